This is an optimization exercise on Yosys and OpenROAD, whose aim is small area, a short achievable clock period and few clock cycles, not a production implementation. Where RTL was checked, it was by simulation tests only, not by an equivalence proof against the original. Order is by start time. A run may have started before the one above it ended, and the first run may already hold edits. The series may have gaps, and a smaller design here may also do less where the tests do not look. Only the layout flow was run in runs 2 to 8; the RTL was not checked for function there. Power figures rest on the tool's default switching activity, not on a simulated workload.

## design/flow/run.sh

```bash
#!/bin/bash
# synth_recipe.tcl (not shown) runs the flow's synth.tcl, then flattens the netlist and writes it again
# the make line also repeats each setting of config.mk as NAME=value (left out here)
make -C /OpenROAD-flow-scripts/flow DESIGN_CONFIG=/design/flow/config.mk WORK_HOME=/design/flow/orfs CLKGATE_MAP_FILE= SYNTH_SCRIPT=/design/flow/synth_recipe.tcl finish
```

## design/flow/config.mk

```make
export PLATFORM = sky130hd
export DESIGN_NAME = ww_enc
export DESIGN_NICKNAME = ww_enc
export VERILOG_FILES = /design/flow/design.v
export SDC_FILE = /design/flow/constraint.sdc
export NUM_CORES = 4
export LEC_CHECK = 0
export CAP_MARGIN = 20
export CORE_MARGIN = 2
export CORE_UTILIZATION = 40
export SLEW_MARGIN = 20
export SYNTH_MEMORY_MAX_BITS = 16384
```

## design/flow/constraint.sdc

```tcl
create_clock -name core_clock -period 6.0 [get_ports {clk}]
set_input_delay 1.2000 -clock core_clock [delete_from_list [all_inputs] [get_ports {clk}]]
set_output_delay 1.2000 -clock core_clock [all_outputs]
set_load 0.01 [all_outputs]
```

## design/flow/design.v

```verilog
module ww_asc_code (
    input  wire [6:0] sym,
    output reg  [3:0]  len,
    output reg  [10:0] code
);
    always @(*) begin
        case (sym)
            7'd0: begin len = 4'd11; code = 11'b11111111010; end
            7'd1: begin len = 4'd11; code = 11'b11111111011; end
            7'd2: begin len = 4'd11; code = 11'b11111111100; end
            7'd3: begin len = 4'd11; code = 11'b11111111101; end
            7'd4: begin len = 4'd11; code = 11'b11111111110; end
            7'd5: begin len = 4'd11; code = 11'b11111111111; end
            7'd6: begin len = 4'd10; code = 11'b01111000000; end
            7'd7: begin len = 4'd10; code = 11'b01111000001; end
            7'd8: begin len = 4'd10; code = 11'b01111000010; end
            7'd9: begin len = 4'd10; code = 11'b01111000011; end
            7'd10: begin len = 4'd10; code = 11'b01111000100; end
            7'd11: begin len = 4'd10; code = 11'b01111000101; end
            7'd12: begin len = 4'd10; code = 11'b01111000110; end
            7'd13: begin len = 4'd10; code = 11'b01111000111; end
            7'd14: begin len = 4'd10; code = 11'b01111001000; end
            7'd15: begin len = 4'd10; code = 11'b01111001001; end
            7'd16: begin len = 4'd10; code = 11'b01111001010; end
            7'd17: begin len = 4'd10; code = 11'b01111001011; end
            7'd18: begin len = 4'd10; code = 11'b01111001100; end
            7'd19: begin len = 4'd10; code = 11'b01111001101; end
            7'd20: begin len = 4'd10; code = 11'b01111001110; end
            7'd21: begin len = 4'd10; code = 11'b01111001111; end
            7'd22: begin len = 4'd10; code = 11'b01111010000; end
            7'd23: begin len = 4'd10; code = 11'b01111010001; end
            7'd24: begin len = 4'd10; code = 11'b01111010010; end
            7'd25: begin len = 4'd10; code = 11'b01111010011; end
            7'd26: begin len = 4'd10; code = 11'b01111010100; end
            7'd27: begin len = 4'd10; code = 11'b01111010101; end
            7'd28: begin len = 4'd10; code = 11'b01111010110; end
            7'd29: begin len = 4'd10; code = 11'b01111010111; end
            7'd30: begin len = 4'd10; code = 11'b01111011000; end
            7'd31: begin len = 4'd10; code = 11'b01111011001; end
            7'd32: begin len = 4'd10; code = 11'b01111011010; end
            7'd33: begin len = 4'd10; code = 11'b01111011011; end
            7'd34: begin len = 4'd10; code = 11'b01111011100; end
            7'd35: begin len = 4'd10; code = 11'b01111011101; end
            7'd36: begin len = 4'd10; code = 11'b01111011110; end
            7'd37: begin len = 4'd10; code = 11'b01111011111; end
            7'd38: begin len = 4'd10; code = 11'b01111100000; end
            7'd39: begin len = 4'd10; code = 11'b01111100001; end
            7'd40: begin len = 4'd10; code = 11'b01111100010; end
            7'd41: begin len = 4'd10; code = 11'b01111100011; end
            7'd42: begin len = 4'd10; code = 11'b01111100100; end
            7'd43: begin len = 4'd10; code = 11'b01111100101; end
            7'd44: begin len = 4'd10; code = 11'b01111100110; end
            7'd45: begin len = 4'd10; code = 11'b01111100111; end
            7'd46: begin len = 4'd10; code = 11'b01111101000; end
            7'd47: begin len = 4'd10; code = 11'b01111101001; end
            7'd48: begin len = 4'd7; code = 11'b00001101110; end
            7'd49: begin len = 4'd7; code = 11'b00001101111; end
            7'd50: begin len = 4'd7; code = 11'b00001110000; end
            7'd51: begin len = 4'd7; code = 11'b00001110001; end
            7'd52: begin len = 4'd7; code = 11'b00001110010; end
            7'd53: begin len = 4'd7; code = 11'b00001110011; end
            7'd54: begin len = 4'd7; code = 11'b00001110100; end
            7'd55: begin len = 4'd7; code = 11'b00001110101; end
            7'd56: begin len = 4'd7; code = 11'b00001110110; end
            7'd57: begin len = 4'd7; code = 11'b00001110111; end
            7'd58: begin len = 4'd10; code = 11'b01111101010; end
            7'd59: begin len = 4'd10; code = 11'b01111101011; end
            7'd60: begin len = 4'd10; code = 11'b01111101100; end
            7'd61: begin len = 4'd10; code = 11'b01111101101; end
            7'd62: begin len = 4'd10; code = 11'b01111101110; end
            7'd63: begin len = 4'd10; code = 11'b01111101111; end
            7'd64: begin len = 4'd10; code = 11'b01111110000; end
            7'd65: begin len = 4'd6; code = 11'b00000000110; end
            7'd66: begin len = 4'd6; code = 11'b00000000111; end
            7'd67: begin len = 4'd6; code = 11'b00000001000; end
            7'd68: begin len = 4'd6; code = 11'b00000001001; end
            7'd69: begin len = 4'd6; code = 11'b00000001010; end
            7'd70: begin len = 4'd6; code = 11'b00000001011; end
            7'd71: begin len = 4'd6; code = 11'b00000001100; end
            7'd72: begin len = 4'd6; code = 11'b00000001101; end
            7'd73: begin len = 4'd6; code = 11'b00000001110; end
            7'd74: begin len = 4'd6; code = 11'b00000001111; end
            7'd75: begin len = 4'd6; code = 11'b00000010000; end
            7'd76: begin len = 4'd6; code = 11'b00000010001; end
            7'd77: begin len = 4'd6; code = 11'b00000010010; end
            7'd78: begin len = 4'd6; code = 11'b00000010011; end
            7'd79: begin len = 4'd6; code = 11'b00000010100; end
            7'd80: begin len = 4'd6; code = 11'b00000010101; end
            7'd81: begin len = 4'd6; code = 11'b00000010110; end
            7'd82: begin len = 4'd6; code = 11'b00000010111; end
            7'd83: begin len = 4'd6; code = 11'b00000011000; end
            7'd84: begin len = 4'd6; code = 11'b00000011001; end
            7'd85: begin len = 4'd6; code = 11'b00000011010; end
            7'd86: begin len = 4'd6; code = 11'b00000011011; end
            7'd87: begin len = 4'd6; code = 11'b00000011100; end
            7'd88: begin len = 4'd6; code = 11'b00000011101; end
            7'd89: begin len = 4'd6; code = 11'b00000011110; end
            7'd90: begin len = 4'd6; code = 11'b00000011111; end
            7'd91: begin len = 4'd10; code = 11'b01111110001; end
            7'd92: begin len = 4'd10; code = 11'b01111110010; end
            7'd93: begin len = 4'd10; code = 11'b01111110011; end
            7'd94: begin len = 4'd10; code = 11'b01111110100; end
            7'd95: begin len = 4'd10; code = 11'b01111110101; end
            7'd96: begin len = 4'd10; code = 11'b01111110110; end
            7'd97: begin len = 4'd6; code = 11'b00000100000; end
            7'd98: begin len = 4'd6; code = 11'b00000100001; end
            7'd99: begin len = 4'd6; code = 11'b00000100010; end
            7'd100: begin len = 4'd6; code = 11'b00000100011; end
            7'd101: begin len = 4'd6; code = 11'b00000100100; end
            7'd102: begin len = 4'd6; code = 11'b00000100101; end
            7'd103: begin len = 4'd6; code = 11'b00000100110; end
            7'd104: begin len = 4'd6; code = 11'b00000100111; end
            7'd105: begin len = 4'd6; code = 11'b00000101000; end
            7'd106: begin len = 4'd6; code = 11'b00000101001; end
            7'd107: begin len = 4'd6; code = 11'b00000101010; end
            7'd108: begin len = 4'd6; code = 11'b00000101011; end
            7'd109: begin len = 4'd6; code = 11'b00000101100; end
            7'd110: begin len = 4'd6; code = 11'b00000101101; end
            7'd111: begin len = 4'd6; code = 11'b00000101110; end
            7'd112: begin len = 4'd6; code = 11'b00000101111; end
            7'd113: begin len = 4'd6; code = 11'b00000110000; end
            7'd114: begin len = 4'd6; code = 11'b00000110001; end
            7'd115: begin len = 4'd6; code = 11'b00000110010; end
            7'd116: begin len = 4'd6; code = 11'b00000110011; end
            7'd117: begin len = 4'd6; code = 11'b00000110100; end
            7'd118: begin len = 4'd6; code = 11'b00000110101; end
            7'd119: begin len = 4'd6; code = 11'b00000110110; end
            7'd120: begin len = 4'd5; code = 11'b00000000000; end
            7'd121: begin len = 4'd5; code = 11'b00000000001; end
            7'd122: begin len = 4'd5; code = 11'b00000000010; end
            7'd123: begin len = 4'd10; code = 11'b01111110111; end
            7'd124: begin len = 4'd10; code = 11'b01111111000; end
            7'd125: begin len = 4'd10; code = 11'b01111111001; end
            7'd126: begin len = 4'd10; code = 11'b01111111010; end
            7'd127: begin len = 4'd10; code = 11'b01111111011; end
        endcase
    end
endmodule
module ww_fbc_code (
    input  wire [7:0] sym,
    output reg  [3:0]  len,
    output reg  [10:0] code
);
    always @(*) begin
        case (sym)
            8'd0: begin len = 4'd11; code = 11'b11110111110; end
            8'd1: begin len = 4'd11; code = 11'b11110111111; end
            8'd2: begin len = 4'd11; code = 11'b11111000000; end
            8'd3: begin len = 4'd11; code = 11'b11111000001; end
            8'd4: begin len = 4'd11; code = 11'b11111000010; end
            8'd5: begin len = 4'd11; code = 11'b11111000011; end
            8'd6: begin len = 4'd11; code = 11'b11111000100; end
            8'd7: begin len = 4'd11; code = 11'b11111000101; end
            8'd8: begin len = 4'd11; code = 11'b11111000110; end
            8'd9: begin len = 4'd11; code = 11'b11111000111; end
            8'd10: begin len = 4'd11; code = 11'b11111001000; end
            8'd11: begin len = 4'd11; code = 11'b11111001001; end
            8'd12: begin len = 4'd11; code = 11'b11111001010; end
            8'd13: begin len = 4'd11; code = 11'b11111001011; end
            8'd14: begin len = 4'd11; code = 11'b11111001100; end
            8'd15: begin len = 4'd11; code = 11'b11111001101; end
            8'd16: begin len = 4'd11; code = 11'b11111001110; end
            8'd17: begin len = 4'd11; code = 11'b11111001111; end
            8'd18: begin len = 4'd11; code = 11'b11111010000; end
            8'd19: begin len = 4'd11; code = 11'b11111010001; end
            8'd20: begin len = 4'd11; code = 11'b11111010010; end
            8'd21: begin len = 4'd11; code = 11'b11111010011; end
            8'd22: begin len = 4'd11; code = 11'b11111010100; end
            8'd23: begin len = 4'd11; code = 11'b11111010101; end
            8'd24: begin len = 4'd11; code = 11'b11111010110; end
            8'd25: begin len = 4'd11; code = 11'b11111010111; end
            8'd26: begin len = 4'd11; code = 11'b11111011000; end
            8'd27: begin len = 4'd11; code = 11'b11111011001; end
            8'd28: begin len = 4'd11; code = 11'b11111011010; end
            8'd29: begin len = 4'd11; code = 11'b11111011011; end
            8'd30: begin len = 4'd11; code = 11'b11111011100; end
            8'd31: begin len = 4'd11; code = 11'b11111011101; end
            8'd32: begin len = 4'd11; code = 11'b11111011110; end
            8'd33: begin len = 4'd11; code = 11'b11111011111; end
            8'd34: begin len = 4'd11; code = 11'b11111100000; end
            8'd35: begin len = 4'd11; code = 11'b11111100001; end
            8'd36: begin len = 4'd11; code = 11'b11111100010; end
            8'd37: begin len = 4'd11; code = 11'b11111100011; end
            8'd38: begin len = 4'd11; code = 11'b11111100100; end
            8'd39: begin len = 4'd11; code = 11'b11111100101; end
            8'd40: begin len = 4'd11; code = 11'b11111100110; end
            8'd41: begin len = 4'd11; code = 11'b11111100111; end
            8'd42: begin len = 4'd11; code = 11'b11111101000; end
            8'd43: begin len = 4'd11; code = 11'b11111101001; end
            8'd44: begin len = 4'd11; code = 11'b11111101010; end
            8'd45: begin len = 4'd11; code = 11'b11111101011; end
            8'd46: begin len = 4'd11; code = 11'b11111101100; end
            8'd47: begin len = 4'd11; code = 11'b11111101101; end
            8'd48: begin len = 4'd8; code = 11'b00010011100; end
            8'd49: begin len = 4'd8; code = 11'b00010011101; end
            8'd50: begin len = 4'd8; code = 11'b00010011110; end
            8'd51: begin len = 4'd8; code = 11'b00010011111; end
            8'd52: begin len = 4'd8; code = 11'b00010100000; end
            8'd53: begin len = 4'd8; code = 11'b00010100001; end
            8'd54: begin len = 4'd8; code = 11'b00010100010; end
            8'd55: begin len = 4'd8; code = 11'b00010100011; end
            8'd56: begin len = 4'd8; code = 11'b00010100100; end
            8'd57: begin len = 4'd8; code = 11'b00010100101; end
            8'd58: begin len = 4'd11; code = 11'b11111101110; end
            8'd59: begin len = 4'd11; code = 11'b11111101111; end
            8'd60: begin len = 4'd11; code = 11'b11111110000; end
            8'd61: begin len = 4'd11; code = 11'b11111110001; end
            8'd62: begin len = 4'd11; code = 11'b11111110010; end
            8'd63: begin len = 4'd11; code = 11'b11111110011; end
            8'd64: begin len = 4'd11; code = 11'b11111110100; end
            8'd65: begin len = 4'd7; code = 11'b00000110100; end
            8'd66: begin len = 4'd7; code = 11'b00000110101; end
            8'd67: begin len = 4'd7; code = 11'b00000110110; end
            8'd68: begin len = 4'd7; code = 11'b00000110111; end
            8'd69: begin len = 4'd7; code = 11'b00000111000; end
            8'd70: begin len = 4'd7; code = 11'b00000111001; end
            8'd71: begin len = 4'd7; code = 11'b00000111010; end
            8'd72: begin len = 4'd7; code = 11'b00000111011; end
            8'd73: begin len = 4'd7; code = 11'b00000111100; end
            8'd74: begin len = 4'd7; code = 11'b00000111101; end
            8'd75: begin len = 4'd7; code = 11'b00000111110; end
            8'd76: begin len = 4'd7; code = 11'b00000111111; end
            8'd77: begin len = 4'd7; code = 11'b00001000000; end
            8'd78: begin len = 4'd7; code = 11'b00001000001; end
            8'd79: begin len = 4'd7; code = 11'b00001000010; end
            8'd80: begin len = 4'd7; code = 11'b00001000011; end
            8'd81: begin len = 4'd7; code = 11'b00001000100; end
            8'd82: begin len = 4'd7; code = 11'b00001000101; end
            8'd83: begin len = 4'd7; code = 11'b00001000110; end
            8'd84: begin len = 4'd7; code = 11'b00001000111; end
            8'd85: begin len = 4'd7; code = 11'b00001001000; end
            8'd86: begin len = 4'd7; code = 11'b00001001001; end
            8'd87: begin len = 4'd7; code = 11'b00001001010; end
            8'd88: begin len = 4'd7; code = 11'b00001001011; end
            8'd89: begin len = 4'd7; code = 11'b00001001100; end
            8'd90: begin len = 4'd7; code = 11'b00001001101; end
            8'd91: begin len = 4'd11; code = 11'b11111110101; end
            8'd92: begin len = 4'd11; code = 11'b11111110110; end
            8'd93: begin len = 4'd11; code = 11'b11111110111; end
            8'd94: begin len = 4'd11; code = 11'b11111111000; end
            8'd95: begin len = 4'd11; code = 11'b11111111001; end
            8'd96: begin len = 4'd11; code = 11'b11111111010; end
            8'd97: begin len = 4'd6; code = 11'b00000000000; end
            8'd98: begin len = 4'd6; code = 11'b00000000001; end
            8'd99: begin len = 4'd6; code = 11'b00000000010; end
            8'd100: begin len = 4'd6; code = 11'b00000000011; end
            8'd101: begin len = 4'd6; code = 11'b00000000100; end
            8'd102: begin len = 4'd6; code = 11'b00000000101; end
            8'd103: begin len = 4'd6; code = 11'b00000000110; end
            8'd104: begin len = 4'd6; code = 11'b00000000111; end
            8'd105: begin len = 4'd6; code = 11'b00000001000; end
            8'd106: begin len = 4'd6; code = 11'b00000001001; end
            8'd107: begin len = 4'd6; code = 11'b00000001010; end
            8'd108: begin len = 4'd6; code = 11'b00000001011; end
            8'd109: begin len = 4'd6; code = 11'b00000001100; end
            8'd110: begin len = 4'd6; code = 11'b00000001101; end
            8'd111: begin len = 4'd6; code = 11'b00000001110; end
            8'd112: begin len = 4'd6; code = 11'b00000001111; end
            8'd113: begin len = 4'd6; code = 11'b00000010000; end
            8'd114: begin len = 4'd6; code = 11'b00000010001; end
            8'd115: begin len = 4'd6; code = 11'b00000010010; end
            8'd116: begin len = 4'd6; code = 11'b00000010011; end
            8'd117: begin len = 4'd6; code = 11'b00000010100; end
            8'd118: begin len = 4'd6; code = 11'b00000010101; end
            8'd119: begin len = 4'd6; code = 11'b00000010110; end
            8'd120: begin len = 4'd6; code = 11'b00000010111; end
            8'd121: begin len = 4'd6; code = 11'b00000011000; end
            8'd122: begin len = 4'd6; code = 11'b00000011001; end
            8'd123: begin len = 4'd11; code = 11'b11111111011; end
            8'd124: begin len = 4'd11; code = 11'b11111111100; end
            8'd125: begin len = 4'd11; code = 11'b11111111101; end
            8'd126: begin len = 4'd11; code = 11'b11111111110; end
            8'd127: begin len = 4'd11; code = 11'b11111111111; end
            8'd128: begin len = 4'd9; code = 11'b00110010010; end
            8'd129: begin len = 4'd9; code = 11'b00110010011; end
            8'd130: begin len = 4'd9; code = 11'b00110010100; end
            8'd131: begin len = 4'd9; code = 11'b00110010101; end
            8'd132: begin len = 4'd9; code = 11'b00110010110; end
            8'd133: begin len = 4'd9; code = 11'b00110010111; end
            8'd134: begin len = 4'd9; code = 11'b00110011000; end
            8'd135: begin len = 4'd9; code = 11'b00110011001; end
            8'd136: begin len = 4'd9; code = 11'b00110011010; end
            8'd137: begin len = 4'd9; code = 11'b00110011011; end
            8'd138: begin len = 4'd9; code = 11'b00110011100; end
            8'd139: begin len = 4'd9; code = 11'b00110011101; end
            8'd140: begin len = 4'd9; code = 11'b00110011110; end
            8'd141: begin len = 4'd9; code = 11'b00110011111; end
            8'd142: begin len = 4'd9; code = 11'b00110100000; end
            8'd143: begin len = 4'd9; code = 11'b00110100001; end
            8'd144: begin len = 4'd9; code = 11'b00110100010; end
            8'd145: begin len = 4'd9; code = 11'b00110100011; end
            8'd146: begin len = 4'd9; code = 11'b00110100100; end
            8'd147: begin len = 4'd9; code = 11'b00110100101; end
            8'd148: begin len = 4'd9; code = 11'b00110100110; end
            8'd149: begin len = 4'd9; code = 11'b00110100111; end
            8'd150: begin len = 4'd9; code = 11'b00110101000; end
            8'd151: begin len = 4'd9; code = 11'b00110101001; end
            8'd152: begin len = 4'd9; code = 11'b00110101010; end
            8'd153: begin len = 4'd9; code = 11'b00110101011; end
            8'd154: begin len = 4'd9; code = 11'b00110101100; end
            8'd155: begin len = 4'd9; code = 11'b00110101101; end
            8'd156: begin len = 4'd9; code = 11'b00110101110; end
            8'd157: begin len = 4'd9; code = 11'b00110101111; end
            8'd158: begin len = 4'd9; code = 11'b00110110000; end
            8'd159: begin len = 4'd9; code = 11'b00110110001; end
            8'd160: begin len = 4'd9; code = 11'b00110110010; end
            8'd161: begin len = 4'd9; code = 11'b00110110011; end
            8'd162: begin len = 4'd9; code = 11'b00110110100; end
            8'd163: begin len = 4'd9; code = 11'b00110110101; end
            8'd164: begin len = 4'd9; code = 11'b00110110110; end
            8'd165: begin len = 4'd9; code = 11'b00110110111; end
            8'd166: begin len = 4'd9; code = 11'b00110111000; end
            8'd167: begin len = 4'd9; code = 11'b00110111001; end
            8'd168: begin len = 4'd9; code = 11'b00110111010; end
            8'd169: begin len = 4'd9; code = 11'b00110111011; end
            8'd170: begin len = 4'd9; code = 11'b00110111100; end
            8'd171: begin len = 4'd9; code = 11'b00110111101; end
            8'd172: begin len = 4'd9; code = 11'b00110111110; end
            8'd173: begin len = 4'd9; code = 11'b00110111111; end
            8'd174: begin len = 4'd9; code = 11'b00111000000; end
            8'd175: begin len = 4'd9; code = 11'b00111000001; end
            8'd176: begin len = 4'd9; code = 11'b00111000010; end
            8'd177: begin len = 4'd9; code = 11'b00111000011; end
            8'd178: begin len = 4'd9; code = 11'b00111000100; end
            8'd179: begin len = 4'd9; code = 11'b00111000101; end
            8'd180: begin len = 4'd9; code = 11'b00111000110; end
            8'd181: begin len = 4'd9; code = 11'b00111000111; end
            8'd182: begin len = 4'd9; code = 11'b00111001000; end
            8'd183: begin len = 4'd9; code = 11'b00111001001; end
            8'd184: begin len = 4'd9; code = 11'b00111001010; end
            8'd185: begin len = 4'd9; code = 11'b00111001011; end
            8'd186: begin len = 4'd9; code = 11'b00111001100; end
            8'd187: begin len = 4'd9; code = 11'b00111001101; end
            8'd188: begin len = 4'd9; code = 11'b00111001110; end
            8'd189: begin len = 4'd9; code = 11'b00111001111; end
            8'd190: begin len = 4'd9; code = 11'b00111010000; end
            8'd191: begin len = 4'd9; code = 11'b00111010001; end
            8'd192: begin len = 4'd9; code = 11'b00111010010; end
            8'd193: begin len = 4'd9; code = 11'b00111010011; end
            8'd194: begin len = 4'd9; code = 11'b00111010100; end
            8'd195: begin len = 4'd9; code = 11'b00111010101; end
            8'd196: begin len = 4'd9; code = 11'b00111010110; end
            8'd197: begin len = 4'd9; code = 11'b00111010111; end
            8'd198: begin len = 4'd9; code = 11'b00111011000; end
            8'd199: begin len = 4'd9; code = 11'b00111011001; end
            8'd200: begin len = 4'd9; code = 11'b00111011010; end
            8'd201: begin len = 4'd9; code = 11'b00111011011; end
            8'd202: begin len = 4'd9; code = 11'b00111011100; end
            8'd203: begin len = 4'd9; code = 11'b00111011101; end
            8'd204: begin len = 4'd9; code = 11'b00111011110; end
            8'd205: begin len = 4'd9; code = 11'b00111011111; end
            8'd206: begin len = 4'd9; code = 11'b00111100000; end
            8'd207: begin len = 4'd9; code = 11'b00111100001; end
            8'd208: begin len = 4'd9; code = 11'b00111100010; end
            8'd209: begin len = 4'd9; code = 11'b00111100011; end
            8'd210: begin len = 4'd9; code = 11'b00111100100; end
            8'd211: begin len = 4'd9; code = 11'b00111100101; end
            8'd212: begin len = 4'd9; code = 11'b00111100110; end
            8'd213: begin len = 4'd9; code = 11'b00111100111; end
            8'd214: begin len = 4'd9; code = 11'b00111101000; end
            8'd215: begin len = 4'd9; code = 11'b00111101001; end
            8'd216: begin len = 4'd9; code = 11'b00111101010; end
            8'd217: begin len = 4'd9; code = 11'b00111101011; end
            8'd218: begin len = 4'd9; code = 11'b00111101100; end
            8'd219: begin len = 4'd9; code = 11'b00111101101; end
            8'd220: begin len = 4'd9; code = 11'b00111101110; end
            8'd221: begin len = 4'd8; code = 11'b00010100110; end
            8'd222: begin len = 4'd8; code = 11'b00010100111; end
            8'd223: begin len = 4'd8; code = 11'b00010101000; end
            8'd224: begin len = 4'd8; code = 11'b00010101001; end
            8'd225: begin len = 4'd8; code = 11'b00010101010; end
            8'd226: begin len = 4'd8; code = 11'b00010101011; end
            8'd227: begin len = 4'd8; code = 11'b00010101100; end
            8'd228: begin len = 4'd8; code = 11'b00010101101; end
            8'd229: begin len = 4'd8; code = 11'b00010101110; end
            8'd230: begin len = 4'd8; code = 11'b00010101111; end
            8'd231: begin len = 4'd8; code = 11'b00010110000; end
            8'd232: begin len = 4'd8; code = 11'b00010110001; end
            8'd233: begin len = 4'd8; code = 11'b00010110010; end
            8'd234: begin len = 4'd8; code = 11'b00010110011; end
            8'd235: begin len = 4'd8; code = 11'b00010110100; end
            8'd236: begin len = 4'd8; code = 11'b00010110101; end
            8'd237: begin len = 4'd8; code = 11'b00010110110; end
            8'd238: begin len = 4'd8; code = 11'b00010110111; end
            8'd239: begin len = 4'd8; code = 11'b00010111000; end
            8'd240: begin len = 4'd8; code = 11'b00010111001; end
            8'd241: begin len = 4'd8; code = 11'b00010111010; end
            8'd242: begin len = 4'd8; code = 11'b00010111011; end
            8'd243: begin len = 4'd8; code = 11'b00010111100; end
            8'd244: begin len = 4'd8; code = 11'b00010111101; end
            8'd245: begin len = 4'd8; code = 11'b00010111110; end
            8'd246: begin len = 4'd8; code = 11'b00010111111; end
            8'd247: begin len = 4'd8; code = 11'b00011000000; end
            8'd248: begin len = 4'd8; code = 11'b00011000001; end
            8'd249: begin len = 4'd8; code = 11'b00011000010; end
            8'd250: begin len = 4'd8; code = 11'b00011000011; end
            8'd251: begin len = 4'd8; code = 11'b00011000100; end
            8'd252: begin len = 4'd8; code = 11'b00011000101; end
            8'd253: begin len = 4'd8; code = 11'b00011000110; end
            8'd254: begin len = 4'd8; code = 11'b00011000111; end
            8'd255: begin len = 4'd8; code = 11'b00011001000; end
        endcase
    end
endmodule
module ww_enc (
    input  wire        clk,
    input  wire        rst,
    input  wire        in_valid,
    output wire        in_ready,
    input  wire [2:0]  in_op,
    input  wire        in_end,
    input  wire [31:0] in_data,
    output wire        out_valid,
    input  wire        out_ready,
    output wire [7:0]  out_data
);
    localparam [2:0] OP_ASCII = 3'd0,
                     OP_UTF8  = 3'd1,
                     OP_RAW   = 3'd2,
                     OP_SYM   = 3'd3,
                     OP_ALIGN = 3'd4;
    reg  [37:0] sreg;              
    reg  [5:0]  scnt;              
    reg  [6:0]  acc;               
    reg  [2:0]  acnt;              
    reg         in_value;          
    reg         ov;
    reg  [7:0]  odata;
    assign out_valid = ov;
    assign out_data  = odata;
    assign in_ready  = (scnt == 6'd0);
    wire take = in_valid && in_ready;
    wire [3:0]  asc_sym_len;
    wire [10:0] asc_sym_code;
    wire [3:0]  fbc_sym_len;
    wire [10:0] fbc_sym_code;
    ww_asc_code u_asc (.sym(in_data[6:0]), .len(asc_sym_len), .code(asc_sym_code));
    ww_fbc_code u_fbc (.sym(in_data[7:0]), .len(fbc_sym_len), .code(fbc_sym_code));
    wire [3:0]  asc_len  = in_end ? 4'd10 : asc_sym_len;
    wire [10:0] asc_code = in_end ? 11'b01111111100 : asc_sym_code;
    wire [3:0]  fbc_len  = in_end ? 4'd10 : fbc_sym_len;
    wire [10:0] fbc_code = in_end ? 11'b01111011110 : fbc_sym_code;
    reg  [1:0]  tag_len;
    reg  [2:0]  tag_code;
    always @(*) begin
        tag_len  = 2'd0;
        tag_code = 3'b000;
        if (!in_value) begin
            case (in_op)
                OP_ASCII: begin tag_len = 2'd1; tag_code = 3'b000; end
                OP_UTF8:  begin tag_len = 2'd2; tag_code = 3'b010; end
                OP_RAW:   begin tag_len = 2'd3; tag_code = 3'b110; end
                OP_SYM:   begin tag_len = 2'd3; tag_code = 3'b111; end
                default:  ;
            endcase
        end
    end
    reg  [5:0]  body_len;
    reg  [34:0] body_code;         
    always @(*) begin
        body_len  = 6'd0;
        body_code = 35'd0;
        case (in_op)
            OP_ASCII: begin
                if (in_end || !in_data[7]) begin
                    body_len  = {2'd0, asc_len};
                    body_code = {24'd0, asc_code};
                end
            end
            OP_UTF8: begin
                body_len  = {2'd0, fbc_len};
                body_code = {24'd0, fbc_code};
            end
            OP_RAW: begin
                if (in_end) begin
                    body_len  = 6'd8;
                    body_code = 35'd0;
                end else if (in_data[7:0] != 8'd0) begin
                    body_len  = 6'd8;
                    body_code = {27'd0, in_data[7:0]};
                end
            end
            OP_SYM: begin
                if (in_data < 32'd16) begin
                    body_len  = 6'd5;
                    body_code = {30'd0, 1'b0, in_data[3:0]};
                end else if (in_data < 32'd256) begin
                    body_len  = 6'd10;
                    body_code = {25'd0, 2'b10, in_data[7:0]};
                end else if (in_data < 32'd65536) begin
                    body_len  = 6'd19;
                    body_code = {16'd0, 3'b110, in_data[15:0]};
                end else begin
                    body_len  = 6'd35;
                    body_code = {3'b111, in_data};
                end
            end
            OP_ALIGN: begin
                body_len  = (acnt == 3'd0) ? 6'd0 : {3'd0, 3'd0 - acnt};
                body_code = 35'd0;
            end
            default: ;
        endcase
    end
    wire [2:0]  tag_la  = tag_code << (2'd3 - tag_len);
    wire [34:0] body_la = body_code << (6'd35 - body_len);
    wire [37:0] beat_bits = {tag_la, 35'd0} | ({3'd0, body_la} << (2'd3 - tag_len));
    wire [5:0]  beat_len  = {4'd0, tag_len} + body_len;
    wire step = (scnt != 6'd0) && (!ov || out_ready);
    always @(posedge clk) begin
        if (rst) begin
            scnt     <= 6'd0;
            acnt     <= 3'd0;
            in_value <= 1'b0;
            ov       <= 1'b0;
        end else begin
            if (ov && out_ready)
                ov <= 1'b0;
            if (take) begin
                sreg <= beat_bits;
                scnt <= beat_len;
                if (in_op == OP_ASCII || in_op == OP_UTF8 || in_op == OP_RAW)
                    in_value <= !in_end;
            end else if (step) begin
                sreg <= {sreg[36:0], 1'b0};
                scnt <= scnt - 6'd1;
                if (acnt == 3'd7) begin
                    ov    <= 1'b1;
                    odata <= {acc, sreg[37]};
                    acnt  <= 3'd0;
                end else begin
                    acc  <= {acc[5:0], sreg[37]};
                    acnt <= acnt + 3'd1;
                end
            end
        end
    end
endmodule
```

==> results of run 1 <==
==> sequential cells by signal, summed over array words and instances, names as in the netlist <==
signal	cells
acnt	3
ov	1
scnt	6
sreg	38
acc	7
in_value	1
odata	8
==> final timing paths <==
check             start       end  slack, ns  cells after the start
max          in_data[4]  sreg[16]       0.65                     13
min              acc[6]  odata[7]       0.42                      0
max reg2reg     acnt[0]  sreg[16]       1.73                     14
min reg2reg      acc[6]  odata[7]       0.42                      0
==> worst max-delay path, delay by kind of cell <==
family | cells | cell delay [ns]
simple gates | 1 | 0.37
mux | 2 | 0.83
buf+inv | 2 | 0.96
compound gates | 8 | 2.09
==> cells in the mapped netlist, types with 11 or more instances <==
cell type	count
o21ai_0	39
a31oi_1	21
nand2_1	111
nor4_1	17
dfxtp_1	11
a211oi_1	24
clkbuf_1	44
nand3_1	22
ha_1	27
o221ai_1	11
nor2b_1	12
nand2b_1	13
a21oi_1	56
inv_1	24
mux2i_1	19
nor2_1	91
edfxtp_1	53
buf_2	25
nor3_1	25
o211ai_1	20
==> layout make-up <==
type / instances / area [sq um] / share of cell area (%)
inverter: 29 / 109 / 1.29
sequential: 64 / 1810 / 21.4
multi-input combinational: 758 / 5020 / 59.4
clock inverter: 4 / 32.5 / 0.385
tap: 229 / 287 / 3.39
timing repair buffer: 103 / 903 / 10.7
clock buffer: 12 / 289 / 3.42
==> through the flow <==
step	std cells	util (%)
2_1_floorplan	931	-
3_3_place_gp	1182	45.3
3_5_place_dp	1182	45.3
4_1_cts	1198	47.1
5_1_grt	1199	47.2
6_report	1199	47.2
==> layer usage <==
layer / track usage, % / up-vias
met4: 9.20 / 0
li1: - / 3676
met1: 36.2 / 3719
met5: 0 / -
met2: 41.2 / 366
met3: 3.38 / 52
==> logic make-up after synthesis <==
group / Yosys count / share of synthesized area, %
AOI/OAI and AO/OA: 334 / 34.4
adders and majority gates: 28 / 4.91
and+or+nand+nor: 365 / 24.9
buffers and inverters: 109 / 6.41
muxes: 23 / 3.54
DFF: 64 / 24.9
xor gates and xnor gates: 8 / 0.962
==> power breakdown <==
part	internal [uW]	switching, uW
combinational	443	702
clock	343	208
sequential	711	60.7
==> results.sh, run 1 <==
export IMPL_post_place_ws_ns=0.389
export IMPL_fin_tns_setup_ns=0
export IMPL_io_buffers=49
export IMPL_avgSynthCellArea_sq_um=7.82
export IMPL_hold_worst_slack_ns=0.421
export IMPL_rsz0062_at_grt="no"
export IMPL_gr_total_overflow=0
export IMPL_routed_wl_mm=25.5
export IMPL_nNetsFinal=1033
export IMPL_wl_met2_mm=11.7
export IMPL_root_buffer="clkbuf_16"
export IMPL_ant_nets=0
export IMPL_wl_met1_mm=11.2
export IMPL_place_congestion=0.969
export IMPL_period_share_pct=89.2
export IMPL_coreArea_sq_mm=0.0179
export IMPL_avgViaCountPerCell=6.52
export IMPL_fin_crit_ns=5.35
export IMPL_via_count=7813
export IMPL_clock_sinks=64
export IMPL_critPathKind="in2reg"
export IMPL_finalHoldViolations=0
export IMPL_critPathMostFrequentCell="a211oi_2"
export IMPL_power_uw=2470
export IMPL_drc=0
export IMPL_die_area_sq_mm=0.0193
export IMPL_pin_count=50
export IMPL_synth_edff_count=53
export IMPL_antenna_found_initial=0
export IMPL_p_leak_uw=0.00301
export IMPL_clock_fmax_mhz=187
export IMPL_synthCells=931
export IMPL_critical_path_slowest_cell="clkdlybuf4s50_1"
export IMPL_drv_cap=0
export IMPL_synth_area_sq_mm=0.00728
export IMPL_ctsResizeCount=0
export IMPL_setup_slack_ns=0.647
export IMPL_ys_seq_area_share_pct=24.9
export IMPL_route_met3_wl_mm=1.78
export IMPL_worstSetupStartpointType="input port"
export IMPL_postPlaceCellArea_sq_mm=0.00811
export IMPL_grt_max_degree=48
export IMPL_status="complete, no violations"
export IMPL_detail_route_wl_per_cell_um=21.3
export IMPL_post_dp_hpwl_mm=19.2
export IMPL_top_layer_used="met4"
export IMPL_final_common_cell="nand2_1"
export IMPL_clock_latency_ns=0.33
export IMPL_final_layout_size_suffix_gt1_share_pct=12.4
export IMPL_timing_worst_slew_pin_value_ns=0.918
export IMPL_drt_iter0_drc=1005
export IMPL_layout_common_cells="nand2_1, nor2_1, a21oi_1, edfxtp_1, buf_4"
export IMPL_netlist_top_cell_by_area="edfxtp_1"
export IMPL_synthesis_nets=999
export IMPL_yosysWarnings=3
export IMPL_cp_cell_sequence="clkdlybuf4s50_1 > buf_4 > and2_1 > mux4_2 > a32oi_1 > o211ai_1 > a211oi_2 > a211oi_1 > a211oi_2 > mux2i_1 > a22oi_1 > o32ai_1 > a21o_1"
export IMPL_critPathMaxFanout=21
export IMPL_synth_async_reset_ratio_pct=0
export IMPL_grt_pass1_wl_mm=40.8
export IMPL_clk_pin_slew_ns=0.06
export IMPL_fin_skew_ns=0.0110
export IMPL_ys_seq_elements=64
export IMPL_hold_class="reg2reg"
export IMPL_setup_viol=0
export IMPL_cp_arrival_ns=5.44
export IMPL_drt_pass1_iterations=6
export IMPL_vdd_ir_drop_max_v=0.000225
export IMPL_antenna_cells=0
export IMPL_clock_path_buffers=2
export IMPL_cpPeakStageDelay_ns=0.64
export IMPL_die_h_um=139
export IMPL_areaGrowthSynthToFinish_pct=16.1
export IMPL_grt_pass1_vias=7288
export IMPL_synthTopCellsByArea="edfxtp_1, nand2_1, nor2_1, ha_1, a21oi_1"
export IMPL_relSlewSlack_pct=38.4
export IMPL_numCtsBuffers=9
export IMPL_synthDominantCellAreaShare_pct=21.8
export IMPL_power_density_mw_per_mm2=292
export IMPL_synth_ff_type="edfxtp_1"
export IMPL_cts_max_level=3
export IMPL_cts_hold_buf=0
export IMPL_cp_data_required_time_ns=6.09
export IMPL_track_usage_pct=25.9
export IMPL_start_util_pct=40.7
export IMPL_rows=49
export IMPL_cts_tree="done"
export IMPL_fillers=1771
export IMPL_synthDistinctLibCells=97
export IMPL_finalInstanceArea_sq_mm=0.00845
export IMPL_end_kind="flip-flop"
export IMPL_post_cts_setup_buffer_count=0
export IMPL_slew_viol_final=0
export IMPL_chipWidth_um=139
Testbench counts, summed over its fixed seeds: cycles 59,962.
==> run 2: changes to the inputs <==
==> design/flow/design.v (replaced) <==
module ww_asc_code (
    input  wire [6:0] sym,
    output reg  [3:0]  len,
    output reg  [10:0] code
);
    always @(*) begin
        case (sym)
            7'd0: begin len = 4'd11; code = 11'b11111111010; end
            7'd1: begin len = 4'd11; code = 11'b11111111011; end
            7'd2: begin len = 4'd11; code = 11'b11111111100; end
            7'd3: begin len = 4'd11; code = 11'b11111111101; end
            7'd4: begin len = 4'd11; code = 11'b11111111110; end
            7'd5: begin len = 4'd11; code = 11'b11111111111; end
            7'd6: begin len = 4'd10; code = 11'b11110000000; end
            7'd7: begin len = 4'd10; code = 11'b11110000010; end
            7'd8: begin len = 4'd10; code = 11'b11110000100; end
            7'd9: begin len = 4'd10; code = 11'b11110000110; end
            7'd10: begin len = 4'd10; code = 11'b11110001000; end
            7'd11: begin len = 4'd10; code = 11'b11110001010; end
            7'd12: begin len = 4'd10; code = 11'b11110001100; end
            7'd13: begin len = 4'd10; code = 11'b11110001110; end
            7'd14: begin len = 4'd10; code = 11'b11110010000; end
            7'd15: begin len = 4'd10; code = 11'b11110010010; end
            7'd16: begin len = 4'd10; code = 11'b11110010100; end
            7'd17: begin len = 4'd10; code = 11'b11110010110; end
            7'd18: begin len = 4'd10; code = 11'b11110011000; end
            7'd19: begin len = 4'd10; code = 11'b11110011010; end
            7'd20: begin len = 4'd10; code = 11'b11110011100; end
            7'd21: begin len = 4'd10; code = 11'b11110011110; end
            7'd22: begin len = 4'd10; code = 11'b11110100000; end
            7'd23: begin len = 4'd10; code = 11'b11110100010; end
            7'd24: begin len = 4'd10; code = 11'b11110100100; end
            7'd25: begin len = 4'd10; code = 11'b11110100110; end
            7'd26: begin len = 4'd10; code = 11'b11110101000; end
            7'd27: begin len = 4'd10; code = 11'b11110101010; end
            7'd28: begin len = 4'd10; code = 11'b11110101100; end
            7'd29: begin len = 4'd10; code = 11'b11110101110; end
            7'd30: begin len = 4'd10; code = 11'b11110110000; end
            7'd31: begin len = 4'd10; code = 11'b11110110010; end
            7'd32: begin len = 4'd10; code = 11'b11110110100; end
            7'd33: begin len = 4'd10; code = 11'b11110110110; end
            7'd34: begin len = 4'd10; code = 11'b11110111000; end
            7'd35: begin len = 4'd10; code = 11'b11110111010; end
            7'd36: begin len = 4'd10; code = 11'b11110111100; end
            7'd37: begin len = 4'd10; code = 11'b11110111110; end
            7'd38: begin len = 4'd10; code = 11'b11111000000; end
            7'd39: begin len = 4'd10; code = 11'b11111000010; end
            7'd40: begin len = 4'd10; code = 11'b11111000100; end
            7'd41: begin len = 4'd10; code = 11'b11111000110; end
            7'd42: begin len = 4'd10; code = 11'b11111001000; end
            7'd43: begin len = 4'd10; code = 11'b11111001010; end
            7'd44: begin len = 4'd10; code = 11'b11111001100; end
            7'd45: begin len = 4'd10; code = 11'b11111001110; end
            7'd46: begin len = 4'd10; code = 11'b11111010000; end
            7'd47: begin len = 4'd10; code = 11'b11111010010; end
            7'd48: begin len = 4'd7; code = 11'b11011100000; end
            7'd49: begin len = 4'd7; code = 11'b11011110000; end
            7'd50: begin len = 4'd7; code = 11'b11100000000; end
            7'd51: begin len = 4'd7; code = 11'b11100010000; end
            7'd52: begin len = 4'd7; code = 11'b11100100000; end
            7'd53: begin len = 4'd7; code = 11'b11100110000; end
            7'd54: begin len = 4'd7; code = 11'b11101000000; end
            7'd55: begin len = 4'd7; code = 11'b11101010000; end
            7'd56: begin len = 4'd7; code = 11'b11101100000; end
            7'd57: begin len = 4'd7; code = 11'b11101110000; end
            7'd58: begin len = 4'd10; code = 11'b11111010100; end
            7'd59: begin len = 4'd10; code = 11'b11111010110; end
            7'd60: begin len = 4'd10; code = 11'b11111011000; end
            7'd61: begin len = 4'd10; code = 11'b11111011010; end
            7'd62: begin len = 4'd10; code = 11'b11111011100; end
            7'd63: begin len = 4'd10; code = 11'b11111011110; end
            7'd64: begin len = 4'd10; code = 11'b11111100000; end
            7'd65: begin len = 4'd6; code = 11'b00011000000; end
            7'd66: begin len = 4'd6; code = 11'b00011100000; end
            7'd67: begin len = 4'd6; code = 11'b00100000000; end
            7'd68: begin len = 4'd6; code = 11'b00100100000; end
            7'd69: begin len = 4'd6; code = 11'b00101000000; end
            7'd70: begin len = 4'd6; code = 11'b00101100000; end
            7'd71: begin len = 4'd6; code = 11'b00110000000; end
            7'd72: begin len = 4'd6; code = 11'b00110100000; end
            7'd73: begin len = 4'd6; code = 11'b00111000000; end
            7'd74: begin len = 4'd6; code = 11'b00111100000; end
            7'd75: begin len = 4'd6; code = 11'b01000000000; end
            7'd76: begin len = 4'd6; code = 11'b01000100000; end
            7'd77: begin len = 4'd6; code = 11'b01001000000; end
            7'd78: begin len = 4'd6; code = 11'b01001100000; end
            7'd79: begin len = 4'd6; code = 11'b01010000000; end
            7'd80: begin len = 4'd6; code = 11'b01010100000; end
            7'd81: begin len = 4'd6; code = 11'b01011000000; end
            7'd82: begin len = 4'd6; code = 11'b01011100000; end
            7'd83: begin len = 4'd6; code = 11'b01100000000; end
            7'd84: begin len = 4'd6; code = 11'b01100100000; end
            7'd85: begin len = 4'd6; code = 11'b01101000000; end
            7'd86: begin len = 4'd6; code = 11'b01101100000; end
            7'd87: begin len = 4'd6; code = 11'b01110000000; end
            7'd88: begin len = 4'd6; code = 11'b01110100000; end
            7'd89: begin len = 4'd6; code = 11'b01111000000; end
            7'd90: begin len = 4'd6; code = 11'b01111100000; end
            7'd91: begin len = 4'd10; code = 11'b11111100010; end
            7'd92: begin len = 4'd10; code = 11'b11111100100; end
            7'd93: begin len = 4'd10; code = 11'b11111100110; end
            7'd94: begin len = 4'd10; code = 11'b11111101000; end
            7'd95: begin len = 4'd10; code = 11'b11111101010; end
            7'd96: begin len = 4'd10; code = 11'b11111101100; end
            7'd97: begin len = 4'd6; code = 11'b10000000000; end
            7'd98: begin len = 4'd6; code = 11'b10000100000; end
            7'd99: begin len = 4'd6; code = 11'b10001000000; end
            7'd100: begin len = 4'd6; code = 11'b10001100000; end
            7'd101: begin len = 4'd6; code = 11'b10010000000; end
            7'd102: begin len = 4'd6; code = 11'b10010100000; end
            7'd103: begin len = 4'd6; code = 11'b10011000000; end
            7'd104: begin len = 4'd6; code = 11'b10011100000; end
            7'd105: begin len = 4'd6; code = 11'b10100000000; end
            7'd106: begin len = 4'd6; code = 11'b10100100000; end
            7'd107: begin len = 4'd6; code = 11'b10101000000; end
            7'd108: begin len = 4'd6; code = 11'b10101100000; end
            7'd109: begin len = 4'd6; code = 11'b10110000000; end
            7'd110: begin len = 4'd6; code = 11'b10110100000; end
            7'd111: begin len = 4'd6; code = 11'b10111000000; end
            7'd112: begin len = 4'd6; code = 11'b10111100000; end
            7'd113: begin len = 4'd6; code = 11'b11000000000; end
            7'd114: begin len = 4'd6; code = 11'b11000100000; end
            7'd115: begin len = 4'd6; code = 11'b11001000000; end
            7'd116: begin len = 4'd6; code = 11'b11001100000; end
            7'd117: begin len = 4'd6; code = 11'b11010000000; end
            7'd118: begin len = 4'd6; code = 11'b11010100000; end
            7'd119: begin len = 4'd6; code = 11'b11011000000; end
            7'd120: begin len = 4'd5; code = 11'b00000000000; end
            7'd121: begin len = 4'd5; code = 11'b00001000000; end
            7'd122: begin len = 4'd5; code = 11'b00010000000; end
            7'd123: begin len = 4'd10; code = 11'b11111101110; end
            7'd124: begin len = 4'd10; code = 11'b11111110000; end
            7'd125: begin len = 4'd10; code = 11'b11111110010; end
            7'd126: begin len = 4'd10; code = 11'b11111110100; end
            7'd127: begin len = 4'd10; code = 11'b11111110110; end
            default: begin len = 4'd0; code = 11'd0; end
        endcase
    end
endmodule
module ww_fbc_code (
    input  wire [7:0] sym,
    output reg  [3:0]  len,
    output reg  [10:0] code
);
    always @(*) begin
        case (sym)
            8'd0: begin len = 4'd11; code = 11'b11110111110; end
            8'd1: begin len = 4'd11; code = 11'b11110111111; end
            8'd2: begin len = 4'd11; code = 11'b11111000000; end
            8'd3: begin len = 4'd11; code = 11'b11111000001; end
            8'd4: begin len = 4'd11; code = 11'b11111000010; end
            8'd5: begin len = 4'd11; code = 11'b11111000011; end
            8'd6: begin len = 4'd11; code = 11'b11111000100; end
            8'd7: begin len = 4'd11; code = 11'b11111000101; end
            8'd8: begin len = 4'd11; code = 11'b11111000110; end
            8'd9: begin len = 4'd11; code = 11'b11111000111; end
            8'd10: begin len = 4'd11; code = 11'b11111001000; end
            8'd11: begin len = 4'd11; code = 11'b11111001001; end
            8'd12: begin len = 4'd11; code = 11'b11111001010; end
            8'd13: begin len = 4'd11; code = 11'b11111001011; end
            8'd14: begin len = 4'd11; code = 11'b11111001100; end
            8'd15: begin len = 4'd11; code = 11'b11111001101; end
            8'd16: begin len = 4'd11; code = 11'b11111001110; end
            8'd17: begin len = 4'd11; code = 11'b11111001111; end
            8'd18: begin len = 4'd11; code = 11'b11111010000; end
            8'd19: begin len = 4'd11; code = 11'b11111010001; end
            8'd20: begin len = 4'd11; code = 11'b11111010010; end
            8'd21: begin len = 4'd11; code = 11'b11111010011; end
            8'd22: begin len = 4'd11; code = 11'b11111010100; end
            8'd23: begin len = 4'd11; code = 11'b11111010101; end
            8'd24: begin len = 4'd11; code = 11'b11111010110; end
            8'd25: begin len = 4'd11; code = 11'b11111010111; end
            8'd26: begin len = 4'd11; code = 11'b11111011000; end
            8'd27: begin len = 4'd11; code = 11'b11111011001; end
            8'd28: begin len = 4'd11; code = 11'b11111011010; end
            8'd29: begin len = 4'd11; code = 11'b11111011011; end
            8'd30: begin len = 4'd11; code = 11'b11111011100; end
            8'd31: begin len = 4'd11; code = 11'b11111011101; end
            8'd32: begin len = 4'd11; code = 11'b11111011110; end
            8'd33: begin len = 4'd11; code = 11'b11111011111; end
            8'd34: begin len = 4'd11; code = 11'b11111100000; end
            8'd35: begin len = 4'd11; code = 11'b11111100001; end
            8'd36: begin len = 4'd11; code = 11'b11111100010; end
            8'd37: begin len = 4'd11; code = 11'b11111100011; end
            8'd38: begin len = 4'd11; code = 11'b11111100100; end
            8'd39: begin len = 4'd11; code = 11'b11111100101; end
            8'd40: begin len = 4'd11; code = 11'b11111100110; end
            8'd41: begin len = 4'd11; code = 11'b11111100111; end
            8'd42: begin len = 4'd11; code = 11'b11111101000; end
            8'd43: begin len = 4'd11; code = 11'b11111101001; end
            8'd44: begin len = 4'd11; code = 11'b11111101010; end
            8'd45: begin len = 4'd11; code = 11'b11111101011; end
            8'd46: begin len = 4'd11; code = 11'b11111101100; end
            8'd47: begin len = 4'd11; code = 11'b11111101101; end
            8'd48: begin len = 4'd8; code = 11'b10011100000; end
            8'd49: begin len = 4'd8; code = 11'b10011101000; end
            8'd50: begin len = 4'd8; code = 11'b10011110000; end
            8'd51: begin len = 4'd8; code = 11'b10011111000; end
            8'd52: begin len = 4'd8; code = 11'b10100000000; end
            8'd53: begin len = 4'd8; code = 11'b10100001000; end
            8'd54: begin len = 4'd8; code = 11'b10100010000; end
            8'd55: begin len = 4'd8; code = 11'b10100011000; end
            8'd56: begin len = 4'd8; code = 11'b10100100000; end
            8'd57: begin len = 4'd8; code = 11'b10100101000; end
            8'd58: begin len = 4'd11; code = 11'b11111101110; end
            8'd59: begin len = 4'd11; code = 11'b11111101111; end
            8'd60: begin len = 4'd11; code = 11'b11111110000; end
            8'd61: begin len = 4'd11; code = 11'b11111110001; end
            8'd62: begin len = 4'd11; code = 11'b11111110010; end
            8'd63: begin len = 4'd11; code = 11'b11111110011; end
            8'd64: begin len = 4'd11; code = 11'b11111110100; end
            8'd65: begin len = 4'd7; code = 11'b01101000000; end
            8'd66: begin len = 4'd7; code = 11'b01101010000; end
            8'd67: begin len = 4'd7; code = 11'b01101100000; end
            8'd68: begin len = 4'd7; code = 11'b01101110000; end
            8'd69: begin len = 4'd7; code = 11'b01110000000; end
            8'd70: begin len = 4'd7; code = 11'b01110010000; end
            8'd71: begin len = 4'd7; code = 11'b01110100000; end
            8'd72: begin len = 4'd7; code = 11'b01110110000; end
            8'd73: begin len = 4'd7; code = 11'b01111000000; end
            8'd74: begin len = 4'd7; code = 11'b01111010000; end
            8'd75: begin len = 4'd7; code = 11'b01111100000; end
            8'd76: begin len = 4'd7; code = 11'b01111110000; end
            8'd77: begin len = 4'd7; code = 11'b10000000000; end
            8'd78: begin len = 4'd7; code = 11'b10000010000; end
            8'd79: begin len = 4'd7; code = 11'b10000100000; end
            8'd80: begin len = 4'd7; code = 11'b10000110000; end
            8'd81: begin len = 4'd7; code = 11'b10001000000; end
            8'd82: begin len = 4'd7; code = 11'b10001010000; end
            8'd83: begin len = 4'd7; code = 11'b10001100000; end
            8'd84: begin len = 4'd7; code = 11'b10001110000; end
            8'd85: begin len = 4'd7; code = 11'b10010000000; end
            8'd86: begin len = 4'd7; code = 11'b10010010000; end
            8'd87: begin len = 4'd7; code = 11'b10010100000; end
            8'd88: begin len = 4'd7; code = 11'b10010110000; end
            8'd89: begin len = 4'd7; code = 11'b10011000000; end
            8'd90: begin len = 4'd7; code = 11'b10011010000; end
            8'd91: begin len = 4'd11; code = 11'b11111110101; end
            8'd92: begin len = 4'd11; code = 11'b11111110110; end
            8'd93: begin len = 4'd11; code = 11'b11111110111; end
            8'd94: begin len = 4'd11; code = 11'b11111111000; end
            8'd95: begin len = 4'd11; code = 11'b11111111001; end
            8'd96: begin len = 4'd11; code = 11'b11111111010; end
            8'd97: begin len = 4'd6; code = 11'b00000000000; end
            8'd98: begin len = 4'd6; code = 11'b00000100000; end
            8'd99: begin len = 4'd6; code = 11'b00001000000; end
            8'd100: begin len = 4'd6; code = 11'b00001100000; end
            8'd101: begin len = 4'd6; code = 11'b00010000000; end
            8'd102: begin len = 4'd6; code = 11'b00010100000; end
            8'd103: begin len = 4'd6; code = 11'b00011000000; end
            8'd104: begin len = 4'd6; code = 11'b00011100000; end
            8'd105: begin len = 4'd6; code = 11'b00100000000; end
            8'd106: begin len = 4'd6; code = 11'b00100100000; end
            8'd107: begin len = 4'd6; code = 11'b00101000000; end
            8'd108: begin len = 4'd6; code = 11'b00101100000; end
            8'd109: begin len = 4'd6; code = 11'b00110000000; end
            8'd110: begin len = 4'd6; code = 11'b00110100000; end
            8'd111: begin len = 4'd6; code = 11'b00111000000; end
            8'd112: begin len = 4'd6; code = 11'b00111100000; end
            8'd113: begin len = 4'd6; code = 11'b01000000000; end
            8'd114: begin len = 4'd6; code = 11'b01000100000; end
            8'd115: begin len = 4'd6; code = 11'b01001000000; end
            8'd116: begin len = 4'd6; code = 11'b01001100000; end
            8'd117: begin len = 4'd6; code = 11'b01010000000; end
            8'd118: begin len = 4'd6; code = 11'b01010100000; end
            8'd119: begin len = 4'd6; code = 11'b01011000000; end
            8'd120: begin len = 4'd6; code = 11'b01011100000; end
            8'd121: begin len = 4'd6; code = 11'b01100000000; end
            8'd122: begin len = 4'd6; code = 11'b01100100000; end
            8'd123: begin len = 4'd11; code = 11'b11111111011; end
            8'd124: begin len = 4'd11; code = 11'b11111111100; end
            8'd125: begin len = 4'd11; code = 11'b11111111101; end
            8'd126: begin len = 4'd11; code = 11'b11111111110; end
            8'd127: begin len = 4'd11; code = 11'b11111111111; end
            8'd128: begin len = 4'd9; code = 11'b11001001000; end
            8'd129: begin len = 4'd9; code = 11'b11001001100; end
            8'd130: begin len = 4'd9; code = 11'b11001010000; end
            8'd131: begin len = 4'd9; code = 11'b11001010100; end
            8'd132: begin len = 4'd9; code = 11'b11001011000; end
            8'd133: begin len = 4'd9; code = 11'b11001011100; end
            8'd134: begin len = 4'd9; code = 11'b11001100000; end
            8'd135: begin len = 4'd9; code = 11'b11001100100; end
            8'd136: begin len = 4'd9; code = 11'b11001101000; end
            8'd137: begin len = 4'd9; code = 11'b11001101100; end
            8'd138: begin len = 4'd9; code = 11'b11001110000; end
            8'd139: begin len = 4'd9; code = 11'b11001110100; end
            8'd140: begin len = 4'd9; code = 11'b11001111000; end
            8'd141: begin len = 4'd9; code = 11'b11001111100; end
            8'd142: begin len = 4'd9; code = 11'b11010000000; end
            8'd143: begin len = 4'd9; code = 11'b11010000100; end
            8'd144: begin len = 4'd9; code = 11'b11010001000; end
            8'd145: begin len = 4'd9; code = 11'b11010001100; end
            8'd146: begin len = 4'd9; code = 11'b11010010000; end
            8'd147: begin len = 4'd9; code = 11'b11010010100; end
            8'd148: begin len = 4'd9; code = 11'b11010011000; end
            8'd149: begin len = 4'd9; code = 11'b11010011100; end
            8'd150: begin len = 4'd9; code = 11'b11010100000; end
            8'd151: begin len = 4'd9; code = 11'b11010100100; end
            8'd152: begin len = 4'd9; code = 11'b11010101000; end
            8'd153: begin len = 4'd9; code = 11'b11010101100; end
            8'd154: begin len = 4'd9; code = 11'b11010110000; end
            8'd155: begin len = 4'd9; code = 11'b11010110100; end
            8'd156: begin len = 4'd9; code = 11'b11010111000; end
            8'd157: begin len = 4'd9; code = 11'b11010111100; end
            8'd158: begin len = 4'd9; code = 11'b11011000000; end
            8'd159: begin len = 4'd9; code = 11'b11011000100; end
            8'd160: begin len = 4'd9; code = 11'b11011001000; end
            8'd161: begin len = 4'd9; code = 11'b11011001100; end
            8'd162: begin len = 4'd9; code = 11'b11011010000; end
            8'd163: begin len = 4'd9; code = 11'b11011010100; end
            8'd164: begin len = 4'd9; code = 11'b11011011000; end
            8'd165: begin len = 4'd9; code = 11'b11011011100; end
            8'd166: begin len = 4'd9; code = 11'b11011100000; end
            8'd167: begin len = 4'd9; code = 11'b11011100100; end
            8'd168: begin len = 4'd9; code = 11'b11011101000; end
            8'd169: begin len = 4'd9; code = 11'b11011101100; end
            8'd170: begin len = 4'd9; code = 11'b11011110000; end
            8'd171: begin len = 4'd9; code = 11'b11011110100; end
            8'd172: begin len = 4'd9; code = 11'b11011111000; end
            8'd173: begin len = 4'd9; code = 11'b11011111100; end
            8'd174: begin len = 4'd9; code = 11'b11100000000; end
            8'd175: begin len = 4'd9; code = 11'b11100000100; end
            8'd176: begin len = 4'd9; code = 11'b11100001000; end
            8'd177: begin len = 4'd9; code = 11'b11100001100; end
            8'd178: begin len = 4'd9; code = 11'b11100010000; end
            8'd179: begin len = 4'd9; code = 11'b11100010100; end
            8'd180: begin len = 4'd9; code = 11'b11100011000; end
            8'd181: begin len = 4'd9; code = 11'b11100011100; end
            8'd182: begin len = 4'd9; code = 11'b11100100000; end
            8'd183: begin len = 4'd9; code = 11'b11100100100; end
            8'd184: begin len = 4'd9; code = 11'b11100101000; end
            8'd185: begin len = 4'd9; code = 11'b11100101100; end
            8'd186: begin len = 4'd9; code = 11'b11100110000; end
            8'd187: begin len = 4'd9; code = 11'b11100110100; end
            8'd188: begin len = 4'd9; code = 11'b11100111000; end
            8'd189: begin len = 4'd9; code = 11'b11100111100; end
            8'd190: begin len = 4'd9; code = 11'b11101000000; end
            8'd191: begin len = 4'd9; code = 11'b11101000100; end
            8'd192: begin len = 4'd9; code = 11'b11101001000; end
            8'd193: begin len = 4'd9; code = 11'b11101001100; end
            8'd194: begin len = 4'd9; code = 11'b11101010000; end
            8'd195: begin len = 4'd9; code = 11'b11101010100; end
            8'd196: begin len = 4'd9; code = 11'b11101011000; end
            8'd197: begin len = 4'd9; code = 11'b11101011100; end
            8'd198: begin len = 4'd9; code = 11'b11101100000; end
            8'd199: begin len = 4'd9; code = 11'b11101100100; end
            8'd200: begin len = 4'd9; code = 11'b11101101000; end
            8'd201: begin len = 4'd9; code = 11'b11101101100; end
            8'd202: begin len = 4'd9; code = 11'b11101110000; end
            8'd203: begin len = 4'd9; code = 11'b11101110100; end
            8'd204: begin len = 4'd9; code = 11'b11101111000; end
            8'd205: begin len = 4'd9; code = 11'b11101111100; end
            8'd206: begin len = 4'd9; code = 11'b11110000000; end
            8'd207: begin len = 4'd9; code = 11'b11110000100; end
            8'd208: begin len = 4'd9; code = 11'b11110001000; end
            8'd209: begin len = 4'd9; code = 11'b11110001100; end
            8'd210: begin len = 4'd9; code = 11'b11110010000; end
            8'd211: begin len = 4'd9; code = 11'b11110010100; end
            8'd212: begin len = 4'd9; code = 11'b11110011000; end
            8'd213: begin len = 4'd9; code = 11'b11110011100; end
            8'd214: begin len = 4'd9; code = 11'b11110100000; end
            8'd215: begin len = 4'd9; code = 11'b11110100100; end
            8'd216: begin len = 4'd9; code = 11'b11110101000; end
            8'd217: begin len = 4'd9; code = 11'b11110101100; end
            8'd218: begin len = 4'd9; code = 11'b11110110000; end
            8'd219: begin len = 4'd9; code = 11'b11110110100; end
            8'd220: begin len = 4'd9; code = 11'b11110111000; end
            8'd221: begin len = 4'd8; code = 11'b10100110000; end
            8'd222: begin len = 4'd8; code = 11'b10100111000; end
            8'd223: begin len = 4'd8; code = 11'b10101000000; end
            8'd224: begin len = 4'd8; code = 11'b10101001000; end
            8'd225: begin len = 4'd8; code = 11'b10101010000; end
            8'd226: begin len = 4'd8; code = 11'b10101011000; end
            8'd227: begin len = 4'd8; code = 11'b10101100000; end
            8'd228: begin len = 4'd8; code = 11'b10101101000; end
            8'd229: begin len = 4'd8; code = 11'b10101110000; end
            8'd230: begin len = 4'd8; code = 11'b10101111000; end
            8'd231: begin len = 4'd8; code = 11'b10110000000; end
            8'd232: begin len = 4'd8; code = 11'b10110001000; end
            8'd233: begin len = 4'd8; code = 11'b10110010000; end
            8'd234: begin len = 4'd8; code = 11'b10110011000; end
            8'd235: begin len = 4'd8; code = 11'b10110100000; end
            8'd236: begin len = 4'd8; code = 11'b10110101000; end
            8'd237: begin len = 4'd8; code = 11'b10110110000; end
            8'd238: begin len = 4'd8; code = 11'b10110111000; end
            8'd239: begin len = 4'd8; code = 11'b10111000000; end
            8'd240: begin len = 4'd8; code = 11'b10111001000; end
            8'd241: begin len = 4'd8; code = 11'b10111010000; end
            8'd242: begin len = 4'd8; code = 11'b10111011000; end
            8'd243: begin len = 4'd8; code = 11'b10111100000; end
            8'd244: begin len = 4'd8; code = 11'b10111101000; end
            8'd245: begin len = 4'd8; code = 11'b10111110000; end
            8'd246: begin len = 4'd8; code = 11'b10111111000; end
            8'd247: begin len = 4'd8; code = 11'b11000000000; end
            8'd248: begin len = 4'd8; code = 11'b11000001000; end
            8'd249: begin len = 4'd8; code = 11'b11000010000; end
            8'd250: begin len = 4'd8; code = 11'b11000011000; end
            8'd251: begin len = 4'd8; code = 11'b11000100000; end
            8'd252: begin len = 4'd8; code = 11'b11000101000; end
            8'd253: begin len = 4'd8; code = 11'b11000110000; end
            8'd254: begin len = 4'd8; code = 11'b11000111000; end
            8'd255: begin len = 4'd8; code = 11'b11001000000; end
            default: begin len = 4'd0; code = 11'd0; end
        endcase
    end
endmodule
module ww_enc #(
    parameter W = 34               
) (
    input  wire        clk,
    input  wire        rst,
    input  wire        in_valid,
    output wire        in_ready,
    input  wire [2:0]  in_op,
    input  wire        in_end,
    input  wire [31:0] in_data,
    output wire        out_valid,
    input  wire        out_ready,
    output wire [7:0]  out_data
);
    localparam [2:0] OP_ASCII = 3'd0,
                     OP_UTF8  = 3'd1,
                     OP_RAW   = 3'd2,
                     OP_SYM   = 3'd3,
                     OP_ALIGN = 3'd4;
    reg         r_v;
    reg  [2:0]  r_op;
    reg         r_end;
    reg  [31:0] r_d;
    reg         r_hi, r_mid, r_lo;  
    reg         r_part;            
    reg         in_value;          
    reg         x_v;
    reg  [21:0] x_chunk;           
    reg  [4:0]  x_len;             
    reg         x_wait;            
    reg  [W-1:0] q;
    reg  [5:0]   n;
    reg  [5:0]   m;
    wire first = !in_value;
    wire [3:0]  asc_len;
    wire [10:0] asc_code;
    wire [3:0]  fbc_len;
    wire [10:0] fbc_code;
    ww_asc_code u_asc (.sym(r_d[6:0]), .len(asc_len), .code(asc_code));
    ww_fbc_code u_fbc (.sym(r_d[7:0]), .len(fbc_len), .code(fbc_code));
    wire is_asc = (r_op == OP_ASCII);
    wire is_utf = (r_op == OP_UTF8);
    wire is_raw = (r_op == OP_RAW);
    wire is_sym = (r_op == OP_SYM);
    wire is_aln = r_op[2];
    reg  [3:0]  b_len;
    reg  [10:0] b_code;
    always @(*) begin
        b_len  = 4'd0;
        b_code = 11'd0;
        if (is_asc) begin
            if (r_end) begin
                b_len = 4'd10; b_code = 11'b11111111000;
            end else if (!r_d[7]) begin
                b_len = asc_len; b_code = asc_code;
            end
        end else if (is_utf) begin
            if (r_end) begin
                b_len = 4'd10; b_code = 11'b11110111100;
            end else begin
                b_len = fbc_len; b_code = fbc_code;
            end
        end else if (is_raw) begin
            if (r_end || r_d[7:0] != 8'd0) begin
                b_len = 4'd8; b_code = {r_d[7:0], 3'b000};
            end
        end
    end
    reg  [1:0]  t_len;
    reg  [2:0]  t_code;
    always @(*) begin
        t_len  = 2'd0;
        t_code = 3'b000;
        if (first) begin
            if (is_asc)      begin t_len = 2'd1; t_code = 3'b000; end
            else if (is_utf) begin t_len = 2'd2; t_code = 3'b100; end
            else if (is_raw) begin t_len = 2'd3; t_code = 3'b110; end
        end
    end
    wire [13:0] t_chunk = {t_code, 11'd0} | ({b_code, 3'd0} >> t_len);
    wire v_hi  = r_hi;
    wire v_mid = r_mid;
    wire v_lo  = r_lo;
    reg  [21:0] s_chunk;
    reg  [4:0]  s_len;
    always @(*) begin
        if (r_part) begin
            s_chunk = {r_d[15:0], 6'd0};            s_len = 5'd16;
        end else if (v_hi) begin
            s_chunk = {6'b111111, r_d[31:16]};      s_len = 5'd22;
        end else if (v_mid) begin
            s_chunk = {6'b111110, r_d[15:0]};       s_len = 5'd22;
        end else if (v_lo) begin
            s_chunk = {5'b11110, r_d[7:0], 9'd0};   s_len = 5'd13;
        end else begin
            s_chunk = {4'b1110, r_d[3:0], 14'd0};   s_len = 5'd8;
        end
    end
    wire last = !(is_sym && v_hi && !r_part);
    wire [2:0]  a_len = 3'd0 - m[2:0];
    wire [21:0] chunk = is_sym ? s_chunk : is_aln ? 22'd0 : {t_chunk, 8'd0};
    wire [4:0]  clen  = is_sym ? s_len : is_aln ? {2'd0, a_len}
                                       : {1'b0, b_len} + {3'd0, t_len};
    wire ov = (n >= 6'd8);
    wire [5:0] rn;                 
    wire [5:0] rs;                 
    assign rn = {m <= W - 22, m <= W - 16, m <= W - 13, m <= W - 11, m <= W - 8, m <= W - 7};
    assign rs = {m <= W - 14, m <= W - 8,  m <= W - 5,  m <= W - 3,  m <= W,     m <= W + 1};
    wire [5:0] rc = ov ? rs : rn;
    wire c_int22 = is_sym && !r_part && (v_hi || v_mid);
    wire c_int16 = is_sym && r_part;
    wire c_int13 = is_sym && !r_part && !v_hi && !v_mid && v_lo;
    wire c_int8  = is_sym && !r_part && !v_hi && !v_mid && !v_lo;
    wire c_aln   = is_aln;
    wire c_txt13 = !is_sym && !is_aln && first;
    wire c_txt11 = !is_sym && !is_aln && !first;
    wire room_now = (c_int22 & rn[5]) | (c_int16 & rn[4]) | ((c_int13 | c_txt13) & rn[3]) |
                    (c_txt11 & rn[2]) | (c_int8 & rn[1]) | (c_aln & rn[0]);
    wire room     = (c_int22 & rc[5]) | (c_int16 & rc[4]) | ((c_int13 | c_txt13) & rc[3]) |
                    (c_txt11 & rc[2]) | (c_int8 & rc[1]) | (c_aln & rc[0]);
    wire adv   = r_v && !x_wait && room;
    wire r_go  = adv && last;
    assign in_ready = !r_v || r_go;
    wire pop = ov && out_ready;
    assign out_valid = ov;
    assign out_data  = q[W-1:W-8];
    wire [W-1:0] q_ins = x_wait ? q : (q | ({x_chunk, {(W-22){1'b0}}} >> n));
    wire [5:0]   n_ins = x_wait ? n : (n + {1'b0, x_len});
    wire [5:0]   m_adv = adv ? (m + {1'b0, clen}) : m;
    always @(posedge clk) begin
        if (in_ready) begin
            r_op  <= in_op;
            r_end <= in_end;
            r_d   <= in_data;
            r_hi  <= |in_data[31:16];
            r_mid <= |in_data[15:8];
            r_lo  <= |in_data[7:4];
        end
        if (rst) begin
            r_v      <= 1'b0;
            r_part   <= 1'b0;
            in_value <= 1'b0;
            x_v      <= 1'b0;
            x_chunk  <= 22'd0;
            x_len    <= 5'd0;
            x_wait   <= 1'b0;
            n        <= 6'd0;
            m        <= 6'd0;
            q        <= {W{1'b0}};
        end else begin
            if (in_ready)
                r_v <= in_valid;
            if (adv)
                r_part <= !last;
            if (r_go && !r_op[2] && r_op != OP_SYM)
                in_value <= !r_end;
            if (!x_wait) begin
                x_v     <= adv;
                x_chunk <= adv ? chunk : 22'd0;
                x_len   <= adv ? clen : 5'd0;
                x_wait  <= adv && !room_now && !out_ready;
            end else begin
                x_wait  <= !pop;
            end
            m <= {m_adv[5:3] - {2'd0, pop}, m_adv[2:0]};
            n <= {n_ins[5:3] - {2'd0, pop}, n_ins[2:0]};
            q <= pop ? {q_ins[W-9:0], 8'd0} : q_ins;
        end
    end
endmodule
--- a/design/flow/config.mk
+++ b/design/flow/config.mk
@@ -5,8 +5,11 @@
 export SDC_FILE = /design/flow/constraint.sdc
 export NUM_CORES = 4
 export LEC_CHECK = 0
+export ABC_CLOCK_PERIOD_IN_PS = 2500
 export CAP_MARGIN = 20
 export CORE_MARGIN = 2
 export CORE_UTILIZATION = 40
+export SETUP_SLACK_MARGIN = 3.5
 export SLEW_MARGIN = 20
+export SYNTH_HIERARCHICAL = 1
 export SYNTH_MEMORY_MAX_BITS = 16384
==> run 2 against run 1 <==
Against the previous run:
- synthesized cell count is 25% higher
- clock-buffer cell count grew 6
- via count increased by 28%
- combinational power increased by 95%
- non-clock buffer count up 80
- final cell count up 34%
- still clean
- highest routed layer unchanged
- total power increased by 77%
- critical path depth is 9 higher
- hold slack improved by 0.039 ns
==> results.sh, run 2 <==
export IMPL_drt_iter0_drc=1256
export IMPL_critPathKind="reg2reg"
export IMPL_netlist_top_cell_by_area="dfxtp_1"
export IMPL_yosys_top_cells_count="nand2_1, nor2_1, a21oi_1"
export IMPL_finalHoldViolations=0
export IMPL_final_common_cell="nand2_1"
export IMPL_dp_cells=1464
export IMPL_grt_pass1_wl_mm=50.2
export IMPL_relSlewSlack_pct=52.0
export IMPL_cts_max_level=4
export IMPL_synth_compound_area_share_pct=28.7
export IMPL_largest_register_ff_count=34
export IMPL_place_congestion=0.964
export IMPL_stdcell_count=1602
export IMPL_cts_tree="done"
export IMPL_start_util_pct=40.5
export IMPL_clock_latency_ns=0.42
export IMPL_layout_common_cells="nand2_1, nor2_1, buf_4, a21oi_1, dfxtp_1"
export IMPL_final_layout_size_suffix_gt1_share_pct=26.7
export IMPL_yosys_area_share_adder_pct=6.51
export IMPL_nNetsFinal=1358
export IMPL_slew_viol_final=0
export IMPL_detail_route_wl_per_cell_um=20.6
export IMPL_die_area_sq_mm=0.0249
export IMPL_cp_arrival_ns=4.66
export IMPL_routed_wl_mm=33.0
export IMPL_multi_input_area_sq_mm=0.00671
export IMPL_grt_pass1_vias=9089
export IMPL_avgViaCountPerCell=6.24
export IMPL_rrSetupSlack_ns=1.68
export IMPL_fin_crit_ns=4.32
export IMPL_synth_area_sq_mm=0.00946
export IMPL_r2r_cells=22
export IMPL_p_leak_uw=0.00480
export IMPL_yosysWarnings=9
export IMPL_hold_depth=2
export IMPL_synthCells=1163
export IMPL_clock_sinks=116
export IMPL_grt_max_degree=51
export IMPL_power_density_mw_per_mm2=353
export IMPL_rows=56
export IMPL_root_buffer="clkbuf_16"
export IMPL_clk_pin_slew_ns=0.06
export IMPL_via_count=9991
export IMPL_io_buffers=49
export IMPL_track_usage_pct=25.7
export IMPL_pin_count=50
export IMPL_numCtsBuffers=17
export IMPL_setup_viol=0
export IMPL_seq_area_sq_mm=0.00274
export IMPL_synth_xor_area_share_pct=1.30
export IMPL_rsz0062_at_grt="yes"
export IMPL_drt_pass1_iterations=6
export IMPL_ys_seq_elements=116
export IMPL_vdd_ir_drop_max_v=0.000135
export IMPL_synth_comb_area_leader="compound AO/OA/AOI/OAI gates"
export IMPL_areaGrowthSynthToFinish_pct=31.0
export IMPL_top_regs="q x34, r_d x32, x_chunk x22"
export IMPL_hold_path_end="q[7]"
export IMPL_fin_skew_ns=0.0155
export IMPL_r2r_end="m[5]"
export IMPL_drc=0
export IMPL_drv_cap=0
export IMPL_synth_async_reset_ratio_pct=0
export IMPL_clock_fmax_mhz=231
export IMPL_end_kind="flip-flop"
export IMPL_coreArea_sq_mm=0.0233
export IMPL_chipWidth_um=158
export IMPL_crit_start="r_d[0]"
export IMPL_yosys_area_share_simple_pct=20.2
export IMPL_synthDistinctLibCells=91
export IMPL_rr_startpoint="r_d[0]"
export IMPL_antenna_found_initial=0
export IMPL_hold_start="q[7]"
export IMPL_gr_total_overflow=0
export IMPL_synthDominantCellAreaShare_pct=16.3
export IMPL_die_h_um=158
export IMPL_worstSetupStartpointType="flip-flop"
export IMPL_synthesis_nets=1251
export IMPL_cp_data_required_time_ns=6.34
export IMPL_period_share_pct=72.0
export IMPL_synth_ff_type="dfxtp_1"
export IMPL_synthMuxAreaShare_pct=7.89
export IMPL_fin_util_pct=53.1
export IMPL_ys_seq_area_share_pct=28.7
export IMPL_post_dp_hpwl_mm=22.0
export IMPL_status="complete, no violations"
export IMPL_fin_tns_setup_ns=0
export IMPL_ant_nets=0
export IMPL_timing_worst_slew_pin_value_ns=0.720
export IMPL_avgSynthCellArea_sq_um=8.13
export IMPL_cts_hold_buf=0
export IMPL_hold_class="reg2reg"
export IMPL_antenna_cells=0
export IMPL_synth_edff_count=39
export IMPL_clock_path_buffers=2
export IMPL_fillers=2154
export IMPL_synthTopCellsByArea="dfxtp_1, edfxtp_1, ha_1, a21oi_1, nand2_1"
export IMPL_critPathMaxFanout=4
export IMPL_regMostFlops="q"
[run 2: logic make-up after synthesis]
logic type,Yosys count
AOI/OAI and AO/OA,398
xor gates and xnor gates,14
and+or+nand+nor,395
adders and majority gates,48
buffers and inverters,140
DFF,116
muxes,52
[run 2: repair_timing]
item,4_1_cts,5_1_grt
resized for setup,97,110
endpoints found under the hold margin,0,0
setup buffers,59,41
gates cloned,3,3
pin swaps,22,36
setup endpoints to repair,91,96
[run 2: cell type report]
class	count	area share (%)
clock buffers	18	3.55
clock inverters	14	0.990
inverters	44	1.68
multi-input cells	908	54.2
flip-flops and latches	116	22.1
well taps	319	3.22
repair buffers	183	14.3
[run 2: per-layer routing]
metal	track usage [%]	part of all wire, %	vias up
met4	7.32	2.2	0
met3	5.28	8.3	63
met5	0	0	-
met2	38.7	45	532
met1	36.9	45	4823
li1	-	-	4573
[run 2: per-module statistics from Yosys (local to each module, per instance)]
module | area, sq um | cells inside | flip-flops and latches
ww_fbc_code | 1100 | 169 | 0
ww_asc_code | 907 | 141 | 0
ww_enc | 7440 | 853 | 116
[run 2: stage by stage]
| stage | total power, uW | cell area (sq um) | hold slack, ns | worst slack (ns) |
|---|---|---|---|---|
| 3_5_place_dp | 2880 | 10200 | 0.448 | 0.947 |
| 5_1_grt | 4600 | 12400 | 0.489 | 1.50 |
| 6_report | 4370 | 12400 | 0.460 | 1.68 |
| 3_3_place_gp | 2890 | 10200 | 0.443 | 1.04 |
| 4_1_cts | 4100 | 11600 | 0.462 | 1.68 |
| 2_1_floorplan | 2420 | 9600 | 0.424 | 1.51 |
[run 2: worst max path at each step]
| stage | to | slack [ns] | depth (start not counted) |
|---|---|---|---|
| 3_3_place_gp | m[5] | 1.04 | 21 |
| 6_report | m[5] | 1.68 | 22 |
| 3_5_place_dp | m[5] | 0.95 | 21 |
| 4_1_cts | m[5] | 1.68 | 22 |
| 5_1_grt | m[5] | 1.50 | 24 |
| 2_1_floorplan | m[5] | 1.51 | 22 |
[run 2: power by group]
part	switching [uW]	internal (uW)
clock	402	584
sequential	153	989
combinational	1290	954
total	1840	2530
[run 2: worst max-delay path, stage by stage (launching register included)]
cell and delay [ns]:
edfxtp_1 0.50, inv_2 0.14, ha_4 0.15, or3b_4 0.40, o22ai_4 0.18, a21oi_2 0.08
nor2_2 0.10, a22o_1 0.19, ha_4 0.16, ha_4 0.19, a222oi_1 0.22, buf_4 0.20
inv_4 0.04, ha_4 0.22, a21o_1 0.16, a21oi_2 0.16, xnor2_1 0.13, mux2i_1 0.09
ha_2 0.20, ha_4 0.15, xor2_1 0.14, or3_1 0.32, a21oi_1 0.12
==> run 3: changes to the inputs <==
--- a/design/flow/config.mk
+++ b/design/flow/config.mk
@@ -5,7 +5,7 @@
 export SDC_FILE = /design/flow/constraint.sdc
 export NUM_CORES = 4
 export LEC_CHECK = 0
-export ABC_CLOCK_PERIOD_IN_PS = 2500
+export ABC_AREA = 1
 export CAP_MARGIN = 20
 export CORE_MARGIN = 2
 export CORE_UTILIZATION = 40
==> run 3 against run 2 <==
Against the previous run:
- first-iteration DRC count shrank 15%
- synthesized area grew 2.1%
- clock power grew 6%
- sequential power shrank 4%
- critical path depth grew 7
- maximum frequency grew 2.8%
==> results.sh, run 3 <==
export IMPL_rsz0062_at_grt="yes"
export IMPL_clk_pin_slew_ns=0.06
export IMPL_ys_seq_area_share_pct=28.1
export IMPL_crit_buf_inv=6
export IMPL_antenna_cells=0
export IMPL_critPathMaxFanout=4
export IMPL_start_util_pct=40.9
export IMPL_drt_iter0_drc=1072
export IMPL_gr_total_overflow=0
export IMPL_synth_edff_count=39
export IMPL_cp_top_family="adder cells"
export IMPL_antenna_found_initial=0
export IMPL_rrSetupSlack_ns=1.80
export IMPL_r2r_cells=29
export IMPL_critical_path_slowest_cell="edfxtp_1"
export IMPL_fin_tns_setup_ns=0
export IMPL_io_buffers=49
export IMPL_p_int_uw=2370
export IMPL_final_common_cell="nand2_1"
export IMPL_wl_met2_mm=15.2
export IMPL_synthDistinctLibCells=59
export IMPL_largest_register_ff_count=34
export IMPL_die_area_sq_mm=0.0254
export IMPL_synthTopCellsByArea="nand2_1, dfxtp_1, edfxtp_1, o21ai_0, nand3_1"
export IMPL_status="complete, no violations"
export IMPL_via_count=10600
export IMPL_rows=56
export IMPL_end_kind="flip-flop"
export IMPL_critPathKind="reg2reg"
export IMPL_hold_worst_slack_ns=0.467
export IMPL_avgSynthCellArea_sq_um=6.38
export IMPL_top_regs="q x34, r_d x32, x_chunk x22"
export IMPL_r2r_end="m[5]"
export IMPL_post_dp_hpwl_mm=22.8
export IMPL_numCtsBuffers=17
export IMPL_hold_class="reg2reg"
export IMPL_yosys_top_cells_count="nand2_1, inv_1, o21ai_0"
export IMPL_synthDominantCellAreaShare_pct=19.1
export IMPL_final_layout_size_suffix_gt1_share_pct=20.5
export IMPL_synth_area_sq_mm=0.00965
export IMPL_hold_depth=2
export IMPL_p_seq_share_pct=26.1
export IMPL_worstSetupStartpointType="flip-flop"
export IMPL_place_congestion=0.970
export IMPL_top_layer_used="met4"
export IMPL_netlist_top_cell_by_area="nand2_1"
export IMPL_p_sw_share_pct=43.8
export IMPL_relSlewSlack_pct=38.7
export IMPL_layout_common_cells="nand2_1, inv_1, o21ai_0, nand3_1, nor2_1"
export IMPL_rr_startpoint="r_d[1]"
export IMPL_synth_ff_type="dfxtp_1"
export IMPL_ys_seq_elements=116
export IMPL_cpPeakStageDelay_ns=0.48
export IMPL_cts_hold_buf=0
export IMPL_seq_area_sq_mm=0.00273
export IMPL_comb_power_share_pct=49.2
export IMPL_clock_path_buffers=2
export IMPL_critPathMostFrequentCell="ha_4"
export IMPL_hold_path_end="q[0]"
export IMPL_clock_latency_ns=0.43
export IMPL_die_h_um=159
export IMPL_avgViaCountPerCell=5.48
export IMPL_regMostFlops="q"
export IMPL_clock_fmax_mhz=238
export IMPL_chipWidth_um=159
export IMPL_drv_cap=0
export IMPL_wl_met1_mm=15.2
export IMPL_routed_wl_mm=33.6
export IMPL_pin_count=50
export IMPL_grt_pass1_vias=10000
export IMPL_cp_data_required_time_ns=6.27
export IMPL_synth_async_reset_ratio_pct=0
export IMPL_clock_sinks=116
export IMPL_clock_power_share_pct=24.6
export IMPL_fin_skew_ns=0.0175
export IMPL_hold_start="q[0]"
export IMPL_post_place_ws_ns=1.43
export IMPL_finalHoldViolations=0
export IMPL_fillers=2352
export IMPL_areaGrowthSynthToFinish_pct=28.5
export IMPL_yosysWarnings=9
export IMPL_multi_input_area_sq_mm=0.00666
export IMPL_period_share_pct=70.1
export IMPL_fin_util_pct=52.5
export IMPL_power_density_mw_per_mm2=340
export IMPL_fin_crit_ns=4.20
export IMPL_yosys_cell_count_top_type="nand2_1"
export IMPL_vdd_ir_drop_max_v=0.000187
export IMPL_setup_slack_ns=1.80
export IMPL_nNetsFinal=1698
export IMPL_p_sw_uw=1850
export IMPL_track_usage_pct=25.6
export IMPL_cts_max_level=4
export IMPL_drc=0
export IMPL_synthCells=1512
export IMPL_route_met3_wl_mm=2.29
export IMPL_timing_worst_slew_pin_value_ns=0.920
export IMPL_slew_viol_final=0
export IMPL_cts_tree="done"
export IMPL_setup_viol=0
export IMPL_coreArea_sq_mm=0.0236
export IMPL_detail_route_wl_per_cell_um=17.3
export IMPL_root_buffer="clkbuf_16"
export IMPL_ant_nets=0
export IMPL_grt_max_degree=43
export IMPL_cp_arrival_ns=4.48
export IMPL_p_leak_uw=0.00545
export IMPL_drt_pass1_iterations=7
export IMPL_grt_pass1_wl_mm=52.5
export IMPL_synthesis_nets=1600
-- run 3: cell types whose count changed in the layout (fill, tap and decap cells not counted), moves of 27 or more --
cell      before  now
nand3_2        0   28
a211oi_1      27    0
nand3_1       23  106
o21ai_0       51  114
inv_1         30  115
nand2_1      110  469
nor3_1        31    4
-- run 3: kinds of logic after synthesis --
logic type	count (synthesis)	share of synthesized area, %
AOI/OAI and AO/OA	319	18.8
and+or+nand+nor	793	35.4
muxes	4	0.415
DFF	116	28.1
buffers and inverters	224	10.2
adders and majority gates	48	6.38
xor gates and xnor gates	8	0.726
-- run 3: metal layers --
| layer | vias up | global-route usage, % |
|---|---|---|
| met5 | - | 0 |
| met4 | 0 | 7.98 |
| met3 | 95 | 4.45 |
| met2 | 480 | 41.4 |
| met1 | 4845 | 34.8 |
| li1 | 5218 | - |
-- run 3: metrics by stage --
step	total power, uW	area [sq um]	instances
3_3_place_gp	2820	10300	1822
2_1_floorplan	2360	9760	1512
6_report	4220	12400	1942
4_1_cts	4060	11900	1921
3_5_place_dp	2810	10300	1822
5_1_grt	4490	12400	1942
-- run 3: power groups by stage --
stage	clock, uW	combinational, uW	sequential, uW
3_3_place_gp	0	1690	1130
3_5_place_dp	0	1680	1130
2_1_floorplan	0	1300	1050
6_report	1040	2080	1100
5_1_grt	1090	2280	1120
4_1_cts	1050	1900	1100
-- run 3: worst min-delay path, delay by kind of cell, from the launching register on --
| family | cells | cell delay [ns] |
|---|---|---|
| buffers and inverters | 1 | 0.06 |
| DFF | 1 | 0.29 |
| AOI/OAI and AO/OA | 1 | 0.06 |
-- run 3: timing repair --
action,CTS,global route
setup buffers,62,21
setup endpoints to repair,119,97
pin swaps,30,50
gates cloned,5,0
resized for setup,97,101
-- run 3: layout make-up --
class                   instances  share of cell area, %
multi-input cells            1174                   53.7
inverters                     152                   4.97
well taps                     319                   3.22
repair buffers                148                   11.3
repair inverters                1                 0.0403
clock inverters                11                   1.02
flip-flops and latches        116                   22.0
clock buffers                  21                   3.80
-- run 3: Yosys stat by module, one instance, submodules excluded --
module	flip-flops and latches	cells
ww_fbc_code	0	227
ww_asc_code	0	174
ww_enc	116	1111
-- run 3: worst max-delay path by stage --
stage | cells past startpoint | start | endpoint
after floorplan | 30 | r_d[1] | m[5]
after global placement | 25 | r_d[6] | m[5]
after detailed placement | 25 | r_d[6] | m[5]
after CTS | 31 | r_d[1] | m[5]
after global routing | 29 | r_d[1] | m[5]
final | 29 | r_d[1] | m[5]
==> run 4: changes to the inputs <==
--- a/design/flow/design.v
+++ b/design/flow/design.v
@@ -405,7 +405,7 @@
     end
 endmodule
 module ww_enc #(
-    parameter W = 34               
+    parameter W = 38               
 ) (
     input  wire        clk,
     input  wire        rst,
@@ -428,15 +428,20 @@
     reg         r_end;
     reg  [31:0] r_d;
     reg         r_hi, r_mid, r_lo;  
-    reg         r_part;            
+    reg  [6:0]  r_c;
+    wire        r_part = r_c[5];   
     reg         in_value;          
     reg         x_v;
     reg  [21:0] x_chunk;           
     reg  [4:0]  x_len;             
     reg         x_wait;            
+    reg  [4:0]  x_lmax;            
     reg  [W-1:0] q;
     reg  [5:0]   n;
     reg  [5:0]   m;
+    reg          ov;               
+    reg  [5:0]   rn;               
+    reg  [5:0]   rs;               
     wire first = !in_value;
     wire [3:0]  asc_len;
     wire [10:0] asc_code;
@@ -502,24 +507,23 @@
             s_chunk = {4'b1110, r_d[3:0], 14'd0};   s_len = 5'd8;
         end
     end
-    wire last = !(is_sym && v_hi && !r_part);
-    wire [2:0]  a_len = 3'd0 - m[2:0];
+    wire last = !(r_c[6] && v_hi);
+    wire [2:0]  n_x   = n[2:0] + (x_v ? x_len[2:0] : 3'd0);
+    wire [2:0]  a_len = 3'd0 - n_x;
     wire [21:0] chunk = is_sym ? s_chunk : is_aln ? 22'd0 : {t_chunk, 8'd0};
     wire [4:0]  clen  = is_sym ? s_len : is_aln ? {2'd0, a_len}
                                        : {1'b0, b_len} + {3'd0, t_len};
-    wire ov = (n >= 6'd8);
-    wire [5:0] rn;                 
-    wire [5:0] rs;                 
-    assign rn = {m <= W - 22, m <= W - 16, m <= W - 13, m <= W - 11, m <= W - 8, m <= W - 7};
-    assign rs = {m <= W - 14, m <= W - 8,  m <= W - 5,  m <= W - 3,  m <= W,     m <= W + 1};
     wire [5:0] rc = ov ? rs : rn;
-    wire c_int22 = is_sym && !r_part && (v_hi || v_mid);
-    wire c_int16 = is_sym && r_part;
-    wire c_int13 = is_sym && !r_part && !v_hi && !v_mid && v_lo;
-    wire c_int8  = is_sym && !r_part && !v_hi && !v_mid && !v_lo;
-    wire c_aln   = is_aln;
-    wire c_txt13 = !is_sym && !is_aln && first;
-    wire c_txt11 = !is_sym && !is_aln && !first;
+    wire c_int22 = r_c[6];
+    wire c_int16 = r_c[5];
+    wire c_int13 = r_c[4];
+    wire c_int8  = r_c[3];
+    wire c_aln   = r_c[2];
+    wire c_txt13 = r_c[1];
+    wire c_txt11 = r_c[0];
+    wire [4:0] lmax = ({5{c_int22}} & 5'd22) | ({5{c_int16}} & 5'd16) |
+                      ({5{c_int13 | c_txt13}} & 5'd13) | ({5{c_txt11}} & 5'd11) |
+                      ({5{c_int8}} & 5'd8) | ({5{c_aln}} & 5'd7);
     wire room_now = (c_int22 & rn[5]) | (c_int16 & rn[4]) | ((c_int13 | c_txt13) & rn[3]) |
                     (c_txt11 & rn[2]) | (c_int8 & rn[1]) | (c_aln & rn[0]);
     wire room     = (c_int22 & rc[5]) | (c_int16 & rc[4]) | ((c_int13 | c_txt13) & rc[3]) |
@@ -527,12 +531,26 @@
     wire adv   = r_v && !x_wait && room;
     wire r_go  = adv && last;
     assign in_ready = !r_v || r_go;
+    wire        in_value_nx = (r_go && !r_op[2] && r_op != OP_SYM) ? !r_end : in_value;
+    wire        in_hi  = |in_data[31:16];
+    wire        in_mid = |in_data[15:8];
+    wire        in_lo  = |in_data[7:4];
+    wire [6:0]  in_c = (in_op == OP_SYM) ? {in_hi | in_mid, 1'b0, !in_hi && !in_mid && in_lo,
+                                            !in_hi && !in_mid && !in_lo, 3'b000} :
+                       in_op[2]          ? 7'b0000100 :
+                       in_value_nx       ? 7'b0000001 : 7'b0000010;
     wire pop = ov && out_ready;
     assign out_valid = ov;
     assign out_data  = q[W-1:W-8];
-    wire [W-1:0] q_ins = x_wait ? q : (q | ({x_chunk, {(W-22){1'b0}}} >> n));
-    wire [5:0]   n_ins = x_wait ? n : (n + {1'b0, x_len});
-    wire [5:0]   m_adv = adv ? (m + {1'b0, clen}) : m;
+    wire         x_in  = x_v && !x_wait;    
+    wire [21:0]  x_bits = x_in ? x_chunk : 22'd0;
+    wire [W-1:0] q_ins = q | ({x_bits, {(W-22){1'b0}}} >> n);
+    wire [5:0]   n_ins = n + (x_in ? {1'b0, x_len} : 6'd0);
+    wire [5:0]   m_a   = n_ins + {1'b0, lmax};
+    wire [5:0]   m_b   = n + (x_wait ? {1'b0, x_lmax} : x_v ? {1'b0, x_len} : 6'd0);
+    wire [5:0]   m_adv = adv ? m_a : m_b;
+    wire [5:0]   m_nx  = {m_adv[5:3] - {2'd0, pop}, m_adv[2:0]};
+    wire [5:0]   n_nx  = {n_ins[5:3] - {2'd0, pop}, n_ins[2:0]};
     always @(posedge clk) begin
         if (in_ready) begin
             r_op  <= in_op;
@@ -542,34 +560,43 @@
             r_mid <= |in_data[15:8];
             r_lo  <= |in_data[7:4];
         end
+        if (in_ready)
+            r_c <= in_c;
+        else if (adv)
+            r_c <= 7'b0100000;         
         if (rst) begin
             r_v      <= 1'b0;
-            r_part   <= 1'b0;
             in_value <= 1'b0;
             x_v      <= 1'b0;
-            x_chunk  <= 22'd0;
-            x_len    <= 5'd0;
+            ov       <= 1'b0;
+            rn       <= 6'b111111;
+            rs       <= 6'b111111;
             x_wait   <= 1'b0;
+            x_lmax   <= 5'd0;
             n        <= 6'd0;
             m        <= 6'd0;
             q        <= {W{1'b0}};
         end else begin
             if (in_ready)
                 r_v <= in_valid;
-            if (adv)
-                r_part <= !last;
             if (r_go && !r_op[2] && r_op != OP_SYM)
                 in_value <= !r_end;
             if (!x_wait) begin
                 x_v     <= adv;
-                x_chunk <= adv ? chunk : 22'd0;
-                x_len   <= adv ? clen : 5'd0;
+                x_chunk <= chunk;
+                x_len   <= clen;
+                x_lmax  <= lmax;
                 x_wait  <= adv && !room_now && !out_ready;
             end else begin
                 x_wait  <= !pop;
             end
-            m <= {m_adv[5:3] - {2'd0, pop}, m_adv[2:0]};
-            n <= {n_ins[5:3] - {2'd0, pop}, n_ins[2:0]};
+            m  <= m_nx;
+            n  <= n_nx;
+            ov <= (n_nx >= 6'd8);
+            rn <= {m_nx <= W - 22, m_nx <= W - 16, m_nx <= W - 13,
+                   m_nx <= W - 11, m_nx <= W - 8,  m_nx <= W - 7};
+            rs <= {m_nx <= W - 14, m_nx <= W - 8,  m_nx <= W - 5,
+                   m_nx <= W - 3,  m_nx <= W,      m_nx <= W + 1};
             q <= pop ? {q_ins[W-9:0], 8'd0} : q_ins;
         end
     end
--- a/design/flow/config.mk
+++ b/design/flow/config.mk
@@ -5,7 +5,7 @@
 export SDC_FILE = /design/flow/constraint.sdc
 export NUM_CORES = 4
 export LEC_CHECK = 0
-export ABC_AREA = 1
+export ABC_CLOCK_PERIOD_IN_PS = 2500
 export CAP_MARGIN = 20
 export CORE_MARGIN = 2
 export CORE_UTILIZATION = 40
==> run 4 against run 3 <==
Against the previous run:
- clock power about the same
- critical path depth shrank 22
- critical endpoint is now in_ready
- register-to-register slack improved by 0.87 ns
- still clean on timing, DRC and antenna
- clock-buffer cell count fell by 2
- hold slack gained 0.00092 ns
==> results.sh, run 4 <==
export IMPL_antenna_found_initial=0
export IMPL_yosys_cell_count_top_type="nor2_1"
export IMPL_gr_total_overflow=0
export IMPL_avgViaCountPerCell=6.17
export IMPL_antenna_cells=0
export IMPL_clock_latency_ns=0.43
export IMPL_synthTopCellsByArea="edfxtp_1, dfxtp_1, ha_1, mux2i_1, a21oi_1"
export IMPL_fin_skew_ns=0.0165
export IMPL_drt_iter0_drc=992
export IMPL_fillers=2453
export IMPL_p_sw_share_pct=40.6
export IMPL_multi_input_area_sq_mm=0.00791
export IMPL_timing_worst_slew_pin_value_ns=0.968
export IMPL_largest_register_ff_count=38
export IMPL_ant_nets=0
export IMPL_cp_data_required_time_ns=4.80
export IMPL_via_count=10900
export IMPL_drc=0
export IMPL_routed_wl_mm=36.3
export IMPL_final_layout_size_suffix_gt1_share_pct=27.1
export IMPL_p_leak_uw=0.00529
export IMPL_finalHoldViolations=0
export IMPL_synth_area_sq_mm=0.0111
export IMPL_start_util_pct=40.9
export IMPL_root_buffer="clkbuf_16"
export IMPL_rsz0062_at_grt="yes"
export IMPL_avgSynthCellArea_sq_um=8.59
export IMPL_worstSetupStartpointType="flip-flop"
export IMPL_dp_cells=1627
export IMPL_slew_viol_final=0
export IMPL_period_share_pct=55.7
export IMPL_end_kind="output pin"
export IMPL_die_h_um=171
export IMPL_ys_seq_elements=138
export IMPL_synthesis_nets=1385
export IMPL_detail_route_wl_per_cell_um=20.6
export IMPL_layout_common_cells="nor2_1, buf_4, nand2_1, a21oi_1, edfxtp_1"
export IMPL_top_regs="q x38, r_d x32, x_chunk x22"
export IMPL_stdcell_count=1762
export IMPL_p_seq_share_pct=29.0
export IMPL_fin_tns_setup_ns=0
export IMPL_cp_arrival_ns=2.14
export IMPL_p_sw_uw=1840
export IMPL_clk_pin_slew_ns=0.07
export IMPL_clock_power_share_pct=22.6
export IMPL_drv_cap=0
export IMPL_rows=60
export IMPL_vdd_ir_drop_max_v=0.000219
export IMPL_drt_pass1_iterations=6
export IMPL_pin_count=50
export IMPL_critPathKind="reg2out"
export IMPL_p_int_uw=2690
export IMPL_yosysWarnings=9
export IMPL_hold_class="reg2reg"
export IMPL_clock_path_buffers=2
export IMPL_place_congestion=0.930
export IMPL_io_buffers=49
export IMPL_numCtsBuffers=17
export IMPL_synth_edff_count=73
export IMPL_die_area_sq_mm=0.0291
export IMPL_status="complete, no violations"
export IMPL_grt_max_degree=59
export IMPL_ys_seq_area_share_pct=31.5
export IMPL_cts_tree="done"
export IMPL_seq_area_sq_mm=0.00351
export IMPL_synth_async_reset_ratio_pct=0
export IMPL_chipWidth_um=171
export IMPL_comb_power_share_pct=48.4
export IMPL_yosys_top_cells_count="nor2_1, a21oi_1, nand2_1"
export IMPL_post_dp_hpwl_mm=22.8
export IMPL_grt_pass1_wl_mm=57.0
export IMPL_clock_fmax_mhz=299
export IMPL_fin_util_pct=52.7
export IMPL_synth_ff_type="edfxtp_1"
export IMPL_clock_sinks=138
export IMPL_areaGrowthSynthToFinish_pct=28.7
export IMPL_finalInstanceArea_sq_mm=0.0143
export IMPL_critPathMaxFanout=2
export IMPL_track_usage_pct=24.9
export IMPL_synthDominantCellAreaShare_pct=19.8
export IMPL_synthCells=1292
export IMPL_regMostFlops="q"
export IMPL_coreArea_sq_mm=0.0271
export IMPL_relSlewSlack_pct=35.0
export IMPL_grt_pass1_vias=10200
export IMPL_final_common_cell="nor2_1"
export IMPL_cts_max_level=4
export IMPL_synthDistinctLibCells=95
export IMPL_nNetsFinal=1470
export IMPL_setup_viol=0
export IMPL_netlist_top_cell_by_area="edfxtp_1"
export IMPL_fin_crit_ns=3.34
export IMPL_postPlaceCellArea_sq_mm=0.0119
export IMPL_power_density_mw_per_mm2=317
## run 4: changes by cell type in the layout (fill, tap and decap cells not counted), sizes merged, moves of 44 or more
cell / delta
inv: -104
nor3: +44
mux2i: +46
o21ai: -75
nand2: -410
nand3: -113
## run 4: stage by stage
step | power, uW | hold WS, ns | setup WS, ns
after global routing | 4760 | 0.496 | 2.53
after global placement | 3020 | 0.446 | 1.68
final | 4530 | 0.467 | 2.66
after floorplan | 2630 | 0.428 | 2.58
after CTS | 4340 | 0.471 | 2.62
after detailed placement | 3040 | 0.456 | 1.60
## run 4: cell families (layout without fill, tap and decap cells)
group	after synthesis	in the layout	share of synthesized area, %
and+or+nand+nor	432	435	19.8
muxes	79	79	8.51
AOI/OAI and AO/OA	422	422	26.4
xor gates and xnor gates	16	16	1.26
adders and majority gates	54	54	6.34
buffers and inverters	151	246	6.15
DFF	138	138	31.5
## run 4: area by class of cell
cell class,count,area share [%]
well taps,372,3.26
inverters,43,1.45
flip-flops and latches,138,24.6
repair buffers,171,11.4
clock buffers,19,3.03
multi-input cells,1006,55.4
clock inverters,13,0.824
## run 4: timing repair
action                                  in CTS  in global routing
gates cloned                                 7                  0
pin swaps                                   61                 47
setup buffers                               64                 32
hold buffers                                 0                  0
endpoints found under the setup margin      80                 77
gates resized for setup                    145                 82
## run 4: worst paths after layout
kind                   end  slack (ns)  startpoint  depth (start not counted)
hold / removal        q[0]        0.47        q[0]                          2
hold reg to reg       q[0]        0.47        q[0]                          2
setup / recovery  in_ready        2.66      r_c[5]                          7
setup reg to reg     rs[4]        2.67    x_len[0]                         17
## run 4: worst max-delay path, cell delays in order, from the launching register on
cell,delay (ns)
edfxtp_1,0.41
a222oi_1,0.46
nand4b_1,0.21
buf_4,0.18
o211a_4,0.16
nand2_8,0.07
nand2_8,0.07
buf_6,0.14
## run 4: power by group through the flow
stage / combinational, uW / clock [uW] / sequential [uW]
finish: 2190 / 1030 / 1310
global route: 2350 / 1080 / 1330
CTS: 1990 / 1040 / 1310
detailed placement: 1690 / 0 / 1340
global placement: 1670 / 0 / 1350
floorplan: 1350 / 0 / 1280
## run 4: per-layer routing
layer	share of wire, %	vias up	global-route usage, %
li1	-	5095	-
met3	6.9	88	4.63
met1	44	5209	33.9
met4	3.0	0	8.25
met5	0	-	0
met2	46	475	40.0
## run 4: per-module statistics from Yosys, one instance, submodules excluded
module / cell area, sq um / copies in the design
ww_fbc_code: 1140 / 1
ww_enc: 9030 / 1
ww_asc_code: 917 / 1
==> run 5: changes to the inputs <==
--- a/design/flow/config.mk
+++ b/design/flow/config.mk
@@ -5,7 +5,7 @@
 export SDC_FILE = /design/flow/constraint.sdc
 export NUM_CORES = 4
 export LEC_CHECK = 0
-export ABC_CLOCK_PERIOD_IN_PS = 2500
+export ABC_AREA = 1
 export CAP_MARGIN = 20
 export CORE_MARGIN = 2
 export CORE_UTILIZATION = 40
==> run 5 against run 4 <==
Against the previous run:
- die area shrank 4.5%
- sequential share of layout area is 1.2 points higher
- via count is 0.48% higher
- clock power is 4% higher
- highest routed layer unchanged
- non-clock buffer count fell by 17
- synthesized area is 4.6% lower
- hold slack lost 0.011 ns
- setup slack better by 0.16 ns
- synthesized cell count rose by 18%
- combinational power decreased by about 10%
- maximum frequency is 4.9% higher
==> results.sh, run 5 <==
export IMPL_cts_max_level=4
export IMPL_ant_nets=0
export IMPL_end_kind="output pin"
export IMPL_cpPeakStageDelay_ns=0.41
export IMPL_clock_sinks=138
export IMPL_stdcell_count=1990
export IMPL_finalHoldViolations=0
export IMPL_cp_cell_sequence="nor2_4 > inv_2 > a22oi_2 > nand3_1 > nand2_2 > nor2_4 > inv_4 > a21oi_4 > or2_4 > buf_6"
export IMPL_gr_total_overflow=0
export IMPL_fin_tns_setup_ns=0
export IMPL_final_common_cell="nand2_1"
export IMPL_rows=59
export IMPL_cp_data_required_time_ns=4.80
export IMPL_final_layout_size_suffix_gt1_share_pct=22.5
export IMPL_critPathKind="reg2out"
export IMPL_setup_slack_ns=2.81
export IMPL_die_h_um=167
export IMPL_routed_wl_mm=33.0
export IMPL_clock_fmax_mhz=314
export IMPL_dp_cells=1857
export IMPL_pin_count=50
export IMPL_rr_startpoint="x_len[0]"
export IMPL_synth_async_reset_ratio_pct=0
export IMPL_synthDistinctLibCells=61
export IMPL_setup_viol=0
export IMPL_critPathMostFrequentCell="nor2_4"
export IMPL_layout_common_cells="nand2_1, inv_1, nand3_1, nor2_1, buf_4"
export IMPL_top_regs="q x38, r_d x32, x_chunk x22"
export IMPL_post_place_ws_ns=2.00
export IMPL_fin_skew_ns=0.0138
export IMPL_numCtsBuffers=17
export IMPL_synthDominantCellAreaShare_pct=20.7
export IMPL_yosys_top_cells_count="nand2_1, inv_1, nor2_1"
export IMPL_drv_cap=0
export IMPL_start_util_pct=40.7
export IMPL_cts_tree="done"
export IMPL_postPlaceCellArea_sq_mm=0.0113
export IMPL_hold_start="q[6]"
export IMPL_clk_pin_slew_ns=0.07
export IMPL_worstSetupStartpointType="flip-flop"
export IMPL_p_leak_uw=0.00590
export IMPL_clock_latency_ns=0.43
export IMPL_fin_crit_ns=3.19
export IMPL_netlist_top_cell_by_area="edfxtp_1"
export IMPL_rsz0062_at_grt="yes"
export IMPL_finalInstanceArea_sq_mm=0.0136
export IMPL_largest_register_ff_count=38
export IMPL_timing_worst_slew_pin_value_ns=0.990
export IMPL_drt_pass1_iterations=5
export IMPL_power_density_mw_per_mm2=322
export IMPL_drt_iter0_drc=1009
export IMPL_root_buffer="clkbuf_16"
export IMPL_yosysWarnings=9
export IMPL_critical_path_slowest_cell="edfxtp_1"
export IMPL_relSlewSlack_pct=33.8
export IMPL_areaGrowthSynthToFinish_pct=28.6
export IMPL_synthesis_nets=1624
export IMPL_grt_max_degree=39
export IMPL_hold_path_end="q[6]"
export IMPL_chipWidth_um=167
export IMPL_track_usage_pct=23.0
export IMPL_critPathMaxFanout=3
export IMPL_vdd_ir_drop_max_v=0.000199
export IMPL_io_buffers=49
export IMPL_hold_class="reg2reg"
export IMPL_nNetsFinal=1735
export IMPL_synth_edff_count=73
export IMPL_antenna_cells=0
export IMPL_regMostFlops="q"
export IMPL_avgSynthCellArea_sq_um=6.91
export IMPL_synthTopCellsByArea="edfxtp_1, nand2_1, dfxtp_1, nand3_1, ha_1"
export IMPL_drc=0
export IMPL_r2r_end="rs[4]"
export IMPL_ys_seq_elements=138
export IMPL_coreArea_sq_mm=0.0260
export IMPL_grt_pass1_wl_mm=52.2
export IMPL_hold_worst_slack_ns=0.457
export IMPL_synth_area_sq_mm=0.0106
export IMPL_r2r_cells=16
export IMPL_status="complete, no violations"
export IMPL_ys_seq_area_share_pct=33.0
export IMPL_rrSetupSlack_ns=2.90
export IMPL_yosys_cell_count_top_type="nand2_1"
export IMPL_synth_ff_type="edfxtp_1"
export IMPL_avgViaCountPerCell=5.49
export IMPL_period_share_pct=53.1
export IMPL_hold_depth=2
export IMPL_post_dp_hpwl_mm=22.0
export IMPL_grt_pass1_vias=10200
export IMPL_cp_arrival_ns=1.99
export IMPL_via_count=10900
export IMPL_detail_route_wl_per_cell_um=16.6
export IMPL_clock_path_buffers=2
export IMPL_place_congestion=0.927
export IMPL_antenna_found_initial=0
export IMPL_die_area_sq_mm=0.0278
export IMPL_synthCells=1531
export IMPL_slew_viol_final=0
## run 5: changes by cell type after synthesis, moves of 16 or more
cell | before | now
mux2i_1 | 50 | 4
clkbuf_1 | 60 | 15
a211oi_1 | 43 | 1
o221ai_1 | 19 | 3
nand3_1 | 23 | 124
inv_1 | 37 | 131
nand2b_1 | 25 | 0
nor3_1 | 50 | 10
nand2_1 | 90 | 470
o21ai_1 | 5 | 35
a21oi_1 | 93 | 74
o21ai_0 | 72 | 102
nor2b_1 | 25 | 1
## run 5: worst max path at each step
stage | depth (start not counted) | end | from | slack, ns
2_1_floorplan | 19 | rn[3] | x_wait | 2.95
3_3_place_gp | 8 | in_ready | r_c[5] | 2.05
3_5_place_dp | 8 | in_ready | r_c[5] | 2.00
4_1_cts | 10 | in_ready | r_c[4] | 2.83
5_1_grt | 10 | in_ready | r_c[1] | 2.72
6_report | 10 | in_ready | r_c[1] | 2.81
## run 5: critical path: cells and delay by family, from the launching register on
family,cells,cell delay (ns)
DFF,1,0.41
buffers and inverters,3,0.26
and+or+nand+nor,5,0.70
AOI/OAI and AO/OA,2,0.18
## run 5: per-module statistics from Yosys, one instance, submodules excluded
module,cells inside,area [sq um],flip-flops and latches
ww_asc_code,171,965,0
ww_enc,1134,8430,138
ww_fbc_code,226,1180,0
## run 5: through the flow
step | total power, uW | util [%]
2_1_floorplan | 2530 | -
5_1_grt | 4670 | 52.3
6_report | 4380 | 52.3
4_1_cts | 4230 | 49.4
3_3_place_gp | 2920 | 43.4
3_5_place_dp | 2920 | 43.4
## run 5: layout make-up
type	instances	area (sq um)
Fill cell	2522	12400
Multi-Input combinational cell	1180	6930
Sequential cell	138	3510
Timing Repair Buffer	154	1480
Inverter	148	641
Clock buffer	19	454
Tap cell	335	419
Clock inverter	13	143
Timing Repair inverter	3	17.5
## run 5: power breakdown
group / switching (uW) / internal (uW)
Sequential: 134 / 1220
Combinational: 1200 / 766
Clock: 451 / 616
Total: 1780 / 2600
## run 5: logic make-up after synthesis
kind of cell / count (synthesis) / share of synthesized area (%)
simple gates: 782 / 31.2
flops: 138 / 33.0
buf+inv: 216 / 9.26
fa+ha+maj: 53 / 6.55
xor+xnor: 11 / 0.911
mux: 4 / 0.379
compound gates: 327 / 18.7
## run 5: metal layers
| layer | vias to the layer above | track usage [%] | part of all wire (%) |
|---|---|---|---|
| met5 | - | 0 | 0 |
| met4 | 0 | 7.80 | 2.4 |
| met3 | 71 | 3.18 | 5.5 |
| met2 | 404 | 36.4 | 45 |
| met1 | 5073 | 32.4 | 47 |
| li1 | 5371 | - | - |
## run 5: timing repair
| item | 4_1_cts | 5_1_grt |
|---|---|---|
| endpoints found under the setup margin | 125 | 53 |
| hold buffers | 0 | 0 |
| cloned | 6 | 4 |
| pin swaps | 54 | 82 |
| setup buffers | 60 | 31 |
| gates resized for setup | 127 | 142 |
==> run 6: changes to the inputs <==
--- a/design/flow/design.v
+++ b/design/flow/design.v
@@ -405,7 +405,7 @@
     end
 endmodule
 module ww_enc #(
-    parameter W = 38               
+    parameter W = 34               
 ) (
     input  wire        clk,
     input  wire        rst,
@@ -427,7 +427,7 @@
     reg  [2:0]  r_op;
     reg         r_end;
     reg  [31:0] r_d;
-    reg         r_hi, r_mid, r_lo;  
+    reg         r_hi;              
     reg  [6:0]  r_c;
     wire        r_part = r_c[5];   
     reg         in_value;          
@@ -435,7 +435,6 @@
     reg  [21:0] x_chunk;           
     reg  [4:0]  x_len;             
     reg         x_wait;            
-    reg  [4:0]  x_lmax;            
     reg  [W-1:0] q;
     reg  [5:0]   n;
     reg  [5:0]   m;
@@ -489,25 +488,22 @@
         end
     end
     wire [13:0] t_chunk = {t_code, 11'd0} | ({b_code, 3'd0} >> t_len);
-    wire v_hi  = r_hi;
-    wire v_mid = r_mid;
-    wire v_lo  = r_lo;
     reg  [21:0] s_chunk;
     reg  [4:0]  s_len;
     always @(*) begin
         if (r_part) begin
             s_chunk = {r_d[15:0], 6'd0};            s_len = 5'd16;
-        end else if (v_hi) begin
+        end else if (r_c[6] && r_hi) begin
             s_chunk = {6'b111111, r_d[31:16]};      s_len = 5'd22;
-        end else if (v_mid) begin
+        end else if (r_c[6]) begin
             s_chunk = {6'b111110, r_d[15:0]};       s_len = 5'd22;
-        end else if (v_lo) begin
+        end else if (r_c[4]) begin
             s_chunk = {5'b11110, r_d[7:0], 9'd0};   s_len = 5'd13;
         end else begin
             s_chunk = {4'b1110, r_d[3:0], 14'd0};   s_len = 5'd8;
         end
     end
-    wire last = !(r_c[6] && v_hi);
+    wire last = !(r_c[6] && r_hi);
     wire [2:0]  n_x   = n[2:0] + (x_v ? x_len[2:0] : 3'd0);
     wire [2:0]  a_len = 3'd0 - n_x;
     wire [21:0] chunk = is_sym ? s_chunk : is_aln ? 22'd0 : {t_chunk, 8'd0};
@@ -535,10 +531,19 @@
     wire        in_hi  = |in_data[31:16];
     wire        in_mid = |in_data[15:8];
     wire        in_lo  = |in_data[7:4];
+    wire [7:0]  in_b = in_data[7:0];
+    wire        in_letter = !in_b[7] && in_b[6] && (in_b[4:0] != 5'd0) && (in_b[4:0] <= 5'd26);
+    wire        in_digit  = (in_b[7:4] == 4'd3) && (in_b[3:0] <= 4'd9);
+    wire        in_c7 = !in_end && (in_op == OP_ASCII ? (in_letter || in_digit) :
+                                    in_op == OP_UTF8  ? in_letter : 1'b0);
+    wire        in_c8 = !in_end && (in_op == OP_RAW || (in_op == OP_UTF8 && in_digit))
+                        || in_end && in_op == OP_RAW;
     wire [6:0]  in_c = (in_op == OP_SYM) ? {in_hi | in_mid, 1'b0, !in_hi && !in_mid && in_lo,
                                             !in_hi && !in_mid && !in_lo, 3'b000} :
                        in_op[2]          ? 7'b0000100 :
-                       in_value_nx       ? 7'b0000001 : 7'b0000010;
+                       !in_value_nx      ? 7'b0000010 :
+                       in_c7             ? 7'b0000100 :
+                       in_c8             ? 7'b0001000 : 7'b0000001;
     wire pop = ov && out_ready;
     assign out_valid = ov;
     assign out_data  = q[W-1:W-8];
@@ -547,7 +552,7 @@
     wire [W-1:0] q_ins = q | ({x_bits, {(W-22){1'b0}}} >> n);
     wire [5:0]   n_ins = n + (x_in ? {1'b0, x_len} : 6'd0);
     wire [5:0]   m_a   = n_ins + {1'b0, lmax};
-    wire [5:0]   m_b   = n + (x_wait ? {1'b0, x_lmax} : x_v ? {1'b0, x_len} : 6'd0);
+    wire [5:0]   m_b   = x_wait ? m : n_ins;
     wire [5:0]   m_adv = adv ? m_a : m_b;
     wire [5:0]   m_nx  = {m_adv[5:3] - {2'd0, pop}, m_adv[2:0]};
     wire [5:0]   n_nx  = {n_ins[5:3] - {2'd0, pop}, n_ins[2:0]};
@@ -556,9 +561,7 @@
             r_op  <= in_op;
             r_end <= in_end;
             r_d   <= in_data;
-            r_hi  <= |in_data[31:16];
-            r_mid <= |in_data[15:8];
-            r_lo  <= |in_data[7:4];
+            r_hi  <= in_hi;
         end
         if (in_ready)
             r_c <= in_c;
@@ -572,7 +575,6 @@
             rn       <= 6'b111111;
             rs       <= 6'b111111;
             x_wait   <= 1'b0;
-            x_lmax   <= 5'd0;
             n        <= 6'd0;
             m        <= 6'd0;
             q        <= {W{1'b0}};
@@ -585,7 +587,6 @@
                 x_v     <= adv;
                 x_chunk <= chunk;
                 x_len   <= clen;
-                x_lmax  <= lmax;
                 x_wait  <= adv && !room_now && !out_ready;
             end else begin
                 x_wait  <= !pop;
--- a/design/flow/config.mk
+++ b/design/flow/config.mk
@@ -8,8 +8,8 @@
 export ABC_AREA = 1
 export CAP_MARGIN = 20
 export CORE_MARGIN = 2
-export CORE_UTILIZATION = 40
-export SETUP_SLACK_MARGIN = 3.5
+export CORE_UTILIZATION = 60
+export SETUP_SLACK_MARGIN = 2.0
 export SLEW_MARGIN = 20
 export SYNTH_HIERARCHICAL = 1
 export SYNTH_MEMORY_MAX_BITS = 16384
==> run 6 against run 5 <==
Against the previous run:
- still clean on timing, DRC and antenna
- critical path depth down 1
- hold slack worse by 0.00099 ns
- clock power shrank 6%
- setup slack got worse by 0.62 ns
- register-to-register slack worse by 0.51 ns
- synthesized area fell by 2.2%
- maximum frequency is 16% lower
- sequential share of layout area increased by 3.8 points
- clock skew hardly changed
- clock-buffer cell count is the same
- combinational power decreased by 17%
- critical endpoint unchanged
- largest cell class unchanged
- largest power group unchanged
- highest routed layer unchanged
==> results.sh, run 6 <==
export IMPL_chipWidth_um=135
export IMPL_cts_max_level=4
export IMPL_clock_path_buffers=2
export IMPL_critPathKind="reg2out"
export IMPL_drt_iter0_drc=1195
export IMPL_end_kind="output pin"
export IMPL_die_h_um=135
export IMPL_hold_depth=2
export IMPL_timing_worst_slew_pin_value_ns=0.943
export IMPL_postPlaceCellArea_sq_mm=0.0108
export IMPL_synth_async_reset_ratio_pct=0
export IMPL_finalHoldViolations=0
export IMPL_track_usage_pct=31.9
export IMPL_rr_startpoint="x_v"
export IMPL_clock_fmax_mhz=263
export IMPL_avgViaCountPerCell=5.80
export IMPL_largest_register_ff_count=34
export IMPL_drc=0
export IMPL_period_share_pct=63.5
export IMPL_critical_path_slowest_cell="clkdlybuf4s50_1"
export IMPL_slew_viol_final=0
export IMPL_layout_common_cells="nand2_1, inv_1, nand3_1, nor2_1, o21ai_0"
export IMPL_ys_seq_area_share_pct=32.6
export IMPL_cp_data_required_time_ns=4.80
export IMPL_hold_start="q[3]"
export IMPL_final_common_cell="nand2_1"
export IMPL_yosys_area_share_simple_pct=32.0
export IMPL_via_count=10200
export IMPL_fin_skew_ns=0.0140
export IMPL_synth_edff_count=71
export IMPL_routed_wl_mm=28.7
export IMPL_grt_max_degree=43
export IMPL_status="complete, no violations"
export IMPL_antenna_found_initial=0
export IMPL_clk_pin_slew_ns=0.06
export IMPL_synthMuxAreaShare_pct=0.484
export IMPL_areaGrowthSynthToFinish_pct=10.3
export IMPL_synthDominantCellAreaShare_pct=20.6
export IMPL_io_buffers=49
export IMPL_synthDistinctLibCells=62
export IMPL_root_buffer="clkbuf_16"
export IMPL_grt_pass1_wl_mm=46.2
export IMPL_yosys_area_share_adder_pct=5.90
export IMPL_synthTopCellsByArea="edfxtp_1, nand2_1, dfxtp_1, nand3_1, ha_1"
export IMPL_synth_comb_area_leader="simple AND/OR/NAND/NOR gates"
export IMPL_post_dp_hpwl_mm=21.4
export IMPL_ant_nets=0
export IMPL_detail_route_wl_per_cell_um=16.3
export IMPL_cts_hold_buf=0
export IMPL_yosysWarnings=9
export IMPL_multi_input_area_sq_mm=0.00599
export IMPL_hold_class="reg2reg"
export IMPL_pin_count=50
export IMPL_yosys_cell_count_top_type="nand2_1"
export IMPL_finalInstanceArea_sq_mm=0.0114
export IMPL_drt_pass1_iterations=6
export IMPL_p_leak_uw=0.00512
export IMPL_seq_area_sq_mm=0.00338
export IMPL_final_layout_size_suffix_gt1_share_pct=8.49
export IMPL_setup_viol=0
export IMPL_place_congestion=0.999
export IMPL_synth_xor_area_share_pct=0.762
export IMPL_drv_cap=0
export IMPL_gr_total_overflow=0
export IMPL_top_regs="q x34, r_d x32, x_chunk x22"
export IMPL_fillers=1528
export IMPL_relSlewSlack_pct=36.9
export IMPL_cpPeakStageDelay_ns=0.60
export IMPL_critPathMaxFanout=42
export IMPL_start_util_pct=60.7
export IMPL_worstSetupStartpointType="flip-flop"
export IMPL_regMostFlops="q"
export IMPL_antenna_cells=0
export IMPL_synth_area_sq_mm=0.0103
export IMPL_netlist_top_cell_by_area="edfxtp_1"
export IMPL_crit_start="r_c[4]"
export IMPL_fin_tns_setup_ns=0
export IMPL_cp_arrival_ns=2.61
export IMPL_synthesis_nets=1588
export IMPL_r2r_cells=18
export IMPL_synthCells=1501
export IMPL_cts_tree="done"
export IMPL_numCtsBuffers=17
export IMPL_vdd_ir_drop_max_v=0.000266
export IMPL_rsz0062_at_grt="no"
export IMPL_synth_ff_type="edfxtp_1"
export IMPL_rows=48
export IMPL_nNetsFinal=1606
export IMPL_power_density_mw_per_mm2=350
export IMPL_avgSynthCellArea_sq_um=6.89
export IMPL_ys_seq_elements=133
export IMPL_grt_pass1_vias=9066
export IMPL_synth_compound_area_share_pct=18.6
export IMPL_yosys_top_cells_count="nand2_1, inv_1, nand3_1"
export IMPL_clock_sinks=133
export IMPL_fin_util_pct=66.9
export IMPL_die_area_sq_mm=0.0183
export IMPL_cp_cell_sequence="inv_2 > nand2_2 > a21oi_2 > a21oi_4 > nand2_2 > nor2_4 > inv_2 > nand2_8 > clkdlybuf4s50_1"
export IMPL_fin_crit_ns=3.81
export IMPL_coreArea_sq_mm=0.0171
export IMPL_clock_latency_ns=0.43
run 6: logic make-up after synthesis:
| kind of cell | count (synthesis) |
|---|---|
| adders and majority gates | 47 |
| DFF | 133 |
| and+or+nand+nor | 769 |
| buffers and inverters | 220 |
| AOI/OAI and AO/OA | 318 |
| xor gates and xnor gates | 9 |
| muxes | 5 |
run 6: path summary, 6_finish.rpt:
kind / to / slack, ns
worst min-delay path: q[3] / 0.46
worst max-delay path: in_ready / 2.19
worst max register to register: rs[4] / 2.39
worst min register to register: q[3] / 0.46
run 6: power breakdown:
group	switching (uW)	internal, uW	leakage (uW)	total (uW)
combinational	1070	568	0.00360	1640
sequential	149	1190	0.00124	1340
clock	426	587	0.000285	1010
run 6: cell type report:
| cell class | count | area share [%] |
|---|---|---|
| multi-input combinational | 1148 | 52.5 |
| sequential | 133 | 29.6 |
| timing repair buffer | 65 | 5.35 |
| inverter | 154 | 5.14 |
| clock buffer | 19 | 3.88 |
| tap | 225 | 2.47 |
| clock inverter | 13 | 1.04 |
run 6: critical path: cells and delay by family (launching register included):
family                 cells  cell delay, ns
and+or+nand+nor            4            0.68
buffers and inverters      3            0.79
DFF                        1            0.48
AOI/OAI and AO/OA          2            0.22
run 6: Yosys stat by module (local to each module, per instance):
module | flip-flops and latches | times used
ww_asc_code | 0 | 1
ww_enc | 133 | 1
ww_fbc_code | 0 | 1
run 6: stage by stage:
stage / instances / power, uW / hold slack [ns] / setup WS [ns]
2_1_floorplan: 1501 / 2560 / 0.436 / 2.48
3_3_place_gp: 1721 / 2920 / 0.446 / 2.17
3_5_place_dp: 1721 / 2940 / 0.449 / 2.12
4_1_cts: 1753 / 3960 / 0.459 / 2.07
5_1_grt: 1757 / 4260 / 0.476 / 2.01
6_report: 1757 / 3990 / 0.456 / 2.19
run 6: timing repair:
action / 4_1_cts / 5_1_grt
gates resized for setup: 2 / 4
setup endpoints to repair: 1 / 11
setup buffers: 0 / 4
run 6: layer usage:
metal  share of wire, %  global-route usage, %  up-vias
li1                   -                      -     5069
met1                 45                   45.7     4628
met3                8.3                   5.95       42
met4                1.7                   7.35        0
met5                  0                      0        -
met2                 44                   50.1      460
==> run 7: changes to the inputs <==
--- a/design/flow/config.mk
+++ b/design/flow/config.mk
@@ -9,7 +9,7 @@
 export CAP_MARGIN = 20
 export CORE_MARGIN = 2
 export CORE_UTILIZATION = 60
-export SETUP_SLACK_MARGIN = 2.0
+export SETUP_SLACK_MARGIN = 3.0
 export SLEW_MARGIN = 20
 export SYNTH_HIERARCHICAL = 1
 export SYNTH_MEMORY_MAX_BITS = 16384
==> run 7 against run 6 <==
Against the previous run:
- still clean
- clock skew is 0.0071 ns higher
- total power is 12% higher
- largest cell class unchanged
- critical path type is now reg2reg
- via count is 5.5% higher
- maximum frequency is 15% higher
- synthesized cell count stayed put
- critical path depth is 13 higher
- core utilization is 4.6 points higher
- wire length is 8.6% higher
- final area is 6.9% higher
- hold slack worse by 0.0014 ns
- synthesized area stayed put
==> results.sh, run 7 <==
export IMPL_synth_ff_type="edfxtp_1"
export IMPL_root_buffer="clkbuf_16"
export IMPL_worstSetupStartpointType="flip-flop"
export IMPL_cts_hold_buf=0
export IMPL_track_usage_pct=33.4
export IMPL_clock_latency_ns=0.44
export IMPL_largest_register_ff_count=34
export IMPL_finalHoldViolations=0
export IMPL_grt_max_degree=38
export IMPL_clock_fmax_mhz=302
export IMPL_hold_class="reg2reg"
export IMPL_synthDominantCellAreaShare_pct=20.6
export IMPL_drt_pass1_iterations=6
export IMPL_fillers=1431
export IMPL_synth_edff_count=71
export IMPL_end_kind="flip-flop"
export IMPL_synth_area_sq_mm=0.0103
export IMPL_gr_total_overflow=0
export IMPL_ys_seq_elements=133
export IMPL_final_layout_size_suffix_gt1_share_pct=15.1
export IMPL_yosysWarnings=9
export IMPL_clk_pin_slew_ns=0.06
export IMPL_die_h_um=135
export IMPL_p_leak_uw=0.00542
export IMPL_netlist_top_cell_by_area="edfxtp_1"
export IMPL_fin_skew_ns=0.0212
export IMPL_rows=48
export IMPL_critPathMaxFanout=5
export IMPL_drc=0
export IMPL_cpPeakStageDelay_ns=0.40
export IMPL_layout_common_cells="nand2_1, inv_1, nand3_1, nor2_1, o21ai_0"
export IMPL_grt_pass1_vias=9595
export IMPL_slew_viol_final=0
export IMPL_final_common_cell="nand2_1"
export IMPL_yosys_top_cells_count="nand2_1, inv_1, nand3_1"
export IMPL_ys_seq_area_share_pct=32.6
export IMPL_critical_path_slowest_cell="edfxtp_1"
export IMPL_hold_worst_slack_ns=0.454
export IMPL_critPathMostFrequentCell="buf_4"
export IMPL_relSlewSlack_pct=35.2
export IMPL_chipWidth_um=135
export IMPL_antenna_found_initial=0
export IMPL_cts_max_level=4
export IMPL_stdcell_count=1808
export IMPL_die_area_sq_mm=0.0183
export IMPL_vdd_ir_drop_max_v=0.000423
export IMPL_nNetsFinal=1657
export IMPL_fin_crit_ns=3.31
export IMPL_top_regs="q x34, r_d x32, x_chunk x22"
export IMPL_clock_sinks=133
export IMPL_coreArea_sq_mm=0.0171
export IMPL_regMostFlops="q"
export IMPL_place_congestion=0.967
export IMPL_cp_data_required_time_ns=6.32
export IMPL_status="complete, no violations"
export IMPL_synthDistinctLibCells=62
export IMPL_routed_wl_mm=31.2
export IMPL_areaGrowthSynthToFinish_pct=17.9
export IMPL_cp_top_family="adder cells"
export IMPL_dp_cells=1719
export IMPL_drv_cap=0
export IMPL_synthCells=1501
export IMPL_cp_cell_sequence="nand2_2 > nor2_2 > ha_2 > fa_2 > a21oi_2 > o21bai_1 > xnor2_1 > inv_1 > buf_4 > buf_4 > buf_4 > buf_4 > nor2_2 > o21ai_1 > inv_1 > ha_4 > inv_6 > nand2_8 > nor2_4 > nand3_2 > nand2_1 > nand2_1"
export IMPL_synthTopCellsByArea="edfxtp_1, nand2_1, dfxtp_1, nand3_1, ha_1"
export IMPL_setup_viol=0
export IMPL_avgViaCountPerCell=5.95
export IMPL_post_place_ws_ns=2.17
export IMPL_yosys_cell_count_top_type="nand2_1"
export IMPL_crit_buf_inv=7
export IMPL_grt_pass1_wl_mm=48.3
export IMPL_power_density_mw_per_mm2=366
export IMPL_fin_tns_setup_ns=0
export IMPL_cp_arrival_ns=3.63
export IMPL_numCtsBuffers=17
export IMPL_cts_tree="done"
export IMPL_ant_nets=0
export IMPL_timing_worst_slew_pin_value_ns=0.970
export IMPL_avgSynthCellArea_sq_um=6.89
export IMPL_post_dp_hpwl_mm=21.2
export IMPL_drt_iter0_drc=1242
export IMPL_pin_count=50
export IMPL_critPathKind="reg2reg"
export IMPL_synthesis_nets=1588
export IMPL_via_count=10800
export IMPL_detail_route_wl_per_cell_um=17.3
export IMPL_clock_path_buffers=2
export IMPL_start_util_pct=60.7
export IMPL_synth_async_reset_ratio_pct=0
export IMPL_antenna_cells=0
export IMPL_setup_slack_ns=2.69
export IMPL_rsz0062_at_grt="yes"
export IMPL_period_share_pct=55.1
export IMPL_io_buffers=49
[run 7: cell counts after synthesis]
No cell type changed its count.
[run 7: layer usage]
metal / wire, um / up-vias / global-route usage (%) / share of wire [%]
li1: - / 5179 / - / -
met1: 13700 / 4946 / 46.9 / 44
met2: 14000 / 547 / 52.0 / 45
met3: 2610 / 89 / 6.36 / 8.4
met4: 908 / 0 / 11.2 / 2.9
met5: 0 / - / 0 / 0
[run 7: logic make-up (layout without fill, tap and decap cells)]
group                      Yosys count  count (layout)  share of synthesized area [%]
xor gates and xnor gates             9               9                          0.762
muxes                                5               5                          0.484
adders and majority gates           47              47                           5.90
buffers and inverters              220             299                           9.69
AOI/OAI and AO/OA                  318             318                           18.6
and+or+nand+nor                    769             772                           32.0
DFF                                133             133                           32.6
[run 7: modules after synthesis (local to each module, per instance)]
module / copies in the design / cells inside / flops+latches
ww_enc: 1 / 1104 / 133
ww_fbc_code: 1 / 226 / 0
ww_asc_code: 1 / 171 / 0
[run 7: through the flow]
step / power (uW) / utilization [%] / cell area, sq um
after floorplan: 2620 / - / 10400
after global placement: 2980 / 63.6 / 10900
after detailed placement: 3000 / 63.6 / 10900
after CTS: 4240 / 69.6 / 11900
after global routing: 4710 / 71.5 / 12200
final: 4460 / 71.5 / 12200
[run 7: power breakdown]
group	switching, uW	internal [uW]	leakage, uW	total, uW
Combinational	1280	775	0.00388	2060
Sequential	137	1190	0.00124	1330
Clock	440	633	0.000304	1070
[run 7: timing repair]
item	in CTS	in global routing
gates resized for setup	43	37
setup buffers	32	22
cloned	2	1
pin swaps	34	20
endpoints found under the setup margin	32	35
[run 7: path summary, 6_finish.rpt]
path / start / end / slack [ns] / cells past startpoint
setup / recovery: x_len[0] / rs[4] / 2.69 / 22
hold reg to reg: q[5] / q[5] / 0.45 / 2
setup reg to reg: x_len[0] / rs[4] / 2.69 / 22
hold / removal: q[5] / q[5] / 0.45 / 2
[run 7: final cells by class]
type / count / area [sq um] / share of cell area, %
clock buffers: 19 / 475 / 3.90
repair buffers: 113 / 1010 / 8.29
well taps: 225 / 282 / 2.31
inverters: 154 / 608 / 4.99
flip-flops and latches: 133 / 3390 / 27.8
clock inverters: 13 / 131 / 1.08
multi-input cells: 1151 / 6300 / 51.7
[run 7: worst reg2reg max path, cell delays in order, from the launching register on]
cell	delay, ns
edfxtp_1	0.40
nand2_2	0.10
nor2_2	0.04
ha_2	0.19
fa_2	0.40
a21oi_2	0.16
o21bai_1	0.09
xnor2_1	0.18
inv_1	0.11
buf_4	0.14
buf_4	0.12
buf_4	0.12
buf_4	0.13
nor2_2	0.07
o21ai_1	0.07
inv_1	0.09
ha_4	0.24
inv_6	0.10
nand2_8	0.07
nor2_4	0.13
nand3_2	0.09
nand2_1	0.08
nand2_1	0.05
==> run 8: changes to the inputs <==
==> design/flow/design.v (replaced) <==
module ww_asc_code(sym, len, code);
  input [6:0] sym;
  wire [6:0] sym;
  output [3:0] len;
  wire [3:0] len;
  output [10:0] code;
  wire [10:0] code;
  wire _000_;
  wire _001_;
  wire _002_;
  wire _003_;
  wire _004_;
  wire _005_;
  wire _006_;
  wire _007_;
  wire _008_;
  wire _009_;
  wire _010_;
  wire _011_;
  wire _012_;
  wire _013_;
  wire _014_;
  wire _015_;
  wire _016_;
  wire _017_;
  wire _018_;
  wire _019_;
  wire _020_;
  wire _021_;
  wire _022_;
  wire _023_;
  wire _024_;
  wire _025_;
  wire _026_;
  wire _027_;
  wire _028_;
  wire _029_;
  wire _030_;
  wire _031_;
  wire _032_;
  wire _033_;
  wire _034_;
  wire _035_;
  wire _036_;
  wire _037_;
  wire _038_;
  wire _039_;
  wire _040_;
  wire _041_;
  wire _042_;
  wire _043_;
  wire _044_;
  wire _045_;
  wire _046_;
  wire _047_;
  wire _048_;
  wire _049_;
  wire _050_;
  wire _051_;
  wire _052_;
  wire _053_;
  wire _054_;
  wire _055_;
  wire _056_;
  wire _057_;
  wire _058_;
  wire _059_;
  wire _060_;
  wire _061_;
  wire _062_;
  wire _063_;
  wire _064_;
  wire _065_;
  wire _066_;
  wire _067_;
  wire _068_;
  wire _069_;
  wire _070_;
  wire _071_;
  wire _072_;
  wire _073_;
  wire _074_;
  wire _075_;
  wire _076_;
  wire _077_;
  wire _078_;
  wire _079_;
  wire _080_;
  wire _081_;
  wire _082_;
  wire _083_;
  wire _084_;
  wire _085_;
  wire _086_;
  wire _087_;
  wire _088_;
  wire _089_;
  wire _090_;
  wire _091_;
  wire _092_;
  wire _093_;
  wire _094_;
  wire _095_;
  wire _096_;
  wire _097_;
  wire _098_;
  wire _099_;
  wire _100_;
  wire _101_;
  wire _102_;
  wire _103_;
  wire _104_;
  wire _105_;
  wire _106_;
  wire _107_;
  wire _108_;
  wire _109_;
  wire _110_;
  wire _111_;
  wire _112_;
  wire _113_;
  wire _114_;
  wire _115_;
  wire _116_;
  wire _117_;
  wire _118_;
  wire _119_;
  wire _120_;
  wire _121_;
  wire _122_;
  wire _123_;
  wire _124_;
  wire _125_;
  wire _126_;
  wire _127_;
  wire _128_;
  wire _129_;
  wire _130_;
  wire _131_;
  wire _132_;
  wire _133_;
  wire _134_;
  wire _135_;
  wire _136_;
  wire _137_;
  wire _138_;
  wire _139_;
  wire _140_;
  wire _141_;
  wire _142_;
  wire _143_;
  wire _144_;
  wire _145_;
  wire _146_;
  wire _147_;
  wire _148_;
  wire _149_;
  wire _150_;
  wire _151_;
  wire _152_;
  wire _153_;
  wire _154_;
  wire _155_;
  wire _156_;
  wire _157_;
  wire _158_;
  wire _159_;
  wire _160_;
  wire _161_;
  wire _162_;
  wire _163_;
  wire _164_;
  wire _165_;
  wire _166_;
  wire _167_;
  wire _168_;
  wire _169_;
  wire _170_;
  wire _171_;
  wire _172_;
  wire _173_;
  wire _174_;
  wire _175_;
  wire _176_;
  wire _177_;
  wire _178_;
  wire _179_;
  wire _180_;
  wire _181_;
  wire _182_;
  wire _183_;
  wire _184_;
  wire _185_;
  wire _186_;
  wire _187_;
  wire _188_;
  wire _189_;
  wire _190_;
  wire _191_;
  wire _192_;
  wire _193_;
  wire _194_;
  wire _195_;
  wire _196_;
  wire _197_;
  wire _198_;
  wire _199_;
  wire _200_;
  wire _201_;
  wire _202_;
  wire _203_;
  wire _204_;
  wire _205_;
  wire _206_;
  wire _207_;
  wire _208_;
  wire _209_;
  wire _210_;
  wire _211_;
  wire _212_;
  wire _213_;
  wire _214_;
  wire _215_;
  wire _216_;
  wire _217_;
  wire _218_;
  wire _219_;
  wire _220_;
  wire _221_;
  wire _222_;
  wire _223_;
  wire _224_;
  wire _225_;
  wire _226_;
  wire _227_;
  wire _228_;
  wire _229_;
  wire _230_;
  wire _231_;
  wire _232_;
  wire _233_;
  wire _234_;
  wire _235_;
  wire _236_;
  wire _237_;
  wire _238_;
  wire _239_;
  wire _240_;
  wire _241_;
  wire _242_;
  wire _243_;
  wire _244_;
  wire _245_;
  wire _246_;
  wire _247_;
  wire _248_;
  wire _249_;
  wire _250_;
  wire _251_;
  wire _252_;
  wire _253_;
  wire _254_;
  wire _255_;
  wire _256_;
  wire _257_;
  wire _258_;
  wire _259_;
  wire _260_;
  wire _261_;
  wire _262_;
  wire _263_;
  wire _264_;
  wire _265_;
  wire _266_;
  wire _267_;
  wire _268_;
  wire _269_;
  wire _270_;
  wire _271_;
  wire _272_;
  wire _273_;
  wire _274_;
  wire _275_;
  wire _276_;
  wire _277_;
  wire _278_;
  wire _279_;
  wire _280_;
  wire _281_;
  wire _282_;
  wire _283_;
  wire _284_;
  wire _285_;
  wire _286_;
  wire _287_;
  wire _288_;
  wire _289_;
  wire _290_;
  wire _291_;
  wire _292_;
  wire _293_;
  wire _294_;
  wire _295_;
  wire _296_;
  wire _297_;
  wire _298_;
  wire _299_;
  wire _300_;
  wire _301_;
  wire _302_;
  wire _303_;
  wire _304_;
  wire _305_;
  wire _306_;
  wire _307_;
  wire _308_;
  wire _309_;
  wire _310_;
  wire _311_;
  wire _312_;
  wire _313_;
  wire _314_;
  wire _315_;
  wire _316_;
  wire _317_;
  wire _318_;
  wire _319_;
  wire _320_;
  wire _321_;
  wire _322_;
  wire _323_;
  wire _324_;
  wire _325_;
  wire _326_;
  wire _327_;
  wire _328_;
  wire _329_;
  wire _330_;
  wire _331_;
  wire _332_;
  wire _333_;
  wire _334_;
  wire _335_;
  wire _336_;
  wire _337_;
  wire _338_;
  wire _339_;
  wire _340_;
  wire _341_;
  wire _342_;
  wire _343_;
  wire _344_;
  wire _345_;
  wire _346_;
  wire _347_;
  wire _348_;
  wire _349_;
  wire _350_;
  wire _351_;
  wire _352_;
  wire _353_;
  wire _354_;
  wire _355_;
  wire _356_;
  wire _357_;
  wire _358_;
  wire _359_;
  wire _360_;
  wire _361_;
  wire _362_;
  wire _363_;
  wire _364_;
  wire _365_;
  wire _366_;
  wire _367_;
  wire _368_;
  wire _369_;
  wire _370_;
  wire _371_;
  wire _372_;
  wire _373_;
  wire _374_;
  wire _375_;
  wire _376_;
  wire _377_;
  wire _378_;
  wire _379_;
  wire _380_;
  wire _381_;
  wire _382_;
  wire _383_;
  wire _384_;
  wire _385_;
  wire _386_;
  wire _387_;
  wire _388_;
  wire _389_;
  wire _390_;
  wire _391_;
  wire _392_;
  wire _393_;
  wire _394_;
  wire _395_;
  wire _396_;
  wire _397_;
  wire _398_;
  wire _399_;
  wire _400_;
  wire _401_;
  wire _402_;
  wire _403_;
  wire _404_;
  wire _405_;
  wire _406_;
  wire [14:0] e;
  assign _129_ = ~sym[0];
  assign _139_ = ~(sym[5] | sym[6]);
  assign _150_ = sym[4] & _139_;
  assign _161_ = sym[3] & ~(sym[2]);
  assign _172_ = sym[0] & ~(sym[1]);
  assign _182_ = ~(_161_ & _172_);
  assign _193_ = sym[2] & sym[3];
  assign _204_ = ~(sym[0] | sym[1]);
  assign _215_ = _193_ & ~(sym[1]);
  assign _225_ = ~(_193_ & _204_);
  assign _236_ = ~(_182_ & _225_);
  assign _246_ = sym[1] & sym[3];
  assign _256_ = sym[1] & _161_;
  assign _267_ = sym[0] & sym[1];
  assign _277_ = ~(_129_ & _161_);
  assign _288_ = _161_ & ~(_267_);
  assign _297_ = _288_ & ~(_204_);
  assign _308_ = sym[3] & _267_;
  assign _316_ = _161_ & _267_;
  assign _326_ = _225_ & ~(_316_);
  assign _336_ = _297_ | ~(_326_);
  assign _347_ = ~(_150_ & _256_);
  assign _352_ = ~(_150_ & _336_);
  assign _353_ = ~(sym[2] | sym[3]);
  assign _354_ = _129_ & _353_;
  assign _355_ = _204_ & _353_;
  assign _356_ = sym[5] & ~(sym[6]);
  assign _357_ = _356_ & ~(sym[4]);
  assign _358_ = _353_ & ~(sym[1]);
  assign _359_ = ~(_357_ & _358_);
  assign _360_ = ~(_355_ & _357_);
  assign _361_ = _193_ & ~(_204_);
  assign _362_ = _172_ & _193_;
  assign _363_ = sym[1] & _193_;
  assign _364_ = ~(_150_ & _361_);
  assign _365_ = _360_ & _364_;
  assign _366_ = sym[2] & ~(sym[3]);
  assign _367_ = _172_ & ~(sym[3]);
  assign _368_ = _172_ & _366_;
  assign _369_ = ~(_172_ & _366_);
  assign _370_ = ~(_150_ & _368_);
  assign _371_ = sym[1] & _366_;
  assign _372_ = ~(sym[1] & _366_);
  assign _373_ = ~(_161_ & _204_);
  assign _374_ = _372_ & _373_;
  assign _375_ = ~(_150_ & _371_);
  assign _376_ = _374_ | ~(_150_);
  assign _377_ = _370_ & _376_;
  assign _378_ = _365_ & _377_;
  assign _379_ = _352_ & _378_;
  assign _380_ = sym[4] & sym[6];
  assign _381_ = _380_ & ~(sym[5]);
  assign _382_ = _129_ & _193_;
  assign _383_ = _129_ & _363_;
  assign _384_ = _129_ ? _363_ : _215_;
  assign _385_ = ~(_381_ & _384_);
  assign _386_ = sym[6] & ~(sym[4]);
  assign _387_ = sym[5] & _386_;
  assign _388_ = ~_387_;
  assign _389_ = ~(_355_ & _387_);
  assign _390_ = _193_ & _267_;
  assign _391_ = ~(_381_ & _390_);
  assign _392_ = _389_ & _391_;
  assign _393_ = _385_ & _392_;
  assign _394_ = sym[5] & sym[4];
  assign _395_ = sym[5] & _380_;
  assign _396_ = ~(_355_ & _395_);
  assign _397_ = ~(_387_ & _390_);
  assign _398_ = _396_ & _397_;
  assign _399_ = ~(_384_ & _387_);
  assign _400_ = _398_ & _399_;
  assign _401_ = _393_ & _400_;
  assign _402_ = _326_ | ~(_381_);
  assign _403_ = ~(_336_ & _381_);
  assign _404_ = ~(_129_ & _366_);
  assign _405_ = _204_ & _366_;
  assign _406_ = _204_ ? _366_ : _353_;
  assign _000_ = _172_ & _353_;
  assign _001_ = ~(_150_ & _358_);
  assign _002_ = sym[1] & _353_;
  assign _003_ = ~(_150_ & _002_);
  assign _004_ = ~(_150_ & _406_);
  assign _005_ = ~(_267_ & _366_);
  assign _006_ = _373_ & _005_;
  assign _007_ = _386_ & ~(sym[5]);
  assign _008_ = sym[6] & ~(sym[5]);
  assign _009_ = _006_ | ~(_008_);
  assign _010_ = _004_ & _009_;
  assign _011_ = _403_ & _010_;
  assign _012_ = _401_ & _011_;
  assign _013_ = _379_ & _012_;
  assign _014_ = _139_ & ~(sym[4]);
  assign _015_ = sym[1] & _014_;
  assign _016_ = ~(_363_ & _014_);
  assign _017_ = ~(sym[2] & _015_);
  assign _018_ = _353_ | ~(_015_);
  assign _019_ = ~(_405_ & _014_);
  assign _020_ = ~(_150_ & _355_);
  assign _021_ = _019_ & _020_;
  assign _022_ = _018_ & _021_;
  assign _023_ = ~(_236_ & _014_);
  assign _024_ = _362_ | ~(_373_);
  assign _025_ = ~(_014_ & _024_);
  assign _026_ = _023_ & _025_;
  assign _027_ = _022_ & _026_;
  assign _028_ = ~(_353_ & _014_);
  assign _029_ = _267_ | _028_;
  assign _030_ = _027_ & _029_;
  assign _031_ = ~(_357_ & _363_);
  assign _032_ = ~(_256_ & _357_);
  assign _033_ = ~(_336_ & _357_);
  assign _034_ = _031_ & _033_;
  assign _035_ = _394_ & ~(sym[6]);
  assign _036_ = ~_035_;
  assign _037_ = _129_ & _002_;
  assign _038_ = ~(_035_ & _037_);
  assign _039_ = ~(_215_ & _357_);
  assign _040_ = ~(_357_ & _362_);
  assign _041_ = _038_ & _040_;
  assign _042_ = _034_ & _041_;
  assign _043_ = ~(_355_ & _007_);
  assign _044_ = ~(_193_ & _035_);
  assign _045_ = _267_ & ~(_044_);
  assign _046_ = _043_ & ~(_045_);
  assign _047_ = ~(_267_ & _353_);
  assign _048_ = ~(_369_ & _047_);
  assign _049_ = _048_ | ~(_404_);
  assign _050_ = ~(_035_ & _048_);
  assign _051_ = ~(_129_ & _371_);
  assign _052_ = _036_ | _051_;
  assign _053_ = ~(_035_ & _049_);
  assign _054_ = _046_ & _053_;
  assign _055_ = _405_ | ~(_047_);
  assign _056_ = ~(_381_ & _055_);
  assign _057_ = ~(_014_ & _048_);
  assign _058_ = _056_ & _057_;
  assign _059_ = _054_ & _058_;
  assign _060_ = _042_ & _059_;
  assign _061_ = _030_ & _060_;
  assign _062_ = ~(_384_ & _035_);
  assign _063_ = _182_ & _005_;
  assign _064_ = _277_ & _326_;
  assign _065_ = ~(_063_ & _064_);
  assign _066_ = _129_ & _256_;
  assign _067_ = _036_ | _063_;
  assign _068_ = _326_ | _036_;
  assign _069_ = ~(_035_ & _065_);
  assign _070_ = _062_ & _069_;
  assign _071_ = ~(_336_ & _387_);
  assign _072_ = _070_ & _071_;
  assign _073_ = ~(_297_ & _007_);
  assign _074_ = ~(_369_ & _051_);
  assign _075_ = _297_ | _074_;
  assign _076_ = ~(_007_ & _075_);
  assign _077_ = _366_ & ~(sym[1]);
  assign _078_ = ~(_357_ & _368_);
  assign _079_ = ~(_357_ & _077_);
  assign _080_ = ~(_369_ & _374_);
  assign _081_ = _406_ | _080_;
  assign _082_ = ~(_357_ & _002_);
  assign _083_ = ~(_357_ & _406_);
  assign _084_ = ~(_357_ & _371_);
  assign _085_ = ~(_357_ & _081_);
  assign _086_ = ~(_308_ & _395_);
  assign _087_ = ~(_316_ & _395_);
  assign _088_ = ~(_193_ & _395_);
  assign _089_ = _087_ & _088_;
  assign _090_ = ~(_007_ & _055_);
  assign _091_ = _089_ & _090_;
  assign _092_ = ~(_381_ & _074_);
  assign _093_ = _091_ & _092_;
  assign _094_ = _085_ & _093_;
  assign _095_ = _076_ & _094_;
  assign _096_ = _072_ & _095_;
  assign _097_ = _061_ & _096_;
  assign code[8] = ~(_013_ & _097_);
  assign _098_ = ~(_390_ & _007_);
  assign _099_ = ~(_353_ & _035_);
  assign _100_ = ~(_358_ & _035_);
  assign _101_ = ~(_355_ & _035_);
  assign _102_ = _068_ & _101_;
  assign _103_ = _098_ & _102_;
  assign _104_ = ~(_394_ & _066_);
  assign _105_ = _073_ & _104_;
  assign _106_ = _373_ | ~(_387_);
  assign _107_ = _374_ | _388_;
  assign _108_ = ~(_008_ & _037_);
  assign _109_ = _107_ & _108_;
  assign _110_ = _105_ & _109_;
  assign _111_ = _103_ & _110_;
  assign _112_ = ~(_000_ & _035_);
  assign _113_ = _057_ & _112_;
  assign _114_ = ~(_000_ & _007_);
  assign _115_ = _113_ & _114_;
  assign _116_ = _034_ & _115_;
  assign _117_ = _111_ & _116_;
  assign _118_ = ~(_395_ & _074_);
  assign _119_ = _395_ & ~(_005_);
  assign _120_ = _089_ & ~(_119_);
  assign _121_ = _118_ & _120_;
  assign _122_ = _085_ & _121_;
  assign _123_ = ~(_367_ & _387_);
  assign _124_ = ~(_368_ & _387_);
  assign _125_ = ~(_358_ & _381_);
  assign _126_ = _124_ & _125_;
  assign _127_ = _040_ & _126_;
  assign _128_ = _046_ & _127_;
  assign _130_ = _062_ & _128_;
  assign _131_ = _030_ & _130_;
  assign _132_ = _122_ & _131_;
  assign _133_ = _117_ & _132_;
  assign _134_ = ~(_354_ & _381_);
  assign _135_ = ~(_381_ & _037_);
  assign code[7] = ~(_013_ & _133_);
  assign _136_ = ~(_362_ & _007_);
  assign _137_ = _135_ & _136_;
  assign _138_ = ~(_326_ & _006_);
  assign _140_ = ~(_387_ & _138_);
  assign _141_ = _137_ & _140_;
  assign _142_ = ~(_395_ & _405_);
  assign _143_ = _101_ & _142_;
  assign _144_ = _383_ | _037_;
  assign _145_ = ~(_007_ & _144_);
  assign _146_ = _143_ & _145_;
  assign _147_ = _141_ & _146_;
  assign _148_ = _046_ & _092_;
  assign _149_ = ~(_387_ & _405_);
  assign _151_ = _029_ & _149_;
  assign _152_ = _120_ & _151_;
  assign _153_ = _148_ & _152_;
  assign _154_ = _147_ & _153_;
  assign _155_ = _070_ & _154_;
  assign _156_ = _374_ & ~(_384_);
  assign _157_ = _156_ | ~(_357_);
  assign _158_ = _076_ & _115_;
  assign _159_ = _157_ & _158_;
  assign _160_ = _392_ & _398_;
  assign _162_ = _403_ & _033_;
  assign _163_ = _160_ & _162_;
  assign _164_ = ~(_357_ & _390_);
  assign _165_ = ~(_182_ & _047_);
  assign _166_ = ~(_395_ & _165_);
  assign _167_ = _164_ & _166_;
  assign _168_ = _052_ & _167_;
  assign _169_ = _129_ | _125_;
  assign _170_ = _388_ | _047_;
  assign _171_ = _019_ & _170_;
  assign _173_ = _169_ & _171_;
  assign _174_ = _385_ & _173_;
  assign _175_ = _168_ & _174_;
  assign _176_ = _163_ & _175_;
  assign _177_ = _159_ & _176_;
  assign code[6] = ~(_155_ & _177_);
  assign _178_ = _365_ & _376_;
  assign _179_ = ~(_277_ & _404_);
  assign _180_ = ~(_008_ & _179_);
  assign _181_ = _089_ & _180_;
  assign _183_ = _178_ & _181_;
  assign _184_ = _225_ | ~(_007_);
  assign _185_ = _182_ | ~(_035_);
  assign _186_ = _184_ & _185_;
  assign _187_ = _078_ & _134_;
  assign _188_ = _186_ & _187_;
  assign _189_ = _396_ & _043_;
  assign _190_ = _019_ & _106_;
  assign _191_ = _189_ & _190_;
  assign _192_ = _188_ & _191_;
  assign _194_ = _183_ & _192_;
  assign _195_ = _373_ & ~(_077_);
  assign _196_ = _036_ | _195_;
  assign _197_ = _083_ & _196_;
  assign _198_ = _402_ & _197_;
  assign _199_ = _393_ & _198_;
  assign _200_ = _194_ & _199_;
  assign _201_ = _037_ | ~(_051_);
  assign _202_ = ~(_395_ & _201_);
  assign _203_ = _145_ & _202_;
  assign _205_ = _382_ | _066_;
  assign _206_ = ~(_387_ & _205_);
  assign _207_ = ~(_387_ & _201_);
  assign _208_ = _206_ & _207_;
  assign _209_ = _203_ & _208_;
  assign _210_ = _352_ & _113_;
  assign _211_ = _143_ & _151_;
  assign _212_ = _210_ & _211_;
  assign _213_ = _209_ & _212_;
  assign _214_ = ~(_387_ & _037_);
  assign code[5] = ~(_200_ & _213_);
  assign _216_ = ~(_215_ & _035_);
  assign _217_ = _067_ & _216_;
  assign _218_ = sym[4] ? _139_ : _356_;
  assign _219_ = sym[1] ? _353_ : _366_;
  assign _220_ = ~(_150_ & _077_);
  assign _221_ = ~(_218_ & _219_);
  assign _222_ = _050_ & _221_;
  assign _223_ = _217_ & _222_;
  assign _224_ = _359_ & _001_;
  assign _226_ = _016_ & _224_;
  assign _227_ = ~(_246_ & _035_);
  assign _228_ = _088_ & _227_;
  assign _229_ = _112_ & _228_;
  assign _230_ = ~(_014_ & _077_);
  assign _231_ = _028_ & _230_;
  assign _232_ = ~(_363_ & _218_);
  assign _233_ = _231_ & _232_;
  assign _234_ = _229_ & _233_;
  assign _235_ = _226_ & _234_;
  assign code[4] = ~(_223_ & _235_);
  assign _237_ = _389_ & _087_;
  assign _238_ = _028_ & _237_;
  assign _239_ = ~(_363_ & _381_);
  assign _240_ = _238_ & _239_;
  assign _241_ = ~(_139_ & _215_);
  assign _242_ = sym[1] ? _161_ : _366_;
  assign _243_ = ~(_014_ & _242_);
  assign _244_ = _044_ & _241_;
  assign _245_ = _032_ & _039_;
  assign _247_ = _347_ & _245_;
  assign _248_ = _244_ & _247_;
  assign _249_ = _243_ & _248_;
  assign _250_ = _221_ & _240_;
  assign code[3] = ~(_249_ & _250_);
  assign _251_ = _001_ & _220_;
  assign _252_ = _025_ & _251_;
  assign _253_ = _023_ & _252_;
  assign _254_ = ~(_014_ & _219_);
  assign _255_ = ~(_215_ & _381_);
  assign _257_ = ~(_363_ & _395_);
  assign _258_ = _255_ & _257_;
  assign _259_ = _237_ & _258_;
  assign _260_ = _254_ & _259_;
  assign _261_ = sym[3] & ~(sym[1]);
  assign _262_ = ~(_357_ & _261_);
  assign _263_ = _227_ & _262_;
  assign _264_ = ~(_150_ & _261_);
  assign _265_ = _359_ & _264_;
  assign _266_ = _079_ & _265_;
  assign _268_ = _263_ & _266_;
  assign _269_ = _260_ & _268_;
  assign code[2] = ~(_253_ & _269_);
  assign _270_ = ~(_316_ & _381_);
  assign _271_ = ~(_358_ & _014_);
  assign _272_ = _270_ & _271_;
  assign _273_ = ~(_316_ & _035_);
  assign _274_ = _086_ & _273_;
  assign _275_ = _272_ & _274_;
  assign _276_ = _370_ & _078_;
  assign _278_ = ~(_362_ & _380_);
  assign _279_ = _230_ & _278_;
  assign _280_ = _276_ & _279_;
  assign _281_ = _391_ & _280_;
  assign _282_ = _275_ & _281_;
  assign _283_ = ~(_308_ | _362_);
  assign _284_ = ~(_063_ & _283_);
  assign _285_ = _139_ | _357_;
  assign _286_ = ~(_284_ & _285_);
  assign _287_ = _001_ & _044_;
  assign _289_ = ~(_353_ & _357_);
  assign _290_ = _003_ & _289_;
  assign _291_ = ~(_287_ & _290_);
  assign _292_ = ~(sym[0] & _291_);
  assign _293_ = _286_ & _292_;
  assign code[1] = ~(_282_ & _293_);
  assign _294_ = _129_ | _271_;
  assign code[0] = ~(_057_ & _294_);
  assign _295_ = _043_ & _270_;
  assign _296_ = _216_ & _243_;
  assign _298_ = _266_ & _296_;
  assign _299_ = _295_ & _298_;
  assign _300_ = _347_ & _375_;
  assign _301_ = _017_ & _300_;
  assign _302_ = _003_ & _082_;
  assign _303_ = _232_ & _302_;
  assign _304_ = _301_ & _303_;
  assign _305_ = _084_ & _255_;
  assign _306_ = _263_ & _305_;
  assign _307_ = _304_ & _306_;
  assign _309_ = _032_ & _088_;
  assign _310_ = _240_ & _309_;
  assign _311_ = _307_ & _310_;
  assign _312_ = _253_ & _311_;
  assign len[2] = _299_ & _312_;
  assign len[3] = ~len[2];
  assign len[1] = ~(_288_ & _395_);
  assign _313_ = _099_ & len[1];
  assign _314_ = _052_ & _313_;
  assign _315_ = _196_ & _231_;
  assign _317_ = _067_ & _315_;
  assign len[0] = ~(_314_ & _317_);
  assign _318_ = ~(_395_ & _406_);
  assign _319_ = _053_ & _318_;
  assign _320_ = _379_ & _319_;
  assign _321_ = _042_ & _122_;
  assign _322_ = _320_ & _321_;
  assign _323_ = _170_ & _214_;
  assign _324_ = _107_ & _123_;
  assign _325_ = _323_ & _324_;
  assign _327_ = _402_ & _151_;
  assign _328_ = _325_ & _327_;
  assign _329_ = _057_ & _100_;
  assign _330_ = _046_ & _329_;
  assign _331_ = _328_ & _330_;
  assign _332_ = _004_ & _027_;
  assign _333_ = _401_ & _332_;
  assign _334_ = _331_ & _333_;
  assign _335_ = _072_ & _334_;
  assign code[10] = ~(_322_ & _335_);
  assign _337_ = sym[0] ? _246_ : _193_;
  assign _338_ = ~(_007_ & _337_);
  assign _339_ = _046_ & _058_;
  assign _340_ = ~(_381_ & _080_);
  assign _341_ = _403_ & _340_;
  assign _342_ = _125_ & _338_;
  assign _343_ = _029_ & _342_;
  assign _344_ = _100_ & _137_;
  assign _345_ = _343_ & _344_;
  assign _346_ = _341_ & _345_;
  assign _348_ = _332_ & _346_;
  assign _349_ = _393_ & _339_;
  assign _350_ = _070_ & _349_;
  assign _351_ = _348_ & _350_;
  assign code[9] = ~(_322_ & _351_);
  assign e = { len, code };
endmodule
module ww_fbc_code(sym, len, code);
  input [7:0] sym;
  wire [7:0] sym;
  output [3:0] len;
  wire [3:0] len;
  output [10:0] code;
  wire [10:0] code;
  wire _0000_;
  wire _0001_;
  wire _0002_;
  wire _0003_;
  wire _0004_;
  wire _0005_;
  wire _0006_;
  wire _0007_;
  wire _0008_;
  wire _0009_;
  wire _0010_;
  wire _0011_;
  wire _0012_;
  wire _0013_;
  wire _0014_;
  wire _0015_;
  wire _0016_;
  wire _0017_;
  wire _0018_;
  wire _0019_;
  wire _0020_;
  wire _0021_;
  wire _0022_;
  wire _0023_;
  wire _0024_;
  wire _0025_;
  wire _0026_;
  wire _0027_;
  wire _0028_;
  wire _0029_;
  wire _0030_;
  wire _0031_;
  wire _0032_;
  wire _0033_;
  wire _0034_;
  wire _0035_;
  wire _0036_;
  wire _0037_;
  wire _0038_;
  wire _0039_;
  wire _0040_;
  wire _0041_;
  wire _0042_;
  wire _0043_;
  wire _0044_;
  wire _0045_;
  wire _0046_;
  wire _0047_;
  wire _0048_;
  wire _0049_;
  wire _0050_;
  wire _0051_;
  wire _0052_;
  wire _0053_;
  wire _0054_;
  wire _0055_;
  wire _0056_;
  wire _0057_;
  wire _0058_;
  wire _0059_;
  wire _0060_;
  wire _0061_;
  wire _0062_;
  wire _0063_;
  wire _0064_;
  wire _0065_;
  wire _0066_;
  wire _0067_;
  wire _0068_;
  wire _0069_;
  wire _0070_;
  wire _0071_;
  wire _0072_;
  wire _0073_;
  wire _0074_;
  wire _0075_;
  wire _0076_;
  wire _0077_;
  wire _0078_;
  wire _0079_;
  wire _0080_;
  wire _0081_;
  wire _0082_;
  wire _0083_;
  wire _0084_;
  wire _0085_;
  wire _0086_;
  wire _0087_;
  wire _0088_;
  wire _0089_;
  wire _0090_;
  wire _0091_;
  wire _0092_;
  wire _0093_;
  wire _0094_;
  wire _0095_;
  wire _0096_;
  wire _0097_;
  wire _0098_;
  wire _0099_;
  wire _0100_;
  wire _0101_;
  wire _0102_;
  wire _0103_;
  wire _0104_;
  wire _0105_;
  wire _0106_;
  wire _0107_;
  wire _0108_;
  wire _0109_;
  wire _0110_;
  wire _0111_;
  wire _0112_;
  wire _0113_;
  wire _0114_;
  wire _0115_;
  wire _0116_;
  wire _0117_;
  wire _0118_;
  wire _0119_;
  wire _0120_;
  wire _0121_;
  wire _0122_;
  wire _0123_;
  wire _0124_;
  wire _0125_;
  wire _0126_;
  wire _0127_;
  wire _0128_;
  wire _0129_;
  wire _0130_;
  wire _0131_;
  wire _0132_;
  wire _0133_;
  wire _0134_;
  wire _0135_;
  wire _0136_;
  wire _0137_;
  wire _0138_;
  wire _0139_;
  wire _0140_;
  wire _0141_;
  wire _0142_;
  wire _0143_;
  wire _0144_;
  wire _0145_;
  wire _0146_;
  wire _0147_;
  wire _0148_;
  wire _0149_;
  wire _0150_;
  wire _0151_;
  wire _0152_;
  wire _0153_;
  wire _0154_;
  wire _0155_;
  wire _0156_;
  wire _0157_;
  wire _0158_;
  wire _0159_;
  wire _0160_;
  wire _0161_;
  wire _0162_;
  wire _0163_;
  wire _0164_;
  wire _0165_;
  wire _0166_;
  wire _0167_;
  wire _0168_;
  wire _0169_;
  wire _0170_;
  wire _0171_;
  wire _0172_;
  wire _0173_;
  wire _0174_;
  wire _0175_;
  wire _0176_;
  wire _0177_;
  wire _0178_;
  wire _0179_;
  wire _0180_;
  wire _0181_;
  wire _0182_;
  wire _0183_;
  wire _0184_;
  wire _0185_;
  wire _0186_;
  wire _0187_;
  wire _0188_;
  wire _0189_;
  wire _0190_;
  wire _0191_;
  wire _0192_;
  wire _0193_;
  wire _0194_;
  wire _0195_;
  wire _0196_;
  wire _0197_;
  wire _0198_;
  wire _0199_;
  wire _0200_;
  wire _0201_;
  wire _0202_;
  wire _0203_;
  wire _0204_;
  wire _0205_;
  wire _0206_;
  wire _0207_;
  wire _0208_;
  wire _0209_;
  wire _0210_;
  wire _0211_;
  wire _0212_;
  wire _0213_;
  wire _0214_;
  wire _0215_;
  wire _0216_;
  wire _0217_;
  wire _0218_;
  wire _0219_;
  wire _0220_;
  wire _0221_;
  wire _0222_;
  wire _0223_;
  wire _0224_;
  wire _0225_;
  wire _0226_;
  wire _0227_;
  wire _0228_;
  wire _0229_;
  wire _0230_;
  wire _0231_;
  wire _0232_;
  wire _0233_;
  wire _0234_;
  wire _0235_;
  wire _0236_;
  wire _0237_;
  wire _0238_;
  wire _0239_;
  wire _0240_;
  wire _0241_;
  wire _0242_;
  wire _0243_;
  wire _0244_;
  wire _0245_;
  wire _0246_;
  wire _0247_;
  wire _0248_;
  wire _0249_;
  wire _0250_;
  wire _0251_;
  wire _0252_;
  wire _0253_;
  wire _0254_;
  wire _0255_;
  wire _0256_;
  wire _0257_;
  wire _0258_;
  wire _0259_;
  wire _0260_;
  wire _0261_;
  wire _0262_;
  wire _0263_;
  wire _0264_;
  wire _0265_;
  wire _0266_;
  wire _0267_;
  wire _0268_;
  wire _0269_;
  wire _0270_;
  wire _0271_;
  wire _0272_;
  wire _0273_;
  wire _0274_;
  wire _0275_;
  wire _0276_;
  wire _0277_;
  wire _0278_;
  wire _0279_;
  wire _0280_;
  wire _0281_;
  wire _0282_;
  wire _0283_;
  wire _0284_;
  wire _0285_;
  wire _0286_;
  wire _0287_;
  wire _0288_;
  wire _0289_;
  wire _0290_;
  wire _0291_;
  wire _0292_;
  wire _0293_;
  wire _0294_;
  wire _0295_;
  wire _0296_;
  wire _0297_;
  wire _0298_;
  wire _0299_;
  wire _0300_;
  wire _0301_;
  wire _0302_;
  wire _0303_;
  wire _0304_;
  wire _0305_;
  wire _0306_;
  wire _0307_;
  wire _0308_;
  wire _0309_;
  wire _0310_;
  wire _0311_;
  wire _0312_;
  wire _0313_;
  wire _0314_;
  wire _0315_;
  wire _0316_;
  wire _0317_;
  wire _0318_;
  wire _0319_;
  wire _0320_;
  wire _0321_;
  wire _0322_;
  wire _0323_;
  wire _0324_;
  wire _0325_;
  wire _0326_;
  wire _0327_;
  wire _0328_;
  wire _0329_;
  wire _0330_;
  wire _0331_;
  wire _0332_;
  wire _0333_;
  wire _0334_;
  wire _0335_;
  wire _0336_;
  wire _0337_;
  wire _0338_;
  wire _0339_;
  wire _0340_;
  wire _0341_;
  wire _0342_;
  wire _0343_;
  wire _0344_;
  wire _0345_;
  wire _0346_;
  wire _0347_;
  wire _0348_;
  wire _0349_;
  wire _0350_;
  wire _0351_;
  wire _0352_;
  wire _0353_;
  wire _0354_;
  wire _0355_;
  wire _0356_;
  wire _0357_;
  wire _0358_;
  wire _0359_;
  wire _0360_;
  wire _0361_;
  wire _0362_;
  wire _0363_;
  wire _0364_;
  wire _0365_;
  wire _0366_;
  wire _0367_;
  wire _0368_;
  wire _0369_;
  wire _0370_;
  wire _0371_;
  wire _0372_;
  wire _0373_;
  wire _0374_;
  wire _0375_;
  wire _0376_;
  wire _0377_;
  wire _0378_;
  wire _0379_;
  wire _0380_;
  wire _0381_;
  wire _0382_;
  wire _0383_;
  wire _0384_;
  wire _0385_;
  wire _0386_;
  wire _0387_;
  wire _0388_;
  wire _0389_;
  wire _0390_;
  wire _0391_;
  wire _0392_;
  wire _0393_;
  wire _0394_;
  wire _0395_;
  wire _0396_;
  wire _0397_;
  wire _0398_;
  wire _0399_;
  wire _0400_;
  wire _0401_;
  wire _0402_;
  wire _0403_;
  wire _0404_;
  wire _0405_;
  wire _0406_;
  wire _0407_;
  wire _0408_;
  wire _0409_;
  wire _0410_;
  wire _0411_;
  wire _0412_;
  wire _0413_;
  wire _0414_;
  wire _0415_;
  wire _0416_;
  wire _0417_;
  wire _0418_;
  wire _0419_;
  wire _0420_;
  wire _0421_;
  wire _0422_;
  wire _0423_;
  wire _0424_;
  wire _0425_;
  wire _0426_;
  wire _0427_;
  wire _0428_;
  wire _0429_;
  wire _0430_;
  wire _0431_;
  wire _0432_;
  wire _0433_;
  wire _0434_;
  wire _0435_;
  wire _0436_;
  wire _0437_;
  wire _0438_;
  wire _0439_;
  wire _0440_;
  wire _0441_;
  wire _0442_;
  wire _0443_;
  wire _0444_;
  wire _0445_;
  wire _0446_;
  wire _0447_;
  wire _0448_;
  wire _0449_;
  wire _0450_;
  wire _0451_;
  wire _0452_;
  wire _0453_;
  wire _0454_;
  wire _0455_;
  wire _0456_;
  wire _0457_;
  wire _0458_;
  wire _0459_;
  wire _0460_;
  wire _0461_;
  wire _0462_;
  wire _0463_;
  wire _0464_;
  wire _0465_;
  wire _0466_;
  wire _0467_;
  wire _0468_;
  wire _0469_;
  wire _0470_;
  wire _0471_;
  wire _0472_;
  wire _0473_;
  wire _0474_;
  wire _0475_;
  wire _0476_;
  wire _0477_;
  wire _0478_;
  wire _0479_;
  wire _0480_;
  wire _0481_;
  wire _0482_;
  wire _0483_;
  wire _0484_;
  wire _0485_;
  wire _0486_;
  wire _0487_;
  wire _0488_;
  wire _0489_;
  wire _0490_;
  wire _0491_;
  wire _0492_;
  wire _0493_;
  wire _0494_;
  wire _0495_;
  wire _0496_;
  wire _0497_;
  wire _0498_;
  wire _0499_;
  wire _0500_;
  wire _0501_;
  wire _0502_;
  wire _0503_;
  wire _0504_;
  wire _0505_;
  wire _0506_;
  wire _0507_;
  wire _0508_;
  wire _0509_;
  wire _0510_;
  wire _0511_;
  wire _0512_;
  wire _0513_;
  wire _0514_;
  wire _0515_;
  wire _0516_;
  wire _0517_;
  wire _0518_;
  wire _0519_;
  wire _0520_;
  wire _0521_;
  wire _0522_;
  wire _0523_;
  wire _0524_;
  wire _0525_;
  wire _0526_;
  wire _0527_;
  wire _0528_;
  wire _0529_;
  wire _0530_;
  wire _0531_;
  wire _0532_;
  wire _0533_;
  wire _0534_;
  wire _0535_;
  wire _0536_;
  wire _0537_;
  wire _0538_;
  wire _0539_;
  wire _0540_;
  wire _0541_;
  wire _0542_;
  wire _0543_;
  wire _0544_;
  wire _0545_;
  wire _0546_;
  wire _0547_;
  wire _0548_;
  wire _0549_;
  wire _0550_;
  wire _0551_;
  wire _0552_;
  wire _0553_;
  wire _0554_;
  wire _0555_;
  wire _0556_;
  wire _0557_;
  wire _0558_;
  wire _0559_;
  wire _0560_;
  wire _0561_;
  wire _0562_;
  wire _0563_;
  wire _0564_;
  wire _0565_;
  wire _0566_;
  wire _0567_;
  wire _0568_;
  wire _0569_;
  wire _0570_;
  wire _0571_;
  wire _0572_;
  wire _0573_;
  wire _0574_;
  wire _0575_;
  wire _0576_;
  wire _0577_;
  wire _0578_;
  wire _0579_;
  wire _0580_;
  wire _0581_;
  wire _0582_;
  wire _0583_;
  wire _0584_;
  wire _0585_;
  wire _0586_;
  wire _0587_;
  wire _0588_;
  wire _0589_;
  wire _0590_;
  wire _0591_;
  wire _0592_;
  wire _0593_;
  wire _0594_;
  wire _0595_;
  wire _0596_;
  wire _0597_;
  wire _0598_;
  wire _0599_;
  wire _0600_;
  wire _0601_;
  wire _0602_;
  wire _0603_;
  wire _0604_;
  wire _0605_;
  wire _0606_;
  wire _0607_;
  wire _0608_;
  wire _0609_;
  wire _0610_;
  wire _0611_;
  wire _0612_;
  wire _0613_;
  wire _0614_;
  wire _0615_;
  wire _0616_;
  wire _0617_;
  wire _0618_;
  wire _0619_;
  wire _0620_;
  wire _0621_;
  wire _0622_;
  wire _0623_;
  wire _0624_;
  wire _0625_;
  wire _0626_;
  wire _0627_;
  wire _0628_;
  wire _0629_;
  wire _0630_;
  wire _0631_;
  wire _0632_;
  wire _0633_;
  wire _0634_;
  wire _0635_;
  wire _0636_;
  wire _0637_;
  wire _0638_;
  wire _0639_;
  wire _0640_;
  wire _0641_;
  wire _0642_;
  wire [14:0] e;
  assign _0137_ = sym[6] & ~(sym[7]);
  assign _0148_ = ~(sym[4] | sym[5]);
  assign _0159_ = _0137_ & ~(sym[5]);
  assign _0170_ = _0137_ & _0148_;
  assign _0181_ = sym[0] & ~(sym[1]);
  assign _0191_ = sym[2] & sym[3];
  assign _0202_ = sym[3] & ~(sym[1]);
  assign _0213_ = ~(sym[0] & sym[2]);
  assign _0224_ = sym[1] | ~(sym[2]);
  assign _0234_ = _0191_ & ~(sym[1]);
  assign _0245_ = _0181_ & _0191_;
  assign _0256_ = ~(_0170_ & _0245_);
  assign _0267_ = sym[4] & ~(sym[5]);
  assign _0278_ = _0137_ & _0267_;
  assign _0288_ = sym[0] | sym[3];
  assign _0299_ = sym[1] | sym[2];
  assign _0310_ = ~(sym[2] | sym[3]);
  assign _0321_ = ~(sym[1] | sym[0]);
  assign _0332_ = _0310_ & ~(sym[1]);
  assign _0342_ = _0310_ & _0321_;
  assign _0353_ = ~(_0278_ & _0342_);
  assign _0363_ = sym[1] & sym[3];
  assign _0374_ = sym[1] & ~(sym[2]);
  assign _0384_ = sym[1] ^ sym[2];
  assign _0395_ = sym[3] & ~(sym[2]);
  assign _0406_ = sym[1] & _0395_;
  assign _0417_ = sym[3] & _0384_;
  assign _0428_ = sym[2] & ~(sym[3]);
  assign _0439_ = sym[1] & _0428_;
  assign _0450_ = sym[1] ? _0428_ : _0395_;
  assign _0460_ = ~(sym[1] & _0310_);
  assign _0471_ = _0428_ & ~(sym[1]);
  assign _0482_ = ~(_0181_ & _0428_);
  assign _0493_ = _0321_ & _0428_;
  assign _0504_ = _0460_ & ~(_0493_);
  assign _0515_ = sym[1] ? _0310_ : _0428_;
  assign _0525_ = _0450_ | _0515_;
  assign _0536_ = ~(sym[3] & _0299_);
  assign _0547_ = sym[1] & _0191_;
  assign _0558_ = ~(_0170_ & _0547_);
  assign _0569_ = _0353_ & _0558_;
  assign _0579_ = _0256_ & _0569_;
  assign _0590_ = sym[5] & ~(sym[4]);
  assign _0600_ = _0137_ & _0590_;
  assign _0610_ = sym[1] & ~(sym[0]);
  assign _0612_ = _0181_ | _0610_;
  assign _0613_ = sym[2] & _0612_;
  assign _0614_ = ~(_0600_ & _0613_);
  assign _0615_ = _0428_ & _0612_;
  assign _0616_ = ~(_0600_ & _0615_);
  assign _0617_ = _0515_ & ~(_0612_);
  assign _0618_ = ~(_0600_ & _0617_);
  assign _0619_ = _0616_ & _0618_;
  assign _0620_ = _0579_ & _0619_;
  assign _0621_ = sym[2] | ~(_0612_);
  assign _0622_ = _0600_ & ~(_0621_);
  assign _0623_ = _0321_ & _0395_;
  assign _0624_ = sym[1] & sym[0];
  assign _0625_ = _0428_ & _0624_;
  assign _0626_ = _0450_ & ~(_0612_);
  assign _0627_ = ~(_0600_ & _0626_);
  assign _0628_ = _0395_ & _0612_;
  assign _0629_ = ~(_0278_ & _0628_);
  assign _0630_ = _0627_ & _0629_;
  assign _0631_ = _0630_ & ~(_0622_);
  assign _0632_ = _0428_ & _0610_;
  assign _0633_ = ~(_0439_ | _0623_);
  assign _0634_ = ~(_0482_ & _0633_);
  assign _0635_ = ~(_0159_ & _0634_);
  assign _0636_ = _0181_ & _0310_;
  assign _0637_ = _0636_ | ~(_0504_);
  assign _0638_ = ~(_0170_ & _0637_);
  assign _0639_ = _0635_ & _0638_;
  assign _0640_ = _0631_ & _0639_;
  assign _0641_ = _0620_ & _0640_;
  assign _0642_ = sym[4] & sym[5];
  assign _0000_ = _0642_ & ~(sym[7]);
  assign _0001_ = _0137_ & _0642_;
  assign _0002_ = ~(_0342_ & _0001_);
  assign _0003_ = sym[2] & _0624_;
  assign _0004_ = _0191_ & _0624_;
  assign _0005_ = ~(_0600_ & _0004_);
  assign _0006_ = _0002_ & _0005_;
  assign _0007_ = _0417_ & ~(_0612_);
  assign _0008_ = ~(_0600_ & _0007_);
  assign _0009_ = _0006_ & _0008_;
  assign _0010_ = _0191_ & _0612_;
  assign _0011_ = ~(_0600_ & _0010_);
  assign _0012_ = _0009_ & _0011_;
  assign _0013_ = ~(_0634_ & _0001_);
  assign _0014_ = _0621_ | ~(_0001_);
  assign _0015_ = ~(_0617_ & _0001_);
  assign _0016_ = ~(_0628_ & _0001_);
  assign _0017_ = _0310_ & _0612_;
  assign _0018_ = _0014_ & _0015_;
  assign _0019_ = _0013_ & _0018_;
  assign _0020_ = ~(_0159_ & _0628_);
  assign _0021_ = ~(_0170_ & _0628_);
  assign _0022_ = ~(_0278_ & _0617_);
  assign _0023_ = _0170_ & ~(_0612_);
  assign _0024_ = ~(_0170_ & _0007_);
  assign _0025_ = ~(_0278_ & _0017_);
  assign _0026_ = _0024_ & _0025_;
  assign _0027_ = _0022_ & _0026_;
  assign _0028_ = _0021_ & _0027_;
  assign _0029_ = _0019_ & _0028_;
  assign _0030_ = _0012_ & _0029_;
  assign _0031_ = ~(_0600_ & _0628_);
  assign _0032_ = _0310_ & _0610_;
  assign _0033_ = ~(_0600_ & _0032_);
  assign len[3] = _0641_ & _0030_;
  assign len[2] = ~len[3];
  assign _0034_ = ~(sym[7] | sym[6]);
  assign _0035_ = _0590_ & _0034_;
  assign _0036_ = ~(_0626_ | _0628_);
  assign _0037_ = _0612_ ? _0428_ : _0515_;
  assign _0038_ = ~(_0007_ | _0010_);
  assign _0039_ = _0037_ | ~(_0038_);
  assign _0040_ = ~(_0036_ & _0038_);
  assign _0041_ = _0037_ | _0040_;
  assign _0042_ = ~(_0035_ & _0041_);
  assign _0043_ = _0267_ & _0034_;
  assign _0044_ = ~(_0040_ & _0043_);
  assign _0045_ = ~(_0032_ & _0035_);
  assign _0046_ = ~(_0332_ & _0035_);
  assign _0047_ = ~(_0547_ & _0043_);
  assign _0048_ = ~(_0004_ & _0043_);
  assign _0049_ = _0046_ & _0047_;
  assign _0050_ = _0046_ & _0048_;
  assign _0051_ = _0045_ & _0050_;
  assign _0052_ = _0044_ & _0051_;
  assign _0053_ = _0042_ & _0052_;
  assign _0054_ = ~(_0037_ & _0043_);
  assign _0055_ = _0642_ & _0034_;
  assign _0056_ = ~(_0191_ & _0055_);
  assign _0057_ = _0191_ & _0321_;
  assign _0058_ = ~(_0055_ & _0057_);
  assign _0059_ = ~(_0363_ & _0055_);
  assign _0060_ = ~(_0406_ & _0055_);
  assign _0061_ = ~(_0547_ & _0035_);
  assign _0062_ = ~(_0004_ & _0035_);
  assign _0063_ = _0060_ & _0062_;
  assign _0064_ = _0058_ & _0063_;
  assign _0065_ = _0321_ | _0056_;
  assign _0066_ = ~(_0032_ & _0043_);
  assign _0067_ = _0034_ & ~(sym[4]);
  assign _0068_ = _0148_ & _0034_;
  assign _0069_ = ~(_0004_ & _0068_);
  assign _0070_ = ~(_0332_ & _0043_);
  assign _0071_ = _0069_ & _0070_;
  assign _0072_ = _0066_ & _0071_;
  assign _0073_ = ~(sym[3] | _0003_);
  assign _0074_ = sym[0] | _0299_;
  assign _0075_ = _0073_ & _0074_;
  assign _0076_ = ~(_0068_ & _0075_);
  assign _0077_ = _0406_ | _0625_;
  assign _0078_ = ~(_0068_ & _0077_);
  assign _0079_ = ~(_0202_ & _0068_);
  assign _0080_ = _0191_ & _0610_;
  assign _0081_ = ~(_0068_ & _0080_);
  assign _0082_ = _0079_ & _0081_;
  assign _0083_ = _0078_ & _0082_;
  assign _0084_ = ~(_0332_ & _0068_);
  assign _0085_ = ~(_0342_ & _0068_);
  assign _0086_ = _0137_ | ~(_0085_);
  assign _0087_ = _0054_ & _0072_;
  assign _0088_ = _0056_ & _0063_;
  assign _0089_ = _0076_ & ~(_0086_);
  assign _0090_ = _0088_ & _0089_;
  assign _0091_ = _0087_ & _0090_;
  assign _0092_ = _0083_ & _0091_;
  assign len[1] = ~(_0053_ & _0092_);
  assign _0093_ = _0071_ & _0081_;
  assign _0094_ = _0547_ | ~(_0043_);
  assign _0095_ = _0332_ | _0094_;
  assign _0096_ = _0093_ & _0095_;
  assign _0097_ = ~(_0515_ & _0035_);
  assign _0098_ = _0049_ & _0097_;
  assign _0099_ = _0417_ | _0450_;
  assign _0100_ = ~(_0068_ & _0099_);
  assign _0101_ = _0098_ & _0100_;
  assign _0102_ = _0096_ & _0101_;
  assign _0103_ = sym[7] & sym[6];
  assign _0104_ = _0267_ & _0103_;
  assign _0105_ = ~(_0625_ & _0104_);
  assign _0106_ = _0395_ | _0057_;
  assign _0107_ = ~(_0104_ & _0106_);
  assign _0108_ = _0105_ & _0107_;
  assign _0109_ = ~(_0075_ & _0104_);
  assign _0110_ = ~(_0342_ & _0104_);
  assign _0111_ = _0148_ & _0103_;
  assign _0112_ = ~(_0547_ & _0111_);
  assign _0113_ = _0110_ & _0112_;
  assign _0114_ = _0109_ & _0113_;
  assign _0115_ = _0108_ & _0114_;
  assign _0116_ = ~(_0342_ & _0600_);
  assign _0117_ = _0395_ & _0624_;
  assign _0118_ = ~(_0001_ & _0117_);
  assign _0119_ = _0116_ & _0118_;
  assign _0120_ = ~(_0191_ & _0278_);
  assign _0121_ = ~(_0278_ & _0547_);
  assign _0122_ = _0119_ & _0121_;
  assign _0123_ = ~(_0234_ & _0278_);
  assign _0124_ = ~(_0170_ & _0342_);
  assign _0125_ = ~(_0278_ & _0117_);
  assign _0126_ = _0124_ & _0125_;
  assign _0127_ = _0123_ & _0126_;
  assign _0128_ = _0122_ & _0127_;
  assign _0129_ = ~(_0234_ & _0001_);
  assign _0130_ = _0202_ | _0395_;
  assign _0131_ = ~(_0111_ & _0130_);
  assign _0132_ = ~(_0417_ & _0111_);
  assign _0133_ = _0129_ & _0131_;
  assign _0134_ = _0128_ & _0133_;
  assign _0135_ = _0115_ & _0134_;
  assign _0136_ = _0102_ & _0135_;
  assign _0138_ = ~(_0170_ & _0075_);
  assign _0139_ = _0084_ & _0138_;
  assign _0140_ = _0060_ & _0061_;
  assign _0141_ = _0056_ & _0140_;
  assign _0142_ = ~(_0035_ & _0099_);
  assign _0143_ = _0141_ & _0142_;
  assign _0144_ = ~(_0515_ & _0068_);
  assign _0145_ = sym[7] & ~(sym[6]);
  assign _0146_ = _0148_ & _0145_;
  assign _0147_ = _0146_ & ~(sym[3]);
  assign _0149_ = sym[0] & _0310_;
  assign _0150_ = ~(_0074_ & _0147_);
  assign _0151_ = _0024_ & _0150_;
  assign _0152_ = _0144_ & _0151_;
  assign _0153_ = _0143_ & _0152_;
  assign _0154_ = _0139_ & _0153_;
  assign _0155_ = ~(_0547_ & _0001_);
  assign _0156_ = _0074_ | ~(_0147_);
  assign _0157_ = _0155_ & _0156_;
  assign _0158_ = ~(_0278_ & _0634_);
  assign _0160_ = _0036_ | ~(_0170_);
  assign _0161_ = _0158_ & _0160_;
  assign _0162_ = _0157_ & _0161_;
  assign _0163_ = sym[3] | ~(_0111_);
  assign _0164_ = sym[5] & _0145_;
  assign _0165_ = _0642_ & _0145_;
  assign _0166_ = _0267_ & _0145_;
  assign _0167_ = ~_0166_;
  assign _0168_ = sym[4] & _0145_;
  assign _0169_ = sym[5] & ~(sym[3]);
  assign _0171_ = _0145_ & _0169_;
  assign _0172_ = ~(_0168_ | _0171_);
  assign _0173_ = _0163_ & _0172_;
  assign _0174_ = ~(sym[3] & _0164_);
  assign _0175_ = ~(sym[3] & _0146_);
  assign _0176_ = _0174_ & _0175_;
  assign _0177_ = _0173_ & _0176_;
  assign _0178_ = _0629_ & _0025_;
  assign _0179_ = _0177_ & _0178_;
  assign _0180_ = _0579_ & _0022_;
  assign _0182_ = _0179_ & _0180_;
  assign _0183_ = _0162_ & _0182_;
  assign _0184_ = _0154_ & _0183_;
  assign _0185_ = _0590_ & _0145_;
  assign _0186_ = ~_0185_;
  assign _0187_ = ~(_0130_ & _0146_);
  assign _0188_ = ~(_0547_ & _0146_);
  assign len[0] = ~(_0136_ & _0184_);
  assign _0189_ = ~(_0310_ & _0055_);
  assign _0190_ = ~(_0342_ & _0055_);
  assign _0192_ = _0181_ & _0395_;
  assign _0193_ = ~(_0055_ & _0192_);
  assign _0194_ = _0190_ & _0193_;
  assign _0195_ = ~(_0493_ & _0055_);
  assign _0196_ = sym[0] & _0428_;
  assign _0197_ = ~(_0055_ & _0196_);
  assign _0198_ = ~(_0623_ & _0055_);
  assign _0199_ = _0197_ & _0198_;
  assign _0200_ = _0189_ | ~(_0612_);
  assign _0201_ = _0395_ & _0610_;
  assign _0203_ = _0636_ | _0201_;
  assign _0204_ = _0525_ | _0203_;
  assign _0205_ = ~(_0278_ & _0204_);
  assign _0206_ = ~(_0632_ & _0055_);
  assign _0207_ = _0055_ & _0149_;
  assign _0208_ = ~(sym[1] & _0207_);
  assign _0209_ = _0206_ & _0208_;
  assign _0210_ = _0195_ & _0200_;
  assign _0211_ = _0199_ & _0210_;
  assign _0212_ = _0128_ & _0194_;
  assign _0214_ = _0085_ & _0205_;
  assign _0215_ = _0212_ & _0214_;
  assign _0216_ = _0076_ & _0087_;
  assign _0217_ = _0088_ & _0216_;
  assign _0218_ = _0215_ & _0217_;
  assign _0219_ = _0569_ & ~(sym[7]);
  assign _0220_ = _0155_ & _0219_;
  assign _0221_ = _0256_ & _0129_;
  assign _0222_ = _0209_ & _0221_;
  assign _0223_ = _0211_ & _0222_;
  assign _0225_ = _0083_ & _0223_;
  assign _0226_ = _0220_ & _0225_;
  assign _0227_ = _0053_ & _0226_;
  assign code[10] = ~(_0218_ & _0227_);
  assign _0228_ = _0642_ & _0103_;
  assign _0229_ = ~(_0040_ & _0228_);
  assign _0230_ = _0115_ & _0229_;
  assign _0231_ = _0098_ & _0142_;
  assign _0232_ = _0095_ & _0140_;
  assign _0233_ = _0231_ & _0232_;
  assign _0235_ = _0536_ ? _0111_ : _0165_;
  assign _0236_ = _0132_ & ~(_0235_);
  assign _0237_ = _0122_ & _0236_;
  assign _0238_ = _0233_ & _0237_;
  assign _0239_ = _0230_ & _0238_;
  assign _0240_ = _0100_ & _0144_;
  assign _0241_ = _0093_ & _0240_;
  assign _0242_ = _0139_ & _0241_;
  assign _0243_ = _0056_ & _0127_;
  assign _0244_ = _0024_ & _0129_;
  assign _0246_ = _0160_ & _0244_;
  assign _0247_ = _0243_ & _0246_;
  assign _0248_ = ~(_0439_ & _0146_);
  assign _0249_ = sym[2] & _0181_;
  assign _0250_ = ~(_0515_ & _0146_);
  assign _0251_ = _0248_ & _0250_;
  assign _0252_ = ~(_0636_ & _0146_);
  assign _0253_ = _0157_ & _0252_;
  assign _0254_ = _0251_ & _0253_;
  assign _0255_ = _0247_ & _0254_;
  assign _0257_ = ~(_0332_ & _0166_);
  assign _0258_ = _0188_ & _0257_;
  assign _0259_ = _0187_ & _0258_;
  assign _0260_ = ~(_0536_ & _0185_);
  assign _0261_ = _0536_ ? _0186_ : _0167_;
  assign _0262_ = ~(_0332_ & _0165_);
  assign _0263_ = ~(_0547_ & _0185_);
  assign _0264_ = _0262_ & _0263_;
  assign _0265_ = _0261_ & _0264_;
  assign _0266_ = _0259_ & _0265_;
  assign _0268_ = ~(_0525_ & _0168_);
  assign _0269_ = ~(_0417_ & _0185_);
  assign _0270_ = ~(sym[3] & _0228_);
  assign _0271_ = ~(_0004_ & _0228_);
  assign _0272_ = _0269_ & _0271_;
  assign _0273_ = _0268_ & _0272_;
  assign _0274_ = _0266_ & _0273_;
  assign _0275_ = _0019_ & _0274_;
  assign _0276_ = _0255_ & _0275_;
  assign _0277_ = _0242_ & _0276_;
  assign _0279_ = ~(_0525_ & _0166_);
  assign _0280_ = ~(_0525_ & _0165_);
  assign _0281_ = _0237_ & _0246_;
  assign code[9] = ~(_0239_ & _0277_);
  assign _0282_ = _0590_ & _0103_;
  assign _0283_ = ~(_0032_ & _0282_);
  assign _0284_ = ~(_0332_ & _0282_);
  assign _0285_ = ~(_0004_ & _0104_);
  assign _0286_ = _0342_ | _0037_;
  assign _0287_ = ~(_0228_ & _0286_);
  assign _0289_ = ~(_0004_ & _0282_);
  assign _0290_ = ~(_0017_ & _0228_);
  assign _0291_ = _0289_ & _0290_;
  assign _0292_ = _0287_ & _0291_;
  assign _0293_ = ~(_0007_ & _0282_);
  assign _0294_ = ~(_0626_ & _0282_);
  assign _0295_ = sym[3] & _0612_;
  assign _0296_ = ~(_0282_ & _0295_);
  assign _0297_ = _0294_ & _0296_;
  assign _0298_ = _0293_ & _0297_;
  assign _0300_ = _0292_ & _0298_;
  assign _0301_ = ~(_0617_ & _0282_);
  assign _0302_ = ~(_0615_ & _0282_);
  assign _0303_ = ~(_0080_ & _0104_);
  assign _0304_ = _0193_ & _0303_;
  assign _0305_ = _0104_ & _0249_;
  assign _0306_ = _0195_ & _0206_;
  assign _0307_ = _0199_ & _0306_;
  assign _0308_ = _0031_ & _0307_;
  assign _0309_ = sym[0] | ~(_0282_);
  assign _0311_ = _0283_ & _0285_;
  assign _0312_ = ~(_0245_ & _0104_);
  assign _0313_ = _0302_ & _0312_;
  assign _0314_ = _0311_ & _0313_;
  assign _0315_ = _0301_ & _0304_;
  assign _0316_ = _0108_ & _0315_;
  assign _0317_ = _0314_ & _0316_;
  assign _0318_ = _0308_ & _0317_;
  assign _0319_ = _0264_ & _0280_;
  assign _0320_ = _0016_ & _0113_;
  assign _0322_ = _0319_ & _0320_;
  assign _0323_ = _0012_ & _0322_;
  assign _0324_ = _0155_ & _0284_;
  assign _0325_ = _0109_ & _0324_;
  assign _0326_ = _0243_ & _0325_;
  assign _0327_ = _0323_ & _0326_;
  assign _0328_ = _0300_ & _0327_;
  assign _0329_ = _0318_ & _0328_;
  assign _0330_ = _0233_ & _0242_;
  assign _0331_ = _0281_ & _0330_;
  assign code[8] = ~(_0329_ & _0331_);
  assign _0333_ = _0128_ & _0143_;
  assign _0334_ = ~(_0170_ & _0634_);
  assign _0335_ = _0279_ & _0334_;
  assign _0336_ = _0333_ & _0335_;
  assign _0337_ = _0614_ & _0189_;
  assign _0338_ = _0013_ & _0337_;
  assign _0339_ = _0158_ & _0244_;
  assign _0340_ = _0338_ & _0339_;
  assign _0341_ = _0258_ & _0269_;
  assign _0343_ = _0084_ & _0155_;
  assign _0344_ = _0261_ & _0343_;
  assign _0345_ = _0341_ & _0344_;
  assign _0346_ = _0006_ & _0144_;
  assign _0347_ = _0627_ & _0020_;
  assign _0348_ = _0346_ & _0347_;
  assign _0349_ = _0345_ & _0348_;
  assign _0350_ = _0340_ & _0349_;
  assign _0351_ = _0102_ & _0115_;
  assign _0352_ = _0350_ & _0351_;
  assign _0354_ = _0336_ & _0352_;
  assign code[7] = ~(_0300_ & _0354_);
  assign _0355_ = _0618_ & _0141_;
  assign _0356_ = _0272_ & _0355_;
  assign _0357_ = _0163_ & _0260_;
  assign _0358_ = _0285_ & _0357_;
  assign _0359_ = _0630_ & _0358_;
  assign _0360_ = _0638_ & _0015_;
  assign _0361_ = _0359_ & _0360_;
  assign _0362_ = _0356_ & _0361_;
  assign _0364_ = _0028_ & _0134_;
  assign _0365_ = _0362_ & _0364_;
  assign _0366_ = _0231_ & _0254_;
  assign _0367_ = ~(_0073_ & _0282_);
  assign _0368_ = _0187_ & _0189_;
  assign _0369_ = _0367_ & _0368_;
  assign _0370_ = ~(_0626_ & _0001_);
  assign _0371_ = ~(_0547_ & _0168_);
  assign _0372_ = _0370_ & _0371_;
  assign _0373_ = _0369_ & _0372_;
  assign _0375_ = _0009_ & _0373_;
  assign _0376_ = _0096_ & _0240_;
  assign _0377_ = _0375_ & _0376_;
  assign _0378_ = _0366_ & _0377_;
  assign _0379_ = _0292_ & _0378_;
  assign code[6] = ~(_0365_ & _0379_);
  assign _0380_ = _0191_ | ~(_0001_);
  assign _0381_ = _0310_ | ~(_0600_);
  assign _0382_ = _0380_ & _0381_;
  assign _0383_ = sym[0] | _0382_;
  assign _0385_ = ~(_0010_ & _0282_);
  assign _0386_ = _0383_ & _0385_;
  assign _0387_ = sym[0] & ~(sym[5]);
  assign _0388_ = ~(sym[0] & _0166_);
  assign _0389_ = ~(_0186_ & _0388_);
  assign _0390_ = ~(_0439_ & _0389_);
  assign _0391_ = ~(_0234_ & _0166_);
  assign _0392_ = ~(_0245_ & _0111_);
  assign _0393_ = _0391_ & _0392_;
  assign _0394_ = _0155_ & _0393_;
  assign _0396_ = _0633_ | ~(sym[4]);
  assign _0397_ = _0321_ | ~(_0417_);
  assign _0398_ = ~(_0057_ | _0192_);
  assign _0399_ = _0397_ & _0398_;
  assign _0400_ = ~(_0396_ & _0399_);
  assign _0401_ = ~(_0164_ & _0400_);
  assign _0402_ = ~(_0039_ & _0228_);
  assign _0403_ = _0633_ & ~(_0201_);
  assign _0404_ = ~(_0398_ & _0403_);
  assign _0405_ = ~(_0111_ & _0404_);
  assign _0407_ = ~(_0159_ & _0626_);
  assign _0408_ = _0084_ & _0129_;
  assign _0409_ = sym[3] ? sym[1] : _0384_;
  assign _0410_ = ~(_0023_ & _0409_);
  assign _0411_ = _0198_ & _0248_;
  assign _0412_ = ~(_0111_ & _0117_);
  assign _0413_ = ~(_0632_ & _0166_);
  assign _0414_ = ~(_0395_ & _0166_);
  assign _0415_ = ~(_0623_ & _0185_);
  assign _0416_ = ~(_0632_ & _0104_);
  assign _0418_ = ~(_0170_ & _0057_);
  assign _0419_ = _0412_ & _0413_;
  assign _0420_ = _0313_ & _0419_;
  assign _0421_ = _0353_ & _0045_;
  assign _0422_ = _0033_ & _0421_;
  assign _0423_ = _0065_ & _0422_;
  assign _0424_ = _0420_ & _0423_;
  assign _0425_ = _0415_ & _0416_;
  assign _0426_ = _0394_ & _0425_;
  assign _0427_ = _0064_ & _0426_;
  assign _0429_ = _0424_ & _0427_;
  assign _0430_ = _0315_ & _0410_;
  assign _0431_ = _0402_ & _0430_;
  assign _0432_ = _0042_ & _0431_;
  assign _0433_ = _0429_ & _0432_;
  assign _0434_ = _0105_ & _0129_;
  assign _0435_ = _0414_ & _0434_;
  assign _0436_ = _0293_ & _0405_;
  assign _0437_ = _0435_ & _0436_;
  assign _0438_ = _0022_ & _0107_;
  assign _0440_ = _0411_ & _0418_;
  assign _0441_ = _0084_ & _0189_;
  assign _0442_ = _0440_ & _0441_;
  assign _0443_ = _0438_ & _0442_;
  assign _0444_ = _0187_ & _0443_;
  assign _0445_ = _0437_ & _0444_;
  assign _0446_ = _0390_ & _0407_;
  assign _0447_ = _0386_ & _0446_;
  assign _0448_ = _0128_ & _0401_;
  assign _0449_ = _0447_ & _0448_;
  assign _0451_ = _0445_ & _0449_;
  assign code[5] = ~(_0433_ & _0451_);
  assign _0452_ = sym[7] & _0267_;
  assign _0453_ = _0185_ | _0452_;
  assign _0454_ = _0055_ | _0453_;
  assign _0455_ = ~(_0032_ & _0454_);
  assign _0456_ = _0250_ & _0394_;
  assign _0457_ = _0455_ & _0456_;
  assign _0458_ = ~(_0384_ & _0165_);
  assign _0459_ = _0412_ & _0458_;
  assign _0461_ = ~(_0406_ & _0166_);
  assign _0462_ = _0610_ & ~(sym[2]);
  assign _0463_ = ~(_0111_ & _0462_);
  assign _0464_ = _0461_ & _0463_;
  assign _0465_ = _0459_ & _0464_;
  assign _0466_ = _0303_ & ~(_0305_);
  assign _0467_ = _0283_ & _0418_;
  assign _0468_ = _0466_ & _0467_;
  assign _0469_ = _0465_ & _0468_;
  assign _0470_ = ~(_0146_ & _0201_);
  assign _0472_ = ~(_0278_ & _0032_);
  assign _0473_ = _0470_ & _0472_;
  assign _0474_ = ~(_0471_ & _0166_);
  assign _0475_ = _0482_ | ~(_0111_);
  assign _0476_ = _0474_ & _0475_;
  assign _0477_ = _0473_ & _0476_;
  assign _0478_ = _0050_ & _0477_;
  assign _0479_ = _0469_ & _0478_;
  assign _0480_ = _0457_ & _0479_;
  assign _0481_ = _0617_ | _0057_;
  assign _0483_ = _0406_ | _0481_;
  assign _0484_ = ~(_0104_ & _0483_);
  assign _0485_ = _0044_ & _0484_;
  assign _0486_ = _0480_ & _0485_;
  assign _0487_ = _0128_ & _0209_;
  assign _0488_ = ~(_0111_ & _0481_);
  assign _0489_ = _0395_ | _0428_;
  assign _0490_ = sym[1] | _0489_;
  assign _0491_ = ~(_0170_ & _0490_);
  assign _0492_ = _0332_ | _0489_;
  assign _0494_ = ~(_0278_ & _0492_);
  assign _0495_ = _0491_ & _0494_;
  assign _0496_ = sym[0] | _0495_;
  assign _0497_ = _0488_ & _0496_;
  assign _0498_ = _0487_ & _0497_;
  assign _0499_ = ~(_0636_ & _0282_);
  assign _0500_ = _0408_ & _0499_;
  assign _0501_ = _0460_ | _0388_;
  assign _0502_ = ~(_0613_ & _0228_);
  assign _0503_ = _0501_ & _0502_;
  assign _0505_ = _0500_ & _0503_;
  assign _0506_ = _0056_ & _0066_;
  assign _0507_ = _0302_ & _0506_;
  assign _0508_ = _0290_ & _0296_;
  assign _0509_ = _0507_ & _0508_;
  assign _0510_ = _0505_ & _0509_;
  assign _0511_ = sym[1] & ~(_0197_);
  assign _0512_ = _0628_ & _0228_;
  assign _0513_ = ~(_0511_ | _0512_);
  assign _0514_ = ~(_0288_ & _0374_);
  assign _0516_ = ~(_0224_ & _0514_);
  assign _0517_ = ~(_0185_ & _0516_);
  assign _0518_ = _0234_ | _0117_;
  assign _0519_ = ~(_0146_ & _0518_);
  assign _0520_ = _0517_ & _0519_;
  assign _0521_ = _0513_ & _0520_;
  assign _0522_ = _0054_ & _0521_;
  assign _0523_ = _0510_ & _0522_;
  assign _0524_ = _0498_ & _0523_;
  assign code[4] = ~(_0486_ & _0524_);
  assign _0526_ = ~(_0417_ & _0043_);
  assign _0527_ = _0304_ & _0408_;
  assign _0528_ = _0526_ & _0527_;
  assign _0529_ = _0197_ & _0262_;
  assign _0530_ = _0140_ & _0529_;
  assign _0531_ = _0049_ & ~(_0207_);
  assign _0532_ = _0530_ & _0531_;
  assign _0533_ = _0288_ | ~(_0228_);
  assign _0534_ = ~(_0406_ & _0067_);
  assign _0535_ = _0533_ & _0534_;
  assign _0537_ = ~(_0234_ & _0035_);
  assign _0538_ = _0309_ & _0537_;
  assign _0539_ = _0535_ & _0538_;
  assign _0540_ = _0224_ | ~(_0166_);
  assign _0541_ = ~(_0234_ & _0068_);
  assign _0542_ = ~(_0493_ & _0165_);
  assign _0543_ = _0541_ & _0542_;
  assign _0544_ = _0540_ & _0543_;
  assign _0545_ = _0539_ & _0544_;
  assign _0546_ = _0532_ & _0545_;
  assign _0548_ = _0528_ & _0546_;
  assign _0549_ = _0257_ & _0270_;
  assign _0550_ = sym[0] | _0549_;
  assign _0551_ = ~(_0191_ & _0387_);
  assign _0552_ = ~(_0213_ & _0169_);
  assign _0553_ = ~(_0551_ & _0552_);
  assign _0554_ = ~(sym[4] & _0553_);
  assign _0555_ = ~(sym[6] & sym[5]);
  assign _0556_ = sym[6] | sym[5];
  assign _0557_ = sym[7] & ~(sym[1]);
  assign _0559_ = _0556_ & _0557_;
  assign _0560_ = _0555_ & _0559_;
  assign _0561_ = ~(_0554_ & _0560_);
  assign _0562_ = _0234_ | _0493_;
  assign _0563_ = _0181_ & ~(sym[3]);
  assign _0564_ = _0562_ | _0563_;
  assign _0565_ = ~(_0146_ & _0564_);
  assign _0566_ = _0561_ & _0565_;
  assign _0567_ = _0550_ & _0566_;
  assign _0568_ = _0122_ & _0157_;
  assign _0570_ = ~(_0288_ & _0166_);
  assign _0571_ = _0175_ & _0570_;
  assign _0572_ = _0299_ | _0571_;
  assign _0573_ = _0093_ & _0572_;
  assign _0574_ = _0568_ & _0573_;
  assign _0575_ = _0567_ & _0574_;
  assign code[3] = ~(_0548_ & _0575_);
  assign _0576_ = _0129_ & _0388_;
  assign _0577_ = _0191_ | ~(_0104_);
  assign _0578_ = ~(_0111_ | _0164_);
  assign _0580_ = _0175_ & _0578_;
  assign _0581_ = ~(_0577_ & _0580_);
  assign _0582_ = ~(sym[0] & _0581_);
  assign _0583_ = _0034_ & ~(_0642_);
  assign _0584_ = ~(_0450_ & _0583_);
  assign _0585_ = ~(sym[0] & _0147_);
  assign _0586_ = _0343_ & _0576_;
  assign _0587_ = _0140_ & _0586_;
  assign _0588_ = _0093_ & _0587_;
  assign _0589_ = _0049_ & _0584_;
  assign _0591_ = _0127_ & _0589_;
  assign _0592_ = _0585_ & _0591_;
  assign _0593_ = _0582_ & _0592_;
  assign code[2] = ~(_0588_ & _0593_);
  assign _0594_ = ~(_0471_ & _0068_);
  assign _0595_ = ~(sym[1] | _0148_);
  assign _0596_ = ~(_0583_ & _0595_);
  assign _0597_ = _0059_ & _0079_;
  assign _0598_ = _0596_ & _0597_;
  assign _0599_ = _0123_ & _0594_;
  assign _0601_ = _0343_ & _0599_;
  assign _0602_ = _0119_ & _0601_;
  assign code[1] = ~(_0598_ & _0602_);
  assign _0603_ = ~(_0417_ & _0000_);
  assign _0604_ = _0120_ & ~(_0583_);
  assign _0605_ = ~(_0603_ & _0604_);
  assign _0606_ = ~(sym[0] & _0605_);
  assign _0607_ = _0624_ & ~(_0056_);
  assign _0608_ = ~(_0001_ & _0004_);
  assign _0609_ = _0125_ & _0608_;
  assign _0611_ = _0609_ & ~(_0607_);
  assign code[0] = ~(_0606_ & _0611_);
  assign e = { len, code };
endmodule
module ww_enc #(
    parameter W = 34               
) (
    input  wire        clk,
    input  wire        rst,
    input  wire        in_valid,
    output wire        in_ready,
    input  wire [2:0]  in_op,
    input  wire        in_end,
    input  wire [31:0] in_data,
    output wire        out_valid,
    input  wire        out_ready,
    output wire [7:0]  out_data
);
    localparam [2:0] OP_ASCII = 3'd0,
                     OP_UTF8  = 3'd1,
                     OP_RAW   = 3'd2,
                     OP_SYM   = 3'd3,
                     OP_ALIGN = 3'd4;
    reg         r_v;
    reg  [2:0]  r_op;
    reg         r_end;
    reg  [31:0] r_d;
    reg         r_hi;              
    reg  [6:0]  r_c;
    wire        r_part = r_c[5];   
    reg         in_value;          
    reg         x_v;
    reg  [21:0] x_chunk;           
    reg  [4:0]  x_len;             
    reg         x_wait;            
    reg  [W-1:0] q;
    reg  [5:0]   n;
    reg  [5:0]   m;
    reg          ov;               
    reg  [5:0]   rn;               
    reg  [5:0]   rs;               
    wire first = !in_value;
    wire [3:0]  asc_len;
    wire [10:0] asc_code;
    wire [3:0]  fbc_len;
    wire [10:0] fbc_code;
    ww_asc_code u_asc (.sym(r_d[6:0]), .len(asc_len), .code(asc_code));
    ww_fbc_code u_fbc (.sym(r_d[7:0]), .len(fbc_len), .code(fbc_code));
    wire is_asc = (r_op == OP_ASCII);
    wire is_utf = (r_op == OP_UTF8);
    wire is_raw = (r_op == OP_RAW);
    wire is_sym = (r_op == OP_SYM);
    wire is_aln = r_op[2];
    reg  [3:0]  b_len;
    reg  [10:0] b_code;
    always @(*) begin
        b_len  = 4'd0;
        b_code = 11'd0;
        if (is_asc) begin
            if (r_end) begin
                b_len = 4'd10; b_code = 11'b11111111000;
            end else if (!r_d[7]) begin
                b_len = asc_len; b_code = asc_code;
            end
        end else if (is_utf) begin
            if (r_end) begin
                b_len = 4'd10; b_code = 11'b11110111100;
            end else begin
                b_len = fbc_len; b_code = fbc_code;
            end
        end else if (is_raw) begin
            if (r_end || r_d[7:0] != 8'd0) begin
                b_len = 4'd8; b_code = {r_d[7:0], 3'b000};
            end
        end
    end
    reg  [1:0]  t_len;
    reg  [2:0]  t_code;
    always @(*) begin
        t_len  = 2'd0;
        t_code = 3'b000;
        if (first) begin
            if (is_asc)      begin t_len = 2'd1; t_code = 3'b000; end
            else if (is_utf) begin t_len = 2'd2; t_code = 3'b100; end
            else if (is_raw) begin t_len = 2'd3; t_code = 3'b110; end
        end
    end
    wire [13:0] t_chunk = {t_code, 11'd0} | ({b_code, 3'd0} >> t_len);
    reg  [21:0] s_chunk;
    reg  [4:0]  s_len;
    always @(*) begin
        if (r_part) begin
            s_chunk = {r_d[15:0], 6'd0};            s_len = 5'd16;
        end else if (r_c[6] && r_hi) begin
            s_chunk = {6'b111111, r_d[31:16]};      s_len = 5'd22;
        end else if (r_c[6]) begin
            s_chunk = {6'b111110, r_d[15:0]};       s_len = 5'd22;
        end else if (r_c[4]) begin
            s_chunk = {5'b11110, r_d[7:0], 9'd0};   s_len = 5'd13;
        end else begin
            s_chunk = {4'b1110, r_d[3:0], 14'd0};   s_len = 5'd8;
        end
    end
    wire last = !(r_c[6] && r_hi);
    wire [2:0]  n_x   = n[2:0] + (x_v ? x_len[2:0] : 3'd0);
    wire [2:0]  a_len = 3'd0 - n_x;
    wire [21:0] chunk = is_sym ? s_chunk : is_aln ? 22'd0 : {t_chunk, 8'd0};
    wire [4:0]  clen  = is_sym ? s_len : is_aln ? {2'd0, a_len}
                                       : {1'b0, b_len} + {3'd0, t_len};
    wire [5:0] rc = ov ? rs : rn;
    wire c_int22 = r_c[6];
    wire c_int16 = r_c[5];
    wire c_int13 = r_c[4];
    wire c_int8  = r_c[3];
    wire c_aln   = r_c[2];
    wire c_txt13 = r_c[1];
    wire c_txt11 = r_c[0];
    wire [4:0] lmax = ({5{c_int22}} & 5'd22) | ({5{c_int16}} & 5'd16) |
                      ({5{c_int13 | c_txt13}} & 5'd13) | ({5{c_txt11}} & 5'd11) |
                      ({5{c_int8}} & 5'd8) | ({5{c_aln}} & 5'd7);
    wire room_now = (c_int22 & rn[5]) | (c_int16 & rn[4]) | ((c_int13 | c_txt13) & rn[3]) |
                    (c_txt11 & rn[2]) | (c_int8 & rn[1]) | (c_aln & rn[0]);
    wire room     = (c_int22 & rc[5]) | (c_int16 & rc[4]) | ((c_int13 | c_txt13) & rc[3]) |
                    (c_txt11 & rc[2]) | (c_int8 & rc[1]) | (c_aln & rc[0]);
    wire adv   = r_v && !x_wait && room;
    wire r_go  = adv && last;
    assign in_ready = !r_v || r_go;
    wire   take     = in_valid && in_ready;
    wire        in_value_nx = (r_go && !r_op[2] && r_op != OP_SYM) ? !r_end : in_value;
    wire        in_hi  = |in_data[31:16];
    wire        in_mid = |in_data[15:8];
    wire        in_lo  = |in_data[7:4];
    wire [7:0]  in_b = in_data[7:0];
    wire        in_letter = !in_b[7] && in_b[6] && (in_b[4:0] != 5'd0) && (in_b[4:0] <= 5'd26);
    wire        in_digit  = (in_b[7:4] == 4'd3) && (in_b[3:0] <= 4'd9);
    wire        in_c7 = !in_end && (in_op == OP_ASCII ? (in_letter || in_digit) :
                                    in_op == OP_UTF8  ? in_letter : 1'b0);
    wire        in_c8 = !in_end && (in_op == OP_RAW || (in_op == OP_UTF8 && in_digit))
                        || in_end && in_op == OP_RAW;
    wire [6:0]  in_c = (in_op == OP_SYM) ? {in_hi | in_mid, 1'b0, !in_hi && !in_mid && in_lo,
                                            !in_hi && !in_mid && !in_lo, 3'b000} :
                       in_op[2]          ? 7'b0000100 :
                       !in_value_nx      ? 7'b0000010 :
                       in_c7             ? 7'b0000100 :
                       in_c8             ? 7'b0001000 : 7'b0000001;
    wire pop = ov && out_ready;
    assign out_valid = ov;
    assign out_data  = q[W-1:W-8];
    wire         x_in  = x_v && !x_wait;    
    wire [21:0]  x_bits = x_in ? x_chunk : 22'd0;
    wire [W-1:0] q_ins = q | ({x_bits, {(W-22){1'b0}}} >> n);
    wire [5:0]   n_ins = n + (x_in ? {1'b0, x_len} : 6'd0);
    wire [5:0]   m_a   = n_ins + {1'b0, lmax};
    wire [5:0]   m_b   = x_wait ? m : n_ins;
    wire [5:0]   m_adv = adv ? m_a : m_b;
    wire [5:0]   m_nx  = {m_adv[5:3] - {2'd0, pop}, m_adv[2:0]};
    wire [5:0]   n_nx  = {n_ins[5:3] - {2'd0, pop}, n_ins[2:0]};
    always @(posedge clk) begin
        if (take) begin
            r_op  <= in_op;
            r_end <= in_end;
            r_d   <= in_data;
            r_hi  <= in_hi;
        end
        if (take)
            r_c <= in_c;
        else if (adv)
            r_c <= 7'b0100000;         
        if (rst) begin
            r_v      <= 1'b0;
            in_value <= 1'b0;
            x_v      <= 1'b0;
            ov       <= 1'b0;
            rn       <= 6'b111111;
            rs       <= 6'b111111;
            x_wait   <= 1'b0;
            n        <= 6'd0;
            m        <= 6'd0;
            q        <= {W{1'b0}};
        end else begin
            if (in_ready)
                r_v <= in_valid;
            if (r_go && !r_op[2] && r_op != OP_SYM)
                in_value <= !r_end;
            if (!x_wait) begin
                x_v     <= adv;
                x_chunk <= chunk;
                x_len   <= clen;
                x_wait  <= adv && !room_now && !out_ready;
            end else begin
                x_wait  <= !pop;
            end
            m  <= m_nx;
            n  <= n_nx;
            ov <= (n_nx >= 6'd8);
            rn <= {m_nx <= W - 22, m_nx <= W - 16, m_nx <= W - 13,
                   m_nx <= W - 11, m_nx <= W - 8,  m_nx <= W - 7};
            rs <= {m_nx <= W - 14, m_nx <= W - 8,  m_nx <= W - 5,
                   m_nx <= W - 3,  m_nx <= W,      m_nx <= W + 1};
            q <= pop ? {q_ins[W-9:0], 8'd0} : q_ins;
        end
    end
endmodule
--- a/design/flow/config.mk
+++ b/design/flow/config.mk
@@ -8,8 +8,8 @@
 export ABC_AREA = 1
 export CAP_MARGIN = 20
 export CORE_MARGIN = 2
-export CORE_UTILIZATION = 60
-export SETUP_SLACK_MARGIN = 3.0
+export CORE_UTILIZATION = 70
+export SETUP_SLACK_MARGIN = 3.3
 export SLEW_MARGIN = 20
 export SYNTH_HIERARCHICAL = 1
 export SYNTH_MEMORY_MAX_BITS = 16384
==> run 8 against run 7 <==
Against the previous run:
- the run now fails in global routing
- synthesized area rose by 25%
- synthesized cell count grew 41%
==> results.sh, run 8 <==
export IMPL_yosys_top_cells_count="nand2_1, nor2_1, inv_1"
export IMPL_synth_area_sq_mm=0.0129
export IMPL_post_place_ws_ns=1.71
export IMPL_synthDominantCellAreaShare_pct=19.7
export IMPL_post_dp_hpwl_mm=32.3
export IMPL_io_buffers=49
export IMPL_synth_ff_type="edfxtp_1"
export IMPL_chipWidth_um=140
export IMPL_grt_max_degree=32
export IMPL_track_usage_pct=82.3
export IMPL_die_h_um=140
export IMPL_start_util_pct=71.7
export IMPL_cts_hold_buf=0
export IMPL_synthCells=2115
export IMPL_synth_edff_count=71
export IMPL_synthDistinctLibCells=62
export IMPL_firstError="[ERROR GRT-0232] Routing congestion too high. Check the congestion heatmap in the GUI."
export IMPL_clock_sinks=133
export IMPL_rows=49
export IMPL_netlist_top_cell_by_area="nand2_1"
export IMPL_gr_total_overflow=366
export IMPL_cts_max_level=4
export IMPL_yosys_cell_count_top_type="nand2_1"
export IMPL_synthTopCellsByArea="nand2_1, edfxtp_1, dfxtp_1, nor2_1, nand3_1"
export IMPL_pin_count=50
export IMPL_status="stopped before the end"
export IMPL_root_buffer="clkbuf_16"
export IMPL_ys_seq_elements=133
export IMPL_clock_path_buffers=2
export IMPL_stop_stage="global routing"
export IMPL_avgSynthCellArea_sq_um=6.11
export IMPL_yosysWarnings=7
export IMPL_synth_async_reset_ratio_pct=0
export IMPL_ys_seq_area_share_pct=26.1
export IMPL_synthesis_nets=2188
export IMPL_place_congestion=1.31
export IMPL_numCtsBuffers=17
-- run 8: cell types whose count changed after synthesis, sizes merged, moves of 6 or more --
cell	change
a21oi	-6
a22oi	+6
buf	+9
ha	-14
inv	+61
nand2	+237
nand3	+72
nand4	+7
nor2	+170
nor3	+18
o21ai	+30
o221ai	-7
o22ai	+9
-- run 8: power groups by stage --
stage	clock, uW	sequential (uW)	combinational (uW)
floorplan	0	1190	1030
global placement	0	1240	1270
detailed placement	0	1240	1300
CTS	1010	1220	1520
-- run 8: repair_timing --
item / 4_1_cts
gates cloned: 5
resized for setup: 258
pin swaps: 82
setup buffers: 95
endpoints found under the setup margin: 77
-- run 8: per-module statistics from Yosys (local to each module, per instance) --
module / flops+latches / cells
ww_fbc_code: 0 / 617
ww_enc: 133 / 1113
ww_asc_code: 0 / 385
-- run 8: kinds of logic after synthesis --
logic type	synth area share (%)
XOR/XNOR	0.542
adder cells (fa/ha/maj)	3.37
flip-flops	26.1
multiplexers	0.232
AND/OR/NAND/NOR	43.0
AO/OA/AOI/OAI	16.9
buffers and inverters	9.91
-- run 8: layer usage --
metal / GRT usage (%) / GRT overflow
met5: 41.1 / 10
met4: 79.8 / 90
met3: 70.3 / 44
met2: 97.4 / 207
met1: 81.8 / 15
-- run 8: worst max-delay path by stage --
stage                      start  endpoint  slack, ns  cells past startpoint
after floorplan           x_wait     rs[4]       2.65                     19
after detailed placement    n[1]     rs[4]       1.71                     15
after CTS                    x_v     rs[4]       2.72                     18
after global placement      n[1]     rs[4]       1.84                     15
-- run 8: through the flow --
step | cell area (sq um) | total power (uW) | instances | hold slack, ns
floorplan | 13200 | 2220 | 2115 | 0.421
global placement | 13500 | 2510 | 2326 | 0.438
detailed placement | 13500 | 2550 | 2326 | 0.444
CTS | 15700 | 3750 | 2458 | 0.458
==> run 9: changes to the inputs <==
==> design/flow/design.v (replaced) <==
module ww_txt_code(utf, fin, sym, len, code);
  input utf;
  wire utf;
  input fin;
  wire fin;
  input [7:0] sym;
  wire [7:0] sym;
  output [3:0] len;
  wire [3:0] len;
  output [10:0] code;
  wire [10:0] code;
  wire _000_;
  wire _001_;
  wire _002_;
  wire _003_;
  wire _004_;
  wire _005_;
  wire _006_;
  wire _007_;
  wire _008_;
  wire _009_;
  wire _010_;
  wire _011_;
  wire _012_;
  wire _013_;
  wire _014_;
  wire _015_;
  wire _016_;
  wire _017_;
  wire _018_;
  wire _019_;
  wire _020_;
  wire _021_;
  wire _022_;
  wire _023_;
  wire _024_;
  wire _025_;
  wire _026_;
  wire _027_;
  wire _028_;
  wire _029_;
  wire _030_;
  wire _031_;
  wire _032_;
  wire _033_;
  wire _034_;
  wire _035_;
  wire _036_;
  wire _037_;
  wire _038_;
  wire _039_;
  wire _040_;
  wire _041_;
  wire _042_;
  wire _043_;
  wire _044_;
  wire _045_;
  wire _046_;
  wire _047_;
  wire _048_;
  wire _049_;
  wire _050_;
  wire _051_;
  wire _052_;
  wire _053_;
  wire _054_;
  wire _055_;
  wire _056_;
  wire _057_;
  wire _058_;
  wire _059_;
  wire _060_;
  wire _061_;
  wire _062_;
  wire _063_;
  wire _064_;
  wire _065_;
  wire _066_;
  wire _067_;
  wire _068_;
  wire _069_;
  wire _070_;
  wire _071_;
  wire _072_;
  wire _073_;
  wire _074_;
  wire _075_;
  wire _076_;
  wire _077_;
  wire _078_;
  wire _079_;
  wire _080_;
  wire _081_;
  wire _082_;
  wire _083_;
  wire _084_;
  wire _085_;
  wire _086_;
  wire _087_;
  wire _088_;
  wire _089_;
  wire _090_;
  wire _091_;
  wire _092_;
  wire _093_;
  wire _094_;
  wire _095_;
  wire _096_;
  wire _097_;
  wire _098_;
  wire _099_;
  wire _100_;
  wire _101_;
  wire _102_;
  wire _103_;
  wire _104_;
  wire _105_;
  wire _106_;
  wire _107_;
  wire _108_;
  wire _109_;
  wire _110_;
  wire _111_;
  wire _112_;
  wire _113_;
  wire _114_;
  wire _115_;
  wire _116_;
  wire _117_;
  wire _118_;
  wire _119_;
  wire _120_;
  wire _121_;
  wire _122_;
  wire _123_;
  wire _124_;
  wire _125_;
  wire _126_;
  wire _127_;
  wire _128_;
  wire _129_;
  wire _130_;
  wire _131_;
  wire _132_;
  wire _133_;
  wire _134_;
  wire _135_;
  wire _136_;
  wire _137_;
  wire _138_;
  wire _139_;
  wire _140_;
  wire _141_;
  wire _142_;
  wire _143_;
  wire _144_;
  wire _145_;
  wire _146_;
  wire _147_;
  wire _148_;
  wire _149_;
  wire _150_;
  wire _151_;
  wire _152_;
  wire _153_;
  wire _154_;
  wire _155_;
  wire _156_;
  wire _157_;
  wire _158_;
  wire _159_;
  wire _160_;
  wire _161_;
  wire _162_;
  wire _163_;
  wire _164_;
  wire _165_;
  wire _166_;
  wire _167_;
  wire _168_;
  wire _169_;
  wire _170_;
  wire _171_;
  wire _172_;
  wire _173_;
  wire _174_;
  wire _175_;
  wire _176_;
  wire _177_;
  wire _178_;
  wire _179_;
  wire _180_;
  wire _181_;
  wire _182_;
  wire _183_;
  wire _184_;
  wire _185_;
  wire _186_;
  wire _187_;
  wire _188_;
  wire _189_;
  wire _190_;
  wire _191_;
  wire _192_;
  wire _193_;
  wire _194_;
  wire _195_;
  wire _196_;
  wire _197_;
  wire _198_;
  wire _199_;
  wire _200_;
  wire _201_;
  wire _202_;
  wire _203_;
  wire _204_;
  wire _205_;
  wire _206_;
  wire _207_;
  wire _208_;
  wire _209_;
  wire _210_;
  wire _211_;
  wire _212_;
  wire _213_;
  wire _214_;
  wire _215_;
  wire _216_;
  wire _217_;
  wire _218_;
  wire _219_;
  wire _220_;
  wire _221_;
  wire _222_;
  wire _223_;
  wire _224_;
  wire _225_;
  wire _226_;
  wire _227_;
  wire _228_;
  wire _229_;
  wire _230_;
  wire _231_;
  wire _232_;
  wire _233_;
  wire _234_;
  wire _235_;
  wire _236_;
  wire _237_;
  wire _238_;
  wire _239_;
  wire _240_;
  wire _241_;
  wire _242_;
  wire _243_;
  wire _244_;
  wire _245_;
  wire _246_;
  wire _247_;
  wire _248_;
  wire _249_;
  wire _250_;
  wire _251_;
  wire _252_;
  wire _253_;
  wire _254_;
  wire _255_;
  wire _256_;
  wire _257_;
  wire _258_;
  wire _259_;
  wire _260_;
  wire _261_;
  wire _262_;
  wire _263_;
  wire _264_;
  wire _265_;
  wire _266_;
  wire _267_;
  wire _268_;
  wire _269_;
  wire _270_;
  wire _271_;
  wire _272_;
  wire _273_;
  wire _274_;
  wire _275_;
  wire _276_;
  wire _277_;
  wire _278_;
  wire _279_;
  wire _280_;
  wire _281_;
  wire _282_;
  wire _283_;
  wire _284_;
  wire _285_;
  wire _286_;
  wire _287_;
  wire _288_;
  wire _289_;
  wire _290_;
  wire _291_;
  wire _292_;
  wire _293_;
  wire _294_;
  wire _295_;
  wire _296_;
  wire _297_;
  wire _298_;
  wire _299_;
  wire _300_;
  wire _301_;
  wire _302_;
  wire _303_;
  wire _304_;
  wire _305_;
  wire _306_;
  wire _307_;
  wire _308_;
  wire _309_;
  wire _310_;
  wire _311_;
  wire _312_;
  wire _313_;
  wire _314_;
  wire _315_;
  wire _316_;
  wire _317_;
  wire _318_;
  wire _319_;
  wire _320_;
  wire _321_;
  wire _322_;
  wire _323_;
  wire _324_;
  wire _325_;
  wire _326_;
  wire _327_;
  wire _328_;
  wire _329_;
  wire _330_;
  wire _331_;
  wire _332_;
  wire _333_;
  wire _334_;
  wire _335_;
  wire _336_;
  wire _337_;
  wire _338_;
  wire _339_;
  wire _340_;
  wire _341_;
  wire _342_;
  wire _343_;
  wire _344_;
  wire _345_;
  wire _346_;
  wire _347_;
  wire _348_;
  wire _349_;
  wire _350_;
  wire _351_;
  wire _352_;
  wire _353_;
  wire _354_;
  wire _355_;
  wire _356_;
  wire _357_;
  wire _358_;
  wire _359_;
  wire _360_;
  wire _361_;
  wire _362_;
  wire _363_;
  wire _364_;
  wire _365_;
  assign _156_ = ~sym[5];
  assign _167_ = ~sym[1];
  assign _178_ = ~sym[7];
  assign _189_ = ~(fin | utf);
  assign _199_ = sym[5] & sym[6];
  assign _210_ = ~(sym[2] | sym[1]);
  assign _221_ = ~(sym[3] | sym[2]);
  assign _231_ = _210_ & ~(sym[3]);
  assign _242_ = sym[1] | sym[0];
  assign _253_ = sym[0] | ~(_231_);
  assign _263_ = sym[1] & sym[0];
  assign _273_ = sym[2] | sym[0];
  assign _283_ = ~(sym[2] | _263_);
  assign _292_ = ~(sym[3] & sym[2]);
  assign _301_ = sym[3] & sym[1];
  assign _308_ = _210_ | ~(sym[3]);
  assign _309_ = _283_ | ~(sym[3]);
  assign _310_ = _253_ & _309_;
  assign _311_ = sym[6] & ~(sym[4]);
  assign _312_ = _310_ & _311_;
  assign _313_ = _199_ | _312_;
  assign _314_ = sym[4] & sym[5];
  assign _315_ = sym[0] | ~(_210_);
  assign _316_ = sym[3] | ~(_315_);
  assign _317_ = ~(_283_ & _316_);
  assign _318_ = ~(_314_ & _317_);
  assign _319_ = ~(sym[3] | sym[4]);
  assign _320_ = sym[4] | sym[1];
  assign _321_ = ~(_210_ & _319_);
  assign _322_ = sym[4] | ~(_221_);
  assign _323_ = sym[0] | _321_;
  assign _324_ = _156_ | _323_;
  assign _325_ = _318_ & _324_;
  assign _326_ = ~(_313_ & _325_);
  assign _327_ = ~(_178_ & _326_);
  assign _328_ = ~(_189_ & _327_);
  assign _329_ = sym[5] & ~(sym[6]);
  assign _330_ = sym[4] & _329_;
  assign _331_ = _292_ & _314_;
  assign _332_ = sym[6] | ~(_331_);
  assign _333_ = ~(_308_ & _330_);
  assign _334_ = _178_ & _333_;
  assign _335_ = sym[2] & _242_;
  assign _336_ = ~(sym[2] & _242_);
  assign _337_ = _242_ & ~(_292_);
  assign _338_ = sym[4] | _337_;
  assign _339_ = sym[3] & sym[4];
  assign _340_ = sym[2] & _339_;
  assign _341_ = ~(_273_ & _339_);
  assign _342_ = _283_ | ~(_339_);
  assign _343_ = sym[6] & _342_;
  assign _344_ = _338_ & _343_;
  assign _345_ = _199_ | _344_;
  assign _346_ = ~(_253_ & _314_);
  assign _347_ = _324_ & _345_;
  assign _348_ = ~(_346_ & _347_);
  assign _349_ = ~(_334_ & _348_);
  assign _350_ = sym[2] & sym[1];
  assign _351_ = sym[2] & _263_;
  assign _352_ = sym[3] | _351_;
  assign _353_ = _314_ & _352_;
  assign _354_ = ~(sym[7] & _353_);
  assign _355_ = _335_ & _339_;
  assign _356_ = ~(sym[6] & _355_);
  assign _357_ = sym[7] & ~(_199_);
  assign _358_ = ~(_356_ & _357_);
  assign _359_ = utf & ~(fin);
  assign _360_ = _354_ & _359_;
  assign _361_ = _358_ & _360_;
  assign _362_ = ~(_349_ & _361_);
  assign code[9] = _328_ & _362_;
  assign _363_ = ~(_221_ & _330_);
  assign _364_ = sym[3] ^ _315_;
  assign _365_ = _156_ | _364_;
  assign _000_ = ~(_345_ & _365_);
  assign _001_ = ~(_363_ & _000_);
  assign _002_ = ~(_178_ & _001_);
  assign _003_ = _353_ | ~(sym[6]);
  assign _004_ = sym[1] & ~(_292_);
  assign _005_ = ~(sym[4] | _004_);
  assign _006_ = _005_ | ~(_329_);
  assign _007_ = sym[7] & _006_;
  assign _008_ = ~(_003_ & _007_);
  assign _009_ = utf & _008_;
  assign _010_ = ~(_002_ & _009_);
  assign _011_ = sym[4] ? _310_ : _364_;
  assign _012_ = ~(_199_ & _011_);
  assign _013_ = sym[6] & ~(sym[5]);
  assign _014_ = sym[4] | _309_;
  assign _015_ = sym[4] & ~(sym[3]);
  assign _016_ = ~(_283_ & _015_);
  assign _017_ = _242_ & ~(_263_);
  assign _018_ = _322_ | ~(_017_);
  assign _019_ = _016_ & _018_;
  assign _020_ = ~(_014_ & _019_);
  assign _021_ = ~(_013_ & _020_);
  assign _022_ = sym[1] | _363_;
  assign _023_ = ~(sym[7] | utf);
  assign _024_ = _022_ & _023_;
  assign _025_ = _021_ & _024_;
  assign _026_ = _012_ & _025_;
  assign _027_ = ~(fin | _026_);
  assign code[8] = ~(_010_ & _027_);
  assign _028_ = ~(_315_ & _336_);
  assign _029_ = _339_ | ~(_028_);
  assign _030_ = _210_ | ~(_339_);
  assign _031_ = _199_ & _030_;
  assign _032_ = ~(sym[4] & _210_);
  assign _033_ = ~(_029_ & _031_);
  assign _034_ = _263_ & ~(sym[2]);
  assign _035_ = ~(sym[2] ^ _263_);
  assign _036_ = _339_ | ~(_013_);
  assign _037_ = _035_ | _036_;
  assign _038_ = ~(sym[3] ^ _210_);
  assign _039_ = ~(_330_ & _038_);
  assign _040_ = _023_ & _037_;
  assign _041_ = _039_ & _040_;
  assign _042_ = ~(_033_ & _041_);
  assign _043_ = _156_ & ~(_005_);
  assign _044_ = _355_ | ~(_043_);
  assign _045_ = ~(sym[6] | _005_);
  assign _046_ = sym[5] | _045_;
  assign _047_ = sym[4] | ~(_352_);
  assign _048_ = _351_ | ~(_015_);
  assign _049_ = sym[6] & _048_;
  assign _050_ = ~(_047_ & _049_);
  assign _051_ = ~(_046_ & _050_);
  assign _052_ = ~(_044_ & _051_);
  assign _053_ = ~(_007_ & _052_);
  assign _054_ = _319_ & _028_;
  assign _055_ = _335_ ? sym[4] : sym[3];
  assign _056_ = _054_ | _055_;
  assign _057_ = ~(_013_ & _056_);
  assign _058_ = ~(_221_ | _301_);
  assign _059_ = _331_ & _058_;
  assign _060_ = sym[6] | _059_;
  assign _061_ = _339_ & ~(_017_);
  assign _062_ = _028_ | _061_;
  assign _063_ = ~(_199_ & _062_);
  assign _064_ = _060_ & _063_;
  assign _065_ = ~(_057_ & _064_);
  assign _066_ = _178_ & _065_;
  assign _067_ = ~(fin | _066_);
  assign _068_ = _053_ & _067_;
  assign _069_ = _189_ | _068_;
  assign code[7] = ~(_042_ & _069_);
  assign _070_ = sym[3] | _350_;
  assign _071_ = _319_ & ~(_350_);
  assign _072_ = sym[5] | _071_;
  assign _073_ = sym[5] & ~(_070_);
  assign _074_ = ~(_032_ & _073_);
  assign _075_ = _072_ & _074_;
  assign _076_ = sym[6] | _075_;
  assign _077_ = ~(sym[6] & _030_);
  assign _078_ = _156_ & ~(_017_);
  assign _079_ = ~(_321_ & _078_);
  assign _080_ = _077_ | _079_;
  assign _081_ = _199_ & _017_;
  assign _082_ = _199_ & _339_;
  assign _083_ = _081_ | _082_;
  assign _084_ = ~(_341_ & _083_);
  assign _085_ = sym[4] | _231_;
  assign _086_ = _080_ & _084_;
  assign _087_ = _178_ & _076_;
  assign _088_ = _086_ & _087_;
  assign _089_ = ~(fin | _088_);
  assign _090_ = utf | _089_;
  assign _091_ = _263_ & ~(_292_);
  assign _092_ = ~(_263_ & _340_);
  assign _093_ = ~(_043_ & _092_);
  assign _094_ = sym[5] & ~(_091_);
  assign _095_ = ~(_352_ & _094_);
  assign _096_ = ~(_093_ & _095_);
  assign _097_ = ~(sym[6] & _096_);
  assign _098_ = sym[7] & _359_;
  assign _099_ = ~(sym[1] & _339_);
  assign _100_ = ~(_339_ & _350_);
  assign _101_ = ~(_045_ & _100_);
  assign _102_ = _098_ & _101_;
  assign _103_ = ~(_097_ & _102_);
  assign _104_ = ~(fin | sym[7]);
  assign _105_ = _178_ & _359_;
  assign _106_ = _156_ & ~(_321_);
  assign _107_ = _060_ | _106_;
  assign _108_ = _340_ | ~(_017_);
  assign _109_ = sym[6] & _108_;
  assign _110_ = _013_ | _109_;
  assign _111_ = sym[5] | _340_;
  assign _112_ = _028_ & ~(_111_);
  assign _113_ = ~(_322_ & _112_);
  assign _114_ = ~(_110_ & _113_);
  assign _115_ = ~(_107_ & _114_);
  assign _116_ = ~(_105_ & _115_);
  assign _117_ = _103_ & _116_;
  assign code[6] = ~(_090_ & _117_);
  assign _118_ = ~(_013_ & _108_);
  assign _119_ = ~(sym[5] | sym[6]);
  assign _120_ = _321_ | ~(_119_);
  assign _121_ = _178_ & _120_;
  assign _122_ = ~(sym[0] & _030_);
  assign _123_ = ~(_199_ & _122_);
  assign _124_ = ~(sym[2] & _015_);
  assign _125_ = _321_ & _329_;
  assign _126_ = ~(_124_ & _125_);
  assign _127_ = _123_ & _126_;
  assign _128_ = _121_ & _127_;
  assign _129_ = ~(_118_ & _128_);
  assign _130_ = _004_ | ~(_070_);
  assign _131_ = ~(sym[4] & _070_);
  assign _132_ = sym[0] | _131_;
  assign _133_ = ~(_130_ & _132_);
  assign _134_ = ~(_013_ & _133_);
  assign _135_ = sym[6] | _130_;
  assign _136_ = _035_ | ~(_199_);
  assign _137_ = sym[7] & _136_;
  assign _138_ = _135_ & _137_;
  assign _139_ = ~(_134_ & _138_);
  assign _140_ = utf & _129_;
  assign _141_ = ~(_139_ & _140_);
  assign _142_ = _339_ ? _283_ : sym[0];
  assign _143_ = _156_ | _142_;
  assign _144_ = sym[6] & ~(_122_);
  assign _145_ = _199_ | _144_;
  assign _146_ = ~(_143_ & _145_);
  assign _147_ = sym[5] | _131_;
  assign _148_ = ~(sym[6] | _071_);
  assign _149_ = ~(_167_ & _331_);
  assign _150_ = _148_ & _149_;
  assign _151_ = ~(_147_ & _150_);
  assign _152_ = _023_ & _151_;
  assign _153_ = _146_ & _152_;
  assign _154_ = ~(fin | _153_);
  assign code[5] = ~(_141_ & _154_);
  assign _155_ = _323_ & _342_;
  assign _157_ = _156_ | _155_;
  assign _158_ = ~(_145_ & _157_);
  assign _159_ = ~(_210_ & _015_);
  assign _160_ = _156_ & _159_;
  assign _161_ = ~(_085_ & _160_);
  assign _162_ = ~(sym[1] & _015_);
  assign _163_ = ~(_321_ & _162_);
  assign _164_ = ~(sym[5] & _163_);
  assign _165_ = _292_ | ~(_314_);
  assign _166_ = sym[6] | ~(_165_);
  assign _168_ = _161_ & ~(_166_);
  assign _169_ = ~(_164_ & _168_);
  assign _170_ = ~(_158_ & _169_);
  assign _171_ = ~(_178_ & _170_);
  assign _172_ = _308_ | _351_;
  assign _173_ = ~(_032_ & _131_);
  assign _174_ = ~(_172_ & _173_);
  assign _175_ = ~(_210_ | _350_);
  assign _176_ = sym[4] | _175_;
  assign _177_ = _013_ & _176_;
  assign _179_ = ~(_174_ & _177_);
  assign _180_ = sym[6] | ~(_175_);
  assign _181_ = sym[7] & ~(_081_);
  assign _182_ = _180_ & _181_;
  assign _183_ = ~(_179_ & _182_);
  assign _184_ = utf & _183_;
  assign _185_ = ~(_171_ & _184_);
  assign _186_ = _314_ | _135_;
  assign _187_ = ~(sym[6] & _165_);
  assign _188_ = sym[0] | _301_;
  assign _190_ = sym[0] | _333_;
  assign _191_ = _187_ & _190_;
  assign _192_ = _023_ & _191_;
  assign _193_ = _186_ & _192_;
  assign _194_ = ~(fin | _193_);
  assign code[4] = ~(_185_ & _194_);
  assign _195_ = ~(sym[6] & _111_);
  assign _196_ = sym[0] | ~(sym[6]);
  assign _197_ = _195_ ? sym[1] : sym[0];
  assign _198_ = _178_ | _197_;
  assign _200_ = sym[5] | _100_;
  assign _201_ = sym[6] & _200_;
  assign _202_ = ~(_157_ & _201_);
  assign _203_ = _314_ | _038_;
  assign _204_ = ~(_331_ & _188_);
  assign _205_ = ~(_203_ & _204_);
  assign _206_ = sym[6] | _205_;
  assign _207_ = _178_ & _206_;
  assign _208_ = ~(_202_ & _207_);
  assign _209_ = ~(_198_ & _208_);
  assign _211_ = ~(utf & _209_);
  assign _212_ = _339_ & _034_;
  assign _213_ = ~(sym[5] & _212_);
  assign _214_ = _201_ & _213_;
  assign _215_ = ~(_324_ & _214_);
  assign _216_ = _329_ & ~(_176_);
  assign _217_ = ~(_167_ & _319_);
  assign _218_ = _119_ & _217_;
  assign _219_ = _175_ | ~(_218_);
  assign _220_ = _332_ & _023_;
  assign _222_ = _219_ & _220_;
  assign _223_ = _222_ & ~(_216_);
  assign _224_ = _215_ & _223_;
  assign _225_ = ~(fin | _224_);
  assign code[3] = ~(_211_ & _225_);
  assign _226_ = _156_ & ~(_350_);
  assign _227_ = _226_ & ~(_155_);
  assign _228_ = _187_ | _227_;
  assign _229_ = ~(_119_ & _175_);
  assign _230_ = _178_ & _229_;
  assign _232_ = sym[2] | _099_;
  assign _233_ = _176_ & _232_;
  assign _234_ = ~(_329_ & _233_);
  assign _235_ = _230_ & _234_;
  assign _236_ = ~(_228_ & _235_);
  assign _237_ = sym[7] & sym[0];
  assign _238_ = _195_ & _237_;
  assign _239_ = ~(fin | _238_);
  assign _240_ = ~(_236_ & _239_);
  assign _241_ = ~(utf & _240_);
  assign _243_ = _167_ | _341_;
  assign _244_ = sym[5] & _243_;
  assign _245_ = ~(_323_ & _244_);
  assign _246_ = sym[5] | ~(sym[1]);
  assign _247_ = _111_ & _246_;
  assign _248_ = ~(_245_ & _247_);
  assign _249_ = ~(sym[6] & _248_);
  assign _250_ = _320_ & _329_;
  assign _251_ = ~(_099_ & _250_);
  assign _252_ = _178_ & _251_;
  assign _254_ = _249_ & _252_;
  assign _255_ = ~(sym[1] & _119_);
  assign _256_ = _255_ | ~(_322_);
  assign _257_ = _189_ & _256_;
  assign _258_ = _120_ & _257_;
  assign _259_ = ~(_254_ & _258_);
  assign code[2] = ~(_241_ & _259_);
  assign _260_ = _359_ & _255_;
  assign _261_ = ~(_254_ & _260_);
  assign _262_ = sym[0] & ~(_015_);
  assign _264_ = ~(_032_ & _262_);
  assign _265_ = ~(_329_ & _264_);
  assign _266_ = ~(sym[0] & _322_);
  assign _267_ = ~(_218_ & _266_);
  assign _268_ = _178_ & _189_;
  assign _269_ = _196_ & _268_;
  assign _270_ = _077_ & _269_;
  assign _271_ = _267_ & _270_;
  assign _272_ = ~(_265_ & _271_);
  assign code[1] = ~(_261_ & _272_);
  assign _274_ = _071_ & _119_;
  assign _275_ = utf | _274_;
  assign _276_ = ~(_333_ & _077_);
  assign _277_ = ~(utf & _276_);
  assign _278_ = _104_ & _275_;
  assign _279_ = sym[0] & _278_;
  assign code[0] = _277_ & _279_;
  assign _280_ = ~(sym[6] & _155_);
  assign _281_ = sym[6] & _105_;
  assign _282_ = ~(_155_ & _281_);
  assign _284_ = ~(_333_ & _280_);
  assign _285_ = sym[7] | _284_;
  assign _286_ = ~(_189_ & _285_);
  assign len[3] = _282_ & _286_;
  assign _287_ = _268_ | ~(_282_);
  assign len[2] = _284_ & _287_;
  assign _288_ = ~(_283_ & _082_);
  assign _289_ = ~(_178_ & _288_);
  assign _290_ = ~(_189_ & _289_);
  assign _291_ = _334_ | ~(_359_);
  assign len[1] = _290_ & _291_;
  assign _293_ = _156_ | _280_;
  assign _294_ = ~(_334_ & _293_);
  assign _295_ = ~(_358_ & _294_);
  assign _296_ = ~(_359_ & _295_);
  assign _297_ = ~(_333_ & _288_);
  assign _298_ = _274_ | _297_;
  assign _299_ = ~(_268_ & _298_);
  assign len[0] = ~(_296_ & _299_);
  assign _300_ = _253_ & ~(_338_);
  assign _302_ = sym[5] | _300_;
  assign _303_ = _281_ & _302_;
  assign _304_ = ~(_157_ & _303_);
  assign _305_ = _189_ & _013_;
  assign _306_ = ~(_155_ & _305_);
  assign _307_ = _290_ & _306_;
  assign code[10] = _304_ & _307_;
endmodule
module ww_enc #(
    parameter W = 32               
) (
    input  wire        clk,
    input  wire        rst,
    input  wire        in_valid,
    output wire        in_ready,
    input  wire [2:0]  in_op,
    input  wire        in_end,
    input  wire [31:0] in_data,
    output wire        out_valid,
    input  wire        out_ready,
    output wire [7:0]  out_data
);
    localparam [2:0] OP_ASCII = 3'd0,
                     OP_UTF8  = 3'd1,
                     OP_RAW   = 3'd2,
                     OP_SYM   = 3'd3,
                     OP_ALIGN = 3'd4;
    localparam C16 = 4,            
               C13 = 3,            
               C11 = 2,            
               C8  = 1,            
               C7  = 0;            
    reg         r_v;
    reg  [2:0]  r_op;
    reg         r_end;
    reg  [31:0] r_d;
    reg         r_big;             
    reg         r_mid;             
    reg         r_byte;            
    reg  [1:0]  r_ph;              
    reg  [4:0]  r_c;               
    reg         in_value;          
    reg         x_v;
    reg  [15:0] x_chunk;           
    reg  [4:0]  x_len;
    reg         x_wait;            
    reg  [W-1:0] q;
    reg  [5:0]   n;
    reg  [5:0]   m;
    reg          ov;               
    reg  [4:0]   rc;               
    wire first = !in_value;
    wire [3:0]  tx_len;
    wire [10:0] tx_code;
    ww_txt_code u_txt (.utf(r_op[0]), .fin(r_end), .sym(r_d[7:0]),
                       .len(tx_len), .code(tx_code));
    wire is_asc = (r_op == OP_ASCII);
    wire is_utf = (r_op == OP_UTF8);
    wire is_raw = (r_op == OP_RAW);
    wire is_sym = (r_op == OP_SYM);
    wire is_aln = r_op[2];
    reg  [3:0]  b_len;
    reg  [10:0] b_code;
    always @(*) begin
        b_len  = tx_len;
        b_code = tx_code;
        if (is_raw) begin
            b_len  = (r_end || r_d[7:0] != 8'd0) ? 4'd8 : 4'd0;
            b_code = r_end ? 11'd0 : {r_d[7:0], 3'b000};
        end
    end
    reg  [1:0]  t_len;
    reg  [2:0]  t_code;
    always @(*) begin
        t_len  = 2'd0;
        t_code = 3'b000;
        if (first) begin
            if (is_asc)      begin t_len = 2'd1; t_code = 3'b000; end
            else if (is_utf) begin t_len = 2'd2; t_code = 3'b100; end
            else if (is_raw) begin t_len = 2'd3; t_code = 3'b110; end
        end
    end
    wire [13:0] t_chunk = {t_code, 11'd0} | ({b_code, 3'd0} >> t_len);
    reg  [15:0] s_chunk;
    reg  [4:0]  s_len;
    always @(*) begin
        if (r_ph == 2'd2) begin
            s_chunk = {r_d[5:0], 10'd0};            s_len = 5'd6;
        end else if (r_ph == 2'd1) begin
            s_chunk = r_d[21:6];                    s_len = 5'd16;
        end else if (r_big) begin
            s_chunk = {6'b111111, r_d[31:22]};      s_len = 5'd16;
        end else if (r_mid) begin
            s_chunk = {6'b111110, r_d[15:6]};       s_len = 5'd16;
        end else if (r_byte) begin
            s_chunk = {5'b11110, r_d[7:0], 3'd0};   s_len = 5'd13;
        end else begin
            s_chunk = {4'b1110, r_d[3:0], 8'd0};    s_len = 5'd8;
        end
    end
    wire last = !is_sym || r_ph == 2'd2 || (r_ph == 2'd0 && !r_big && !r_mid);
    wire [2:0]  n_x   = n[2:0] + (x_v ? x_len[2:0] : 3'd0);
    wire [2:0]  a_len = 3'd0 - n_x;
    wire [15:0] chunk = is_sym ? s_chunk : is_aln ? 16'd0 : {t_chunk, 2'd0};
    wire [4:0]  clen  = is_sym ? s_len : is_aln ? {2'd0, a_len}
                                       : {1'b0, b_len} + {3'd0, t_len};
    wire [4:0] rn = {m <= W - 16, m <= W - 13, m <= W - 11, m <= W - 8, m <= W - 7};
    wire [4:0] lmax = ({5{r_c[C16]}} & 5'd16) | ({5{r_c[C13]}} & 5'd13) |
                      ({5{r_c[C11]}} & 5'd11) | ({5{r_c[C8]}} & 5'd8) |
                      ({5{r_c[C7]}} & 5'd7);
    wire room_now = |(r_c & rn);
    wire room     = |(r_c & rc);
    wire adv   = r_v && !x_wait && room;
    wire r_go  = adv && last;
    assign in_ready = !r_v || r_go;
    wire   take     = in_valid && in_ready;
    wire        in_value_nx = (r_go && !r_op[2] && r_op != OP_SYM) ? !r_end : in_value;
    wire        in_big  = |in_data[31:16];
    wire        in_mid  = |in_data[15:8];
    wire        in_byte = |in_data[7:4];
    wire [7:0]  in_b = in_data[7:0];
    wire        in_letter = !in_b[7] && in_b[6] && (in_b[4:0] != 5'd0) && (in_b[4:0] <= 5'd26);
    wire        in_digit  = (in_b[7:4] == 4'd3) && (in_b[3:0] <= 4'd9);
    wire        in_c7 = !in_end && (in_op == OP_ASCII ? (in_letter || in_digit) :
                                    in_op == OP_UTF8  ? in_letter : 1'b0);
    wire        in_c8 = !in_end && (in_op == OP_RAW || (in_op == OP_UTF8 && in_digit))
                        || in_end && in_op == OP_RAW;
    wire [4:0]  in_c = (in_op == OP_SYM) ? ((in_big | in_mid) ? 5'b10000 :
                                            in_byte ? 5'b01000 : 5'b00010) :
                       in_op[2]          ? 5'b00001 :
                       !in_value_nx      ? 5'b01000 :
                       in_c7             ? 5'b00001 :
                       in_c8             ? 5'b00010 : 5'b00100;
    wire pop = ov && out_ready;
    assign out_valid = ov;
    assign out_data  = q[W-1:W-8];
    wire         x_in  = x_v && !x_wait;    
    wire [15:0]  x_bits = x_in ? x_chunk : 16'd0;
    wire [W-1:0] q_ins = q | ({x_bits, {(W-16){1'b0}}} >> n);
    wire [5:0]   n_ins = n + (x_in ? {1'b0, x_len} : 6'd0);
    wire [5:0]   m_a   = n + (x_in ? {1'b0, x_len} : 6'd0) + {1'b0, lmax};
    wire [5:0]   m_b   = x_wait ? m : n_ins;
    wire [5:0]   m_adv = adv ? m_a : m_b;
    wire [5:0]   m_nx  = {m_adv[5:3] - {2'd0, pop}, m_adv[2:0]};
    wire [5:0]   n_nx  = {n_ins[5:3] - {2'd0, pop}, n_ins[2:0]};
    function [4:0] fits(input [5:0] v, input [1:0] k);
        fits = {v <= W - 16 + 8 * k, v <= W - 13 + 8 * k, v <= W - 11 + 8 * k,
                v <= W - 8 + 8 * k,  v <= W - 7 + 8 * k};
    endfunction
    wire [4:0]   fa0 = fits(m_a, 2'd0), fa1 = fits(m_a, 2'd1), fa2 = fits(m_a, 2'd2);
    wire [4:0]   fb0 = fits(m_b, 2'd0), fb1 = fits(m_b, 2'd1), fb2 = fits(m_b, 2'd2);
    wire [4:0]   f0  = adv ? fa0 : fb0;
    wire [4:0]   f1  = adv ? fa1 : fb1;
    wire [4:0]   f2  = adv ? fa2 : fb2;
    wire         ge8  = (n_ins >= 6'd8);
    wire         ge16 = (n_ins >= 6'd16);
    wire [4:0]   rc_nx = pop ? (ge16 ? f2 : f1) : (ge8 ? f1 : f0);
    always @(posedge clk) begin
        if (take) begin
            r_op   <= in_op;
            r_end  <= in_end;
            r_d    <= in_data;
            r_big  <= in_big;
            r_mid  <= in_mid;
            r_byte <= in_byte;
        end
        if (take) begin
            r_c  <= in_c;
            r_ph <= 2'd0;
        end else if (adv) begin
            r_c  <= (r_ph == 2'd0 && r_big) ? 5'b10000 : 5'b00001;
            r_ph <= (r_ph == 2'd0 && r_big) ? 2'd1 : 2'd2;
        end
        if (rst) begin
            r_v      <= 1'b0;
            in_value <= 1'b0;
            x_v      <= 1'b0;
            ov       <= 1'b0;
            rc       <= 5'b11111;
            x_wait   <= 1'b0;
            n        <= 6'd0;
            m        <= 6'd0;
            q        <= {W{1'b0}};
        end else begin
            if (in_ready)
                r_v <= in_valid;
            if (r_go && !r_op[2] && r_op != OP_SYM)
                in_value <= !r_end;
            if (!x_wait) begin
                x_v     <= adv;
                x_chunk <= chunk;
                x_len   <= clen;
                x_wait  <= adv && !room_now && !out_ready;
            end else begin
                x_wait  <= !pop;
            end
            m  <= m_nx;
            n  <= n_nx;
            ov <= (n_nx >= 6'd8);
            rc <= rc_nx;
            q <= pop ? {q_ins[W-9:0], 8'd0} : q_ins;
        end
    end
endmodule
--- a/design/flow/config.mk
+++ b/design/flow/config.mk
@@ -8,8 +8,9 @@
 export ABC_AREA = 1
 export CAP_MARGIN = 20
 export CORE_MARGIN = 2
-export CORE_UTILIZATION = 70
-export SETUP_SLACK_MARGIN = 3.3
+export CORE_UTILIZATION = 60
+export SETUP_SLACK_MARGIN = 2.6
 export SLEW_MARGIN = 20
 export SYNTH_HIERARCHICAL = 1
 export SYNTH_MEMORY_MAX_BITS = 16384
+export TNS_END_PERCENT = 10
==> run 9 against run 8 <==
Against the previous run:
- synthesized area decreased by 26%
- synthesized cell count decreased by 34%
- now clean on timing, DRC and antenna
==> results.sh, run 9 <==
export IMPL_synthDistinctLibCells=63
export IMPL_cp_data_required_time_ns=6.23
export IMPL_netlist_top_cell_by_area="edfxtp_1"
export IMPL_track_usage_pct=34.7
export IMPL_die_h_um=130
export IMPL_end_kind="flip-flop"
export IMPL_hold_class="reg2reg"
export IMPL_stdcell_count=1655
export IMPL_critical_path_slowest_cell="edfxtp_1"
export IMPL_grt_max_degree=46
export IMPL_drt_iter0_drc=1122
export IMPL_avgSynthCellArea_sq_um=6.88
export IMPL_clk_pin_slew_ns=0.06
export IMPL_slew_viol_final=0
export IMPL_rsz0062_at_grt="yes"
export IMPL_areaGrowthSynthToFinish_pct=13.0
export IMPL_synth_area_sq_mm=0.00956
export IMPL_ant_nets=0
export IMPL_antenna_found_initial=0
export IMPL_ys_seq_elements=121
export IMPL_cp_arrival_ns=3.65
export IMPL_status="complete, no violations"
export IMPL_place_congestion=1.05
export IMPL_io_buffers=49
export IMPL_coreArea_sq_mm=0.0157
export IMPL_start_util_pct=60.8
export IMPL_root_buffer="clkbuf_16"
export IMPL_grt_pass1_wl_mm=45.3
export IMPL_dp_cells=1606
export IMPL_synthDominantCellAreaShare_pct=20.4
export IMPL_clock_fmax_mhz=292
export IMPL_avgViaCountPerCell=5.93
export IMPL_chipWidth_um=130
export IMPL_critPathMostFrequentCell="nand2_1"
export IMPL_drv_cap=0
export IMPL_cts_max_level=4
export IMPL_critPathKind="reg2reg"
export IMPL_clock_latency_ns=0.42
export IMPL_yosys_cell_count_top_type="nand2_1"
export IMPL_pin_count=50
export IMPL_fin_util_pct=68.7
export IMPL_finalHoldViolations=0
export IMPL_clock_path_buffers=2
export IMPL_power_uw=3770
export IMPL_via_count=9822
export IMPL_fin_tns_setup_ns=0
export IMPL_synth_ff_type="edfxtp_1"
export IMPL_grt_pass1_vias=9026
export IMPL_die_area_sq_mm=0.0170
export IMPL_synthesis_nets=1459
export IMPL_top_regs="q x32, r_d x32, x_chunk x16"
export IMPL_synthCells=1390
export IMPL_routed_wl_mm=28.9
export IMPL_period_share_pct=57.0
export IMPL_drc=0
export IMPL_yosysWarnings=7
export IMPL_yosys_top_cells_count="nand2_1, inv_1, nor2_1"
export IMPL_synth_edff_count=65
export IMPL_detail_route_wl_per_cell_um=17.5
export IMPL_setup_viol=0
export IMPL_synthTopCellsByArea="edfxtp_1, nand2_1, dfxtp_1, inv_1, nor2_1"
export IMPL_cts_hold_buf=0
export IMPL_antenna_cells=0
export IMPL_final_common_cell="nand2_1"
export IMPL_power_density_mw_per_mm2=349
export IMPL_cp_cell_sequence="nand2_4 > o21ai_4 > o31ai_1 > nand2_1 > nand2_1 > nand2_1 > nand2_1 > inv_1 > ha_1 > inv_1 > fa_1 > or2_2 > o32ai_1"
export IMPL_fin_skew_ns=0.00803
export IMPL_gr_total_overflow=0
export IMPL_nNetsFinal=1495
export IMPL_fin_crit_ns=3.42
export IMPL_cpPeakStageDelay_ns=1.02
export IMPL_p_leak_uw=0.00475
export IMPL_relSlewSlack_pct=32.2
export IMPL_numCtsBuffers=17
export IMPL_timing_worst_slew_pin_value_ns=1.02
export IMPL_hold_worst_slack_ns=0.453
export IMPL_synth_async_reset_ratio_pct=0
export IMPL_critPathMaxFanout=17
export IMPL_worstSetupStartpointType="flip-flop"
export IMPL_drt_pass1_iterations=6
export IMPL_clock_sinks=121
export IMPL_ys_seq_area_share_pct=32.2
export IMPL_final_layout_size_suffix_gt1_share_pct=12.0
export IMPL_layout_common_cells="nand2_1, inv_1, nor2_1, o21ai_0, nand3_1"
export IMPL_cts_tree="done"
export IMPL_vdd_ir_drop_max_v=0.000288
export IMPL_rows=46
export IMPL_post_dp_hpwl_mm=21.4
run 9: per-layer routing:
| layer | global-route usage [%] | share of wire, % | up-vias |
|---|---|---|---|
| met4 | 14.0 | 3.2 | 0 |
| li1 | - | - | 4732 |
| met5 | 0 | 0 | - |
| met3 | 8.28 | 11 | 84 |
| met1 | 46.2 | 41 | 4468 |
| met2 | 54.6 | 45 | 538 |
run 9: Yosys stat by module, one instance, submodules excluded:
module / cells / flops+latches
ww_enc: 1056 / 121
ww_txt_code: 334 / 0
run 9: cells by family (layout without fill, tap and decap cells):
group	count (synthesis)	in the layout	share of synthesized area (%)
DFF	121	121	32.2
xor gates and xnor gates	6	6	0.746
muxes	6	6	0.759
buffers and inverters	212	261	9.52
adders and majority gates	29	29	4.03
AOI/OAI and AO/OA	308	308	19.5
and+or+nand+nor	708	708	33.3
run 9: per-stage QoR:
stage	setup WS, ns	cell area [sq um]
finish	2.58	10800
global route	2.46	10800
CTS	2.57	10700
detailed placement	2.12	10000
global placement	2.24	10000
floorplan	2.96	9560
run 9: what timing repair did:
action,4_1_cts,5_1_grt
setup buffers,12,5
setup endpoints to repair,12,28
resized for setup,8,15
pin swaps,2,2
endpoints found under the hold margin,0,0
run 9: path summary, 6_finish.rpt:
path | from | to | slack, ns | depth (start not counted)
max | r_d[3] | x_len[4] | 2.58 | 13
min | q[1] | q[1] | 0.45 | 2
max reg2reg | r_d[3] | x_len[4] | 2.58 | 13
min reg2reg | q[1] | q[1] | 0.45 | 2
run 9: cell type report:
| cell class | instances | area, sq um |
|---|---|---|
| clock buffers | 17 | 425 |
| clock inverters | 15 | 131 |
| fillers | 1419 | 4910 |
| inverters | 159 | 617 |
| multi-input cells | 1057 | 5620 |
| flip-flops and latches | 121 | 3090 |
| well taps | 216 | 270 |
| repair buffers | 70 | 651 |
run 9: where the power goes:
group	switching, uW	internal [uW]	total (uW)
clock network	431	543	974
logic	1060	566	1630
registers	122	1050	1170
total	1620	2150	3770
run 9: worst max-delay path: cells and delay by family, from the launching register on:
| family | cells | cell delay, ns |
|---|---|---|
| AO/OA/AOI/OAI | 3 | 0.70 |
| adder cells (fa/ha/maj) | 2 | 0.52 |
| buffers and inverters | 2 | 0.15 |
| flip-flops | 1 | 1.02 |
| AND/OR/NAND/NOR | 6 | 0.84 |
Testbench counts for the RTL of run 9, summed over its fixed seeds: cycles 7,403.
==> run 10: changes to the inputs <==
--- a/design/flow/config.mk
+++ b/design/flow/config.mk
@@ -9,6 +9,8 @@
 export CAP_MARGIN = 20
 export CORE_MARGIN = 2
 export CORE_UTILIZATION = 60
+export CTS_BUF_LIST = sky130_fd_sc_hd__clkbuf_4 sky130_fd_sc_hd__clkbuf_8
+export CTS_CLUSTER_SIZE = 40
 export SETUP_SLACK_MARGIN = 2.6
 export SLEW_MARGIN = 20
 export SYNTH_HIERARCHICAL = 1
==> run 10 against run 9 <==
Against the previous run:
- final cell count up 0.24%
- register-to-register slack better by 0.02 ns
- sequential share of layout area up 0.48 points
- critical path depth down 1
- via count up 0.19%
- combinational power about the same
- setup slack better by 0.022 ns
- first-iteration DRC count down 0.62%
- clock power down 28%
- sequential power about the same
- still clean
- flip-flop and latch count unchanged
- maximum frequency up 0.66%
==> results.sh, run 10 <==
export IMPL_status="complete, no violations"
export IMPL_route_met3_wl_mm=2.72
export IMPL_clock_latency_ns=0.46
export IMPL_crit_cells=12
export IMPL_crit_buf_inv=3
export IMPL_drv_cap=0
export IMPL_cp_data_required_time_ns=6.28
export IMPL_grt_max_degree=46
export IMPL_synth_edff_count=65
export IMPL_critPathMaxFanout=16
export IMPL_grt_pass1_wl_mm=45.2
export IMPL_layout_common_cells="nand2_1, inv_1, nor2_1, o21ai_0, nand3_1"
export IMPL_fin_crit_ns=3.40
export IMPL_p_sw_share_pct=45.2
export IMPL_cp_arrival_ns=3.67
export IMPL_detail_route_wl_per_cell_um=17.3
export IMPL_synth_area_sq_mm=0.00956
export IMPL_post_dp_hpwl_mm=21.4
export IMPL_routed_wl_mm=28.7
export IMPL_synthCells=1390
export IMPL_crit_start="r_d[5]"
export IMPL_final_layout_size_suffix_gt1_share_pct=12.3
export IMPL_period_share_pct=56.7
export IMPL_via_count=9841
export IMPL_drt_iter0_drc=1115
export IMPL_p_sw_uw=1570
export IMPL_drc=0
export IMPL_clock_fmax_mhz=294
export IMPL_fin_util_pct=67.6
export IMPL_coreArea_sq_mm=0.0157
export IMPL_cts_max_level=4
export IMPL_relSlewSlack_pct=38.2
export IMPL_worstSetupStartpointType="flip-flop"
export IMPL_track_usage_pct=34.5
export IMPL_top_layer_used="met4"
export IMPL_drt_pass1_iterations=5
export IMPL_yosys_cell_count_top_type="nand2_1"
export IMPL_timing_worst_slew_pin_value_ns=0.926
export IMPL_avgViaCountPerCell=5.93
export IMPL_clock_power_share_pct=20.1
export IMPL_synth_async_reset_ratio_pct=0
export IMPL_p_seq_share_pct=33.4
export IMPL_ys_seq_area_share_pct=32.2
export IMPL_die_area_sq_mm=0.0170
export IMPL_postPlaceCellArea_sq_mm=0.0100
export IMPL_yosysWarnings=7
export IMPL_wl_met2_mm=12.8
export IMPL_comb_power_share_pct=46.5
export IMPL_cp_top_family="simple AND/OR/NAND/NOR gates"
export IMPL_synthDominantCellAreaShare_pct=20.4
export IMPL_critical_path_slowest_cell="edfxtp_1"
export IMPL_antenna_cells=0
export IMPL_nNetsFinal=1499
export IMPL_io_buffers=49
export IMPL_top_regs="q x32, r_d x32, x_chunk x16"
export IMPL_clk_pin_slew_ns=0.08
export IMPL_root_buffer="clkbuf_8"
export IMPL_place_congestion=1.05
export IMPL_gr_total_overflow=0
export IMPL_setup_viol=0
export IMPL_r2r_cells=12
export IMPL_start_util_pct=60.8
export IMPL_finalHoldViolations=0
export IMPL_rsz0062_at_grt="yes"
export IMPL_ant_nets=0
export IMPL_hold_class="reg2reg"
export IMPL_critPathMostFrequentCell="nand2_1"
export IMPL_power_density_mw_per_mm2=327
export IMPL_ys_seq_elements=121
export IMPL_cp_cell_sequence="inv_2 > nand2_1 > nor3_1 > o31ai_1 > nand2_1 > nand2_1 > inv_1 > ha_1 > inv_1 > fa_1 > or2_2 > o32ai_1"
export IMPL_p_leak_uw=0.00467
export IMPL_finalInstanceArea_sq_mm=0.0106
export IMPL_rows=46
export IMPL_netlist_top_cell_by_area="edfxtp_1"
export IMPL_fin_tns_setup_ns=0
export IMPL_avgSynthCellArea_sq_um=6.88
export IMPL_cts_hold_buf=0
export IMPL_rrSetupSlack_ns=2.60
export IMPL_end_kind="flip-flop"
export IMPL_wl_met1_mm=12.2
export IMPL_slew_viol_final=0
export IMPL_clock_path_buffers=2
export IMPL_areaGrowthSynthToFinish_pct=11.2
export IMPL_synthTopCellsByArea="edfxtp_1, nand2_1, dfxtp_1, inv_1, nor2_1"
export IMPL_numCtsBuffers=17
export IMPL_pin_count=50
export IMPL_clock_sinks=121
export IMPL_chipWidth_um=130
export IMPL_yosys_top_cells_count="nand2_1, inv_1, nor2_1"
export IMPL_rr_startpoint="r_d[5]"
export IMPL_endpoint="x_len[4]"
export IMPL_vdd_ir_drop_max_v=0.000225
export IMPL_synthesis_nets=1459
export IMPL_critPathKind="reg2reg"
export IMPL_cpPeakStageDelay_ns=0.76
export IMPL_synthDistinctLibCells=63
export IMPL_p_int_uw=1910
export IMPL_die_h_um=130
export IMPL_final_common_cell="nand2_1"
export IMPL_r2r_end="x_len[4]"
export IMPL_synth_ff_type="edfxtp_1"
export IMPL_cts_tree="done"
export IMPL_fin_skew_ns=0.0136
export IMPL_grt_pass1_vias=9051
export IMPL_antenna_found_initial=0
## run 10: through the flow
step | instances | worst slack, ns | power, uW | hold slack, ns
6_report | 1659 | 2.60 | 3480 | 0.458
5_1_grt | 1659 | 2.51 | 3720 | 0.476
4_1_cts | 1648 | 2.55 | 3430 | 0.457
3_5_place_dp | 1606 | 2.12 | 2710 | 0.438
3_3_place_gp | 1606 | 2.24 | 2700 | 0.432
2_1_floorplan | 1390 | 2.96 | 2340 | 0.421
## run 10: how the worst min path moves through the flow
stage / from / to / slack [ns] / cells after the start
floorplan: q[1] / q[1] / 0.42 / 2
global placement: q[7] / q[7] / 0.43 / 2
detailed placement: q[6] / q[6] / 0.44 / 2
CTS: q[6] / q[6] / 0.46 / 2
global route: q[4] / q[4] / 0.48 / 2
finish: q[1] / q[1] / 0.46 / 2
## run 10: timing repair
item / in CTS / in global routing
gates resized for setup: 9 / 16
pin swaps: 2 / 3
setup buffers: 10 / 11
endpoints found under the setup margin: 12 / 20
## run 10: routing by layer
layer  vias to the layer above  GRT usage [%]
li1                       4735              -
met1                      4518           46.9
met2                       503           53.8
met3                        85           7.46
met4                         0           13.7
met5                         -              0
## run 10: logic make-up (layout without fill, tap and decap cells)
family	after synthesis	after routing	synth area share, %
AND/OR/NAND/NOR	708	708	33.3
multiplexers	6	6	0.759
XOR/XNOR	6	6	0.746
flip-flops	121	121	32.2
adder cells (fa/ha/maj)	29	29	4.03
buffers and inverters	212	265	9.52
AO/OA/AOI/OAI	308	308	19.5
## run 10: power groups by stage
stage          combinational (uW)  sequential, uW  clock (uW)
2_1_floorplan                1220            1120           0
3_5_place_dp                 1520            1190           0
6_report                     1620            1160         698
4_1_cts                      1560            1170         705
3_3_place_gp                 1510            1190           0
5_1_grt                      1800            1180         736
## run 10: layout make-up
class | count | area (sq um)
multi-input cells | 1057 | 5610
fillers | 1436 | 5080
flip-flops and latches | 121 | 3090
repair buffers | 74 | 677
inverters | 159 | 617
well taps | 216 | 270
clock buffers | 17 | 234
clock inverters | 15 | 131
## run 10: tightest hold or removal path: stages, from the launching register on
cell and delay, ns:
dfxtp_1 0.31, a21oi_1 0.04, nor2_1 0.07
## run 10: Yosys stat by module (local to each module, per instance)
module | cells | times used | flip-flops and latches | area (sq um)
ww_enc | 1056 | 1 | 121 | 7870
ww_txt_code | 334 | 1 | 0 | 1690
==> run 11: changes to the inputs <==
--- a/design/flow/design.v
+++ b/design/flow/design.v
@@ -784,7 +784,7 @@
     reg         r_v;
     reg  [2:0]  r_op;
     reg         r_end;
-    reg  [31:0] r_d;
+    reg  [31:0] r_d;               
     reg         r_big;             
     reg         r_mid;             
     reg         r_byte;            
@@ -801,10 +801,8 @@
     reg          ov;               
     reg  [4:0]   rc;               
     wire first = !in_value;
-    wire [3:0]  tx_len;
-    wire [10:0] tx_code;
-    ww_txt_code u_txt (.utf(r_op[0]), .fin(r_end), .sym(r_d[7:0]),
-                       .len(tx_len), .code(tx_code));
+    wire [3:0]  tx_len  = r_d[22:19];
+    wire [10:0] tx_code = r_d[18:8];
     wire is_asc = (r_op == OP_ASCII);
     wire is_utf = (r_op == OP_UTF8);
     wire is_raw = (r_op == OP_RAW);
@@ -866,6 +864,12 @@
     assign in_ready = !r_v || r_go;
     wire   take     = in_valid && in_ready;
     wire        in_value_nx = (r_go && !r_op[2] && r_op != OP_SYM) ? !r_end : in_value;
+    wire [3:0]  in_tlen;
+    wire [10:0] in_tcode;
+    ww_txt_code u_txt (.utf(in_op[0]), .fin(in_end), .sym(in_data[7:0]),
+                       .len(in_tlen), .code(in_tcode));
+    wire        in_text = !in_op[2] && in_op != OP_SYM;
+    wire [31:0] in_d    = in_text ? {9'd0, in_tlen, in_tcode, in_data[7:0]} : in_data;
     wire        in_big  = |in_data[31:16];
     wire        in_mid  = |in_data[15:8];
     wire        in_byte = |in_data[7:4];
@@ -910,7 +914,7 @@
         if (take) begin
             r_op   <= in_op;
             r_end  <= in_end;
-            r_d    <= in_data;
+            r_d    <= in_d;
             r_big  <= in_big;
             r_mid  <= in_mid;
             r_byte <= in_byte;
--- a/design/flow/config.mk
+++ b/design/flow/config.mk
@@ -11,7 +11,7 @@
 export CORE_UTILIZATION = 60
 export CTS_BUF_LIST = sky130_fd_sc_hd__clkbuf_4 sky130_fd_sc_hd__clkbuf_8
 export CTS_CLUSTER_SIZE = 40
-export SETUP_SLACK_MARGIN = 2.6
+export SETUP_SLACK_MARGIN = 2.9
 export SLEW_MARGIN = 20
 export SYNTH_HIERARCHICAL = 1
 export SYNTH_MEMORY_MAX_BITS = 16384
==> run 11 against run 10 <==
Against the previous run:
- core utilization up 1.7 points
- flip-flop and latch count did not move
- combinational power up 3%
- global-route usage is 1.1 points higher
- setup slack improved by 0.17 ns
- register-to-register slack gained 0.33 ns
- final cell count grew 2.8%
- critical path type is now reg2out
- largest power group unchanged
- highest routed layer unchanged
==> results.sh, run 11 <==
export IMPL_hold_class="reg2reg"
export IMPL_start_util_pct=60.9
export IMPL_cts_hold_buf=0
export IMPL_cp_arrival_ns=2.03
export IMPL_rows=46
export IMPL_vdd_ir_drop_max_v=0.000242
export IMPL_cpPeakStageDelay_ns=0.43
export IMPL_synth_async_reset_ratio_pct=0
export IMPL_die_area_sq_mm=0.0170
export IMPL_synth_ff_type="edfxtp_1"
export IMPL_avgSynthCellArea_sq_um=6.69
export IMPL_netlist_top_cell_by_area="edfxtp_1"
export IMPL_nNetsFinal=1546
export IMPL_worstSetupStartpointType="flip-flop"
export IMPL_cts_max_level=4
export IMPL_detail_route_wl_per_cell_um=17.6
export IMPL_cp_cell_sequence="a22o_1 > o21ai_4 > clkinvlp_4 > nand2_2 > nand2_2 > clkdlybuf4s15_1"
export IMPL_relSlewSlack_pct=44.5
export IMPL_drt_pass1_iterations=7
export IMPL_layout_common_cells="nand2_1, inv_1, nor2_1, o21ai_0, nand3_1"
export IMPL_cp_top_family="compound AO/OA/AOI/OAI gates"
export IMPL_final_common_cell="nand2_1"
export IMPL_yosys_cell_count_top_type="nand2_1"
export IMPL_ys_seq_area_share_pct=32.0
export IMPL_final_layout_size_suffix_gt1_share_pct=12.9
export IMPL_clock_sinks=121
export IMPL_post_place_ws_ns=2.01
export IMPL_top_regs="q x32, r_d x32, x_chunk x16"
export IMPL_io_buffers=49
export IMPL_clk_pin_slew_ns=0.08
export IMPL_period_share_pct=53.9
export IMPL_rsz0062_at_grt="yes"
export IMPL_slew_viol_final=0
export IMPL_via_count=10300
export IMPL_avgViaCountPerCell=6.02
export IMPL_critPathKind="reg2out"
export IMPL_setup_viol=0
export IMPL_synthesis_nets=1505
export IMPL_finalHoldViolations=0
export IMPL_postPlaceCellArea_sq_mm=0.0101
export IMPL_clock_path_buffers=2
export IMPL_ys_seq_elements=121
export IMPL_coreArea_sq_mm=0.0158
export IMPL_yosysWarnings=7
export IMPL_drt_iter0_drc=1281
export IMPL_numCtsBuffers=17
export IMPL_track_usage_pct=35.6
export IMPL_cts_tree="done"
export IMPL_p_leak_uw=0.00484
export IMPL_antenna_found_initial=0
export IMPL_antenna_cells=0
export IMPL_clock_latency_ns=0.46
export IMPL_synth_edff_count=65
export IMPL_grt_max_degree=43
export IMPL_post_dp_hpwl_mm=22.2
export IMPL_cp_data_required_time_ns=4.80
export IMPL_setup_slack_ns=2.77
export IMPL_die_h_um=131
export IMPL_chipWidth_um=131
export IMPL_yosys_top_cells_count="nand2_1, inv_1, nor2_1"
export IMPL_timing_worst_slew_pin_value_ns=0.832
export IMPL_drc=0
export IMPL_synthTopCellsByArea="edfxtp_1, nand2_1, dfxtp_1, inv_1, nor2_1"
export IMPL_synthDistinctLibCells=61
export IMPL_status="complete, no violations"
export IMPL_clock_fmax_mhz=309
export IMPL_pin_count=50
export IMPL_areaGrowthSynthToFinish_pct=13.8
export IMPL_critPathMostFrequentCell="nand2_2"
export IMPL_crit_buf_inv=2
export IMPL_drv_cap=0
export IMPL_hold_worst_slack_ns=0.454
export IMPL_fin_tns_setup_ns=0
export IMPL_critical_path_slowest_cell="edfxtp_1"
export IMPL_dp_cells=1655
export IMPL_end_kind="output pin"
export IMPL_grt_pass1_vias=9241
export IMPL_routed_wl_mm=30.1
export IMPL_finalInstanceArea_sq_mm=0.0109
export IMPL_synthCells=1437
export IMPL_root_buffer="clkbuf_8"
export IMPL_fin_skew_ns=0.0210
export IMPL_place_congestion=1.01
export IMPL_fin_crit_ns=3.23
export IMPL_stdcell_count=1706
export IMPL_gr_total_overflow=0
export IMPL_critPathMaxFanout=3
export IMPL_synth_area_sq_mm=0.00961
export IMPL_synthDominantCellAreaShare_pct=20.3
export IMPL_grt_pass1_wl_mm=47.2
export IMPL_power_density_mw_per_mm2=334
export IMPL_ant_nets=0
[run 11: stage by stage]
step / power [uW] / util [%]
6_report: 3650 / 69.4
5_1_grt: 3880 / 69.4
4_1_cts: 3510 / 68.1
3_5_place_dp: 2640 / 64.3
3_3_place_gp: 2610 / 64.3
2_1_floorplan: 2280 / -
[run 11: per-module statistics from Yosys (local to each module, per instance)]
module,area [sq um],copies in the design
ww_enc,7920,1
ww_txt_code,1690,1
[run 11: path summary, 6_finish.rpt]
check / end / start / slack, ns / cells after the start
worst max register to register: rc[1] / x_len[0] / 2.93 / 14
worst min register to register: q[6] / q[6] / 0.45 / 2
worst max-delay path: in_ready / r_c[0] / 2.77 / 6
worst min-delay path: q[6] / q[6] / 0.45 / 2
[run 11: layout make-up]
type                       instances  area (sq um)
fill                            1374          4830
timing repair buffer              75           692
inverter                         169           649
multi-input combinational       1094          5800
sequential                       121          3080
clock buffer                      23           304
tap                              216           270
clock inverter                     8           141
[run 11: cell families (layout without fill, tap and decap cells)]
logic type | Yosys count | after routing | share of synthesized area [%]
AOI/OAI and AO/OA | 321 | 321 | 20.0
xor gates and xnor gates | 7 | 7 | 0.638
adders and majority gates | 28 | 28 | 3.88
buffers and inverters | 223 | 275 | 9.86
DFF | 121 | 121 | 32.0
muxes | 6 | 6 | 0.755
and+or+nand+nor | 731 | 732 | 32.9
[run 11: report_power, final]
group | switching (uW) | leakage [uW] | internal [uW] | total [uW]
Sequential | 111 | 0.00110 | 1050 | 1160
Clock | 323 | 0.000233 | 502 | 826
Combinational | 1070 | 0.00351 | 591 | 1670
[run 11: timing repair]
action | in CTS | in global routing
resized for setup | 31 | 41
gates cloned | 0 | 1
pin swaps | 6 | 17
setup buffers | 12 | 7
endpoints found under the setup margin | 45 | 32
[run 11: worst reg2reg max path: cells and delay by family, from the launching register on]
| family | cells | cell delay [ns] |
|---|---|---|
| fa+ha+maj | 3 | 1.34 |
| buf+inv | 3 | 0.23 |
| compound gates | 1 | 0.21 |
| flops | 1 | 0.40 |
| simple gates | 7 | 0.85 |
[run 11: layer usage]
| metal | GRT usage (%) | wire length (um) | up-vias |
|---|---|---|---|
| li1 | - | - | 4880 |
| met1 | 48.6 | 12400 | 4686 |
| met2 | 56.7 | 13600 | 598 |
| met3 | 4.97 | 2830 | 113 |
| met4 | 15.5 | 1250 | 0 |
| met5 | 0 | 0 | - |
Testbench counts for the RTL of run 11, summed over its fixed seeds: cycles 7,403.
==> run 12: changes to the inputs <==
--- a/design/flow/config.mk
+++ b/design/flow/config.mk
@@ -11,7 +11,7 @@
 export CORE_UTILIZATION = 60
 export CTS_BUF_LIST = sky130_fd_sc_hd__clkbuf_4 sky130_fd_sc_hd__clkbuf_8
 export CTS_CLUSTER_SIZE = 40
-export SETUP_SLACK_MARGIN = 2.9
+export SETUP_SLACK_MARGIN = 3.2
 export SLEW_MARGIN = 20
 export SYNTH_HIERARCHICAL = 1
 export SYNTH_MEMORY_MAX_BITS = 16384
==> run 12 against run 11 <==
Against the previous run:
- still clean
- combinational power about the same
- via count hardly changed
- flip-flop and latch count is the same
==> results.sh, run 12 <==
export IMPL_status="complete, no violations"
export IMPL_grt_max_degree=43
export IMPL_rr_startpoint="x_len[0]"
export IMPL_pin_count=50
export IMPL_drc=0
export IMPL_synthDistinctLibCells=61
export IMPL_yosysWarnings=7
export IMPL_grt_pass1_wl_mm=48.0
export IMPL_setup_viol=0
export IMPL_finalHoldViolations=0
export IMPL_gr_total_overflow=0
export IMPL_relSlewSlack_pct=31.4
export IMPL_rrSetupSlack_ns=3.01
export IMPL_clock_fmax_mhz=323
export IMPL_timing_worst_slew_pin_value_ns=1.03
export IMPL_synthDominantCellAreaShare_pct=20.3
export IMPL_detail_route_wl_per_cell_um=18.0
export IMPL_p_leak_uw=0.00484
export IMPL_areaGrowthSynthToFinish_pct=14.9
export IMPL_die_area_sq_mm=0.0170
export IMPL_critical_path_slowest_cell="edfxtp_1"
export IMPL_slew_viol_final=0
export IMPL_postPlaceCellArea_sq_mm=0.0102
export IMPL_fin_tns_setup_ns=0
export IMPL_critPathKind="reg2out"
export IMPL_r2r_cells=19
export IMPL_nNetsFinal=1551
export IMPL_synth_edff_count=65
export IMPL_fin_skew_ns=0.0160
export IMPL_top_regs="q x32, r_d x32, x_chunk x16"
export IMPL_yosys_cell_count_top_type="nand2_1"
export IMPL_vdd_ir_drop_max_v=0.000263
export IMPL_crit_cells=6
export IMPL_critPathMaxFanout=3
export IMPL_synthCells=1437
export IMPL_avgSynthCellArea_sq_um=6.69
export IMPL_final_common_cell="nand2_1"
export IMPL_cp_top_family="compound AO/OA/AOI/OAI gates"
export IMPL_via_count=10300
export IMPL_synth_async_reset_ratio_pct=0
export IMPL_clk_pin_slew_ns=0.08
export IMPL_synthTopCellsByArea="edfxtp_1, nand2_1, dfxtp_1, inv_1, nor2_1"
export IMPL_layout_common_cells="nand2_1, inv_1, nor2_1, o21ai_0, nand3_1"
export IMPL_avgViaCountPerCell=6.00
export IMPL_ys_seq_elements=121
export IMPL_worstSetupStartpointType="flip-flop"
export IMPL_cts_hold_buf=0
export IMPL_drt_iter0_drc=1209
export IMPL_critPathMostFrequentCell="nand2_4"
export IMPL_period_share_pct=51.6
export IMPL_clock_path_buffers=2
export IMPL_hold_class="reg2reg"
export IMPL_cts_max_level=4
export IMPL_synth_area_sq_mm=0.00961
export IMPL_finalInstanceArea_sq_mm=0.0110
export IMPL_synth_ff_type="edfxtp_1"
export IMPL_end_kind="output pin"
export IMPL_synthesis_nets=1505
export IMPL_post_dp_hpwl_mm=22.5
export IMPL_netlist_top_cell_by_area="edfxtp_1"
export IMPL_root_buffer="clkbuf_8"
export IMPL_start_util_pct=60.9
export IMPL_yosys_top_cells_count="nand2_1, inv_1, nor2_1"
export IMPL_rows=46
export IMPL_chipWidth_um=131
export IMPL_endpoint="in_ready"
export IMPL_clock_latency_ns=0.46
export IMPL_routed_wl_mm=30.9
export IMPL_die_h_um=131
export IMPL_drv_cap=0
export IMPL_r2r_end="m[5]"
export IMPL_cp_arrival_ns=1.90
export IMPL_coreArea_sq_mm=0.0158
export IMPL_io_buffers=49
export IMPL_cp_cell_sequence="a22o_1 > o21ai_4 > clkinvlp_4 > nand2_4 > nand2_4 > buf_6"
export IMPL_clock_sinks=121
export IMPL_crit_buf_inv=2
export IMPL_ys_seq_area_share_pct=32.0
export IMPL_numCtsBuffers=17
export IMPL_ant_nets=0
export IMPL_drt_pass1_iterations=6
export IMPL_place_congestion=1.00
export IMPL_track_usage_pct=36.2
export IMPL_power_density_mw_per_mm2=331
export IMPL_final_layout_size_suffix_gt1_share_pct=14.6
export IMPL_antenna_cells=0
export IMPL_cts_tree="done"
export IMPL_crit_start="r_c[1]"
export IMPL_grt_pass1_vias=9447
export IMPL_cp_data_required_time_ns=4.80
export IMPL_fin_crit_ns=3.10
export IMPL_antenna_found_initial=0
export IMPL_cpPeakStageDelay_ns=0.46
export IMPL_rsz0062_at_grt="yes"
[run 12: cell families after synthesis]
family          count (synthesis)  synth area share, %
simple gates                  731                 32.9
compound gates                321                 20.0
buf+inv                       223                 9.86
flops                         121                 32.0
fa+ha+maj                      28                 3.88
xor+xnor                        7                0.638
mux                             6                0.755
[run 12: repair_timing]
item / in CTS / in global routing
gates cloned: 1 / 0
gates resized for setup: 76 / 21
setup buffers: 20 / 5
pin swaps: 24 / 14
setup endpoints to repair: 89 / 44
[run 12: worst min-delay path by stage]
stage / to / depth (start not counted) / from / slack, ns
after floorplan: q[1] / 2 / q[1] / 0.42
after global placement: q[4] / 2 / q[4] / 0.43
final: q[3] / 2 / q[3] / 0.46
after detailed placement: q[7] / 2 / q[7] / 0.44
after CTS: q[3] / 2 / q[3] / 0.46
after global routing: q[5] / 2 / q[5] / 0.50
[run 12: area by class of cell]
cell class | instances | area (sq um)
multi-input combinational | 1094 | 5850
tap | 216 | 270
inverter | 169 | 661
timing repair buffer | 80 | 737
fill | 1376 | 4730
clock buffer | 18 | 241
clock inverter | 14 | 193
sequential | 121 | 3080
[run 12: worst reg2reg max path: cells and delay by family, from the launching register on]
| family | cells | cell delay [ns] |
|---|---|---|
| simple gates | 6 | 0.44 |
| xor+xnor | 1 | 0.22 |
| buf+inv | 3 | 0.21 |
| flops | 1 | 0.39 |
| compound gates | 4 | 0.53 |
| fa+ha+maj | 5 | 1.10 |
[run 12: report_power, final]
group          total (uW)  internal [uW]  switching (uW)
Clock                 817            460             357
Combinational        1670            587            1080
Sequential           1170           1050             118
[run 12: through the flow]
step	hold slack, ns	setup slack [ns]	instances	util [%]	total power [uW]
6_report	0.456	2.90	1712	70.0	3650
5_1_grt	0.502	2.84	1712	70.0	3880
4_1_cts	0.457	2.87	1707	69.4	3570
3_5_place_dp	0.439	2.00	1654	64.5	2660
3_3_place_gp	0.433	1.98	1654	64.5	2630
2_1_floorplan	0.421	3.11	1437	-	2300
[run 12: layer usage]
| layer | global-route usage (%) | share of wire [%] | vias up |
|---|---|---|---|
| li1 | - | - | 4885 |
| met1 | 47.5 | 41 | 4677 |
| met2 | 58.3 | 46 | 585 |
| met3 | 7.13 | 9.0 | 121 |
| met4 | 16.3 | 4.2 | 0 |
| met5 | 0 | 0 | - |
[run 12: modules after synthesis (local to each module, per instance)]
module	copies in the design	area, sq um
ww_enc	1	7920
ww_txt_code	1	1690
==> run 13: changes to the inputs <==
--- a/design/flow/design.v
+++ b/design/flow/design.v
@@ -790,10 +790,11 @@
     reg         r_byte;            
     reg  [1:0]  r_ph;              
     reg  [4:0]  r_c;               
+    reg  [4:0]  r_lmax;            
     reg         in_value;          
     reg         x_v;
     reg  [15:0] x_chunk;           
-    reg  [4:0]  x_len;
+    reg  [4:0]  x_len;             
     reg         x_wait;            
     reg  [W-1:0] q;
     reg  [5:0]   n;
@@ -848,15 +849,18 @@
         end
     end
     wire last = !is_sym || r_ph == 2'd2 || (r_ph == 2'd0 && !r_big && !r_mid);
-    wire [2:0]  n_x   = n[2:0] + (x_v ? x_len[2:0] : 3'd0);
+    wire [2:0]  n_x   = n[2:0] + x_len[2:0];
     wire [2:0]  a_len = 3'd0 - n_x;
     wire [15:0] chunk = is_sym ? s_chunk : is_aln ? 16'd0 : {t_chunk, 2'd0};
     wire [4:0]  clen  = is_sym ? s_len : is_aln ? {2'd0, a_len}
                                        : {1'b0, b_len} + {3'd0, t_len};
     wire [4:0] rn = {m <= W - 16, m <= W - 13, m <= W - 11, m <= W - 8, m <= W - 7};
-    wire [4:0] lmax = ({5{r_c[C16]}} & 5'd16) | ({5{r_c[C13]}} & 5'd13) |
-                      ({5{r_c[C11]}} & 5'd11) | ({5{r_c[C8]}} & 5'd8) |
-                      ({5{r_c[C7]}} & 5'd7);
+    function [4:0] kind_lmax(input [4:0] c);
+        kind_lmax = ({5{c[C16]}} & 5'd16) | ({5{c[C13]}} & 5'd13) |
+                    ({5{c[C11]}} & 5'd11) | ({5{c[C8]}} & 5'd8) |
+                    ({5{c[C7]}} & 5'd7);
+    endfunction
+    wire [4:0] lmax = r_lmax;
     wire room_now = |(r_c & rn);
     wire room     = |(r_c & rc);
     wire adv   = r_v && !x_wait && room;
@@ -892,8 +896,8 @@
     wire         x_in  = x_v && !x_wait;    
     wire [15:0]  x_bits = x_in ? x_chunk : 16'd0;
     wire [W-1:0] q_ins = q | ({x_bits, {(W-16){1'b0}}} >> n);
-    wire [5:0]   n_ins = n + (x_in ? {1'b0, x_len} : 6'd0);
-    wire [5:0]   m_a   = n + (x_in ? {1'b0, x_len} : 6'd0) + {1'b0, lmax};
+    wire [5:0]   n_ins = n + (x_wait ? 6'd0 : {1'b0, x_len});
+    wire [5:0]   m_a   = n + {1'b0, x_len} + {1'b0, lmax};
     wire [5:0]   m_b   = x_wait ? m : n_ins;
     wire [5:0]   m_adv = adv ? m_a : m_b;
     wire [5:0]   m_nx  = {m_adv[5:3] - {2'd0, pop}, m_adv[2:0]};
@@ -920,10 +924,12 @@
             r_byte <= in_byte;
         end
         if (take) begin
-            r_c  <= in_c;
-            r_ph <= 2'd0;
+            r_c    <= in_c;
+            r_lmax <= kind_lmax(in_c);
+            r_ph   <= 2'd0;
         end else if (adv) begin
-            r_c  <= (r_ph == 2'd0 && r_big) ? 5'b10000 : 5'b00001;
+            r_c    <= (r_ph == 2'd0 && r_big) ? 5'b10000 : 5'b00001;
+            r_lmax <= (r_ph == 2'd0 && r_big) ? 5'd16 : 5'd7;
             r_ph <= (r_ph == 2'd0 && r_big) ? 2'd1 : 2'd2;
         end
         if (rst) begin
@@ -931,6 +937,7 @@
             in_value <= 1'b0;
             x_v      <= 1'b0;
             ov       <= 1'b0;
+            x_len    <= 5'd0;
             rc       <= 5'b11111;
             x_wait   <= 1'b0;
             n        <= 6'd0;
@@ -944,7 +951,7 @@
             if (!x_wait) begin
                 x_v     <= adv;
                 x_chunk <= chunk;
-                x_len   <= clen;
+                x_len   <= adv ? clen : 5'd0;
                 x_wait  <= adv && !room_now && !out_ready;
             end else begin
                 x_wait  <= !pop;
--- a/design/flow/config.mk
+++ b/design/flow/config.mk
@@ -11,7 +11,7 @@
 export CORE_UTILIZATION = 60
 export CTS_BUF_LIST = sky130_fd_sc_hd__clkbuf_4 sky130_fd_sc_hd__clkbuf_8
 export CTS_CLUSTER_SIZE = 40
-export SETUP_SLACK_MARGIN = 3.2
+export SETUP_SLACK_MARGIN = 3.1
 export SLEW_MARGIN = 20
 export SYNTH_HIERARCHICAL = 1
 export SYNTH_MEMORY_MAX_BITS = 16384
==> run 13 against run 12 <==
Against the previous run:
- still clean
- die area up 4.1%
- sequential power about the same
- flip-flop and latch count up 4
- via count up 1.9%
- clock skew up 0.0033 ns
- largest cell class unchanged
- highest routed layer unchanged
==> results.sh, run 13 <==
export IMPL_hold_start="q[2]"
export IMPL_yosys_top_cells_count="nand2_1, inv_1, nand3_1"
export IMPL_fin_util_pct=67.8
export IMPL_ant_nets=0
export IMPL_track_usage_pct=35.1
export IMPL_coreArea_sq_mm=0.0165
export IMPL_clk_pin_slew_ns=0.08
export IMPL_synthDominantCellAreaShare_pct=19.2
export IMPL_detail_route_wl_per_cell_um=17.1
export IMPL_setup_viol=0
export IMPL_final_common_cell="nand2_1"
export IMPL_power_density_mw_per_mm2=303
export IMPL_gr_total_overflow=0
export IMPL_cts_hold_buf=0
export IMPL_grt_max_degree=47
export IMPL_grt_pass1_vias=9764
export IMPL_worstSetupStartpointType="flip-flop"
export IMPL_clock_path_buffers=2
export IMPL_avgViaCountPerCell=5.83
export IMPL_synth_area_sq_mm=0.0100
export IMPL_r2r_end="rc[2]"
export IMPL_nNetsFinal=1634
export IMPL_layout_common_cells="nand2_1, inv_1, nand3_1, nor2_1, o21ai_0"
export IMPL_rsz0062_at_grt="yes"
export IMPL_final_layout_size_suffix_gt1_share_pct=9.54
export IMPL_synth_xor_area_share_pct=0.787
export IMPL_clock_fmax_mhz=329
export IMPL_yosys_area_share_adder_pct=4.85
export IMPL_relSlewSlack_pct=33.1
export IMPL_pin_count=50
export IMPL_drc=0
export IMPL_netlist_top_cell_by_area="edfxtp_1"
export IMPL_slew_viol_final=0
export IMPL_synthesis_nets=1604
export IMPL_routed_wl_mm=30.6
export IMPL_synth_comb_area_leader="simple AND/OR/NAND/NOR gates"
export IMPL_chipWidth_um=133
export IMPL_drt_iter0_drc=1270
export IMPL_synth_async_reset_ratio_pct=0
export IMPL_clock_power_share_pct=24.0
export IMPL_period_share_pct=50.6
export IMPL_rows=47
export IMPL_fillers=1523
export IMPL_die_h_um=133
export IMPL_die_area_sq_mm=0.0177
export IMPL_yosysWarnings=7
export IMPL_fin_skew_ns=0.0193
export IMPL_numCtsBuffers=17
export IMPL_synthCells=1530
export IMPL_p_seq_share_pct=34.7
export IMPL_critPathMaxFanout=3
export IMPL_ys_seq_area_share_pct=31.4
export IMPL_hold_class="reg2reg"
export IMPL_synthTopCellsByArea="edfxtp_1, nand2_1, dfxtp_1, nand3_1, inv_1"
export IMPL_place_congestion=0.981
export IMPL_rr_startpoint="n[2]"
export IMPL_postPlaceCellArea_sq_mm=0.0105
export IMPL_clock_latency_ns=0.45
export IMPL_hold_path_end="q[2]"
export IMPL_synthMuxAreaShare_pct=0.400
export IMPL_antenna_found_initial=0
export IMPL_comb_power_share_pct=41.3
export IMPL_via_count=10500
export IMPL_avgSynthCellArea_sq_um=6.55
export IMPL_end_kind="output pin"
export IMPL_p_int_uw=2010
export IMPL_power_uw=3390
export IMPL_hold_worst_slack_ns=0.460
export IMPL_timing_worst_slew_pin_value_ns=1.00
export IMPL_top_regs="q x32, r_d x32, x_chunk x16"
export IMPL_drt_pass1_iterations=6
export IMPL_ys_seq_elements=125
export IMPL_grt_pass1_wl_mm=49.4
export IMPL_post_dp_hpwl_mm=22.9
export IMPL_multi_input_area_sq_mm=0.00594
export IMPL_areaGrowthSynthToFinish_pct=11.5
export IMPL_synth_edff_count=64
export IMPL_rrSetupSlack_ns=3.10
export IMPL_cts_tree="done"
export IMPL_cp_arrival_ns=1.84
export IMPL_finalInstanceArea_sq_mm=0.0112
export IMPL_synthDistinctLibCells=60
export IMPL_r2r_cells=14
export IMPL_p_sw_uw=1380
export IMPL_yosys_area_share_simple_pct=36.0
export IMPL_antenna_cells=0
export IMPL_io_buffers=49
export IMPL_status="complete, no violations"
export IMPL_synth_compound_area_share_pct=16.2
export IMPL_clock_sinks=125
export IMPL_cp_data_required_time_ns=4.80
export IMPL_seq_area_sq_mm=0.00316
export IMPL_vdd_ir_drop_max_v=0.000223
export IMPL_fin_tns_setup_ns=0
export IMPL_fin_crit_ns=3.04
export IMPL_critPathKind="reg2out"
export IMPL_hold_depth=2
export IMPL_yosys_cell_count_top_type="nand2_1"
export IMPL_finalHoldViolations=0
export IMPL_start_util_pct=60.8
export IMPL_p_leak_uw=0.00521
export IMPL_drv_cap=0
export IMPL_p_sw_share_pct=40.8
export IMPL_synth_ff_type="edfxtp_1"
export IMPL_root_buffer="clkbuf_8"
export IMPL_cts_max_level=4
## run 13: changes by cell type after synthesis, sizes merged, moves of 6 or more
cell and change:
a22oi -7, clkbuf +6, inv +8, nand2 +64, nand3 +49, nand4 +7, nor2 -14, nor3 +6
o21ai -34, o22ai -8
## run 13: Yosys stat by module, one instance, submodules excluded
module	copies in the design	flops+latches	cells
ww_enc	1	125	1196
ww_txt_code	1	0	334
## run 13: power by group through the flow
| stage | clock (uW) | combinational (uW) | sequential, uW |
|---|---|---|---|
| after floorplan | 0 | 1020 | 1140 |
| after global placement | 0 | 1280 | 1190 |
| after detailed placement | 0 | 1300 | 1200 |
| after CTS | 815 | 1360 | 1180 |
| after global routing | 848 | 1570 | 1190 |
| final | 813 | 1400 | 1170 |
## run 13: how the worst max path moves through the flow
stage / end / slack [ns] / cells past startpoint / start
4_1_cts: in_ready / 2.99 / 7 / r_c[2]
3_5_place_dp: r_lmax[0] / 1.92 / 10 / in_op[0]
2_1_floorplan: r_d[16] / 3.14 / 13 / in_data[2]
6_report: in_ready / 2.96 / 7 / r_c[2]
3_3_place_gp: r_lmax[3] / 1.98 / 8 / in_op[0]
5_1_grt: in_ready / 2.88 / 7 / r_c[3]
## run 13: cell type report
cell class,count,share of cell area [%]
Clock buffer,22,2.65
Inverter,181,6.37
Timing Repair Buffer,73,5.84
Tap cell,220,2.46
Sequential cell,125,28.3
Multi-Input combinational cell,1162,53.2
Clock inverter,10,1.19
## run 13: what timing repair did
action / in CTS / in global routing
gates resized for setup: 48 / 22
cloned: 1 / 0
setup buffers: 10 / 7
pin swaps: 3 / 0
setup endpoints to repair: 93 / 32
## run 13: per-stage QoR
| stage | setup slack [ns] | std cells |
|---|---|---|
| 4_1_cts | 2.99 | 1786 |
| 3_5_place_dp | 1.92 | 1743 |
| 3_3_place_gp | 1.98 | 1742 |
| 5_1_grt | 2.88 | 1793 |
| 6_report | 2.96 | 1793 |
| 2_1_floorplan | 3.14 | 1530 |
## run 13: worst max-delay path: stages (launching register included)
cell and delay, ns:
edfxtp_1 0.43, nand2_1 0.11, nand3_2 0.12, o21ai_4 0.23
inv_6 0.06, nand2_4 0.09, nand2_1 0.10, clkdlybuf4s15_1 0.25
## run 13: routing by layer
layer	part of all wire [%]	GRT usage (%)
met1	42	46.4
met2	46	56.8
met3	8.2	6.85
met4	3.6	14.1
met5	0	0
## run 13: cell families after synthesis
logic type	after synthesis
xor+xnor	9
compound gates	271
simple gates	843
buf+inv	244
mux	4
fa+ha+maj	34
flops	125
Testbench counts for the RTL of run 13, summed over its fixed seeds: cycles 7,403.
==> run 14: changes to the inputs <==
--- a/design/flow/config.mk
+++ b/design/flow/config.mk
@@ -11,7 +11,7 @@
 export CORE_UTILIZATION = 60
 export CTS_BUF_LIST = sky130_fd_sc_hd__clkbuf_4 sky130_fd_sc_hd__clkbuf_8
 export CTS_CLUSTER_SIZE = 40
-export SETUP_SLACK_MARGIN = 3.1
+export SETUP_SLACK_MARGIN = 3.4
 export SLEW_MARGIN = 20
 export SYNTH_HIERARCHICAL = 1
 export SYNTH_MEMORY_MAX_BITS = 16384
==> run 14 against run 13 <==
Against the previous run:
- critical path type unchanged
- final cell count grew 2.0%
- hold slack lost 0.0030 ns
- maximum frequency grew 6.3%
- die area is the same
- largest cell class unchanged
==> results.sh, run 14 <==
export IMPL_cp_arrival_ns=1.66
export IMPL_p_sw_uw=1460
export IMPL_yosys_cell_count_top_type="nand2_1"
export IMPL_top_regs="q x32, r_d x32, x_chunk x16"
export IMPL_track_usage_pct=36.2
export IMPL_yosys_area_share_adder_pct=4.85
export IMPL_setup_viol=0
export IMPL_synthMuxAreaShare_pct=0.400
export IMPL_antenna_cells=0
export IMPL_numCtsBuffers=17
export IMPL_cp_cell_sequence="nand2_1 > nand3_2 > o21ai_4 > inv_6 > nand2_4 > nand2_4 > buf_6"
export IMPL_p_leak_uw=0.00539
export IMPL_die_h_um=133
export IMPL_crit_buf_inv=2
export IMPL_period_share_pct=47.6
export IMPL_fin_skew_ns=0.0153
export IMPL_root_buffer="clkbuf_8"
export IMPL_avgSynthCellArea_sq_um=6.55
export IMPL_clock_latency_ns=0.46
export IMPL_vdd_ir_drop_max_v=0.000258
export IMPL_yosys_area_share_simple_pct=36.0
export IMPL_clk_pin_slew_ns=0.08
export IMPL_place_congestion=1.01
export IMPL_clock_fmax_mhz=350
export IMPL_critPathMostFrequentCell="nand2_4"
export IMPL_avgViaCountPerCell=6.00
export IMPL_grt_pass1_wl_mm=50.9
export IMPL_nNetsFinal=1669
export IMPL_cp_top_family="flip-flops"
export IMPL_p_int_uw=2060
export IMPL_fin_tns_setup_ns=0
export IMPL_synthesis_nets=1604
export IMPL_hold_start="q[6]"
export IMPL_detail_route_wl_per_cell_um=17.5
export IMPL_ys_seq_area_share_pct=31.4
export IMPL_hold_class="reg2reg"
export IMPL_relSlewSlack_pct=46.1
export IMPL_post_dp_hpwl_mm=22.5
export IMPL_gr_total_overflow=0
export IMPL_p_sw_share_pct=41.6
export IMPL_synth_ff_type="edfxtp_1"
export IMPL_synth_edff_count=64
export IMPL_worstSetupStartpointType="flip-flop"
export IMPL_synthDistinctLibCells=60
export IMPL_rsz0062_at_grt="yes"
export IMPL_synthCells=1530
export IMPL_grt_max_degree=47
export IMPL_fin_util_pct=71.0
export IMPL_coreArea_sq_mm=0.0165
export IMPL_synth_comb_area_leader="simple AND/OR/NAND/NOR gates"
export IMPL_synth_compound_area_share_pct=16.2
export IMPL_layout_common_cells="nand2_1, inv_1, nand3_1, nor2_1, o21ai_0"
export IMPL_yosysWarnings=7
export IMPL_areaGrowthSynthToFinish_pct=16.7
export IMPL_cts_max_level=4
export IMPL_pin_count=50
export IMPL_rows=47
export IMPL_synthTopCellsByArea="edfxtp_1, nand2_1, dfxtp_1, nand3_1, inv_1"
export IMPL_clock_path_buffers=2
export IMPL_synth_xor_area_share_pct=0.787
export IMPL_synth_area_sq_mm=0.0100
export IMPL_finalHoldViolations=0
export IMPL_power_density_mw_per_mm2=301
export IMPL_p_seq_share_pct=33.2
export IMPL_critPathMaxFanout=3
export IMPL_end_kind="output pin"
export IMPL_crit_start="r_c[3]"
export IMPL_fillers=1381
export IMPL_cts_tree="done"
export IMPL_drc=0
export IMPL_clock_power_share_pct=22.1
export IMPL_cpPeakStageDelay_ns=0.44
export IMPL_drv_cap=0
export IMPL_start_util_pct=60.8
export IMPL_clock_sinks=125
export IMPL_antenna_found_initial=0
export IMPL_comb_power_share_pct=44.8
export IMPL_drt_iter0_drc=1397
export IMPL_chipWidth_um=133
export IMPL_cp_data_required_time_ns=4.80
export IMPL_critPathKind="reg2out"
export IMPL_synthDominantCellAreaShare_pct=19.2
export IMPL_ys_seq_elements=125
export IMPL_io_buffers=49
export IMPL_final_layout_size_suffix_gt1_share_pct=13.7
export IMPL_drt_pass1_iterations=6
export IMPL_fin_crit_ns=2.86
export IMPL_setup_slack_ns=3.14
export IMPL_synth_async_reset_ratio_pct=0
export IMPL_ant_nets=0
export IMPL_grt_pass1_vias=10100
export IMPL_netlist_top_cell_by_area="edfxtp_1"
export IMPL_die_area_sq_mm=0.0177
export IMPL_slew_viol_final=0
export IMPL_critical_path_slowest_cell="edfxtp_1"
export IMPL_via_count=11000
export IMPL_routed_wl_mm=32.1
export IMPL_timing_worst_slew_pin_value_ns=0.808
export IMPL_status="complete, no violations"
export IMPL_final_common_cell="nand2_1"
export IMPL_yosys_top_cells_count="nand2_1, inv_1, nand3_1"
export IMPL_rr_startpoint="r_c[3]"
export IMPL_post_place_ws_ns=1.94
## run 14: repair_timing
item,in CTS,in global routing
pin swaps,26,7
resized for setup,102,18
setup buffers,33,17
endpoints found under the setup margin,109,45
hold buffers,0,0
gates cloned,3,1
## run 14: worst register-to-register path, stage by stage, from the launching register on
cell,delay (ns)
edfxtp_1,0.44
nand2_1,0.10
nand3_2,0.11
buf_4,0.15
buf_4,0.12
buf_4,0.12
buf_4,0.12
buf_4,0.12
buf_4,0.12
buf_4,0.12
buf_4,0.12
buf_4,0.12
buf_4,0.14
o21ai_4,0.33
nand2_1,0.13
nand3_1,0.09
nand2_1,0.06
nand2_1,0.10
inv_1,0.05
## run 14: path summary, 6_finish.rpt
check	to	slack, ns	cells after the start
setup / recovery	in_ready	3.14	7
hold / removal	q[6]	0.46	2
setup reg to reg	rc[3]	3.24	18
hold reg to reg	q[6]	0.46	2
## run 14: Yosys stat by module, one instance, submodules excluded
| module | area [sq um] | times used | cells inside | flip-flops and latches |
|---|---|---|---|---|
| ww_enc | 8330 | 1 | 1196 | 125 |
| ww_txt_code | 1690 | 1 | 334 | 0 |
## run 14: metal layers
| metal | wire length (um) | up-vias | GRT usage (%) |
|---|---|---|---|
| met4 | 1330 | 0 | 14.9 |
| met2 | 14800 | 693 | 58.9 |
| met1 | 12900 | 4944 | 48.0 |
| li1 | - | 5193 | - |
| met5 | 0 | - | 0 |
| met3 | 3040 | 133 | 6.20 |
## run 14: final cells by class
cell class / instances / area (sq um) / area share (%)
clock buffer: 18 / 241 / 2.07
clock inverter: 14 / 169 / 1.44
inverter: 181 / 721 / 6.16
multi-input combinational: 1163 / 6150 / 52.6
sequential: 125 / 3160 / 27.1
tap: 220 / 275 / 2.35
timing repair buffer: 106 / 962 / 8.23
timing repair inverter: 1 / 5.00 / 0.0428
## run 14: cells by family after synthesis
| kind of cell | Yosys count |
|---|---|
| AND/OR/NAND/NOR | 843 |
| AO/OA/AOI/OAI | 271 |
| buffers and inverters | 244 |
| flip-flops | 125 |
| adder cells (fa/ha/maj) | 34 |
| XOR/XNOR | 9 |
| multiplexers | 4 |
## run 14: power by group through the flow
stage	Sequential (uW)	Clock, uW	Combinational [uW]
detailed placement	1200	0	1300
global route	1180	815	1740
finish	1170	778	1580
CTS	1160	780	1500
global placement	1200	0	1280
floorplan	1140	0	1020
## run 14: metrics by stage
stage               total power [uW]  hold WS [ns]  instance area [sq um]  std cells
floorplan                       2160         0.436                  10100       1530
global placement                2480         0.443                  10500       1742
detailed placement              2500         0.447                  10500       1742
CTS                             3440         0.458                  11500       1810
global route                    3740         0.474                  11700       1828
finish                          3520         0.457                  11700       1828
==> run 15: changes to the inputs <==
--- a/design/flow/design.v
+++ b/design/flow/design.v
@@ -867,7 +867,7 @@
     wire r_go  = adv && last;
     assign in_ready = !r_v || r_go;
     wire   take     = in_valid && in_ready;
-    wire        in_value_nx = (r_go && !r_op[2] && r_op != OP_SYM) ? !r_end : in_value;
+    wire        in_value_nx = r_go ? ((!r_op[2] && r_op != OP_SYM) ? !r_end : in_value) : in_value;
     wire [3:0]  in_tlen;
     wire [10:0] in_tcode;
     ww_txt_code u_txt (.utf(in_op[0]), .fin(in_end), .sym(in_data[7:0]),
@@ -884,12 +884,13 @@
                                     in_op == OP_UTF8  ? in_letter : 1'b0);
     wire        in_c8 = !in_end && (in_op == OP_RAW || (in_op == OP_UTF8 && in_digit))
                         || in_end && in_op == OP_RAW;
-    wire [4:0]  in_c = (in_op == OP_SYM) ? ((in_big | in_mid) ? 5'b10000 :
-                                            in_byte ? 5'b01000 : 5'b00010) :
-                       in_op[2]          ? 5'b00001 :
-                       !in_value_nx      ? 5'b01000 :
-                       in_c7             ? 5'b00001 :
-                       in_c8             ? 5'b00010 : 5'b00100;
+    wire [4:0]  in_c_other = (in_op == OP_SYM) ? ((in_big | in_mid) ? 5'b10000 :
+                                                  in_byte ? 5'b01000 : 5'b00010) :
+                                                 5'b00001;
+    wire [4:0]  in_c_later = in_c7 ? 5'b00001 : in_c8 ? 5'b00010 : 5'b00100;
+    wire [4:0]  in_c = !in_text ? in_c_other : in_value_nx ? in_c_later : 5'b01000;
+    wire [4:0]  in_lmax = !in_text ? kind_lmax(in_c_other) :
+                          in_value_nx ? kind_lmax(in_c_later) : 5'd13;
     wire pop = ov && out_ready;
     assign out_valid = ov;
     assign out_data  = q[W-1:W-8];
@@ -925,7 +926,7 @@
         end
         if (take) begin
             r_c    <= in_c;
-            r_lmax <= kind_lmax(in_c);
+            r_lmax <= in_lmax;
             r_ph   <= 2'd0;
         end else if (adv) begin
             r_c    <= (r_ph == 2'd0 && r_big) ? 5'b10000 : 5'b00001;
--- a/design/flow/config.mk
+++ b/design/flow/config.mk
@@ -11,7 +11,7 @@
 export CORE_UTILIZATION = 60
 export CTS_BUF_LIST = sky130_fd_sc_hd__clkbuf_4 sky130_fd_sc_hd__clkbuf_8
 export CTS_CLUSTER_SIZE = 40
-export SETUP_SLACK_MARGIN = 3.4
+export SETUP_SLACK_MARGIN = 3.3
 export SLEW_MARGIN = 20
 export SYNTH_HIERARCHICAL = 1
 export SYNTH_MEMORY_MAX_BITS = 16384
==> run 15 against run 14 <==
Against the previous run:
- sequential share of layout area up 0.57 points
- core utilization down 1.7 points
- combinational power down 4%
- register-to-register slack worse by 0.14 ns
- critical path depth up 3
- clock power up 5.5%
- first-iteration DRC count up 5.4%
- synthesized cell count up 0.13%
- global-route usage up 0.22 points
- synthesized area up 1.1%
- total power down 0.37%
- critical path type is now in2reg
==> results.sh, run 15 <==
export IMPL_synthesis_nets=1606
export IMPL_cp_data_required_time_ns=6.32
export IMPL_hold_worst_slack_ns=0.462
export IMPL_avgViaCountPerCell=6.05
export IMPL_chipWidth_um=134
export IMPL_top_regs="q x32, r_d x32, x_chunk x16"
export IMPL_cts_tree="done"
export IMPL_hold_start="q[3]"
export IMPL_synth_ff_type="edfxtp_1"
export IMPL_power_density_mw_per_mm2=306
export IMPL_clock_fmax_mhz=344
export IMPL_period_share_pct=48.5
export IMPL_cts_max_level=4
export IMPL_synth_edff_count=64
export IMPL_numCtsBuffers=17
export IMPL_track_usage_pct=36.4
export IMPL_synthDominantCellAreaShare_pct=19.0
export IMPL_post_dp_hpwl_mm=23.6
export IMPL_drt_pass1_iterations=9
export IMPL_ys_seq_area_share_pct=31.0
export IMPL_final_layout_size_suffix_gt1_share_pct=13.6
export IMPL_die_area_sq_mm=0.0179
export IMPL_r2r_cells=17
export IMPL_clock_sinks=125
export IMPL_grt_pass1_vias=9962
export IMPL_critPathKind="in2reg"
export IMPL_critPathMaxFanout=7
export IMPL_hold_path_end="q[3]"
export IMPL_clock_latency_ns=0.47
export IMPL_nNetsFinal=1641
export IMPL_avgSynthCellArea_sq_um=6.61
export IMPL_detail_route_wl_per_cell_um=18.0
export IMPL_routed_wl_mm=32.5
export IMPL_power_uw=3510
export IMPL_via_count=10900
export IMPL_yosys_top_cells_count="nand2_1, nand3_1, inv_1"
export IMPL_hold_class="reg2reg"
export IMPL_slew_viol_final=0
export IMPL_grt_pass1_wl_mm=51.6
export IMPL_rrSetupSlack_ns=3.10
export IMPL_place_congestion=1.02
export IMPL_netlist_top_cell_by_area="edfxtp_1"
export IMPL_rows=47
export IMPL_fin_crit_ns=2.91
export IMPL_setup_viol=0
export IMPL_synthCells=1532
export IMPL_yosys_cell_count_top_type="nand2_1"
export IMPL_root_buffer="clkbuf_8"
export IMPL_coreArea_sq_mm=0.0165
export IMPL_gr_total_overflow=0
export IMPL_synth_async_reset_ratio_pct=0
export IMPL_antenna_found_initial=0
export IMPL_fin_skew_ns=0.0171
export IMPL_start_util_pct=61.3
export IMPL_ant_nets=0
export IMPL_drc=0
export IMPL_synthTopCellsByArea="edfxtp_1, nand2_1, dfxtp_1, nand3_1, inv_1"
export IMPL_worstSetupStartpointType="input port"
export IMPL_vdd_ir_drop_max_v=0.000188
export IMPL_clk_pin_slew_ns=0.08
export IMPL_pin_count=50
export IMPL_rr_startpoint="n[1]"
export IMPL_cts_hold_buf=0
export IMPL_die_h_um=134
export IMPL_p_leak_uw=0.00525
export IMPL_io_buffers=49
export IMPL_drt_iter0_drc=1473
export IMPL_yosysWarnings=7
export IMPL_antenna_cells=0
export IMPL_r2r_end="rc[2]"
export IMPL_synth_area_sq_mm=0.0101
export IMPL_relSlewSlack_pct=42.4
export IMPL_hold_depth=2
export IMPL_layout_common_cells="nand2_1, nand3_1, inv_1, nor2_1, o21ai_0"
export IMPL_cp_arrival_ns=3.23
export IMPL_status="complete, no violations"
export IMPL_ys_seq_elements=125
export IMPL_drv_cap=0
export IMPL_finalHoldViolations=0
export IMPL_clock_path_buffers=2
export IMPL_areaGrowthSynthToFinish_pct=13.1
export IMPL_fin_tns_setup_ns=0
export IMPL_timing_worst_slew_pin_value_ns=0.861
export IMPL_grt_max_degree=47
export IMPL_rsz0062_at_grt="yes"
export IMPL_end_kind="flip-flop"
export IMPL_synthDistinctLibCells=63
export IMPL_final_common_cell="nand2_1"
## run 15: cell count changes in the layout (fill, tap and decap cells not counted), sizes merged, moves of 8 or more
cell,previous run,this run
buf,58,29
nor2,147,156
nand2,511,491
nand3,136,166
o211ai,25,15
a21oi,59,67
## run 15: what timing repair did
action | in CTS | in global routing
setup endpoints to repair | 88 | 36
gates resized for setup | 93 | 28
pin swaps | 27 | 9
cloned | 1 | 1
setup buffers | 9 | 9
## run 15: layout make-up
| type | instances | area (sq um) |
|---|---|---|
| multi-input combinational | 1170 | 6160 |
| fill | 1376 | 5060 |
| sequential | 125 | 3170 |
| timing repair buffer | 75 | 714 |
| inverter | 177 | 703 |
| clock buffer | 20 | 275 |
| tap | 220 | 275 |
| clock inverter | 12 | 160 |
| timing repair inverter | 1 | 5.00 |
## run 15: worst max-delay path by stage
stage,start,to,slack [ns],cells after the start
2_1_floorplan,n[0],rc[2],3.26,21
3_3_place_gp,in_data[3],r_d[16],2.01,13
3_5_place_dp,in_data[3],r_d[16],2.05,13
4_1_cts,r_lmax[4],in_ready,3.15,7
5_1_grt,n[2],rc[2],2.98,17
6_report,in_end,r_d[9],3.09,10
## run 15: cells by family (layout without fill, tap and decap cells)
family                     count (synthesis)  in the layout  synth area share [%]
and+or+nand+nor                          862            862                  37.2
adders and majority gates                 34             34                  4.79
muxes                                      4              4                 0.395
DFF                                      125            125                  31.0
buffers and inverters                    237            285                  10.3
AOI/OAI and AO/OA                        262            262                  15.6
xor gates and xnor gates                   8              8                 0.691
## run 15: where the power goes
group	total, uW	internal (uW)	switching, uW	leakage (uW)
Sequential	1180	1070	113	0.00113
Combinational	1510	523	985	0.00391
Clock	821	447	373	0.000220
Total	3510	2040	1470	0.00525
## run 15: critical path, stage by stage
cell and delay, ns:
clkdlybuf4s50_1 0.57, inv_1 0.32, nand2_1 0.11, nor2_1 0.27, o21ai_0 0.15, nor2_1 0.16
nand3_1 0.14, nand2_1 0.14, nand2_1 0.07, nand2_1 0.11
## run 15: Yosys stat by module (local to each module, per instance)
module       times used  cell area [sq um]
ww_txt_code           1               1690
ww_enc                1               8440
## run 15: per-stage QoR
stage                     setup slack, ns  std cells  utilization, %  area [sq um]
after floorplan                      3.26       1532               -         10200
after global placement               2.01       1748            64.2         10600
after detailed placement             2.05       1748            64.2         10600
after CTS                            3.15       1790            68.2         11300
after global routing                 2.98       1800            69.3         11500
final                                3.09       1800            69.3         11500
## run 15: per-layer routing
metal | routed length (um) | GRT usage, %
met5 | 0 | 0
met4 | 1300 | 14.4
met3 | 3100 | 6.20
met2 | 14600 | 56.7
met1 | 13400 | 50.5
Testbench counts for the RTL of run 15, summed over its fixed seeds: cycles 7,403.

==> re-timing with driven ports <==
No port has a modelled driver above. Below, the same layouts with a new extraction and two added sets of constraints.
Step 1 assumes that a clkbuf_16 drives the clock port and a buf_2 every other input.
Step 2 also shifts input and output timing later by t, the mid clock arrival at the registers, as if the neighbouring blocks saw the same clock.
Three values: ideal, step 1, step 2; two values: the first two.
run | t (ns) | slack for setup (ns) | slew at the worst register clock pin (ns) | worst slew at a driven data input, ns
run 1 | 0.375 | 0.647 / 0.667 / 0.292 | 0.06 / 0.06 | 0.04
run 2 | 0.457 | 1.679 / 1.679 / 1.679 | 0.06 / 0.06 | 0.04
run 3 | 0.469 | 1.795 / 1.795 / 1.795 | 0.06 / 0.06 | 0.04
run 4 | 0.474 | 2.657 / 2.609 / 2.537 | 0.07 / 0.07 | 0.03
run 5 | 0.463 | 2.814 / 2.769 / 2.878 | 0.07 / 0.07 | 0.03
run 6 | 0.467 | 2.192 / 2.143 / 2.388 | 0.06 / 0.06 | 0.04
run 7 | 0.476 | 2.691 / 2.691 / 2.691 | 0.07 / 0.07 | 0.04
run 9 | 0.467 | 2.578 / 2.578 / 2.529 | 0.06 / 0.06 | 0.09
run 10 | 0.490 | 2.601 / 2.601 / 2.548 | 0.09 / 0.09 | 0.09
run 11 | 0.483 | 2.768 / 2.732 / 2.327 | 0.08 / 0.08 | 0.04
run 12 | 0.493 | 2.904 / 2.865 / 2.541 | 0.08 / 0.08 | 0.04
run 13 | 0.480 | 2.964 / 2.923 / 2.634 | 0.08 / 0.08 | 0.04
run 14 | 0.496 | 3.142 / 3.099 / 2.696 | 0.09 / 0.09 | 0.05
run 15 | 0.508 | 3.091 / 3.059 / 2.608 | 0.09 / 0.09 | 0.04
After both steps every run listed still meets setup and hold. For run 15, which loses most, drivers alone change the setup slack by -0.032 ns; drivers and shift together by -0.483 ns.
